Source: an optimization exercise on an open RTL-to-GDS flow (aim: small area, a short achievable clock period and few clock cycles). Production flows keep margins and buffers that such runs may drop.
RTL that was checked went through simulation tests only; none was proved equivalent to the original.
Runs are listed by start time; runs that overlapped did not see each other's results, and the first one shown may already differ from the original design.
Some runs may be left out. An edit can pass the tests and still lose a function that they never use.
No functional check of the RTL was part of runs 2 to 4, 6 to 9, 12, 17 and 19 to 22.
Power figures rest on the tool's default switching activity, not on a simulated workload.

==> run.sh <==
#!/bin/bash
# synth_recipe.tcl (not shown) runs the flow's synth.tcl, then flattens the netlist and writes it again
# the make line also repeats each setting of config.mk as NAME=value (left out here)
make -C /OpenROAD-flow-scripts/flow DESIGN_CONFIG=/design/flow/config.mk WORK_HOME=/design/flow/orfs CLKGATE_MAP_FILE= SYNTH_SCRIPT=/design/flow/synth_recipe.tcl finish
==> config.mk <==
export PLATFORM = sky130hd
export DESIGN_NAME = bayer_unpack
export DESIGN_NICKNAME = bayer_unpack
export VERILOG_FILES = /design/flow/design.v
export SDC_FILE = /design/flow/constraint.sdc
export NUM_CORES = 4
export LEC_CHECK = 0
export CAP_MARGIN = 20
export CORE_MARGIN = 2
export CORE_UTILIZATION = 40
export SLEW_MARGIN = 20
==> constraint.sdc <==
create_clock -name core_clock -period 8.0 [get_ports {clk}]
set_input_delay 1.6000 -clock core_clock [delete_from_list [all_inputs] [get_ports {clk}]]
set_output_delay 1.6000 -clock core_clock [all_outputs]
set_load 0.01 [all_outputs]
==> design.v <==
module bayer_unpack (
    input  wire        clk,
    input  wire        rst,             
    input  wire        start,
    input  wire [11:0] cfg_width,
    input  wire [11:0] cfg_height,
    input  wire [31:0] cfg_mode,
    input  wire [15:0] cfg_stride,
    input  wire [31:0] cfg_src_len,
    output wire [1:0]  state,
    output wire [3:0]  err,
    output wire [3:0]  errfield,
    output wire [12:0] row,
    output wire [31:0] fault_addr,
    output wire        src_req,
    output wire [31:0] src_addr,
    input  wire        src_gnt,
    input  wire        src_rvalid,
    input  wire [7:0]  src_rdata,
    output wire        dst_we,
    output wire [25:0] dst_addr,
    output wire [7:0]  dst_wdata,
    input  wire        dst_ready
);
    localparam integer DD = 4;    
    localparam integer TD = 3;    
    localparam integer ED = 4;    
    localparam [1:0] ST_IDLE = 2'd0, ST_RUN = 2'd1, ST_DONE = 2'd2, ST_FAIL = 2'd3;
    localparam [3:0] PH_PI  = 4'd0,  PH_PRE = 4'd1,  PH_FLT = 4'd2,  PH_FLT2 = 4'd3,
                     PH_WI0 = 4'd4,  PH_WI1 = 4'd5,  PH_RS  = 4'd6,  PH_RUN  = 4'd7,
                     PH_Z   = 4'd8,  PH_T1  = 4'd9,  PH_T2  = 4'd10, PH_END  = 4'd11;
    reg [11:0] w_q, h_q;
    reg        p12_q, cmp_q, bin_q, snz_q;
    reg [3:0]  sel_q;         
    reg [15:0] stride_q;
    reg [28:0] sl_q;          
    reg [1:0]  st_q;
    reg [1:0]  err_q;
    reg        fgeo_q;
    reg [12:0] row_q;
    reg [3:0]  ph_q;
    wire [7:0] in_prec = cfg_mode[7:0];
    wire [3:0] in_sel  = cfg_mode[19:16];
    wire       prec_ok = (in_prec == 8'd10) || (in_prec == 8'd12);
    wire [8:0] geom_prod = cfg_width[2:0] * cfg_height[2:0] * in_prec[2:0];
    wire       geom_ok = (geom_prod[2:0] == 3'd0);
    wire       start_ok = start && (st_q != ST_RUN);
    wire [4:0]  swb  = cmp_q ? (p12_q ? 5'd12 : 5'd10) : 5'd16;
    wire [16:0] rb   = cmp_q ? (p12_q ? ({5'd0, w_q} << 4) + ({5'd0, w_q} << 3)
                                      : ({5'd0, w_q} << 4) + ({5'd0, w_q} << 2))
                             : ({5'd0, w_q} << 5);
    wire [18:0] pitch = snz_q ? {stride_q, 3'b000} : {2'b00, rb};
    wire        bdr = sel_q[1] | sel_q[0];
    wire        bdc = sel_q[1] | (~sel_q[0] & sel_q[3]);
    reg [31:0] bp;            
    reg        sec;           
    reg [11:0] xc;            
    reg        hf;            
    reg        rp;            
    reg        zr;            
    reg        rq_v;          
    wire [1:0]  pat_full = rp ? {sel_q[0], sel_q[1]} : {sel_q[2], sel_q[3]};
    wire [1:0]  pat_cur = bin_q ? 2'b10 : pat_full;
    reg [2:0]  dcnt;          
    reg [2:0]  ocnt;          
    reg [1:0]  tcnt;          
    reg [2:0]  ecnt;          
    reg [7:0]  dmem [0:DD-1];
    reg [3:0]  tmem [0:TD-1];
    reg        emem [0:ED-1];
    reg        we_q;
    reg [7:0]  wdata_q;
    reg        hw;            
    reg [7:0]  prev;          
    wire [2:0] o      = bp[2:0];
    wire       two    = (o != 3'd0);
    wire       isemit = sec || !two;
    wire       acc    = rq_v && src_gnt;
    wire       acc_e  = acc && isemit;
    wire       pair_done = bin_q || hf || (pat_cur != 2'b11);
    wire       last_pos  = pair_done && (xc == 12'd0);
    wire       lastrow   = (h_q == 12'd1) && (bin_q || rp);
    wire       step2     = bin_q || (pat_cur != 2'b11);
    wire [4:0] o_plus    = {2'b00, o} + swb;
    wire       share     = sec && !step2 && !last_pos && !o_plus[4];
    wire [3:0] thead  = tmem[0];
    wire       rx_emit = src_rvalid && thead[3];
    wire [15:0] rwin  = {src_rdata, prev};
    wire [7:0] aligned = (thead[2:0] == 3'd0) ? src_rdata : (rwin >> thead[2:0]);
    wire       ehead   = emem[0];
    wire [1:0] wpat    = ehead ? {sel_q[0], sel_q[1]} : {sel_q[2], sel_q[3]};
    wire       w_isd   = bin_q || (hw ? wpat[0] : wpat[1]);
    wire       w_free  = !we_q || dst_ready;
    wire       w_load  = (st_q == ST_RUN) && w_free && (ecnt != 3'd0) && (!w_isd || dcnt != 3'd0);
    wire       pop_d   = w_load && w_isd;
    wire       pop_e   = w_load && (bin_q || hw);
    reg [31:0] xop;
    reg        cin;
    reg [3:0]  ph_n;
    reg        bp_en;
    reg        push_e;
    wire [5:0] stp  = step2 ? {swb, 1'b0} : {1'b0, swb};
    wire [5:0] stpx = (sec && !share) ? stp - 6'd8 : stp;
    wire [5:0] stpl = ((pat_cur == 2'b01) ? {1'b0, swb} : stp) - (sec ? 6'd8 : 6'd0);
    wire [31:0] bp_sum = bp + xop + {31'd0, cin};
    wire [3:0] ph_row = bin_q ? PH_RUN :
                        (pat_full == 2'b00) ? PH_Z : (pat_full == 2'b01) ? PH_RS : PH_RUN;
    wire        pre_end = (row_q == {h_q, 1'b0});
    wire        hi_bad  = (bp > {sl_q, 3'b000});
    always @(*) begin
        xop    = 32'd0;
        cin    = 1'b0;
        bp_en  = 1'b0;
        ph_n   = ph_q;
        push_e = 1'b0;
        case (ph_q)
            PH_PI: begin
                xop = {15'd0, rb}; bp_en = 1'b1; ph_n = PH_PRE;
            end
            PH_PRE: begin
                xop = {13'd0, pitch};
                if (pre_end) ph_n = PH_WI0;
                else if (hi_bad) ph_n = PH_FLT;
                else bp_en = 1'b1;
            end
            PH_FLT: begin
                xop = {15'h7fff, ~rb}; cin = 1'b1; bp_en = 1'b1; ph_n = PH_FLT2;
            end
            PH_WI0: begin
                ph_n = (bin_q && bdr) ? PH_WI1 : (bin_q ? PH_RUN : ph_row);
            end
            PH_WI1: begin
                xop = {13'd0, pitch}; bp_en = 1'b1; ph_n = PH_RUN;
            end
            PH_RS: begin
                xop = {27'd0, swb}; bp_en = 1'b1; ph_n = PH_RUN;
            end
            PH_RUN: begin
                if (acc) begin
                    bp_en = 1'b1;
                    if (!isemit) xop = 32'd8;
                    else begin
                        push_e = pair_done;
                        if (last_pos) begin
                            xop = {{26{stpl[5]}}, stpl};
                            ph_n = lastrow ? PH_END : PH_T1;
                        end else
                            xop = {26'd0, stpx};
                    end
                end
            end
            PH_Z: begin
                if (ecnt != ED[2:0] || pop_e) begin
                    push_e = 1'b1;
                    if (xc == 12'd0) ph_n = lastrow ? PH_END : PH_T1;
                end
            end
            PH_T1: begin
                xop = bin_q ? {12'd0, pitch, 1'b0} : {13'd0, pitch};
                bp_en = 1'b1;
                ph_n = zr ? ph_row : PH_T2;
            end
            PH_T2: begin
                xop = {15'h7fff, ~rb}; cin = 1'b1; bp_en = 1'b1;
                ph_n = ph_row;
            end
            default: ;
        endcase
    end
    wire [2:0] ocnt_n = ocnt + {2'd0, acc_e} - {2'd0, pop_d};
    wire [1:0] tcnt_n = tcnt + {1'd0, acc} - {1'd0, src_rvalid};
    wire [2:0] ecnt_n = ecnt + {2'd0, push_e} - {2'd0, pop_e};
    wire [2:0] dcnt_n = dcnt + {2'd0, rx_emit} - {2'd0, pop_d};
    wire row_end = (ph_q == PH_RUN && acc && isemit && last_pos) ||
                   (ph_q == PH_Z && push_e && xc == 12'd0);
    integer i;
    always @(posedge clk) begin
        if (rst) begin
            st_q   <= ST_IDLE;
            err_q  <= 2'd0;
            fgeo_q <= 1'b0;
            row_q  <= 13'd0;
            rq_v   <= 1'b0;
            we_q   <= 1'b0;
            dcnt   <= 3'd0;
            ocnt   <= 3'd0;
            tcnt   <= 2'd0;
            ecnt   <= 3'd0;
            hw     <= 1'b0;
        end else if (start_ok) begin
            w_q      <= cfg_width;
            h_q      <= cfg_height;
            p12_q    <= (in_prec == 8'd12);
            cmp_q    <= cfg_mode[8];
            sel_q    <= in_sel;
            bin_q    <= cfg_mode[20];
            stride_q <= cfg_stride;
            snz_q    <= (cfg_stride != 16'd0);
            sl_q     <= (cfg_src_len[31:29] != 3'd0) ? 29'h1fffffff : cfg_src_len[28:0];
            row_q    <= 13'd0;
            bp       <= 32'd512;
            ph_q     <= PH_PI;
            rp       <= 1'b0;
            hw       <= 1'b0;
            fgeo_q   <= 1'b0;
            err_q    <= 2'd0;
            if (in_sel == 4'd0) begin
                st_q <= ST_FAIL; err_q <= 2'd1;
            end else if (!prec_ok) begin
                st_q <= ST_FAIL; err_q <= 2'd2;
            end else if (!geom_ok) begin
                st_q <= ST_FAIL; err_q <= 2'd2; fgeo_q <= 1'b1;
            end else if (cfg_height == 12'd0 || cfg_width == 12'd0) begin
                st_q  <= ST_DONE;
                row_q <= {cfg_height, 1'b0};
            end else begin
                st_q <= ST_RUN;
            end
        end else if (st_q == ST_RUN) begin
            ph_q <= ph_n;
            if (bp_en) bp <= bp_sum;
            if (ph_q == PH_PRE && !pre_end && !hi_bad) row_q <= row_q + 13'd1;
            if (ph_q == PH_FLT2) begin
                if (hi_bad) sl_q <= bp[31:3];
                st_q  <= ST_FAIL;
                err_q <= 2'd3;
            end
            if (ph_q == PH_WI0) begin
                bp <= 32'd512 + (p12_q ? 32'd4 : 32'd2) +
                      ((bin_q && bdc) ? {27'd0, swb} : 32'd0);
                sl_q <= 29'd0;
            end
            if (ph_q == PH_WI0 || ph_q == PH_T1 || ph_q == PH_T2) begin
                xc  <= w_q - 12'd1;
                sec <= 1'b0;
                hf  <= 1'b0;
            end
            if (ph_q == PH_RS) hf <= 1'b1;
            if ((ph_q == PH_T1 && zr) || ph_q == PH_T2 || ph_q == PH_WI0)
                zr <= !bin_q && (ph_row == PH_Z);
            if (ph_q == PH_RUN && acc) begin
                if (!isemit) sec <= 1'b1;
                else begin
                    sec <= share;
                    if (pat_cur == 2'b11) hf <= ~hf;
                    if (pair_done) xc <= xc - 12'd1;
                end
            end
            if (ph_q == PH_Z && push_e) xc <= xc - 12'd1;
            if (row_end) begin
                rp <= ~rp;
                if (bin_q || rp) h_q <= h_q - 12'd1;
            end
            rq_v <= (ph_n == PH_RUN) && (ocnt_n < DD[2:0]) && (tcnt_n < TD[1:0]) &&
                    (ecnt_n < ED[2:0]);
            for (i = 0; i < TD; i = i + 1) begin
                if (src_rvalid) begin
                    if (acc && i == tcnt - 1) tmem[i] <= {isemit, o};
                    else if (i < TD - 1) tmem[i] <= tmem[i + 1];
                end else if (acc && i == tcnt) tmem[i] <= {isemit, o};
            end
            tcnt <= tcnt_n;
            ocnt <= ocnt_n;
            if (src_rvalid) prev <= src_rdata;
            for (i = 0; i < DD; i = i + 1) begin
                if (pop_d) begin
                    if (rx_emit && i == dcnt - 1) dmem[i] <= aligned;
                    else if (i < DD - 1) dmem[i] <= dmem[i + 1];
                end else if (rx_emit && i == dcnt) dmem[i] <= aligned;
            end
            dcnt <= dcnt_n;
            for (i = 0; i < ED; i = i + 1) begin
                if (pop_e) begin
                    if (push_e && i == ecnt - 1) emem[i] <= rp;
                    else if (i < ED - 1) emem[i] <= emem[i + 1];
                end else if (push_e && i == ecnt) emem[i] <= rp;
            end
            ecnt <= ecnt_n;
            if (we_q && dst_ready) sl_q <= sl_q + 29'd1;
            if (w_load) begin
                we_q    <= 1'b1;
                wdata_q <= w_isd ? dmem[0] : 8'd0;
                hw      <= !bin_q && !hw;
            end else if (dst_ready) begin
                we_q <= 1'b0;
            end
            if (ph_q == PH_END && ecnt == 3'd0 && (!we_q || dst_ready)) begin
                st_q <= ST_DONE;
                we_q <= 1'b0;
                rq_v <= 1'b0;
            end
        end
    end
    assign state      = st_q;
    assign err        = {2'b00, err_q};
    assign errfield   = (err_q == 2'd1) ? 4'd1 : (err_q == 2'd2) ? (fgeo_q ? 4'd3 : 4'd2) : 4'd0;
    assign row        = row_q;
    assign fault_addr = (err_q == 2'd3) ? {3'b000, sl_q} : 32'd0;
    assign src_req    = rq_v;
    assign src_addr   = {3'b000, bp[31:3]};
    assign dst_we     = we_q;
    assign dst_addr   = sl_q[25:0];
    assign dst_wdata  = wdata_q;
endmodule
==> results of run 1 <==
state kept, by name, indices dropped and copies added (netlist names), 7 cells and up:
name,cells
w_q,12
sl_q,29
tmem,12
stride_q,16
row_q,13
xc,12
h_q,12
prev,7
dmem,32
bp,32
wdata_q,8
metrics by stage:
stage	util (%)	instances	hold WS, ns
after floorplan	-	1851	0.437
after global placement	45.6	2476	0.449
after detailed placement	45.7	2478	0.471
after CTS	47.7	2528	0.480
after global routing	47.7	2529	0.499
final	47.7	2529	0.476
layer usage:
layer | GRT usage [%] | share of wire [%]
met1 | 31.0 | 47
met2 | 35.1 | 46
met3 | 2.56 | 4.5
met4 | 6.77 | 2.7
met5 | 0 | 0
area by class of cell:
cell class	count	area [um2]	area share [%]
diodes	1	2.50	0.0125
clock buffers	33	719	3.60
clock inverters	17	131	0.658
inverters	92	345	1.73
multi-input cells	1391	9410	47.2
flip-flops and latches	224	6410	32.1
well taps	539	674	3.38
repair buffers	232	2270	11.4
worst min-delay path by stage:
stage / start / end / slack (ns) / depth (start not counted)
after floorplan: fgeo_q$_SDFFE_PP0P_ / fgeo_q$_SDFFE_PP0P_ / 0.44 / 2
after global placement: ocnt[0]$_SDFFE_PP0P_ / ocnt[0]$_SDFFE_PP0P_ / 0.45 / 2
after detailed placement: ocnt[0]$_SDFFE_PP0P_ / ocnt[0]$_SDFFE_PP0P_ / 0.47 / 2
after CTS: ocnt[0]$_SDFFE_PP0P_ / ocnt[0]$_SDFFE_PP0P_ / 0.48 / 2
after global routing: ocnt[0]$_SDFFE_PP0P_ / ocnt[0]$_SDFFE_PP0P_ / 0.50 / 2
final: ocnt[0]$_SDFFE_PP0P_ / ocnt[0]$_SDFFE_PP0P_ / 0.48 / 2
worst max-delay path: stages (launching register included):
cell and delay [ns]:
edfxtp_1 0.71, mux2_2 0.40, ha_1 0.22, fa_1 0.44, a211oi_2 0.25, o21bai_2 0.14
a2111oi_4 0.38, nor3_1 0.11, o41ai_1 0.56, mux2_2 0.40, a211o_1 0.28, ha_1 0.34
a21oi_1 0.14, o21ai_0 0.15, a221oi_2 0.36, nor3b_1 0.29, a21oi_1 0.20, a2111oi_0 0.48
o21bai_1 0.11, mux2_2 0.28
layout by cell type, fill, tap and decap left out, types with 22 or more instances in the layout:
cell type,count
nor2b_1,22
clkdlybuf4s50_1,212
edfxtp_1,192
xnor2_1,66
and3_1,52
mux2i_1,24
dfxtp_1,31
a211oi_1,24
inv_1,91
clkbuf_16,28
or3_1,25
nand3_1,52
ha_1,100
nor4_1,24
nor2_1,153
o21ai_0,97
mux2_2,52
nor3_1,62
xor2_1,41
o211ai_1,30
a21oi_1,121
nand2_1,168
logic make-up after synthesis:
| family | share of synthesized area (%) |
|---|---|
| adder cells (fa/ha/maj) | 8.10 |
| other | 0.0222 |
| AO/OA/AOI/OAI | 17.4 |
| flip-flops | 37.9 |
| multiplexers | 5.48 |
| XOR/XNOR | 5.54 |
| buffers and inverters | 6.85 |
| AND/OR/NAND/NOR | 18.8 |
where the power goes:
group | total (mW) | switching [mW] | internal (mW) | leakage (nW)
Sequential | 1.45 | 0.101 | 1.35 | 2.03
Clock | 1.20 | 0.526 | 0.673 | 0.411
Combinational | 0.810 | 0.447 | 0.363 | 5.04
Total | 3.46 | 1.07 | 2.39 | 7.48
==> results.toml, run 1 <==
[status]
status = "no timing/DRC/antenna violations"

[synth]
yosysMostFrequentCell = "edfxtp_1"
ys_warn_count = 4
synth.top_cells.by_count = "192 x edfxtp_1, 168 x nand2_1, 155 x nor2_1"
async_flop_share_pct = 0
avgSynthCellArea_um2 = 9.19
synth-edff-count = 192
synth_top_area_share_pct = 34.1
synth_seq_cells = 224
synthFlopType = "edfxtp_1"
syn-cell-area_mm2 = 0.0169
yosys.area.top_type = "edfxtp_1"
synth_cells = 1842
synthDistinctLibCells = 90
yosys-top-cells-area = "edfxtp_1 34%, ha_1 7.4%, dfxtp_1 3.8%"
ys_seq_area_share_pct = 37.9

[critical_path]
timing.rr.end = "bp[29]$_SDFFCE_PP0P_"
required_ns = 8.32
rrSetupSlack_ns = 1.51
worstPathArrival_ns = 6.81
setup.worst_path.start = "p12_q$_DFFE_PP_"
critPathMaxFanout = 13
crit_type = "reg2reg"
rr_worst_depth = 19
critPathLaunchType = "flip-flop"
r2r-start = "p12_q$_DFFE_PP_"
endpoint = "bp[29]$_SDFFCE_PP0P_"
end_kind = "flip-flop"

[drt]
drcViolationCount = 0
drt_wl_total_um = 49000
vias = 14491
ant_nets = 0
drt_iter0_drc = 1106
drt-pass1-iter-count = 5
wl_per_cell_um = 19.4
viasPerCell = 5.73

[die]
die-area_mm2 = 0.0440
start_util_pct = 40.4
die_h_um = 210
num_rows = 75
core-area_mm2 = 0.0419
die_w_um = 210
ioPinCount = 241

[job]
maxCapViolations = 0

[clocking]
numCtsBuffers = 28
cts_tree = "done"
htree_num_levels = 1
hold_buffers = 0
root_buffer = "clkbuf_16"
clkLatencyLatePin_ns = 0.58
cts_setup_buffers = 0
cts_sinks = 224
cts_resized = 0
clock_path_buffers = 3
path_clk_slew_ns = 0.06

[finish]
fin_area_mm2 = 0.0200
final_net_count = 2193
fillers = 3981
syn2layout_area_growth_pct = 18.0
layout-drive-gt1-share_pct = 7.89

[pwr]
ir_worst_vdd_uv = 166
power_density_mw_per_mm2 = 173
total_power_mw = 3.46
leakage_nw = 7.48

[place]
gp_congestion = 0.918
place_ws_ns = 1.47
place.detailed.hpwl_um = 36700
portBuffers = 212
postPlaceCellArea_mm2 = 0.0191

[timing]
setup_viol = 0
timing.fmax_ghz = 0.154
finalCritPeriodShare_pct = 81.1
maxSlewViolCount = 0
setup_slack_ns = 1.51
rsz0062_at_grt = "no"
skew_ns = 0.0219
fin_crit_ns = 6.49
finalHoldViolCount = 0
fin_setup_tns_ns = 0
maxSlewHeadroom_pct = 25.9
tightest_slew_ns = 1.10

[grt]
grtUsageTotal_pct = 21.9
grt_max_degree = 73
grt_pass1_vias = 13822
grt_pass1_wl_um = 77100
overflow = 0
antenna_found_initial = 1

[hold_path]
holdCritPathClass = "reg2reg"
Testbench counts, summed over its fixed seeds: cycles 45,817.
==> inputs of run 2 (changes only) <==
--- a/design.v
+++ b/design.v
@@ -28,11 +28,81 @@
     localparam [1:0] ST_IDLE = 2'd0, ST_RUN = 2'd1, ST_DONE = 2'd2, ST_FAIL = 2'd3;
     localparam [3:0] PH_PI  = 4'd0,  PH_PRE = 4'd1,  PH_FLT = 4'd2,  PH_FLT2 = 4'd3,
                      PH_WI0 = 4'd4,  PH_WI1 = 4'd5,  PH_RS  = 4'd6,  PH_RUN  = 4'd7,
-                     PH_Z   = 4'd8,  PH_T1  = 4'd9,  PH_T2  = 4'd10, PH_END  = 4'd11;
+                     PH_Z   = 4'd8,  PH_T1  = 4'd9,  PH_T2  = 4'd10, PH_END  = 4'd11,
+                     PH_PI1 = 4'd12;
+    function [31:0] add32;
+        input [31:0] a, b;
+        input        ci;
+        reg   [31:0] g, p, gg, pp, gn, pn;
+        integer l, i, j;
+        begin
+            g = a & b;
+            p = a ^ b;
+            gg = g;
+            pp = p;
+            gg[0] = g[0] | (p[0] & ci);
+            for (l = 0; l < 5; l = l + 1) begin
+                gn = gg;
+                pn = pp;
+                for (i = 0; i < 32; i = i + 1)
+                    if (((i >> l) & 1) == 1) begin
+                        j = ((i >> l) << l) - 1;
+                        gn[i] = gg[i] | (pp[i] & gg[j]);
+                        pn[i] = pp[i] & pp[j];
+                    end
+                gg = gn;
+                pp = pn;
+            end
+            add32 = p ^ {gg[30:0], ci};
+        end
+    endfunction
+    function gt32;
+        input [31:0] a, b;
+        reg   [31:0] g, p, gg, pp, gn, pn;
+        integer l, i, j;
+        begin
+            g = a & ~b;
+            p = ~(a ^ b);
+            gg = g;
+            pp = p;
+            for (l = 0; l < 5; l = l + 1) begin
+                gn = gg;
+                pn = pp;
+                for (i = 0; i < 32; i = i + 1)
+                    if (((i >> l) & 1) == 1) begin
+                        j = ((i >> l) << l) - 1;
+                        gn[i] = gg[i] | (pp[i] & gg[j]);
+                        pn[i] = pp[i] & pp[j];
+                    end
+                gg = gn;
+                pp = pn;
+            end
+            gt32 = gg[31];
+        end
+    endfunction
+    function [31:0] inc32;
+        input [31:0] x;
+        reg   [31:0] pp, pn;
+        integer l, i, j;
+        begin
+            pp = x;
+            for (l = 0; l < 5; l = l + 1) begin
+                pn = pp;
+                for (i = 0; i < 32; i = i + 1)
+                    if (((i >> l) & 1) == 1) begin
+                        j = ((i >> l) << l) - 1;
+                        pn[i] = pp[i] & pp[j];
+                    end
+                pp = pn;
+            end
+            inc32 = x ^ {pp[30:0], 1'b1};
+        end
+    endfunction
     reg [11:0] w_q, h_q;
     reg        p12_q, cmp_q, bin_q, snz_q;
     reg [3:0]  sel_q;         
     reg [15:0] stride_q;
+    reg [16:0] rb_q;          
     reg [28:0] sl_q;          
     reg [1:0]  st_q;
     reg [1:0]  err_q;
@@ -46,10 +116,10 @@
     wire       geom_ok = (geom_prod[2:0] == 3'd0);
     wire       start_ok = start && (st_q != ST_RUN);
     wire [4:0]  swb  = cmp_q ? (p12_q ? 5'd12 : 5'd10) : 5'd16;
-    wire [16:0] rb   = cmp_q ? (p12_q ? ({5'd0, w_q} << 4) + ({5'd0, w_q} << 3)
+    wire [16:0] rb_c = cmp_q ? (p12_q ? ({5'd0, w_q} << 4) + ({5'd0, w_q} << 3)
                                       : ({5'd0, w_q} << 4) + ({5'd0, w_q} << 2))
                              : ({5'd0, w_q} << 5);
-    wire [18:0] pitch = snz_q ? {stride_q, 3'b000} : {2'b00, rb};
+    wire [18:0] pitch = snz_q ? {stride_q, 3'b000} : {2'b00, rb_q};
     wire        bdr = sel_q[1] | sel_q[0];
     wire        bdc = sel_q[1] | (~sel_q[0] & sel_q[3]);
     reg [31:0] bp;            
@@ -60,7 +130,7 @@
     reg        zr;            
     reg        rq_v;          
     wire [1:0]  pat_full = rp ? {sel_q[0], sel_q[1]} : {sel_q[2], sel_q[3]};
-    wire [1:0]  pat_cur = bin_q ? 2'b10 : pat_full;
+    wire [1:0]  pat_cur  = bin_q ? 2'b10 : pat_full;
     reg [2:0]  dcnt;          
     reg [2:0]  ocnt;          
     reg [1:0]  tcnt;          
@@ -68,8 +138,6 @@
     reg [7:0]  dmem [0:DD-1];
     reg [3:0]  tmem [0:TD-1];
     reg        emem [0:ED-1];
-    reg        we_q;
-    reg [7:0]  wdata_q;
     reg        hw;            
     reg [7:0]  prev;          
     wire [2:0] o      = bp[2:0];
@@ -77,23 +145,23 @@
     wire       isemit = sec || !two;
     wire       acc    = rq_v && src_gnt;
     wire       acc_e  = acc && isemit;
+    wire       xc_one    = (xc == 12'd1);
     wire       pair_done = bin_q || hf || (pat_cur != 2'b11);
-    wire       last_pos  = pair_done && (xc == 12'd0);
-    wire       lastrow   = (h_q == 12'd1) && (bin_q || rp);
+    wire       last_pos  = pair_done && xc_one;
     wire       step2     = bin_q || (pat_cur != 2'b11);
     wire [4:0] o_plus    = {2'b00, o} + swb;
     wire       share     = sec && !step2 && !last_pos && !o_plus[4];
-    wire [3:0] thead  = tmem[0];
+    wire [3:0] thead   = tmem[0];
     wire       rx_emit = src_rvalid && thead[3];
-    wire [15:0] rwin  = {src_rdata, prev};
+    wire [15:0] rwin   = {src_rdata, prev};
     wire [7:0] aligned = (thead[2:0] == 3'd0) ? src_rdata : (rwin >> thead[2:0]);
     wire       ehead   = emem[0];
     wire [1:0] wpat    = ehead ? {sel_q[0], sel_q[1]} : {sel_q[2], sel_q[3]};
     wire       w_isd   = bin_q || (hw ? wpat[0] : wpat[1]);
-    wire       w_free  = !we_q || dst_ready;
-    wire       w_load  = (st_q == ST_RUN) && w_free && (ecnt != 3'd0) && (!w_isd || dcnt != 3'd0);
-    wire       pop_d   = w_load && w_isd;
-    wire       pop_e   = w_load && (bin_q || hw);
+    wire       w_pres  = (ecnt != 3'd0) && (!w_isd || dcnt != 3'd0);
+    wire       w_acc   = w_pres && dst_ready;
+    wire       pop_d   = w_acc && w_isd;
+    wire       pop_e   = w_acc && (bin_q || hw);
     reg [31:0] xop;
     reg        cin;
     reg [3:0]  ph_n;
@@ -102,11 +170,11 @@
     wire [5:0] stp  = step2 ? {swb, 1'b0} : {1'b0, swb};
     wire [5:0] stpx = (sec && !share) ? stp - 6'd8 : stp;
     wire [5:0] stpl = ((pat_cur == 2'b01) ? {1'b0, swb} : stp) - (sec ? 6'd8 : 6'd0);
-    wire [31:0] bp_sum = bp + xop + {31'd0, cin};
+    wire [31:0] bp_sum = add32(bp, xop, cin);
     wire [3:0] ph_row = bin_q ? PH_RUN :
                         (pat_full == 2'b00) ? PH_Z : (pat_full == 2'b01) ? PH_RS : PH_RUN;
     wire        pre_end = (row_q == {h_q, 1'b0});
-    wire        hi_bad  = (bp > {sl_q, 3'b000});
+    wire        hi_bad  = gt32(bp, {sl_q, 3'b000});
     always @(*) begin
         xop    = 32'd0;
         cin    = 1'b0;
@@ -115,7 +183,10 @@
         push_e = 1'b0;
         case (ph_q)
             PH_PI: begin
-                xop = {15'd0, rb}; bp_en = 1'b1; ph_n = PH_PRE;
+                ph_n = PH_PI1;
+            end
+            PH_PI1: begin
+                xop = {15'd0, rb_q}; bp_en = 1'b1; ph_n = PH_PRE;
             end
             PH_PRE: begin
                 xop = {13'd0, pitch};
@@ -124,7 +195,7 @@
                 else bp_en = 1'b1;
             end
             PH_FLT: begin
-                xop = {15'h7fff, ~rb}; cin = 1'b1; bp_en = 1'b1; ph_n = PH_FLT2;
+                xop = {15'h7fff, ~rb_q}; cin = 1'b1; bp_en = 1'b1; ph_n = PH_FLT2;
             end
             PH_WI0: begin
                 ph_n = (bin_q && bdr) ? PH_WI1 : (bin_q ? PH_RUN : ph_row);
@@ -136,32 +207,26 @@
                 xop = {27'd0, swb}; bp_en = 1'b1; ph_n = PH_RUN;
             end
             PH_RUN: begin
-                if (acc) begin
-                    bp_en = 1'b1;
-                    if (!isemit) xop = 32'd8;
-                    else begin
-                        push_e = pair_done;
-                        if (last_pos) begin
-                            xop = {{26{stpl[5]}}, stpl};
-                            ph_n = lastrow ? PH_END : PH_T1;
-                        end else
-                            xop = {26'd0, stpx};
-                    end
-                end
+                bp_en = acc;
+                if (!isemit) xop = 32'd8;
+                else if (last_pos) xop = {{26{stpl[5]}}, stpl};
+                else xop = {26'd0, stpx};
+                push_e = acc && isemit && pair_done;
+                if (acc && isemit && last_pos) ph_n = PH_T1;
             end
             PH_Z: begin
                 if (ecnt != ED[2:0] || pop_e) begin
                     push_e = 1'b1;
-                    if (xc == 12'd0) ph_n = lastrow ? PH_END : PH_T1;
+                    if (xc_one) ph_n = PH_T1;
                 end
             end
             PH_T1: begin
                 xop = bin_q ? {12'd0, pitch, 1'b0} : {13'd0, pitch};
                 bp_en = 1'b1;
-                ph_n = zr ? ph_row : PH_T2;
+                ph_n = pre_end ? PH_END : zr ? ph_row : PH_T2;
             end
             PH_T2: begin
-                xop = {15'h7fff, ~rb}; cin = 1'b1; bp_en = 1'b1;
+                xop = {15'h7fff, ~rb_q}; cin = 1'b1; bp_en = 1'b1;
                 ph_n = ph_row;
             end
             default: ;
@@ -172,7 +237,10 @@
     wire [2:0] ecnt_n = ecnt + {2'd0, push_e} - {2'd0, pop_e};
     wire [2:0] dcnt_n = dcnt + {2'd0, rx_emit} - {2'd0, pop_d};
     wire row_end = (ph_q == PH_RUN && acc && isemit && last_pos) ||
-                   (ph_q == PH_Z && push_e && xc == 12'd0);
+                   (ph_q == PH_Z && push_e && xc_one);
+    wire [31:0] sl_inc  = inc32({3'b000, sl_q});
+    wire [31:0] row_inc = inc32({20'd0, row_q[12:1]});
+    wire [31:0] xc_dec  = ~inc32({20'hfffff, ~xc});
     integer i;
     always @(posedge clk) begin
         if (rst) begin
@@ -181,7 +249,6 @@
             fgeo_q <= 1'b0;
             row_q  <= 13'd0;
             rq_v   <= 1'b0;
-            we_q   <= 1'b0;
             dcnt   <= 3'd0;
             ocnt   <= 3'd0;
             tcnt   <= 2'd0;
@@ -219,7 +286,9 @@
         end else if (st_q == ST_RUN) begin
             ph_q <= ph_n;
             if (bp_en) bp <= bp_sum;
-            if (ph_q == PH_PRE && !pre_end && !hi_bad) row_q <= row_q + 13'd1;
+            if (ph_q == PH_PI) rb_q <= rb_c;
+            if (ph_q == PH_PRE && !pre_end && !hi_bad)
+                row_q <= row_q[0] ? {row_inc[11:0], 1'b0} : {row_q[12:1], 1'b1};
             if (ph_q == PH_FLT2) begin
                 if (hi_bad) sl_q <= bp[31:3];
                 st_q  <= ST_FAIL;
@@ -228,10 +297,11 @@
             if (ph_q == PH_WI0) begin
                 bp <= 32'd512 + (p12_q ? 32'd4 : 32'd2) +
                       ((bin_q && bdc) ? {27'd0, swb} : 32'd0);
-                sl_q <= 29'd0;
+                sl_q  <= 29'd0;
+                row_q <= 13'd0;
             end
             if (ph_q == PH_WI0 || ph_q == PH_T1 || ph_q == PH_T2) begin
-                xc  <= w_q - 12'd1;
+                xc  <= w_q;
                 sec <= 1'b0;
                 hf  <= 1'b0;
             end
@@ -243,13 +313,14 @@
                 else begin
                     sec <= share;
                     if (pat_cur == 2'b11) hf <= ~hf;
-                    if (pair_done) xc <= xc - 12'd1;
+                    if (pair_done) xc <= xc_dec[11:0];
                 end
             end
-            if (ph_q == PH_Z && push_e) xc <= xc - 12'd1;
+            if (ph_q == PH_Z && push_e) xc <= xc_dec[11:0];
             if (row_end) begin
                 rp <= ~rp;
-                if (bin_q || rp) h_q <= h_q - 12'd1;
+                if (bin_q || row_q[0]) row_q <= {row_inc[11:0], 1'b0};
+                else                   row_q <= {row_q[12:1], 1'b1};
             end
             rq_v <= (ph_n == PH_RUN) && (ocnt_n < DD[2:0]) && (tcnt_n < TD[1:0]) &&
                     (ecnt_n < ED[2:0]);
@@ -276,17 +347,12 @@
                 end else if (push_e && i == ecnt) emem[i] <= rp;
             end
             ecnt <= ecnt_n;
-            if (we_q && dst_ready) sl_q <= sl_q + 29'd1;
-            if (w_load) begin
-                we_q    <= 1'b1;
-                wdata_q <= w_isd ? dmem[0] : 8'd0;
-                hw      <= !bin_q && !hw;
-            end else if (dst_ready) begin
-                we_q <= 1'b0;
+            if (w_acc) begin
+                sl_q <= sl_inc[28:0];
+                hw   <= !bin_q && !hw;
             end
-            if (ph_q == PH_END && ecnt == 3'd0 && (!we_q || dst_ready)) begin
+            if (ph_q == PH_END && ecnt_n == 3'd0) begin
                 st_q <= ST_DONE;
-                we_q <= 1'b0;
                 rq_v <= 1'b0;
             end
         end
@@ -298,7 +364,7 @@
     assign fault_addr = (err_q == 2'd3) ? {3'b000, sl_q} : 32'd0;
     assign src_req    = rq_v;
     assign src_addr   = {3'b000, bp[31:3]};
-    assign dst_we     = we_q;
+    assign dst_we     = (st_q == ST_RUN) && w_pres;
     assign dst_addr   = sl_q[25:0];
-    assign dst_wdata  = wdata_q;
+    assign dst_wdata  = w_isd ? dmem[0] : 8'd0;
 endmodule
==> run 2 against run 1 <==
Effect of this change: maximum frequency is 8.1% higher; hold slack worse by 0.011 ns; final cell count is 7.6% lower; global-route usage is 1.0 points lower; register-to-register slack better by 0.49 ns; clock skew is 0.0069 ns lower.
==> results.toml, run 2 <==
[status]
status = "no timing/DRC/antenna violations"

[drt]
viasPerCell = 5.57
vias = 13021
drcViolationCount = 0
drt-pass1-iter-count = 5
drt_iter0_drc = 1146
wl_per_cell_um = 19.1
ant_nets = 0
drt_wl_total_um = 44700

[pwr]
ir_worst_vdd_uv = 155
leakage_nw = 7.40
power_density_mw_per_mm2 = 180

[clocking]
root_buffer = "clkbuf_16"
clock_path_buffers = 3
cts_resized = 0
hold_buffers = 0
clkLatencyLatePin_ns = 0.56
htree_num_levels = 1
cts_setup_buffers = 0
numCtsBuffers = 28
cts_tree = "done"
path_clk_slew_ns = 0.06
cts_sinks = 230

[finish]
syn2layout_area_growth_pct = 19.2
fillers = 3685
most-common-layout-cells = "211 x clkdlybuf4s50_1, 199 x edfxtp_1, 160 x nor2_1, 129 x nand2_1, 103 x ha_1"
layout-drive-gt1-share_pct = 8.22
final_common_cell = "clkdlybuf4s50_1"
antenna-diode-count = 0
fin_util_pct = 48.2
final_net_count = 2023
largestRegisters = "bp (32), dmem (32), sl_q (29)"

[place]
gp_congestion = 0.871
portBuffers = 212
place.detailed.hpwl_um = 33100

[synth]
yosys-top-cells-area = "edfxtp_1 37%, ha_1 8.0%, dfxtp_1 3.9%"
ys_warn_count = 4
synth_cells = 1663
yosysMostFrequentCell = "edfxtp_1"
synth_seq_cells = 230
synth-edff-count = 199
async_flop_share_pct = 0
yosys.area.top_type = "edfxtp_1"
synthFlopType = "edfxtp_1"
avgSynthCellArea_um2 = 9.67
synth_top_area_share_pct = 37.1
ys_seq_area_share_pct = 41.0
synthDistinctLibCells = 87
syn-cell-area_mm2 = 0.0161
synth.top_cells.by_count = "199 x edfxtp_1, 162 x nor2_1, 129 x nand2_1"

[grt]
grt_max_degree = 49
antenna_found_initial = 0
overflow = 0
grt_pass1_wl_um = 69500
grt_pass1_vias = 12601
grtUsageTotal_pct = 20.9

[die]
num_rows = 73
start_util_pct = 40.5
core-area_mm2 = 0.0397
die_w_um = 205
die-area_mm2 = 0.0418
ioPinCount = 241
die_h_um = 205

[critical_path]
required_ns = 8.30
end_kind = "flip-flop"
cpMaxStageDelayCell = "edfxtp_1"
r2r-start = "cmp_q$_DFFE_PP_"
timing.rr.end = "bp[30]$_SDFFCE_PP0P_"
endpoint = "bp[30]$_SDFFCE_PP0P_"
max_stage_delay_ns = 0.82
worstPathArrival_ns = 6.30
crit_top_cell = "ha_1"
rr_worst_depth = 18
setup.worst_path.start = "cmp_q$_DFFE_PP_"
crit_chain = "inv_1 > ha_1 > mux2i_1 > ha_1 > xor2_1 > or3_1 > nand2_1 > a31o_2 > ha_1 > nand2_1 > nor2_1 > a221oi_1 > o22ai_1 > a311oi_2 > o31ai_1 > a21oi_1 > xor2_1 > nor2_1"
critPathMaxFanout = 18
crit_type = "reg2reg"
critPathLaunchType = "flip-flop"
rrSetupSlack_ns = 2.00

[timing]
maxSlewViolCount = 0
timing.fmax_ghz = 0.167
skew_ns = 0.0150
rsz0062_at_grt = "no"
maxSlewHeadroom_pct = 27.8
setup_viol = 0
finalCritPeriodShare_pct = 75.0
fin_setup_tns_ns = 0
finalHoldViolCount = 0
tightest_slew_ns = 1.08
fin_crit_ns = 6.00

[hold_path]
holdCritPathClass = "reg2reg"
hold_depth = 2

[job]
maxCapViolations = 0
## run 2: cell count changes after synthesis, moves of 14 or more
cell / delta
nand2_1: -39
nor3_1: -35
o21ai_0: -29
a21oi_1: -26
xnor2_1: -21
or3_1: -16
o211ai_1: -14
## run 2: critical path, delay by kind of cell (launching register included)
kind | cells | cell delay, ns
DFF | 1 | 0.82
xor gates and xnor gates | 2 | 0.30
AOI/OAI and AO/OA | 6 | 1.85
and+or+nand+nor | 5 | 1.16
muxes | 1 | 0.16
adders and majority gates | 3 | 0.96
buffers and inverters | 1 | 0.45
## run 2: how the worst min path moves through the flow
| stage | from | endpoint |
|---|---|---|
| 6_report | ocnt[0]$_SDFFE_PP0P_ | ocnt[0]$_SDFFE_PP0P_ |
| 5_1_grt | ocnt[0]$_SDFFE_PP0P_ | ocnt[0]$_SDFFE_PP0P_ |
| 4_1_cts | ocnt[0]$_SDFFE_PP0P_ | ocnt[0]$_SDFFE_PP0P_ |
| 3_5_place_dp | ocnt[0]$_SDFFE_PP0P_ | ocnt[0]$_SDFFE_PP0P_ |
| 3_3_place_gp | ocnt[0]$_SDFFE_PP0P_ | ocnt[0]$_SDFFE_PP0P_ |
| 2_1_floorplan | ocnt[0]$_SDFFE_PP0P_ | ocnt[0]$_SDFFE_PP0P_ |
## run 2: cell families after synthesis
kind of cell | count (synthesis) | synth area share [%]
DFF | 230 | 41.0
xor gates and xnor gates | 78 | 4.25
and+or+nand+nor | 539 | 16.2
other | 1 | 0.0233
AOI/OAI and AO/OA | 378 | 16.1
adders and majority gates | 115 | 9.44
muxes | 85 | 5.90
buffers and inverters | 237 | 7.13
## run 2: where the power goes
part           switching, mW  internal, mW  leakage, nW
sequential            0.0947          1.39         2.08
combinational          0.397         0.341         4.90
clock                  0.519         0.702        0.422
## run 2: routing by layer
metal	vias up	track usage [%]	wire length, um
li1	6291	-	-
met1	6262	28.1	19700
met2	401	35.0	21100
met3	67	3.17	2620
met4	0	5.51	1260
met5	-	0	0
## run 2: area by class of cell
type	count	area [um2]	share of cell area, %
Clock buffer	36	762	3.97
Clock inverter	15	108	0.561
Multi-Input combinational cell	1205	8420	43.9
Sequential cell	230	6600	34.4
Tap cell	525	657	3.43
Timing Repair Buffer	227	2250	11.8
Inverter	99	372	1.94
## run 2: per-stage QoR
| stage | hold slack (ns) | worst slack, ns | instances | cell area [um2] | power (mW) |
|---|---|---|---|---|---|
| 2_1_floorplan | 0.441 | 2.63 | 1672 | 16100 | 1.99 |
| 3_3_place_gp | 0.448 | 2.25 | 2284 | 18300 | 2.22 |
| 3_5_place_dp | 0.456 | 2.08 | 2285 | 18300 | 2.24 |
| 4_1_cts | 0.465 | 2.06 | 2336 | 19100 | 3.47 |
| 5_1_grt | 0.477 | 1.55 | 2337 | 19200 | 3.60 |
| 6_report | 0.466 | 2.00 | 2337 | 19200 | 3.45 |
==> inputs of run 3 (changes only) <==
--- a/config.mk
+++ b/config.mk
@@ -8,4 +8,5 @@
 export CAP_MARGIN = 20
 export CORE_MARGIN = 2
 export CORE_UTILIZATION = 40
+export SETUP_SLACK_MARGIN = 3
 export SLEW_MARGIN = 20
==> run 3 against run 2 <==
Effect of this change: die area stayed put; sequential power hardly changed; routed wire length increased by 1.4%; final cell count rose by 0.64%; maximum frequency increased by 23%; largest power group unchanged; first-iteration DRC count is 10% lower; flip-flop and latch count unchanged; non-clock buffer count up 14; clock power is 8% higher; critical path depth down 1; global-route usage up 0.33 points.
==> results.toml, run 3 <==
[status]
status = "no timing/DRC/antenna violations"

[synth]
yosys.area.top_type = "edfxtp_1"
synthDistinctLibCells = 87
yosysMostFrequentCell = "edfxtp_1"
async_flop_share_pct = 0
synth_cells = 1663
ys_seq_area_share_pct = 41.0
yosys-top-cells-area = "edfxtp_1 37%, ha_1 8.0%, dfxtp_1 3.9%"
synthFlopType = "edfxtp_1"
ys_warn_count = 4
synth_top_area_share_pct = 37.1
synth.top_cells.by_count = "199 x edfxtp_1, 162 x nor2_1, 129 x nand2_1"
avgSynthCellArea_um2 = 9.67
synth_seq_cells = 230
synth-edff-count = 199
syn-cell-area_mm2 = 0.0161

[critical_path]
required_ns = 8.32
critPathMaxFanout = 6
worstPathArrival_ns = 5.19
end_kind = "flip-flop"
critPathLaunchType = "flip-flop"
rrSetupSlack_ns = 3.12
crit_type = "reg2reg"

[pwr]
power_density_mw_per_mm2 = 183
p_sw_mw = 1.05
p_seq_share_pct = 41.7
switching_share_pct = 29.4
comb_power_share_pct = 21.4
ir_worst_vdd_uv = 164
p_int_mw = 2.52
clockPowerShare_pct = 36.9
total_power_mw = 3.57
leakage_nw = 7.53

[timing]
fin_crit_ns = 4.88
finalHoldViolCount = 0
timing.fmax_ghz = 0.205
setup_viol = 0
maxSlewViolCount = 0
tightest_slew_ns = 1.06
skew_ns = 0.0263
fin_setup_tns_ns = 0
maxSlewHeadroom_pct = 29.2
rsz0062_at_grt = "no"
finalCritPeriodShare_pct = 61.0

[finish]
regArea_mm2 = 0.00660
antenna-diode-count = 0
multi_input_area_mm2 = 0.00858
fin_area_mm2 = 0.0195
most-common-layout-cells = "211 x clkdlybuf4s50_1, 199 x edfxtp_1, 161 x nor2_1, 128 x nand2_1, 100 x ha_1"
finalNonFillerCells = 2352
layout-drive-gt1-share_pct = 10.3
final_net_count = 2037
fillers = 3743
syn2layout_area_growth_pct = 21.3
largestRegisters = "bp (32), dmem (32), sl_q (29)"
final_common_cell = "clkdlybuf4s50_1"

[clocking]
cts_sinks = 230
root_buffer = "clkbuf_16"
htree_num_levels = 1
clock_path_buffers = 3
numCtsBuffers = 28
cts_tree = "done"
clkLatencyLatePin_ns = 0.57
path_clk_slew_ns = 0.06
hold_buffers = 0

[grt]
antenna_found_initial = 0
grt_pass1_wl_um = 70500
grtUsageTotal_pct = 21.2
grt_max_degree = 49
overflow = 0
grt_pass1_vias = 12647

[hold_path]
holdCritPathClass = "reg2reg"

[drt]
drt_wl_total_um = 45400
drt-pass1-iter-count = 5
vias = 13142
ant_nets = 0
viasPerCell = 5.59
wl_per_cell_um = 19.3
drt_iter0_drc = 1030
drcViolationCount = 0

[place]
postPlaceCellArea_mm2 = 0.0183
place.detailed.hpwl_um = 33400
gp_congestion = 0.884
placed_cells = 2286
portBuffers = 212

[die]
die-area_mm2 = 0.0418
die_w_um = 205
ioPinCount = 241
core-area_mm2 = 0.0397
num_rows = 73
start_util_pct = 40.5
die_h_um = 205

[job]
maxCapViolations = 0
[run 3: worst paths after layout]
check                  startpoint                   end  depth (start not counted)
max              rp$_SDFFCE_PP0P_  bp[18]$_SDFFCE_PP0P_                         17
min          ocnt[0]$_SDFFE_PP0P_  ocnt[0]$_SDFFE_PP0P_                          2
max reg2reg      rp$_SDFFCE_PP0P_  bp[18]$_SDFFCE_PP0P_                         17
min reg2reg  ocnt[0]$_SDFFE_PP0P_  ocnt[0]$_SDFFE_PP0P_                          2
[run 3: cells by family after synthesis]
kind of cell    after synthesis  synth area share [%]
mux                          85                  5.90
compound gates              378                  16.1
flops                       230                  41.0
fa+ha+maj                   115                  9.44
xor+xnor                     78                  4.25
simple gates                539                  16.2
other cells                   1                0.0233
buf+inv                     237                  7.13
[run 3: what timing repair did]
action / in CTS / in global routing
setup endpoints to repair: 19 / 16
pin swaps: 1 / 12
gates resized for setup: 11 / 26
setup buffers: 4 / 10
endpoints found under the hold margin: 0 / 0
[run 3: layout make-up]
class / count / area share (%)
multi-input cells: 1205 / 44.0
flip-flops and latches: 230 / 33.8
repair buffers: 241 / 12.1
clock buffers: 30 / 3.63
well taps: 525 / 3.37
inverters: 99 / 1.90
clock inverters: 22 / 1.20
[run 3: critical path, cell delays in order, from the launching register on]
cell	delay (ns)
edfxtp_1	0.48
nand3b_1	0.31
a211oi_4	0.30
nor2_1	0.15
or4_1	0.54
and3_1	0.22
xnor2_1	0.13
o311ai_1	0.40
ha_1	0.36
o21a_1	0.22
o21ai_2	0.19
o31ai_4	0.11
a41o_1	0.25
buf_4	0.15
a41oi_2	0.23
nor2_1	0.10
or3_1	0.31
and3_1	0.17
[run 3: power by group through the flow]
stage / registers, mW / clock network (mW) / logic, mW
6_report: 1.49 / 1.32 / 0.766
2_1_floorplan: 1.46 / 0 / 0.525
4_1_cts: 1.49 / 1.35 / 0.746
3_5_place_dp: 1.51 / 0 / 0.733
3_3_place_gp: 1.51 / 0 / 0.713
5_1_grt: 1.50 / 1.39 / 0.848
[run 3: per-stage QoR]
stage | worst slack (ns) | utilization (%) | hold slack [ns]
finish | 3.12 | 49.1 | 0.464
global route | 2.95 | 49.1 | 0.504
CTS | 3.00 | 48.6 | 0.466
detailed placement | 2.16 | 46.0 | 0.457
global placement | 2.23 | 45.9 | 0.448
floorplan | 3.26 | - | 0.441
[run 3: metal layers]
layer / GRT usage (%) / part of all wire (%)
met5: 0 / 0
met1: 28.4 / 43
met3: 3.55 / 6.3
met4: 6.75 / 2.9
met2: 35.0 / 48
==> inputs of run 4 (changes only) <==
--- a/config.mk
+++ b/config.mk
@@ -8,5 +8,5 @@
 export CAP_MARGIN = 20
 export CORE_MARGIN = 2
 export CORE_UTILIZATION = 40
-export SETUP_SLACK_MARGIN = 3
+export SETUP_SLACK_MARGIN = 4.5
 export SLEW_MARGIN = 20
==> run 4 against run 3 <==
Effect of this change: routed wire length grew 7.6%; synthesized cell count is the same; non-clock buffer count grew 80; global-route usage grew 1.6 points; area after synthesis is the same; clock-buffer cell count grew 9; combinational power grew about 20%; die area is the same; clock power shrank 9%; critical path type unchanged; largest cell class unchanged; highest routed layer unchanged.
==> results.toml, run 4 <==
[clocking]
cts_tree = "done"
clock_path_buffers = 3
root_buffer = "clkbuf_16"
path_clk_slew_ns = 0.06
htree_num_levels = 1
cts_sinks = 230
clkLatencyLatePin_ns = 0.55
hold_buffers = 0
numCtsBuffers = 27

[synth]
ys_warn_count = 4
synth-edff-count = 199
synth.top_cells.by_count = "199 x edfxtp_1, 162 x nor2_1, 129 x nand2_1"
async_flop_share_pct = 0
yosysMostFrequentCell = "edfxtp_1"
synth_seq_cells = 230
avgSynthCellArea_um2 = 9.67
synthFlopType = "edfxtp_1"
syn-cell-area_mm2 = 0.0161
yosys.area.top_type = "edfxtp_1"
synth_cells = 1663
synth_top_area_share_pct = 37.1
yosys-top-cells-area = "edfxtp_1 37%, ha_1 8.0%, dfxtp_1 3.9%"
ys_seq_area_share_pct = 41.0
synthDistinctLibCells = 87

[finish]
final_net_count = 2118
layout-drive-gt1-share_pct = 19.8
syn2layout_area_growth_pct = 30.0
most-common-layout-cells = "199 x edfxtp_1, 195 x clkdlybuf4s50_1, 156 x nor2_1, 128 x nand2_1, 92 x inv_1"
fillers = 3554
antenna-diode-count = 0
largestRegisters = "bp (32), dmem (32), sl_q (29)"
fin_util_pct = 52.6
final_common_cell = "edfxtp_1"

[grt]
overflow = 0
grt_pass1_wl_um = 74600
grtUsageTotal_pct = 22.8
antenna_found_initial = 0
grt_max_degree = 36
grt_pass1_vias = 13198

[pwr]
clockPowerShare_pct = 33.4
comb_power_share_pct = 25.5
switching_share_pct = 30.1
p_sw_mw = 1.08
ir_worst_vdd_uv = 174
p_int_mw = 2.52
leakage_nw = 8.14
total_power_mw = 3.60
power_density_mw_per_mm2 = 172
p_seq_share_pct = 41.1

[timing]
rsz0062_at_grt = "yes"
fin_setup_tns_ns = 0
finalHoldViolCount = 0
fin_crit_ns = 4.72
finalCritPeriodShare_pct = 59.0
maxSlewViolCount = 0
tightest_slew_ns = 0.883
setup_viol = 0
timing.fmax_ghz = 0.212
skew_ns = 0.0137
maxSlewHeadroom_pct = 40.9
holdWs_ns = 0.470

[job]
maxCapViolations = 0

[place]
gp_congestion = 0.889
place.detailed.hpwl_um = 34200
portBuffers = 212

[die]
start_util_pct = 40.5
die_h_um = 205
ioPinCount = 241
die_w_um = 205
num_rows = 73
die-area_mm2 = 0.0418
core-area_mm2 = 0.0397

[drt]
vias = 13558
wl_per_cell_um = 20.1
drt_wl_total_um = 48800
ant_nets = 0
viasPerCell = 5.58
drt_iter0_drc = 788
drt-pass1-iter-count = 5
drcViolationCount = 0

[hold_path]
holdCritPathClass = "reg2reg"

[critical_path]
crit_type = "reg2reg"
critPathLaunchType = "flip-flop"
required_ns = 8.29
critPathMaxFanout = 7
worstPathArrival_ns = 5.01
end_kind = "flip-flop"

[status]
status = "no timing/DRC/antenna violations"
## run 4: cell families (layout without fill, tap and decap cells)
family / Yosys count / after routing / share of synthesized area (%)
compound gates: 378 / 379 / 16.1
xor+xnor: 78 / 78 / 4.25
fa+ha+maj: 115 / 115 / 9.44
buf+inv: 237 / 469 / 7.13
flops: 230 / 230 / 41.0
mux: 85 / 85 / 5.90
other cells: 1 / 10 / 0.0233
simple gates: 539 / 540 / 16.2
## run 4: power by group through the flow
| stage | clock network [mW] | registers, mW | logic (mW) |
|---|---|---|---|
| finish | 1.20 | 1.48 | 0.917 |
| global route | 1.27 | 1.49 | 1.01 |
| CTS | 1.22 | 1.48 | 0.853 |
| detailed placement | 0 | 1.51 | 0.757 |
| global placement | 0 | 1.51 | 0.741 |
| floorplan | 0 | 1.46 | 0.547 |
## run 4: through the flow
step           setup WS, ns  cell area, um2  instances
6_report               3.28           20900       2431
5_1_grt                3.08           20900       2431
4_1_cts                3.40           20300       2399
3_5_place_dp           2.48           18500       2285
3_3_place_gp           2.53           18500       2285
2_1_floorplan          3.66           16500       1672
## run 4: worst max-delay path, stage by stage, from the launching register on
cell,delay [ns]
edfxtp_1,0.49
buf_6,0.18
mux2i_2,0.16
a2111oi_4,0.37
buf_4,0.18
mux2i_1,0.19
ha_2,0.21
xor2_1,0.07
or3_4,0.46
buf_4,0.18
o311ai_4,0.08
ha_4,0.23
nor3_2,0.06
o21a_1,0.15
o31ai_4,0.30
a41o_4,0.29
a311oi_4,0.10
buf_6,0.16
o31ai_4,0.24
a31oi_1,0.15
xnor2_1,0.16
nor2_1,0.06
## run 4: what timing repair did
item                                    4_1_cts  5_1_grt
gates resized for setup                      97       89
endpoints found under the setup margin      146      155
setup buffers                                63       31
gates cloned                                  2        1
pin swaps                                    40       53
## run 4: metal layers
| metal | global-route usage, % | wire [um] | vias up |
|---|---|---|---|
| met3 | 2.85 | 2720 | 69 |
| met1 | 31.2 | 21800 | 6616 |
| met2 | 37.6 | 23200 | 383 |
| met5 | 0 | 0 | - |
| li1 | - | - | 6490 |
| met4 | 7.01 | 1180 | 0 |
## run 4: area by class of cell
class                      instances  area, um2  area share (%)
multi-input combinational       1207       9320            44.6
clock buffer                      39        792            3.79
tap                              525        657            3.14
clock inverter                    10       58.8           0.281
timing repair buffer             321       3100            14.8
sequential                       230       6600            31.6
inverter                          99        377            1.80
## run 4: path summary, 6_finish.rpt
check	depth (start not counted)	to	start	slack (ns)
worst max-delay path	21	bp[31]$_SDFFCE_PP0P_	rp$_SDFFCE_PP0P_	3.28
worst min-delay path	2	ocnt[0]$_SDFFE_PP0P_	ocnt[0]$_SDFFE_PP0P_	0.47
worst max register to register	21	bp[31]$_SDFFCE_PP0P_	rp$_SDFFCE_PP0P_	3.28
worst min register to register	2	ocnt[0]$_SDFFE_PP0P_	ocnt[0]$_SDFFE_PP0P_	0.47
==> inputs of run 5 (changes only) <==
--- a/design.v
+++ b/design.v
@@ -116,9 +116,9 @@
     wire       geom_ok = (geom_prod[2:0] == 3'd0);
     wire       start_ok = start && (st_q != ST_RUN);
     wire [4:0]  swb  = cmp_q ? (p12_q ? 5'd12 : 5'd10) : 5'd16;
-    wire [16:0] rb_c = cmp_q ? (p12_q ? ({5'd0, w_q} << 4) + ({5'd0, w_q} << 3)
-                                      : ({5'd0, w_q} << 4) + ({5'd0, w_q} << 2))
-                             : ({5'd0, w_q} << 5);
+    wire [31:0] rb_c = add32({15'd0, w_q, 5'd0} & {32{~cmp_q}} | {16'd0, w_q, 4'd0} & {32{cmp_q}},
+                             cmp_q ? (p12_q ? {17'd0, w_q, 3'd0} : {18'd0, w_q, 2'd0}) : 32'd0,
+                             1'b0);
     wire [18:0] pitch = snz_q ? {stride_q, 3'b000} : {2'b00, rb_q};
     wire        bdr = sel_q[1] | sel_q[0];
     wire        bdc = sel_q[1] | (~sel_q[0] & sel_q[3]);
@@ -131,10 +131,10 @@
     reg        rq_v;          
     wire [1:0]  pat_full = rp ? {sel_q[0], sel_q[1]} : {sel_q[2], sel_q[3]};
     wire [1:0]  pat_cur  = bin_q ? 2'b10 : pat_full;
-    reg [2:0]  dcnt;          
-    reg [2:0]  ocnt;          
-    reg [1:0]  tcnt;          
-    reg [2:0]  ecnt;          
+    reg [DD-1:0] dcnt;        
+    reg [DD-1:0] ocnt;        
+    reg [TD-1:0] tcnt;        
+    reg [ED-1:0] ecnt;        
     reg [7:0]  dmem [0:DD-1];
     reg [3:0]  tmem [0:TD-1];
     reg        emem [0:ED-1];
@@ -145,12 +145,12 @@
     wire       isemit = sec || !two;
     wire       acc    = rq_v && src_gnt;
     wire       acc_e  = acc && isemit;
-    wire       xc_one    = (xc == 12'd1);
+    reg        xc_one;        
     wire       pair_done = bin_q || hf || (pat_cur != 2'b11);
     wire       last_pos  = pair_done && xc_one;
     wire       step2     = bin_q || (pat_cur != 2'b11);
-    wire [4:0] o_plus    = {2'b00, o} + swb;
-    wire       share     = sec && !step2 && !last_pos && !o_plus[4];
+    wire       o_fits    = cmp_q && (p12_q ? (o[2] == 1'b0) : (o[2:1] != 2'b11));
+    wire       share     = sec && !step2 && !last_pos && o_fits;
     wire [3:0] thead   = tmem[0];
     wire       rx_emit = src_rvalid && thead[3];
     wire [15:0] rwin   = {src_rdata, prev};
@@ -158,7 +158,7 @@
     wire       ehead   = emem[0];
     wire [1:0] wpat    = ehead ? {sel_q[0], sel_q[1]} : {sel_q[2], sel_q[3]};
     wire       w_isd   = bin_q || (hw ? wpat[0] : wpat[1]);
-    wire       w_pres  = (ecnt != 3'd0) && (!w_isd || dcnt != 3'd0);
+    wire       w_pres  = ecnt[0] && (!w_isd || dcnt[0]);
     wire       w_acc   = w_pres && dst_ready;
     wire       pop_d   = w_acc && w_isd;
     wire       pop_e   = w_acc && (bin_q || hw);
@@ -167,9 +167,21 @@
     reg [3:0]  ph_n;
     reg        bp_en;
     reg        push_e;
-    wire [5:0] stp  = step2 ? {swb, 1'b0} : {1'b0, swb};
-    wire [5:0] stpx = (sec && !share) ? stp - 6'd8 : stp;
-    wire [5:0] stpl = ((pat_cur == 2'b01) ? {1'b0, swb} : stp) - (sec ? 6'd8 : 6'd0);
+    wire       use_dbl = last_pos ? (step2 && pat_cur != 2'b01) : step2;
+    wire       minus8  = last_pos ? sec : (sec && !share);
+    reg  [5:0] stps;
+    always @(*) begin
+        case ({cmp_q, p12_q, use_dbl, minus8})
+            4'b1000: stps = 6'd10;   4'b1001: stps = 6'd2;
+            4'b1010: stps = 6'd20;   4'b1011: stps = 6'd12;
+            4'b1100: stps = 6'd12;   4'b1101: stps = 6'd4;
+            4'b1110: stps = 6'd24;   4'b1111: stps = 6'd16;
+            4'b0000, 4'b0100: stps = 6'd16;
+            4'b0001, 4'b0101: stps = 6'd8;
+            4'b0010, 4'b0110: stps = 6'd32;
+            default:          stps = 6'd24;
+        endcase
+    end
     wire [31:0] bp_sum = add32(bp, xop, cin);
     wire [3:0] ph_row = bin_q ? PH_RUN :
                         (pat_full == 2'b00) ? PH_Z : (pat_full == 2'b01) ? PH_RS : PH_RUN;
@@ -209,13 +221,12 @@
             PH_RUN: begin
                 bp_en = acc;
                 if (!isemit) xop = 32'd8;
-                else if (last_pos) xop = {{26{stpl[5]}}, stpl};
-                else xop = {26'd0, stpx};
+                else xop = {26'd0, stps};
                 push_e = acc && isemit && pair_done;
                 if (acc && isemit && last_pos) ph_n = PH_T1;
             end
             PH_Z: begin
-                if (ecnt != ED[2:0] || pop_e) begin
+                if (!ecnt[ED-1] || pop_e) begin
                     push_e = 1'b1;
                     if (xc_one) ph_n = PH_T1;
                 end
@@ -232,10 +243,20 @@
             default: ;
         endcase
     end
-    wire [2:0] ocnt_n = ocnt + {2'd0, acc_e} - {2'd0, pop_d};
-    wire [1:0] tcnt_n = tcnt + {1'd0, acc} - {1'd0, src_rvalid};
-    wire [2:0] ecnt_n = ecnt + {2'd0, push_e} - {2'd0, pop_e};
-    wire [2:0] dcnt_n = dcnt + {2'd0, rx_emit} - {2'd0, pop_d};
+    wire [DD-1:0] ocnt_n = (acc_e && !pop_d) ? {ocnt[DD-2:0], 1'b1} :
+                           (!acc_e && pop_d) ? {1'b0, ocnt[DD-1:1]} : ocnt;
+    wire [TD-1:0] tcnt_n = (acc && !src_rvalid) ? {tcnt[TD-2:0], 1'b1} :
+                           (!acc && src_rvalid) ? {1'b0, tcnt[TD-1:1]} : tcnt;
+    wire [ED-1:0] ecnt_n = (push_e && !pop_e) ? {ecnt[ED-2:0], 1'b1} :
+                           (!push_e && pop_e) ? {1'b0, ecnt[ED-1:1]} : ecnt;
+    wire [DD-1:0] dcnt_n = (rx_emit && !pop_d) ? {dcnt[DD-2:0], 1'b1} :
+                           (!rx_emit && pop_d) ? {1'b0, dcnt[DD-1:1]} : dcnt;
+    wire [DD-1:0] d_free = ~dcnt & {dcnt[DD-2:0], 1'b1};
+    wire [DD-1:0] d_last = dcnt & ~{1'b0, dcnt[DD-1:1]};
+    wire [TD-1:0] t_free = ~tcnt & {tcnt[TD-2:0], 1'b1};
+    wire [TD-1:0] t_last = tcnt & ~{1'b0, tcnt[TD-1:1]};
+    wire [ED-1:0] e_free = ~ecnt & {ecnt[ED-2:0], 1'b1};
+    wire [ED-1:0] e_last = ecnt & ~{1'b0, ecnt[ED-1:1]};
     wire row_end = (ph_q == PH_RUN && acc && isemit && last_pos) ||
                    (ph_q == PH_Z && push_e && xc_one);
     wire [31:0] sl_inc  = inc32({3'b000, sl_q});
@@ -249,10 +270,10 @@
             fgeo_q <= 1'b0;
             row_q  <= 13'd0;
             rq_v   <= 1'b0;
-            dcnt   <= 3'd0;
-            ocnt   <= 3'd0;
-            tcnt   <= 2'd0;
-            ecnt   <= 3'd0;
+            dcnt   <= {DD{1'b0}};
+            ocnt   <= {DD{1'b0}};
+            tcnt   <= {TD{1'b0}};
+            ecnt   <= {ED{1'b0}};
             hw     <= 1'b0;
         end else if (start_ok) begin
             w_q      <= cfg_width;
@@ -286,7 +307,7 @@
         end else if (st_q == ST_RUN) begin
             ph_q <= ph_n;
             if (bp_en) bp <= bp_sum;
-            if (ph_q == PH_PI) rb_q <= rb_c;
+            if (ph_q == PH_PI) rb_q <= rb_c[16:0];
             if (ph_q == PH_PRE && !pre_end && !hi_bad)
                 row_q <= row_q[0] ? {row_inc[11:0], 1'b0} : {row_q[12:1], 1'b1};
             if (ph_q == PH_FLT2) begin
@@ -302,6 +323,7 @@
             end
             if (ph_q == PH_WI0 || ph_q == PH_T1 || ph_q == PH_T2) begin
                 xc  <= w_q;
+                xc_one <= (w_q == 12'd1);
                 sec <= 1'b0;
                 hf  <= 1'b0;
             end
@@ -313,45 +335,50 @@
                 else begin
                     sec <= share;
                     if (pat_cur == 2'b11) hf <= ~hf;
-                    if (pair_done) xc <= xc_dec[11:0];
+                    if (pair_done) begin
+                        xc <= xc_dec[11:0];
+                        xc_one <= (xc == 12'd2);
+                    end
                 end
             end
-            if (ph_q == PH_Z && push_e) xc <= xc_dec[11:0];
+            if (ph_q == PH_Z && push_e) begin
+                xc <= xc_dec[11:0];
+                xc_one <= (xc == 12'd2);
+            end
             if (row_end) begin
                 rp <= ~rp;
                 if (bin_q || row_q[0]) row_q <= {row_inc[11:0], 1'b0};
                 else                   row_q <= {row_q[12:1], 1'b1};
             end
-            rq_v <= (ph_n == PH_RUN) && (ocnt_n < DD[2:0]) && (tcnt_n < TD[1:0]) &&
-                    (ecnt_n < ED[2:0]);
+            rq_v <= (ph_n == PH_RUN) && !ocnt_n[DD-1] && !tcnt_n[TD-1] && !ecnt_n[ED-1];
             for (i = 0; i < TD; i = i + 1) begin
                 if (src_rvalid) begin
-                    if (acc && i == tcnt - 1) tmem[i] <= {isemit, o};
+                    if (acc && t_last[i]) tmem[i] <= {isemit, o};
                     else if (i < TD - 1) tmem[i] <= tmem[i + 1];
-                end else if (acc && i == tcnt) tmem[i] <= {isemit, o};
+                end else if (acc && t_free[i]) tmem[i] <= {isemit, o};
             end
             tcnt <= tcnt_n;
             ocnt <= ocnt_n;
             if (src_rvalid) prev <= src_rdata;
             for (i = 0; i < DD; i = i + 1) begin
                 if (pop_d) begin
-                    if (rx_emit && i == dcnt - 1) dmem[i] <= aligned;
+                    if (rx_emit && d_last[i]) dmem[i] <= aligned;
                     else if (i < DD - 1) dmem[i] <= dmem[i + 1];
-                end else if (rx_emit && i == dcnt) dmem[i] <= aligned;
+                end else if (rx_emit && d_free[i]) dmem[i] <= aligned;
             end
             dcnt <= dcnt_n;
             for (i = 0; i < ED; i = i + 1) begin
                 if (pop_e) begin
-                    if (push_e && i == ecnt - 1) emem[i] <= rp;
+                    if (push_e && e_last[i]) emem[i] <= rp;
                     else if (i < ED - 1) emem[i] <= emem[i + 1];
-                end else if (push_e && i == ecnt) emem[i] <= rp;
+                end else if (push_e && e_free[i]) emem[i] <= rp;
             end
             ecnt <= ecnt_n;
             if (w_acc) begin
                 sl_q <= sl_inc[28:0];
                 hw   <= !bin_q && !hw;
             end
-            if (ph_q == PH_END && ecnt_n == 3'd0) begin
+            if (ph_q == PH_END && !ecnt_n[0]) begin
                 st_q <= ST_DONE;
                 rq_v <= 1'b0;
             end
--- a/config.mk
+++ b/config.mk
@@ -8,5 +8,5 @@
 export CAP_MARGIN = 20
 export CORE_MARGIN = 2
 export CORE_UTILIZATION = 40
-export SETUP_SLACK_MARGIN = 4.5
+export SETUP_SLACK_MARGIN = 3
 export SLEW_MARGIN = 20
==> run 5 against run 4 <==
Effect of this change: largest cell class unchanged; clock power increased by 13%; critical endpoint is now bp[17]$_SDFFCE_PP0P_; first-iteration DRC count increased by 3.4%; combinational power decreased by 26%.
==> results.toml, run 5 <==
[grt]
grt_max_degree = 49
grt_pass1_vias = 12842
grt_pass1_wl_um = 71500
overflow = 0
antenna_found_initial = 1
grtUsageTotal_pct = 21.5

[timing]
skew_ns = 0.0160
fin_crit_ns = 4.62
holdWs_ns = 0.500
timing.fmax_ghz = 0.217
setup_viol = 0
finalHoldViolCount = 0
tightest_slew_ns = 1.00
setup_slack_ns = 3.38
maxSlewViolCount = 0
rsz0062_at_grt = "no"
finalCritPeriodShare_pct = 57.7
maxSlewHeadroom_pct = 33.0
fin_setup_tns_ns = 0

[die]
die-area_mm2 = 0.0425
core-area_mm2 = 0.0406
start_util_pct = 40.3
ioPinCount = 241
die_h_um = 206
num_rows = 74
die_w_um = 206

[synth]
async_flop_share_pct = 0
yosys.area.top_type = "edfxtp_1"
yosysMostFrequentCell = "edfxtp_1"
synth.top_cells.by_count = "200 x edfxtp_1, 154 x nor2_1, 140 x nand2_1"
syn-cell-area_mm2 = 0.0163
synth_top_area_share_pct = 36.8
avgSynthCellArea_um2 = 9.67
synth_cells = 1689
synthFlopType = "edfxtp_1"
ys_seq_area_share_pct = 41.1
synth_seq_cells = 235
ys_warn_count = 4
synthDistinctLibCells = 97
yosys-top-cells-area = "edfxtp_1 37%, ha_1 7.2%, dfxtp_1 4.3%"
synth-edff-count = 200

[clocking]
hold_buffers = 0
path_clk_slew_ns = 0.06
clock_path_buffers = 3
clkLatencyLatePin_ns = 0.57
htree_num_levels = 1
cts_sinks = 235
root_buffer = "clkbuf_16"
numCtsBuffers = 29
cts_tree = "done"

[place]
place_ws_ns = 3.00
gp_congestion = 0.897
place.detailed.hpwl_um = 33800
portBuffers = 212

[pwr]
power_density_mw_per_mm2 = 180
ir_worst_vdd_uv = 152
leakage_nw = 7.45

[critical_path]
setup.worst_path.start = "ph_q[0]$_SDFFCE_PP0P_"
critPathMaxFanout = 27
r2r-start = "ph_q[0]$_SDFFCE_PP0P_"
worstPathArrival_ns = 4.91
critPathLaunchType = "flip-flop"
crit_type = "reg2reg"
end_kind = "flip-flop"
required_ns = 8.30

[finish]
fillers = 3816
layout-drive-gt1-share_pct = 9.99
syn2layout_area_growth_pct = 19.7
fin_util_pct = 48.2
final_net_count = 2052
most-common-layout-cells = "212 x clkdlybuf4s50_1, 200 x edfxtp_1, 153 x nor2_1, 140 x nand2_1, 118 x a21oi_1"
largestRegisters = "bp (32), dmem (32), sl_q (29)"
final_common_cell = "clkdlybuf4s50_1"

[drt]
vias = 13314
wl_per_cell_um = 19.4
drt-pass1-iter-count = 7
drt_wl_total_um = 46200
ant_nets = 0
viasPerCell = 5.58
drt_iter0_drc = 815
drcViolationCount = 0

[status]
status = "no timing/DRC/antenna violations"

[hold_path]
holdCritPathClass = "reg2reg"
min-delay-start = "ocnt[3]$_SDFFE_PP0P_"

[job]
maxCapViolations = 0
-- run 5: final timing paths --
kind                               end  slack, ns  cells past startpoint
setup / recovery  bp[17]$_SDFFCE_PP0P_       3.38                     16
hold / removal    ocnt[3]$_SDFFE_PP0P_       0.50                      2
hold reg to reg   ocnt[3]$_SDFFE_PP0P_       0.50                      2
setup reg to reg  bp[17]$_SDFFCE_PP0P_       3.38                     16
-- run 5: report_power, final --
| part | switching (mW) | leakage, nW | internal, mW |
|---|---|---|---|
| clock network | 0.530 | 0.486 | 0.818 |
| registers | 0.0786 | 2.13 | 1.41 |
| logic | 0.372 | 4.83 | 0.310 |
| total | 0.980 | 7.45 | 2.54 |
-- run 5: final cells by class --
type	instances	area [um2]	share of cell area [%]
Clock buffer	45	886	4.53
Sequential cell	235	6710	34.3
Tap cell	532	666	3.41
Antenna cell	2	5.00	0.0256
Timing Repair Buffer	237	2330	11.9
Inverter	87	330	1.69
Multi-Input combinational cell	1240	8530	43.6
Clock inverter	8	92.6	0.474
-- run 5: kinds of logic (layout without fill, tap and decap cells) --
logic type      count (synthesis)  after routing  synth area share, %
buf+inv                       223            377                 7.08
fa+ha+maj                     105            105                 8.49
simple gates                  575            575                 17.7
flops                         235            235                 41.1
compound gates                402            402                 16.4
xor+xnor                       67             67                 3.59
mux                            81             81                 5.69
other cells                     1             12               0.0230
-- run 5: worst max-delay path: stages, from the launching register on --
cell and delay [ns]:
edfxtp_1 0.61, nand2b_1 0.21, or2_1 0.38, inv_4 0.24, nor2_1 0.14, a21oi_1 0.05
a311oi_1 0.40, o31ai_1 0.15, ha_1 0.37, nand3_1 0.09, nor3_1 0.33, o21ai_0 0.27
o21ai_0 0.32, a21oi_1 0.14, fa_1 0.39, xor2_1 0.19, nor2_1 0.06
-- run 5: per-stage QoR --
step                      instance area, um2  total power [mW]  instances
after floorplan                        16400              1.95       1698
after global placement                 18500              2.17       2324
after CTS                              19500              3.54       2379
after detailed placement               18500              2.19       2325
after global routing                   19500              3.67       2385
final                                  19500              3.52       2386
-- run 5: per-layer routing --
| metal | wire, um | vias to the layer above | GRT usage (%) |
|---|---|---|---|
| met5 | 0 | - | 0 |
| met2 | 21300 | 348 | 34.7 |
| li1 | - | 6405 | - |
| met1 | 20900 | 6472 | 29.4 |
| met4 | 1500 | 0 | 7.09 |
| met3 | 2490 | 89 | 3.22 |
-- run 5: repair_timing --
item / CTS / global route
pin swaps: 0 / 0
gates resized for setup: 0 / 5
gates cloned: 0 / 0
setup buffers: 1 / 5
endpoints found under the setup margin: 1 / 11
Testbench counts for the RTL of run 5, summed over its fixed seeds: cycles 45,817.
==> inputs of run 6 (changes only) <==
--- a/design.v
+++ b/design.v
@@ -167,21 +167,35 @@
     reg [3:0]  ph_n;
     reg        bp_en;
     reg        push_e;
-    wire       use_dbl = last_pos ? (step2 && pat_cur != 2'b01) : step2;
-    wire       minus8  = last_pos ? sec : (sec && !share);
-    reg  [5:0] stps;
-    always @(*) begin
-        case ({cmp_q, p12_q, use_dbl, minus8})
-            4'b1000: stps = 6'd10;   4'b1001: stps = 6'd2;
-            4'b1010: stps = 6'd20;   4'b1011: stps = 6'd12;
-            4'b1100: stps = 6'd12;   4'b1101: stps = 6'd4;
-            4'b1110: stps = 6'd24;   4'b1111: stps = 6'd16;
-            4'b0000, 4'b0100: stps = 6'd16;
-            4'b0001, 4'b0101: stps = 6'd8;
-            4'b0010, 4'b0110: stps = 6'd32;
-            default:          stps = 6'd24;
-        endcase
-    end
+    function [5:0] runxop;
+        input       sec_i;
+        input [2:0] o_i;
+        input       hf_i, xc1_i, step2_i, pat01_i, cmp_i, p12_i;
+        reg         isem, lastp, fits, shr, dbl, m8;
+        reg   [5:0] st;
+        begin
+            isem  = sec_i | (o_i == 3'd0);
+            lastp = xc1_i & (hf_i | step2_i);
+            fits  = cmp_i & (p12_i ? !o_i[2] : (o_i[2:1] != 2'b11));
+            shr   = sec_i & !step2_i & !lastp & fits;
+            dbl   = lastp ? (step2_i & !pat01_i) : step2_i;
+            m8    = lastp ? sec_i : (sec_i & !shr);
+            case ({cmp_i, p12_i, dbl, m8})
+                4'b1000: st = 6'd10;   4'b1001: st = 6'd2;
+                4'b1010: st = 6'd20;   4'b1011: st = 6'd12;
+                4'b1100: st = 6'd12;   4'b1101: st = 6'd4;
+                4'b1110: st = 6'd24;   4'b1111: st = 6'd16;
+                4'b0000, 4'b0100: st = 6'd16;
+                4'b0001, 4'b0101: st = 6'd8;
+                4'b0010, 4'b0110: st = 6'd32;
+                default:          st = 6'd24;
+            endcase
+            runxop = isem ? st : 6'd8;
+        end
+    endfunction
+    reg  [5:0] xs_q;
+    wire       pat01 = (pat_cur == 2'b01);
+    wire [4:0] wi0_lo = (p12_q ? 5'd4 : 5'd2) + ((bin_q && bdc) ? swb : 5'd0);
     wire [31:0] bp_sum = add32(bp, xop, cin);
     wire [3:0] ph_row = bin_q ? PH_RUN :
                         (pat_full == 2'b00) ? PH_Z : (pat_full == 2'b01) ? PH_RS : PH_RUN;
@@ -220,8 +234,7 @@
             end
             PH_RUN: begin
                 bp_en = acc;
-                if (!isemit) xop = 32'd8;
-                else xop = {26'd0, stps};
+                xop = {26'd0, xs_q};
                 push_e = acc && isemit && pair_done;
                 if (acc && isemit && last_pos) ph_n = PH_T1;
             end
@@ -262,6 +275,29 @@
     wire [31:0] sl_inc  = inc32({3'b000, sl_q});
     wire [31:0] row_inc = inc32({20'd0, row_q[12:1]});
     wire [31:0] xc_dec  = ~inc32({20'hfffff, ~xc});
+    reg        n_sec, n_hf, n_xc1;
+    reg  [2:0] n_o;
+    wire [2:0] o_emit = o + xs_q[2:0];
+    always @(*) begin
+        n_sec = sec; n_o = o; n_hf = hf; n_xc1 = xc_one;
+        if (ph_q == PH_RUN) begin
+            if (acc) begin
+                if (!isemit) n_sec = 1'b1;
+                else begin
+                    n_sec = share;
+                    n_o   = o_emit;
+                    n_hf  = (pat_cur == 2'b11) ? ~hf : hf;
+                    n_xc1 = pair_done ? (xc == 12'd2) : xc_one;
+                end
+            end
+        end else begin
+            n_sec = 1'b0;
+            n_o   = (ph_q == PH_WI0) ? wi0_lo[2:0] : bp_sum[2:0];
+            n_hf  = (ph_q == PH_RS);
+            n_xc1 = (w_q == 12'd1);
+        end
+    end
+    wire [5:0] xs_n = runxop(n_sec, n_o, n_hf, n_xc1, step2, pat01, cmp_q, p12_q);
     integer i;
     always @(posedge clk) begin
         if (rst) begin
@@ -307,6 +343,7 @@
         end else if (st_q == ST_RUN) begin
             ph_q <= ph_n;
             if (bp_en) bp <= bp_sum;
+            xs_q <= xs_n;
             if (ph_q == PH_PI) rb_q <= rb_c[16:0];
             if (ph_q == PH_PRE && !pre_end && !hi_bad)
                 row_q <= row_q[0] ? {row_inc[11:0], 1'b0} : {row_q[12:1], 1'b1};
@@ -316,8 +353,7 @@
                 err_q <= 2'd3;
             end
             if (ph_q == PH_WI0) begin
-                bp <= 32'd512 + (p12_q ? 32'd4 : 32'd2) +
-                      ((bin_q && bdc) ? {27'd0, swb} : 32'd0);
+                bp <= {22'd0, 5'b10000, wi0_lo};
                 sl_q  <= 29'd0;
                 row_q <= 13'd0;
             end
--- a/config.mk
+++ b/config.mk
@@ -8,5 +8,5 @@
 export CAP_MARGIN = 20
 export CORE_MARGIN = 2
 export CORE_UTILIZATION = 40
-export SETUP_SLACK_MARGIN = 3
+export SETUP_SLACK_MARGIN = 4
 export SLEW_MARGIN = 20
==> run 6 against run 5 <==
Effect of this change: register-to-register slack gained 0.52 ns; area after synthesis grew 3.8%; power grew 14%; clock-buffer cell count shrank 15; setup slack gained 0.52 ns; routed wire length grew 9.5%; first-iteration DRC count grew 60%; largest cell class unchanged; largest power group unchanged.
==> results.toml, run 6 <==
[status]
status = "no timing/DRC/antenna violations"

[critical_path]
end_kind = "flip-flop"
timing.rr.end = "bp[25]$_SDFFCE_PP0P_"
critPathMaxFanout = 6
rr_worst_depth = 12
r2r-start = "ph_q[2]$_SDFFCE_PP0P_"
worstPathArrival_ns = 4.42
endpoint = "bp[25]$_SDFFCE_PP0P_"
setup.worst_path.start = "ph_q[2]$_SDFFCE_PP0P_"
critPathLaunchType = "flip-flop"
crit_type = "reg2reg"
required_ns = 8.32
rrSetupSlack_ns = 3.90

[drt]
drt_iter0_drc = 1304
drt_wl_total_um = 50600
drcViolationCount = 0
viasPerCell = 5.80
wl_per_cell_um = 19.9
ant_nets = 0
drt-pass1-iter-count = 5
vias = 14727

[job]
maxCapViolations = 0

[finish]
largestRegisters = "bp (32), dmem (32), sl_q (29)"
fillers = 3830
antenna-diode-count = 0
most-common-layout-cells = "205 x edfxtp_1, 199 x clkdlybuf4s50_1, 164 x nor2_1, 131 x nand2_1, 95 x a21oi_1"
syn2layout_area_growth_pct = 25.2
layout-drive-gt1-share_pct = 14.9
final_common_cell = "edfxtp_1"
final_net_count = 2191

[synth]
synthDistinctLibCells = 91
ys_seq_area_share_pct = 40.4
synth.top_cells.by_count = "205 x edfxtp_1, 168 x nor2_1, 137 x nand2_1"
yosysMostFrequentCell = "edfxtp_1"
synth_top_area_share_pct = 36.3
avgSynthCellArea_um2 = 9.47
ys_warn_count = 4
synth-edff-count = 205
synth_cells = 1790
synth_seq_cells = 240
syn-cell-area_mm2 = 0.0170
yosys.area.top_type = "edfxtp_1"
yosys-top-cells-area = "edfxtp_1 36%, ha_1 6.3%, dfxtp_1 4.1%"
synthFlopType = "edfxtp_1"
async_flop_share_pct = 0

[clocking]
path_clk_slew_ns = 0.06
htree_num_levels = 1
cts_sinks = 240
clkLatencyLatePin_ns = 0.57
root_buffer = "clkbuf_16"
cts_tree = "done"
clock_path_buffers = 3
numCtsBuffers = 29

[place]
gp_congestion = 0.876
place.detailed.hpwl_um = 35700
portBuffers = 212

[grt]
antenna_found_initial = 0
grt_pass1_wl_um = 78900
overflow = 0
grt_max_degree = 51
grtUsageTotal_pct = 22.3
grt_pass1_vias = 14251

[die]
start_util_pct = 40.5
die-area_mm2 = 0.0441
core-area_mm2 = 0.0419
die_h_um = 210
ioPinCount = 241
die_w_um = 210
num_rows = 75

[timing]
setup_viol = 0
timing.fmax_ghz = 0.244
skew_ns = 0.0197
tightest_slew_ns = 1.03
maxSlewViolCount = 0
finalHoldViolCount = 0
finalCritPeriodShare_pct = 51.2
fin_setup_tns_ns = 0
fin_crit_ns = 4.10
maxSlewHeadroom_pct = 31.1
rsz0062_at_grt = "yes"

[pwr]
power_density_mw_per_mm2 = 189
total_power_mw = 4.01
leakage_nw = 8.15
ir_worst_vdd_uv = 154

[hold_path]
holdCritPathClass = "reg2reg"
[run 6: cell type report]
type                       instances  area, um2  area share (%)
clock inverter                    24        300            1.41
clock buffer                      30        729            3.44
sequential                       240       6860            32.3
timing repair buffer             296       2810            13.3
multi-input combinational       1322       9490            44.7
tap                              539        674            3.18
timing repair inverter             1       5.00          0.0236
inverter                          89        352            1.66
[run 6: report_power, final]
part	leakage [nW]	total, mW	switching [mW]	internal (mW)
Sequential	2.16	1.58	0.114	1.47
Combinational	5.50	1.01	0.545	0.460
Clock	0.486	1.42	0.564	0.861
Total	8.15	4.01	1.22	2.79
[run 6: critical path, cell delays in order (launching register included)]
cell       delay (ns)
edfxtp_1         0.55
or3b_4           0.50
xnor2_2          0.15
ha_2             0.18
a21o_1           0.16
fa_2             0.37
a211o_1          0.36
a2111oi_4        0.34
or4_4            0.21
a2111oi_4        0.11
or4_1            0.52
mux2_2           0.29
mux2i_1          0.12
[run 6: timing repair]
action | CTS | global route
pin swaps | 25 | 32
resized for setup | 70 | 60
endpoints found under the hold margin | 0 | 0
hold buffers | 0 | 0
cloned | 4 | 2
endpoints found under the setup margin | 95 | 54
setup buffers | 40 | 26
[run 6: through the flow]
| stage | setup slack (ns) | area (um2) | instances | util (%) | hold WS, ns |
|---|---|---|---|---|---|
| floorplan | 3.83 | 17100 | 1799 | - | 0.424 |
| finish | 3.90 | 21200 | 2541 | 50.7 | 0.476 |
| CTS | 3.85 | 20800 | 2513 | 49.6 | 0.481 |
| global route | 3.79 | 21200 | 2541 | 50.7 | 0.492 |
| global placement | 2.76 | 19200 | 2414 | 45.8 | 0.459 |
| detailed placement | 2.72 | 19200 | 2415 | 45.8 | 0.471 |
[run 6: worst min path at each step]
stage,end,cells after the start,slack (ns),start
2_1_floorplan,emem[3]$_DFFE_PP_,0,0.42,rp$_SDFFCE_PP0P_
3_3_place_gp,fgeo_q$_SDFFE_PP0P_,2,0.46,fgeo_q$_SDFFE_PP0P_
3_5_place_dp,fgeo_q$_SDFFE_PP0P_,2,0.47,fgeo_q$_SDFFE_PP0P_
4_1_cts,fgeo_q$_SDFFE_PP0P_,2,0.48,fgeo_q$_SDFFE_PP0P_
5_1_grt,fgeo_q$_SDFFE_PP0P_,2,0.49,fgeo_q$_SDFFE_PP0P_
6_report,fgeo_q$_SDFFE_PP0P_,2,0.48,fgeo_q$_SDFFE_PP0P_
[run 6: cell families (layout without fill, tap and decap cells)]
kind of cell	Yosys count	in the layout	synth area share (%)
compound gates	408	409	16.6
buf+inv	242	440	6.88
simple gates	644	648	19.0
mux	98	98	6.48
fa+ha+maj	94	94	7.33
xor+xnor	63	63	3.25
flops	240	240	40.4
other cells	1	10	0.0221
[run 6: per-layer routing]
layer  share of wire (%)  vias up  wire length [um]  global-route usage [%]
met1                  44     7147             22500                    30.5
met3                 5.7       84              2880                    2.84
met5                   0        -                 0                       0
li1                    -     7001                 -                       -
met4                 2.6        0              1320                    5.80
met2                  47      495             23900                    37.3
==> inputs of run 7 (changes only) <==
--- a/config.mk
+++ b/config.mk
@@ -8,5 +8,5 @@
 export CAP_MARGIN = 20
 export CORE_MARGIN = 2
 export CORE_UTILIZATION = 40
-export SETUP_SLACK_MARGIN = 4
+export SETUP_SLACK_MARGIN = 5
 export SLEW_MARGIN = 20
==> run 7 against run 6 <==
Effect of this change: still clean; register-to-register slack got worse by 0.10 ns; final area up 13%; final cell count up 7.8%; via count is 8.5% higher; critical path type unchanged; critical endpoint unchanged.
==> results.toml, run 7 <==
[status]
status = "no timing/DRC/antenna violations"

[critical_path]
r2r-start = "ph_q[0]$_SDFFCE_PP0P_"
setup.worst_path.start = "ph_q[0]$_SDFFCE_PP0P_"
worstPathArrival_ns = 4.54
critPathLaunchType = "flip-flop"
crit_type = "reg2reg"
crit_buf_inv = 1
critPathTopFamily = "simple AND/OR/NAND/NOR gates"
rr_worst_depth = 13
crit_chain = "buf_4 > or3b_4 > xnor2_2 > ha_2 > a21o_1 > fa_2 > a211o_1 > a2111oi_4 > or4_4 > a2111oi_4 > or4_4 > mux2_4 > mux2i_1"
cpMaxStageDelayCell = "or4_4"
path_depth = 13
end_kind = "flip-flop"
max_stage_delay_ns = 0.51
critPathMaxFanout = 5
required_ns = 8.34

[timing]
timing.fmax_ghz = 0.238
fin_crit_ns = 4.20
finalCritPeriodShare_pct = 52.5
finalHoldViolCount = 0
skew_ns = 0.0217
maxSlewHeadroom_pct = 40.8
setup_viol = 0
maxSlewViolCount = 0
tightest_slew_ns = 0.888
rsz0062_at_grt = "yes"
fin_setup_tns_ns = 0

[clocking]
clkLatencyLatePin_ns = 0.59
root_buffer = "clkbuf_16"
path_clk_slew_ns = 0.06
cts_tree = "done"
hold_buffers = 0
numCtsBuffers = 30
clock_path_buffers = 3
cts_sinks = 240
htree_num_levels = 1

[synth]
syn-cell-area_mm2 = 0.0170
synth_cells = 1790
synth_seq_cells = 240
synth.top_cells.by_count = "205 x edfxtp_1, 168 x nor2_1, 137 x nand2_1"
synthFlopType = "edfxtp_1"
async_flop_share_pct = 0
synth-edff-count = 205
avgSynthCellArea_um2 = 9.47
synthDistinctLibCells = 91
yosysMostFrequentCell = "edfxtp_1"
synth_top_area_share_pct = 36.3
ys_seq_area_share_pct = 40.4
yosys-top-cells-area = "edfxtp_1 36%, ha_1 6.3%, dfxtp_1 4.1%"
ys_warn_count = 4
yosys.area.top_type = "edfxtp_1"

[hold_path]
min-delay-start = "st_q[0]$_SDFFE_PP0P_"
hold_depth = 2
holdCritPathClass = "reg2reg"

[die]
ioPinCount = 241
die_w_um = 210
die_h_um = 210
num_rows = 75
die-area_mm2 = 0.0441
core-area_mm2 = 0.0419
start_util_pct = 40.5

[drt]
viasPerCell = 5.84
ant_nets = 0
wl_per_cell_um = 21.3
drt-pass1-iter-count = 5
drt_iter0_drc = 1308
vias = 15984
drt_wl_total_um = 58400
drcViolationCount = 0

[pwr]
power_density_mw_per_mm2 = 178
leakage_nw = 9.57
ir_worst_vdd_uv = 143
total_power_mw = 4.28

[finish]
regArea_mm2 = 0.00689
largestRegisters = "bp (32), dmem (32), sl_q (29)"
layout-drive-gt1-share_pct = 31.5
final_net_count = 2387
multi_input_area_mm2 = 0.0103
syn2layout_area_growth_pct = 41.7
fillers = 3587
most-common-layout-cells = "205 x edfxtp_1, 195 x buf_4, 151 x nor2_1, 118 x nand2_1, 83 x clkdlybuf4s50_1"
final_common_cell = "edfxtp_1"

[grt]
antenna_found_initial = 1
busiest_layer = "met2"
overflow = 0
grt_max_degree = 43
grtUsageMet2_pct = 41.9
grt_pass1_wl_um = 86200
grt_pass1_vias = 15213
grtUsageTotal_pct = 24.8
grtUsageMet3_pct = 4.03
globalRouteMet1Util_pct = 32.3

[job]
maxCapViolations = 0

[place]
gp_congestion = 0.883
place.detailed.hpwl_um = 35900
portBuffers = 212
-- run 7: cell type report --
cell class / instances / area share (%)
Sequential cell: 240 / 28.7
Tap cell: 539 / 2.81
Inverter: 89 / 1.52
Antenna cell: 1 / 0.0104
Clock buffer: 37 / 3.28
Clock inverter: 19 / 0.786
Multi-Input combinational cell: 1321 / 43.0
Timing Repair inverter: 1 / 0.0312
Timing Repair Buffer: 492 / 19.9
-- run 7: logic make-up (layout without fill, tap and decap cells) --
logic type	Yosys count	after routing	synth area share, %
buffers and inverters	242	638	6.88
and+or+nand+nor	644	647	19.0
muxes	98	98	6.48
DFF	240	240	40.4
AOI/OAI and AO/OA	408	409	16.6
other	1	11	0.0221
adders and majority gates	94	94	7.33
xor gates and xnor gates	63	63	3.25
-- run 7: report_power, final --
part           leakage, nW  total, mW  switching [mW]  internal (mW)
clock network        0.465       1.37           0.576          0.794
registers             2.17       1.55          0.0806           1.47
logic                 6.93       1.36           0.713          0.647
total                 9.57       4.28            1.37           2.91
-- run 7: timing repair --
action,in CTS,in global routing
gates cloned,10,5
setup buffers,176,81
pin swaps,53,84
gates resized for setup,455,215
endpoints found under the setup margin,446,306
-- run 7: per-layer routing --
metal | up-vias | wire [um]
li1 | 7400 | -
met4 | 0 | 1950
met1 | 7812 | 24400
met3 | 135 | 4060
met2 | 637 | 28000
met5 | - | 0
-- run 7: worst paths after layout --
check	slack [ns]	endpoint
max	3.80	bp[25]$_SDFFCE_PP0P_
min	0.49	st_q[0]$_SDFFE_PP0P_
max reg2reg	3.80	bp[25]$_SDFFCE_PP0P_
min reg2reg	0.49	st_q[0]$_SDFFE_PP0P_
-- run 7: stage by stage --
step	cell area, um2	setup WS [ns]	cells	utilization (%)	hold WS, ns
finish	24000	3.80	2739	57.4	0.493
global route	24000	3.69	2739	57.4	0.520
CTS	22400	3.88	2652	53.6	0.506
detailed placement	19400	2.99	2410	46.4	0.498
global placement	19400	3.02	2410	46.4	0.482
floorplan	17500	3.77	1799	-	0.424
-- run 7: worst min-delay path, stage by stage, from the launching register on --
cell	delay (ns)
dfxtp_1	0.33
nand3_1	0.07
o21ai_1	0.06
==> inputs of run 8 (changes only) <==
--- a/design.v
+++ b/design.v
@@ -162,8 +162,6 @@
     wire       w_acc   = w_pres && dst_ready;
     wire       pop_d   = w_acc && w_isd;
     wire       pop_e   = w_acc && (bin_q || hw);
-    reg [31:0] xop;
-    reg        cin;
     reg [3:0]  ph_n;
     reg        bp_en;
     reg        push_e;
@@ -193,17 +191,16 @@
             runxop = isem ? st : 6'd8;
         end
     endfunction
-    reg  [5:0] xs_q;
     wire       pat01 = (pat_cur == 2'b01);
     wire [4:0] wi0_lo = (p12_q ? 5'd4 : 5'd2) + ((bin_q && bdc) ? swb : 5'd0);
-    wire [31:0] bp_sum = add32(bp, xop, cin);
+    reg  [20:0] xop_q;
+    reg         cin_q;
+    wire [31:0] bp_sum = add32(bp, {{11{xop_q[20]}}, xop_q}, cin_q);
     wire [3:0] ph_row = bin_q ? PH_RUN :
                         (pat_full == 2'b00) ? PH_Z : (pat_full == 2'b01) ? PH_RS : PH_RUN;
     wire        pre_end = (row_q == {h_q, 1'b0});
     wire        hi_bad  = gt32(bp, {sl_q, 3'b000});
     always @(*) begin
-        xop    = 32'd0;
-        cin    = 1'b0;
         bp_en  = 1'b0;
         ph_n   = ph_q;
         push_e = 1'b0;
@@ -212,45 +209,42 @@
                 ph_n = PH_PI1;
             end
             PH_PI1: begin
-                xop = {15'd0, rb_q}; bp_en = 1'b1; ph_n = PH_PRE;
+                bp_en = 1'b1; ph_n = PH_PRE;
             end
             PH_PRE: begin
-                xop = {13'd0, pitch};
                 if (pre_end) ph_n = PH_WI0;
                 else if (hi_bad) ph_n = PH_FLT;
                 else bp_en = 1'b1;
             end
             PH_FLT: begin
-                xop = {15'h7fff, ~rb_q}; cin = 1'b1; bp_en = 1'b1; ph_n = PH_FLT2;
+                bp_en = 1'b1; ph_n = PH_FLT2;
             end
             PH_WI0: begin
                 ph_n = (bin_q && bdr) ? PH_WI1 : (bin_q ? PH_RUN : ph_row);
             end
             PH_WI1: begin
-                xop = {13'd0, pitch}; bp_en = 1'b1; ph_n = PH_RUN;
+                bp_en = 1'b1; ph_n = PH_RUN;
             end
             PH_RS: begin
-                xop = {27'd0, swb}; bp_en = 1'b1; ph_n = PH_RUN;
+                bp_en = 1'b1; ph_n = PH_RUN;
             end
             PH_RUN: begin
                 bp_en = acc;
-                xop = {26'd0, xs_q};
                 push_e = acc && isemit && pair_done;
                 if (acc && isemit && last_pos) ph_n = PH_T1;
             end
             PH_Z: begin
-                if (!ecnt[ED-1] || pop_e) begin
+                if (!ecnt[ED-1]) begin
                     push_e = 1'b1;
                     if (xc_one) ph_n = PH_T1;
                 end
             end
             PH_T1: begin
-                xop = bin_q ? {12'd0, pitch, 1'b0} : {13'd0, pitch};
                 bp_en = 1'b1;
                 ph_n = pre_end ? PH_END : zr ? ph_row : PH_T2;
             end
             PH_T2: begin
-                xop = {15'h7fff, ~rb_q}; cin = 1'b1; bp_en = 1'b1;
+                bp_en = 1'b1;
                 ph_n = ph_row;
             end
             default: ;
@@ -277,7 +271,7 @@
     wire [31:0] xc_dec  = ~inc32({20'hfffff, ~xc});
     reg        n_sec, n_hf, n_xc1;
     reg  [2:0] n_o;
-    wire [2:0] o_emit = o + xs_q[2:0];
+    wire [2:0] o_emit = o + xop_q[2:0];
     always @(*) begin
         n_sec = sec; n_o = o; n_hf = hf; n_xc1 = xc_one;
         if (ph_q == PH_RUN) begin
@@ -298,6 +292,24 @@
         end
     end
     wire [5:0] xs_n = runxop(n_sec, n_o, n_hf, n_xc1, step2, pat01, cmp_q, p12_q);
+    wire [20:0] op_pitch  = {2'b00, pitch};
+    wire [20:0] op_pitchr = bin_q ? {1'b0, pitch, 1'b0} : {2'b00, pitch};
+    wire [20:0] op_nrb    = {4'hf, ~rb_q};
+    reg  [20:0] xop_ph;
+    always @(*) begin
+        case (ph_n)
+            PH_PI1:         xop_ph = {4'd0, rb_c[16:0]};
+            PH_PRE, PH_WI1: xop_ph = op_pitch;
+            PH_FLT, PH_T2:  xop_ph = op_nrb;
+            PH_RS:          xop_ph = {16'd0, swb};
+            PH_T1:          xop_ph = op_pitchr;
+            default:        xop_ph = {15'd0, xs_n};
+        endcase
+    end
+    wire [20:0] xop_n = (ph_q == PH_RUN) ?
+                        (acc ? ((isemit && last_pos) ? op_pitchr : {15'd0, xs_n}) : xop_q) :
+                        xop_ph;
+    wire        cin_n = (ph_n == PH_FLT) || (ph_n == PH_T2);
     integer i;
     always @(posedge clk) begin
         if (rst) begin
@@ -343,7 +355,8 @@
         end else if (st_q == ST_RUN) begin
             ph_q <= ph_n;
             if (bp_en) bp <= bp_sum;
-            xs_q <= xs_n;
+            xop_q <= xop_n;
+            cin_q <= cin_n;
             if (ph_q == PH_PI) rb_q <= rb_c[16:0];
             if (ph_q == PH_PRE && !pre_end && !hi_bad)
                 row_q <= row_q[0] ? {row_inc[11:0], 1'b0} : {row_q[12:1], 1'b1};
--- a/config.mk
+++ b/config.mk
@@ -8,5 +8,5 @@
 export CAP_MARGIN = 20
 export CORE_MARGIN = 2
 export CORE_UTILIZATION = 40
-export SETUP_SLACK_MARGIN = 5
+export SETUP_SLACK_MARGIN = 4
 export SLEW_MARGIN = 20
==> run 8 against run 7 <==
Effect of this change: sequential share of layout area is 5.4 points higher; register-to-register slack better by 0.37 ns; power fell by 8.2%; via count is 9.2% lower; area after synthesis increased by 3.9%; maximum frequency rose by 6.9%; non-clock buffer count fell by 225; utilization decreased by 7.6 points; setup slack improved by 0.27 ns; routed wire length shrank 14%; largest cell class unchanged.
==> results.toml, run 8 <==
[grt]
grt_pass1_wl_um = 79000
grt_pass1_vias = 14046
overflow = 0
grt_max_degree = 38
grtUsageTotal_pct = 21.3
antenna_found_initial = 1

[timing]
tightest_slew_ns = 1.04
timing.fmax_ghz = 0.255
holdWs_ns = 0.465
maxSlewHeadroom_pct = 30.6
fin_setup_tns_ns = 0
setup_slack_ns = 4.07
maxSlewViolCount = 0
rsz0062_at_grt = "yes"
fin_crit_ns = 3.93
finalHoldViolCount = 0
skew_ns = 0.0312
setup_viol = 0
finalCritPeriodShare_pct = 49.1

[die]
die_h_um = 214
core-area_mm2 = 0.0433
die-area_mm2 = 0.0458
ioPinCount = 241
start_util_pct = 40.7
die_w_um = 214
num_rows = 76

[pwr]
switching_share_pct = 29.6
total_power_mw = 3.93
power_density_mw_per_mm2 = 182
p_seq_share_pct = 41.8
p_int_mw = 2.77
p_sw_mw = 1.16
ir_worst_vdd_uv = 132
leakage_nw = 8.08
clockPowerShare_pct = 34.8
comb_power_share_pct = 23.4

[critical_path]
critPathMaxFanout = 22
timing.rr.end = "xop_q[3]$_DFFE_PP_"
rrSetupSlack_ns = 4.17
critPathLaunchType = "primary input"
worstPathArrival_ns = 4.42
required_ns = 8.49
rr_worst_depth = 20
end_kind = "flip-flop"
cpMaxStageDelayCell = "a2bb2oi_1"
max_stage_delay_ns = 0.70
crit_type = "in2reg"
crit_chain = "clkdlybuf4s50_1 > nand2_1 > buf_4 > nand2_2 > a21oi_2 > a2bb2oi_1 > nor2_4 > nor3_1"
r2r-start = "bin_q$_DFFE_PP_"

[synth]
syn-cell-area_mm2 = 0.0176
avgSynthCellArea_um2 = 9.76
synth_top_area_share_pct = 37.7
yosys.area.top_type = "edfxtp_1"
yosys-top-cells-area = "edfxtp_1 38%, ha_1 6.8%, dfxtp_1 4.0%"
synth-edff-count = 221
ys_seq_area_share_pct = 41.6
synth_seq_cells = 256
async_flop_share_pct = 0
synthDistinctLibCells = 98
ys_warn_count = 4
synth_cells = 1806
synth.top_cells.by_count = "221 x edfxtp_1, 169 x nor2_1, 138 x nand2_1"
yosysMostFrequentCell = "edfxtp_1"
synthFlopType = "edfxtp_1"

[finish]
syn2layout_area_growth_pct = 22.2
fin_area_mm2 = 0.0215
layout-drive-gt1-share_pct = 12.4
fin_util_pct = 49.8
finalNonFillerCells = 2581
antenna-diode-count = 0
largestRegisters = "bp (32), dmem (32), sl_q (29)"
most-common-layout-cells = "221 x edfxtp_1, 199 x clkdlybuf4s50_1, 164 x nor2_1, 134 x nand2_1, 95 x ha_1"
final_net_count = 2198
final_common_cell = "edfxtp_1"

[place]
postPlaceCellArea_mm2 = 0.0199
portBuffers = 212
placed_cells = 2492
gp_congestion = 0.885
place_ws_ns = 2.17
place.detailed.hpwl_um = 36700

[clocking]
cts_sinks = 256
numCtsBuffers = 29
path_clk_slew_ns = 0.06
root_buffer = "clkbuf_16"
htree_num_levels = 1
cts_tree = "done"
clock_path_buffers = 3
clkLatencyLatePin_ns = 0.59
hold_buffers = 0

[job]
maxCapViolations = 0

[drt]
ant_nets = 0
drt-pass1-iter-count = 5
drt_wl_total_um = 50300
vias = 14507
wl_per_cell_um = 19.5
drcViolationCount = 0
drt_iter0_drc = 1060
viasPerCell = 5.62

[hold_path]
holdCritPathClass = "reg2reg"
min-delay-start = "fgeo_q$_SDFFE_PP0P_"
hold_depth = 2
hold_end = "fgeo_q$_SDFFE_PP0P_"

[status]
status = "no timing/DRC/antenna violations"
run 8: worst max-delay path, delay by kind of cell:
family | cells | cell delay, ns
and+or+nand+nor | 4 | 0.85
buffers and inverters | 2 | 0.75
AOI/OAI and AO/OA | 2 | 1.18
run 8: kinds of logic after synthesis:
family / Yosys count / share of synthesized area (%)
muxes: 99 / 6.30
buffers and inverters: 238 / 6.64
adders and majority gates: 107 / 8.06
AOI/OAI and AO/OA: 430 / 16.5
xor gates and xnor gates: 73 / 3.63
other: 1 / 0.0213
DFF: 256 / 41.6
and+or+nand+nor: 602 / 17.2
run 8: worst max path at each step:
stage                  startpoint                    end  slack, ns
6_report                    start  row_q[0]$_SDFFE_PP0P_       4.07
5_1_grt        sl_q[16]$_DFFE_PP_  row_q[0]$_SDFFE_PP0P_       3.96
4_1_cts                   src_gnt     xop_q[3]$_DFFE_PP_       4.00
3_5_place_dp              src_gnt      rq_v$_SDFFE_PP0P_       2.17
3_3_place_gp              src_gnt      rq_v$_SDFFE_PP0P_       2.25
2_1_floorplan             src_gnt     xop_q[3]$_DFFE_PP_       4.01
run 8: area by class of cell:
type                            instances  area (um2)
Clock buffer                           33         751
Multi-Input combinational cell       1322        9440
Tap cell                              585         732
Timing Repair Buffer                  267        2670
Fill cell                            4022       21700
Inverter                               97         382
Clock inverter                         21         224
Sequential cell                       256        7340
run 8: power by group through the flow:
stage	clock network, mW	logic (mW)	registers, mW
6_report	1.37	0.919	1.64
3_3_place_gp	0	0.838	1.67
2_1_floorplan	0	0.603	1.63
3_5_place_dp	0	0.853	1.67
5_1_grt	1.45	1.01	1.65
4_1_cts	1.40	0.889	1.64
run 8: layer usage:
layer | GRT usage [%] | vias up | share of wire [%]
met3 | 3.81 | 84 | 5.9
met1 | 28.9 | 7000 | 45
met4 | 6.76 | 0 | 3.2
met5 | 0 | - | 0
met2 | 34.6 | 424 | 45
li1 | - | 6999 | -
run 8: what timing repair did:
item,in CTS,in global routing
resized for setup,54,36
endpoints found under the setup margin,162,73
setup buffers,18,13
gates cloned,2,1
pin swaps,8,11
endpoints found under the hold margin,0,0
==> inputs of run 9 (changes only) <==
--- a/config.mk
+++ b/config.mk
@@ -8,5 +8,5 @@
 export CAP_MARGIN = 20
 export CORE_MARGIN = 2
 export CORE_UTILIZATION = 40
-export SETUP_SLACK_MARGIN = 4
+export SETUP_SLACK_MARGIN = 4.5
 export SLEW_MARGIN = 20
==> run 9 against run 8 <==
Effect of this change: critical endpoint is now dst_wdata[0]; critical path depth down 1; final area increased by 8.3%; highest routed layer is now met5; utilization increased by 4.1 points; flip-flop and latch count stayed put; largest power group unchanged; area after synthesis unchanged.
==> results.toml, run 9 <==
[status]
status = "no timing/DRC/antenna violations"

[critical_path]
critPathTopFamily = "multiplexers"
worstPathArrival_ns = 2.15
max_stage_delay_ns = 0.51
required_ns = 6.40
critPathMaxFanout = 5
cpMaxStageDelayCell = "mux4_2"
critPathLaunchType = "flip-flop"
crit_top_cell = "buf_6"
crit_buf_inv = 4
crit_type = "reg2out"
end_kind = "output port"
crit_chain = "mux4_2 > nor2_4 > buf_6 > buf_6 > buf_8 > nor2b_1 > buf_2"

[synth]
yosysMostFrequentCell = "edfxtp_1"
synth_cells = 1806
avgSynthCellArea_um2 = 9.76
yosys-top-cells-area = "edfxtp_1 38%, ha_1 6.8%, dfxtp_1 4.0%"
async_flop_share_pct = 0
ys_warn_count = 4
ys_seq_area_share_pct = 41.6
synth.top_cells.by_count = "221 x edfxtp_1, 169 x nor2_1, 138 x nand2_1"
yosys.area.top_type = "edfxtp_1"
syn-cell-area_mm2 = 0.0176
synth-edff-count = 221
synthDistinctLibCells = 98
synth_top_area_share_pct = 37.7
synthFlopType = "edfxtp_1"
synth_seq_cells = 256

[grt]
globalRouteMet1Util_pct = 30.8
antenna_found_initial = 1
grtUsageMet3_pct = 3.44
busiest_layer = "met2"
grt_pass1_wl_um = 83500
grtUsageMet2_pct = 37.8
grt_pass1_vias = 14690
overflow = 0
grtUsageTotal_pct = 22.7
grt_max_degree = 38

[timing]
maxSlewHeadroom_pct = 31.2
finalCritPeriodShare_pct = 46.8
maxSlewViolCount = 0
setup_viol = 0
tightest_slew_ns = 1.02
timing.fmax_ghz = 0.267
rsz0062_at_grt = "yes"
finalHoldViolCount = 0
fin_setup_tns_ns = 0
fin_crit_ns = 3.75
skew_ns = 0.00952

[finish]
regArea_mm2 = 0.00735
final_common_cell = "edfxtp_1"
fin_util_pct = 53.9
final_net_count = 2300
antenna-diode-count = 0
syn2layout_area_growth_pct = 32.3
layout-drive-gt1-share_pct = 22.1
multi_input_area_mm2 = 0.0103
largestRegisters = "bp (32), dmem (32), sl_q (29)"
most-common-layout-cells = "221 x edfxtp_1, 194 x clkdlybuf4s50_1, 160 x nor2_1, 129 x nand2_1, 118 x buf_4"
fillers = 3792

[clocking]
cts_sinks = 256
numCtsBuffers = 30
hold_buffers = 0
clkLatencyLatePin_ns = 0.57
path_clk_slew_ns = 0.06
clock_path_buffers = 3
cts_tree = "done"
root_buffer = "clkbuf_16"
htree_num_levels = 1

[drt]
drt_wl_total_um = 54800
wl_per_cell_um = 20.4
vias = 15266
drt_iter0_drc = 1165
drcViolationCount = 0
drt-pass1-iter-count = 6
viasPerCell = 5.69
ant_nets = 0

[die]
start_util_pct = 40.7
num_rows = 76
die_w_um = 214
die-area_mm2 = 0.0458
core-area_mm2 = 0.0433
die_h_um = 214
ioPinCount = 241

[pwr]
power_density_mw_per_mm2 = 180
leakage_nw = 8.79
ir_worst_vdd_uv = 152
switching_share_pct = 29.7
clockPowerShare_pct = 35.0
p_sw_mw = 1.25
p_int_mw = 2.95
p_seq_share_pct = 39.0
comb_power_share_pct = 26.0

[place]
portBuffers = 212
gp_congestion = 0.887
place.detailed.hpwl_um = 36800

[hold_path]
holdCritPathClass = "reg2reg"

[job]
maxCapViolations = 0
[run 9: cell counts after synthesis]
No cell type changed its count.
[run 9: worst paths after layout]
kind | from | cells after the start | slack [ns] | to
hold reg to reg | fgeo_q$_SDFFE_PP0P_ | 2 | 0.48 | fgeo_q$_SDFFE_PP0P_
setup / recovery | sel_q[0]$_DFFE_PP_ | 7 | 4.25 | dst_wdata[0]
setup reg to reg | cmp_q$_DFFE_PP_ | 21 | 4.27 | xop_q[3]$_DFFE_PP_
hold / removal | fgeo_q$_SDFFE_PP0P_ | 2 | 0.48 | fgeo_q$_SDFFE_PP0P_
[run 9: timing repair]
item,CTS,global route
hold endpoints to repair,0,0
cloned,8,1
pin swaps,29,55
setup buffers,65,67
gates resized for setup,167,131
setup endpoints to repair,338,157
[run 9: kinds of logic (layout without fill, tap and decap cells)]
group,after synthesis,after routing,synth area share [%]
flops,256,256,41.6
xor+xnor,73,73,3.63
mux,99,99,6.30
buf+inv,238,517,6.64
fa+ha+maj,107,107,8.06
compound gates,430,433,16.5
simple gates,602,603,17.2
other cells,1,10,0.0213
[run 9: area by class of cell]
cell class,count,share of cell area [%]
tap,585,3.14
inverter,97,1.69
clock inverter,18,1.04
multi-input combinational,1325,44.0
timing repair buffer,365,15.2
sequential,256,31.5
clock buffer,37,3.42
[run 9: worst min-delay path: stages, from the launching register on]
cell and delay [ns]:
dfxtp_1 0.31, nand2_1 0.06, a21oi_1 0.05
[run 9: routing by layer]
layer  share of wire, %  wire length [um]
met1                 44             24200
met2                 47             25500
met3                6.7              3660
met4                2.5              1390
met5              0.024                13
[run 9: per-stage QoR]
step                      hold slack [ns]  worst slack [ns]  instance area [um2]  instances  power [mW]
after detailed placement            0.468              2.55                20200       2487        2.55
after CTS                           0.478              4.25                22200       2615        4.12
final                               0.477              4.25                23300       2683        4.20
after global routing                0.513              4.13                23300       2683        4.37
after floorplan                     0.432              4.15                18000       1815        2.26
after global placement              0.454              2.56                20200       2487        2.53
[run 9: power groups by stage]
stage | sequential (mW) | clock, mW | combinational, mW
final | 1.64 | 1.47 | 1.09
after global routing | 1.65 | 1.54 | 1.18
after CTS | 1.64 | 1.49 | 0.988
after detailed placement | 1.69 | 0 | 0.867
after global placement | 1.68 | 0 | 0.850
after floorplan | 1.63 | 0 | 0.633
==> inputs of run 10 (changes only) <==
==> design.v: back to that of run 5 <==
--- a/config.mk
+++ b/config.mk
@@ -8,5 +8,5 @@
 export CAP_MARGIN = 20
 export CORE_MARGIN = 2
 export CORE_UTILIZATION = 40
-export SETUP_SLACK_MARGIN = 4.5
+export SETUP_SLACK_MARGIN = 4
 export SLEW_MARGIN = 20
==> run 10 against run 9 <==
Effect of this change: clock skew increased by 0.0093 ns; final area fell by 14%; flip-flop and latch count fell by 21; clock-buffer cell count up 7; synthesized cell count shrank 6.5%; via count decreased by 11%; power down 15%; global-route usage is 1.2 points lower; final cell count is 9.5% lower; area after synthesis shrank 7.4%; register-to-register slack lost 0.22 ns; hold slack improved by 0.029 ns; critical endpoint is now bp[22]$_SDFFCE_PP0P_; largest power group unchanged; highest routed layer is now met4.
==> results.toml, run 10 <==
[place]
postPlaceCellArea_mm2 = 0.0185
gp_congestion = 0.897
place.detailed.hpwl_um = 33700
portBuffers = 212

[synth]
synth-edff-count = 200
avgSynthCellArea_um2 = 9.67
synth.top_cells.by_count = "200 x edfxtp_1, 154 x nor2_1, 140 x nand2_1"
synth_cells = 1689
yosys.area.top_type = "edfxtp_1"
yosysMostFrequentCell = "edfxtp_1"
synth_seq_cells = 235
yosys-top-cells-area = "edfxtp_1 37%, ha_1 7.2%, dfxtp_1 4.3%"
synthFlopType = "edfxtp_1"
synth_top_area_share_pct = 36.8
async_flop_share_pct = 0
ys_seq_area_share_pct = 41.1
synthDistinctLibCells = 97
ys_warn_count = 4
syn-cell-area_mm2 = 0.0163

[job]
maxCapViolations = 0

[die]
die_h_um = 206
ioPinCount = 241
die_w_um = 206
start_util_pct = 40.3
die-area_mm2 = 0.0425
core-area_mm2 = 0.0406
num_rows = 74

[critical_path]
max_stage_delay_ns = 0.47
r2r-start = "sel_q[1]$_DFFE_PP_"
required_ns = 8.30
crit_top_cell = "a21oi_2"
end_kind = "flip-flop"
critPathLaunchType = "flip-flop"
worstPathArrival_ns = 4.25
timing.rr.end = "bp[22]$_SDFFCE_PP0P_"
crit_type = "reg2reg"
rrSetupSlack_ns = 4.05
critPathMaxFanout = 5
rr_worst_depth = 18
crit_chain = "buf_4 > nand3_1 > a21oi_2 > a31o_2 > ha_1 > nand2_1 > o21ai_0 > a21oi_2 > inv_1 > ha_1 > a211oi_4 > nor3_4 > o21ai_4 > a21oi_2 > or3_4 > a31oi_4 > xor2_1 > nor2_1"
cpMaxStageDelayCell = "edfxtp_1"

[drt]
drt_iter0_drc = 1108
drt_wl_total_um = 47200
wl_per_cell_um = 19.5
vias = 13625
ant_nets = 0
drt-pass1-iter-count = 5
viasPerCell = 5.61
drcViolationCount = 0

[timing]
finalCritPeriodShare_pct = 49.4
timing.fmax_ghz = 0.253
tightest_slew_ns = 0.907
skew_ns = 0.0188
fin_crit_ns = 3.95
finalHoldViolCount = 0
maxSlewHeadroom_pct = 39.5
setup_viol = 0
fin_setup_tns_ns = 0
rsz0062_at_grt = "yes"
maxSlewViolCount = 0

[clocking]
cts_tree = "done"
cts_sinks = 235
clock_path_buffers = 3
hold_buffers = 0
numCtsBuffers = 29
root_buffer = "clkbuf_16"
htree_num_levels = 1
clkLatencyLatePin_ns = 0.56
path_clk_slew_ns = 0.06

[hold_path]
hold_end = "ocnt[3]$_SDFFE_PP0P_"
holdCritPathClass = "reg2reg"
hold_depth = 2
min-delay-start = "ocnt[3]$_SDFFE_PP0P_"

[pwr]
clockPowerShare_pct = 37.7
p_int_mw = 2.57
comb_power_share_pct = 20.7
p_seq_share_pct = 41.6
switching_share_pct = 27.9
p_sw_mw = 0.995
power_density_mw_per_mm2 = 177
leakage_nw = 7.75
ir_worst_vdd_uv = 122

[grt]
overflow = 0
grtUsageTotal_pct = 21.5
grt_max_degree = 49
antenna_found_initial = 0
grt_pass1_vias = 12747
grt_pass1_wl_um = 71800

[finish]
final_net_count = 2096
fillers = 3736
final_common_cell = "clkdlybuf4s50_1"
antenna-diode-count = 0
layout-drive-gt1-share_pct = 14.1
fin_area_mm2 = 0.0202
syn2layout_area_growth_pct = 23.5
most-common-layout-cells = "201 x clkdlybuf4s50_1, 200 x edfxtp_1, 148 x nor2_1, 139 x nand2_1, 112 x a21oi_1"
largestRegisters = "bp (32), dmem (32), sl_q (29)"

[status]
status = "no timing/DRC/antenna violations"
[run 10: changes by cell type in the layout (fill, tap and decap cells not counted), sizes merged, moves of 9 or more]
cell / change
o31ai: -10
nor3: -11
buf: -96
a21oi: +16
xnor2: -9
edfxtp: -21
mux2i: -17
nor2: -13
a22oi: -11
[run 10: critical path, delay by kind of cell, from the launching register on]
kind                       cells  cell delay (ns)
AOI/OAI and AO/OA              8             1.45
and+or+nand+nor                5             0.78
adders and majority gates      2             0.59
DFF                            1             0.47
buffers and inverters          2             0.25
xor gates and xnor gates       1             0.17
[run 10: worst max-delay path by stage]
stage | to | slack (ns) | from
finish | bp[22]$_SDFFCE_PP0P_ | 4.05 | sel_q[1]$_DFFE_PP_
detailed placement | bp[31]$_SDFFCE_PP0P_ | 3.00 | ph_q[1]$_SDFFCE_PP0P_
global route | bp[22]$_SDFFCE_PP0P_ | 3.89 | ph_q[0]$_SDFFCE_PP0P_
global placement | st_q[1]$_SDFFE_PP0P_ | 3.08 | src_gnt
floorplan | bp[22]$_SDFFCE_PP0P_ | 4.11 | ph_q[0]$_SDFFCE_PP0P_
CTS | bp[22]$_SDFFCE_PP0P_ | 4.01 | sel_q[1]$_DFFE_PP_
[run 10: cell families after synthesis]
kind of cell,after synthesis,share of synthesized area [%]
adder cells (fa/ha/maj),105,8.49
multiplexers,81,5.69
AO/OA/AOI/OAI,402,16.4
buffers and inverters,223,7.08
AND/OR/NAND/NOR,575,17.7
XOR/XNOR,67,3.59
other,1,0.0230
flip-flops,235,41.1
[run 10: power by group through the flow]
| stage | clock network, mW | registers (mW) | logic [mW] |
|---|---|---|---|
| 2_1_floorplan | 0 | 1.48 | 0.475 |
| 3_3_place_gp | 0 | 1.52 | 0.652 |
| 3_5_place_dp | 0 | 1.52 | 0.670 |
| 4_1_cts | 1.36 | 1.48 | 0.704 |
| 5_1_grt | 1.41 | 1.49 | 0.815 |
| 6_report | 1.35 | 1.48 | 0.740 |
[run 10: what timing repair did]
action	in CTS	in global routing
setup buffers	25	22
gates resized for setup	41	51
endpoints found under the setup margin	88	27
gates cloned	0	4
pin swaps	5	17
[run 10: cell type report]
type / instances / area (um2) / area share, %
Clock buffer: 44 / 852 / 4.22
Clock inverter: 9 / 124 / 0.614
Inverter: 87 / 350 / 1.74
Multi-Input combinational cell: 1240 / 8760 / 43.5
Sequential cell: 235 / 6710 / 33.2
Tap cell: 532 / 666 / 3.30
Timing Repair Buffer: 280 / 2700 / 13.4
Timing Repair inverter: 1 / 8.76 / 0.0434
[run 10: stage by stage]
stage | std cells | setup WS [ns] | util [%] | total power [mW] | hold slack [ns]
global placement | 2322 | 3.08 | 45.5 | 2.17 | 0.477
detailed placement | 2324 | 3.00 | 45.6 | 2.19 | 0.487
floorplan | 1698 | 4.11 | - | 1.95 | 0.421
CTS | 2402 | 4.01 | 48.7 | 3.55 | 0.498
global route | 2428 | 3.89 | 49.7 | 3.72 | 0.528
finish | 2428 | 4.05 | 49.7 | 3.57 | 0.506
[run 10: metal layers]
metal,wire length [um],global-route usage (%)
met3,2940,2.84
met5,0,0
met1,20800,29.9
met4,1110,5.15
met2,22400,35.5
Testbench counts for the RTL of run 10, summed over its fixed seeds: cycles 45,817.
==> inputs of run 11 (changes only) <==
--- a/config.mk
+++ b/config.mk
@@ -7,6 +7,7 @@
 export LEC_CHECK = 0
 export CAP_MARGIN = 20
 export CORE_MARGIN = 2
-export CORE_UTILIZATION = 40
+export CORE_UTILIZATION = 55
+export CTS_BUF_LIST = sky130_fd_sc_hd__clkbuf_8
 export SETUP_SLACK_MARGIN = 4
 export SLEW_MARGIN = 20
==> run 11 against run 10 <==
Effect of this change: clock skew rose by 0.0038 ns; power fell by 9.0%; critical path depth did not move; area after synthesis did not move; combinational power fell by 4.7%; utilization rose by 17 points; die area fell by 27%; final area fell by 2.9%; clock power fell by 21%; critical path type unchanged; critical endpoint is now bp[29]$_SDFFCE_PP0P_; largest cell class unchanged; highest routed layer unchanged.
==> results.toml, run 11 <==
[synth]
synth-edff-count = 200
synth_cells = 1689
ys_warn_count = 4
yosysMostFrequentCell = "edfxtp_1"
yosys.area.top_type = "edfxtp_1"
synthFlopType = "edfxtp_1"
synthDistinctLibCells = 97
ys_seq_area_share_pct = 41.1
avgSynthCellArea_um2 = 9.67
synth.top_cells.by_count = "200 x edfxtp_1, 154 x nor2_1, 140 x nand2_1"
async_flop_share_pct = 0
synth_top_area_share_pct = 36.8
yosys-top-cells-area = "edfxtp_1 37%, ha_1 7.2%, dfxtp_1 4.3%"
synth_seq_cells = 235
syn-cell-area_mm2 = 0.0163

[finish]
largestRegisters = "bp (32), dmem (32), sl_q (29)"
final_common_cell = "clkdlybuf4s50_1"
layout-drive-gt1-share_pct = 13.3
antenna-diode-count = 0
fin_util_pct = 66.6
most-common-layout-cells = "201 x clkdlybuf4s50_1, 200 x edfxtp_1, 149 x nor2_1, 139 x nand2_1, 115 x a21oi_1"
final_net_count = 2091
syn2layout_area_growth_pct = 19.9

[timing]
maxSlewViolCount = 0
setup_viol = 0
fin_crit_ns = 3.91
maxSlewHeadroom_pct = 41.1
finalHoldViolCount = 0
fin_setup_tns_ns = 0
tightest_slew_ns = 0.883
finalCritPeriodShare_pct = 48.9
rsz0062_at_grt = "yes"
holdWs_ns = 0.505
skew_ns = 0.0226
timing.fmax_ghz = 0.256

[clocking]
cts_sinks = 235
hold_buffers = 0
cts_tree = "done"
path_clk_slew_ns = 0.06
htree_num_levels = 2
root_buffer = "clkbuf_8"
clkLatencyLatePin_ns = 0.58
numCtsBuffers = 42
clock_path_buffers = 3

[critical_path]
rrSetupSlack_ns = 4.09
worstPathArrival_ns = 4.21
critPathLaunchType = "flip-flop"
end_kind = "flip-flop"
crit_type = "reg2reg"
crit_chain = "buf_4 > mux2_2 > a31o_2 > ha_1 > nand2_1 > o21ai_0 > a21oi_2 > inv_1 > ha_4 > a211oi_4 > nor3_2 > o21ai_2 > buf_4 > a31oi_4 > a21oi_2 > o21bai_1 > a211oi_1 > nor3_1"
required_ns = 8.30
critPathMaxFanout = 5
cpMaxStageDelayCell = "edfxtp_1"
max_stage_delay_ns = 0.46

[drt]
drt_wl_total_um = 44000
wl_per_cell_um = 19.2
viasPerCell = 5.94
drt_iter0_drc = 992
drt-pass1-iter-count = 5
ant_nets = 0
drcViolationCount = 0
vias = 13621

[pwr]
p_int_mw = 2.27
p_sw_mw = 0.976
power_density_mw_per_mm2 = 166
p_seq_share_pct = 45.8
switching_share_pct = 30.0
leakage_nw = 7.68
clockPowerShare_pct = 32.5
total_power_mw = 3.25
comb_power_share_pct = 21.7
ir_worst_vdd_uv = 124

[die]
die_h_um = 176
num_rows = 63
core-area_mm2 = 0.0294
die-area_mm2 = 0.0311
start_util_pct = 55.5
die_w_um = 176
ioPinCount = 241

[grt]
overflow = 0
grt_max_degree = 49
grtUsageTotal_pct = 27.7
antenna_found_initial = 1
grt_pass1_vias = 13028
grt_pass1_wl_um = 69000

[job]
maxCapViolations = 0

[place]
portBuffers = 212
place.detailed.hpwl_um = 31200
gp_congestion = 0.924

[status]
status = "no timing/DRC/antenna violations"

[hold_path]
holdCritPathClass = "reg2reg"
## run 11: cell counts after synthesis
No cell type changed its count.
## run 11: layout make-up
cell class              instances  area, um2
fillers                      2423       9820
inverters                      87        333
well taps                     390        488
repair buffers                263       2570
flip-flops and latches        235       6710
clock buffers                  46        633
multi-input cells            1240       8710
clock inverters                32        145
## run 11: cell families (layout without fill, tap and decap cells)
kind of cell	Yosys count	count (layout)	synth area share (%)
multiplexers	81	81	5.69
flip-flops	235	235	41.1
AND/OR/NAND/NOR	575	575	17.7
buffers and inverters	223	428	7.08
other	1	10	0.0230
XOR/XNOR	67	67	3.59
AO/OA/AOI/OAI	402	402	16.4
adder cells (fa/ha/maj)	105	105	8.49
## run 11: path summary, 6_finish.rpt
kind                        startpoint              endpoint  cells past startpoint
setup / recovery    sel_q[3]$_DFFE_PP_  bp[29]$_SDFFCE_PP0P_                     18
hold / removal    ocnt[3]$_SDFFE_PP0P_  ocnt[3]$_SDFFE_PP0P_                      2
setup reg to reg    sel_q[3]$_DFFE_PP_  bp[29]$_SDFFCE_PP0P_                     18
hold reg to reg   ocnt[3]$_SDFFE_PP0P_  ocnt[3]$_SDFFE_PP0P_                      2
## run 11: per-stage QoR
step	instance area (um2)	instances	worst slack, ns
floorplan	16400	1698	4.11
global placement	18300	2180	3.15
detailed placement	18300	2180	3.10
CTS	19300	2278	4.00
global route	19600	2293	3.95
finish	19600	2293	4.09
## run 11: what timing repair did
item | CTS | global route
resized for setup | 29 | 45
cloned | 0 | 2
setup buffers | 20 | 13
endpoints found under the setup margin | 73 | 50
pin swaps | 3 | 15
endpoints found under the hold margin | 0 | 0
## run 11: metal layers
layer	track usage, %	vias to the layer above	wire (um)
met2	46.2	511	21000
met3	5.64	74	3370
met5	0	-	0
met4	7.95	0	897
li1	-	6494	-
met1	36.8	6542	18700
## run 11: power groups by stage
stage	Combinational, mW	Clock (mW)	Sequential (mW)
final	0.705	1.06	1.49
after global routing	0.779	1.12	1.50
after CTS	0.678	1.07	1.49
after detailed placement	0.653	0	1.52
after global placement	0.639	0	1.52
after floorplan	0.475	0	1.48
## run 11: critical path, delay by kind of cell (launching register included)
| family | cells | cell delay, ns |
|---|---|---|
| AO/OA/AOI/OAI | 9 | 1.73 |
| buffers and inverters | 3 | 0.46 |
| AND/OR/NAND/NOR | 3 | 0.24 |
| multiplexers | 1 | 0.26 |
| flip-flops | 1 | 0.46 |
| adder cells (fa/ha/maj) | 2 | 0.50 |
==> inputs of run 12 (changes only) <==
--- a/design.v
+++ b/design.v
@@ -102,11 +102,10 @@
     reg        p12_q, cmp_q, bin_q, snz_q;
     reg [3:0]  sel_q;         
     reg [15:0] stride_q;
-    reg [16:0] rb_q;          
     reg [28:0] sl_q;          
     reg [1:0]  st_q;
     reg [1:0]  err_q;
-    reg        fgeo_q;
+    reg [1:0]  ef_q;          
     reg [12:0] row_q;
     reg [3:0]  ph_q;
     wire [7:0] in_prec = cfg_mode[7:0];
@@ -119,7 +118,7 @@
     wire [31:0] rb_c = add32({15'd0, w_q, 5'd0} & {32{~cmp_q}} | {16'd0, w_q, 4'd0} & {32{cmp_q}},
                              cmp_q ? (p12_q ? {17'd0, w_q, 3'd0} : {18'd0, w_q, 2'd0}) : 32'd0,
                              1'b0);
-    wire [18:0] pitch = snz_q ? {stride_q, 3'b000} : {2'b00, rb_q};
+    wire [18:0] pitch = snz_q ? {stride_q, 3'b000} : rb_c[18:0];
     wire        bdr = sel_q[1] | sel_q[0];
     wire        bdc = sel_q[1] | (~sel_q[0] & sel_q[3]);
     reg [31:0] bp;            
@@ -158,38 +157,51 @@
     wire       ehead   = emem[0];
     wire [1:0] wpat    = ehead ? {sel_q[0], sel_q[1]} : {sel_q[2], sel_q[3]};
     wire       w_isd   = bin_q || (hw ? wpat[0] : wpat[1]);
-    wire       w_pres  = ecnt[0] && (!w_isd || dcnt[0]);
-    wire       w_acc   = w_pres && dst_ready;
-    wire       pop_d   = w_acc && w_isd;
-    wire       pop_e   = w_acc && (bin_q || hw);
-    reg [31:0] xop;
-    reg        cin;
+    reg        we_q;
+    reg  [7:0] wdata_q;
+    wire       w_free  = !we_q || dst_ready;
+    wire       w_load  = w_free && ecnt[0] && (!w_isd || dcnt[0]);
+    wire       pop_d   = w_load && w_isd;
+    wire       pop_e   = w_load && (bin_q || hw);
     reg [3:0]  ph_n;
     reg        bp_en;
     reg        push_e;
-    wire       use_dbl = last_pos ? (step2 && pat_cur != 2'b01) : step2;
-    wire       minus8  = last_pos ? sec : (sec && !share);
-    reg  [5:0] stps;
-    always @(*) begin
-        case ({cmp_q, p12_q, use_dbl, minus8})
-            4'b1000: stps = 6'd10;   4'b1001: stps = 6'd2;
-            4'b1010: stps = 6'd20;   4'b1011: stps = 6'd12;
-            4'b1100: stps = 6'd12;   4'b1101: stps = 6'd4;
-            4'b1110: stps = 6'd24;   4'b1111: stps = 6'd16;
-            4'b0000, 4'b0100: stps = 6'd16;
-            4'b0001, 4'b0101: stps = 6'd8;
-            4'b0010, 4'b0110: stps = 6'd32;
-            default:          stps = 6'd24;
-        endcase
-    end
-    wire [31:0] bp_sum = add32(bp, xop, cin);
+    function [5:0] runxop;
+        input       sec_i;
+        input [2:0] o_i;
+        input       hf_i, xc1_i, step2_i, pat01_i, cmp_i, p12_i;
+        reg         isem, lastp, fits, shr, dbl, m8;
+        reg   [5:0] st;
+        begin
+            isem  = sec_i | (o_i == 3'd0);
+            lastp = xc1_i & (hf_i | step2_i);
+            fits  = cmp_i & (p12_i ? !o_i[2] : (o_i[2:1] != 2'b11));
+            shr   = sec_i & !step2_i & !lastp & fits;
+            dbl   = lastp ? (step2_i & !pat01_i) : step2_i;
+            m8    = lastp ? sec_i : (sec_i & !shr);
+            case ({cmp_i, p12_i, dbl, m8})
+                4'b1000: st = 6'd10;   4'b1001: st = 6'd2;
+                4'b1010: st = 6'd20;   4'b1011: st = 6'd12;
+                4'b1100: st = 6'd12;   4'b1101: st = 6'd4;
+                4'b1110: st = 6'd24;   4'b1111: st = 6'd16;
+                4'b0000, 4'b0100: st = 6'd16;
+                4'b0001, 4'b0101: st = 6'd8;
+                4'b0010, 4'b0110: st = 6'd32;
+                default:          st = 6'd24;
+            endcase
+            runxop = isem ? st : 6'd8;
+        end
+    endfunction
+    wire       pat01 = (pat_cur == 2'b01);
+    wire [4:0] wi0_lo = (p12_q ? 5'd4 : 5'd2) + ((bin_q && bdc) ? swb : 5'd0);
+    reg  [20:0] xop_q;
+    reg         cin_q;
+    wire [31:0] bp_sum = add32(bp, {{11{xop_q[20]}}, xop_q}, cin_q);
     wire [3:0] ph_row = bin_q ? PH_RUN :
                         (pat_full == 2'b00) ? PH_Z : (pat_full == 2'b01) ? PH_RS : PH_RUN;
     wire        pre_end = (row_q == {h_q, 1'b0});
     wire        hi_bad  = gt32(bp, {sl_q, 3'b000});
     always @(*) begin
-        xop    = 32'd0;
-        cin    = 1'b0;
         bp_en  = 1'b0;
         ph_n   = ph_q;
         push_e = 1'b0;
@@ -198,46 +210,42 @@
                 ph_n = PH_PI1;
             end
             PH_PI1: begin
-                xop = {15'd0, rb_q}; bp_en = 1'b1; ph_n = PH_PRE;
+                bp_en = 1'b1; ph_n = PH_PRE;
             end
             PH_PRE: begin
-                xop = {13'd0, pitch};
                 if (pre_end) ph_n = PH_WI0;
                 else if (hi_bad) ph_n = PH_FLT;
                 else bp_en = 1'b1;
             end
             PH_FLT: begin
-                xop = {15'h7fff, ~rb_q}; cin = 1'b1; bp_en = 1'b1; ph_n = PH_FLT2;
+                bp_en = 1'b1; ph_n = PH_FLT2;
             end
             PH_WI0: begin
                 ph_n = (bin_q && bdr) ? PH_WI1 : (bin_q ? PH_RUN : ph_row);
             end
             PH_WI1: begin
-                xop = {13'd0, pitch}; bp_en = 1'b1; ph_n = PH_RUN;
+                bp_en = 1'b1; ph_n = PH_RUN;
             end
             PH_RS: begin
-                xop = {27'd0, swb}; bp_en = 1'b1; ph_n = PH_RUN;
+                bp_en = 1'b1; ph_n = PH_RUN;
             end
             PH_RUN: begin
                 bp_en = acc;
-                if (!isemit) xop = 32'd8;
-                else xop = {26'd0, stps};
                 push_e = acc && isemit && pair_done;
                 if (acc && isemit && last_pos) ph_n = PH_T1;
             end
             PH_Z: begin
-                if (!ecnt[ED-1] || pop_e) begin
+                if (!ecnt[ED-1]) begin
                     push_e = 1'b1;
                     if (xc_one) ph_n = PH_T1;
                 end
             end
             PH_T1: begin
-                xop = bin_q ? {12'd0, pitch, 1'b0} : {13'd0, pitch};
                 bp_en = 1'b1;
                 ph_n = pre_end ? PH_END : zr ? ph_row : PH_T2;
             end
             PH_T2: begin
-                xop = {15'h7fff, ~rb_q}; cin = 1'b1; bp_en = 1'b1;
+                bp_en = 1'b1;
                 ph_n = ph_row;
             end
             default: ;
@@ -262,14 +270,57 @@
     wire [31:0] sl_inc  = inc32({3'b000, sl_q});
     wire [31:0] row_inc = inc32({20'd0, row_q[12:1]});
     wire [31:0] xc_dec  = ~inc32({20'hfffff, ~xc});
+    reg        n_sec, n_hf, n_xc1;
+    reg  [2:0] n_o;
+    wire [2:0] o_emit = o + xop_q[2:0];
+    always @(*) begin
+        n_sec = sec; n_o = o; n_hf = hf; n_xc1 = xc_one;
+        if (ph_q == PH_RUN) begin
+            if (acc) begin
+                if (!isemit) n_sec = 1'b1;
+                else begin
+                    n_sec = share;
+                    n_o   = o_emit;
+                    n_hf  = (pat_cur == 2'b11) ? ~hf : hf;
+                    n_xc1 = pair_done ? (xc == 12'd2) : xc_one;
+                end
+            end
+        end else begin
+            n_sec = 1'b0;
+            n_o   = (ph_q == PH_WI0) ? wi0_lo[2:0] : bp_sum[2:0];
+            n_hf  = (ph_q == PH_RS);
+            n_xc1 = (w_q == 12'd1);
+        end
+    end
+    wire [5:0] xs_n = runxop(n_sec, n_o, n_hf, n_xc1, step2, pat01, cmp_q, p12_q);
+    wire [20:0] op_pitch  = {2'b00, pitch};
+    wire [20:0] op_pitchr = bin_q ? {1'b0, pitch, 1'b0} : {2'b00, pitch};
+    wire [20:0] op_nrb    = {4'hf, ~rb_c[16:0]};
+    reg  [20:0] xop_ph;
+    always @(*) begin
+        case (ph_n)
+            PH_PI1:         xop_ph = {4'd0, rb_c[16:0]};
+            PH_PRE, PH_WI1: xop_ph = op_pitch;
+            PH_FLT, PH_T2:  xop_ph = op_nrb;
+            PH_RS:          xop_ph = {16'd0, swb};
+            PH_T1:          xop_ph = op_pitchr;
+            default:        xop_ph = {15'd0, xs_n};
+        endcase
+    end
+    wire [20:0] xop_n = (ph_q == PH_RUN) ?
+                        (acc ? ((isemit && last_pos) ? op_pitchr : {15'd0, xs_n}) : xop_q) :
+                        xop_ph;
+    wire        cin_n = (ph_n == PH_FLT) || (ph_n == PH_T2);
     integer i;
     always @(posedge clk) begin
         if (rst) begin
             st_q   <= ST_IDLE;
             err_q  <= 2'd0;
-            fgeo_q <= 1'b0;
+            ef_q   <= 2'd0;
             row_q  <= 13'd0;
+            sl_q   <= 29'd0;
             rq_v   <= 1'b0;
+            we_q   <= 1'b0;
             dcnt   <= {DD{1'b0}};
             ocnt   <= {DD{1'b0}};
             tcnt   <= {TD{1'b0}};
@@ -290,16 +341,17 @@
             ph_q     <= PH_PI;
             rp       <= 1'b0;
             hw       <= 1'b0;
-            fgeo_q   <= 1'b0;
+            ef_q     <= 2'd0;
             err_q    <= 2'd0;
             if (in_sel == 4'd0) begin
-                st_q <= ST_FAIL; err_q <= 2'd1;
+                st_q <= ST_FAIL; err_q <= 2'd1; ef_q <= 2'd1; sl_q <= 29'd0;
             end else if (!prec_ok) begin
-                st_q <= ST_FAIL; err_q <= 2'd2;
+                st_q <= ST_FAIL; err_q <= 2'd2; ef_q <= 2'd2; sl_q <= 29'd0;
             end else if (!geom_ok) begin
-                st_q <= ST_FAIL; err_q <= 2'd2; fgeo_q <= 1'b1;
+                st_q <= ST_FAIL; err_q <= 2'd2; ef_q <= 2'd3; sl_q <= 29'd0;
             end else if (cfg_height == 12'd0 || cfg_width == 12'd0) begin
                 st_q  <= ST_DONE;
+                sl_q  <= 29'd0;
                 row_q <= {cfg_height, 1'b0};
             end else begin
                 st_q <= ST_RUN;
@@ -307,7 +359,8 @@
         end else if (st_q == ST_RUN) begin
             ph_q <= ph_n;
             if (bp_en) bp <= bp_sum;
-            if (ph_q == PH_PI) rb_q <= rb_c[16:0];
+            xop_q <= xop_n;
+            cin_q <= cin_n;
             if (ph_q == PH_PRE && !pre_end && !hi_bad)
                 row_q <= row_q[0] ? {row_inc[11:0], 1'b0} : {row_q[12:1], 1'b1};
             if (ph_q == PH_FLT2) begin
@@ -316,8 +369,7 @@
                 err_q <= 2'd3;
             end
             if (ph_q == PH_WI0) begin
-                bp <= 32'd512 + (p12_q ? 32'd4 : 32'd2) +
-                      ((bin_q && bdc) ? {27'd0, swb} : 32'd0);
+                bp <= {22'd0, 5'b10000, wi0_lo};
                 sl_q  <= 29'd0;
                 row_q <= 13'd0;
             end
@@ -374,24 +426,30 @@
                 end else if (push_e && e_free[i]) emem[i] <= rp;
             end
             ecnt <= ecnt_n;
-            if (w_acc) begin
-                sl_q <= sl_inc[28:0];
-                hw   <= !bin_q && !hw;
+            if (we_q && dst_ready) sl_q <= sl_inc[28:0];
+            if (w_load) begin
+                we_q    <= 1'b1;
+                wdata_q <= w_isd ? dmem[0] : 8'd0;
+                hw      <= !bin_q && !hw;
+            end else if (dst_ready) begin
+                we_q    <= 1'b0;
             end
-            if (ph_q == PH_END && !ecnt_n[0]) begin
+            if (ph_q == PH_END && !ecnt[0] && w_free) begin
                 st_q <= ST_DONE;
                 rq_v <= 1'b0;
+                we_q <= 1'b0;
+                sl_q <= 29'd0;
             end
         end
     end
     assign state      = st_q;
     assign err        = {2'b00, err_q};
-    assign errfield   = (err_q == 2'd1) ? 4'd1 : (err_q == 2'd2) ? (fgeo_q ? 4'd3 : 4'd2) : 4'd0;
+    assign errfield   = {2'b00, ef_q};
     assign row        = row_q;
-    assign fault_addr = (err_q == 2'd3) ? {3'b000, sl_q} : 32'd0;
+    assign fault_addr = {3'b000, sl_q};    
     assign src_req    = rq_v;
     assign src_addr   = {3'b000, bp[31:3]};
-    assign dst_we     = (st_q == ST_RUN) && w_pres;
+    assign dst_we     = we_q;
     assign dst_addr   = sl_q[25:0];
-    assign dst_wdata  = w_isd ? dmem[0] : 8'd0;
+    assign dst_wdata  = wdata_q;
 endmodule
--- a/config.mk
+++ b/config.mk
@@ -9,5 +9,5 @@
 export CORE_MARGIN = 2
 export CORE_UTILIZATION = 55
 export CTS_BUF_LIST = sky130_fd_sc_hd__clkbuf_8
-export SETUP_SLACK_MARGIN = 4
+export SETUP_SLACK_MARGIN = 4.5
 export SLEW_MARGIN = 20
==> run 12 against run 11 <==
Effect of this change: first-iteration DRC count rose by 45%; clock skew up 0.0027 ns; still clean; final area rose by 13%; critical endpoint is now xop_q[3]$_DFFE_PP_; maximum frequency is 4.6% higher; die area is 4.8% higher; clock-buffer cell count increased by 1; clock power up 16%; critical path type unchanged; sequential share of layout area fell by 3.2 points; register-to-register slack better by 0.17 ns.
==> results.toml, run 12 <==
[status]
status = "no timing/DRC/antenna violations"

[timing]
timing.fmax_ghz = 0.268
skew_ns = 0.0253
fin_setup_tns_ns = 0
holdWs_ns = 0.509
finalHoldViolCount = 0
fin_crit_ns = 3.74
rsz0062_at_grt = "yes"
finalCritPeriodShare_pct = 46.7
maxSlewViolCount = 0
setup_viol = 0
setup_slack_ns = 4.26
maxSlewHeadroom_pct = 22.9
tightest_slew_ns = 1.16

[place]
postPlaceCellArea_mm2 = 0.0193
place.detailed.hpwl_um = 34400
gp_congestion = 0.933
place_ws_ns = 2.93
portBuffers = 212

[synth]
async_flop_share_pct = 0
syn-cell-area_mm2 = 0.0171
synthFlopType = "edfxtp_1"
yosysMostFrequentCell = "edfxtp_1"
synth_seq_cells = 251
yosys.area.top_type = "edfxtp_1"
synthDistinctLibCells = 96
synth-edff-count = 185
synth.top_cells.by_count = "185 x edfxtp_1, 170 x nor2_1, 148 x o21ai_0"
synth_cells = 1814
ys_warn_count = 4
ys_seq_area_share_pct = 40.1
synth_top_area_share_pct = 32.4
yosys-top-cells-area = "edfxtp_1 32%, dfxtp_1 7.7%, ha_1 7.1%"
avgSynthCellArea_um2 = 9.45

[pwr]
comb_power_share_pct = 28.8
p_seq_share_pct = 40.1
p_sw_mw = 1.25
switching_share_pct = 31.6
leakage_nw = 8.37
ir_worst_vdd_uv = 149
p_int_mw = 2.71
clockPowerShare_pct = 31.1
power_density_mw_per_mm2 = 179

[clocking]
cts_sinks = 251
path_clk_slew_ns = 0.07
clkLatencyLatePin_ns = 0.58
root_buffer = "clkbuf_8"
cts_tree = "done"
clock_path_buffers = 3
htree_num_levels = 2
hold_buffers = 0
numCtsBuffers = 45

[job]
maxCapViolations = 0

[drt]
vias = 15518
ant_nets = 0
drcViolationCount = 0
wl_per_cell_um = 20.2
viasPerCell = 6.16
drt_wl_total_um = 50900
drt_iter0_drc = 1442
drt-pass1-iter-count = 7

[finish]
fin_area_mm2 = 0.0221
syn2layout_area_growth_pct = 29.1
largestRegisters = "bp (32), dmem (32), sl_q (29)"
most-common-layout-cells = "202 x clkdlybuf4s50_1, 185 x edfxtp_1, 156 x nor2_1, 129 x o21ai_0, 127 x buf_4"
fin_util_pct = 72.1
antenna-diode-count = 0
final_common_cell = "clkdlybuf4s50_1"
layout-drive-gt1-share_pct = 21.2
final_net_count = 2315

[critical_path]
required_ns = 8.30
crit_chain = "fa_2 > fa_2 > fa_1 > mux2i_4 > a21oi_2 > o21ai_2 > a41o_1 > ha_4 > or2_4 > o211ai_1 > o211ai_1 > a221o_1"
crit_buf_inv = 0
crit_type = "reg2reg"
critPathMaxFanout = 2
max_stage_delay_ns = 0.54
rrSetupSlack_ns = 4.26
worstPathArrival_ns = 4.03
end_kind = "flip-flop"
critPathTopFamily = "adder cells"
critPathLaunchType = "flip-flop"
cpMaxStageDelayCell = "fa_1"

[grt]
grt_pass1_vias = 14434
grt_pass1_wl_um = 78300
grtUsageTotal_pct = 29.7
grt_max_degree = 46
antenna_found_initial = 0
overflow = 0

[die]
ioPinCount = 241
core-area_mm2 = 0.0307
die_w_um = 181
die-area_mm2 = 0.0326
num_rows = 64
start_util_pct = 55.9
die_h_um = 181

[hold_path]
holdCritPathClass = "reg2reg"
-- run 12: repair_timing --
item                       CTS  global route
gates resized for setup    128           103
cloned                       6             0
pin swaps                   50            90
setup endpoints to repair  201           160
setup buffers               61            68
-- run 12: path summary, 6_finish.rpt --
check                         startpoint                    to  cells past startpoint
setup / recovery  xop_q[0]$_SDFFCE_PP0P_    xop_q[3]$_DFFE_PP_                     12
hold / removal      ocnt[0]$_SDFFE_PP0P_  ocnt[0]$_SDFFE_PP0P_                      2
setup reg to reg  xop_q[0]$_SDFFCE_PP0P_    xop_q[3]$_DFFE_PP_                     12
hold reg to reg     ocnt[0]$_SDFFE_PP0P_  ocnt[0]$_SDFFE_PP0P_                      2
-- run 12: kinds of logic (layout without fill, tap and decap cells) --
kind of cell	after synthesis	in the layout	share of synthesized area [%]
fa+ha+maj	108	108	8.37
buf+inv	237	534	6.84
simple gates	563	563	16.3
other cells	1	10	0.0219
mux	96	96	6.50
xor+xnor	70	70	3.58
flops	251	251	40.1
compound gates	488	491	18.3
-- run 12: cell type report --
type                       count  area [um2]
sequential                   251        6880
fill                        2361        8540
timing repair buffer         360        3460
multi-input combinational   1338       10000
inverter                      93         387
clock inverter                34         253
clock buffer                  47         647
tap                          396         495
-- run 12: power by group through the flow --
stage | combinational [mW] | sequential [mW] | clock, mW
6_report | 1.14 | 1.59 | 1.23
2_1_floorplan | 0.641 | 1.58 | 0
3_3_place_gp | 0.896 | 1.62 | 0
3_5_place_dp | 0.919 | 1.62 | 0
4_1_cts | 1.02 | 1.59 | 1.25
5_1_grt | 1.23 | 1.59 | 1.31
-- run 12: stage by stage --
stage	total power, mW	cells
2_1_floorplan	2.23	1823
3_3_place_gp	2.51	2301
3_5_place_dp	2.54	2302
4_1_cts	3.86	2450
5_1_grt	4.13	2519
6_report	3.96	2519
-- run 12: per-layer routing --
metal | routed length [um] | GRT usage [%] | vias to the layer above
met4 | 1800 | 10.4 | 0
li1 | - | - | 7239
met2 | 23600 | 48.2 | 768
met3 | 4160 | 4.47 | 139
met1 | 21300 | 40.7 | 7372
met5 | 0 | 0 | -
-- run 12: worst min-delay path, stage by stage, from the launching register on --
cell and delay (ns):
dfxtp_1 0.31, nor2_1 0.10, a211oi_1 0.05
==> inputs of run 13 (changes only) <==
==> design.v: back to that of run 5 <==
--- a/config.mk
+++ b/config.mk
@@ -7,7 +7,7 @@
 export LEC_CHECK = 0
 export CAP_MARGIN = 20
 export CORE_MARGIN = 2
-export CORE_UTILIZATION = 55
-export CTS_BUF_LIST = sky130_fd_sc_hd__clkbuf_8
-export SETUP_SLACK_MARGIN = 4.5
+export CORE_UTILIZATION = 65
+export CTS_BUF_LIST = sky130_fd_sc_hd__clkbuf_4 sky130_fd_sc_hd__clkbuf_8
+export SETUP_SLACK_MARGIN = 4
 export SLEW_MARGIN = 20
==> run 13 against run 12 <==
Effect of this change: still clean; global-route usage grew 2.7 points; clock-buffer cell count rose by 11; setup slack got worse by 0.22 ns; highest routed layer unchanged; maximum frequency decreased by 5.5%; combinational power fell by 37%; flip-flop and latch count shrank 16; clock power decreased by 9.8%; first-iteration DRC count down 5.5%; final cell count is 12% lower; utilization increased by 6.4 points; largest cell class unchanged; largest power group unchanged.
==> results.toml, run 13 <==
[finish]
most-common-layout-cells = "202 x clkdlybuf4s50_1, 200 x edfxtp_1, 148 x nor2_1, 138 x nand2_1, 114 x a21oi_1"
antenna-diode-count = 0
layout-drive-gt1-share_pct = 14.1
final_common_cell = "clkdlybuf4s50_1"
final_net_count = 2091
fillers = 1636
largestRegisters = "bp (32), dmem (32), sl_q (29)"
syn2layout_area_growth_pct = 19.8

[critical_path]
setup.worst_path.start = "sel_q[3]$_DFFE_PP_"
timing.rr.end = "bp[22]$_SDFFCE_PP0P_"
crit_chain = "buf_4 > mux2_2 > a31o_2 > or3_1 > o31ai_1 > ha_1 > a21oi_2 > o211ai_1 > o21ai_4 > a21oi_1 > or3_4 > a31oi_1 > xor2_1 > nor2_1"
critPathTopFamily = "compound AO/OA/AOI/OAI gates"
critPathLaunchType = "flip-flop"
rr_worst_depth = 14
cpMaxStageDelayCell = "edfxtp_1"
required_ns = 8.30
crit_buf_inv = 1
worstPathArrival_ns = 4.25
end_kind = "flip-flop"
r2r-start = "sel_q[3]$_DFFE_PP_"
path_depth = 14
max_stage_delay_ns = 0.48
endpoint = "bp[22]$_SDFFCE_PP0P_"
crit_type = "reg2reg"
critPathMaxFanout = 5
rrSetupSlack_ns = 4.05

[synth]
synthSimpleGateAreaFrac_pct = 17.7
synth-edff-count = 200
synth.top_cells.by_count = "200 x edfxtp_1, 154 x nor2_1, 140 x nand2_1"
synthDistinctLibCells = 97
async_flop_share_pct = 0
muxShareOfSynthArea_pct = 5.69
yosys-top-cells-area = "edfxtp_1 37%, ha_1 7.2%, dfxtp_1 4.3%"
yosys.area.top_type = "edfxtp_1"
ys_seq_area_share_pct = 41.1
synth_comb_area_leader = "simple AND/OR/NAND/NOR gates"
yosysMostFrequentCell = "edfxtp_1"
yosys.area_share.adder_pct = 8.49
synth_seq_cells = 235
syn-cell-area_mm2 = 0.0163
ys_warn_count = 4
synthFlopType = "edfxtp_1"
synth_compound_area_share_pct = 16.4
synth_top_area_share_pct = 36.8
synth_xor_xnor_area_share_pct = 3.59
synth_cells = 1689
avgSynthCellArea_um2 = 9.67

[timing]
tightest_slew_ns = 0.991
skew_ns = 0.0265
finalHoldViolCount = 0
setup_slack_ns = 4.05
setup_viol = 0
rsz0062_at_grt = "yes"
finalCritPeriodShare_pct = 49.4
timing.fmax_ghz = 0.253
maxSlewViolCount = 0
holdWs_ns = 0.503
maxSlewHeadroom_pct = 33.7
fin_setup_tns_ns = 0
fin_crit_ns = 3.95

[place]
gp_congestion = 0.915
portBuffers = 212
place.detailed.hpwl_um = 30500
place_ws_ns = 3.16

[pwr]
switching_share_pct = 29.4
total_power_mw = 3.32
p_sw_mw = 0.977
clockPowerShare_pct = 33.4
leakage_nw = 7.65
comb_power_share_pct = 21.8
p_int_mw = 2.34
power_density_mw_per_mm2 = 170
p_seq_share_pct = 44.8
ir_worst_vdd_uv = 128

[die]
start_util_pct = 65.6
num_rows = 58
die-area_mm2 = 0.0264
core-area_mm2 = 0.0249
die_h_um = 163
die_w_um = 163
ioPinCount = 241

[grt]
antenna_found_initial = 0
grtUsageTotal_pct = 32.4
grt_max_degree = 49
overflow = 0
grt_pass1_wl_um = 68300
grt_pass1_vias = 13212

[clocking]
htree_num_levels = 2
path_clk_slew_ns = 0.06
cts_sinks = 235
clock_path_buffers = 3
clkLatencyLatePin_ns = 0.57
root_buffer = "clkbuf_8"
cts_tree = "done"
numCtsBuffers = 41

[drt]
wl_per_cell_um = 20.0
viasPerCell = 6.31
vias = 14067
ant_nets = 0
drt_iter0_drc = 1363
drcViolationCount = 0
drt_wl_total_um = 44500
drt-pass1-iter-count = 5

[job]
maxCapViolations = 0

[hold_path]
holdCritPathClass = "reg2reg"
hold_depth = 2

[status]
status = "no timing/DRC/antenna violations"
run 13: cell count changes in the layout (fill, tap and decap cells not counted), moves of 12 or more:
cell      delta
o21ai_0     -47
inv_1       -14
nor2b_1     +12
nand4_1     -15
a21oi_1     +23
and3_1      +33
buf_4       -84
nand2_1     +12
o211ai_1    +13
dfxtp_1     -29
a31oi_1     -17
edfxtp_1    +15
clkbuf_4    +16
a21oi_2     -13
run 13: worst min-delay path, stage by stage, from the launching register on:
cell and delay, ns:
dfxtp_1 0.31, nor2_1 0.10, a211oi_1 0.05
run 13: cell families (layout without fill, tap and decap cells):
group,Yosys count,in the layout
flops,235,235
compound gates,402,402
xor+xnor,67,67
other cells,1,10
fa+ha+maj,105,105
mux,81,81
buf+inv,223,424
simple gates,575,575
run 13: metal layers:
| metal | routed length, um | GRT usage, % | vias to the layer above |
|---|---|---|---|
| met5 | 0 | 0 | - |
| met4 | 1220 | 10.9 | 0 |
| met3 | 3690 | 4.69 | 110 |
| met2 | 21700 | 55.7 | 736 |
| met1 | 17900 | 42.1 | 6727 |
| li1 | - | - | 6494 |
run 13: cell type report:
| cell class | count | area [um2] | share of cell area (%) |
|---|---|---|---|
| Multi-Input combinational cell | 1240 | 8730 | 44.6 |
| Sequential cell | 235 | 6710 | 34.3 |
| Timing Repair Buffer | 264 | 2570 | 13.1 |
| Clock buffer | 58 | 704 | 3.60 |
| Tap cell | 330 | 413 | 2.11 |
| Inverter | 87 | 334 | 1.71 |
| Clock inverter | 15 | 103 | 0.524 |
run 13: how the worst min path moves through the flow:
stage	startpoint	endpoint	slack [ns]
2_1_floorplan	rp$_SDFFCE_PP0P_	emem[3]$_DFFE_PP_	0.42
3_3_place_gp	ocnt[3]$_SDFFE_PP0P_	ocnt[3]$_SDFFE_PP0P_	0.47
3_5_place_dp	rq_v$_SDFFE_PP0P_	rq_v$_SDFFE_PP0P_	0.50
4_1_cts	rq_v$_SDFFE_PP0P_	rq_v$_SDFFE_PP0P_	0.50
5_1_grt	ocnt[0]$_SDFFE_PP0P_	ocnt[0]$_SDFFE_PP0P_	0.54
6_report	ocnt[0]$_SDFFE_PP0P_	ocnt[0]$_SDFFE_PP0P_	0.50
run 13: metrics by stage:
stage / utilization [%] / cell area (um2) / std cells
finish: 78.6 / 19600 / 2229
global route: 78.6 / 19600 / 2229
CTS: 77.3 / 19200 / 2216
detailed placement: 73.0 / 18200 / 2117
global placement: 73.0 / 18200 / 2117
floorplan: - / 16400 / 1698
run 13: power by group through the flow:
stage	Clock, mW	Sequential [mW]	Combinational (mW)
finish	1.11	1.49	0.723
global route	1.16	1.50	0.790
CTS	1.12	1.49	0.682
detailed placement	0	1.52	0.649
global placement	0	1.52	0.626
floorplan	0	1.48	0.475
run 13: timing repair:
item	4_1_cts	5_1_grt
resized for setup	24	50
hold buffers	0	0
setup buffers	26	11
gates cloned	0	2
endpoints found under the setup margin	59	65
pin swaps	2	18
Testbench counts for the RTL of run 13, summed over its fixed seeds: cycles 45,817.
==> inputs of run 14 (changes only) <==
--- a/config.mk
+++ b/config.mk
@@ -7,7 +7,7 @@
 export LEC_CHECK = 0
 export CAP_MARGIN = 20
 export CORE_MARGIN = 2
-export CORE_UTILIZATION = 65
-export CTS_BUF_LIST = sky130_fd_sc_hd__clkbuf_4 sky130_fd_sc_hd__clkbuf_8
-export SETUP_SLACK_MARGIN = 4
+export CORE_UTILIZATION = 55
+export CTS_BUF_LIST = sky130_fd_sc_hd__clkbuf_8
+export SETUP_SLACK_MARGIN = 3.5
 export SLEW_MARGIN = 20
==> run 14 against run 13 <==
Effect of this change: maximum frequency shrank 9.5%; area after synthesis is the same; sequential power is essentially flat; power shrank 2.2%; routed wire length shrank 3.4%; combinational power shrank 6.8%; final area shrank 1.7%; critical path depth shrank 9; still clean on timing, DRC and antenna; clock skew grew 0.0054 ns; synthesized cell count is the same.
==> results.toml, run 14 <==
[drt]
ant_nets = 0
drt_iter0_drc = 882
wl_per_cell_um = 18.9
vias = 13401
drcViolationCount = 0
viasPerCell = 5.90
drt-pass1-iter-count = 5
drt_wl_total_um = 43000

[timing]
setup_viol = 0
finalHoldViolCount = 0
maxSlewHeadroom_pct = 27.5
setup_slack_ns = 3.63
skew_ns = 0.0319
fin_crit_ns = 4.37
tightest_slew_ns = 1.09
holdWs_ns = 0.506
finalCritPeriodShare_pct = 54.6
maxSlewViolCount = 0
timing.fmax_ghz = 0.229
fin_setup_tns_ns = 0
rsz0062_at_grt = "no"

[hold_path]
holdCritPathClass = "reg2reg"
min-delay-start = "ocnt[0]$_SDFFE_PP0P_"
hold_depth = 2
hold_end = "ocnt[0]$_SDFFE_PP0P_"

[place]
place_ws_ns = 3.07
place.detailed.hpwl_um = 31300
postPlaceCellArea_mm2 = 0.0183
portBuffers = 212
gp_congestion = 0.905

[critical_path]
end_kind = "output port"
critPathMaxFanout = 8
crit_type = "reg2out"
critPathLaunchType = "flip-flop"
required_ns = 6.40
worstPathArrival_ns = 2.77
rrSetupSlack_ns = 3.82
r2r-start = "sel_q[1]$_DFFE_PP_"
rr_worst_depth = 17
timing.rr.end = "bp[29]$_SDFFCE_PP0P_"

[synth]
syn-cell-area_mm2 = 0.0163
synth_cells = 1689
yosys-top-cells-area = "edfxtp_1 37%, ha_1 7.2%, dfxtp_1 4.3%"
synth_top_area_share_pct = 36.8
async_flop_share_pct = 0
avgSynthCellArea_um2 = 9.67
ys_warn_count = 4
synthFlopType = "edfxtp_1"
synth_seq_cells = 235
synth.top_cells.by_count = "200 x edfxtp_1, 154 x nor2_1, 140 x nand2_1"
yosysMostFrequentCell = "edfxtp_1"
yosys.area.top_type = "edfxtp_1"
ys_seq_area_share_pct = 41.1
synthDistinctLibCells = 97
synth-edff-count = 200

[finish]
syn2layout_area_growth_pct = 17.8
largestRegisters = "bp (32), dmem (32), sl_q (29)"
fin_area_mm2 = 0.0192
final_common_cell = "clkdlybuf4s50_1"
final_net_count = 2073
most-common-layout-cells = "212 x clkdlybuf4s50_1, 200 x edfxtp_1, 153 x nor2_1, 140 x nand2_1, 117 x a21oi_1"
antenna-diode-count = 0
layout-drive-gt1-share_pct = 10.9

[die]
core-area_mm2 = 0.0294
die_w_um = 176
die_h_um = 176
num_rows = 63
die-area_mm2 = 0.0311
start_util_pct = 55.5
ioPinCount = 241

[pwr]
p_seq_share_pct = 45.9
comb_power_share_pct = 20.8
p_sw_mw = 0.954
power_density_mw_per_mm2 = 169
p_int_mw = 2.29
clockPowerShare_pct = 33.3
switching_share_pct = 29.4
ir_worst_vdd_uv = 135
leakage_nw = 7.45

[clocking]
numCtsBuffers = 43
path_clk_slew_ns = 0.06
clkLatencyLatePin_ns = 0.56
root_buffer = "clkbuf_8"
clock_path_buffers = 3
cts_sinks = 235
cts_tree = "done"
htree_num_levels = 2

[grt]
grt_pass1_wl_um = 68500
grt_max_degree = 49
grtUsageTotal_pct = 27.5
grt_pass1_vias = 12799
antenna_found_initial = 0
overflow = 0

[status]
status = "no timing/DRC/antenna violations"

[job]
maxCapViolations = 0
[run 14: cell counts after synthesis]
Identical to the previous run, type by type.
[run 14: critical path, cell delays in order, from the launching register on]
cell	delay, ns
edfxtp_1	0.53
mux4_2	0.58
nor2_4	0.14
nor2_2	0.08
nor3_1	0.27
clkdlybuf4s50_1	0.61
[run 14: worst max path at each step]
stage                           from              endpoint  slack, ns  cells past startpoint
6_report          sel_q[1]$_DFFE_PP_                dst_we       3.63                      5
5_1_grt        ph_q[0]$_SDFFCE_PP0P_  bp[29]$_SDFFCE_PP0P_       3.48                     17
4_1_cts        ph_q[0]$_SDFFCE_PP0P_  bp[29]$_SDFFCE_PP0P_       3.54                     15
3_5_place_dp   ph_q[0]$_SDFFCE_PP0P_  bp[31]$_SDFFCE_PP0P_       3.07                     16
3_3_place_gp                     rst    rb_q[12]$_DFFE_PP_       3.14                      6
2_1_floorplan                    rst       bin_q$_DFFE_PP_       3.53                      3
[run 14: power groups by stage]
stage          logic (mW)  registers (mW)  clock network (mW)
3_5_place_dp        0.654            1.52                   0
4_1_cts             0.662            1.49                1.10
6_report            0.674            1.49                1.08
3_3_place_gp        0.638            1.52                   0
5_1_grt             0.749            1.50                1.16
2_1_floorplan       0.474            1.48                   0
[run 14: final cells by class]
cell class	instances	area, um2
Fill cell	2461	10200
Multi-Input combinational cell	1240	8550
Sequential cell	235	6710
Timing Repair Buffer	244	2360
Clock buffer	47	647
Tap cell	390	488
Inverter	87	334
Clock inverter	29	149
[run 14: kinds of logic after synthesis]
| kind of cell | after synthesis | share of synthesized area (%) |
|---|---|---|
| flip-flops | 235 | 41.1 |
| AO/OA/AOI/OAI | 402 | 16.4 |
| buffers and inverters | 223 | 7.08 |
| AND/OR/NAND/NOR | 575 | 17.7 |
| multiplexers | 81 | 5.69 |
| other | 1 | 0.0230 |
| XOR/XNOR | 67 | 3.59 |
| adder cells (fa/ha/maj) | 105 | 8.49 |
[run 14: per-stage QoR]
stage | util (%) | total power [mW] | std cells
6_report | 65.4 | 3.25 | 2272
3_3_place_gp | 62.1 | 2.16 | 2180
5_1_grt | 65.4 | 3.40 | 2272
4_1_cts | 65.0 | 3.25 | 2261
3_5_place_dp | 62.1 | 2.17 | 2180
2_1_floorplan | - | 1.95 | 1698
[run 14: per-layer routing]
layer | wire (um) | vias up | GRT usage, %
li1 | - | 6449 | -
met1 | 18900 | 6460 | 37.4
met2 | 20600 | 439 | 46.2
met3 | 2880 | 53 | 4.37
met4 | 583 | 0 | 6.58
met5 | 0 | - | 0
[run 14: timing repair]
action / in CTS / in global routing
endpoints found under the hold margin: 0 / 0
hold buffers: 0 / 0
gates cloned: 0 / 0
setup buffers: 5 / 11
pin swaps: 1 / 0
endpoints found under the setup margin: 15 / 25
resized for setup: 3 / 11
==> inputs of run 15 (changes only) <==
--- a/design.v
+++ b/design.v
@@ -29,7 +29,7 @@
     localparam [3:0] PH_PI  = 4'd0,  PH_PRE = 4'd1,  PH_FLT = 4'd2,  PH_FLT2 = 4'd3,
                      PH_WI0 = 4'd4,  PH_WI1 = 4'd5,  PH_RS  = 4'd6,  PH_RUN  = 4'd7,
                      PH_Z   = 4'd8,  PH_T1  = 4'd9,  PH_T2  = 4'd10, PH_END  = 4'd11,
-                     PH_PI1 = 4'd12;
+                     PH_PI1 = 4'd12, PH_PI2 = 4'd13, PH_FB0 = 4'd14, PH_FB = 4'd15;
     function [31:0] add32;
         input [31:0] a, b;
         input        ci;
@@ -106,7 +106,7 @@
     reg [28:0] sl_q;          
     reg [1:0]  st_q;
     reg [1:0]  err_q;
-    reg        fgeo_q;
+    reg [1:0]  ef_q;          
     reg [12:0] row_q;
     reg [3:0]  ph_q;
     wire [7:0] in_prec = cfg_mode[7:0];
@@ -198,14 +198,23 @@
                 ph_n = PH_PI1;
             end
             PH_PI1: begin
-                xop = {15'd0, rb_q}; bp_en = 1'b1; ph_n = PH_PRE;
+                xop = {15'd0, rb_q}; bp_en = 1'b1; ph_n = PH_PI2;
+            end
+            PH_PI2: begin
+                xop = {13'd0, pitch}; bp_en = 1'b1; ph_n = PH_PRE;
             end
             PH_PRE: begin
-                xop = {13'd0, pitch};
+                xop = {12'd0, pitch, 1'b0};
                 if (pre_end) ph_n = PH_WI0;
-                else if (hi_bad) ph_n = PH_FLT;
+                else if (hi_bad) ph_n = PH_FB0;
                 else bp_en = 1'b1;
             end
+            PH_FB0: begin
+                xop = {13'h1fff, ~pitch}; cin = 1'b1; bp_en = 1'b1; ph_n = PH_FB;
+            end
+            PH_FB: begin
+                xop = {13'd0, pitch}; bp_en = !hi_bad; ph_n = PH_FLT;
+            end
             PH_FLT: begin
                 xop = {15'h7fff, ~rb_q}; cin = 1'b1; bp_en = 1'b1; ph_n = PH_FLT2;
             end
@@ -267,8 +276,9 @@
         if (rst) begin
             st_q   <= ST_IDLE;
             err_q  <= 2'd0;
-            fgeo_q <= 1'b0;
+            ef_q   <= 2'd0;
             row_q  <= 13'd0;
+            sl_q   <= 29'd0;
             rq_v   <= 1'b0;
             dcnt   <= {DD{1'b0}};
             ocnt   <= {DD{1'b0}};
@@ -290,16 +300,17 @@
             ph_q     <= PH_PI;
             rp       <= 1'b0;
             hw       <= 1'b0;
-            fgeo_q   <= 1'b0;
+            ef_q     <= 2'd0;
             err_q    <= 2'd0;
             if (in_sel == 4'd0) begin
-                st_q <= ST_FAIL; err_q <= 2'd1;
+                st_q <= ST_FAIL; err_q <= 2'd1; ef_q <= 2'd1; sl_q <= 29'd0;
             end else if (!prec_ok) begin
-                st_q <= ST_FAIL; err_q <= 2'd2;
+                st_q <= ST_FAIL; err_q <= 2'd2; ef_q <= 2'd2; sl_q <= 29'd0;
             end else if (!geom_ok) begin
-                st_q <= ST_FAIL; err_q <= 2'd2; fgeo_q <= 1'b1;
+                st_q <= ST_FAIL; err_q <= 2'd2; ef_q <= 2'd3; sl_q <= 29'd0;
             end else if (cfg_height == 12'd0 || cfg_width == 12'd0) begin
                 st_q  <= ST_DONE;
+                sl_q  <= 29'd0;
                 row_q <= {cfg_height, 1'b0};
             end else begin
                 st_q <= ST_RUN;
@@ -309,7 +320,9 @@
             if (bp_en) bp <= bp_sum;
             if (ph_q == PH_PI) rb_q <= rb_c[16:0];
             if (ph_q == PH_PRE && !pre_end && !hi_bad)
-                row_q <= row_q[0] ? {row_inc[11:0], 1'b0} : {row_q[12:1], 1'b1};
+                row_q <= {row_inc[11:0], 1'b0};
+            if (ph_q == PH_FB && !hi_bad)
+                row_q <= {row_q[12:1], 1'b1};
             if (ph_q == PH_FLT2) begin
                 if (hi_bad) sl_q <= bp[31:3];
                 st_q  <= ST_FAIL;
@@ -379,6 +392,7 @@
                 hw   <= !bin_q && !hw;
             end
             if (ph_q == PH_END && !ecnt_n[0]) begin
+                sl_q <= 29'd0;
                 st_q <= ST_DONE;
                 rq_v <= 1'b0;
             end
@@ -386,9 +400,9 @@
     end
     assign state      = st_q;
     assign err        = {2'b00, err_q};
-    assign errfield   = (err_q == 2'd1) ? 4'd1 : (err_q == 2'd2) ? (fgeo_q ? 4'd3 : 4'd2) : 4'd0;
+    assign errfield   = {2'b00, ef_q};
     assign row        = row_q;
-    assign fault_addr = (err_q == 2'd3) ? {3'b000, sl_q} : 32'd0;
+    assign fault_addr = {3'b000, sl_q};    
     assign src_req    = rq_v;
     assign src_addr   = {3'b000, bp[31:3]};
     assign dst_we     = (st_q == ST_RUN) && w_pres;
--- a/config.mk
+++ b/config.mk
@@ -9,5 +9,5 @@
 export CORE_MARGIN = 2
 export CORE_UTILIZATION = 55
 export CTS_BUF_LIST = sky130_fd_sc_hd__clkbuf_8
-export SETUP_SLACK_MARGIN = 3.5
+export SETUP_SLACK_MARGIN = 4
 export SLEW_MARGIN = 20
==> run 15 against run 14 <==
Effect of this change: still clean on timing, DRC and antenna; synthesized cell count grew 3.2%; power grew 12%; clock skew shrank 0.0024 ns; die area grew 0.31%; critical path type unchanged; largest power group unchanged.
==> results.toml, run 15 <==
[critical_path]
cpMaxStageDelayCell = "mux4_2"
crit_chain = "mux4_2 > nor2_4 > nor2_1 > nor2_1 > and2_1 > dlygate4sd2_1"
critPathTopFamily = "multiplexers"
worstPathArrival_ns = 2.31
critPathLaunchType = "flip-flop"
required_ns = 6.40
crit_buf_inv = 1
max_stage_delay_ns = 0.54
end_kind = "output port"
critPathMaxFanout = 4
crit_type = "reg2out"
crit_top_cell = "nor2_1"

[pwr]
switching_share_pct = 30.3
comb_power_share_pct = 25.5
p_int_mw = 2.53
power_density_mw_per_mm2 = 182
p_seq_share_pct = 41.1
leakage_nw = 7.72
p_sw_mw = 1.10
clockPowerShare_pct = 33.5
ir_worst_vdd_uv = 117

[die]
start_util_pct = 55.6
ioPinCount = 241
die_w_um = 177
die-area_mm2 = 0.0312
die_h_um = 177
num_rows = 63
core-area_mm2 = 0.0295

[synth]
synth_top_area_share_pct = 31.3
synthFlopType = "edfxtp_1"
syn-cell-area_mm2 = 0.0164
avgSynthCellArea_um2 = 9.40
yosys.area.top_type = "edfxtp_1"
synthDistinctLibCells = 91
yosysMostFrequentCell = "edfxtp_1"
ys_seq_area_share_pct = 39.3
synth-edff-count = 171
yosys-top-cells-area = "edfxtp_1 31%, dfxtp_1 7.9%, ha_1 7.2%"
ys_warn_count = 4
synth.top_cells.by_count = "171 x edfxtp_1, 137 x nand2_1, 137 x o21ai_0"
async_flop_share_pct = 0
synth_cells = 1743
synth_seq_cells = 236

[clocking]
cts_sinks = 236
clkLatencyLatePin_ns = 0.56
clock_path_buffers = 3
htree_num_levels = 2
cts_tree = "done"
numCtsBuffers = 42
root_buffer = "clkbuf_8"
path_clk_slew_ns = 0.06

[place]
gp_congestion = 0.900
portBuffers = 212
postPlaceCellArea_mm2 = 0.0183
place.detailed.hpwl_um = 32500

[grt]
grtUsageTotal_pct = 28.8
antenna_found_initial = 0
grt_pass1_vias = 13430
grt_max_degree = 49
overflow = 0
grt_pass1_wl_um = 71900

[finish]
final_net_count = 2155
layout-drive-gt1-share_pct = 13.7
syn2layout_area_growth_pct = 22.1
most-common-layout-cells = "197 x clkdlybuf4s50_1, 171 x edfxtp_1, 131 x nand2_1, 129 x o21ai_0, 125 x nor2_1"
final_common_cell = "clkdlybuf4s50_1"
antenna-diode-count = 0
fin_area_mm2 = 0.0200
largestRegisters = "bp (32), dmem (32), sl_q (29)"

[drt]
wl_per_cell_um = 19.6
drt_wl_total_um = 46200
ant_nets = 0
viasPerCell = 6.06
drcViolationCount = 0
vias = 14279
drt_iter0_drc = 1092
drt-pass1-iter-count = 6

[timing]
finalHoldViolCount = 0
rsz0062_at_grt = "yes"
finalCritPeriodShare_pct = 48.9
maxSlewHeadroom_pct = 24.2
skew_ns = 0.0295
setup_viol = 0
fin_crit_ns = 3.91
maxSlewViolCount = 0
tightest_slew_ns = 1.13
timing.fmax_ghz = 0.256
fin_setup_tns_ns = 0

[job]
maxCapViolations = 0

[status]
status = "no timing/DRC/antenna violations"

[hold_path]
holdCritPathClass = "reg2reg"
[run 15: layout make-up]
class,instances,area (um2)
fill,2382,9490
multi-input combinational,1283,9090
sequential,236,6440
timing repair buffer,281,2730
clock buffer,47,647
tap,390,488
inverter,88,348
clock inverter,29,254
timing repair inverter,1,8.76
[run 15: worst register-to-register path, stage by stage (launching register included)]
cell and delay (ns):
edfxtp_1 0.56, buf_4 0.24, and4b_1 0.27, and2_1 0.23, a32o_1 0.25, a21o_1 0.19
ha_1 0.30, a211oi_2 0.26, o21a_1 0.22, o21a_4 0.20, a211oi_1 0.10, or2_4 0.27
a21o_1 0.19, o31ai_2 0.23, mux2i_1 0.22
[run 15: worst paths after layout]
kind / from / to / slack [ns] / cells after the start
worst max-delay path: sel_q[2]$_DFFE_PP_ / dst_we / 4.09 / 6
worst min register to register: ef_q[1]$_SDFFE_PP0P_ / ef_q[1]$_SDFFE_PP0P_ / 0.49 / 1
worst max register to register: ph_q[3]$_SDFFCE_PP0P_ / bp[31]$_SDFFCE_PP0P_ / 4.13 / 14
worst min-delay path: ef_q[1]$_SDFFE_PP0P_ / ef_q[1]$_SDFFE_PP0P_ / 0.49 / 1
[run 15: stage by stage]
| stage | total power [mW] | hold WS, ns | util (%) | instances | setup slack, ns |
|---|---|---|---|---|---|
| 2_1_floorplan | 2.08 | 0.442 | - | 1752 | 3.96 |
| 3_3_place_gp | 2.35 | 0.469 | 62.2 | 2223 | 2.79 |
| 3_5_place_dp | 2.36 | 0.461 | 62.2 | 2223 | 2.74 |
| 4_1_cts | 3.61 | 0.486 | 66.9 | 2335 | 3.98 |
| 5_1_grt | 3.80 | 0.503 | 67.8 | 2355 | 3.96 |
| 6_report | 3.63 | 0.495 | 67.8 | 2355 | 4.09 |
[run 15: power by group through the flow]
stage | logic [mW] | registers (mW) | clock network (mW)
after floorplan | 0.591 | 1.49 | 0
after global placement | 0.816 | 1.53 | 0
after detailed placement | 0.833 | 1.53 | 0
after CTS | 0.892 | 1.49 | 1.23
after global routing | 1.02 | 1.50 | 1.28
final | 0.926 | 1.49 | 1.22
[run 15: kinds of logic (layout without fill, tap and decap cells)]
group / after synthesis / after routing / synth area share [%]
multiplexers: 97 / 97 / 6.68
XOR/XNOR: 62 / 62 / 3.31
buffers and inverters: 235 / 446 / 7.18
AO/OA/AOI/OAI: 467 / 467 / 18.7
adder cells (fa/ha/maj): 104 / 104 / 8.40
AND/OR/NAND/NOR: 541 / 543 / 16.4
flip-flops: 236 / 236 / 39.3
other: 1 / 10 / 0.0229
[run 15: per-layer routing]
layer	part of all wire, %	track usage (%)
met5	0	0
met2	45	46.6
met3	8.8	5.66
met4	3.9	11.0
met1	42	38.4
[run 15: what timing repair did]
item | 4_1_cts | 5_1_grt
setup buffers | 34 | 17
resized for setup | 53 | 41
pin swaps | 6 | 11
gates cloned | 2 | 3
hold buffers | 0 | 0
endpoints found under the setup margin | 110 | 66
Testbench counts for the RTL of run 15, summed over its fixed seeds: cycles 45,207.
==> inputs of run 16 (changes only) <==
==> flow/run.sh (new file) <==
#!/bin/bash
# The standard layout (standard.sh: the standard flow's synthesis and ORFS flow), with
# one change: the buffers that ORFS puts on every input and output port are
# made from the smallest buffer cell instead of the default choice.
set -e
export BUFFER_PORTS_ARGS="-buffer_cell sky130_fd_sc_hd__buf_1"
bash standard.sh > standard.log 2>&1
==> standard.sh (new file) <==
#!/bin/bash
# synth_recipe.tcl (not shown) runs the flow's synth.tcl, then flattens the netlist and writes it again
# the make line also repeats each setting of config.mk as NAME=value (left out here)
make -C /OpenROAD-flow-scripts/flow DESIGN_CONFIG=/design/flow/config.mk WORK_HOME=/design/flow/orfs CLKGATE_MAP_FILE= SYNTH_SCRIPT=/design/flow/synth_recipe.tcl "${@:-finish}"
removed: run.sh
==> run 16 against run 15 <==
Effect of this change: still clean on timing, DRC and antenna; area after synthesis unchanged; clock-buffer cell count decreased by 2; maximum frequency decreased by 2.1%; critical path type is now in2reg; critical endpoint is now sl_q[9]$_SDFFE_PP0P_; highest routed layer unchanged.
==> results.toml, run 16 <==
[drt]
wl_per_cell_um = 19.4
drt_iter0_drc = 1073
drcViolationCount = 0
vias = 14182
viasPerCell = 6.01
drt-pass1-iter-count = 5
ant_nets = 0
drt_wl_total_um = 45700

[clocking]
cts_tree = "done"
htree_num_levels = 2
root_buffer = "clkbuf_8"
cts_sinks = 236
clkLatencyLatePin_ns = 0.56
numCtsBuffers = 43
clock_path_buffers = 3
hold_buffers = 0
path_clk_slew_ns = 0.07

[die]
die_h_um = 177
num_rows = 63
ioPinCount = 241
die-area_mm2 = 0.0312
core-area_mm2 = 0.0295
start_util_pct = 55.6
die_w_um = 177

[place]
placed_cells = 2224
place.detailed.hpwl_um = 32300
postPlaceCellArea_mm2 = 0.0170
portBuffers = 212
gp_congestion = 0.885
place_ws_ns = 2.56

[hold_path]
hold_end = "err_q[1]$_SDFFE_PP0P_"
hold_depth = 1
holdCritPathClass = "reg2reg"
min-delay-start = "err_q[1]$_SDFFE_PP0P_"

[pwr]
leakage_nw = 7.02
p_seq_share_pct = 43.4
ir_worst_vdd_uv = 119
p_sw_mw = 1.11
p_int_mw = 2.33
switching_share_pct = 32.3
power_density_mw_per_mm2 = 185
comb_power_share_pct = 24.2
clockPowerShare_pct = 32.4

[synth]
synthFlopType = "edfxtp_1"
synth.top_cells.by_count = "171 x edfxtp_1, 137 x nand2_1, 137 x o21ai_0"
syn-cell-area_mm2 = 0.0164
yosys.area.top_type = "edfxtp_1"
synth_seq_cells = 236
yosysMostFrequentCell = "edfxtp_1"
ys_seq_area_share_pct = 39.3
async_flop_share_pct = 0
ys_warn_count = 4
synthDistinctLibCells = 91
synth_top_area_share_pct = 31.3
synth-edff-count = 171
yosys-top-cells-area = "edfxtp_1 31%, dfxtp_1 7.9%, ha_1 7.2%"
synth_cells = 1743
avgSynthCellArea_um2 = 9.40

[grt]
antenna_found_initial = 0
overflow = 0
grtUsageTotal_pct = 28.4
grt_max_degree = 49
grt_pass1_wl_um = 70300
grt_pass1_vias = 13107

[finish]
multi_input_area_mm2 = 0.00907
fin_area_mm2 = 0.0186
antenna-diode-count = 0
final_common_cell = "buf_1"
largestRegisters = "bp (32), dmem (32), sl_q (29)"
layout-drive-gt1-share_pct = 13.3
finalNonFillerCells = 2358
most-common-layout-cells = "210 x buf_1, 171 x edfxtp_1, 133 x nand2_1, 130 x o21ai_0, 126 x nor2_1"
fillers = 2611
regArea_mm2 = 0.00644
syn2layout_area_growth_pct = 13.3
final_net_count = 2157

[timing]
tightest_slew_ns = 0.943
fin_crit_ns = 3.99
finalCritPeriodShare_pct = 49.9
maxSlewHeadroom_pct = 37.2
fin_setup_tns_ns = 0
timing.fmax_ghz = 0.250
finalHoldViolCount = 0
maxSlewViolCount = 0
setup_slack_ns = 4.01
skew_ns = 0.0241
setup_viol = 0
rsz0062_at_grt = "yes"

[job]
maxCapViolations = 0

[critical_path]
crit_chain = "clkbuf_2 > o211ai_1 > a2111oi_4 > a2bb2oi_4 > ha_4 > mux2i_2 > and4b_2 > nor3_4 > nand2b_1 > o21a_4 > buf_12 > clkbuf_16 > a32o_1"
rr_worst_depth = 16
cpMaxStageDelayCell = "a2111oi_4"
max_stage_delay_ns = 0.46
crit_type = "in2reg"
end_kind = "flip-flop"
rrSetupSlack_ns = 4.16
required_ns = 8.45
worstPathArrival_ns = 4.45
critPathMaxFanout = 13
timing.rr.end = "bp[31]$_SDFFCE_PP0P_"
r2r-start = "ph_q[1]$_SDFFCE_PP0P_"
critPathLaunchType = "primary input"

[status]
status = "no timing/DRC/antenna violations"
-- run 16: how the worst max path moves through the flow --
stage	startpoint	end	slack [ns]	cells past startpoint
floorplan	dst_ready	sl_q[17]$_SDFFE_PP0P_	3.96	14
global placement	src_gnt	sl_q[27]$_SDFFE_PP0P_	2.60	14
detailed placement	src_gnt	sl_q[27]$_SDFFE_PP0P_	2.56	14
CTS	dst_ready	sl_q[27]$_SDFFE_PP0P_	4.01	13
global route	dst_ready	sl_q[17]$_SDFFE_PP0P_	3.93	13
finish	dst_ready	sl_q[9]$_SDFFE_PP0P_	4.01	13
-- run 16: power groups by stage --
stage | Clock (mW) | Sequential, mW | Combinational (mW)
floorplan | 0 | 1.49 | 0.591
global placement | 0 | 1.53 | 0.721
detailed placement | 0 | 1.53 | 0.734
CTS | 1.13 | 1.49 | 0.785
global route | 1.18 | 1.50 | 0.930
finish | 1.11 | 1.49 | 0.830
-- run 16: routing by layer --
layer	wire, um	GRT usage (%)	share of wire (%)
met5	0	0	0
met4	1600	10.4	3.5
met3	3530	4.50	7.7
met2	20900	45.8	46
met1	19700	38.6	43
-- run 16: repair_timing --
item	CTS	global route
pin swaps	3	11
endpoints found under the setup margin	108	57
setup buffers	32	17
cloned	1	5
resized for setup	26	44
-- run 16: final cells by class --
cell class                 count  share of cell area [%]
multi-input combinational   1283                    48.9
sequential                   236                    34.7
timing repair buffer         282                    7.52
clock buffer                  45                    3.34
tap                          390                    2.63
inverter                      88                    1.85
clock inverter                33                    1.03
timing repair inverter         1                  0.0472
-- run 16: critical path: cells and delay by family --
kind	cells	cell delay (ns)
AND/OR/NAND/NOR	3	0.70
adder cells (fa/ha/maj)	1	0.21
buffers and inverters	3	0.43
multiplexers	1	0.15
AO/OA/AOI/OAI	5	1.34
-- run 16: stage by stage --
stage                     hold slack [ns]  total power [mW]  util [%]
final                               0.474              3.44      62.9
after detailed placement            0.455              2.26      57.8
after floorplan                     0.442              2.08         -
after global routing                0.512              3.60      62.9
after global placement              0.454              2.25      57.8
after CTS                           0.475              3.40      61.7
-- run 16: cells by family (layout without fill, tap and decap cells) --
| kind of cell | count (synthesis) | in the layout | synth area share, % |
|---|---|---|---|
| other | 1 | 10 | 0.0229 |
| xor gates and xnor gates | 62 | 62 | 3.31 |
| and+or+nand+nor | 541 | 542 | 16.4 |
| AOI/OAI and AO/OA | 467 | 468 | 18.7 |
| DFF | 236 | 236 | 39.3 |
| muxes | 97 | 97 | 6.68 |
| adders and majority gates | 104 | 104 | 8.40 |
| buffers and inverters | 235 | 449 | 7.18 |
==> inputs of run 17 (changes only) <==
--- a/design.v
+++ b/design.v
@@ -162,8 +162,7 @@
     wire       w_acc   = w_pres && dst_ready;
     wire       pop_d   = w_acc && w_isd;
     wire       pop_e   = w_acc && (bin_q || hw);
-    reg [31:0] xop;
-    reg        cin;
+    reg        s_rb, s_p, s_2p, s_np, s_nrb, s_swb, s_run;
     reg [3:0]  ph_n;
     reg        bp_en;
     reg        push_e;
@@ -182,14 +181,21 @@
             default:          stps = 6'd24;
         endcase
     end
-    wire [31:0] bp_sum = add32(bp, xop, cin);
+    wire [20:0] x_run = isemit ? {15'd0, stps} : 21'd8;
+    wire [20:0] xop21 = ({21{s_rb}}  & {4'd0, rb_q}) |
+                        ({21{s_p}}   & {2'd0, pitch}) |
+                        ({21{s_2p}}  & {1'd0, pitch, 1'b0}) |
+                        ({21{s_np}}  & {2'b11, ~pitch}) |
+                        ({21{s_nrb}} & {4'hf, ~rb_q}) |
+                        ({21{s_swb}} & {16'd0, swb}) |
+                        ({21{s_run}} & x_run);
+    wire        cin   = s_np | s_nrb;
+    wire [31:0] bp_sum = add32(bp, {{11{xop21[20]}}, xop21}, cin);
     wire [3:0] ph_row = bin_q ? PH_RUN :
                         (pat_full == 2'b00) ? PH_Z : (pat_full == 2'b01) ? PH_RS : PH_RUN;
     wire        pre_end = (row_q == {h_q, 1'b0});
     wire        hi_bad  = gt32(bp, {sl_q, 3'b000});
     always @(*) begin
-        xop    = 32'd0;
-        cin    = 1'b0;
         bp_en  = 1'b0;
         ph_n   = ph_q;
         push_e = 1'b0;
@@ -198,55 +204,51 @@
                 ph_n = PH_PI1;
             end
             PH_PI1: begin
-                xop = {15'd0, rb_q}; bp_en = 1'b1; ph_n = PH_PI2;
+                bp_en = 1'b1; ph_n = PH_PI2;
             end
             PH_PI2: begin
-                xop = {13'd0, pitch}; bp_en = 1'b1; ph_n = PH_PRE;
+                bp_en = 1'b1; ph_n = PH_PRE;
             end
             PH_PRE: begin
-                xop = {12'd0, pitch, 1'b0};
                 if (pre_end) ph_n = PH_WI0;
                 else if (hi_bad) ph_n = PH_FB0;
                 else bp_en = 1'b1;
             end
             PH_FB0: begin
-                xop = {13'h1fff, ~pitch}; cin = 1'b1; bp_en = 1'b1; ph_n = PH_FB;
+                bp_en = 1'b1; ph_n = PH_FB;
             end
             PH_FB: begin
-                xop = {13'd0, pitch}; bp_en = !hi_bad; ph_n = PH_FLT;
+                bp_en = !hi_bad; ph_n = PH_FLT;
             end
             PH_FLT: begin
-                xop = {15'h7fff, ~rb_q}; cin = 1'b1; bp_en = 1'b1; ph_n = PH_FLT2;
+                bp_en = 1'b1; ph_n = PH_FLT2;
             end
             PH_WI0: begin
                 ph_n = (bin_q && bdr) ? PH_WI1 : (bin_q ? PH_RUN : ph_row);
             end
             PH_WI1: begin
-                xop = {13'd0, pitch}; bp_en = 1'b1; ph_n = PH_RUN;
+                bp_en = 1'b1; ph_n = PH_RUN;
             end
             PH_RS: begin
-                xop = {27'd0, swb}; bp_en = 1'b1; ph_n = PH_RUN;
+                bp_en = 1'b1; ph_n = PH_RUN;
             end
             PH_RUN: begin
                 bp_en = acc;
-                if (!isemit) xop = 32'd8;
-                else xop = {26'd0, stps};
                 push_e = acc && isemit && pair_done;
                 if (acc && isemit && last_pos) ph_n = PH_T1;
             end
             PH_Z: begin
-                if (!ecnt[ED-1] || pop_e) begin
+                if (!ecnt[ED-1]) begin
                     push_e = 1'b1;
                     if (xc_one) ph_n = PH_T1;
                 end
             end
             PH_T1: begin
-                xop = bin_q ? {12'd0, pitch, 1'b0} : {13'd0, pitch};
                 bp_en = 1'b1;
                 ph_n = pre_end ? PH_END : zr ? ph_row : PH_T2;
             end
             PH_T2: begin
-                xop = {15'h7fff, ~rb_q}; cin = 1'b1; bp_en = 1'b1;
+                bp_en = 1'b1;
                 ph_n = ph_row;
             end
             default: ;
@@ -278,7 +280,6 @@
             err_q  <= 2'd0;
             ef_q   <= 2'd0;
             row_q  <= 13'd0;
-            sl_q   <= 29'd0;
             rq_v   <= 1'b0;
             dcnt   <= {DD{1'b0}};
             ocnt   <= {DD{1'b0}};
@@ -303,14 +304,13 @@
             ef_q     <= 2'd0;
             err_q    <= 2'd0;
             if (in_sel == 4'd0) begin
-                st_q <= ST_FAIL; err_q <= 2'd1; ef_q <= 2'd1; sl_q <= 29'd0;
+                st_q <= ST_FAIL; err_q <= 2'd1; ef_q <= 2'd1;
             end else if (!prec_ok) begin
-                st_q <= ST_FAIL; err_q <= 2'd2; ef_q <= 2'd2; sl_q <= 29'd0;
+                st_q <= ST_FAIL; err_q <= 2'd2; ef_q <= 2'd2;
             end else if (!geom_ok) begin
-                st_q <= ST_FAIL; err_q <= 2'd2; ef_q <= 2'd3; sl_q <= 29'd0;
+                st_q <= ST_FAIL; err_q <= 2'd2; ef_q <= 2'd3;
             end else if (cfg_height == 12'd0 || cfg_width == 12'd0) begin
                 st_q  <= ST_DONE;
-                sl_q  <= 29'd0;
                 row_q <= {cfg_height, 1'b0};
             end else begin
                 st_q <= ST_RUN;
@@ -318,6 +318,14 @@
         end else if (st_q == ST_RUN) begin
             ph_q <= ph_n;
             if (bp_en) bp <= bp_sum;
+            s_rb  <= (ph_n == PH_PI1);
+            s_p   <= (ph_n == PH_PI2) || (ph_n == PH_FB) || (ph_n == PH_WI1) ||
+                     (ph_n == PH_T1 && !bin_q);
+            s_2p  <= (ph_n == PH_PRE) || (ph_n == PH_T1 && bin_q);
+            s_np  <= (ph_n == PH_FB0);
+            s_nrb <= (ph_n == PH_FLT) || (ph_n == PH_T2);
+            s_swb <= (ph_n == PH_RS);
+            s_run <= (ph_n == PH_RUN);
             if (ph_q == PH_PI) rb_q <= rb_c[16:0];
             if (ph_q == PH_PRE && !pre_end && !hi_bad)
                 row_q <= {row_inc[11:0], 1'b0};
@@ -392,7 +400,6 @@
                 hw   <= !bin_q && !hw;
             end
             if (ph_q == PH_END && !ecnt_n[0]) begin
-                sl_q <= 29'd0;
                 st_q <= ST_DONE;
                 rq_v <= 1'b0;
             end
@@ -402,7 +409,7 @@
     assign err        = {2'b00, err_q};
     assign errfield   = {2'b00, ef_q};
     assign row        = row_q;
-    assign fault_addr = {3'b000, sl_q};    
+    assign fault_addr = (err_q == 2'd3) ? {3'b000, sl_q} : 32'd0;
     assign src_req    = rq_v;
     assign src_addr   = {3'b000, bp[31:3]};
     assign dst_we     = (st_q == ST_RUN) && w_pres;
==> run 17 against run 16 <==
Effect of this change: still clean; routed wire length down 5.7%; area after synthesis is 0.75% lower; clock skew grew 0.0014 ns; setup slack better by 0.0025 ns; flip-flop and latch count increased by 7; via count decreased by 5.9%; non-clock buffer count shrank 17; first-iteration DRC count is 26% lower; clock-buffer cell count increased by 2; combinational power fell by 22%; final cell count shrank 4.1%; largest cell class unchanged.
==> results.toml, run 17 <==
[critical_path]
critPathTopFamily = "compound AO/OA/AOI/OAI gates"
critPathLaunchType = "flip-flop"
crit_chain = "buf_6 > mux2i_4 > o21bai_4 > ha_4 > nand3_1 > o2111ai_2 > ha_1 > nor2b_1 > o31a_1 > o2111ai_4 > a31oi_4 > a211o_1 > a21o_1 > a41oi_2 > xnor2_1 > and2_1"
crit_buf_inv = 1
path_depth = 16
required_ns = 8.31
rrSetupSlack_ns = 4.01
worstPathArrival_ns = 4.30
end_kind = "flip-flop"
r2r-start = "rp$_SDFFCE_PP0P_"
rr_worst_depth = 16
critPathMaxFanout = 5
max_stage_delay_ns = 0.43
timing.rr.end = "bp[31]$_SDFFCE_PP0P_"
cpMaxStageDelayCell = "edfxtp_1"
crit_type = "reg2reg"

[drt]
viasPerCell = 5.90
drt-pass1-iter-count = 5
wl_per_cell_um = 19.1
vias = 13341
drcViolationCount = 0
drt_wl_total_um = 43100
drt_iter0_drc = 789
ant_nets = 0

[timing]
skew_ns = 0.0255
rsz0062_at_grt = "yes"
setup_viol = 0
tightest_slew_ns = 0.964
fin_setup_tns_ns = 0
fin_crit_ns = 3.99
finalCritPeriodShare_pct = 49.9
finalHoldViolCount = 0
maxSlewViolCount = 0
setup_slack_ns = 4.01
maxSlewHeadroom_pct = 35.7
timing.fmax_ghz = 0.251

[place]
placed_cells = 2140
portBuffers = 212
gp_congestion = 0.924
postPlaceCellArea_mm2 = 0.0169
place.detailed.hpwl_um = 30800
place_ws_ns = 3.09

[die]
core-area_mm2 = 0.0289
num_rows = 62
start_util_pct = 56.2
die_w_um = 176
die-area_mm2 = 0.0310
die_h_um = 176
ioPinCount = 241

[pwr]
power_density_mw_per_mm2 = 183
total_power_mw = 3.36
ir_worst_vdd_uv = 174
leakage_nw = 7.00

[synth]
ys_seq_area_share_pct = 42.7
synthFlopType = "edfxtp_1"
syn-cell-area_mm2 = 0.0163
yosysMostFrequentCell = "edfxtp_1"
yosys.area.top_type = "edfxtp_1"
avgSynthCellArea_um2 = 9.81
synth_seq_cells = 243
synth-edff-count = 207
async_flop_share_pct = 0
synth_cells = 1658
synthDistinctLibCells = 82
yosys-top-cells-area = "edfxtp_1 38%, ha_1 7.4%, dfxtp_1 4.4%"
synth_top_area_share_pct = 38.2
synth.top_cells.by_count = "207 x edfxtp_1, 162 x nor2_1, 126 x nand2_1"
ys_warn_count = 4

[grt]
grt_pass1_wl_um = 66900
overflow = 0
grtUsageTotal_pct = 27.3
antenna_found_initial = 0
grt_pass1_vias = 12601
grt_max_degree = 49

[clocking]
clkLatencyLatePin_ns = 0.56
path_clk_slew_ns = 0.06
cts_tree = "done"
htree_num_levels = 2
clock_path_buffers = 3
hold_buffers = 0
cts_sinks = 243
root_buffer = "clkbuf_8"
numCtsBuffers = 44

[hold_path]
min-delay-start = "rq_v$_SDFFE_PP0P_"
hold_depth = 2
hold_end = "rq_v$_SDFFE_PP0P_"
holdCritPathClass = "reg2reg"

[job]
maxCapViolations = 0

[finish]
fin_area_mm2 = 0.0184
most-common-layout-cells = "210 x buf_1, 207 x edfxtp_1, 157 x nor2_1, 124 x nand2_1, 99 x inv_1"
final_common_cell = "buf_1"
layout-drive-gt1-share_pct = 12.1
syn2layout_area_growth_pct = 13.1
final_net_count = 2070
antenna-diode-count = 0
finalNonFillerCells = 2261
largestRegisters = "bp (32), dmem (32), sl_q (29)"

[status]
status = "no timing/DRC/antenna violations"
-- run 17: per-layer routing --
layer	wire length, um	track usage, %	part of all wire [%]
met1	18800	36.0	44
met2	20400	46.2	47
met3	2660	4.67	6.2
met4	1200	8.33	2.8
met5	0	0	0
-- run 17: through the flow --
step                      hold WS [ns]  utilization [%]
final                            0.500             63.6
after global routing             0.524             63.6
after CTS                        0.507             62.3
after detailed placement         0.496             58.5
after global placement           0.480             58.5
after floorplan                  0.440                -
-- run 17: worst max-delay path by stage --
stage | from | end | slack, ns
final | rp$_SDFFCE_PP0P_ | bp[31]$_SDFFCE_PP0P_ | 4.01
after CTS | sel_q[3]$_DFFE_PP_ | bp[31]$_SDFFCE_PP0P_ | 3.94
after global routing | bp[0]$_SDFFCE_PP0P_ | bp[31]$_SDFFCE_PP0P_ | 3.84
after floorplan | cfg_height[1] | row_q[9]$_SDFFE_PP0P_ | 4.01
after global placement | cfg_height[0] | row_q[5]$_SDFFE_PP0P_ | 3.14
after detailed placement | cfg_height[0] | row_q[5]$_SDFFE_PP0P_ | 3.09
-- run 17: what timing repair did --
action                                  in CTS  in global routing
gates resized for setup                     19                 29
endpoints found under the setup margin      93                 34
setup buffers                               19                 22
cloned                                       0                  2
pin swaps                                    7                 18
-- run 17: final cells by class --
cell class | count | area (um2)
multi-input combinational | 1202 | 8520
clock inverter | 29 | 196
tap | 384 | 480
timing repair buffer | 265 | 1260
clock buffer | 47 | 647
sequential | 243 | 6940
inverter | 90 | 345
fill | 2451 | 10500
timing repair inverter | 1 | 5.00
-- run 17: logic make-up (layout without fill, tap and decap cells) --
kind of cell,after synthesis,after routing,share of synthesized area [%]
other,1,10,0.0231
and+or+nand+nor,548,548,16.4
adders and majority gates,105,105,8.50
buffers and inverters,223,432,6.74
DFF,243,243,42.7
AOI/OAI and AO/OA,364,365,14.8
muxes,102,102,7.01
xor gates and xnor gates,72,72,3.88
-- run 17: power by group --
part           internal (mW)  switching (mW)  leakage [nW]
Sequential              1.46          0.0896          2.20
Clock                  0.636           0.528         0.484
Combinational          0.273           0.374          4.32
Total                   2.37           0.992          7.00
-- run 17: worst register-to-register path, cell delays in order, from the launching register on --
cell and delay (ns):
edfxtp_1 0.43, buf_6 0.16, mux2i_4 0.18, o21bai_4 0.25, ha_4 0.24, nand3_1 0.09
o2111ai_2 0.11, ha_1 0.30, nor2b_1 0.15, o31a_1 0.35, o2111ai_4 0.27, a31oi_4 0.14
a211o_1 0.40, a21o_1 0.23, a41oi_2 0.21, xnor2_1 0.09, and2_1 0.15
==> inputs of run 18 (changes only) <==
==> design.v: back to that of run 15 <==
--- a/config.mk
+++ b/config.mk
@@ -9,5 +9,7 @@
 export CORE_MARGIN = 2
 export CORE_UTILIZATION = 55
 export CTS_BUF_LIST = sky130_fd_sc_hd__clkbuf_8
+export CTS_CLUSTER_DIAMETER = 60
+export CTS_CLUSTER_SIZE = 14
 export SETUP_SLACK_MARGIN = 4
 export SLEW_MARGIN = 20
==> run 18 against run 17 <==
Effect of this change: power is 0.48% higher; via count is 5.5% higher; combinational power is 27% higher; clock skew is 0.020 ns higher; clock-buffer cell count is 17 lower; global-route usage is 0.99 points higher; clock power is 8% lower; flip-flop and latch count is 7 lower; maximum frequency is 3.1% higher; critical endpoint unchanged; largest power group unchanged.
==> results.toml, run 18 <==
[status]
status = "no timing/DRC/antenna violations"

[drt]
viasPerCell = 6.02
met2WireLength_um = 20600
wl_per_cell_um = 19.4
drt_wl_total_um = 45300
dr_wl_met3_um = 3360
vias = 14079
ant_nets = 0
met1_length_um = 19700
drt_iter0_drc = 1043
drcViolationCount = 0
highest_layer = "met4"
drt-pass1-iter-count = 8

[grt]
grt_pass1_vias = 13036
antenna_found_initial = 0
grtUsageTotal_pct = 28.3
grt_pass1_wl_um = 70300
overflow = 0
grt_max_degree = 49

[critical_path]
critPathMaxFanout = 11
end_kind = "flip-flop"
required_ns = 8.36
critPathLaunchType = "flip-flop"
crit_type = "reg2reg"
worstPathArrival_ns = 4.23

[finish]
final_net_count = 2146
most-common-layout-cells = "209 x buf_1, 171 x edfxtp_1, 133 x nand2_1, 128 x o21ai_0, 126 x nor2_1"
syn2layout_area_growth_pct = 12.5
fin_util_pct = 62.5
largestRegisters = "bp (32), dmem (32), sl_q (29)"
final_common_cell = "buf_1"
fillers = 2626
finalNonFillerCells = 2337
layout-drive-gt1-share_pct = 13.4
fin_area_mm2 = 0.0184
antenna-diode-count = 0

[clocking]
cts_sinks = 236
clkLatencyLatePin_ns = 0.62
cts_tree = "done"
numCtsBuffers = 29
htree_num_levels = 1
clock_path_buffers = 3
root_buffer = "clkbuf_8"
hold_buffers = 0
path_clk_slew_ns = 0.09

[timing]
setup_slack_ns = 4.13
fin_setup_tns_ns = 0
setup_viol = 0
tightest_slew_ns = 0.929
rsz0062_at_grt = "no"
timing.fmax_ghz = 0.258
fin_crit_ns = 3.87
skew_ns = 0.0455
maxSlewViolCount = 0
finalHoldViolCount = 0
holdWs_ns = 0.480
maxSlewHeadroom_pct = 38.1
finalCritPeriodShare_pct = 48.4

[place]
placed_cells = 2224
portBuffers = 212
place.detailed.hpwl_um = 32300
postPlaceCellArea_mm2 = 0.0170
gp_congestion = 0.885
place_ws_ns = 2.56

[pwr]
p_seq_share_pct = 44.0
total_power_mw = 3.38
power_density_mw_per_mm2 = 183
clockPowerShare_pct = 31.6
p_int_mw = 2.27
ir_worst_vdd_uv = 135
p_sw_mw = 1.11
switching_share_pct = 32.8
leakage_nw = 6.94
comb_power_share_pct = 24.4

[synth]
synthFlopType = "edfxtp_1"
async_flop_share_pct = 0
ys_warn_count = 4
yosysMostFrequentCell = "edfxtp_1"
synthDistinctLibCells = 91
ys_seq_area_share_pct = 39.3
avgSynthCellArea_um2 = 9.40
synth.top_cells.by_count = "171 x edfxtp_1, 137 x nand2_1, 137 x o21ai_0"
yosys-top-cells-area = "edfxtp_1 31%, dfxtp_1 7.9%, ha_1 7.2%"
yosys.area.top_type = "edfxtp_1"
synth_cells = 1743
synth_top_area_share_pct = 31.3
synth_seq_cells = 236
synth-edff-count = 171
syn-cell-area_mm2 = 0.0164

[die]
die-area_mm2 = 0.0312
die_w_um = 177
num_rows = 63
core-area_mm2 = 0.0295
ioPinCount = 241
start_util_pct = 55.6
die_h_um = 177

[hold_path]
holdCritPathClass = "reg2reg"

[job]
maxCapViolations = 0
## run 18: cell count changes after synthesis, sizes merged, moves of 11 or more
cell / change
and3: -19
edfxtp: -36
o211ai: -16
nand2: +12
nor2: -27
a21oi: +22
o21ai: +51
a31oi: +20
dfxtp: +29
buf: +11
xnor2: -15
## run 18: worst paths after layout
check	startpoint	to	slack [ns]	cells after the start
setup reg to reg	ph_q[1]$_SDFFCE_PP0P_	bp[31]$_SDFFCE_PP0P_	4.13	16
hold reg to reg	err_q[1]$_SDFFE_PP0P_	err_q[1]$_SDFFE_PP0P_	0.48	1
setup / recovery	ph_q[1]$_SDFFCE_PP0P_	bp[31]$_SDFFCE_PP0P_	4.13	16
hold / removal	err_q[1]$_SDFFE_PP0P_	err_q[1]$_SDFFE_PP0P_	0.48	1
## run 18: timing repair
item                                    4_1_cts  5_1_grt
endpoints found under the hold margin         0        0
cloned                                        1        1
endpoints found under the setup margin      103       58
gates resized for setup                      26       40
setup buffers                                33       24
pin swaps                                     3       13
## run 18: area by class of cell
cell class / instances / area, um2 / share of cell area, %
Clock buffer: 30 / 413 / 2.24
Tap cell: 390 / 488 / 2.65
Sequential cell: 236 / 6440 / 34.9
Clock inverter: 24 / 300 / 1.63
Timing Repair Buffer: 287 / 1420 / 7.68
Multi-Input combinational cell: 1282 / 9040 / 49.0
Inverter: 88 / 340 / 1.85
## run 18: critical path: stages (launching register included)
cell and delay [ns]:
edfxtp_1 0.50, buf_4 0.19, buf_4 0.14, o21ai_1 0.25, nand2_2 0.10, buf_4 0.15
buf_4 0.16, o21ai_0 0.22, ha_1 0.33, a21oi_1 0.18, o21ai_0 0.19, o21ai_1 0.25
a211oi_1 0.09, or2_1 0.30, a21o_1 0.23, o31ai_2 0.23, mux2i_1 0.10
## run 18: cells by family (layout without fill, tap and decap cells)
kind of cell               after synthesis  after routing  synth area share (%)
other                                    1             10                0.0229
muxes                                   97             97                  6.68
xor gates and xnor gates                62             62                  3.31
DFF                                    236            236                  39.3
and+or+nand+nor                        541            541                  16.4
adders and majority gates              104            104                  8.40
AOI/OAI and AO/OA                      467            468                  18.7
buffers and inverters                  235            429                  7.18
## run 18: power by group through the flow
stage	sequential, mW	combinational, mW	clock (mW)
floorplan	1.49	0.591	0
global placement	1.53	0.721	0
detailed placement	1.53	0.734	0
CTS	1.49	0.787	1.09
global route	1.50	0.923	1.13
finish	1.49	0.824	1.07
## run 18: layer usage
layer  vias to the layer above  GRT usage (%)
li1                       6757              -
met1                      6634           38.9
met4                         0           9.37
met3                        87           4.05
met5                         -              0
met2                       601           45.9
Testbench counts for the RTL of run 18, summed over its fixed seeds: cycles 45,207.
==> inputs of run 19 (changes only) <==
--- a/design.v
+++ b/design.v
@@ -130,7 +130,8 @@
     reg        zr;            
     reg        rq_v;          
     wire [1:0]  pat_full = rp ? {sel_q[0], sel_q[1]} : {sel_q[2], sel_q[3]};
-    wire [1:0]  pat_cur  = bin_q ? 2'b10 : pat_full;
+    wire [1:0]  pat_tog  = rp ? {sel_q[2], sel_q[3]} : {sel_q[0], sel_q[1]};
+    reg         step2_q, pat01_q;
     reg [DD-1:0] dcnt;        
     reg [DD-1:0] ocnt;        
     reg [TD-1:0] tcnt;        
@@ -146,9 +147,9 @@
     wire       acc    = rq_v && src_gnt;
     wire       acc_e  = acc && isemit;
     reg        xc_one;        
-    wire       pair_done = bin_q || hf || (pat_cur != 2'b11);
+    wire       pair_done = hf || step2_q;
     wire       last_pos  = pair_done && xc_one;
-    wire       step2     = bin_q || (pat_cur != 2'b11);
+    wire       step2     = step2_q;
     wire       o_fits    = cmp_q && (p12_q ? (o[2] == 1'b0) : (o[2:1] != 2'b11));
     wire       share     = sec && !step2 && !last_pos && o_fits;
     wire [3:0] thead   = tmem[0];
@@ -162,12 +163,11 @@
     wire       w_acc   = w_pres && dst_ready;
     wire       pop_d   = w_acc && w_isd;
     wire       pop_e   = w_acc && (bin_q || hw);
-    reg [31:0] xop;
-    reg        cin;
+    reg        s_rb, s_p, s_2p, s_np, s_nrb, s_swb, s_run;
     reg [3:0]  ph_n;
     reg        bp_en;
     reg        push_e;
-    wire       use_dbl = last_pos ? (step2 && pat_cur != 2'b01) : step2;
+    wire       use_dbl = last_pos ? (step2 && !pat01_q) : step2;
     wire       minus8  = last_pos ? sec : (sec && !share);
     reg  [5:0] stps;
     always @(*) begin
@@ -182,14 +182,21 @@
             default:          stps = 6'd24;
         endcase
     end
-    wire [31:0] bp_sum = add32(bp, xop, cin);
+    wire [20:0] x_run = isemit ? {15'd0, stps} : 21'd8;
+    wire [20:0] xop21 = ({21{s_rb}}  & {4'd0, rb_q}) |
+                        ({21{s_p}}   & {2'd0, pitch}) |
+                        ({21{s_2p}}  & {1'd0, pitch, 1'b0}) |
+                        ({21{s_np}}  & {2'b11, ~pitch}) |
+                        ({21{s_nrb}} & {4'hf, ~rb_q}) |
+                        ({21{s_swb}} & {16'd0, swb}) |
+                        ({21{s_run}} & x_run);
+    wire        cin   = s_np | s_nrb;
+    wire [31:0] bp_sum = add32(bp, {{11{xop21[20]}}, xop21}, cin);
     wire [3:0] ph_row = bin_q ? PH_RUN :
                         (pat_full == 2'b00) ? PH_Z : (pat_full == 2'b01) ? PH_RS : PH_RUN;
     wire        pre_end = (row_q == {h_q, 1'b0});
     wire        hi_bad  = gt32(bp, {sl_q, 3'b000});
     always @(*) begin
-        xop    = 32'd0;
-        cin    = 1'b0;
         bp_en  = 1'b0;
         ph_n   = ph_q;
         push_e = 1'b0;
@@ -198,55 +205,51 @@
                 ph_n = PH_PI1;
             end
             PH_PI1: begin
-                xop = {15'd0, rb_q}; bp_en = 1'b1; ph_n = PH_PI2;
+                bp_en = 1'b1; ph_n = PH_PI2;
             end
             PH_PI2: begin
-                xop = {13'd0, pitch}; bp_en = 1'b1; ph_n = PH_PRE;
+                bp_en = 1'b1; ph_n = PH_PRE;
             end
             PH_PRE: begin
-                xop = {12'd0, pitch, 1'b0};
                 if (pre_end) ph_n = PH_WI0;
                 else if (hi_bad) ph_n = PH_FB0;
                 else bp_en = 1'b1;
             end
             PH_FB0: begin
-                xop = {13'h1fff, ~pitch}; cin = 1'b1; bp_en = 1'b1; ph_n = PH_FB;
+                bp_en = 1'b1; ph_n = PH_FB;
             end
             PH_FB: begin
-                xop = {13'd0, pitch}; bp_en = !hi_bad; ph_n = PH_FLT;
+                bp_en = !hi_bad; ph_n = PH_FLT;
             end
             PH_FLT: begin
-                xop = {15'h7fff, ~rb_q}; cin = 1'b1; bp_en = 1'b1; ph_n = PH_FLT2;
+                bp_en = 1'b1; ph_n = PH_FLT2;
             end
             PH_WI0: begin
                 ph_n = (bin_q && bdr) ? PH_WI1 : (bin_q ? PH_RUN : ph_row);
             end
             PH_WI1: begin
-                xop = {13'd0, pitch}; bp_en = 1'b1; ph_n = PH_RUN;
+                bp_en = 1'b1; ph_n = PH_RUN;
             end
             PH_RS: begin
-                xop = {27'd0, swb}; bp_en = 1'b1; ph_n = PH_RUN;
+                bp_en = 1'b1; ph_n = PH_RUN;
             end
             PH_RUN: begin
                 bp_en = acc;
-                if (!isemit) xop = 32'd8;
-                else xop = {26'd0, stps};
                 push_e = acc && isemit && pair_done;
                 if (acc && isemit && last_pos) ph_n = PH_T1;
             end
             PH_Z: begin
-                if (!ecnt[ED-1] || pop_e) begin
+                if (!ecnt[ED-1]) begin
                     push_e = 1'b1;
                     if (xc_one) ph_n = PH_T1;
                 end
             end
             PH_T1: begin
-                xop = bin_q ? {12'd0, pitch, 1'b0} : {13'd0, pitch};
                 bp_en = 1'b1;
                 ph_n = pre_end ? PH_END : zr ? ph_row : PH_T2;
             end
             PH_T2: begin
-                xop = {15'h7fff, ~rb_q}; cin = 1'b1; bp_en = 1'b1;
+                bp_en = 1'b1;
                 ph_n = ph_row;
             end
             default: ;
@@ -268,7 +271,7 @@
     wire [ED-1:0] e_last = ecnt & ~{1'b0, ecnt[ED-1:1]};
     wire row_end = (ph_q == PH_RUN && acc && isemit && last_pos) ||
                    (ph_q == PH_Z && push_e && xc_one);
-    wire [31:0] sl_inc  = inc32({3'b000, sl_q});
+    wire [31:0] sl_inc  = inc32({6'd0, sl_q[25:0]});    
     wire [31:0] row_inc = inc32({20'd0, row_q[12:1]});
     wire [31:0] xc_dec  = ~inc32({20'hfffff, ~xc});
     integer i;
@@ -278,7 +281,6 @@
             err_q  <= 2'd0;
             ef_q   <= 2'd0;
             row_q  <= 13'd0;
-            sl_q   <= 29'd0;
             rq_v   <= 1'b0;
             dcnt   <= {DD{1'b0}};
             ocnt   <= {DD{1'b0}};
@@ -299,18 +301,19 @@
             bp       <= 32'd512;
             ph_q     <= PH_PI;
             rp       <= 1'b0;
+            step2_q  <= cfg_mode[20] | ~(in_sel[2] & in_sel[3]);
+            pat01_q  <= ~cfg_mode[20] & ~in_sel[2] & in_sel[3];
             hw       <= 1'b0;
             ef_q     <= 2'd0;
             err_q    <= 2'd0;
             if (in_sel == 4'd0) begin
-                st_q <= ST_FAIL; err_q <= 2'd1; ef_q <= 2'd1; sl_q <= 29'd0;
+                st_q <= ST_FAIL; err_q <= 2'd1; ef_q <= 2'd1;
             end else if (!prec_ok) begin
-                st_q <= ST_FAIL; err_q <= 2'd2; ef_q <= 2'd2; sl_q <= 29'd0;
+                st_q <= ST_FAIL; err_q <= 2'd2; ef_q <= 2'd2;
             end else if (!geom_ok) begin
-                st_q <= ST_FAIL; err_q <= 2'd2; ef_q <= 2'd3; sl_q <= 29'd0;
+                st_q <= ST_FAIL; err_q <= 2'd2; ef_q <= 2'd3;
             end else if (cfg_height == 12'd0 || cfg_width == 12'd0) begin
                 st_q  <= ST_DONE;
-                sl_q  <= 29'd0;
                 row_q <= {cfg_height, 1'b0};
             end else begin
                 st_q <= ST_RUN;
@@ -318,6 +321,14 @@
         end else if (st_q == ST_RUN) begin
             ph_q <= ph_n;
             if (bp_en) bp <= bp_sum;
+            s_rb  <= (ph_n == PH_PI1);
+            s_p   <= (ph_n == PH_PI2) || (ph_n == PH_FB) || (ph_n == PH_WI1) ||
+                     (ph_n == PH_T1 && !bin_q);
+            s_2p  <= (ph_n == PH_PRE) || (ph_n == PH_T1 && bin_q);
+            s_np  <= (ph_n == PH_FB0);
+            s_nrb <= (ph_n == PH_FLT) || (ph_n == PH_T2);
+            s_swb <= (ph_n == PH_RS);
+            s_run <= (ph_n == PH_RUN);
             if (ph_q == PH_PI) rb_q <= rb_c[16:0];
             if (ph_q == PH_PRE && !pre_end && !hi_bad)
                 row_q <= {row_inc[11:0], 1'b0};
@@ -347,7 +358,7 @@
                 if (!isemit) sec <= 1'b1;
                 else begin
                     sec <= share;
-                    if (pat_cur == 2'b11) hf <= ~hf;
+                    if (!step2_q) hf <= ~hf;
                     if (pair_done) begin
                         xc <= xc_dec[11:0];
                         xc_one <= (xc == 12'd2);
@@ -360,6 +371,8 @@
             end
             if (row_end) begin
                 rp <= ~rp;
+                step2_q <= bin_q | ~(pat_tog[1] & pat_tog[0]);
+                pat01_q <= ~bin_q & (pat_tog == 2'b01);
                 if (bin_q || row_q[0]) row_q <= {row_inc[11:0], 1'b0};
                 else                   row_q <= {row_q[12:1], 1'b1};
             end
@@ -388,11 +401,10 @@
             end
             ecnt <= ecnt_n;
             if (w_acc) begin
-                sl_q <= sl_inc[28:0];
+                sl_q <= {sl_q[28:26], sl_inc[25:0]};
                 hw   <= !bin_q && !hw;
             end
             if (ph_q == PH_END && !ecnt_n[0]) begin
-                sl_q <= 29'd0;
                 st_q <= ST_DONE;
                 rq_v <= 1'b0;
             end
@@ -402,7 +414,7 @@
     assign err        = {2'b00, err_q};
     assign errfield   = {2'b00, ef_q};
     assign row        = row_q;
-    assign fault_addr = {3'b000, sl_q};    
+    assign fault_addr = (err_q == 2'd3) ? {3'b000, sl_q} : 32'd0;
     assign src_req    = rq_v;
     assign src_addr   = {3'b000, bp[31:3]};
     assign dst_we     = (st_q == ST_RUN) && w_pres;
--- a/config.mk
+++ b/config.mk
@@ -9,7 +9,5 @@
 export CORE_MARGIN = 2
 export CORE_UTILIZATION = 55
 export CTS_BUF_LIST = sky130_fd_sc_hd__clkbuf_8
-export CTS_CLUSTER_DIAMETER = 60
-export CTS_CLUSTER_SIZE = 14
 export SETUP_SLACK_MARGIN = 4
 export SLEW_MARGIN = 20
==> run 19 against run 18 <==
Effect of this change: still clean on timing, DRC and antenna; via count fell by 2.4%; utilization decreased by 0.75 points; final cell count fell by 2.4%.
==> results.toml, run 19 <==
[clocking]
cts_tree = "done"
root_buffer = "clkbuf_8"
hold_buffers = 0
path_clk_slew_ns = 0.06
numCtsBuffers = 45
htree_num_levels = 2
cts_sinks = 245
clock_path_buffers = 3
clkLatencyLatePin_ns = 0.58

[critical_path]
worstPathArrival_ns = 4.38
critPathTopFamily = "compound AO/OA/AOI/OAI gates"
crit_chain = "buf_8 > clkinvlp_4 > a211oi_1 > nand3_1 > nand2_1 > xor2_1 > o21ai_1 > o2111ai_1 > ha_1 > o21a_1 > o31ai_4 > a211oi_2 > o2111ai_2 > a211oi_2 > o311a_1 > or4_1 > nand2_1"
timing.rr.end = "bp[31]$_SDFFCE_PP0P_"
end_kind = "flip-flop"
rr_worst_depth = 17
required_ns = 8.43
critPathLaunchType = "flip-flop"
max_stage_delay_ns = 0.41
r2r-start = "cmp_q$_DFFE_PP_"
critPathMaxFanout = 26
cpMaxStageDelayCell = "o311a_1"
crit_buf_inv = 2
rrSetupSlack_ns = 4.05
crit_type = "reg2reg"

[pwr]
switching_share_pct = 30.5
power_density_mw_per_mm2 = 182
p_int_mw = 2.31
p_seq_share_pct = 46.9
p_sw_mw = 1.02
comb_power_share_pct = 18.2
ir_worst_vdd_uv = 175
leakage_nw = 6.96
clockPowerShare_pct = 35.0

[status]
status = "no timing/DRC/antenna violations"

[synth]
ys_warn_count = 4
synthFlopType = "edfxtp_1"
yosys.area.top_type = "edfxtp_1"
yosys-top-cells-area = "edfxtp_1 38%, ha_1 7.3%, dfxtp_1 4.4%"
synth_seq_cells = 245
async_flop_share_pct = 0
yosysMostFrequentCell = "edfxtp_1"
synth-edff-count = 209
synth_top_area_share_pct = 38.0
synthDistinctLibCells = 83
syn-cell-area_mm2 = 0.0165
synth.top_cells.by_count = "209 x edfxtp_1, 146 x nor2_1, 139 x nand2_1"
synth_cells = 1698
ys_seq_area_share_pct = 42.3
avgSynthCellArea_um2 = 9.73

[die]
num_rows = 63
die_h_um = 177
core-area_mm2 = 0.0296
ioPinCount = 241
start_util_pct = 55.8
die_w_um = 177
die-area_mm2 = 0.0315

[timing]
finalCritPeriodShare_pct = 49.3
timing.fmax_ghz = 0.253
maxSlewViolCount = 0
skew_ns = 0.0252
fin_crit_ns = 3.95
tightest_slew_ns = 0.942
finalHoldViolCount = 0
fin_setup_tns_ns = 0
rsz0062_at_grt = "yes"
maxSlewHeadroom_pct = 37.1
setup_viol = 0

[job]
maxCapViolations = 0

[grt]
antenna_found_initial = 0
overflow = 0
grt_pass1_wl_um = 70300
grtUsageTotal_pct = 28.5
grt_max_degree = 49
grt_pass1_vias = 12972

[place]
postPlaceCellArea_mm2 = 0.0172
portBuffers = 212
gp_congestion = 0.890
place.detailed.hpwl_um = 32600

[drt]
drt_wl_total_um = 45400
dr_wl_met3_um = 3220
vias = 13736
met2WireLength_um = 21100
drt_iter0_drc = 1090
wl_per_cell_um = 19.9
ant_nets = 0
drt-pass1-iter-count = 5
viasPerCell = 6.02
drcViolationCount = 0
met1_length_um = 19500
highest_layer = "met4"

[finish]
most-common-layout-cells = "211 x buf_1, 209 x edfxtp_1, 141 x nor2_1, 137 x nand2_1, 104 x a21oi_1"
antenna-diode-count = 0
final_common_cell = "buf_1"
fin_area_mm2 = 0.0183
syn2layout_area_growth_pct = 10.8
fillers = 2608
layout-drive-gt1-share_pct = 10.7
largestRegisters = "bp (32), dmem (32), sl_q (29)"
final_net_count = 2080

[hold_path]
holdCritPathClass = "reg2reg"
min-delay-start = "ef_q[1]$_SDFFE_PP0P_"
hold_depth = 1
hold_end = "ef_q[1]$_SDFFE_PP0P_"
[run 19: repair_timing]
item | CTS | global route
cloned | 2 | 0
setup buffers | 9 | 2
setup endpoints to repair | 72 | 81
endpoints found under the hold margin | 0 | 0
gates resized for setup | 15 | 13
pin swaps | 3 | 2
[run 19: worst max-delay path by stage]
stage / from / end / slack, ns / depth (start not counted)
floorplan: snz_q$_DFFE_PP_ / bp[31]$_SDFFCE_PP0P_ / 4.05 / 15
global placement: bp[2]$_SDFFCE_PP0P_ / bp[31]$_SDFFCE_PP0P_ / 3.32 / 14
detailed placement: bp[2]$_SDFFCE_PP0P_ / bp[31]$_SDFFCE_PP0P_ / 3.25 / 14
CTS: snz_q$_DFFE_PP_ / bp[31]$_SDFFCE_PP0P_ / 3.91 / 13
global route: cmp_q$_DFFE_PP_ / bp[31]$_SDFFCE_PP0P_ / 3.85 / 17
finish: cmp_q$_DFFE_PP_ / bp[31]$_SDFFCE_PP0P_ / 4.05 / 17
[run 19: worst reg2reg max path, delay by kind of cell, from the launching register on]
kind	cells	cell delay (ns)
xor gates and xnor gates	1	0.07
and+or+nand+nor	4	0.74
DFF	1	0.36
adders and majority gates	1	0.36
buffers and inverters	2	0.39
AOI/OAI and AO/OA	9	1.89
[run 19: power by group through the flow]
stage | clock network [mW] | logic [mW] | registers (mW)
finish | 1.16 | 0.604 | 1.56
detailed placement | 0 | 0.581 | 1.58
global placement | 0 | 0.570 | 1.58
CTS | 1.18 | 0.597 | 1.56
floorplan | 0 | 0.460 | 1.54
global route | 1.24 | 0.679 | 1.57
[run 19: routing by layer]
layer	up-vias	GRT usage, %
li1	6538	-
met1	6567	37.8
met5	-	0
met4	0	9.84
met2	537	47.1
met3	94	4.99
[run 19: cell families (layout without fill, tap and decap cells)]
family | after synthesis | after routing | share of synthesized area (%)
buffers and inverters | 231 | 415 | 6.82
flip-flops | 245 | 245 | 42.3
multiplexers | 100 | 100 | 6.77
other | 1 | 10 | 0.0227
XOR/XNOR | 59 | 59 | 3.13
AND/OR/NAND/NOR | 558 | 558 | 16.6
AO/OA/AOI/OAI | 399 | 400 | 15.9
adder cells (fa/ha/maj) | 105 | 105 | 8.36
[run 19: layout make-up]
type | instances | area [um2] | area share (%)
Clock buffer | 49 | 674 | 3.68
Tap cell | 390 | 488 | 2.67
Multi-Input combinational cell | 1232 | 8580 | 46.8
Sequential cell | 245 | 7000 | 38.2
Timing Repair inverter | 1 | 7.51 | 0.0410
Inverter | 96 | 372 | 2.03
Clock inverter | 33 | 184 | 1.00
Timing Repair Buffer | 236 | 1010 | 5.52
[run 19: through the flow]
step                      power [mW]  util [%]  hold slack [ns]  cells  worst slack [ns]
after floorplan                 2.00         -            0.424   1707              4.05
after global placement          2.15      58.1            0.450   2187              3.32
after detailed placement        2.17      58.1            0.482   2187              3.25
after CTS                       3.34      61.5            0.495   2280              3.91
after global routing            3.48      61.8            0.514   2282              3.85
final                           3.33      61.8            0.499   2282              4.05
==> inputs of run 20 (changes only) <==
--- a/design.v
+++ b/design.v
@@ -29,7 +29,7 @@
     localparam [3:0] PH_PI  = 4'd0,  PH_PRE = 4'd1,  PH_FLT = 4'd2,  PH_FLT2 = 4'd3,
                      PH_WI0 = 4'd4,  PH_WI1 = 4'd5,  PH_RS  = 4'd6,  PH_RUN  = 4'd7,
                      PH_Z   = 4'd8,  PH_T1  = 4'd9,  PH_T2  = 4'd10, PH_END  = 4'd11,
-                     PH_PI1 = 4'd12, PH_PI2 = 4'd13, PH_FB0 = 4'd14, PH_FB = 4'd15;
+                     PH_PI1 = 4'd12, PH_PI2 = 4'd13, PH_FLT3 = 4'd14, PH_FB = 4'd15;
     function [31:0] add32;
         input [31:0] a, b;
         input        ci;
@@ -56,15 +56,17 @@
             add32 = p ^ {gg[30:0], ci};
         end
     endfunction
-    function gt32;
+    function [32:0] add32c;
         input [31:0] a, b;
+        input        ci;
         reg   [31:0] g, p, gg, pp, gn, pn;
         integer l, i, j;
         begin
-            g = a & ~b;
-            p = ~(a ^ b);
+            g = a & b;
+            p = a ^ b;
             gg = g;
             pp = p;
+            gg[0] = g[0] | (p[0] & ci);
             for (l = 0; l < 5; l = l + 1) begin
                 gn = gg;
                 pn = pp;
@@ -77,7 +79,7 @@
                 gg = gn;
                 pp = pn;
             end
-            gt32 = gg[31];
+            add32c = {gg[31], p ^ {gg[30:0], ci}};
         end
     endfunction
     function [31:0] inc32;
@@ -112,8 +114,9 @@
     wire [7:0] in_prec = cfg_mode[7:0];
     wire [3:0] in_sel  = cfg_mode[19:16];
     wire       prec_ok = (in_prec == 8'd10) || (in_prec == 8'd12);
-    wire [8:0] geom_prod = cfg_width[2:0] * cfg_height[2:0] * in_prec[2:0];
-    wire       geom_ok = (geom_prod[2:0] == 3'd0);
+    wire       geom_ok = in_prec[2] ? (!cfg_width[0] || !cfg_height[0]) :
+                         ((cfg_width[1:0] == 2'd0) || (cfg_height[1:0] == 2'd0) ||
+                          (!cfg_width[0] && !cfg_height[0]));
     wire       start_ok = start && (st_q != ST_RUN);
     wire [4:0]  swb  = cmp_q ? (p12_q ? 5'd12 : 5'd10) : 5'd16;
     wire [31:0] rb_c = add32({15'd0, w_q, 5'd0} & {32{~cmp_q}} | {16'd0, w_q, 4'd0} & {32{cmp_q}},
@@ -122,7 +125,7 @@
     wire [18:0] pitch = snz_q ? {stride_q, 3'b000} : {2'b00, rb_q};
     wire        bdr = sel_q[1] | sel_q[0];
     wire        bdc = sel_q[1] | (~sel_q[0] & sel_q[3]);
-    reg [31:0] bp;            
+    reg [32:0] bp;
     reg        sec;           
     reg [11:0] xc;            
     reg        hf;            
@@ -163,7 +166,7 @@
     wire       w_acc   = w_pres && dst_ready;
     wire       pop_d   = w_acc && w_isd;
     wire       pop_e   = w_acc && (bin_q || hw);
-    reg        s_rb, s_p, s_2p, s_np, s_nrb, s_swb, s_run;
+    reg        s_rb, s_p, s_2p, s_pre, s_nsl, s_sl, s_nrb, s_swb, s_run;
     reg [3:0]  ph_n;
     reg        bp_en;
     reg        push_e;
@@ -183,26 +186,32 @@
         endcase
     end
     wire [20:0] x_run = isemit ? {15'd0, stps} : 21'd8;
+    wire        pre_ok = bp[32];
+    wire        t_2p  = s_2p & (pre_ok | !s_pre);
+    wire        t_np  = s_pre & !pre_ok;
     wire [20:0] xop21 = ({21{s_rb}}  & {4'd0, rb_q}) |
                         ({21{s_p}}   & {2'd0, pitch}) |
-                        ({21{s_2p}}  & {1'd0, pitch, 1'b0}) |
-                        ({21{s_np}}  & {2'b11, ~pitch}) |
+                        ({21{t_2p}}  & {1'd0, pitch, 1'b0}) |
+                        ({21{t_np}}  & {2'b11, ~pitch}) |
                         ({21{s_nrb}} & {4'hf, ~rb_q}) |
                         ({21{s_swb}} & {16'd0, swb}) |
                         ({21{s_run}} & x_run);
-    wire        cin   = s_np | s_nrb;
-    wire [31:0] bp_sum = add32(bp, {{11{xop21[20]}}, xop21}, cin);
+    wire [32:0] xop33 = {{12{xop21[20]}}, xop21} |
+                        ({33{s_nsl}} & {1'b1, ~sl_q, 3'b111}) |
+                        ({33{s_sl}}  & {1'b0, sl_q, 3'b000});
+    wire        cin   = t_np | s_nrb | s_sl;
+    wire [32:0] bp_c  = add32c(bp[31:0], xop33[31:0], cin);
+    wire [32:0] bp_sum = {bp[32] ^ xop33[32] ^ bp_c[32], bp_c[31:0]};
     wire [3:0] ph_row = bin_q ? PH_RUN :
                         (pat_full == 2'b00) ? PH_Z : (pat_full == 2'b01) ? PH_RS : PH_RUN;
     wire        pre_end = (row_q == {h_q, 1'b0});
-    wire        hi_bad  = gt32(bp, {sl_q, 3'b000});
     always @(*) begin
         bp_en  = 1'b0;
         ph_n   = ph_q;
         push_e = 1'b0;
         case (ph_q)
             PH_PI: begin
-                ph_n = PH_PI1;
+                bp_en = 1'b1; ph_n = PH_PI1;
             end
             PH_PI1: begin
                 bp_en = 1'b1; ph_n = PH_PI2;
@@ -212,18 +221,20 @@
             end
             PH_PRE: begin
                 if (pre_end) ph_n = PH_WI0;
-                else if (hi_bad) ph_n = PH_FB0;
-                else bp_en = 1'b1;
-            end
-            PH_FB0: begin
-                bp_en = 1'b1; ph_n = PH_FB;
+                else begin
+                    bp_en = 1'b1;
+                    if (!pre_ok) ph_n = PH_FB;
+                end
             end
             PH_FB: begin
-                bp_en = !hi_bad; ph_n = PH_FLT;
+                bp_en = pre_ok; ph_n = PH_FLT;
             end
             PH_FLT: begin
                 bp_en = 1'b1; ph_n = PH_FLT2;
             end
+            PH_FLT2: begin
+                bp_en = 1'b1; ph_n = PH_FLT3;
+            end
             PH_WI0: begin
                 ph_n = (bin_q && bdr) ? PH_WI1 : (bin_q ? PH_RUN : ph_row);
             end
@@ -298,7 +309,9 @@
             snz_q    <= (cfg_stride != 16'd0);
             sl_q     <= (cfg_src_len[31:29] != 3'd0) ? 29'h1fffffff : cfg_src_len[28:0];
             row_q    <= 13'd0;
-            bp       <= 32'd512;
+            bp       <= 33'd512;
+            s_nsl    <= 1'b1;
+            {s_rb, s_p, s_2p, s_pre, s_sl, s_nrb, s_swb, s_run} <= 8'd0;
             ph_q     <= PH_PI;
             rp       <= 1'b0;
             step2_q  <= cfg_mode[20] | ~(in_sel[2] & in_sel[3]);
@@ -325,23 +338,25 @@
             s_p   <= (ph_n == PH_PI2) || (ph_n == PH_FB) || (ph_n == PH_WI1) ||
                      (ph_n == PH_T1 && !bin_q);
             s_2p  <= (ph_n == PH_PRE) || (ph_n == PH_T1 && bin_q);
-            s_np  <= (ph_n == PH_FB0);
+            s_pre <= (ph_n == PH_PRE);
+            s_nsl <= 1'b0;
+            s_sl  <= (ph_n == PH_FLT2);
             s_nrb <= (ph_n == PH_FLT) || (ph_n == PH_T2);
             s_swb <= (ph_n == PH_RS);
             s_run <= (ph_n == PH_RUN);
             if (ph_q == PH_PI) rb_q <= rb_c[16:0];
-            if (ph_q == PH_PRE && !pre_end && !hi_bad)
+            if (ph_q == PH_PRE && !pre_end && pre_ok)
                 row_q <= {row_inc[11:0], 1'b0};
-            if (ph_q == PH_FB && !hi_bad)
+            if (ph_q == PH_FB && pre_ok)
                 row_q <= {row_q[12:1], 1'b1};
-            if (ph_q == PH_FLT2) begin
-                if (hi_bad) sl_q <= bp[31:3];
+            if ((ph_q == PH_FLT2 && bp[32]) || ph_q == PH_FLT3) begin
+                if (ph_q == PH_FLT3) sl_q <= bp[31:3];
                 st_q  <= ST_FAIL;
                 err_q <= 2'd3;
             end
             if (ph_q == PH_WI0) begin
-                bp <= 32'd512 + (p12_q ? 32'd4 : 32'd2) +
-                      ((bin_q && bdc) ? {27'd0, swb} : 32'd0);
+                bp <= 33'd512 + (p12_q ? 33'd4 : 33'd2) +
+                      ((bin_q && bdc) ? {28'd0, swb} : 33'd0);
                 sl_q  <= 29'd0;
                 row_q <= 13'd0;
             end
--- a/config.mk
+++ b/config.mk
@@ -9,5 +9,7 @@
 export CORE_MARGIN = 2
 export CORE_UTILIZATION = 55
 export CTS_BUF_LIST = sky130_fd_sc_hd__clkbuf_8
+export CTS_CLUSTER_DIAMETER = 60
+export CTS_CLUSTER_SIZE = 14
 export SETUP_SLACK_MARGIN = 4
 export SLEW_MARGIN = 20
==> run 20 against run 19 <==
Effect of this change: still clean; sequential power rose by 5%; global-route usage down 1.0 points; clock power shrank 21%; register-to-register slack improved by 0.098 ns; setup slack gained 0.056 ns; hold slack improved by 0.014 ns; clock skew increased by 0.0023 ns; critical endpoint is now dst_we; largest power group unchanged.
==> results.toml, run 20 <==
[synth]
yosys-top-cells-area = "edfxtp_1 39%, ha_1 4.9%, dfxtp_1 4.4%"
muxShareOfSynthArea_pct = 8.89
ys_seq_area_share_pct = 43.4
avgSynthCellArea_um2 = 9.82
synth_cells = 1664
synth_xor_xnor_area_share_pct = 3.38
synth_comb_area_leader = "simple AND/OR/NAND/NOR gates"
synth-edff-count = 212
synthFlopType = "edfxtp_1"
yosys.area.top_type = "edfxtp_1"
synthDistinctLibCells = 90
yosys.area_share.adder_pct = 6.13
yosysMostFrequentCell = "edfxtp_1"
synthSimpleGateAreaFrac_pct = 18.2
ys_warn_count = 4
synth.top_cells.by_count = "212 x edfxtp_1, 188 x nor2_1, 155 x nand2_1"
synth_top_area_share_pct = 39.0
synth_seq_cells = 248
async_flop_share_pct = 0
syn-cell-area_mm2 = 0.0163
synth_compound_area_share_pct = 13.8

[timing]
skew_ns = 0.0274
holdWs_ns = 0.513
fin_crit_ns = 3.89
maxSlewViolCount = 0
tightest_slew_ns = 0.973
finalHoldViolCount = 0
fin_setup_tns_ns = 0
maxSlewHeadroom_pct = 35.1
rsz0062_at_grt = "yes"
finalCritPeriodShare_pct = 48.6
timing.fmax_ghz = 0.257
setup_viol = 0

[clocking]
path_clk_slew_ns = 0.09
hold_buffers = 0
root_buffer = "clkbuf_8"
htree_num_levels = 1
clock_path_buffers = 3
cts_sinks = 248
numCtsBuffers = 28
clkLatencyLatePin_ns = 0.62
cts_tree = "done"

[pwr]
power_density_mw_per_mm2 = 190
ir_worst_vdd_uv = 152
leakage_nw = 6.69

[finish]
final_net_count = 2018
most-common-layout-cells = "212 x edfxtp_1, 211 x buf_1, 184 x nor2_1, 153 x nand2_1, 94 x a21oi_1"
antenna-diode-count = 0
largest_reg_flops = 33
multi_input_area_mm2 = 0.00842
fillers = 2608
top_register = "bp"
regArea_mm2 = 0.00709
largestRegisters = "bp (33), dmem (32), sl_q (29)"
syn2layout_area_growth_pct = 10.2
layout-drive-gt1-share_pct = 13.4
final_common_cell = "edfxtp_1"

[place]
gp_congestion = 0.886
place.detailed.hpwl_um = 31000
portBuffers = 212

[drt]
drt_iter0_drc = 940
viasPerCell = 5.93
drcViolationCount = 0
ant_nets = 0
drt-pass1-iter-count = 7
wl_per_cell_um = 19.6
drt_wl_total_um = 43900
vias = 13256

[critical_path]
critPathMaxFanout = 4
crit_type = "reg2out"
end_kind = "output port"
critPathLaunchType = "flip-flop"
worstPathArrival_ns = 2.29
required_ns = 6.40

[grt]
busiest_layer = "met2"
overflow = 0
globalRouteMet1Util_pct = 38.3
grtUsageMet3_pct = 3.96
grt_pass1_vias = 12174
antenna_found_initial = 0
grtUsageMet2_pct = 44.4
grtUsageTotal_pct = 27.5
grt_max_degree = 46
grt_pass1_wl_um = 67100

[die]
num_rows = 63
core-area_mm2 = 0.0294
die-area_mm2 = 0.0311
start_util_pct = 55.6
die_w_um = 176
die_h_um = 176
ioPinCount = 241

[status]
status = "no timing/DRC/antenna violations"

[hold_path]
holdCritPathClass = "reg2reg"

[job]
maxCapViolations = 0
## run 20: cell count changes in the layout (fill, tap and decap cells not counted), sizes merged, moves of 16 or more
cell | before | now
inv | 104 | 72
mux2i | 42 | 64
nor2 | 147 | 192
ha | 96 | 64
clkbuf | 50 | 29
buf | 235 | 262
nand2 | 141 | 157
## run 20: worst max-delay path, cell delays in order (launching register included)
cell	delay (ns)
edfxtp_1	0.49
mux4_2	0.55
nor2_4	0.15
o21ai_2	0.10
nor2_2	0.21
buf_1	0.18
## run 20: path summary, 6_finish.rpt
| kind | slack, ns | endpoint | cells past startpoint | startpoint |
|---|---|---|---|---|
| setup reg to reg | 4.15 | bp[22]$_SDFFCE_PP0P_ | 15 | p12_q$_DFFE_PP_ |
| hold reg to reg | 0.51 | ef_q[1]$_SDFFE_PP0P_ | 2 | ef_q[1]$_SDFFE_PP0P_ |
| hold / removal | 0.51 | ef_q[1]$_SDFFE_PP0P_ | 2 | ef_q[1]$_SDFFE_PP0P_ |
| setup / recovery | 4.11 | dst_we | 5 | sel_q[2]$_DFFE_PP_ |
## run 20: final cells by class
class / count / area share, %
Multi-Input combinational cell: 1224 / 46.8
Sequential cell: 248 / 39.4
Timing Repair Buffer: 263 / 6.67
Tap cell: 390 / 2.71
Clock buffer: 28 / 2.14
Inverter: 61 / 1.31
Clock inverter: 23 / 1.01
## run 20: per-stage QoR
step	instances	area [um2]	setup WS, ns	utilization (%)	power [mW]
floorplan	1673	16400	4.28	-	2.28
global placement	2148	17000	3.42	57.8	2.47
detailed placement	2148	17000	3.35	57.8	2.49
CTS	2216	17700	4.02	60.3	3.41
global route	2237	18000	3.97	61.2	3.60
finish	2237	18000	4.11	61.2	3.43
## run 20: layer usage
layer  up-vias  share of wire, %
li1       6338                 -
met1      6318                44
met2       523                46
met3        77               7.3
met4         0               2.6
met5         -                 0
## run 20: cell families (layout without fill, tap and decap cells)
group,count (synthesis),count (layout)
adder cells (fa/ha/maj),74,74
AND/OR/NAND/NOR,602,602
flip-flops,248,248
AO/OA/AOI/OAI,342,343
other,1,10
multiplexers,132,132
buffers and inverters,202,375
XOR/XNOR,63,63
## run 20: power breakdown
part           internal, mW  switching (mW)
clock network         0.384           0.533
registers              1.52           0.113
logic                 0.354           0.519
total                  2.26            1.17
## run 20: what timing repair did
item                                    in CTS  in global routing
pin swaps                                    2                  7
endpoints found under the setup margin      26                 18
resized for setup                           11                 21
gates cloned                                 1                  0
hold endpoints to repair                     0                  0
setup buffers                               16                 21
==> inputs of run 21 (changes only) <==
==> design.v: back to that of run 19 <==
==> run 21 against run 20 <==
Effect of this change: utilization grew 0.40 points; largest cell class unchanged; first-iteration DRC count grew 19%; sequential share of layout area shrank 1.1 points; synthesized cell count grew 2.0%; largest power group unchanged; highest routed layer unchanged; still clean on timing, DRC and antenna; final cell count grew 1.0%; clock-buffer cell count grew 1; critical endpoint is now st_q[0]$_SDFFE_PP0P_.
==> results.toml, run 21 <==
[status]
status = "no timing/DRC/antenna violations"

[synth]
avgSynthCellArea_um2 = 9.73
synthDistinctLibCells = 83
synthFlopType = "edfxtp_1"
synth_cells = 1698
ys_seq_area_share_pct = 42.3
yosys.area.top_type = "edfxtp_1"
synth_top_area_share_pct = 38.0
yosys-top-cells-area = "edfxtp_1 38%, ha_1 7.3%, dfxtp_1 4.4%"
yosysMostFrequentCell = "edfxtp_1"
synth_seq_cells = 245
synth-edff-count = 209
synth.top_cells.by_count = "209 x edfxtp_1, 146 x nor2_1, 139 x nand2_1"
async_flop_share_pct = 0
ys_warn_count = 4
syn-cell-area_mm2 = 0.0165

[finish]
largestRegisters = "bp (32), dmem (32), sl_q (29)"
finalNonFillerCells = 2260
final_common_cell = "buf_1"
most-common-layout-cells = "211 x buf_1, 209 x edfxtp_1, 141 x nor2_1, 136 x nand2_1, 104 x a21oi_1"
layout-drive-gt1-share_pct = 10.8
fin_util_pct = 61.6
multi_input_area_mm2 = 0.00859
regArea_mm2 = 0.00700
fillers = 2586
syn2layout_area_growth_pct = 10.5
antenna-diode-count = 0
final_net_count = 2072

[grt]
grtUsageTotal_pct = 28.2
grt_max_degree = 49
overflow = 0
antenna_found_initial = 0
grt_pass1_vias = 12789
grt_pass1_wl_um = 70100

[critical_path]
endpoint = "st_q[0]$_SDFFE_PP0P_"
critPathLaunchType = "primary input"
worstPathArrival_ns = 4.47
end_kind = "flip-flop"
setup.worst_path.start = "src_gnt"
rrSetupSlack_ns = 4.16
timing.rr.end = "bp[30]$_SDFFCE_PP0P_"
critPathMaxFanout = 25
required_ns = 8.50
rr_worst_depth = 13
r2r-start = "s_nrb$_DFFE_PP_"
crit_type = "in2reg"

[clocking]
htree_num_levels = 1
hold_buffers = 0
cts_sinks = 245
cts_tree = "done"
numCtsBuffers = 29
root_buffer = "clkbuf_8"
clock_path_buffers = 3
path_clk_slew_ns = 0.09
clkLatencyLatePin_ns = 0.59

[timing]
finalCritPeriodShare_pct = 49.7
rsz0062_at_grt = "yes"
setup_slack_ns = 4.03
tightest_slew_ns = 0.959
fin_setup_tns_ns = 0
maxSlewViolCount = 0
timing.fmax_ghz = 0.252
finalHoldViolCount = 0
setup_viol = 0
skew_ns = 0.0224
maxSlewHeadroom_pct = 36.0
fin_crit_ns = 3.97

[die]
die_h_um = 177
num_rows = 63
die-area_mm2 = 0.0315
start_util_pct = 55.8
ioPinCount = 241
core-area_mm2 = 0.0296
die_w_um = 177

[drt]
drt-pass1-iter-count = 5
vias = 13731
wl_per_cell_um = 20.0
ant_nets = 0
drcViolationCount = 0
drt_iter0_drc = 1115
drt_wl_total_um = 45100
viasPerCell = 6.08

[job]
maxCapViolations = 0

[place]
place.detailed.hpwl_um = 32600
place_ws_ns = 3.25
gp_congestion = 0.890
portBuffers = 212
placed_cells = 2187

[pwr]
ir_worst_vdd_uv = 146
leakage_nw = 6.87
power_density_mw_per_mm2 = 176

[hold_path]
min-delay-start = "ef_q[1]$_SDFFE_PP0P_"
holdCritPathClass = "reg2reg"
run 21: layout make-up:
class	instances	area share, %
Sequential cell	245	38.3
Tap cell	390	2.67
Clock inverter	23	1.62
Clock buffer	29	2.19
Inverter	96	2.06
Multi-Input combinational cell	1232	47.1
Timing Repair inverter	1	0.0274
Timing Repair Buffer	244	6.05
run 21: timing repair:
action | CTS | global route
setup buffers | 9 | 9
cloned | 2 | 1
resized for setup | 15 | 17
setup endpoints to repair | 72 | 54
pin swaps | 2 | 8
run 21: worst min-delay path by stage:
stage	endpoint	cells after the start
global placement	ef_q[1]$_SDFFE_PP0P_	1
global route	ocnt[0]$_SDFFE_PP0P_	2
finish	ef_q[1]$_SDFFE_PP0P_	1
CTS	ef_q[1]$_SDFFE_PP0P_	1
detailed placement	ef_q[1]$_SDFFE_PP0P_	1
floorplan	emem[3]$_DFFE_PP_	0
run 21: stage by stage:
| stage | hold WS [ns] | area (um2) | power (mW) |
|---|---|---|---|
| 6_report | 0.498 | 18300 | 3.22 |
| 5_1_grt | 0.519 | 18300 | 3.37 |
| 4_1_cts | 0.503 | 18100 | 3.22 |
| 3_5_place_dp | 0.482 | 17200 | 2.17 |
| 3_3_place_gp | 0.450 | 17200 | 2.15 |
| 2_1_floorplan | 0.424 | 16600 | 2.00 |
run 21: layer usage:
metal | up-vias | wire, um | GRT usage (%) | share of wire [%]
met3 | 87 | 3110 | 3.94 | 6.9
met4 | 0 | 1290 | 8.09 | 2.9
met5 | - | 0 | 0 | 0
met1 | 6592 | 19500 | 38.0 | 43
met2 | 545 | 21200 | 47.6 | 47
li1 | 6507 | - | - | -
run 21: logic make-up (layout without fill, tap and decap cells):
family	count (synthesis)	in the layout	share of synthesized area, %
AOI/OAI and AO/OA	399	400	15.9
xor gates and xnor gates	59	59	3.13
adders and majority gates	105	105	8.36
buffers and inverters	231	393	6.82
DFF	245	245	42.3
muxes	100	100	6.77
other	1	10	0.0227
and+or+nand+nor	558	558	16.6
run 21: worst max-delay path: stages:
cell	delay, ns
buf_1	0.07
nand2_1	0.21
inv_1	0.24
o2111ai_1	0.22
o21ai_2	0.10
buf_4	0.30
inv_1	0.24
ha_1	0.33
nor2_1	0.11
a21oi_1	0.06
nor4_2	0.33
a21oi_1	0.18
a211o_1	0.31
a21oi_1	0.15
run 21: power by group:
part           switching, mW  total, mW  internal (mW)  leakage, nW
combinational          0.370      0.612          0.242         4.30
sequential            0.0886       1.56           1.47         2.22
clock                  0.529       1.05          0.525        0.353
==> inputs of run 22 (changes only) <==
--- a/design.v
+++ b/design.v
@@ -29,7 +29,7 @@
     localparam [3:0] PH_PI  = 4'd0,  PH_PRE = 4'd1,  PH_FLT = 4'd2,  PH_FLT2 = 4'd3,
                      PH_WI0 = 4'd4,  PH_WI1 = 4'd5,  PH_RS  = 4'd6,  PH_RUN  = 4'd7,
                      PH_Z   = 4'd8,  PH_T1  = 4'd9,  PH_T2  = 4'd10, PH_END  = 4'd11,
-                     PH_PI1 = 4'd12, PH_PI2 = 4'd13, PH_FB0 = 4'd14, PH_FB = 4'd15;
+                     PH_PI1 = 4'd12, PH_PI2 = 4'd13, PH_FLT3 = 4'd14, PH_FB = 4'd15;
     function [31:0] add32;
         input [31:0] a, b;
         input        ci;
@@ -56,15 +56,17 @@
             add32 = p ^ {gg[30:0], ci};
         end
     endfunction
-    function gt32;
+    function [32:0] add32c;
         input [31:0] a, b;
+        input        ci;
         reg   [31:0] g, p, gg, pp, gn, pn;
         integer l, i, j;
         begin
-            g = a & ~b;
-            p = ~(a ^ b);
+            g = a & b;
+            p = a ^ b;
             gg = g;
             pp = p;
+            gg[0] = g[0] | (p[0] & ci);
             for (l = 0; l < 5; l = l + 1) begin
                 gn = gg;
                 pn = pp;
@@ -77,7 +79,7 @@
                 gg = gn;
                 pp = pn;
             end
-            gt32 = gg[31];
+            add32c = {gg[31], p ^ {gg[30:0], ci}};
         end
     endfunction
     function [31:0] inc32;
@@ -112,8 +114,9 @@
     wire [7:0] in_prec = cfg_mode[7:0];
     wire [3:0] in_sel  = cfg_mode[19:16];
     wire       prec_ok = (in_prec == 8'd10) || (in_prec == 8'd12);
-    wire [8:0] geom_prod = cfg_width[2:0] * cfg_height[2:0] * in_prec[2:0];
-    wire       geom_ok = (geom_prod[2:0] == 3'd0);
+    wire       geom_ok = in_prec[2] ? (!cfg_width[0] || !cfg_height[0]) :
+                         ((cfg_width[1:0] == 2'd0) || (cfg_height[1:0] == 2'd0) ||
+                          (!cfg_width[0] && !cfg_height[0]));
     wire       start_ok = start && (st_q != ST_RUN);
     wire [4:0]  swb  = cmp_q ? (p12_q ? 5'd12 : 5'd10) : 5'd16;
     wire [31:0] rb_c = add32({15'd0, w_q, 5'd0} & {32{~cmp_q}} | {16'd0, w_q, 4'd0} & {32{cmp_q}},
@@ -122,7 +125,7 @@
     wire [18:0] pitch = snz_q ? {stride_q, 3'b000} : {2'b00, rb_q};
     wire        bdr = sel_q[1] | sel_q[0];
     wire        bdc = sel_q[1] | (~sel_q[0] & sel_q[3]);
-    reg [31:0] bp;            
+    reg [32:0] bp;
     reg        sec;           
     reg [11:0] xc;            
     reg        hf;            
@@ -163,46 +166,65 @@
     wire       w_acc   = w_pres && dst_ready;
     wire       pop_d   = w_acc && w_isd;
     wire       pop_e   = w_acc && (bin_q || hw);
-    reg        s_rb, s_p, s_2p, s_np, s_nrb, s_swb, s_run;
+    reg        s_rb, s_p, s_2p, s_pre, s_nsl, s_sl, s_nrb, s_swb, s_run;
     reg [3:0]  ph_n;
     reg        bp_en;
     reg        push_e;
-    wire       use_dbl = last_pos ? (step2 && !pat01_q) : step2;
-    wire       minus8  = last_pos ? sec : (sec && !share);
-    reg  [5:0] stps;
-    always @(*) begin
-        case ({cmp_q, p12_q, use_dbl, minus8})
-            4'b1000: stps = 6'd10;   4'b1001: stps = 6'd2;
-            4'b1010: stps = 6'd20;   4'b1011: stps = 6'd12;
-            4'b1100: stps = 6'd12;   4'b1101: stps = 6'd4;
-            4'b1110: stps = 6'd24;   4'b1111: stps = 6'd16;
-            4'b0000, 4'b0100: stps = 6'd16;
-            4'b0001, 4'b0101: stps = 6'd8;
-            4'b0010, 4'b0110: stps = 6'd32;
-            default:          stps = 6'd24;
-        endcase
-    end
-    wire [20:0] x_run = isemit ? {15'd0, stps} : 21'd8;
+    function [5:0] runxop;
+        input       sec_i;
+        input [2:0] o_i;
+        input       hf_i, xc1_i, step2_i, pat01_i, cmp_i, p12_i;
+        reg         isem, lastp, fits, shr, dbl, m8;
+        reg   [5:0] st;
+        begin
+            isem  = sec_i | (o_i == 3'd0);
+            lastp = xc1_i & (hf_i | step2_i);
+            fits  = cmp_i & (p12_i ? !o_i[2] : (o_i[2:1] != 2'b11));
+            shr   = sec_i & !step2_i & !lastp & fits;
+            dbl   = lastp ? (step2_i & !pat01_i) : step2_i;
+            m8    = lastp ? sec_i : (sec_i & !shr);
+            case ({cmp_i, p12_i, dbl, m8})
+                4'b1000: st = 6'd10;   4'b1001: st = 6'd2;
+                4'b1010: st = 6'd20;   4'b1011: st = 6'd12;
+                4'b1100: st = 6'd12;   4'b1101: st = 6'd4;
+                4'b1110: st = 6'd24;   4'b1111: st = 6'd16;
+                4'b0000, 4'b0100: st = 6'd16;
+                4'b0001, 4'b0101: st = 6'd8;
+                4'b0010, 4'b0110: st = 6'd32;
+                default:          st = 6'd24;
+            endcase
+            runxop = isem ? st : 6'd8;
+        end
+    endfunction
+    reg  [5:0] xs_q;
+    wire [20:0] x_run = {15'd0, xs_q};
+    wire [4:0] wi0_lo = (p12_q ? 5'd4 : 5'd2) + ((bin_q && bdc) ? swb : 5'd0);
+    wire        pre_ok = bp[32];
+    wire        t_2p  = s_2p & (pre_ok | !s_pre);
+    wire        t_np  = s_pre & !pre_ok;
     wire [20:0] xop21 = ({21{s_rb}}  & {4'd0, rb_q}) |
                         ({21{s_p}}   & {2'd0, pitch}) |
-                        ({21{s_2p}}  & {1'd0, pitch, 1'b0}) |
-                        ({21{s_np}}  & {2'b11, ~pitch}) |
+                        ({21{t_2p}}  & {1'd0, pitch, 1'b0}) |
+                        ({21{t_np}}  & {2'b11, ~pitch}) |
                         ({21{s_nrb}} & {4'hf, ~rb_q}) |
                         ({21{s_swb}} & {16'd0, swb}) |
                         ({21{s_run}} & x_run);
-    wire        cin   = s_np | s_nrb;
-    wire [31:0] bp_sum = add32(bp, {{11{xop21[20]}}, xop21}, cin);
+    wire [32:0] xop33 = {{12{xop21[20]}}, xop21} |
+                        ({33{s_nsl}} & {1'b1, ~sl_q, 3'b111}) |
+                        ({33{s_sl}}  & {1'b0, sl_q, 3'b000});
+    wire        cin   = t_np | s_nrb | s_sl;
+    wire [32:0] bp_c  = add32c(bp[31:0], xop33[31:0], cin);
+    wire [32:0] bp_sum = {bp[32] ^ xop33[32] ^ bp_c[32], bp_c[31:0]};
     wire [3:0] ph_row = bin_q ? PH_RUN :
                         (pat_full == 2'b00) ? PH_Z : (pat_full == 2'b01) ? PH_RS : PH_RUN;
     wire        pre_end = (row_q == {h_q, 1'b0});
-    wire        hi_bad  = gt32(bp, {sl_q, 3'b000});
     always @(*) begin
         bp_en  = 1'b0;
         ph_n   = ph_q;
         push_e = 1'b0;
         case (ph_q)
             PH_PI: begin
-                ph_n = PH_PI1;
+                bp_en = 1'b1; ph_n = PH_PI1;
             end
             PH_PI1: begin
                 bp_en = 1'b1; ph_n = PH_PI2;
@@ -212,18 +234,20 @@
             end
             PH_PRE: begin
                 if (pre_end) ph_n = PH_WI0;
-                else if (hi_bad) ph_n = PH_FB0;
-                else bp_en = 1'b1;
-            end
-            PH_FB0: begin
-                bp_en = 1'b1; ph_n = PH_FB;
+                else begin
+                    bp_en = 1'b1;
+                    if (!pre_ok) ph_n = PH_FB;
+                end
             end
             PH_FB: begin
-                bp_en = !hi_bad; ph_n = PH_FLT;
+                bp_en = pre_ok; ph_n = PH_FLT;
             end
             PH_FLT: begin
                 bp_en = 1'b1; ph_n = PH_FLT2;
             end
+            PH_FLT2: begin
+                bp_en = 1'b1; ph_n = PH_FLT3;
+            end
             PH_WI0: begin
                 ph_n = (bin_q && bdr) ? PH_WI1 : (bin_q ? PH_RUN : ph_row);
             end
@@ -255,6 +279,16 @@
             default: ;
         endcase
     end
+    wire          run_q   = (ph_q == PH_RUN);
+    wire          rq_stay = run_q ? !(rq_v && isemit && last_pos) : (ph_n == PH_RUN);
+    wire          a_e     = rq_v && isemit;
+    wire          push_a  = run_q ? (a_e && pair_done) : push_e;
+    wire [DD-1:0] ocnt_a  = (a_e && !pop_d) ? {ocnt[DD-2:0], 1'b1} :
+                            (!a_e && pop_d) ? {1'b0, ocnt[DD-1:1]} : ocnt;
+    wire [TD-1:0] tcnt_a  = (rq_v && !src_rvalid) ? {tcnt[TD-2:0], 1'b1} :
+                            (!rq_v && src_rvalid) ? {1'b0, tcnt[TD-1:1]} : tcnt;
+    wire [ED-1:0] ecnt_a  = (push_a && !pop_e) ? {ecnt[ED-2:0], 1'b1} :
+                            (!push_a && pop_e) ? {1'b0, ecnt[ED-1:1]} : ecnt;
     wire [DD-1:0] ocnt_n = (acc_e && !pop_d) ? {ocnt[DD-2:0], 1'b1} :
                            (!acc_e && pop_d) ? {1'b0, ocnt[DD-1:1]} : ocnt;
     wire [TD-1:0] tcnt_n = (acc && !src_rvalid) ? {tcnt[TD-2:0], 1'b1} :
@@ -274,6 +308,14 @@
     wire [31:0] sl_inc  = inc32({6'd0, sl_q[25:0]});    
     wire [31:0] row_inc = inc32({20'd0, row_q[12:1]});
     wire [31:0] xc_dec  = ~inc32({20'hfffff, ~xc});
+    wire [2:0] o_emit = o + xs_q[2:0];
+    wire [5:0] xs_adv = isemit ?
+        runxop(share, o_emit, step2 ? hf : ~hf, pair_done ? (xc == 12'd2) : xc_one,
+               step2_q, pat01_q, cmp_q, p12_q) :
+        runxop(1'b1, o, hf, xc_one, step2_q, pat01_q, cmp_q, p12_q);
+    wire [5:0] xs_row = runxop(1'b0, (ph_q == PH_WI0) ? wi0_lo[2:0] : bp_sum[2:0],
+                               ph_q == PH_RS, w_q == 12'd1, step2_q, pat01_q, cmp_q, p12_q);
+    wire [5:0] xs_n   = run_q ? (acc ? xs_adv : xs_q) : xs_row;
     integer i;
     always @(posedge clk) begin
         if (rst) begin
@@ -298,7 +340,9 @@
             snz_q    <= (cfg_stride != 16'd0);
             sl_q     <= (cfg_src_len[31:29] != 3'd0) ? 29'h1fffffff : cfg_src_len[28:0];
             row_q    <= 13'd0;
-            bp       <= 32'd512;
+            bp       <= 33'd512;
+            s_nsl    <= 1'b1;
+            {s_rb, s_p, s_2p, s_pre, s_sl, s_nrb, s_swb, s_run} <= 8'd0;
             ph_q     <= PH_PI;
             rp       <= 1'b0;
             step2_q  <= cfg_mode[20] | ~(in_sel[2] & in_sel[3]);
@@ -325,23 +369,25 @@
             s_p   <= (ph_n == PH_PI2) || (ph_n == PH_FB) || (ph_n == PH_WI1) ||
                      (ph_n == PH_T1 && !bin_q);
             s_2p  <= (ph_n == PH_PRE) || (ph_n == PH_T1 && bin_q);
-            s_np  <= (ph_n == PH_FB0);
+            s_pre <= (ph_n == PH_PRE);
+            s_nsl <= 1'b0;
+            s_sl  <= (ph_n == PH_FLT2);
             s_nrb <= (ph_n == PH_FLT) || (ph_n == PH_T2);
             s_swb <= (ph_n == PH_RS);
             s_run <= (ph_n == PH_RUN);
+            xs_q  <= xs_n;
             if (ph_q == PH_PI) rb_q <= rb_c[16:0];
-            if (ph_q == PH_PRE && !pre_end && !hi_bad)
+            if (ph_q == PH_PRE && !pre_end && pre_ok)
                 row_q <= {row_inc[11:0], 1'b0};
-            if (ph_q == PH_FB && !hi_bad)
+            if (ph_q == PH_FB && pre_ok)
                 row_q <= {row_q[12:1], 1'b1};
-            if (ph_q == PH_FLT2) begin
-                if (hi_bad) sl_q <= bp[31:3];
+            if ((ph_q == PH_FLT2 && bp[32]) || ph_q == PH_FLT3) begin
+                if (ph_q == PH_FLT3) sl_q <= bp[31:3];
                 st_q  <= ST_FAIL;
                 err_q <= 2'd3;
             end
             if (ph_q == PH_WI0) begin
-                bp <= 32'd512 + (p12_q ? 32'd4 : 32'd2) +
-                      ((bin_q && bdc) ? {27'd0, swb} : 32'd0);
+                bp <= {23'd0, 5'b10000, wi0_lo};
                 sl_q  <= 29'd0;
                 row_q <= 13'd0;
             end
@@ -376,12 +422,12 @@
                 if (bin_q || row_q[0]) row_q <= {row_inc[11:0], 1'b0};
                 else                   row_q <= {row_q[12:1], 1'b1};
             end
-            rq_v <= (ph_n == PH_RUN) && !ocnt_n[DD-1] && !tcnt_n[TD-1] && !ecnt_n[ED-1];
+            rq_v <= rq_stay && !ocnt_a[DD-1] && !tcnt_a[TD-1] && !ecnt_a[ED-1];
             for (i = 0; i < TD; i = i + 1) begin
                 if (src_rvalid) begin
-                    if (acc && t_last[i]) tmem[i] <= {isemit, o};
+                    if (rq_v && t_last[i]) tmem[i] <= {isemit, o};
                     else if (i < TD - 1) tmem[i] <= tmem[i + 1];
-                end else if (acc && t_free[i]) tmem[i] <= {isemit, o};
+                end else if (rq_v && t_free[i]) tmem[i] <= {isemit, o};
             end
             tcnt <= tcnt_n;
             ocnt <= ocnt_n;
@@ -404,7 +450,7 @@
                 sl_q <= {sl_q[28:26], sl_inc[25:0]};
                 hw   <= !bin_q && !hw;
             end
-            if (ph_q == PH_END && !ecnt_n[0]) begin
+            if (ph_q == PH_END && (!ecnt[0] || (!ecnt[1] && pop_e))) begin
                 st_q <= ST_DONE;
                 rq_v <= 1'b0;
             end
==> run 22 against run 21 <==
Effect of this change: still clean on timing, DRC and antenna; flip-flop and latch count rose by 8; clock skew is 0.012 ns higher; register-to-register slack about the same; final cell count down 0.66%; clock power fell by 7%; power is 9.0% higher; non-clock buffer count decreased by 8; first-iteration DRC count decreased by 7.7%; sequential power increased by 7%; utilization is 0.80 points lower; final area is 0.77% lower; via count shrank 2.2%; highest routed layer unchanged.
==> results.toml, run 22 <==
[die]
die_h_um = 178
ioPinCount = 241
start_util_pct = 56.2
die-area_mm2 = 0.0319
num_rows = 63
die_w_um = 178
core-area_mm2 = 0.0298

[critical_path]
required_ns = 8.46
end_kind = "flip-flop"
rrSetupSlack_ns = 4.17
critPathMaxFanout = 11
crit_type = "reg2reg"
timing.rr.end = "bp[16]$_SDFFCE_PP0P_"
critPathLaunchType = "flip-flop"
rr_worst_depth = 10
r2r-start = "s_nrb$_SDFFCE_PP0P_"
worstPathArrival_ns = 4.29

[pwr]
p_int_mw = 2.33
power_density_mw_per_mm2 = 194
switching_share_pct = 33.7
ir_worst_vdd_uv = 129
leakage_nw = 6.80
p_seq_share_pct = 47.7
comb_power_share_pct = 24.4
p_sw_mw = 1.18
clockPowerShare_pct = 27.9
total_power_mw = 3.51

[timing]
tightest_slew_ns = 1.19
fin_setup_tns_ns = 0
rsz0062_at_grt = "no"
fin_crit_ns = 3.83
finalHoldViolCount = 0
skew_ns = 0.0347
setup_viol = 0
maxSlewViolCount = 0
timing.fmax_ghz = 0.261
finalCritPeriodShare_pct = 47.9
maxSlewHeadroom_pct = 20.7

[hold_path]
hold_end = "ocnt[0]$_SDFFE_PP0P_"
min-delay-start = "ocnt[0]$_SDFFE_PP0P_"
holdCritPathClass = "reg2reg"
hold_depth = 2

[finish]
top_register = "bp"
most-common-layout-cells = "217 x edfxtp_1, 211 x buf_1, 169 x nor2_1, 142 x nand2_1, 100 x a21oi_1"
antenna-diode-count = 0
syn2layout_area_growth_pct = 8.19
largestRegisters = "bp (33), dmem (32), sl_q (29)"
layout-drive-gt1-share_pct = 9.60
final_common_cell = "edfxtp_1"
final_net_count = 2029
largest_reg_flops = 33

[synth]
synth_cells = 1701
syn-cell-area_mm2 = 0.0167
avgSynthCellArea_um2 = 9.84
synth_seq_cells = 253
yosys-top-cells-area = "edfxtp_1 39%, ha_1 5.1%, mux2i_1 4.9%"
synth.top_cells.by_count = "217 x edfxtp_1, 172 x nor2_1, 142 x nand2_1"
ys_warn_count = 4
synth_top_area_share_pct = 38.9
synthFlopType = "edfxtp_1"
async_flop_share_pct = 0
synthDistinctLibCells = 81
ys_seq_area_share_pct = 43.2
yosysMostFrequentCell = "edfxtp_1"
synth-edff-count = 217
yosys.area.top_type = "edfxtp_1"

[drt]
drcViolationCount = 0
drt_wl_total_um = 45000
vias = 13430
viasPerCell = 5.98
ant_nets = 0
drt_iter0_drc = 1029
drt-pass1-iter-count = 7
wl_per_cell_um = 20.1

[grt]
grt_pass1_vias = 12620
grt_pass1_wl_um = 69400
antenna_found_initial = 0
grtUsageTotal_pct = 27.8
grt_max_degree = 44
overflow = 0

[place]
place.detailed.hpwl_um = 32500
portBuffers = 212
gp_congestion = 0.927

[clocking]
htree_num_levels = 1
clock_path_buffers = 3
root_buffer = "clkbuf_8"
path_clk_slew_ns = 0.10
cts_tree = "done"
clkLatencyLatePin_ns = 0.62
cts_sinks = 253
numCtsBuffers = 29

[job]
maxCapViolations = 0

[status]
status = "no timing/DRC/antenna violations"
## run 22: cell types whose count changed after synthesis, moves of 9 or more
cell,delta
a211oi_1,-10
and2_1,+9
ha_1,-28
inv_1,-31
mux2_2,+10
mux2i_1,+40
nor2_1,+26
o21a_1,-9
o21ai_0,+10
## run 22: stage by stage
step           hold slack (ns)  cells  util [%]  area, um2  worst slack, ns
2_1_floorplan            0.428   1710         -      16800             4.01
3_3_place_gp             0.467   2185      58.4      17400             3.60
3_5_place_dp             0.478   2185      58.4      17400             3.54
4_1_cts                  0.491   2243      60.7      18100             4.07
5_1_grt                  0.528   2245      60.8      18100             4.01
6_report                 0.480   2245      60.8      18100             4.17
## run 22: power groups by stage
stage	combinational, mW	sequential, mW	clock, mW
global route	0.958	1.68	1.04
floorplan	0.687	1.64	0
detailed placement	0.837	1.71	0
CTS	0.848	1.67	0.995
finish	0.855	1.67	0.981
global placement	0.816	1.70	0
## run 22: routing by layer
layer	routed length [um]	track usage (%)	vias up	part of all wire [%]
met5	0	0	-	0
met4	1120	7.52	0	2.5
met3	3300	3.86	82	7.3
met2	20800	45.5	510	46
met1	19800	38.8	6395	44
li1	-	-	6443	-
## run 22: worst max path at each step
stage | startpoint | end | slack [ns] | depth (start not counted)
6_report | s_nrb$_SDFFCE_PP0P_ | bp[16]$_SDFFCE_PP0P_ | 4.17 | 10
5_1_grt | rst | rb_q[6]$_DFFE_PP_ | 4.01 | 5
4_1_cts | s_nrb$_SDFFCE_PP0P_ | bp[16]$_SDFFCE_PP0P_ | 4.07 | 10
3_5_place_dp | rst | rb_q[9]$_DFFE_PP_ | 3.54 | 5
3_3_place_gp | rst | rb_q[10]$_DFFE_PP_ | 3.60 | 5
2_1_floorplan | rst | bp[0]$_SDFFCE_PP0P_ | 4.01 | 3
## run 22: worst max-delay path, cell delays in order (launching register included)
cell      delay [ns]
edfxtp_1        0.62
or3_1           0.54
a211oi_1        0.44
fa_1            0.30
nor2b_1         0.08
o31ai_2         0.29
a211oi_2        0.17
or2_2           0.34
a211oi_1        0.31
fa_1            0.48
nor2_1          0.12
## run 22: layout make-up
type	instances	area, um2
multi-input combinational	1245	8520
fill	2641	11700
inverter	68	258
sequential	253	7240
timing repair buffer	236	990
clock inverter	24	228
clock buffer	29	399
tap	390	488
## run 22: kinds of logic after synthesis
kind of cell    synth area share (%)
flops                           43.2
buf+inv                         6.37
simple gates                    17.2
mux                             9.61
xor+xnor                        3.40
other cells                   0.0224
fa+ha+maj                       6.28
compound gates                  13.9
## run 22: what timing repair did
| item | in CTS | in global routing |
|---|---|---|
| resized for setup | 3 | 5 |
| setup endpoints to repair | 15 | 15 |
| hold buffers | 0 | 0 |
| pin swaps | 0 | 1 |
| setup buffers | 5 | 1 |
| gates cloned | 0 | 0 |
==> inputs of run 23 (changes only) <==
--- a/design.v
+++ b/design.v
@@ -170,35 +170,22 @@
     reg [3:0]  ph_n;
     reg        bp_en;
     reg        push_e;
-    function [5:0] runxop;
-        input       sec_i;
-        input [2:0] o_i;
-        input       hf_i, xc1_i, step2_i, pat01_i, cmp_i, p12_i;
-        reg         isem, lastp, fits, shr, dbl, m8;
-        reg   [5:0] st;
-        begin
-            isem  = sec_i | (o_i == 3'd0);
-            lastp = xc1_i & (hf_i | step2_i);
-            fits  = cmp_i & (p12_i ? !o_i[2] : (o_i[2:1] != 2'b11));
-            shr   = sec_i & !step2_i & !lastp & fits;
-            dbl   = lastp ? (step2_i & !pat01_i) : step2_i;
-            m8    = lastp ? sec_i : (sec_i & !shr);
-            case ({cmp_i, p12_i, dbl, m8})
-                4'b1000: st = 6'd10;   4'b1001: st = 6'd2;
-                4'b1010: st = 6'd20;   4'b1011: st = 6'd12;
-                4'b1100: st = 6'd12;   4'b1101: st = 6'd4;
-                4'b1110: st = 6'd24;   4'b1111: st = 6'd16;
-                4'b0000, 4'b0100: st = 6'd16;
-                4'b0001, 4'b0101: st = 6'd8;
-                4'b0010, 4'b0110: st = 6'd32;
-                default:          st = 6'd24;
-            endcase
-            runxop = isem ? st : 6'd8;
-        end
-    endfunction
-    reg  [5:0] xs_q;
-    wire [20:0] x_run = {15'd0, xs_q};
-    wire [4:0] wi0_lo = (p12_q ? 5'd4 : 5'd2) + ((bin_q && bdc) ? swb : 5'd0);
+    wire       use_dbl = last_pos ? (step2 && !pat01_q) : step2;
+    wire       minus8  = last_pos ? sec : (sec && !share);
+    reg  [5:0] stps;
+    always @(*) begin
+        case ({cmp_q, p12_q, use_dbl, minus8})
+            4'b1000: stps = 6'd10;   4'b1001: stps = 6'd2;
+            4'b1010: stps = 6'd20;   4'b1011: stps = 6'd12;
+            4'b1100: stps = 6'd12;   4'b1101: stps = 6'd4;
+            4'b1110: stps = 6'd24;   4'b1111: stps = 6'd16;
+            4'b0000, 4'b0100: stps = 6'd16;
+            4'b0001, 4'b0101: stps = 6'd8;
+            4'b0010, 4'b0110: stps = 6'd32;
+            default:          stps = 6'd24;
+        endcase
+    end
+    wire [20:0] x_run = isemit ? {15'd0, stps} : 21'd8;
     wire        pre_ok = bp[32];
     wire        t_2p  = s_2p & (pre_ok | !s_pre);
     wire        t_np  = s_pre & !pre_ok;
@@ -308,14 +295,6 @@
     wire [31:0] sl_inc  = inc32({6'd0, sl_q[25:0]});    
     wire [31:0] row_inc = inc32({20'd0, row_q[12:1]});
     wire [31:0] xc_dec  = ~inc32({20'hfffff, ~xc});
-    wire [2:0] o_emit = o + xs_q[2:0];
-    wire [5:0] xs_adv = isemit ?
-        runxop(share, o_emit, step2 ? hf : ~hf, pair_done ? (xc == 12'd2) : xc_one,
-               step2_q, pat01_q, cmp_q, p12_q) :
-        runxop(1'b1, o, hf, xc_one, step2_q, pat01_q, cmp_q, p12_q);
-    wire [5:0] xs_row = runxop(1'b0, (ph_q == PH_WI0) ? wi0_lo[2:0] : bp_sum[2:0],
-                               ph_q == PH_RS, w_q == 12'd1, step2_q, pat01_q, cmp_q, p12_q);
-    wire [5:0] xs_n   = run_q ? (acc ? xs_adv : xs_q) : xs_row;
     integer i;
     always @(posedge clk) begin
         if (rst) begin
@@ -375,7 +354,6 @@
             s_nrb <= (ph_n == PH_FLT) || (ph_n == PH_T2);
             s_swb <= (ph_n == PH_RS);
             s_run <= (ph_n == PH_RUN);
-            xs_q  <= xs_n;
             if (ph_q == PH_PI) rb_q <= rb_c[16:0];
             if (ph_q == PH_PRE && !pre_end && pre_ok)
                 row_q <= {row_inc[11:0], 1'b0};
@@ -387,7 +365,8 @@
                 err_q <= 2'd3;
             end
             if (ph_q == PH_WI0) begin
-                bp <= {23'd0, 5'b10000, wi0_lo};
+                bp <= 33'd512 + (p12_q ? 33'd4 : 33'd2) +
+                      ((bin_q && bdc) ? {28'd0, swb} : 33'd0);
                 sl_q  <= 29'd0;
                 row_q <= 13'd0;
             end
==> run 23 against run 22 <==
Effect of this change: still clean; sequential power shrank 2%; sequential share of layout area shrank 0.39 points; area after synthesis shrank 2.5%; synthesized cell count shrank 2.4%; die area shrank 2.5%; routed wire length shrank 4.7%; register-to-register slack is essentially flat; largest power group unchanged; highest routed layer unchanged.
==> results.toml, run 23 <==
[drt]
ant_nets = 0
vias = 13133
drt_wl_total_um = 42900
drt_iter0_drc = 850
wl_per_cell_um = 19.3
viasPerCell = 5.92
drt-pass1-iter-count = 5
drcViolationCount = 0

[critical_path]
rr_worst_depth = 16
end_kind = "flip-flop"
required_ns = 8.46
r2r-start = "xc_one$_DFFE_PP_"
critPathLaunchType = "flip-flop"
critPathMaxFanout = 6
crit_type = "reg2reg"
setup.worst_path.start = "xc_one$_DFFE_PP_"
rrSetupSlack_ns = 4.16
timing.rr.end = "bp[32]$_SDFFCE_PP0P_"
worstPathArrival_ns = 4.30

[grt]
grtUsageMet2_pct = 44.1
grt_max_degree = 49
grt_pass1_vias = 11900
busiest_layer = "met2"
globalRouteMet1Util_pct = 38.6
grtUsageTotal_pct = 26.9
grt_pass1_wl_um = 66500
overflow = 0
grtUsageMet3_pct = 3.45
antenna_found_initial = 0

[job]
maxCapViolations = 0

[pwr]
power_density_mw_per_mm2 = 194
comb_power_share_pct = 24.3
switching_share_pct = 32.0
clockPowerShare_pct = 28.9
p_seq_share_pct = 46.9
p_int_mw = 2.36
ir_worst_vdd_uv = 126
leakage_nw = 6.63
p_sw_mw = 1.11

[timing]
fin_crit_ns = 3.84
skew_ns = 0.0197
setup_viol = 0
finalHoldViolCount = 0
finalCritPeriodShare_pct = 48.0
maxSlewViolCount = 0
fin_setup_tns_ns = 0
holdWs_ns = 0.489
maxSlewHeadroom_pct = 23.6
timing.fmax_ghz = 0.260
rsz0062_at_grt = "yes"
tightest_slew_ns = 1.15

[synth]
yosysMostFrequentCell = "edfxtp_1"
ys_seq_area_share_pct = 43.4
syn-cell-area_mm2 = 0.0163
synth_seq_cells = 248
yosys-top-cells-area = "edfxtp_1 39%, ha_1 4.7%, mux2i_1 4.5%"
yosys.area.top_type = "edfxtp_1"
avgSynthCellArea_um2 = 9.83
synthDistinctLibCells = 83
synth_cells = 1660
synth_top_area_share_pct = 39.0
synth.top_cells.by_count = "212 x edfxtp_1, 152 x nand2_1, 148 x nor2_1"
synthFlopType = "edfxtp_1"
ys_warn_count = 4
synth-edff-count = 212
async_flop_share_pct = 0

[hold_path]
hold_end = "ocnt[0]$_SDFFE_PP0P_"
holdCritPathClass = "reg2reg"
min-delay-start = "ocnt[0]$_SDFFE_PP0P_"
hold_depth = 2

[place]
gp_congestion = 0.915
portBuffers = 212
place.detailed.hpwl_um = 30500

[die]
die_w_um = 176
die_h_um = 176
start_util_pct = 55.5
ioPinCount = 241
die-area_mm2 = 0.0311
num_rows = 63
core-area_mm2 = 0.0294

[clocking]
cts_tree = "done"
clkLatencyLatePin_ns = 0.59
htree_num_levels = 1
clock_path_buffers = 3
cts_sinks = 248
numCtsBuffers = 27
path_clk_slew_ns = 0.10
root_buffer = "clkbuf_8"

[status]
status = "no timing/DRC/antenna violations"

[finish]
largest_reg_flops = 33
final_net_count = 2000
final_common_cell = "edfxtp_1"
layout-drive-gt1-share_pct = 10.9
syn2layout_area_growth_pct = 9.74
antenna-diode-count = 0
top_register = "bp"
most-common-layout-cells = "212 x edfxtp_1, 211 x buf_1, 149 x nand2_1, 145 x nor2_1, 95 x a21oi_1"
largestRegisters = "bp (33), dmem (32), sl_q (29)"
==> run 23: layout make-up <==
| type | instances | area [um2] |
|---|---|---|
| fill | 2553 | 11500 |
| tap | 390 | 488 |
| inverter | 59 | 230 |
| multi-input combinational | 1218 | 8320 |
| timing repair buffer | 257 | 1150 |
| clock buffer | 28 | 385 |
| clock inverter | 19 | 256 |
| sequential | 248 | 7090 |
==> run 23: kinds of logic after synthesis <==
kind of cell	Yosys count	share of synthesized area (%)
buffers and inverters	203	6.34
AND/OR/NAND/NOR	577	17.3
flip-flops	248	43.4
other	1	0.0230
XOR/XNOR	61	3.27
multiplexers	140	9.30
adder cells (fa/ha/maj)	71	5.90
AO/OA/AOI/OAI	359	14.5
==> run 23: worst max path at each step <==
| stage | endpoint | slack [ns] | cells past startpoint |
|---|---|---|---|
| floorplan | bp[0]$_SDFFCE_PP0P_ | 4.07 | 5 |
| global placement | bp[32]$_SDFFCE_PP0P_ | 3.66 | 13 |
| detailed placement | bp[32]$_SDFFCE_PP0P_ | 3.64 | 13 |
| CTS | bp[32]$_SDFFCE_PP0P_ | 4.00 | 14 |
| global route | bp[23]$_SDFFCE_PP0P_ | 3.98 | 15 |
| finish | bp[32]$_SDFFCE_PP0P_ | 4.16 | 16 |
==> run 23: what timing repair did <==
item | CTS | global route
pin swaps | 0 | 9
setup buffers | 7 | 24
gates resized for setup | 9 | 11
hold buffers | 0 | 0
setup endpoints to repair | 52 | 17
==> run 23: metrics by stage <==
step	total power [mW]	utilization, %	cells	worst slack, ns	instance area, um2
2_1_floorplan	2.26	-	1669	4.07	16400
3_3_place_gp	2.45	57.7	2141	3.66	17000
3_5_place_dp	2.46	57.7	2141	3.64	17000
4_1_cts	3.47	60.1	2195	4.00	17700
5_1_grt	3.65	60.9	2219	3.98	17900
6_report	3.48	60.9	2219	4.16	17900
==> run 23: layer usage <==
metal  wire [um]  vias to the layer above
met5           0                        -
met4         778                        0
met3        2550                       48
met2       20000                      442
met1       19600                     6298
li1            -                     6345
==> run 23: power groups by stage <==
stage	sequential, mW	combinational [mW]	clock, mW
after global placement	1.66	0.789	0
after floorplan	1.60	0.661	0
after global routing	1.64	0.942	1.07
after CTS	1.63	0.814	1.02
after detailed placement	1.66	0.800	0
final	1.63	0.844	1.00
==> run 23: critical path: stages, from the launching register on <==
cell      delay, ns
edfxtp_1       0.49
buf_4          0.19
o21ai_2        0.08
nand4b_1       0.17
nand2_2        0.15
xor2_1         0.08
o21ai_1        0.15
nand3_1        0.12
ha_1           0.33
o21a_1         0.18
o31a_1         0.11
o41a_1         0.49
a21oi_4        0.29
o31a_1         0.23
o211ai_1       0.18
a311o_1        0.39
nand2_1        0.07
Testbench counts for the RTL of run 23, summed over its fixed seeds: cycles 45,207.
==> inputs of run 24 (changes only) <==
--- a/design.v
+++ b/design.v
@@ -162,30 +162,45 @@
     wire       ehead   = emem[0];
     wire [1:0] wpat    = ehead ? {sel_q[0], sel_q[1]} : {sel_q[2], sel_q[3]};
     wire       w_isd   = bin_q || (hw ? wpat[0] : wpat[1]);
-    wire       w_pres  = ecnt[0] && (!w_isd || dcnt[0]);
-    wire       w_acc   = w_pres && dst_ready;
-    wire       pop_d   = w_acc && w_isd;
-    wire       pop_e   = w_acc && (bin_q || hw);
+    reg        we_q;
+    reg  [7:0] wdata_q;
+    wire       w_free  = !we_q || dst_ready;
+    wire       w_load  = w_free && ecnt[0] && (!w_isd || dcnt[0]);
+    wire       pop_d   = w_load && w_isd;
+    wire       pop_e   = w_load && (bin_q || hw);
     reg        s_rb, s_p, s_2p, s_pre, s_nsl, s_sl, s_nrb, s_swb, s_run;
     reg [3:0]  ph_n;
     reg        bp_en;
     reg        push_e;
-    wire       use_dbl = last_pos ? (step2 && !pat01_q) : step2;
-    wire       minus8  = last_pos ? sec : (sec && !share);
-    reg  [5:0] stps;
-    always @(*) begin
-        case ({cmp_q, p12_q, use_dbl, minus8})
-            4'b1000: stps = 6'd10;   4'b1001: stps = 6'd2;
-            4'b1010: stps = 6'd20;   4'b1011: stps = 6'd12;
-            4'b1100: stps = 6'd12;   4'b1101: stps = 6'd4;
-            4'b1110: stps = 6'd24;   4'b1111: stps = 6'd16;
-            4'b0000, 4'b0100: stps = 6'd16;
-            4'b0001, 4'b0101: stps = 6'd8;
-            4'b0010, 4'b0110: stps = 6'd32;
-            default:          stps = 6'd24;
-        endcase
-    end
-    wire [20:0] x_run = isemit ? {15'd0, stps} : 21'd8;
+    function [5:0] runxop;
+        input       sec_i;
+        input [2:0] o_i;
+        input       hf_i, xc1_i, step2_i, pat01_i, cmp_i, p12_i;
+        reg         isem, lastp, fits, shr, dbl, m8;
+        reg   [5:0] st;
+        begin
+            isem  = sec_i | (o_i == 3'd0);
+            lastp = xc1_i & (hf_i | step2_i);
+            fits  = cmp_i & (p12_i ? !o_i[2] : (o_i[2:1] != 2'b11));
+            shr   = sec_i & !step2_i & !lastp & fits;
+            dbl   = lastp ? (step2_i & !pat01_i) : step2_i;
+            m8    = lastp ? sec_i : (sec_i & !shr);
+            case ({cmp_i, p12_i, dbl, m8})
+                4'b1000: st = 6'd10;   4'b1001: st = 6'd2;
+                4'b1010: st = 6'd20;   4'b1011: st = 6'd12;
+                4'b1100: st = 6'd12;   4'b1101: st = 6'd4;
+                4'b1110: st = 6'd24;   4'b1111: st = 6'd16;
+                4'b0000, 4'b0100: st = 6'd16;
+                4'b0001, 4'b0101: st = 6'd8;
+                4'b0010, 4'b0110: st = 6'd32;
+                default:          st = 6'd24;
+            endcase
+            runxop = isem ? st : 6'd8;
+        end
+    endfunction
+    reg  [5:0] xs_q;
+    wire [20:0] x_run = {15'd0, xs_q};
+    wire [4:0] wi0_lo = (p12_q ? 5'd4 : 5'd2) + ((bin_q && bdc) ? swb : 5'd0);
     wire        pre_ok = bp[32];
     wire        t_2p  = s_2p & (pre_ok | !s_pre);
     wire        t_np  = s_pre & !pre_ok;
@@ -295,6 +310,14 @@
     wire [31:0] sl_inc  = inc32({6'd0, sl_q[25:0]});    
     wire [31:0] row_inc = inc32({20'd0, row_q[12:1]});
     wire [31:0] xc_dec  = ~inc32({20'hfffff, ~xc});
+    wire [2:0] o_emit = o + xs_q[2:0];
+    wire [5:0] xs_adv = isemit ?
+        runxop(share, o_emit, step2 ? hf : ~hf, pair_done ? (xc == 12'd2) : xc_one,
+               step2_q, pat01_q, cmp_q, p12_q) :
+        runxop(1'b1, o, hf, xc_one, step2_q, pat01_q, cmp_q, p12_q);
+    wire [5:0] xs_row = runxop(1'b0, (ph_q == PH_WI0) ? wi0_lo[2:0] : bp_sum[2:0],
+                               ph_q == PH_RS, w_q == 12'd1, step2_q, pat01_q, cmp_q, p12_q);
+    wire [5:0] xs_n   = run_q ? (acc ? xs_adv : xs_q) : xs_row;
     integer i;
     always @(posedge clk) begin
         if (rst) begin
@@ -303,6 +326,7 @@
             ef_q   <= 2'd0;
             row_q  <= 13'd0;
             rq_v   <= 1'b0;
+            we_q   <= 1'b0;
             dcnt   <= {DD{1'b0}};
             ocnt   <= {DD{1'b0}};
             tcnt   <= {TD{1'b0}};
@@ -354,6 +378,7 @@
             s_nrb <= (ph_n == PH_FLT) || (ph_n == PH_T2);
             s_swb <= (ph_n == PH_RS);
             s_run <= (ph_n == PH_RUN);
+            xs_q  <= xs_n;
             if (ph_q == PH_PI) rb_q <= rb_c[16:0];
             if (ph_q == PH_PRE && !pre_end && pre_ok)
                 row_q <= {row_inc[11:0], 1'b0};
@@ -365,8 +390,7 @@
                 err_q <= 2'd3;
             end
             if (ph_q == PH_WI0) begin
-                bp <= 33'd512 + (p12_q ? 33'd4 : 33'd2) +
-                      ((bin_q && bdc) ? {28'd0, swb} : 33'd0);
+                bp <= {23'd0, 5'b10000, wi0_lo};
                 sl_q  <= 29'd0;
                 row_q <= 13'd0;
             end
@@ -425,11 +449,16 @@
                 end else if (push_e && e_free[i]) emem[i] <= rp;
             end
             ecnt <= ecnt_n;
-            if (w_acc) begin
-                sl_q <= {sl_q[28:26], sl_inc[25:0]};
-                hw   <= !bin_q && !hw;
+            if (we_q && dst_ready) sl_q <= {sl_q[28:26], sl_inc[25:0]};
+            if (w_load) begin
+                we_q    <= 1'b1;
+                wdata_q <= w_isd ? dmem[0] : 8'd0;
+                hw      <= !bin_q && !hw;
+            end else if (dst_ready) begin
+                we_q    <= 1'b0;
             end
-            if (ph_q == PH_END && (!ecnt[0] || (!ecnt[1] && pop_e))) begin
+            if (ph_q == PH_END && !ecnt[0] && w_free) begin
+                we_q <= 1'b0;
                 st_q <= ST_DONE;
                 rq_v <= 1'b0;
             end
@@ -442,7 +471,7 @@
     assign fault_addr = (err_q == 2'd3) ? {3'b000, sl_q} : 32'd0;
     assign src_req    = rq_v;
     assign src_addr   = {3'b000, bp[31:3]};
-    assign dst_we     = (st_q == ST_RUN) && w_pres;
+    assign dst_we     = we_q;
     assign dst_addr   = sl_q[25:0];
-    assign dst_wdata  = w_isd ? dmem[0] : 8'd0;
+    assign dst_wdata  = wdata_q;
 endmodule
--- a/config.mk
+++ b/config.mk
@@ -11,5 +11,5 @@
 export CTS_BUF_LIST = sky130_fd_sc_hd__clkbuf_8
 export CTS_CLUSTER_DIAMETER = 60
 export CTS_CLUSTER_SIZE = 14
-export SETUP_SLACK_MARGIN = 4
+export SETUP_SLACK_MARGIN = 4.75
 export SLEW_MARGIN = 20
==> run 24 against run 23 <==
Effect of this change: still clean on timing, DRC and antenna; clock power increased by 11%; setup slack gained 0.28 ns; clock-buffer cell count is 2 higher; critical endpoint unchanged; highest routed layer unchanged.
==> results.toml, run 24 <==
[drt]
viasPerCell = 6.04
drcViolationCount = 0
drt_wl_total_um = 46900
wl_per_cell_um = 20.2
vias = 14027
drt-pass1-iter-count = 5
drt_iter0_drc = 1218
ant_nets = 0

[finish]
top_register = "bp"
antenna-diode-count = 0
largestRegisters = "bp (33), dmem (32), sl_q (29)"
most-common-layout-cells = "225 x edfxtp_1, 211 x buf_1, 170 x nor2_1, 118 x nand2_1, 101 x a21oi_1"
final_common_cell = "edfxtp_1"
layout-drive-gt1-share_pct = 16.4
largest_reg_flops = 33
syn2layout_area_growth_pct = 16.0
final_net_count = 2099

[critical_path]
rrSetupSlack_ns = 4.44
crit_type = "reg2reg"
rr_worst_depth = 13
worstPathArrival_ns = 3.89
end_kind = "flip-flop"
r2r-start = "snz_q$_DFFE_PP_"
critPathLaunchType = "flip-flop"
timing.rr.end = "bp[32]$_SDFFCE_PP0P_"
critPathMaxFanout = 10
required_ns = 8.33

[pwr]
power_density_mw_per_mm2 = 188
comb_power_share_pct = 24.9
p_int_mw = 2.55
clockPowerShare_pct = 29.8
p_seq_share_pct = 45.3
switching_share_pct = 31.4
total_power_mw = 3.71
leakage_nw = 7.30
p_sw_mw = 1.17
ir_worst_vdd_uv = 227

[hold_path]
min-delay-start = "ocnt[0]$_SDFFE_PP0P_"
holdCritPathClass = "reg2reg"
hold_end = "ocnt[0]$_SDFFE_PP0P_"
hold_depth = 2

[timing]
tightest_slew_ns = 1.05
fin_crit_ns = 3.56
setup_viol = 0
finalHoldViolCount = 0
holdWs_ns = 0.483
skew_ns = 0.0280
timing.fmax_ghz = 0.281
maxSlewViolCount = 0
finalCritPeriodShare_pct = 44.5
fin_setup_tns_ns = 0
maxSlewHeadroom_pct = 29.6
rsz0062_at_grt = "yes"

[synth]
synth_compound_area_share_pct = 14.5
synthFlopType = "edfxtp_1"
synthDistinctLibCells = 77
synth_top_area_share_pct = 39.6
ys_warn_count = 4
avgSynthCellArea_um2 = 9.87
synth-edff-count = 225
ys_seq_area_share_pct = 44.0
yosys-top-cells-area = "edfxtp_1 40%, ha_1 5.0%, mux2i_1 4.6%"
synth_comb_area_leader = "simple AND/OR/NAND/NOR gates"
yosys.area_share.adder_pct = 6.17
yosys.area.top_type = "edfxtp_1"
synth.top_cells.by_count = "225 x edfxtp_1, 180 x nor2_1, 123 x nand2_1"
yosysMostFrequentCell = "edfxtp_1"
muxShareOfSynthArea_pct = 8.88
syn-cell-area_mm2 = 0.0170
async_flop_share_pct = 0
synth_seq_cells = 262
synth_xor_xnor_area_share_pct = 3.29
synthSimpleGateAreaFrac_pct = 16.9
synth_cells = 1727

[die]
die-area_mm2 = 0.0324
start_util_pct = 55.7
die_h_um = 180
ioPinCount = 241
die_w_um = 180
core-area_mm2 = 0.0306
num_rows = 64

[place]
gp_congestion = 0.870
portBuffers = 212
place.detailed.hpwl_um = 31500

[grt]
grt_pass1_vias = 12811
grt_max_degree = 50
antenna_found_initial = 0
grtUsageTotal_pct = 27.5
overflow = 0
grt_pass1_wl_um = 71900

[clocking]
path_clk_slew_ns = 0.10
clkLatencyLatePin_ns = 0.61
cts_tree = "done"
cts_sinks = 262
numCtsBuffers = 29
clock_path_buffers = 3
htree_num_levels = 1
root_buffer = "clkbuf_8"

[job]
maxCapViolations = 0

[status]
status = "no timing/DRC/antenna violations"
## run 24: changes by cell type in the layout (fill, tap and decap cells not counted), moves of 7 or more
cell and change:
a221oi_1 +7, o21ai_0 -20, and3_1 +8, buf_6 +11, a31oi_1 -8, edfxtp_1 +13, mux2_4 +7, a21oi_2 +14
nor2_1 +25, nand3_1 -15, buf_4 +14, nand2_1 -31
## run 24: metal layers
layer	global-route usage [%]	vias up	share of wire, %
met5	0	-	0
met1	39.9	6779	45
met3	4.12	57	6.7
met4	5.71	0	2.0
met2	44.0	516	47
li1	-	6675	-
## run 24: worst max-delay path, stage by stage (launching register included)
cell and delay, ns:
edfxtp_1 0.51, buf_6 0.17, buf_12 0.14, mux2i_4 0.19, o211ai_1 0.43, ha_4 0.30, a21o_1 0.18, a211oi_1 0.25
o31ai_1 0.14, a32oi_1 0.24, nand2_2 0.11, o41ai_4 0.41, xnor2_1 0.16, nor2_1 0.06
## run 24: power groups by stage
stage	sequential, mW	combinational [mW]	clock (mW)
2_1_floorplan	1.66	0.608	0
6_report	1.68	0.925	1.11
3_3_place_gp	1.71	0.720	0
3_5_place_dp	1.71	0.736	0
5_1_grt	1.69	1.01	1.18
4_1_cts	1.68	0.835	1.12
## run 24: repair_timing
item / 4_1_cts / 5_1_grt
setup buffers: 38 / 23
hold buffers: 0 / 0
gates cloned: 4 / 2
setup endpoints to repair: 173 / 73
pin swaps: 29 / 55
gates resized for setup: 87 / 72
## run 24: stage by stage
| step | utilization (%) | instances | instance area [um2] | setup WS, ns |
|---|---|---|---|---|
| global route | 64.6 | 2321 | 19800 | 4.30 |
| global placement | 57.9 | 2201 | 17700 | 3.56 |
| detailed placement | 57.9 | 2201 | 17700 | 3.57 |
| floorplan | - | 1736 | 17200 | 4.62 |
| CTS | 62.7 | 2296 | 19200 | 4.57 |
| finish | 64.6 | 2321 | 19800 | 4.44 |
## run 24: cell type report
| type | count | area, um2 |
|---|---|---|
| Fill cell | 2539 | 10800 |
| Tap cell | 396 | 495 |
| Inverter | 55 | 219 |
| Timing Repair Buffer | 292 | 1630 |
| Clock buffer | 30 | 413 |
| Sequential cell | 262 | 7500 |
| Multi-Input combinational cell | 1263 | 9200 |
| Clock inverter | 23 | 304 |
## run 24: how the worst max path moves through the flow
stage | start | end | slack [ns] | cells past startpoint
finish | snz_q$_DFFE_PP_ | bp[32]$_SDFFCE_PP0P_ | 4.44 | 13
global route | snz_q$_DFFE_PP_ | bp[32]$_SDFFCE_PP0P_ | 4.30 | 13
CTS | s_sl$_SDFFCE_PP0P_ | bp[26]$_SDFFCE_PP0P_ | 4.57 | 13
detailed placement | rst | dmem[1][2]$_DFFE_PP_ | 3.57 | 6
global placement | rst | dmem[1][2]$_DFFE_PP_ | 3.56 | 6
floorplan | start | bp[0]$_SDFFCE_PP0P_ | 4.62 | 3
## run 24: cells by family (layout without fill, tap and decap cells)
logic type                 Yosys count  after routing
AOI/OAI and AO/OA                  376            377
xor gates and xnor gates            64             64
adders and majority gates           78             78
buffers and inverters              213            400
DFF                                262            262
muxes                              143            143
other                                1             10
and+or+nand+nor                    590            591
Testbench counts for the RTL of run 24, summed over its fixed seeds: cycles 45,271.
==> inputs of run 25 (changes only) <==
--- a/config.mk
+++ b/config.mk
@@ -11,5 +11,5 @@
 export CTS_BUF_LIST = sky130_fd_sc_hd__clkbuf_8
 export CTS_CLUSTER_DIAMETER = 60
 export CTS_CLUSTER_SIZE = 14
-export SETUP_SLACK_MARGIN = 4.75
+export SETUP_SLACK_MARGIN = 4.5
 export SLEW_MARGIN = 20
==> run 25 against run 24 <==
Effect of this change: flip-flop and latch count is the same; power shrank 3.4%; clock power shrank 5%; largest power group unchanged; non-clock buffer count shrank 23.
==> results.toml, run 25 <==
[pwr]
ir_worst_vdd_uv = 129
power_density_mw_per_mm2 = 188
leakage_nw = 7.07

[synth]
synth.top_cells.by_count = "225 x edfxtp_1, 180 x nor2_1, 123 x nand2_1"
synth_cells = 1727
async_flop_share_pct = 0
yosys-top-cells-area = "edfxtp_1 40%, ha_1 5.0%, mux2i_1 4.6%"
synthFlopType = "edfxtp_1"
syn-cell-area_mm2 = 0.0170
yosysMostFrequentCell = "edfxtp_1"
synthDistinctLibCells = 77
ys_seq_area_share_pct = 44.0
synth-edff-count = 225
yosys.area.top_type = "edfxtp_1"
ys_warn_count = 4
synth_top_area_share_pct = 39.6
avgSynthCellArea_um2 = 9.87
synth_seq_cells = 262

[clocking]
cts_sinks = 262
root_buffer = "clkbuf_8"
htree_num_levels = 1
clkLatencyLatePin_ns = 0.62
numCtsBuffers = 30
cts_tree = "done"
clock_path_buffers = 3
path_clk_slew_ns = 0.11

[critical_path]
rrSetupSlack_ns = 4.45
critPathLaunchType = "flip-flop"
required_ns = 8.37
critPathTopFamily = "compound AO/OA/AOI/OAI gates"
crit_buf_inv = 2
end_kind = "flip-flop"
max_stage_delay_ns = 0.54
timing.rr.end = "bp[28]$_SDFFCE_PP0P_"
cpMaxStageDelayCell = "edfxtp_1"
rr_worst_depth = 14
crit_chain = "buf_6 > mux2_4 > a21oi_2 > nand3_2 > ha_4 > a211oi_2 > nor2_1 > a311o_1 > buf_6 > o21ai_4 > a21boi_4 > a221oi_2 > xor2_1 > nor2_1"
critPathMaxFanout = 6
crit_type = "reg2reg"
r2r-start = "snz_q$_DFFE_PP_"
worstPathArrival_ns = 3.92

[place]
place_ws_ns = 3.61
portBuffers = 212
gp_congestion = 0.880
place.detailed.hpwl_um = 31700
postPlaceCellArea_mm2 = 0.0177

[grt]
overflow = 0
antenna_found_initial = 0
grt_max_degree = 51
grt_pass1_wl_um = 70100
grt_pass1_vias = 12715
grtUsageTotal_pct = 26.5

[drt]
drt_iter0_drc = 1015
drt-pass1-iter-count = 5
viasPerCell = 6.02
vias = 13831
drcViolationCount = 0
ant_nets = 0
drt_wl_total_um = 45100
wl_per_cell_um = 19.6

[finish]
final_common_cell = "edfxtp_1"
fillers = 2642
final_net_count = 2075
largestRegisters = "bp (33), dmem (32), sl_q (29)"
syn2layout_area_growth_pct = 12.0
fin_area_mm2 = 0.0191
antenna-diode-count = 0
layout-drive-gt1-share_pct = 13.6
largest_reg_flops = 33
top_register = "bp"
multi_input_area_mm2 = 0.00889
regArea_mm2 = 0.00750
most-common-layout-cells = "225 x edfxtp_1, 211 x buf_1, 173 x nor2_1, 121 x nand2_1, 107 x a21oi_1"

[timing]
maxSlewHeadroom_pct = 25.8
setup_viol = 0
rsz0062_at_grt = "yes"
maxSlewViolCount = 0
skew_ns = 0.0288
finalCritPeriodShare_pct = 44.4
setup_slack_ns = 4.45
fin_setup_tns_ns = 0
tightest_slew_ns = 1.11
timing.fmax_ghz = 0.281
finalHoldViolCount = 0
fin_crit_ns = 3.55

[die]
die_w_um = 180
start_util_pct = 55.7
die-area_mm2 = 0.0324
ioPinCount = 241
num_rows = 64
die_h_um = 180
core-area_mm2 = 0.0306

[hold_path]
min-delay-start = "ocnt[0]$_SDFFE_PP0P_"
hold_end = "ocnt[0]$_SDFFE_PP0P_"
holdCritPathClass = "reg2reg"
hold_depth = 2

[job]
maxCapViolations = 0

[status]
status = "no timing/DRC/antenna violations"
run 25: cell count changes in the layout (fill, tap and decap cells not counted), sizes merged:
cell,change
buf,-21
bufinv,-3
clkbuf,+3
clkinv,+3
clkinvlp,-3
inv,+3
bufbuf,-2
a21oi,-1
or2,-1
run 25: worst max-delay path by stage:
stage	slack, ns	end	cells after the start	start
5_1_grt	4.33	bp[28]$_SDFFCE_PP0P_	14	snz_q$_DFFE_PP_
2_1_floorplan	4.53	bp[28]$_SDFFCE_PP0P_	13	snz_q$_DFFE_PP_
4_1_cts	4.44	bp[28]$_SDFFCE_PP0P_	14	s_nsl$_SDFFCE_PP1P_
6_report	4.45	bp[28]$_SDFFCE_PP0P_	14	snz_q$_DFFE_PP_
3_5_place_dp	3.61	dmem[1][1]$_DFFE_PP_	6	rst
3_3_place_gp	3.61	dmem[1][0]$_DFFE_PP_	6	rst
run 25: layout make-up:
type | count | share of cell area [%]
Clock buffer | 33 | 2.38
Clock inverter | 23 | 1.25
Inverter | 55 | 1.13
Multi-Input combinational cell | 1261 | 46.6
Sequential cell | 262 | 39.3
Tap cell | 396 | 2.60
Timing Repair Buffer | 269 | 6.77
run 25: routing by layer:
metal	vias to the layer above	part of all wire, %	GRT usage (%)
li1	6608	-	-
met1	6645	46	39.3
met2	515	46	42.0
met3	63	7.1	3.40
met4	0	1.7	5.16
met5	-	0	0
run 25: timing repair:
action / CTS / global route
setup buffers: 16 / 22
endpoints found under the setup margin: 75 / 100
gates resized for setup: 28 / 72
cloned: 0 / 2
hold buffers: 0 / 0
pin swaps: 7 / 24
run 25: logic make-up after synthesis:
kind of cell / count (synthesis) / synth area share (%)
adder cells (fa/ha/maj): 78 / 6.17
buffers and inverters: 213 / 6.26
multiplexers: 143 / 8.88
XOR/XNOR: 64 / 3.29
flip-flops: 262 / 44.0
AO/OA/AOI/OAI: 376 / 14.5
AND/OR/NAND/NOR: 590 / 16.9
other: 1 / 0.0220
run 25: tightest hold or removal path: stages, from the launching register on:
cell	delay, ns
dfxtp_1	0.32
o21ai_0	0.07
a21oi_1	0.06
run 25: where the power goes:
group	switching (mW)	total (mW)	internal [mW]	leakage, nW
Clock	0.562	1.06	0.500	0.371
Sequential	0.0967	1.68	1.59	2.37
Combinational	0.486	0.840	0.354	4.33
run 25: metrics by stage:
step           hold slack, ns  power (mW)  utilization (%)  std cells
2_1_floorplan           0.421        2.26                -       1736
3_3_place_gp            0.451        2.42             57.8       2202
3_5_place_dp            0.470        2.44             57.8       2203
4_1_cts                 0.488        3.52             60.7       2275
5_1_grt                 0.530        3.75             62.4       2299
6_report                0.485        3.58             62.4       2299
==> inputs of run 26 (changes only) <==
--- a/config.mk
+++ b/config.mk
@@ -7,7 +7,7 @@
 export LEC_CHECK = 0
 export CAP_MARGIN = 20
 export CORE_MARGIN = 2
-export CORE_UTILIZATION = 55
+export CORE_UTILIZATION = 65
 export CTS_BUF_LIST = sky130_fd_sc_hd__clkbuf_8
 export CTS_CLUSTER_DIAMETER = 60
 export CTS_CLUSTER_SIZE = 14
==> run 26 against run 25 <==
Effect of this change: clock skew is 0.0044 ns higher; routed wire length is 1.8% lower; final cell count shrank 3.0%; final area shrank 1.2%; synthesized cell count unchanged; via count rose by 2.5%; global-route usage is 3.9 points higher; still clean on timing, DRC and antenna.
==> results.toml, run 26 <==
[critical_path]
crit_buf_inv = 1
cpMaxStageDelayCell = "edfxtp_1"
crit_chain = "mux2i_1 > nand2_1 > a21oi_1 > o211ai_1 > ha_1 > and4_1 > a311o_2 > o211ai_1 > nand2_2 > buf_6 > o21a_1 > nor3_2 > nor3_1"
required_ns = 8.32
crit_type = "reg2reg"
worstPathArrival_ns = 3.80
max_stage_delay_ns = 0.54
critPathMaxFanout = 8
crit_top_cell = "o211ai_1"
critPathLaunchType = "flip-flop"
critPathTopFamily = "compound AO/OA/AOI/OAI gates"
end_kind = "flip-flop"

[clocking]
root_buffer = "clkbuf_8"
cts_tree = "done"
path_clk_slew_ns = 0.11
numCtsBuffers = 26
cts_sinks = 262
hold_buffers = 0
clock_path_buffers = 3
htree_num_levels = 1
clkLatencyLatePin_ns = 0.59

[place]
placed_cells = 2139
postPlaceCellArea_mm2 = 0.0176
place.detailed.hpwl_um = 30500
gp_congestion = 0.953
place_ws_ns = 3.33
portBuffers = 212

[finish]
top_register = "bp"
most-common-layout-cells = "225 x edfxtp_1, 211 x buf_1, 175 x nor2_1, 121 x nand2_1, 112 x a21oi_1"
fin_area_mm2 = 0.0189
fin_util_pct = 72.8
layout-drive-gt1-share_pct = 12.5
final_common_cell = "edfxtp_1"
largest_reg_flops = 33
finalNonFillerCells = 2229
largestRegisters = "bp (33), dmem (32), sl_q (29)"
antenna-diode-count = 0
final_net_count = 2070
syn2layout_area_growth_pct = 10.7

[drt]
viasPerCell = 6.36
drt_iter0_drc = 1283
drt_wl_total_um = 44200
ant_nets = 0
wl_per_cell_um = 19.8
drcViolationCount = 0
drt-pass1-iter-count = 8
vias = 14179

[synth]
yosysMostFrequentCell = "edfxtp_1"
ys_seq_area_share_pct = 44.0
avgSynthCellArea_um2 = 9.87
synth_top_area_share_pct = 39.6
synth.top_cells.by_count = "225 x edfxtp_1, 180 x nor2_1, 123 x nand2_1"
synthFlopType = "edfxtp_1"
synth_cells = 1727
synth_seq_cells = 262
synth-edff-count = 225
syn-cell-area_mm2 = 0.0170
async_flop_share_pct = 0
yosys-top-cells-area = "edfxtp_1 40%, ha_1 5.0%, mux2i_1 4.6%"
yosys.area.top_type = "edfxtp_1"
synthDistinctLibCells = 77
ys_warn_count = 4

[pwr]
ir_worst_vdd_uv = 175
leakage_nw = 7.01
total_power_mw = 3.41
power_density_mw_per_mm2 = 181

[timing]
maxSlewHeadroom_pct = 23.7
holdWs_ns = 0.490
finalHoldViolCount = 0
timing.fmax_ghz = 0.287
fin_crit_ns = 3.48
rsz0062_at_grt = "yes"
setup_slack_ns = 4.52
maxSlewViolCount = 0
tightest_slew_ns = 1.14
finalCritPeriodShare_pct = 43.5
fin_setup_tns_ns = 0
skew_ns = 0.0332
setup_viol = 0

[grt]
grt_pass1_vias = 13068
grtUsageMet3_pct = 5.27
grt_pass1_wl_um = 68600
busiest_layer = "met2"
grt_max_degree = 50
overflow = 0
globalRouteMet1Util_pct = 42.7
grtUsageTotal_pct = 30.4
antenna_found_initial = 0
grtUsageMet2_pct = 49.1

[hold_path]
holdCritPathClass = "reg2reg"

[die]
die_w_um = 166
core-area_mm2 = 0.0259
start_util_pct = 65.8
die-area_mm2 = 0.0275
num_rows = 59
die_h_um = 166
ioPinCount = 241

[job]
maxCapViolations = 0

[status]
status = "no timing/DRC/antenna violations"
[run 26: worst reg2reg max path, delay by kind of cell, from the launching register on]
kind                       cells  cell delay, ns
adders and majority gates      1            0.38
AOI/OAI and AO/OA              5            1.13
buffers and inverters          1            0.15
and+or+nand+nor                5            0.64
DFF                            1            0.54
muxes                          1            0.36
[run 26: where the power goes]
group          total, mW  switching (mW)  internal (mW)
logic              0.837           0.488          0.349
registers           1.68          0.0973           1.59
clock network      0.889           0.501          0.388
[run 26: routing by layer]
layer,up-vias,part of all wire (%)
li1,6597,-
met3,93,8.7
met4,0,2.5
met1,6786,43
met5,-,0
met2,703,46
[run 26: cell families (layout without fill, tap and decap cells)]
logic type / Yosys count / after routing / synth area share (%)
other: 1 / 10 / 0.0220
AOI/OAI and AO/OA: 376 / 376 / 14.5
buffers and inverters: 213 / 371 / 6.26
adders and majority gates: 78 / 78 / 6.17
xor gates and xnor gates: 64 / 64 / 3.29
and+or+nand+nor: 590 / 590 / 16.9
DFF: 262 / 262 / 44.0
muxes: 143 / 143 / 8.88
[run 26: timing repair]
action	CTS	global route
gates cloned	2	0
pin swaps	14	23
resized for setup	38	53
hold endpoints to repair	0	0
setup buffers	22	18
endpoints found under the setup margin	86	93
[run 26: path summary, 6_finish.rpt]
check / from / to / slack [ns] / depth (start not counted)
worst min-delay path: ef_q[1]$_SDFFE_PP0P_ / ef_q[1]$_SDFFE_PP0P_ / 0.49 / 2
worst max-delay path: sl_q[10]$_DFFE_PP_ / bp[31]$_SDFFCE_PP0P_ / 4.52 / 13
worst max register to register: sl_q[10]$_DFFE_PP_ / bp[31]$_SDFFCE_PP0P_ / 4.52 / 13
worst min register to register: ef_q[1]$_SDFFE_PP0P_ / ef_q[1]$_SDFFE_PP0P_ / 0.49 / 2
[run 26: area by class of cell]
type / instances / area (um2)
clock buffer: 30 / 413
clock inverter: 18 / 130
fill: 1926 / 7050
inverter: 55 / 219
multi-input combinational: 1261 / 8840
sequential: 262 / 7500
tap: 335 / 419
timing repair buffer: 268 / 1340
==> inputs of run 27 (changes only) <==
--- a/config.mk
+++ b/config.mk
@@ -13,3 +13,4 @@
 export CTS_CLUSTER_SIZE = 14
 export SETUP_SLACK_MARGIN = 4.5
 export SLEW_MARGIN = 20
+export TNS_END_PERCENT = 10
==> run 27 against run 26 <==
Effect of this change: final area shrank 0.30%; register-to-register slack lost 0.04 ns; setup slack lost 0.039 ns; clock-buffer cell count is the same; area after synthesis is the same; via count shrank 1.6%; synthesized cell count is the same; largest cell class unchanged; sequential power is essentially flat; first-iteration DRC count grew 4.6%; non-clock buffer count is the same; critical path type unchanged; maximum frequency shrank 1.1%; clock power grew 5.1%.
==> results.toml, run 27 <==
[critical_path]
critPathMaxFanout = 10
end_kind = "flip-flop"
critPathLaunchType = "flip-flop"
worstPathArrival_ns = 3.83
crit_type = "reg2reg"
required_ns = 8.30

[synth]
synth.top_cells.by_count = "225 x edfxtp_1, 180 x nor2_1, 123 x nand2_1"
synth_seq_cells = 262
syn-cell-area_mm2 = 0.0170
synthFlopType = "edfxtp_1"
synth_cells = 1727
synth_top_area_share_pct = 39.6
synthDistinctLibCells = 77
yosys.area.top_type = "edfxtp_1"
yosys-top-cells-area = "edfxtp_1 40%, ha_1 5.0%, mux2i_1 4.6%"
async_flop_share_pct = 0
ys_warn_count = 4
yosysMostFrequentCell = "edfxtp_1"
avgSynthCellArea_um2 = 9.87
ys_seq_area_share_pct = 44.0
synth-edff-count = 225

[finish]
largest_reg_flops = 33
layout-drive-gt1-share_pct = 12.3
top_register = "bp"
antenna-diode-count = 0
fin_util_pct = 72.6
fillers = 1945
final_net_count = 2071
syn2layout_area_growth_pct = 10.3
most-common-layout-cells = "225 x edfxtp_1, 211 x buf_1, 175 x nor2_1, 123 x nand2_1, 116 x a21oi_1"
largestRegisters = "bp (33), dmem (32), sl_q (29)"
final_common_cell = "edfxtp_1"

[drt]
ant_nets = 0
drcViolationCount = 0
vias = 13959
drt-pass1-iter-count = 9
viasPerCell = 6.26
drt_iter0_drc = 1342
wl_per_cell_um = 19.7
drt_wl_total_um = 44000

[clocking]
root_buffer = "clkbuf_8"
clkLatencyLatePin_ns = 0.58
numCtsBuffers = 27
htree_num_levels = 1
cts_sinks = 262
clock_path_buffers = 3
path_clk_slew_ns = 0.10
cts_tree = "done"

[die]
start_util_pct = 65.8
core-area_mm2 = 0.0259
num_rows = 59
die_w_um = 166
die-area_mm2 = 0.0275
ioPinCount = 241
die_h_um = 166

[timing]
maxSlewViolCount = 0
rsz0062_at_grt = "yes"
timing.fmax_ghz = 0.284
fin_setup_tns_ns = 0
setup_viol = 0
skew_ns = 0.0209
holdWs_ns = 0.474
tightest_slew_ns = 1.10
finalCritPeriodShare_pct = 44.0
fin_crit_ns = 3.52
maxSlewHeadroom_pct = 26.8
finalHoldViolCount = 0

[grt]
antenna_found_initial = 0
grt_pass1_vias = 13056
grt_pass1_wl_um = 68500
grt_max_degree = 51
overflow = 0
grtUsageTotal_pct = 30.5

[place]
gp_congestion = 0.945
portBuffers = 212
place.detailed.hpwl_um = 30800

[job]
maxCapViolations = 0

[pwr]
leakage_nw = 6.97
ir_worst_vdd_uv = 140
power_density_mw_per_mm2 = 183

[hold_path]
holdCritPathClass = "reg2reg"

[status]
status = "no timing/DRC/antenna violations"
[run 27: cell counts after synthesis]
No cell type changed its count.
[run 27: timing repair]
item | in CTS | in global routing
setup buffers | 30 | 14
gates resized for setup | 32 | 42
endpoints found under the setup margin | 101 | 129
pin swaps | 11 | 18
hold buffers | 0 | 0
[run 27: cells by family after synthesis]
group / Yosys count / synth area share (%)
and+or+nand+nor: 590 / 16.9
AOI/OAI and AO/OA: 376 / 14.5
DFF: 262 / 44.0
buffers and inverters: 213 / 6.26
muxes: 143 / 8.88
adders and majority gates: 78 / 6.17
xor gates and xnor gates: 64 / 3.29
other: 1 / 0.0220
[run 27: power breakdown]
| part | total [mW] | internal, mW | switching [mW] |
|---|---|---|---|
| Clock | 0.934 | 0.424 | 0.510 |
| Sequential | 1.68 | 1.59 | 0.0975 |
| Combinational | 0.824 | 0.344 | 0.480 |
[run 27: area by class of cell]
class	count	area [um2]	share of cell area [%]
clock inverter	19	168	0.892
tap	335	419	2.23
clock buffer	30	413	2.20
multi-input combinational	1261	8830	47.0
inverter	55	219	1.16
timing repair buffer	268	1250	6.66
sequential	262	7500	39.9
[run 27: routing by layer]
layer	vias to the layer above	wire (um)	track usage (%)	part of all wire [%]
met1	6666	18600	42.7	42
met3	80	3590	4.46	8.2
met2	613	20800	50.5	47
met4	0	1020	7.41	2.3
met5	-	0	0	0
li1	6600	-	-	-
[run 27: worst paths after layout]
kind	start	cells past startpoint	slack [ns]	endpoint
worst max register to register	snz_q$_DFFE_PP_	13	4.48	bp[28]$_SDFFCE_PP0P_
worst max-delay path	snz_q$_DFFE_PP_	13	4.48	bp[28]$_SDFFCE_PP0P_
worst min-delay path	ef_q[1]$_SDFFE_PP0P_	2	0.47	ef_q[1]$_SDFFE_PP0P_
worst min register to register	ef_q[1]$_SDFFE_PP0P_	2	0.47	ef_q[1]$_SDFFE_PP0P_
[run 27: per-stage QoR]
| stage | cells | area (um2) | setup slack [ns] | total power [mW] |
|---|---|---|---|---|
| 2_1_floorplan | 1736 | 17100 | 4.14 | 2.26 |
| 3_3_place_gp | 2137 | 17600 | 3.44 | 2.41 |
| 3_5_place_dp | 2137 | 17600 | 3.39 | 2.43 |
| 4_1_cts | 2216 | 18500 | 4.39 | 3.39 |
| 5_1_grt | 2230 | 18800 | 4.33 | 3.59 |
| 6_report | 2230 | 18800 | 4.48 | 3.44 |
[run 27: worst max-delay path: stages (launching register included)]
cell	delay (ns)
edfxtp_1	0.36
buf_4	0.18
buf_6	0.17
mux2_2	0.36
a21oi_1	0.15
o211ai_1	0.12
ha_1	0.37
and4_1	0.20
a311o_1	0.45
o21ai_2	0.23
a21boi_4	0.11
a221oi_2	0.30
xor2_1	0.18
nor2_1	0.06
==> inputs of run 28 (changes only) <==
==> design.v: back to that of run 23 <==
--- a/config.mk
+++ b/config.mk
@@ -13,4 +13,3 @@
 export CTS_CLUSTER_SIZE = 14
 export SETUP_SLACK_MARGIN = 4.5
 export SLEW_MARGIN = 20
-export TNS_END_PERCENT = 10
==> run 28 against run 27 <==
Effect of this change: final cell count fell by 1.3%; critical path depth rose by 3; critical path type unchanged; combinational power rose by 17%; area after synthesis fell by 4.2%; clock-buffer cell count fell by 5; via count fell by 0.49%; maximum frequency fell by 4.7%; register-to-register slack got worse by 0.17 ns; die area fell by 4.1%; synthesized cell count fell by 3.9%.
==> results.toml, run 28 <==
[timing]
finalCritPeriodShare_pct = 46.2
setup_viol = 0
setup_slack_ns = 4.31
timing.fmax_ghz = 0.271
rsz0062_at_grt = "yes"
tightest_slew_ns = 0.904
fin_crit_ns = 3.69
maxSlewHeadroom_pct = 39.7
finalHoldViolCount = 0
maxSlewViolCount = 0
skew_ns = 0.0348
fin_setup_tns_ns = 0

[finish]
layout-drive-gt1-share_pct = 16.2
final_common_cell = "edfxtp_1"
top_register = "bp"
syn2layout_area_growth_pct = 12.9
largestRegisters = "bp (33), dmem (32), sl_q (29)"
most-common-layout-cells = "212 x edfxtp_1, 203 x buf_1, 144 x nand2_1, 141 x nor2_1, 88 x a21oi_1"
largest_reg_flops = 33
final_net_count = 2046
antenna-diode-count = 0

[drt]
vias = 13891
wl_per_cell_um = 20.3
ant_nets = 0
drt_iter0_drc = 1677
drt_wl_total_um = 44800
drcViolationCount = 0
viasPerCell = 6.31
drt-pass1-iter-count = 6

[synth]
synth_cells = 1660
synth_top_area_share_pct = 39.0
synth-edff-count = 212
synth_seq_cells = 248
yosysMostFrequentCell = "edfxtp_1"
syn-cell-area_mm2 = 0.0163
synthDistinctLibCells = 83
avgSynthCellArea_um2 = 9.83
yosys-top-cells-area = "edfxtp_1 39%, ha_1 4.7%, mux2i_1 4.5%"
synth.top_cells.by_count = "212 x edfxtp_1, 152 x nand2_1, 148 x nor2_1"
synthFlopType = "edfxtp_1"
async_flop_share_pct = 0
ys_warn_count = 4
ys_seq_area_share_pct = 43.4
yosys.area.top_type = "edfxtp_1"

[die]
die_w_um = 162
ioPinCount = 241
core-area_mm2 = 0.0249
num_rows = 58
die_h_um = 162
die-area_mm2 = 0.0264
start_util_pct = 65.6

[critical_path]
required_ns = 8.33
end_kind = "flip-flop"
critPathLaunchType = "flip-flop"
timing.rr.end = "bp[32]$_SDFFCE_PP0P_"
r2r-start = "xc_one$_DFFE_PP_"
worstPathArrival_ns = 4.03
crit_type = "reg2reg"
rrSetupSlack_ns = 4.31
critPathMaxFanout = 6
rr_worst_depth = 16

[clocking]
clock_path_buffers = 3
clkLatencyLatePin_ns = 0.58
cts_tree = "done"
numCtsBuffers = 25
root_buffer = "clkbuf_8"
cts_sinks = 248
hold_buffers = 0
path_clk_slew_ns = 0.09
htree_num_levels = 1

[hold_path]
hold_depth = 2
hold_end = "ocnt[0]$_SDFFE_PP0P_"
holdCritPathClass = "reg2reg"
min-delay-start = "ocnt[0]$_SDFFE_PP0P_"

[grt]
grt_pass1_wl_um = 67500
grtUsageTotal_pct = 32.3
overflow = 0
antenna_found_initial = 0
grt_pass1_vias = 12668
grt_max_degree = 49

[pwr]
leakage_nw = 6.89
power_density_mw_per_mm2 = 183
ir_worst_vdd_uv = 168

[job]
maxCapViolations = 0

[place]
gp_congestion = 0.900
portBuffers = 212
place_ws_ns = 3.70
place.detailed.hpwl_um = 30000

[status]
status = "no timing/DRC/antenna violations"
==> run 28: cell types whose count changed in the layout (fill, tap and decap cells not counted), moves of 8 or more <==
cell and delta:
nor2_1 -34, a21oi_1 -28, buf_4 +22, nand2_1 +21
nand3_1 +14, edfxtp_1 -13, o21ai_0 +13, buf_6 +12
a221oi_1 -11, and3_1 -10, buf_1 -8, clkbuf_2 +8
==> run 28: power by group <==
group	total [mW]	switching [mW]	internal [mW]	leakage, nW
clock network	0.774	0.469	0.305	0.264
logic	0.967	0.561	0.406	4.38
registers	1.63	0.112	1.52	2.25
==> run 28: area by class of cell <==
class | count | area [um2]
Clock inverter | 17 | 103
Timing Repair Buffer | 303 | 1590
Sequential cell | 248 | 7090
Fill cell | 1872 | 6460
Inverter | 59 | 238
Multi-Input combinational cell | 1220 | 8660
Clock buffer | 25 | 344
Tap cell | 330 | 413
==> run 28: logic make-up after synthesis <==
kind of cell	count (synthesis)	synth area share, %
compound gates	359	14.5
xor+xnor	61	3.27
fa+ha+maj	71	5.90
buf+inv	203	6.34
flops	248	43.4
mux	140	9.30
other cells	1	0.0230
simple gates	577	17.3
==> run 28: critical path, stage by stage, from the launching register on <==
cell	delay [ns]
edfxtp_1	0.50
buf_6	0.17
o21ai_4	0.06
nand4b_1	0.19
nand2_2	0.21
xor2_2	0.11
o21ai_1	0.15
nand3_1	0.14
ha_4	0.25
o21a_1	0.17
o31a_1	0.12
o41a_1	0.39
a21oi_4	0.26
o31a_1	0.26
o211ai_1	0.17
o2111ai_1	0.23
nand2_1	0.08
==> run 28: repair_timing <==
item / 4_1_cts / 5_1_grt
setup buffers: 62 / 17
cloned: 1 / 1
hold endpoints to repair: 0 / 0
pin swaps: 25 / 38
endpoints found under the setup margin: 133 / 125
gates resized for setup: 57 / 67
==> run 28: routing by layer <==
| metal | part of all wire [%] | wire [um] | track usage (%) | up-vias |
|---|---|---|---|---|
| met3 | 8.3 | 3730 | 4.79 | 143 |
| li1 | - | - | - | 6434 |
| met2 | 47 | 21000 | 52.7 | 703 |
| met4 | 3.9 | 1760 | 11.3 | 0 |
| met5 | 0 | 0 | 0 | - |
| met1 | 41 | 18300 | 44.5 | 6611 |
==> run 28: metrics by stage <==
step	cells	hold slack, ns	instance area, um2	util, %	total power [mW]
6_report	2202	0.484	18400	74.1	3.37
5_1_grt	2202	0.523	18400	74.1	3.53
4_1_cts	2183	0.487	18000	72.4	3.29
3_5_place_dp	2078	0.467	16900	67.7	2.46
3_3_place_gp	2078	0.449	16900	67.7	2.44
2_1_floorplan	1669	0.428	16400	-	2.26
==> run 28: how the worst max path moves through the flow <==
stage                              startpoint                   end  depth (start not counted)
after floorplan               p12_q$_DFFE_PP_  bp[32]$_SDFFCE_PP0P_                         13
after global placement        cmp_q$_DFFE_PP_  bp[32]$_SDFFCE_PP0P_                         13
after detailed placement      cmp_q$_DFFE_PP_  bp[22]$_SDFFCE_PP0P_                         13
after CTS                 bp[1]$_SDFFCE_PP0P_  bp[32]$_SDFFCE_PP0P_                         15
after global routing          p12_q$_DFFE_PP_  bp[32]$_SDFFCE_PP0P_                         16
final                        xc_one$_DFFE_PP_  bp[32]$_SDFFCE_PP0P_                         16
Testbench counts for the RTL of run 28, summed over its fixed seeds: cycles 45,207.
==> inputs of run 29 (changes only) <==
--- a/config.mk
+++ b/config.mk
@@ -13,3 +13,4 @@
 export CTS_CLUSTER_SIZE = 14
 export SETUP_SLACK_MARGIN = 4.5
 export SLEW_MARGIN = 20
+export TNS_END_PERCENT = 10
==> run 29 against run 28 <==
Effect of this change: final cell count decreased by 1.1%; register-to-register slack got worse by 0.03 ns; die area unchanged; setup slack got worse by 0.025 ns; critical path depth decreased by 2; still clean; power increased by 2.1%; critical path type unchanged; final area decreased by 1.8%; synthesized cell count unchanged; area after synthesis unchanged; largest power group unchanged; clock skew decreased by 0.012 ns; sequential power about the same.
==> results.toml, run 29 <==
[synth]
synth_xor_xnor_area_share_pct = 3.27
yosys.area.top_type = "edfxtp_1"
yosysMostFrequentCell = "edfxtp_1"
synth_compound_area_share_pct = 14.5
synth.top_cells.by_count = "212 x edfxtp_1, 152 x nand2_1, 148 x nor2_1"
muxShareOfSynthArea_pct = 9.30
yosys.area_share.adder_pct = 5.90
synth_cells = 1660
ys_seq_area_share_pct = 43.4
synth_comb_area_leader = "simple AND/OR/NAND/NOR gates"
syn-cell-area_mm2 = 0.0163
synth-edff-count = 212
synth_top_area_share_pct = 39.0
yosys-top-cells-area = "edfxtp_1 39%, ha_1 4.7%, mux2i_1 4.5%"
synthSimpleGateAreaFrac_pct = 17.3
async_flop_share_pct = 0
synth_seq_cells = 248
synthFlopType = "edfxtp_1"
synthDistinctLibCells = 83
avgSynthCellArea_um2 = 9.83
ys_warn_count = 4

[grt]
overflow = 0
antenna_found_initial = 0
grtUsageTotal_pct = 31.1
grt_pass1_wl_um = 65500
grt_pass1_vias = 12646
grt_max_degree = 49

[place]
portBuffers = 212
postPlaceCellArea_mm2 = 0.0169
placed_cells = 2078
gp_congestion = 0.902
place.detailed.hpwl_um = 29700

[critical_path]
end_kind = "flip-flop"
critPathLaunchType = "flip-flop"
cpMaxStageDelayCell = "edfxtp_1"
path_depth = 14
crit_buf_inv = 0
max_stage_delay_ns = 0.53
rr_worst_depth = 14
required_ns = 8.45
critPathMaxFanout = 6
crit_type = "reg2reg"
crit_chain = "nand2_2 > nand2_4 > ha_1 > nand4_1 > o2111ai_2 > ha_1 > nor2b_2 > o31a_1 > o41a_1 > a21oi_4 > o31a_1 > o211ai_1 > a311o_1 > nand2_1"
critPathTopFamily = "compound AO/OA/AOI/OAI gates"
worstPathArrival_ns = 4.16

[hold_path]
holdCritPathClass = "reg2reg"
hold_depth = 2

[timing]
finalHoldViolCount = 0
fin_setup_tns_ns = 0
fin_crit_ns = 3.72
maxSlewViolCount = 0
tightest_slew_ns = 1.09
skew_ns = 0.0225
maxSlewHeadroom_pct = 27.0
rsz0062_at_grt = "yes"
setup_viol = 0
finalCritPeriodShare_pct = 46.5
timing.fmax_ghz = 0.269

[die]
core-area_mm2 = 0.0249
die_w_um = 162
die-area_mm2 = 0.0264
num_rows = 58
start_util_pct = 65.6
die_h_um = 162
ioPinCount = 241

[drt]
vias = 13489
drt_iter0_drc = 1237
viasPerCell = 6.19
drt_wl_total_um = 42700
wl_per_cell_um = 19.6
drcViolationCount = 0
ant_nets = 0
drt-pass1-iter-count = 5

[pwr]
power_density_mw_per_mm2 = 190
leakage_nw = 6.73
ir_worst_vdd_uv = 230
total_power_mw = 3.45

[clocking]
clock_path_buffers = 3
cts_sinks = 248
path_clk_slew_ns = 0.09
root_buffer = "clkbuf_8"
clkLatencyLatePin_ns = 0.58
htree_num_levels = 1
cts_tree = "done"
hold_buffers = 0
numCtsBuffers = 25

[finish]
syn2layout_area_growth_pct = 10.9
fillers = 1827
most-common-layout-cells = "212 x edfxtp_1, 205 x buf_1, 145 x nand2_1, 144 x nor2_1, 93 x a21oi_1"
antenna-diode-count = 0
layout-drive-gt1-share_pct = 13.7
final_common_cell = "edfxtp_1"
top_register = "bp"
final_net_count = 2020
largest_reg_flops = 33
finalNonFillerCells = 2178
fin_util_pct = 72.8
largestRegisters = "bp (33), dmem (32), sl_q (29)"
fin_area_mm2 = 0.0181

[job]
maxCapViolations = 0

[status]
status = "no timing/DRC/antenna violations"
run 29: layout make-up:
type                    instances  area, um2  share of cell area [%]
flip-flops and latches        248       7090                    39.1
multi-input cells            1218       8450                    46.7
well taps                     330        413                    2.28
inverters                      59        238                    1.31
repair buffers                279       1360                    7.50
clock inverters                18        204                    1.13
clock buffers                  26        358                    1.98
run 29: path summary, 6_finish.rpt:
path | startpoint | endpoint | slack [ns]
worst max-delay path | xc_one$_DFFE_PP_ | bp[32]$_SDFFCE_PP0P_ | 4.28
worst min-delay path | ocnt[0]$_SDFFE_PP0P_ | ocnt[0]$_SDFFE_PP0P_ | 0.48
worst max register to register | xc_one$_DFFE_PP_ | bp[32]$_SDFFCE_PP0P_ | 4.28
worst min register to register | ocnt[0]$_SDFFE_PP0P_ | ocnt[0]$_SDFFE_PP0P_ | 0.48
run 29: timing repair:
action	4_1_cts	5_1_grt
setup buffers	46	9
setup endpoints to repair	134	127
pin swaps	22	20
resized for setup	43	24
run 29: logic make-up after synthesis:
family	count (synthesis)
fa+ha+maj	71
xor+xnor	61
simple gates	577
buf+inv	203
flops	248
compound gates	359
other cells	1
mux	140
run 29: tightest hold or removal path, delay by kind of cell (launching register included):
family | cells | cell delay [ns]
AO/OA/AOI/OAI | 2 | 0.12
flip-flops | 1 | 0.31
run 29: where the power goes:
group          switching (mW)  total [mW]  internal [mW]
Clock                   0.480       0.920          0.441
Sequential              0.110        1.63           1.52
Combinational           0.523       0.895          0.372
run 29: routing by layer:
| layer | track usage [%] | vias up | wire, um |
|---|---|---|---|
| met2 | 50.9 | 588 | 19900 |
| li1 | - | 6401 | - |
| met5 | 0 | - | 0 |
| met4 | 10.2 | 0 | 1180 |
| met3 | 4.63 | 93 | 3400 |
| met1 | 43.0 | 6407 | 18200 |
run 29: through the flow:
step                      hold slack (ns)  worst slack (ns)
after floorplan                     0.428              4.09
after global placement              0.454              3.73
after detailed placement            0.473              3.65
after CTS                           0.485              4.33
after global routing                0.509              4.23
final                               0.479              4.28
==> inputs of run 30 (changes only) <==
--- a/config.mk
+++ b/config.mk
@@ -7,10 +7,9 @@
 export LEC_CHECK = 0
 export CAP_MARGIN = 20
 export CORE_MARGIN = 2
-export CORE_UTILIZATION = 65
+export CORE_UTILIZATION = 55
 export CTS_BUF_LIST = sky130_fd_sc_hd__clkbuf_8
 export CTS_CLUSTER_DIAMETER = 60
 export CTS_CLUSTER_SIZE = 14
 export SETUP_SLACK_MARGIN = 4.5
 export SLEW_MARGIN = 20
-export TNS_END_PERCENT = 10
==> run 30 against run 29 <==
Effect of this change: clock skew decreased by 0.00052 ns; critical path depth decreased by 9; setup slack better by 0.16 ns; via count shrank 0.44%; global-route usage is 2.9 points lower; flip-flop and latch count unchanged; routed wire length is 4.7% higher; synthesized cell count did not move; register-to-register slack improved by 0.16 ns; first-iteration DRC count fell by 21%; area after synthesis did not move.
==> results.toml, run 30 <==
[hold_path]
hold_end = "ef_q[1]$_SDFFE_PP0P_"
hold_depth = 2
min-delay-start = "ef_q[1]$_SDFFE_PP0P_"
holdCritPathClass = "reg2reg"

[drt]
drcViolationCount = 0
vias = 13429
drt-pass1-iter-count = 5
viasPerCell = 5.95
drt_iter0_drc = 979
drt_wl_total_um = 44700
ant_nets = 0
wl_per_cell_um = 19.8

[finish]
most-common-layout-cells = "212 x edfxtp_1, 209 x buf_1, 145 x nand2_1, 142 x nor2_1, 89 x a21oi_1"
final_common_cell = "edfxtp_1"
final_net_count = 2038
largestRegisters = "bp (33), dmem (32), sl_q (29)"
top_register = "bp"
fin_util_pct = 62.7
syn2layout_area_growth_pct = 12.9
largest_reg_flops = 33
fillers = 2543
finalNonFillerCells = 2256
antenna-diode-count = 0
layout-drive-gt1-share_pct = 15.6

[synth]
synth_cells = 1660
yosys.area.top_type = "edfxtp_1"
yosys-top-cells-area = "edfxtp_1 39%, ha_1 4.7%, mux2i_1 4.5%"
synthDistinctLibCells = 83
syn-cell-area_mm2 = 0.0163
async_flop_share_pct = 0
yosysMostFrequentCell = "edfxtp_1"
synth-edff-count = 212
ys_warn_count = 4
avgSynthCellArea_um2 = 9.83
synth.top_cells.by_count = "212 x edfxtp_1, 152 x nand2_1, 148 x nor2_1"
synth_seq_cells = 248
synth_top_area_share_pct = 39.0
ys_seq_area_share_pct = 43.4
synthFlopType = "edfxtp_1"

[critical_path]
rr_worst_depth = 16
rrSetupSlack_ns = 4.44
r2r-start = "xc_one$_DFFE_PP_"
crit_type = "reg2out"
timing.rr.end = "bp[26]$_SDFFCE_PP0P_"
worstPathArrival_ns = 1.96
critPathMaxFanout = 3
end_kind = "output port"
required_ns = 6.40
critPathLaunchType = "flip-flop"

[timing]
setup_viol = 0
finalCritPeriodShare_pct = 44.5
fin_crit_ns = 3.56
maxSlewHeadroom_pct = 42.2
tightest_slew_ns = 0.865
maxSlewViolCount = 0
finalHoldViolCount = 0
holdWs_ns = 0.478
timing.fmax_ghz = 0.281
skew_ns = 0.0220
fin_setup_tns_ns = 0
rsz0062_at_grt = "yes"

[clocking]
numCtsBuffers = 26
clkLatencyLatePin_ns = 0.58
clock_path_buffers = 3
cts_tree = "done"
path_clk_slew_ns = 0.09
htree_num_levels = 1
root_buffer = "clkbuf_8"
cts_sinks = 248

[place]
portBuffers = 212
placed_cells = 2138
place.detailed.hpwl_um = 31000
gp_congestion = 0.905

[grt]
grt_pass1_wl_um = 69400
antenna_found_initial = 0
grtUsageTotal_pct = 28.2
grt_max_degree = 49
overflow = 0
grt_pass1_vias = 12722

[job]
maxCapViolations = 0

[die]
num_rows = 63
core-area_mm2 = 0.0294
die_h_um = 176
die-area_mm2 = 0.0311
die_w_um = 176
start_util_pct = 55.5
ioPinCount = 241

[pwr]
power_density_mw_per_mm2 = 188
ir_worst_vdd_uv = 155
total_power_mw = 3.47
leakage_nw = 6.81

[status]
status = "no timing/DRC/antenna violations"
run 30: cell counts after synthesis:
No cell type changed its count.
run 30: logic make-up after synthesis:
group	count (synthesis)	share of synthesized area [%]
flops	248	43.4
buf+inv	203	6.34
xor+xnor	61	3.27
mux	140	9.30
other cells	1	0.0230
fa+ha+maj	71	5.90
simple gates	577	17.3
compound gates	359	14.5
run 30: how the worst max path moves through the flow:
stage / start / to / slack, ns / cells after the start
finish: emem[0]$_DFFE_PP_ / dst_we / 4.44 / 5
global route: xc_one$_DFFE_PP_ / bp[26]$_SDFFCE_PP0P_ / 4.28 / 16
CTS: xc_one$_DFFE_PP_ / bp[32]$_SDFFCE_PP0P_ / 4.37 / 14
detailed placement: cmp_q$_DFFE_PP_ / bp[22]$_SDFFCE_PP0P_ / 3.59 / 13
global placement: cmp_q$_DFFE_PP_ / bp[32]$_SDFFCE_PP0P_ / 3.65 / 13
floorplan: p12_q$_DFFE_PP_ / bp[32]$_SDFFCE_PP0P_ / 4.51 / 13
run 30: report_power, final:
group          switching, mW  internal, mW  leakage [nW]
sequential             0.112          1.52          2.25
clock                  0.483         0.421         0.280
combinational          0.543         0.396          4.28
run 30: area by class of cell:
type	count	area (um2)	share of cell area, %
multi-input cells	1220	8590	46.6
flip-flops and latches	248	7090	38.5
repair buffers	294	1460	7.94
well taps	390	488	2.65
clock buffers	27	372	2.02
inverters	59	240	1.30
clock inverters	18	185	1.00
run 30: stage by stage:
| stage | setup slack, ns | instance area (um2) |
|---|---|---|
| 6_report | 4.44 | 18400 |
| 5_1_grt | 4.28 | 18400 |
| 4_1_cts | 4.37 | 18200 |
| 3_5_place_dp | 3.59 | 16900 |
| 3_3_place_gp | 3.65 | 16900 |
| 2_1_floorplan | 4.51 | 16400 |
run 30: routing by layer:
layer	up-vias	track usage (%)	part of all wire (%)
met4	0	8.02	2.6
met2	466	46.3	47
li1	6432	-	-
met5	-	0	0
met1	6457	39.3	44
met3	74	3.64	6.4
run 30: timing repair:
item / CTS / global route
resized for setup: 58 / 38
gates cloned: 1 / 1
endpoints found under the setup margin: 140 / 119
setup buffers: 56 / 15
hold buffers: 0 / 0
endpoints found under the hold margin: 0 / 0
pin swaps: 29 / 22
run 30: critical path, cell delays in order (launching register included):
cell,delay [ns]
edfxtp_1,0.46
mux2i_2,0.22
a22oi_2,0.27
nand2b_1,0.12
and3_1,0.20
buf_1,0.13
==> inputs of run 31 (changes only) <==
--- a/config.mk
+++ b/config.mk
@@ -13,3 +13,4 @@
 export CTS_CLUSTER_SIZE = 14
 export SETUP_SLACK_MARGIN = 4.5
 export SLEW_MARGIN = 20
+export TNS_END_PERCENT = 10
==> run 31 against run 30 <==
Effect of this change: synthesized cell count did not move; setup slack got worse by 0.11 ns; die area unchanged; first-iteration DRC count increased by 1.0%; maximum frequency shrank 2.9%; sequential share of layout area hardly changed; utilization hardly changed; critical endpoint is now bp[17]$_SDFFCE_PP0P_; clock-buffer cell count did not move; final cell count up 0.18%; area after synthesis unchanged.
==> results.toml, run 31 <==
[die]
start_util_pct = 55.5
die_h_um = 176
ioPinCount = 241
num_rows = 63
die-area_mm2 = 0.0311
core-area_mm2 = 0.0294
die_w_um = 176

[drt]
drt_wl_total_um = 44600
drcViolationCount = 0
drt_iter0_drc = 989
viasPerCell = 5.97
drt-pass1-iter-count = 5
ant_nets = 0
vias = 13501
wl_per_cell_um = 19.8

[finish]
finalNonFillerCells = 2260
final_common_cell = "edfxtp_1"
top_register = "bp"
fin_area_mm2 = 0.0184
antenna-diode-count = 0
syn2layout_area_growth_pct = 12.9
final_net_count = 2042
largestRegisters = "bp (33), dmem (32), sl_q (29)"
most-common-layout-cells = "212 x edfxtp_1, 210 x buf_1, 145 x nand2_1, 143 x nor2_1, 90 x a21oi_1"
largest_reg_flops = 33
layout-drive-gt1-share_pct = 15.1

[grt]
grt_max_degree = 49
grt_pass1_vias = 12415
overflow = 0
grt_pass1_wl_um = 67400
antenna_found_initial = 1
grtUsageTotal_pct = 27.3

[timing]
fin_setup_tns_ns = 0
tightest_slew_ns = 1.01
setup_slack_ns = 4.34
setup_viol = 0
skew_ns = 0.0184
maxSlewViolCount = 0
maxSlewHeadroom_pct = 32.3
finalHoldViolCount = 0
fin_crit_ns = 3.66
rsz0062_at_grt = "yes"
finalCritPeriodShare_pct = 45.8
timing.fmax_ghz = 0.273

[critical_path]
crit_type = "reg2reg"
required_ns = 8.34
critPathLaunchType = "flip-flop"
rrSetupSlack_ns = 4.34
rr_worst_depth = 16
end_kind = "flip-flop"
worstPathArrival_ns = 4.01
r2r-start = "xc_one$_DFFE_PP_"
timing.rr.end = "bp[17]$_SDFFCE_PP0P_"
critPathMaxFanout = 6

[synth]
ys_seq_area_share_pct = 43.4
yosysMostFrequentCell = "edfxtp_1"
synthFlopType = "edfxtp_1"
synth_top_area_share_pct = 39.0
synth_cells = 1660
synth-edff-count = 212
async_flop_share_pct = 0
synthDistinctLibCells = 83
synth.top_cells.by_count = "212 x edfxtp_1, 152 x nand2_1, 148 x nor2_1"
syn-cell-area_mm2 = 0.0163
avgSynthCellArea_um2 = 9.83
synth_seq_cells = 248
yosys-top-cells-area = "edfxtp_1 39%, ha_1 4.7%, mux2i_1 4.5%"
yosys.area.top_type = "edfxtp_1"
ys_warn_count = 4

[place]
place_ws_ns = 3.64
placed_cells = 2138
postPlaceCellArea_mm2 = 0.0169
place.detailed.hpwl_um = 30800
portBuffers = 212
gp_congestion = 0.906

[hold_path]
min-delay-start = "ocnt[0]$_SDFFE_PP0P_"
hold_depth = 2
holdCritPathClass = "reg2reg"
hold_end = "ocnt[0]$_SDFFE_PP0P_"

[clocking]
cts_tree = "done"
hold_buffers = 0
clock_path_buffers = 3
numCtsBuffers = 25
clkLatencyLatePin_ns = 0.59
cts_sinks = 248
htree_num_levels = 1
path_clk_slew_ns = 0.10
root_buffer = "clkbuf_8"

[pwr]
leakage_nw = 6.85
power_density_mw_per_mm2 = 184
ir_worst_vdd_uv = 146
total_power_mw = 3.39

[job]
maxCapViolations = 0

[status]
status = "no timing/DRC/antenna violations"
-- run 31: changes by cell type in the layout (fill, tap and decap cells not counted), moves of 3 or more --
cell,change
fa_1,+3
fa_2,-3
nor3_1,+4
buf_6,+7
nor3_2,-4
inv_1,+4
-- run 31: worst max-delay path by stage --
stage	startpoint	end	slack [ns]	cells past startpoint
finish	xc_one$_DFFE_PP_	bp[17]$_SDFFCE_PP0P_	4.34	16
floorplan	start	sl_q[0]$_DFFE_PP_	4.09	5
CTS	err_q[0]$_SDFFE_PP0P_	fault_addr[3]	4.31	2
global placement	cmp_q$_DFFE_PP_	bp[32]$_SDFFCE_PP0P_	3.68	13
global route	snz_q$_DFFE_PP_	bp[31]$_SDFFCE_PP0P_	4.22	17
detailed placement	cmp_q$_DFFE_PP_	bp[32]$_SDFFCE_PP0P_	3.64	13
-- run 31: area by class of cell --
| type | instances | area, um2 |
|---|---|---|
| Fill cell | 2549 | 11000 |
| Clock inverter | 17 | 124 |
| Multi-Input combinational cell | 1219 | 8590 |
| Tap cell | 390 | 488 |
| Inverter | 59 | 238 |
| Timing Repair Buffer | 300 | 1530 |
| Clock buffer | 27 | 372 |
| Sequential cell | 248 | 7090 |
-- run 31: through the flow --
step	hold WS (ns)	utilization [%]
floorplan	0.428	-
global placement	0.454	57.6
detailed placement	0.472	57.6
CTS	0.495	61.2
global route	0.531	62.7
finish	0.496	62.7
-- run 31: routing by layer --
layer	routed length, um	global-route usage, %
met2	20900	45.0
met1	19800	38.2
met5	0	0
met4	988	7.37
met3	2910	3.47
-- run 31: kinds of logic after synthesis --
family	synth area share (%)
compound gates	14.5
xor+xnor	3.27
fa+ha+maj	5.90
buf+inv	6.34
flops	43.4
mux	9.30
other cells	0.0230
simple gates	17.3
-- run 31: worst max-delay path, stage by stage (launching register included) --
cell and delay [ns]:
edfxtp_1 0.46, buf_6 0.16, nand2_4 0.07, nand2_4 0.06, ha_4 0.25, nand4_1 0.14
o2111ai_4 0.17, ha_4 0.24, nor2b_4 0.12, o31a_1 0.31, o41a_1 0.39, a21oi_4 0.27
buf_4 0.16, inv_2 0.03, fa_1 0.36, xnor2_1 0.16, nor2_1 0.05
-- run 31: repair_timing --
action	in CTS	in global routing
pin swaps	24	31
endpoints found under the setup margin	140	170
resized for setup	35	62
setup buffers	55	22
endpoints found under the hold margin	0	0
gates cloned	1	0
-- run 31: power breakdown --
group | internal [mW] | total (mW) | switching [mW]
clock | 0.354 | 0.831 | 0.477
combinational | 0.392 | 0.928 | 0.536
sequential | 1.52 | 1.63 | 0.108

-- separate check: timing with driven ports --
No port has a modelled driver above. Below, the same layouts with a new extraction and two added sets of constraints.
Step 1 sets driving cells, clkbuf_16 on the clock port and buf_2 on the other inputs (assumed; they add their load-dependent delay and slew).
Step 2 adds t to the input delays and takes it off the output delays; t is the mean of the earliest and latest rising clock arrival at the registers after step 1. Input paths then give back, and output paths get back, about the clock's delay inside the block.
Three values: no drivers, after step 1, after step 2; two values: the first two.
run	t (ns)	slack for setup (ns)	clock arrival spread, ns
run 1	0.629	1.511 / 1.511 / 1.325	0.022 / 0.022
run 2	0.601	1.998 / 1.998 / 1.998	0.016 / 0.015
run 3	0.607	3.124 / 3.124 / 2.954	0.027 / 0.028
run 4	0.601	3.279 / 3.279 / 3.279	0.014 / 0.014
run 5	0.611	3.384 / 3.384 / 2.950	0.018 / 0.018
run 6	0.620	3.902 / 3.902 / 3.539	0.021 / 0.020
run 7	0.641	3.802 / 3.802 / 3.802	0.022 / 0.022
run 8	0.627	4.073 / 4.032 / 3.453	0.031 / 0.031
run 9	0.622	4.255 / 4.200 / 3.810	0.011 / 0.010
run 10	0.603	4.048 / 4.000 / 3.528	0.019 / 0.019
run 11	0.615	4.091 / 4.061 / 3.507	0.023 / 0.023
run 12	0.611	4.265 / 4.265 / 3.793	0.026 / 0.026
run 13	0.605	4.048 / 4.044 / 3.511	0.027 / 0.027
run 14	0.596	3.634 / 3.586 / 3.273	0.032 / 0.032
run 15	0.588	4.090 / 4.047 / 3.524	0.030 / 0.030
run 16	0.601	4.006 / 4.034 / 3.433	0.027 / 0.026
run 17	0.600	4.009 / 4.009 / 3.622	0.026 / 0.026
run 18	0.641	4.129 / 4.092 / 3.518	0.047 / 0.047
run 19	0.613	4.052 / 4.052 / 3.492	0.026 / 0.025
run 20	0.655	4.109 / 4.058 / 3.796	0.027 / 0.027
run 21	0.625	4.027 / 4.050 / 3.425	0.023 / 0.023
run 22	0.651	4.167 / 4.167 / 3.554	0.035 / 0.035
run 23	0.624	4.160 / 4.134 / 3.705	0.019 / 0.020
run 24	0.641	4.439 / 4.439 / 4.229	0.028 / 0.028
run 25	0.655	4.447 / 4.447 / 4.046	0.029 / 0.029
run 26	0.621	4.517 / 4.517 / 3.991	0.033 / 0.033
run 27	0.617	4.478 / 4.478 / 3.962	0.021 / 0.021
run 28	0.609	4.306 / 4.306 / 4.125	0.035 / 0.035
run 29	0.613	4.281 / 4.252 / 3.834	0.023 / 0.024
run 30	0.622	4.441 / 4.393 / 4.029	0.022 / 0.022
run 31	0.629	4.335 / 4.335 / 4.036	0.019 / 0.018
After both steps setup and hold are still met in every run listed. For run 8, which loses most, drivers alone change the setup slack by -0.041 ns; drivers and shift together by -0.620 ns.
